Context: an optimization exercise on an open-source flow, tuned for small area, a short achievable clock period and few clock cycles per item. The choices shown serve that exercise and are no tape-out recipe. Where RTL was checked, it was by simulation tests only, not by an equivalence proof against the original. Order is by start time. A run may have started before the one above it ended, and the first run may already hold edits. Some runs may be left out. An edit can pass the tests and still lose a function that they never use. For runs 2, 5, 6, 10 to 12, 14 to 17 and 21, only the layout was checked, not whether the RTL still works. Power and IR drop assume default switching activity.

File: design.v
module cnetz_bchdec (
    input  wire [14:0] w,
    output reg  [6:0]  data,    
    output reg  [1:0]  nerr,    
    output reg         fail     
);
    localparam [55:0] GEN = 56'hE8_74_3A_1D_E6_73_D1;
    reg [7:0]  syn;      
    reg [7:0]  syn_i;
    reg [7:0]  syn_j;
    reg [14:0] fix;      
    reg        found;
    integer    i, j;
    always @* begin
        syn = w[7:0];
        for (i = 8; i < 15; i = i + 1)
            if (w[i])
                syn = syn ^ GEN[8*(i-8) +: 8];
        fix   = 15'd0;
        nerr  = 2'd0;
        found = (syn == 8'd0);
        for (i = 0; i < 15; i = i + 1) begin
            syn_i = (i >= 8) ? GEN[8*(i-8) +: 8] : (8'd1 << i);
            if (!found && syn == syn_i) begin
                found  = 1'b1;
                fix[i] = 1'b1;
                nerr   = 2'd1;
            end
        end
        for (i = 0; i < 15; i = i + 1) begin
            syn_i = (i >= 8) ? GEN[8*(i-8) +: 8] : (8'd1 << i);
            for (j = i + 1; j < 15; j = j + 1) begin
                syn_j = (j >= 8) ? GEN[8*(j-8) +: 8] : (8'd1 << j);
                if (!found && syn == (syn_i ^ syn_j)) begin
                    found  = 1'b1;
                    fix[i] = 1'b1;
                    fix[j] = 1'b1;
                    nerr   = 2'd2;
                end
            end
        end
        fail = !found;
        if (fail)
            nerr = 2'd0;
        data = w[14:8] ^ fix[14:8];
    end
endmodule
module cnetz_rxdec (
    input  wire         clk,
    input  wire         rst,           
    input  wire         in_valid,
    output wire         in_ready,
    input  wire [149:0] in_frame,
    output reg          out_valid,
    input  wire         out_ready,
    output reg  [2:0]   out_stat,      
    output reg  [63:0]  out_payload,
    output reg  [5:0]   out_pad,
    output reg  [19:0]  out_eflags,    
    output reg  [4:0]   out_errcnt
);
    localparam [2:0] ST_OK        = 3'd1;
    localparam [2:0] ST_CORRECTED = 3'd2;
    localparam [2:0] ST_UNCORR    = 3'd3;
    localparam [2:0] ST_IDLE      = 3'd4;
    wire [14:0] word [0:9];
    wire [6:0]  data [0:9];
    wire [1:0]  nerr [0:9];
    wire [9:0]  fail;
    genvar g, c;
    generate
        for (g = 0; g < 10; g = g + 1) begin : lane
            for (c = 0; c < 15; c = c + 1) begin : bitmap
                assign word[g][14-c] = in_frame[149 - (10*c + g)];
            end
            cnetz_bchdec u_dec (
                .w    (word[g]),
                .data (data[g]),
                .nerr (nerr[g]),
                .fail (fail[g])
            );
        end
    endgenerate
    wire [69:0] info = {data[0], data[1], data[2], data[3], data[4],
                        data[5], data[6], data[7], data[8], data[9]};
    wire [63:0] payload = info[69:6];
    wire [5:0]  pad     = info[5:0];
    wire [19:0] eflags = {nerr[9], nerr[8], nerr[7], nerr[6], nerr[5],
                          nerr[4], nerr[3], nerr[2], nerr[1], nerr[0]};
    reg [4:0] errcnt;
    integer k;
    always @* begin
        errcnt = 5'd0;
        for (k = 0; k < 10; k = k + 1)
            errcnt = errcnt + {3'd0, nerr[k]};
    end
    wire idle = (payload == 64'd0) || (payload == {64{1'b1}});
    reg [2:0] stat;
    always @* begin
        if (|fail)
            stat = ST_UNCORR;
        else if (idle)
            stat = ST_IDLE;
        else if (errcnt == 5'd0)
            stat = ST_OK;
        else
            stat = ST_CORRECTED;
    end
    assign in_ready = !out_valid || out_ready;
    always @(posedge clk) begin
        if (rst)
            out_valid <= 1'b0;
        else if (in_ready)
            out_valid <= in_valid;
    end
    always @(posedge clk) begin
        if (in_valid && in_ready) begin
            out_stat    <= stat;
            out_payload <= payload;
            out_pad     <= pad;
            out_eflags  <= eflags;
            out_errcnt  <= errcnt;
        end
    end
endmodule
File: run.sh
#!/bin/bash
# synth_recipe.tcl (not shown) runs the flow's synth.tcl, then flattens the netlist and writes it again
# the make line also repeats each setting of config.mk as NAME=value (left out here)
make -C /OpenROAD-flow-scripts/flow DESIGN_CONFIG=/design/flow/config.mk WORK_HOME=/design/flow/orfs CLKGATE_MAP_FILE= SYNTH_SCRIPT=/design/flow/synth_recipe.tcl finish
File: config.mk
export PLATFORM = sky130hd
export DESIGN_NAME = cnetz_rxdec
export DESIGN_NICKNAME = cnetz_rxdec
export VERILOG_FILES = /design/flow/design.v
export SDC_FILE = /design/flow/constraint.sdc
export NUM_CORES = 4
export LEC_CHECK = 0
export CAP_MARGIN = 20
export CORE_MARGIN = 2
export CORE_UTILIZATION = 40
export SLEW_MARGIN = 20
File: constraint.sdc
create_clock -name core_clock -period 10.0 [get_ports {clk}]
set_input_delay 2.0000 -clock core_clock [delete_from_list [all_inputs] [get_ports {clk}]]
set_output_delay 2.0000 -clock core_clock [all_outputs]
set_load 0.01 [all_outputs]
==> metrics.yaml, run 1 <==
die:
  ios: 254
  coreArea_mm2: 0.0604
  rows: 90
  fp.dieW_um: 251
  die_h_um: 251
  start_util_pct: 40.5
  fp.dieArea_mm2: 0.0631
cells_and_area:
  final_cells: 4544
  multi_input_area_mm2: 0.0203
  area_delta_synth_final_pct: 21.0
  drive_gt1_share_pct: 11.0
  regArea_mm2: 0.00296
  design_area_mm2: 0.0296
  fillers: 6154
  nNetsFinal: 3926
yosys:
  synthTopCellsByCount: "nand2_1 (371), nor2_1 (331), xnor2_1 (274)"
  synthFlopType: "edfxtp_1"
  ys_types: 96
  synth_top_area_share_pct: 12.0
  yosysMostFrequentCell: "nand2_1"
  async_flop_share_pct: 0
  synth_enable_flop_cells: 98
  syn_area_per_cell_um2: 7.02
  yosys.area.top_type: "edfxtp_1"
  synth_seq_area_share_pct: 12.1
  synthesis.nets: 3651
  yosysWarnings: 2
  netlist_area_mm2: 0.0244
  synthCells: 3479
  ys_ff_latch: 99
  synth_area_leaders: "edfxtp_1 (12%), xnor2_1 (9.8%), nand2_1 (5.7%)"
timing:
  tns_ps: 0
  timing.final.ws_setup_ps: 669
  finalMaxSlewViolations: 0
  slew-limit-headroom_pct: 22.1
  finalSetupViolCount: 0
  fmax_mhz: 107
  rsz0062_at_grt: "false"
  tightest_slew_ps: 1160
  fin_crit_sh_pct: 93.3
  final-hold-violation-count: 0
  final.setup_skew_ps: 18.6
  finalCriticalPeriod_ps: 9330
detailed_routing:
  drtPass1Iterations: 6
  via_per_inst: 6.91
  drt-initial-drc-count: 5444
  post_drt_wl_per_cell_um: 25.6
  drc: 0
  antenna_left: 0
  num_vias: 31400
  wirelength_mm: 116
global_route:
  grt_first_pass_wirelength_mm: 177
  grt_pass1_vias: 28400
  grt_overflow: 0
  grt_max_degree: 52
  antenna_found_initial: 0
  grtUsageTotal_pct: 35.4
critical_path:
  crit_fanout: 9
  crit_type: "input port to register"
  required_ps: 10240
  endpoint_kind: "register"
  crit_arrival_ps: 9570
  worst_setup_path_start_kind: "input port"
clock_tree:
  clockBufferDepth: 2
  tritoncts: "done"
  clk_latency_ps: 420
  post_cts_buffers: 0
  cts.htree.levels: 3
  clk_pin_slew_worst_paths_ps: 90
  hold_buffers: 0
  cts-root-buf: "clkbuf_16"
  cts.sinks: 99
  ctsResizeCount: 0
  cts_made_buffers: 9
placed_design:
  port_buffers: 253
  placedCellCount: 4525
  place_area_mm2: 0.0292
  gp_congestion: 1.05
  place_ws_ps: 360
  dp_hpwl_mm: 88.7
power:
  swShare_pct: 57.0
  pwr-share-seq_pct: 11.0
  p_per_area_mw_per_mm2: 217
  comb_power_share_pct: 82.6
  p_int_mw: 2.76
  peakVddDrop_v: 0.000349
  p_sw_mw: 3.65
  p_clk_share_pct: 6.4
  p_leak_nw: 10.2
worst_hold_path:
  hp-class: "register to register"
run:
  max-cap-violations: 0
status:
  status: "finished clean"
[cell usage in the layout, fill, tap and decap left out, types with 143 or more instances in the layout]
| cell type | instances |
|---|---|
| nand2_1 | 371 |
| buf_4 | 307 |
| nand4_1 | 152 |
| clkdlybuf4s50_1 | 253 |
| nor2_1 | 331 |
| nor3_1 | 214 |
| a21oi_1 | 179 |
| xnor2_1 | 259 |
| o21ai_0 | 159 |
| xor2_1 | 143 |
| nand3_1 | 182 |
[layer usage]
metal / up-vias / share of wire (%) / GRT usage, %
met4: 0 / 3.8 / 10.6
met1: 14600 / 41 / 50.0
met3: 393 / 12 / 7.34
met2: 2558 / 43 / 54.0
li1: 13900 / - / -
met5: - / 0 / 0
[cells by family (layout without fill, tap and decap cells)]
kind of cell,count (synthesis),after routing,share of synthesized area (%)
flops,99,99,12.1
mux,36,36,1.53
simple gates,1546,1546,31.2
compound gates,936,936,26.2
xor+xnor,502,502,21.9
buf+inv,342,622,5.71
other cells,0,3,0
fa+ha+maj,18,18,1.35
[per-stage QoR]
stage,utilization [%],power [mW],hold WS [ps]
global route,49.0,6.81,583
finish,49.0,6.42,544
global placement,48.4,5.91,530
floorplan,-,4.01,593
CTS,48.9,6.26,548
detailed placement,48.4,5.81,537
[worst paths after layout]
kind	startpoint	to	slack (ps)	cells past startpoint
hold / removal	out_valid$_SDFFE_PP0N_	out_valid$_SDFFE_PP0N_	540	2
hold reg to reg	out_valid$_SDFFE_PP0N_	out_valid$_SDFFE_PP0N_	540	2
setup reg to reg	out_valid$_SDFFE_PP0N_	out_pad[0]$_DFFE_PP_	7740	3
setup / recovery	in_frame[84]	out_stat[0]$_SDFFCE_PP1P_	670	22
[state kept, by name, indices dropped and copies added, names as in the netlist]
register,cells
out_eflags,20
out_errcnt,5
out_pad,6
out_payload,64
out_stat,3
out_valid,1
[worst max-delay path, stage by stage]
cell and delay (ps):
clkdlybuf4s50_1 780, xnor2_1 300, xnor2_1 770, nor3_1 270, a31oi_1 280, o211ai_1 240, or4_1 510, nor4_1 330
and4_1 310, nor2_1 90, fa_1 530, fa_1 440, fa_1 550, inv_1 50, fa_1 590, inv_1 60
ha_1 280, a21o_1 170, a21oi_1 170, xnor2_1 110, or4_1 520, o31ai_1 210
[power groups by stage]
stage               Clock, mW  Sequential (mW)  Combinational (mW)
finish                  0.409            0.706                5.30
detailed placement          0            0.710                5.10
floorplan                   0            0.734                3.27
global route            0.428            0.710                5.67
CTS                     0.419            0.703                5.14
global placement            0            0.711                5.20
[final cells by class]
| type | instances | area share [%] |
|---|---|---|
| antenna | 3 | 0.0254 |
| clock inverter | 7 | 0.288 |
| multi-input combinational | 3038 | 68.5 |
| tap | 782 | 3.31 |
| clock buffer | 9 | 0.762 |
| timing repair buffer | 562 | 16.5 |
| sequential | 99 | 10.0 |
| inverter | 44 | 0.559 |
Testbench counts, summed over its fixed seeds: cycles 4,008, items 4,000.
==> inputs of run 2 (changes only) <==
==> design.v (replaced) <==
module cnetz_bchdec (input wire [14:0] w, output wire [6:0] data, output wire [1:0] code);
    wire n1; cnetz_x2 u1 (.a(w[4]), .b(w[14]), .y(n1));
    wire n2; cnetz_x2 u2 (.a(w[0]), .b(w[5]), .y(n2));
    wire n3; cnetz_x2 u3 (.a(w[3]), .b(w[13]), .y(n3));
    wire n4; cnetz_x2 u4 (.a(w[8]), .b(w[12]), .y(n4));
    wire n5; cnetz_x2 u5 (.a(w[7]), .b(n4), .y(n5));
    wire n6; cnetz_x2 u6 (.a(w[9]), .b(n3), .y(n6));
    wire n7; cnetz_x2 u7 (.a(w[6]), .b(n2), .y(n7));
    wire n8; cnetz_x2 u8 (.a(w[1]), .b(n7), .y(n8));
    wire n9; cnetz_x2 u9 (.a(w[2]), .b(n6), .y(n9));
    wire n10; cnetz_x2 u10 (.a(w[10]), .b(n5), .y(n10));
    wire n11; cnetz_x2 u11 (.a(n2), .b(n9), .y(n11));
    wire n12; cnetz_x2 u12 (.a(w[10]), .b(w[11]), .y(n12));
    wire n13; cnetz_x2 u13 (.a(n1), .b(n10), .y(n13));
    wire n14; cnetz_x2 u14 (.a(w[3]), .b(n5), .y(n14));
    wire n15; cnetz_x2 u15 (.a(w[2]), .b(n7), .y(n15));
    wire n16; cnetz_x2 u16 (.a(w[11]), .b(n15), .y(n16));
    wire n17; cnetz_x2 u17 (.a(w[8]), .b(n6), .y(n17));
    wire n18; cnetz_x2 u18 (.a(n8), .b(n14), .y(n18));
    wire n19; cnetz_x2 u19 (.a(n11), .b(n13), .y(n19));
    wire n20; cnetz_x2 u20 (.a(w[7]), .b(n16), .y(n20));
    wire n21; cnetz_x2 u21 (.a(n1), .b(n17), .y(n21));
    wire n22; cnetz_x2 u22 (.a(w[12]), .b(n11), .y(n22));
    wire n23; cnetz_x2 u23 (.a(n1), .b(n20), .y(n23));
    wire n24; cnetz_x2 u24 (.a(w[2]), .b(n3), .y(n24));
    wire n25; cnetz_x2 u25 (.a(w[4]), .b(n22), .y(n25));
    wire n26; cnetz_x2 u26 (.a(n8), .b(n12), .y(n26));
    wire n27; cnetz_x2 u27 (.a(w[13]), .b(n13), .y(n27));
    wire n28; cnetz_x2 u28 (.a(w[0]), .b(n27), .y(n28));
    wire n29; cnetz_x2 u29 (.a(n5), .b(n24), .y(n29));
    wire [3:0] kc;
    cnetz_cube u_cube (.p({n25, n18, n28, n23}), .k(kc));
    wire n30; cnetz_x2 u30 (.a(kc[0]), .b(n19), .y(n30));
    wire n31; cnetz_x2 u31 (.a(kc[1]), .b(n26), .y(n31));
    wire n32; cnetz_x2 u32 (.a(kc[2]), .b(n29), .y(n32));
    wire n33; cnetz_x2 u33 (.a(kc[3]), .b(n21), .y(n33));
    wire n34; cnetz_x2 u34 (.a(n18), .b(n32), .y(n34));
    wire n35; cnetz_x2 u35 (.a(n28), .b(n33), .y(n35));
    wire n36; cnetz_x2 u36 (.a(n23), .b(n31), .y(n36));
    wire n37; cnetz_x2 u37 (.a(n25), .b(n30), .y(n37));
    wire n38; cnetz_x2 u38 (.a(n30), .b(n34), .y(n38));
    wire n39; cnetz_x2 u39 (.a(n25), .b(n32), .y(n39));
    wire n40; cnetz_x2 u40 (.a(n18), .b(n31), .y(n40));
    wire n41; cnetz_x2 u41 (.a(n18), .b(n33), .y(n41));
    wire n42; cnetz_x2 u42 (.a(n34), .b(n35), .y(n42));
    wire n43; cnetz_x2 u43 (.a(n25), .b(n36), .y(n43));
    wire n44; cnetz_x2 u44 (.a(n28), .b(n34), .y(n44));
    wire n45; cnetz_x2 u45 (.a(n35), .b(n37), .y(n45));
    wire n46; cnetz_x2 u46 (.a(n23), .b(n39), .y(n46));
    wire n47; cnetz_x2 u47 (.a(n36), .b(n44), .y(n47));
    wire n48; cnetz_x2 u48 (.a(n37), .b(n41), .y(n48));
    wire n49; cnetz_x2 u49 (.a(n33), .b(n36), .y(n49));
    wire n50; cnetz_x2 u50 (.a(n33), .b(n46), .y(n50));
    wire n51; cnetz_x2 u51 (.a(n33), .b(n38), .y(n51));
    wire n52; cnetz_x2 u52 (.a(n23), .b(n38), .y(n52));
    wire n53; cnetz_x2 u53 (.a(n37), .b(n40), .y(n53));
    wire n54; cnetz_x2 u54 (.a(n32), .b(n49), .y(n54));
    wire n55; cnetz_x2 u55 (.a(n23), .b(n42), .y(n55));
    wire n56; cnetz_x2 u56 (.a(n41), .b(n43), .y(n56));
    wire n57; cnetz_x2 u57 (.a(n35), .b(n43), .y(n57));
    wire n58; cnetz_x2 u58 (.a(n35), .b(n46), .y(n58));
    wire n59; cnetz_x2 u59 (.a(n28), .b(n37), .y(n59));
    wire n60; cnetz_x2 u60 (.a(n31), .b(n34), .y(n60));
    wire n61; cnetz_x2 u61 (.a(n35), .b(n40), .y(n61));
    wire n62; cnetz_or4 u62 (.a(n47), .b(n44), .c(n37), .d(n61), .y(n62));
    cnetz_xn2 u63 (.a(w[8]), .b(n62), .y(data[0]));
    wire n64; cnetz_or4 u64 (.a(n61), .b(n51), .c(n42), .d(n52), .y(n64));
    cnetz_xn2 u65 (.a(w[9]), .b(n64), .y(data[1]));
    wire n66; cnetz_or4 u66 (.a(n56), .b(n50), .c(n54), .d(n38), .y(n66));
    cnetz_xn2 u67 (.a(w[10]), .b(n66), .y(data[2]));
    wire n68; cnetz_or4 u68 (.a(n45), .b(n30), .c(n39), .d(n60), .y(n68));
    cnetz_xn2 u69 (.a(w[11]), .b(n68), .y(data[3]));
    wire n70; cnetz_or4 u70 (.a(n47), .b(n55), .c(n59), .d(n48), .y(n70));
    cnetz_xn2 u71 (.a(w[12]), .b(n70), .y(data[4]));
    wire n72; cnetz_or4 u72 (.a(n60), .b(n41), .c(n57), .d(n59), .y(n72));
    cnetz_xn2 u73 (.a(w[13]), .b(n72), .y(data[5]));
    wire n74; cnetz_or4 u74 (.a(n58), .b(n57), .c(n53), .d(n34), .y(n74));
    cnetz_xn2 u75 (.a(w[14]), .b(n74), .y(data[6]));
    wire n76; cnetz_or4 u76 (.a(n23), .b(n28), .c(n18), .d(n25), .y(n76));
    wire n77; cnetz_or4 u77 (.a(n30), .b(n31), .c(n32), .d(n33), .y(n77));
    wire n78; cnetz_xn2 u78 (.a(n33), .b(n76), .y(n78));
    cnetz_or4 u79 (.a(n30), .b(n31), .c(n32), .d(n78), .y(code[1]));
    wire n80; cnetz_nand2 u80 (.a(n30), .b(kc[1]), .y(n80));
    wire n81; cnetz_nand2 u81 (.a(n31), .b(kc[0]), .y(n81));
    wire n82; cnetz_nand2 u82 (.a(n32), .b(kc[3]), .y(n82));
    wire n83; cnetz_nand2 u83 (.a(n33), .b(kc[2]), .y(n83));
    wire n84; cnetz_x2 u84 (.a(n80), .b(n81), .y(n84));
    wire n85; cnetz_x2 u85 (.a(n82), .b(n83), .y(n85));
    wire n86; cnetz_x2 u86 (.a(n84), .b(n85), .y(n86));
    wire n87; cnetz_mux2i u87 (.a(code[1]), .b(n86), .s(n76), .y(n87));
    cnetz_nand2 u88 (.a(n77), .b(n87), .y(code[0]));
endmodule
module cnetz_cube (input wire [3:0] p, output reg [3:0] k);
    always @* begin
        case (p)
            4'd0: k = 4'd8;
            4'd1: k = 4'd2;
            4'd2: k = 4'd3;
            4'd3: k = 4'd9;
            4'd4: k = 4'd2;
            4'd5: k = 4'd2;
            4'd6: k = 4'd13;
            4'd7: k = 4'd5;
            4'd8: k = 4'd9;
            4'd9: k = 4'd5;
            4'd10: k = 4'd13;
            4'd11: k = 4'd9;
            4'd12: k = 4'd13;
            4'd13: k = 4'd3;
            4'd14: k = 4'd5;
            4'd15: k = 4'd3;
        endcase
    end
endmodule
module cnetz_mux2i (input wire a, input wire b, input wire s, output wire y);
    assign y = ~(s ? b : a);
endmodule
module cnetz_nand2 (input wire a, input wire b, output wire y);
    assign y = ~(a & b);
endmodule
module cnetz_or4 (input wire a, input wire b, input wire c, input wire d, output wire y);
    assign y = a | b | c | d;
endmodule
module cnetz_x2 (input wire a, input wire b, output wire y);
    assign y = a ^ b;
endmodule
module cnetz_xn2 (input wire a, input wire b, output wire y);
    assign y = ~(a ^ b);
endmodule
module cnetz_rxdec (
    input  wire         clk,
    input  wire         rst,           
    input  wire         in_valid,
    output wire         in_ready,
    input  wire [149:0] in_frame,
    output reg          out_valid,
    input  wire         out_ready,
    output reg  [2:0]   out_stat,      
    output wire [63:0]  out_payload,
    output wire [5:0]   out_pad,
    output wire [19:0]  out_eflags,    
    output reg  [4:0]   out_errcnt
);
    localparam [2:0] ST_OK        = 3'd1;
    localparam [2:0] ST_CORRECTED = 3'd2;
    localparam [2:0] ST_UNCORR    = 3'd3;
    localparam [2:0] ST_IDLE      = 3'd4;
    wire [14:0] word [0:9];
    wire [6:0]  data [0:9];
    wire [1:0]  code [0:9];
    genvar g, c;
    generate
        for (g = 0; g < 10; g = g + 1) begin : lane
            for (c = 0; c < 15; c = c + 1) begin : bitmap
                assign word[g][14-c] = in_frame[149 - (10*c + g)];
            end
            cnetz_bchdec u_dec (
                .w    (word[g]),
                .data (data[g]),
                .code (code[g])
            );
        end
    endgenerate
    reg [69:0] info_r;       
    reg [19:0] code_r;       
    assign in_ready = !out_valid || out_ready;
    always @(posedge clk) begin
        if (rst)
            out_valid <= 1'b0;
        else if (in_ready)
            out_valid <= in_valid;
    end
    always @(posedge clk) begin
        if (in_ready) begin
            info_r <= {data[0], data[1], data[2], data[3], data[4],
                       data[5], data[6], data[7], data[8], data[9]};
            code_r <= {code[9], code[8], code[7], code[6], code[5],
                       code[4], code[3], code[2], code[1], code[0]};
        end
    end
    assign out_payload = info_r[69:6];
    assign out_pad     = info_r[5:0];
    assign out_eflags  = code_r;
    reg       any_fail;
    integer k;
    always @* begin
        any_fail   = 1'b0;
        out_errcnt = 5'd0;
        for (k = 0; k < 10; k = k + 1) begin
            any_fail   = any_fail | (&code_r[2*k +: 2]);
            out_errcnt = out_errcnt + {3'd0, code_r[2*k +: 2]};
        end
    end
    wire idle = (&out_payload) || !(|out_payload);
    always @* begin
        if (any_fail)
            out_stat = ST_UNCORR;
        else if (idle)
            out_stat = ST_IDLE;
        else if (!(|code_r))
            out_stat = ST_OK;
        else
            out_stat = ST_CORRECTED;
    end
endmodule
--- a/config.mk
+++ b/config.mk
@@ -9,3 +9,5 @@
 export CORE_MARGIN = 2
 export CORE_UTILIZATION = 40
 export SLEW_MARGIN = 20
+export SYNTH_HIERARCHICAL = 1
+export SYNTH_MINIMUM_KEEP_SIZE = 0
==> metrics.yaml, run 2 <==
die:
  ios: 254
  fp.dieArea_mm2: 0.0309
  rows: 62
  start_util_pct: 40.9
  die_h_um: 176
  coreArea_mm2: 0.0289
  fp.dieW_um: 176
global_route:
  grt_pass1_vias: 9482
  grt_max_degree: 59
  antenna_found_initial: 0
  grt_overflow: 0
  grt_first_pass_wirelength_mm: 50.8
  grtUsageTotal_pct: 20.8
critical_path:
  crit_fanout: 8
  crit_top_cell: "xor2_1"
  cp_slowest_stage_delay_ps: 790
  startpoint: "in_frame[86]"
  required_ps: 10110
  cp_top_family: "XOR/XNOR gates"
  worst_setup_path_start_kind: "input port"
  crit_type: "input port to register"
  crit_arrival_ps: 7700
  path_cells: "clkdlybuf4s50_1 -> xor2_1 -> xor2_1 -> xor2_1 -> xor2_1 -> xor2_1 -> xor2_1 -> ha_1 -> nor3_1 -> a211oi_1 -> xor2_1 -> xor2_1 -> xor2_1 -> xor2_1 -> or4_1 -> xnor2_1"
  rr_startpoint: "out_valid$_SDFFE_PP0P_"
  cp_slowest_cell: "xor2_1"
  crit_buf_inv: 1
  endpoint_kind: "register"
clock_tree:
  cts.sinks: 91
  hold_buffers: 0
  clk_pin_slew_worst_paths_ps: 70
  clk_latency_ps: 350
  tritoncts: "done"
  ctsResizeCount: 0
  cts.htree.levels: 3
  post_cts_buffers: 0
  clockBufferDepth: 2
  cts-root-buf: "clkbuf_16"
  cts_made_buffers: 9
detailed_routing:
  wirelength_mm: 33.0
  drc: 0
  via_per_inst: 5.04
  drtPass1Iterations: 5
  num_vias: 9459
  post_drt_wl_per_cell_um: 17.6
  drt-initial-drc-count: 529
  antenna_left: 0
yosys:
  ys_ff_latch: 91
  synth_area_leaders: "xor2_1 (48%), edfxtp_1 (23%), or4_1 (6.4%)"
  synth_top_area_share_pct: 47.5
  netlist_area_mm2: 0.0118
  synthTopCellsByCount: "xor2_1 (641), or4_1 (100), edfxtp_1 (90)"
  yosysWarnings: 8
  yosys.area.top_type: "xor2_1"
  yosysMostFrequentCell: "xor2_1"
  synth_enable_flop_cells: 90
  syn_area_per_cell_um2: 9.66
  synth_seq_area_share_pct: 23.1
  async_flop_share_pct: 0
  synthCells: 1223
  ys_types: 31
  synthFlopType: "edfxtp_1"
  synthesis.nets: 1405
timing:
  tightest_slew_ps: 939
  finalSetupViolCount: 0
  rsz0062_at_grt: "false"
  final.setup_skew_ps: 8.02
  finalCriticalPeriod_ps: 7590
  fin_crit_sh_pct: 75.9
  fmax_mhz: 132
  tns_ps: 0
  finalMaxSlewViolations: 0
  slew-limit-headroom_pct: 37.2
  final-hold-violation-count: 0
  timing.final.ws_setup_ps: 2410
cells_and_area:
  utilization_pct: 52.4
  nNetsFinal: 1670
  top_regs: "info_r: 70 flops, code_r: 20 flops, out_valid: 1 flops"
  regArea_mm2: 0.00272
  multi_input_area_mm2: 0.00896
  antenna_cells: 0
  regMostFlops: "info_r"
  final_common_cell: "xor2_1"
  fillers: 2702
  design_area_mm2: 0.0151
  final_cell_mix: "xor2_1 (641), clkdlybuf4s50_1 (253), or4_1 (100)"
  area_delta_synth_final_pct: 28.1
  drive_gt1_share_pct: 2.75
  largest_reg_flops: 70
status:
  status: "finished clean"
worst_hold_path:
  hp-class: "register to register"
  hp-start: "out_valid$_SDFFE_PP0P_"
placed_design:
  place_area_mm2: 0.0148
  dp_hpwl_mm: 27.0
  gp_congestion: 0.897
  place_ws_ps: 2020
  port_buffers: 253
run:
  max-cap-violations: 0
## run 2: cell count changes after synthesis, moves of 113 or more
| cell | delta |
|---|---|
| nor2_1 | -320 |
| a21oi_1 | -177 |
| o21ai_0 | -159 |
| nand2_1 | -300 |
| nand3_1 | -170 |
| nor3_1 | -204 |
| nor4_1 | -113 |
| nand4_1 | -132 |
| xor2_1 | +490 |
| xnor2_1 | -193 |
| clkbuf_1 | -198 |
## run 2: layout make-up
cell class | instances | area share (%)
clock buffers | 11 | 1.54
multi-input cells | 1096 | 59.2
clock inverters | 4 | 0.348
repair buffers | 254 | 16.8
well taps | 384 | 3.18
inverters | 36 | 0.894
flip-flops and latches | 91 | 18.0
## run 2: tightest hold or removal path: stages, from the launching register on
cell      delay (ps)
dfxtp_1          340
nand2b_4         410
a21oi_1          140
## run 2: path summary, 6_finish.rpt
path | endpoint | slack, ps | cells after the start
worst min-delay path | out_valid$_SDFFE_PP0P_ | 930 | 2
worst min register to register | out_valid$_SDFFE_PP0P_ | 930 | 2
worst max-delay path | info_r[46]$_DFFE_PP_ | 2410 | 16
worst max register to register | info_r[59]$_DFFE_PP_ | 8070 | 2
## run 2: metrics by stage
stage	hold WS [ps]	cells
global placement	946	1861
finish	930	1876
floorplan	2070	1223
detailed placement	955	1861
CTS	967	1876
global route	1030	1876
## run 2: per-layer routing
metal	GRT usage, %	wire length [um]	up-vias
met4	4.61	493	0
li1	-	-	4711
met1	28.7	15600	4469
met3	3.35	1650	29
met5	0	0	-
met2	34.2	15300	250
## run 2: cells by family (layout without fill, tap and decap cells)
logic type               count (synthesis)  in the layout  synth area share [%]
AND/OR/NAND/NOR                        285            285                  14.7
AO/OA/AOI/OAI                           51             51                  2.87
flip-flops                              91             91                  23.1
buffers and inverters                   36            305                  1.14
adder cells (fa/ha/maj)                 28             28                  3.86
XOR/XNOR                               722            722                  53.5
multiplexers                            10             10                 0.848
## run 2: modules after synthesis, one instance, submodules excluded, excerpt
module / copies in the design / area, um2 / cells inside / flip-flops and latches
cnetz_mux2i: 10 / 10.0 / 1 / 0
cnetz_cube: 10 / 83.8 / 14 / 0
cnetz_or4: 100 / 7.51 / 1 / 0
cnetz_rxdec: 1 / 3630 / 203 / 91
cnetz_x2: 640 / 8.76 / 1 / 0
cnetz_nand2: 50 / 3.75 / 1 / 0
cnetz_xn2: 80 / 8.76 / 1 / 0
Power of run 2 is left out: the tool's default activity adds up to more than one toggle a clock period on the data nets, which glitch-free logic cannot reach.
==> inputs of run 3 (changes only) <==
==> design.v (replaced) <==
module cnetz_bchdec (input wire [14:0] w, output wire [6:0] data, output wire [1:0] code);
    wire n1; cnetz_x2 u1 (.a(w[0]), .b(w[5]), .y(n1));
    wire n2; cnetz_x2 u2 (.a(w[4]), .b(w[14]), .y(n2));
    wire n3; cnetz_x2 u3 (.a(w[3]), .b(w[9]), .y(n3));
    wire n4; cnetz_x2 u4 (.a(w[8]), .b(w[13]), .y(n4));
    wire n5; cnetz_x2 u5 (.a(n1), .b(n3), .y(n5));
    wire n6; cnetz_x2 u6 (.a(w[2]), .b(w[12]), .y(n6));
    wire n7; cnetz_x2 u7 (.a(w[1]), .b(w[11]), .y(n7));
    wire n8; cnetz_x2 u8 (.a(w[7]), .b(w[10]), .y(n8));
    wire n9; cnetz_x2 u9 (.a(n2), .b(n4), .y(n9));
    wire n10; cnetz_x2 u10 (.a(w[6]), .b(w[7]), .y(n10));
    wire n11; cnetz_x2 u11 (.a(n1), .b(n2), .y(n11));
    wire n12; cnetz_x2 u12 (.a(w[2]), .b(w[11]), .y(n12));
    wire n13; cnetz_x2 u13 (.a(w[4]), .b(w[13]), .y(n13));
    wire n14; cnetz_x2 u14 (.a(w[9]), .b(w[10]), .y(n14));
    wire n15; cnetz_x2 u15 (.a(w[9]), .b(w[14]), .y(n15));
    wire n16; cnetz_x2 u16 (.a(w[0]), .b(w[12]), .y(n16));
    wire n17; cnetz_x2 u17 (.a(n7), .b(n15), .y(n17));
    wire n18; cnetz_x2 u18 (.a(n6), .b(n9), .y(n18));
    wire n19; cnetz_x2 u19 (.a(n5), .b(n8), .y(n19));
    wire n20; cnetz_x2 u20 (.a(n6), .b(n10), .y(n20));
    wire n21; cnetz_x2 u21 (.a(n8), .b(n16), .y(n21));
    wire n22; cnetz_x2 u22 (.a(n10), .b(n12), .y(n22));
    wire n23; cnetz_x2 u23 (.a(n18), .b(n19), .y(n23));
    wire n24; cnetz_x2 u24 (.a(n1), .b(n4), .y(n24));
    wire n25; cnetz_x2 u25 (.a(n7), .b(n20), .y(n25));
    wire n26; cnetz_x2 u26 (.a(n6), .b(n13), .y(n26));
    wire n27; cnetz_x2 u27 (.a(n11), .b(n14), .y(n27));
    wire n28; cnetz_x2 u28 (.a(n11), .b(n22), .y(n28));
    wire n29; cnetz_x2 u29 (.a(n5), .b(n26), .y(n29));
    wire n30; cnetz_x2 u30 (.a(n3), .b(n9), .y(n30));
    wire n31; cnetz_x2 u31 (.a(n9), .b(n21), .y(n31));
    wire n32; cnetz_x2 u32 (.a(n17), .b(n24), .y(n32));
    wire [3:0] kc;
    cnetz_cube u_cube (.p({n28, n29, n32, n31}), .k(kc));
    wire n33; cnetz_x2 u33 (.a(n25), .b(kc[1]), .y(n33));
    wire n34; cnetz_x2 u34 (.a(n27), .b(kc[3]), .y(n34));
    wire n35; cnetz_x2 u35 (.a(n30), .b(kc[2]), .y(n35));
    wire n36; cnetz_x2 u36 (.a(n32), .b(n29), .y(n36));
    wire n37; cnetz_x2 u37 (.a(n23), .b(kc[0]), .y(n37));
    wire n38; cnetz_x2 u38 (.a(n33), .b(n35), .y(n38));
    wire n39; cnetz_x2 u39 (.a(n31), .b(n28), .y(n39));
    wire n40; cnetz_x2 u40 (.a(n29), .b(n37), .y(n40));
    wire n41; cnetz_x2 u41 (.a(n32), .b(n28), .y(n41));
    wire n42; cnetz_x2 u42 (.a(n28), .b(n36), .y(n42));
    wire n43; cnetz_x2 u43 (.a(n33), .b(n34), .y(n43));
    wire n44; cnetz_x2 u44 (.a(n34), .b(n42), .y(n44));
    wire n45; cnetz_x2 u45 (.a(n33), .b(n39), .y(n45));
    wire n46; cnetz_x2 u46 (.a(n31), .b(n36), .y(n46));
    wire n47; cnetz_x2 u47 (.a(n36), .b(n37), .y(n47));
    wire n48; cnetz_x2 u48 (.a(n34), .b(n46), .y(n48));
    wire n49; cnetz_x2 u49 (.a(n38), .b(n41), .y(n49));
    wire n50; cnetz_x2 u50 (.a(n34), .b(n38), .y(n50));
    wire n51; cnetz_x2 u51 (.a(n38), .b(n48), .y(n51));
    wire n52; cnetz_x2 u52 (.a(n38), .b(n44), .y(n52));
    wire n53; cnetz_x2 u53 (.a(n40), .b(n45), .y(n53));
    wire n54; cnetz_x2 u54 (.a(n36), .b(n38), .y(n54));
    wire n55; cnetz_x2 u55 (.a(n45), .b(n47), .y(n55));
    wire n56; cnetz_x2 u56 (.a(n31), .b(n40), .y(n56));
    wire n57; cnetz_x2 u57 (.a(n28), .b(n43), .y(n57));
    wire n58; cnetz_or4 u58 (.a(n51), .b(n40), .c(n55), .d(n43), .y(n58));
    cnetz_xn2 u59 (.a(w[8]), .b(n58), .y(data[0]));
    wire n60; cnetz_or4 u60 (.a(n55), .b(n54), .c(n50), .d(n57), .y(n60));
    cnetz_xn2 u61 (.a(w[9]), .b(n60), .y(data[1]));
    wire n62; cnetz_or4 u62 (.a(n57), .b(n40), .c(n52), .d(n44), .y(n62));
    cnetz_xn2 u63 (.a(w[10]), .b(n62), .y(data[2]));
    wire n64; cnetz_or4 u64 (.a(n52), .b(n49), .c(n55), .d(n37), .y(n64));
    cnetz_xn2 u65 (.a(w[11]), .b(n64), .y(data[3]));
    wire n66; cnetz_or4 u66 (.a(n51), .b(n57), .c(n49), .d(n56), .y(n66));
    cnetz_xn2 u67 (.a(w[12]), .b(n66), .y(data[4]));
    wire n68; cnetz_or4 u68 (.a(n53), .b(n43), .c(n54), .d(n52), .y(n68));
    cnetz_xn2 u69 (.a(w[13]), .b(n68), .y(data[5]));
    wire n70; cnetz_or4 u70 (.a(n50), .b(n40), .c(n53), .d(n49), .y(n70));
    cnetz_xn2 u71 (.a(w[14]), .b(n70), .y(data[6]));
    wire n72; cnetz_or4 u72 (.a(n31), .b(n32), .c(n29), .d(n28), .y(n72));
    wire n73; cnetz_or4 u73 (.a(n37), .b(n33), .c(n35), .d(n34), .y(n73));
    wire n74; cnetz_xn2 u74 (.a(n34), .b(n72), .y(n74));
    cnetz_or4 u75 (.a(n37), .b(n33), .c(n35), .d(n74), .y(code[1]));
    wire n76; cnetz_nand2 u76 (.a(n23), .b(kc[1]), .y(n76));
    wire n77; cnetz_nand2 u77 (.a(n25), .b(kc[0]), .y(n77));
    wire n78; cnetz_nand2 u78 (.a(n30), .b(kc[3]), .y(n78));
    wire n79; cnetz_nand2 u79 (.a(n27), .b(kc[2]), .y(n79));
    wire n80; cnetz_x2 u80 (.a(n76), .b(n77), .y(n80));
    wire n81; cnetz_x2 u81 (.a(n78), .b(n79), .y(n81));
    wire n82; cnetz_x2 u82 (.a(n80), .b(n81), .y(n82));
    wire n83; cnetz_mux2i u83 (.a(code[1]), .b(n82), .s(n72), .y(n83));
    cnetz_nand2 u84 (.a(n73), .b(n83), .y(code[0]));
endmodule
module cnetz_cube (input wire [3:0] p, output reg [3:0] k);
    always @* begin
        case (p)
            4'd0: k = 4'd8;
            4'd1: k = 4'd9;
            4'd2: k = 4'd2;
            4'd3: k = 4'd5;
            4'd4: k = 4'd5;
            4'd5: k = 4'd3;
            4'd6: k = 4'd13;
            4'd7: k = 4'd5;
            4'd8: k = 4'd2;
            4'd9: k = 4'd3;
            4'd10: k = 4'd2;
            4'd11: k = 4'd13;
            4'd12: k = 4'd3;
            4'd13: k = 4'd13;
            4'd14: k = 4'd9;
            4'd15: k = 4'd9;
        endcase
    end
endmodule
module cnetz_mux2i (input wire a, input wire b, input wire s, output wire y);
    assign y = ~(s ? b : a);
endmodule
module cnetz_nand2 (input wire a, input wire b, output wire y);
    assign y = ~(a & b);
endmodule
module cnetz_or4 (input wire a, input wire b, input wire c, input wire d, output wire y);
    assign y = a | b | c | d;
endmodule
module cnetz_x2 (input wire a, input wire b, output wire y);
    assign y = a ^ b;
endmodule
module cnetz_xn2 (input wire a, input wire b, output wire y);
    assign y = ~(a ^ b);
endmodule
module cnetz_rxdec (
    input  wire         clk,
    input  wire         rst,           
    input  wire         in_valid,
    output wire         in_ready,
    input  wire [149:0] in_frame,
    output reg          out_valid,
    input  wire         out_ready,
    output reg  [2:0]   out_stat,      
    output wire [63:0]  out_payload,
    output wire [5:0]   out_pad,
    output wire [19:0]  out_eflags,    
    output reg  [4:0]   out_errcnt
);
    localparam [2:0] ST_OK        = 3'd1;
    localparam [2:0] ST_CORRECTED = 3'd2;
    localparam [2:0] ST_UNCORR    = 3'd3;
    localparam [2:0] ST_IDLE      = 3'd4;
    wire [14:0] word [0:9];
    wire [6:0]  data [0:9];
    wire [1:0]  code [0:9];
    genvar g, c;
    generate
        for (g = 0; g < 10; g = g + 1) begin : lane
            for (c = 0; c < 15; c = c + 1) begin : bitmap
                assign word[g][14-c] = in_frame[149 - (10*c + g)];
            end
            cnetz_bchdec u_dec (
                .w    (word[g]),
                .data (data[g]),
                .code (code[g])
            );
        end
    endgenerate
    reg [69:0] info_r;       
    reg [19:0] code_r;       
    assign in_ready = !out_valid || out_ready;
    always @(posedge clk) begin
        if (rst)
            out_valid <= 1'b0;
        else if (in_ready)
            out_valid <= in_valid;
    end
    always @(posedge clk) begin
        if (in_ready) begin
            info_r <= {data[0], data[1], data[2], data[3], data[4],
                       data[5], data[6], data[7], data[8], data[9]};
            code_r <= {code[9], code[8], code[7], code[6], code[5],
                       code[4], code[3], code[2], code[1], code[0]};
        end
    end
    assign out_payload = info_r[69:6];
    assign out_pad     = info_r[5:0];
    assign out_eflags  = code_r;
    reg       any_fail;
    integer k;
    always @* begin
        any_fail   = 1'b0;
        out_errcnt = 5'd0;
        for (k = 0; k < 10; k = k + 1) begin
            any_fail   = any_fail | (&code_r[2*k +: 2]);
            out_errcnt = out_errcnt + {3'd0, code_r[2*k +: 2]};
        end
    end
    wire idle = (&out_payload) || !(|out_payload);
    always @* begin
        if (any_fail)
            out_stat = ST_UNCORR;
        else if (idle)
            out_stat = ST_IDLE;
        else if (!(|code_r))
            out_stat = ST_OK;
        else
            out_stat = ST_CORRECTED;
    end
endmodule
==> flow/run.sh (new file) <==
#!/bin/bash
# The standard layout (standard.sh), with plain buf_1 cells as the port buffers.
export BUFFER_PORTS_ARGS="-buffer_cell sky130_fd_sc_hd__buf_1"
bash standard.sh > standard_run.log 2>&1
==> standard.sh (new file) <==
#!/bin/bash
# synth_recipe.tcl (not shown) runs the flow's synth.tcl, then flattens the netlist and writes it again
# the make line also repeats each setting of config.mk as NAME=value (left out here)
make -C /OpenROAD-flow-scripts/flow DESIGN_CONFIG=/design/flow/config.mk WORK_HOME=/design/flow/orfs CLKGATE_MAP_FILE= SYNTH_SCRIPT=/design/flow/synth_recipe.tcl "${@:-finish}"
--- a/config.mk
+++ b/config.mk
@@ -8,6 +8,7 @@
 export CAP_MARGIN = 20
 export CORE_MARGIN = 2
 export CORE_UTILIZATION = 40
+export SETUP_SLACK_MARGIN = 5
 export SLEW_MARGIN = 20
 export SYNTH_HIERARCHICAL = 1
 export SYNTH_MINIMUM_KEEP_SIZE = 0
removed: run.sh
==> metrics.yaml, run 3 <==
worst_hold_path:
  whs_path_depth: 2
  hp-start: "out_valid$_SDFFE_PP0P_"
  hp-class: "register to register"
  holdPathEnd: "out_valid$_SDFFE_PP0P_"
detailed_routing:
  antenna_left: 0
  drt-initial-drc-count: 389
  num_vias: 10300
  wirelength_mm: 35.8
  drc: 0
  via_per_inst: 5.02
  post_drt_wl_per_cell_um: 17.5
  drtPass1Iterations: 5
clock_tree:
  cts-root-buf: "clkbuf_16"
  clk_latency_ps: 350
  hold_buffers: 0
  cts_made_buffers: 9
  cts.sinks: 91
  tritoncts: "done"
  clk_pin_slew_worst_paths_ps: 70
  cts.htree.levels: 3
  clockBufferDepth: 2
global_route:
  grtUsageTotal_pct: 22.4
  grt_first_pass_wirelength_mm: 53.8
  grt_overflow: 0
  grt_max_degree: 62
  antenna_found_initial: 0
  grt_pass1_vias: 10300
die:
  start_util_pct: 40.6
  fp.dieW_um: 174
  rows: 62
  coreArea_mm2: 0.0286
  fp.dieArea_mm2: 0.0304
  ios: 254
  die_h_um: 174
cells_and_area:
  drive_gt1_share_pct: 37.1
  utilization_pct: 63.8
  area_delta_synth_final_pct: 57.2
  antenna_cells: 0
  largest_reg_flops: 70
  final_cell_mix: "xor2_1 (349), buf_4 (180), buf_1 (159)"
  final_common_cell: "xor2_1"
  top_regs: "info_r: 70 flops, code_r: 20 flops, out_valid: 1 flops"
  regMostFlops: "info_r"
  nNetsFinal: 1834
yosys:
  synthTopCellsByCount: "xor2_1 (601), or4_1 (100), edfxtp_1 (90)"
  yosysMostFrequentCell: "xor2_1"
  syn_area_per_cell_um2: 9.65
  yosysWarnings: 8
  netlist_area_mm2: 0.0116
  synthesis.nets: 1375
  async_flop_share_pct: 0
  synth_seq_area_share_pct: 23.5
  synth_enable_flop_cells: 90
  synthFlopType: "edfxtp_1"
  ys_types: 33
  synthCells: 1203
  synth_top_area_share_pct: 45.3
  yosys.area.top_type: "xor2_1"
  ys_ff_latch: 91
  synth_area_leaders: "xor2_1 (45%), edfxtp_1 (23%), or4_1 (6.5%)"
critical_path:
  crit_type: "register to output port"
  worst_setup_path_start_kind: "register"
  crit_fanout: 2
  endpoint_kind: "output port"
  r2r_cells: 2
  rrSetupSlack_ps: 8130
  rr_startpoint: "out_valid$_SDFFE_PP0P_"
  r2r-end: "info_r[10]$_DFFE_PP_"
  required_ps: 8000
  crit_arrival_ps: 3770
timing:
  tns_ps: 0
  tightest_slew_ps: 941
  finalSetupViolCount: 0
  finalCriticalPeriod_ps: 5770
  rsz0062_at_grt: "true"
  fmax_mhz: 173
  final-hold-violation-count: 0
  final.setup_skew_ps: 8.35
  finalMaxSlewViolations: 0
  fin_crit_sh_pct: 57.7
  slew-limit-headroom_pct: 36.7
placed_design:
  gp_congestion: 0.838
  dp_hpwl_mm: 26.8
  port_buffers: 253
status:
  status: "finished clean"
run:
  max-cap-violations: 0
==> run 3: final cells by class <==
class / count / area, um2
Multi-Input combinational cell: 1077 / 11900
Fill cell: 2260 / 10400
Sequential cell: 91 / 2720
Timing Repair Buffer: 447 / 2690
Tap cell: 384 / 480
Clock buffer: 11 / 233
Inverter: 36 / 135
Clock inverter: 5 / 77.6
==> run 3: logic make-up (layout without fill, tap and decap cells) <==
logic type	count (synthesis)	count (layout)	share of synthesized area, %
AO/OA/AOI/OAI	81	81	4.75
flip-flops	91	91	23.5
AND/OR/NAND/NOR	285	285	15.5
multiplexers	10	10	0.862
adder cells (fa/ha/maj)	18	18	2.85
XOR/XNOR	682	683	51.5
buffers and inverters	36	499	1.16
==> run 3: stage by stage <==
step                      hold WS, ps  instances  area, um2  setup WS, ps
final                             886       2051      18300          4230
after global placement            883       1841      14600          4210
after CTS                         909       1972      16800          4200
after floorplan                  1670       1203      13100          4740
after global routing              965       2051      18300          4090
after detailed placement          900       1841      14600          4140
==> run 3: per-module statistics from Yosys, one instance, submodules excluded, a selection <==
module	cells	flops+latches	times used	cell area (um2)
cnetz_nand2	1	0	50	3.75
cnetz_xn2	1	0	80	8.76
cnetz_x2	1	0	600	8.76
cnetz_mux2i	1	0	10	10.0
cnetz_cube	16	0	10	98.8
cnetz_or4	1	0	100	7.51
cnetz_rxdec	203	91	1	3630
==> run 3: per-layer routing <==
metal	GRT usage, %	up-vias	share of wire (%)
met5	0	-	0
met4	5.39	0	1.9
met3	3.67	41	5.5
met2	39.5	271	52
met1	28.5	5082	41
li1	-	4897	-
==> run 3: repair_timing <==
action | in CTS | in global routing
cloned | 0 | 1
endpoints found under the hold margin | 0 | 0
setup buffers | 115 | 78
endpoints found under the setup margin | 85 | 78
gates resized for setup | 150 | 159
pin swaps | 75 | 105
==> run 3: critical path: stages (launching register included) <==
cell      delay, ps
edfxtp_1        460
fa_1            530
fa_1            510
fa_1            490
inv_1            50
fa_1            490
inv_2            50
ha_1            260
a21o_1          160
a21oi_2         160
xnor2_2         120
buf_2           140
==> run 3: worst max-delay path by stage <==
stage                   startpoint  cells after the start              endpoint
6_report       code_r[1]$_DFFE_PP_                     11         out_errcnt[3]
3_3_place_gp          in_frame[42]                     12  info_r[17]$_DFFE_PP_
5_1_grt        code_r[1]$_DFFE_PP_                     11         out_errcnt[3]
3_5_place_dp         in_frame[132]                     12  info_r[16]$_DFFE_PP_
2_1_floorplan  code_r[7]$_DFFE_PP_                     12         out_errcnt[3]
4_1_cts        code_r[1]$_DFFE_PP_                     11         out_errcnt[3]
Testbench counts for the RTL of run 3, summed over its fixed seeds: cycles 4,008, items 4,000.
Power of run 3 is not shown: the default activity estimate is doubtful for this run.
==> inputs of run 4 (changes only) <==
--- a/config.mk
+++ b/config.mk
@@ -8,7 +8,6 @@
 export CAP_MARGIN = 20
 export CORE_MARGIN = 2
 export CORE_UTILIZATION = 40
-export SETUP_SLACK_MARGIN = 5
 export SLEW_MARGIN = 20
 export SYNTH_HIERARCHICAL = 1
 export SYNTH_MINIMUM_KEEP_SIZE = 0
==> metrics.yaml, run 4 <==
status:
  status: "finished clean"
yosys:
  synthFlopType: "edfxtp_1"
  syn_area_per_cell_um2: 9.65
  synthesis.nets: 1375
  yosysWarnings: 8
  ys_types: 33
  synthCells: 1203
  synth_top_area_share_pct: 45.3
  ys_ff_latch: 91
  synth_area_leaders: "xor2_1 (45%), edfxtp_1 (23%), or4_1 (6.5%)"
  async_flop_share_pct: 0
  netlist_area_mm2: 0.0116
  yosys.area.top_type: "xor2_1"
  synthTopCellsByCount: "xor2_1 (601), or4_1 (100), edfxtp_1 (90)"
  synth_enable_flop_cells: 90
  synth_seq_area_share_pct: 23.5
  yosysMostFrequentCell: "xor2_1"
global_route:
  grtUsageTotal_pct: 19.9
  grt_first_pass_wirelength_mm: 48.8
  grt_overflow: 0
  antenna_found_initial: 0
  grt_pass1_vias: 9297
  grt_max_degree: 49
detailed_routing:
  antenna_left: 0
  num_vias: 9485
  drtPass1Iterations: 6
  wirelength_mm: 30.7
  post_drt_wl_per_cell_um: 16.5
  via_per_inst: 5.10
  drt-initial-drc-count: 479
  drc: 0
timing:
  tightest_slew_ps: 1000
  final.setup_skew_ps: 7.53
  finalSetupViolCount: 0
  slew-limit-headroom_pct: 32.9
  tns_ps: 0
  finalMaxSlewViolations: 0
  final-hold-violation-count: 0
  fin_crit_sh_pct: 60.5
  rsz0062_at_grt: "false"
  finalCriticalPeriod_ps: 6050
  fmax_mhz: 165
cells_and_area:
  antenna_cells: 0
  final_cell_mix: "xor2_1 (601), buf_1 (253), or4_1 (100)"
  final_cells: 1858
  final_common_cell: "xor2_1"
  fillers: 2802
  nNetsFinal: 1641
  largest_reg_flops: 70
  regMostFlops: "info_r"
  drive_gt1_share_pct: 3.05
  top_regs: "info_r: 70 flops, code_r: 20 flops, out_valid: 1 flops"
  area_delta_synth_final_pct: 15.1
placed_design:
  placedCellCount: 1842
  dp_hpwl_mm: 25.2
  port_buffers: 253
  gp_congestion: 0.903
clock_tree:
  ctsResizeCount: 0
  cts-root-buf: "clkbuf_16"
  hold_buffers: 0
  clk_pin_slew_worst_paths_ps: 70
  cts.sinks: 91
  post_cts_buffers: 0
  cts_made_buffers: 9
  tritoncts: "done"
  cts.htree.levels: 3
  clk_latency_ps: 350
  clockBufferDepth: 2
critical_path:
  crit_type: "register to output port"
  crit_arrival_ps: 4050
  endpoint_kind: "output port"
  required_ps: 8000
  worst_setup_path_start_kind: "register"
  crit_fanout: 4
worst_hold_path:
  hp-class: "register to register"
run:
  max-cap-violations: 0
die:
  die_h_um: 174
  rows: 62
  coreArea_mm2: 0.0286
  ios: 254
  fp.dieArea_mm2: 0.0304
  fp.dieW_um: 174
  start_util_pct: 40.6
## run 4: cell type report
class                   count  area [um2]  share of cell area [%]
multi-input cells        1076        8760                    65.5
clock buffers               9         225                    1.69
inverters                  36         135                    1.01
well taps                 384         480                    3.60
repair buffers            255         965                    7.22
clock inverters             7        75.1                   0.562
flip-flops and latches     91        2720                    20.4
## run 4: per-layer routing
metal  global-route usage [%]  part of all wire, %  vias up
li1                         -                    -     4704
met1                     27.3                   46     4498
met2                     33.6                   48      251
met3                     1.99                  4.2       32
met4                     4.97                  1.7        0
met5                        0                    0        -
## run 4: cells by family (layout without fill, tap and decap cells)
logic type | Yosys count | after routing | synth area share, %
muxes | 10 | 10 | 0.862
and+or+nand+nor | 285 | 285 | 15.5
DFF | 91 | 91 | 23.5
AOI/OAI and AO/OA | 81 | 81 | 4.75
adders and majority gates | 18 | 18 | 2.85
buffers and inverters | 36 | 307 | 1.16
xor gates and xnor gates | 682 | 682 | 51.5
## run 4: worst paths after layout
| kind | end | startpoint | slack, ps | cells past startpoint |
|---|---|---|---|---|
| setup / recovery | out_errcnt[3] | code_r[11]$_DFFE_PP_ | 3950 | 13 |
| hold / removal | out_valid$_SDFFE_PP0P_ | out_valid$_SDFFE_PP0P_ | 970 | 2 |
| hold reg to reg | out_valid$_SDFFE_PP0P_ | out_valid$_SDFFE_PP0P_ | 970 | 2 |
| setup reg to reg | info_r[34]$_DFFE_PP_ | out_valid$_SDFFE_PP0P_ | 8130 | 2 |
## run 4: modules after synthesis (local to each module, per instance), excerpt
| module | copies in the design | cells inside | cell area, um2 |
|---|---|---|---|
| cnetz_cube | 10 | 16 | 98.8 |
| cnetz_mux2i | 10 | 1 | 10.0 |
| cnetz_nand2 | 50 | 1 | 3.75 |
| cnetz_or4 | 100 | 1 | 7.51 |
| cnetz_rxdec | 1 | 203 | 3630 |
| cnetz_x2 | 600 | 1 | 8.76 |
| cnetz_xn2 | 80 | 1 | 8.76 |
## run 4: critical path, cell delays in order (launching register included)
cell,delay [ps]
edfxtp_1,510
inv_1,100
fa_1,520
inv_1,60
fa_1,490
fa_1,490
inv_1,50
fa_1,480
inv_1,70
ha_1,270
a21o_1,160
a21oi_1,170
xnor2_1,170
buf_1,180
## run 4: per-stage QoR
stage / utilization [%] / hold slack (ps) / setup slack, ps / instance area [um2]
6_report: 46.7 / 973 / 3950 / 13400
5_1_grt: 46.7 / 1070 / 3660 / 13400
4_1_cts: 46.7 / 1010 / 3880 / 13400
3_5_place_dp: 45.6 / 998 / 3640 / 13100
3_3_place_gp: 45.6 / 973 / 3710 / 13100
2_1_floorplan: - / 2070 / 3720 / 11600
Power of run 4 is not shown: default switching activity piles up to over one toggle a cycle in this logic, so the estimate is an artifact.
==> inputs of run 5 (changes only) <==
==> design.v (replaced) <==
module cnetz_bchdec (input wire [14:0] w, output wire [6:0] data, output wire [1:0] code);
    wire n1; cnetz_x2 u1 (.a(w[0]), .b(w[8]), .y(n1));
    wire n2; cnetz_x2 u2 (.a(w[5]), .b(w[14]), .y(n2));
    wire n3; cnetz_x2 u3 (.a(w[6]), .b(w[7]), .y(n3));
    wire n4; cnetz_x2 u4 (.a(w[9]), .b(w[10]), .y(n4));
    wire n5; cnetz_x2 u5 (.a(w[4]), .b(w[6]), .y(n5));
    wire n6; cnetz_x2 u6 (.a(w[1]), .b(w[13]), .y(n6));
    wire n7; cnetz_x2 u7 (.a(w[1]), .b(w[12]), .y(n7));
    wire n8; cnetz_x2 u8 (.a(w[3]), .b(w[5]), .y(n8));
    wire n9; cnetz_x2 u9 (.a(w[0]), .b(w[4]), .y(n9));
    wire n10; cnetz_x2 u10 (.a(w[2]), .b(w[11]), .y(n10));
    wire n11; cnetz_x2 u11 (.a(w[3]), .b(w[11]), .y(n11));
    wire n12; cnetz_x2 u12 (.a(n2), .b(n6), .y(n12));
    wire n13; cnetz_x2 u13 (.a(w[9]), .b(w[11]), .y(n13));
    wire n14; cnetz_x2 u14 (.a(w[10]), .b(w[13]), .y(n14));
    wire n15; cnetz_x2 u15 (.a(n4), .b(n5), .y(n15));
    wire n16; cnetz_x2 u16 (.a(n3), .b(n7), .y(n16));
    wire n17; cnetz_x2 u17 (.a(n2), .b(n9), .y(n17));
    wire n18; cnetz_x2 u18 (.a(n1), .b(n8), .y(n18));
    wire n19; cnetz_x2 u19 (.a(n1), .b(n13), .y(n19));
    wire n20; cnetz_x2 u20 (.a(n1), .b(n11), .y(n20));
    wire n21; cnetz_x2 u21 (.a(w[3]), .b(w[10]), .y(n21));
    wire n22; cnetz_x2 u22 (.a(n15), .b(n20), .y(n22));
    wire n23; cnetz_x2 u23 (.a(n14), .b(n18), .y(n23));
    wire n24; cnetz_x2 u24 (.a(w[4]), .b(w[7]), .y(n24));
    wire n25; cnetz_x2 u25 (.a(w[7]), .b(w[8]), .y(n25));
    wire n26; cnetz_x2 u26 (.a(w[5]), .b(w[8]), .y(n26));
    wire n27; cnetz_x2 u27 (.a(w[12]), .b(w[13]), .y(n27));
    wire n28; cnetz_x2 u28 (.a(w[2]), .b(w[6]), .y(n28));
    wire n29; cnetz_x2 u29 (.a(w[10]), .b(w[14]), .y(n29));
    wire n30; cnetz_x2 u30 (.a(w[0]), .b(w[14]), .y(n30));
    wire n31; cnetz_x2 u31 (.a(w[9]), .b(w[13]), .y(n31));
    wire n32; cnetz_x2 u32 (.a(n4), .b(n17), .y(n32));
    wire n33; cnetz_x2 u33 (.a(w[1]), .b(w[4]), .y(n33));
    wire n34; cnetz_x2 u34 (.a(w[12]), .b(w[14]), .y(n34));
    wire n35; cnetz_x2 u35 (.a(w[5]), .b(w[11]), .y(n35));
    wire n36; cnetz_x2 u36 (.a(w[2]), .b(w[8]), .y(n36));
    wire n37; cnetz_x2 u37 (.a(w[6]), .b(w[12]), .y(n37));
    wire n38; cnetz_x2 u38 (.a(w[2]), .b(w[9]), .y(n38));
    wire n39; cnetz_x2 u39 (.a(n28), .b(n30), .y(n39));
    wire n40; cnetz_x2 u40 (.a(n33), .b(n36), .y(n40));
    wire n41; cnetz_x2 u41 (.a(n3), .b(n10), .y(n41));
    wire n42; cnetz_x2 u42 (.a(n3), .b(n31), .y(n42));
    wire n43; cnetz_x2 u43 (.a(n4), .b(n7), .y(n43));
    wire n44; cnetz_x2 u44 (.a(n25), .b(n29), .y(n44));
    wire n45; cnetz_x2 u45 (.a(n9), .b(n27), .y(n45));
    wire n46; cnetz_x2 u46 (.a(n10), .b(n14), .y(n46));
    wire n47; cnetz_x2 u47 (.a(n17), .b(n41), .y(n47));
    wire n48; cnetz_x2 u48 (.a(n10), .b(n16), .y(n48));
    wire n49; cnetz_x2 u49 (.a(n11), .b(n34), .y(n49));
    wire n50; cnetz_x2 u50 (.a(n26), .b(n37), .y(n50));
    wire n51; cnetz_x2 u51 (.a(n8), .b(n38), .y(n51));
    wire n52; cnetz_x2 u52 (.a(n24), .b(n35), .y(n52));
    wire n53; cnetz_x2 u53 (.a(n16), .b(n18), .y(n53));
    wire n54; cnetz_x2 u54 (.a(n5), .b(n21), .y(n54));
    wire n55; cnetz_x2 u55 (.a(n12), .b(n19), .y(n55));
    wire n56; cnetz_x2 u56 (.a(n12), .b(n22), .y(n56));
    wire n57; cnetz_nand2 u57 (.a(n40), .b(n19), .y(n57));
    wire n58; cnetz_nor2 u58 (.a(n50), .b(n44), .y(n58));
    wire n59; cnetz_nand2 u59 (.a(n50), .b(n44), .y(n59));
    wire n60; cnetz_nor2 u60 (.a(n40), .b(n19), .y(n60));
    wire n61; cnetz_o22ai u61 (.a(n57), .b(n58), .c(n59), .d(n60), .y(n61));
    cnetz_x2 u62 (.a(w[8]), .b(n61), .y(data[0]));
    wire n63; cnetz_nand2 u63 (.a(n51), .b(n19), .y(n63));
    wire n64; cnetz_nor2 u64 (.a(n43), .b(n42), .y(n64));
    wire n65; cnetz_nand2 u65 (.a(n43), .b(n42), .y(n65));
    wire n66; cnetz_nor2 u66 (.a(n51), .b(n19), .y(n66));
    wire n67; cnetz_o22ai u67 (.a(n63), .b(n64), .c(n65), .d(n66), .y(n67));
    cnetz_x2 u68 (.a(w[9]), .b(n67), .y(data[1]));
    wire n69; cnetz_nand2 u69 (.a(n54), .b(n43), .y(n69));
    wire n70; cnetz_nor2 u70 (.a(n46), .b(n44), .y(n70));
    wire n71; cnetz_nand2 u71 (.a(n46), .b(n44), .y(n71));
    wire n72; cnetz_nor2 u72 (.a(n54), .b(n43), .y(n72));
    wire n73; cnetz_o22ai u73 (.a(n69), .b(n70), .c(n71), .d(n72), .y(n73));
    cnetz_x2 u74 (.a(w[10]), .b(n73), .y(data[2]));
    wire n75; cnetz_nand2 u75 (.a(n52), .b(n19), .y(n75));
    wire n76; cnetz_nor2 u76 (.a(n46), .b(n49), .y(n76));
    wire n77; cnetz_nand2 u77 (.a(n46), .b(n49), .y(n77));
    wire n78; cnetz_nor2 u78 (.a(n52), .b(n19), .y(n78));
    wire n79; cnetz_o22ai u79 (.a(n75), .b(n76), .c(n77), .d(n78), .y(n79));
    cnetz_x2 u80 (.a(w[11]), .b(n79), .y(data[3]));
    wire n81; cnetz_nand2 u81 (.a(n50), .b(n43), .y(n81));
    wire n82; cnetz_nor2 u82 (.a(n45), .b(n49), .y(n82));
    wire n83; cnetz_nand2 u83 (.a(n45), .b(n49), .y(n83));
    wire n84; cnetz_nor2 u84 (.a(n50), .b(n43), .y(n84));
    wire n85; cnetz_o22ai u85 (.a(n81), .b(n82), .c(n83), .d(n84), .y(n85));
    cnetz_x2 u86 (.a(w[12]), .b(n85), .y(data[4]));
    wire n87; cnetz_nand2 u87 (.a(n42), .b(n46), .y(n87));
    wire n88; cnetz_nor2 u88 (.a(n45), .b(n12), .y(n88));
    wire n89; cnetz_nand2 u89 (.a(n45), .b(n12), .y(n89));
    wire n90; cnetz_nor2 u90 (.a(n42), .b(n46), .y(n90));
    wire n91; cnetz_o22ai u91 (.a(n87), .b(n88), .c(n89), .d(n90), .y(n91));
    cnetz_x2 u92 (.a(w[13]), .b(n91), .y(data[5]));
    wire n93; cnetz_nand2 u93 (.a(n39), .b(n44), .y(n93));
    wire n94; cnetz_nor2 u94 (.a(n49), .b(n12), .y(n94));
    wire n95; cnetz_nand2 u95 (.a(n49), .b(n12), .y(n95));
    wire n96; cnetz_nor2 u96 (.a(n39), .b(n44), .y(n96));
    wire n97; cnetz_o22ai u97 (.a(n93), .b(n94), .c(n95), .d(n96), .y(n97));
    cnetz_x2 u98 (.a(w[14]), .b(n97), .y(data[6]));
    wire [3:0] kc;
    cnetz_cube u_cube (.p({n53, n55, n22, n47}), .k(kc));
    wire n99; cnetz_x2 u99 (.a(kc[0]), .b(n32), .y(n99));
    wire n100; cnetz_x2 u100 (.a(kc[1]), .b(n23), .y(n100));
    wire n101; cnetz_x2 u101 (.a(kc[2]), .b(n56), .y(n101));
    wire n102; cnetz_x2 u102 (.a(kc[3]), .b(n48), .y(n102));
    wire n103; cnetz_or4 u103 (.a(n47), .b(n22), .c(n55), .d(n53), .y(n103));
    wire n104; cnetz_or4 u104 (.a(n99), .b(n100), .c(n101), .d(n102), .y(n104));
    wire n105; cnetz_xn2 u105 (.a(n102), .b(n103), .y(n105));
    cnetz_or4 u106 (.a(n99), .b(n100), .c(n101), .d(n105), .y(code[1]));
    wire n107; cnetz_nand2 u107 (.a(n32), .b(kc[1]), .y(n107));
    wire n108; cnetz_nand2 u108 (.a(n23), .b(kc[0]), .y(n108));
    wire n109; cnetz_nand2 u109 (.a(n56), .b(kc[3]), .y(n109));
    wire n110; cnetz_nand2 u110 (.a(n48), .b(kc[2]), .y(n110));
    wire n111; cnetz_x2 u111 (.a(n107), .b(n108), .y(n111));
    wire n112; cnetz_x2 u112 (.a(n109), .b(n110), .y(n112));
    wire n113; cnetz_x2 u113 (.a(n111), .b(n112), .y(n113));
    wire n114; cnetz_mux2i u114 (.a(code[1]), .b(n113), .s(n103), .y(n114));
    cnetz_nand2 u115 (.a(n104), .b(n114), .y(code[0]));
endmodule
module cnetz_cube (input wire [3:0] p, output reg [3:0] k);
    always @* begin
        case (p)
            4'd0: k = 4'd8;
            4'd1: k = 4'd8;
            4'd2: k = 4'd7;
            4'd3: k = 4'd5;
            4'd4: k = 4'd6;
            4'd5: k = 4'd5;
            4'd6: k = 4'd5;
            4'd7: k = 4'd12;
            4'd8: k = 4'd8;
            4'd9: k = 4'd8;
            4'd10: k = 4'd6;
            4'd11: k = 4'd12;
            4'd12: k = 4'd12;
            4'd13: k = 4'd7;
            4'd14: k = 4'd6;
            4'd15: k = 4'd7;
        endcase
    end
endmodule
module cnetz_a2 (input wire a, input wire b, output wire y);
    assign y = a & b;
endmodule
module cnetz_a21o (input wire a, input wire b, input wire c, output wire y);
    assign y = (a & b) | c;
endmodule
module cnetz_maj (input wire a, input wire b, input wire c, output wire y);
    assign y = (a & b) | (a & c) | (b & c);
endmodule
module cnetz_mux2i (input wire a, input wire b, input wire s, output wire y);
    assign y = ~(s ? b : a);
endmodule
module cnetz_nand2 (input wire a, input wire b, output wire y);
    assign y = ~(a & b);
endmodule
module cnetz_nor2 (input wire a, input wire b, output wire y);
    assign y = ~(a | b);
endmodule
module cnetz_o22ai (input wire a, input wire b, input wire c, input wire d, output wire y);
    assign y = ~((a | b) & (c | d));
endmodule
module cnetz_or2 (input wire a, input wire b, output wire y);
    assign y = a | b;
endmodule
module cnetz_or4 (input wire a, input wire b, input wire c, input wire d, output wire y);
    assign y = a | b | c | d;
endmodule
module cnetz_x2 (input wire a, input wire b, output wire y);
    assign y = a ^ b;
endmodule
module cnetz_xn2 (input wire a, input wire b, output wire y);
    assign y = ~(a ^ b);
endmodule
module cnetz_rxdec (
    input  wire         clk,
    input  wire         rst,           
    input  wire         in_valid,
    output wire         in_ready,
    input  wire [149:0] in_frame,
    output reg          out_valid,
    input  wire         out_ready,
    output reg  [2:0]   out_stat,      
    output wire [63:0]  out_payload,
    output wire [5:0]   out_pad,
    output wire [19:0]  out_eflags,    
    output wire [4:0]   out_errcnt
);
    localparam [2:0] ST_OK        = 3'd1;
    localparam [2:0] ST_CORRECTED = 3'd2;
    localparam [2:0] ST_UNCORR    = 3'd3;
    localparam [2:0] ST_IDLE      = 3'd4;
    wire [14:0] word [0:9];
    wire [6:0]  data [0:9];
    wire [1:0]  code [0:9];
    genvar g, c;
    generate
        for (g = 0; g < 10; g = g + 1) begin : lane
            for (c = 0; c < 15; c = c + 1) begin : bitmap
                assign word[g][14-c] = in_frame[149 - (10*c + g)];
            end
            cnetz_bchdec u_dec (
                .w    (word[g]),
                .data (data[g]),
                .code (code[g])
            );
        end
    endgenerate
    reg [69:0] info_r;       
    reg [19:0] code_r;       
    cnetz_or2 u_in_ready (.a(!out_valid), .b(out_ready), .y(in_ready));
    wire load = !out_valid || out_ready;
    always @(posedge clk) begin
        if (rst)
            out_valid <= 1'b0;
        else if (load)
            out_valid <= in_valid;
    end
    always @(posedge clk) begin
        if (load) begin
            info_r <= {data[0], data[1], data[2], data[3], data[4],
                       data[5], data[6], data[7], data[8], data[9]};
            code_r <= {code[9], code[8], code[7], code[6], code[5],
                       code[4], code[3], code[2], code[1], code[0]};
        end
    end
    assign out_payload = info_r[69:6];
    assign out_pad     = info_r[5:0];
    assign out_eflags  = code_r;
    wire [9:0] c_lo, c_hi;
    generate
        for (g = 0; g < 10; g = g + 1) begin : split
            assign c_lo[g] = code_r[2*g];
            assign c_hi[g] = code_r[2*g+1];
        end
    endgenerate
    cnetz_ecsum u_errcnt (.a(c_lo), .b(c_hi), .o(out_errcnt));
    wire any_fail = |(c_lo & c_hi);
    wire idle     = (&out_payload) || !(|out_payload);
    always @* begin
        if (any_fail)
            out_stat = ST_UNCORR;
        else if (idle)
            out_stat = ST_IDLE;
        else if (!(|code_r))
            out_stat = ST_OK;
        else
            out_stat = ST_CORRECTED;
    end
endmodule
module cnetz_ecsum (input wire [9:0] a, input wire [9:0] b, output wire [4:0] o);
    wire e1; cnetz_x2 ue1 (.a(a[0]), .b(a[1]), .y(e1));
    wire e2; cnetz_x2 ue2 (.a(b[0]), .b(b[1]), .y(e2));
    wire e3; cnetz_a21o ue3 (.a(a[0]), .b(a[1]), .c(e2), .y(e3));
    wire e4; cnetz_a2 ue4 (.a(b[0]), .b(b[1]), .y(e4));
    wire e5; cnetz_x2 ue5 (.a(a[2]), .b(a[3]), .y(e5));
    wire e6; cnetz_x2 ue6 (.a(b[2]), .b(b[3]), .y(e6));
    wire e7; cnetz_a21o ue7 (.a(a[2]), .b(a[3]), .c(e6), .y(e7));
    wire e8; cnetz_a2 ue8 (.a(b[2]), .b(b[3]), .y(e8));
    wire e9; cnetz_x2 ue9 (.a(a[4]), .b(a[5]), .y(e9));
    wire e10; cnetz_x2 ue10 (.a(b[4]), .b(b[5]), .y(e10));
    wire e11; cnetz_a21o ue11 (.a(a[4]), .b(a[5]), .c(e10), .y(e11));
    wire e12; cnetz_a2 ue12 (.a(b[4]), .b(b[5]), .y(e12));
    wire e13; cnetz_x2 ue13 (.a(a[6]), .b(a[7]), .y(e13));
    wire e14; cnetz_x2 ue14 (.a(b[6]), .b(b[7]), .y(e14));
    wire e15; cnetz_a21o ue15 (.a(a[6]), .b(a[7]), .c(e14), .y(e15));
    wire e16; cnetz_a2 ue16 (.a(b[6]), .b(b[7]), .y(e16));
    wire e17; cnetz_x2 ue17 (.a(a[8]), .b(a[9]), .y(e17));
    wire e18; cnetz_x2 ue18 (.a(b[8]), .b(b[9]), .y(e18));
    wire e19; cnetz_a21o ue19 (.a(a[8]), .b(a[9]), .c(e18), .y(e19));
    wire e20; cnetz_a2 ue20 (.a(b[8]), .b(b[9]), .y(e20));
    wire e21; cnetz_x2 ue21 (.a(e1), .b(e5), .y(e21));
    wire e22; cnetz_x2 ue22 (.a(e21), .b(e9), .y(e22));
    wire e23; cnetz_maj ue23 (.a(e1), .b(e5), .c(e9), .y(e23));
    wire e24; cnetz_x2 ue24 (.a(e13), .b(e17), .y(e24));
    cnetz_x2 ue25 (.a(e24), .b(e22), .y(o[0]));
    wire e26; cnetz_maj ue26 (.a(e13), .b(e17), .c(e22), .y(e26));
    wire e27; cnetz_x2 ue27 (.a(e3), .b(e7), .y(e27));
    wire e28; cnetz_x2 ue28 (.a(e27), .b(e11), .y(e28));
    wire e29; cnetz_maj ue29 (.a(e3), .b(e7), .c(e11), .y(e29));
    wire e30; cnetz_x2 ue30 (.a(e15), .b(e19), .y(e30));
    wire e31; cnetz_x2 ue31 (.a(e30), .b(e23), .y(e31));
    wire e32; cnetz_maj ue32 (.a(e15), .b(e19), .c(e23), .y(e32));
    wire e33; cnetz_x2 ue33 (.a(e28), .b(e31), .y(e33));
    cnetz_x2 ue34 (.a(e33), .b(e26), .y(o[1]));
    wire e35; cnetz_maj ue35 (.a(e28), .b(e31), .c(e26), .y(e35));
    wire e36; cnetz_x2 ue36 (.a(e4), .b(e8), .y(e36));
    wire e37; cnetz_x2 ue37 (.a(e36), .b(e12), .y(e37));
    wire e38; cnetz_maj ue38 (.a(e4), .b(e8), .c(e12), .y(e38));
    wire e39; cnetz_x2 ue39 (.a(e16), .b(e20), .y(e39));
    wire e40; cnetz_x2 ue40 (.a(e39), .b(e37), .y(e40));
    wire e41; cnetz_maj ue41 (.a(e16), .b(e20), .c(e37), .y(e41));
    wire e42; cnetz_x2 ue42 (.a(e29), .b(e40), .y(e42));
    wire e43; cnetz_x2 ue43 (.a(e42), .b(e32), .y(e43));
    wire e44; cnetz_maj ue44 (.a(e29), .b(e40), .c(e32), .y(e44));
    cnetz_x2 ue45 (.a(e43), .b(e35), .y(o[2]));
    wire e46; cnetz_a2 ue46 (.a(e43), .b(e35), .y(e46));
    wire e47; cnetz_x2 ue47 (.a(e38), .b(e41), .y(e47));
    wire e48; cnetz_x2 ue48 (.a(e47), .b(e44), .y(e48));
    wire e49; cnetz_maj ue49 (.a(e38), .b(e41), .c(e44), .y(e49));
    cnetz_x2 ue50 (.a(e48), .b(e46), .y(o[3]));
    wire e51; cnetz_a2 ue51 (.a(e48), .b(e46), .y(e51));
    cnetz_x2 ue52 (.a(e49), .b(e51), .y(o[4]));
    wire e53; cnetz_a2 ue53 (.a(e49), .b(e51), .y(e53));
endmodule
==> metrics.yaml, run 5 <==
status:
  status: "finished clean"
yosys:
  synth_comb_area_leader: "XOR/XNOR gates"
  netlist_area_mm2: 0.0131
  yosys.area_share.simple_pct: 15.4
  synth_mux_area_share_pct: 3.83
  synthAdderAreaFrac_pct: 3.64
  synth_seq_area_share_pct: 20.8
  synthCells: 1518
  synthFlopType: "edfxtp_1"
  synthTopCellsByCount: "xor2_1 (731), nand2_1 (192), nor2_1 (151)"
  yosys.area.top_type: "xor2_1"
  syn_area_per_cell_um2: 8.62
  synth_top_area_share_pct: 49.0
  ys_ff_latch: 91
  ys_types: 34
  yosysWarnings: 8
  async_flop_share_pct: 0
  synth_xor_area_share_pct: 49.6
  synth_compound_area_share_pct: 5.35
  synthesis.nets: 1702
  synth_enable_flop_cells: 90
  synth_area_leaders: "xor2_1 (49%), edfxtp_1 (21%), nand2_1 (5.5%)"
  yosysMostFrequentCell: "xor2_1"
timing:
  tns_ps: 0
  slew-limit-headroom_pct: 43.0
  fin_crit_sh_pct: 51.7
  final-hold-violation-count: 0
  tightest_slew_ps: 847
  finalCriticalPeriod_ps: 5170
  finalSetupViolCount: 0
  final.setup_skew_ps: 11.0
  rsz0062_at_grt: "false"
  finalMaxSlewViolations: 0
  fin_hold_ws_ps: 965
  fmax_mhz: 193
run:
  max-cap-violations: 0
global_route:
  grt_max_degree: 54
  grt_overflow: 0
  grt_first_pass_wirelength_mm: 53.9
  grtUsageTotal_pct: 20.0
  antenna_found_initial: 0
  grt_pass1_vias: 10400
cells_and_area:
  largest_reg_flops: 70
  final_common_cell: "xor2_1"
  drive_gt1_share_pct: 1.74
  top_regs: "info_r: 70 flops, code_r: 20 flops, out_valid: 1 flops"
  antenna_cells: 0
  final_cell_mix: "xor2_1 (731), buf_1 (253), nand2_1 (192)"
  area_delta_synth_final_pct: 13.7
  regMostFlops: "info_r"
  fillers: 3231
  nNetsFinal: 1959
  regArea_mm2: 0.00272
  multi_input_area_mm2: 0.0102
clock_tree:
  clk_latency_ps: 370
  cts-root-buf: "clkbuf_16"
  clk_pin_slew_worst_paths_ps: 70
  ctsResizeCount: 0
  cts.sinks: 91
  tritoncts: "done"
  cts.htree.levels: 3
  clockBufferDepth: 2
  hold_buffers: 0
  post_cts_buffers: 0
  cts_made_buffers: 9
critical_path:
  crit_type: "input port to register"
  worst_setup_path_start_kind: "input port"
  required_ps: 10120
  crit_arrival_ps: 5290
  crit_fanout: 7
  endpoint_kind: "register"
die:
  start_util_pct: 40.4
  rows: 66
  ios: 254
  fp.dieW_um: 185
  die_h_um: 185
  fp.dieArea_mm2: 0.0342
  coreArea_mm2: 0.0324
detailed_routing:
  num_vias: 10900
  post_drt_wl_per_cell_um: 15.6
  antenna_left: 0
  drt-initial-drc-count: 497
  drc: 0
  via_per_inst: 4.92
  drtPass1Iterations: 5
  wirelength_mm: 34.6
power:
  pwr-share-seq_pct: 21.4
  p_per_area_mw_per_mm2: 270
  peakVddDrop_v: 0.000492
  swShare_pct: 50.4
  p_clk_share_pct: 9.5
  p_sw_mw: 2.03
  comb_power_share_pct: 69.1
  p_int_mw: 1.99
  p_leak_nw: 6.34
placed_design:
  gp_congestion: 0.873
  port_buffers: 253
  dp_hpwl_mm: 28.4
worst_hold_path:
  hp-class: "register to register"
[run 5: cell types whose count changed in the layout (fill, tap and decap cells not counted), sizes merged, moves of 14 or more]
cell,change
or4,-70
nand2,+121
nor2,+130
xnor2,-71
fa,-14
o22ai,+70
xor2,+130
a21oi,-22
mux2i,+40
ha,+26
[run 5: final timing paths]
path,to,slack (ps),cells after the start,from
max,code_r[16]$_DFFE_PP_,4830,11,in_frame[81]
min,out_valid$_SDFFE_PP0P_,970,2,out_valid$_SDFFE_PP0P_
max reg2reg,info_r[38]$_DFFE_PP_,8100,2,out_valid$_SDFFE_PP0P_
min reg2reg,out_valid$_SDFFE_PP0P_,970,2,out_valid$_SDFFE_PP0P_
[run 5: cell families (layout without fill, tap and decap cells)]
kind of cell               count (synthesis)  after routing
AOI/OAI and AO/OA                        103            103
xor gates and xnor gates                 741            741
DFF                                       91             91
and+or+nand+nor                          452            452
muxes                                     50             50
buffers and inverters                     42            304
adders and majority gates                 39             39
[run 5: per-stage QoR]
step / setup WS (ps) / area [um2] / util [%] / instances / power [mW]
finish: 4830 / 14900 / 45.9 / 2222 / 4.02
floorplan: 5290 / 13100 / - / 1518 / 2.92
global route: 4520 / 14900 / 45.9 / 2222 / 4.40
global placement: 4650 / 14600 / 45.0 / 2206 / 3.59
detailed placement: 4480 / 14600 / 45.0 / 2206 / 3.65
CTS: 4860 / 14900 / 45.9 / 2222 / 4.04
[run 5: per-layer routing]
metal  GRT usage [%]  wire [um]
met3            3.19       1720
met4            4.95        485
met5               0          0
met1            26.9      16400
met2            33.4      16000
[run 5: Yosys stat by module, one instance, submodules excluded, excerpt]
module / flops+latches / cells / cell area, um2
cnetz_a2: 0 / 1 / 6.26
cnetz_a21o: 0 / 1 / 7.51
cnetz_cube: 0 / 16 / 124
cnetz_maj: 0 / 1 / 11.3
cnetz_mux2i: 0 / 1 / 10.0
cnetz_nand2: 0 / 1 / 3.75
cnetz_nor2: 0 / 1 / 3.75
cnetz_o22ai: 0 / 1 / 6.26
cnetz_or2: 0 / 1 / 6.26
cnetz_or4: 0 / 1 / 7.51
cnetz_rxdec: 91 / 155 / 3160
cnetz_x2: 0 / 1 / 8.76
cnetz_xn2: 0 / 1 / 8.76
[run 5: layout make-up]
type / instances / area share, %
Clock inverter: 5 / 0.522
Tap cell: 442 / 3.72
Clock buffer: 11 / 1.56
Inverter: 32 / 0.808
Multi-Input combinational cell: 1385 / 68.5
Sequential cell: 91 / 18.3
Timing Repair Buffer: 256 / 6.54
[run 5: power groups by stage]
stage	Combinational (mW)	Clock [mW]	Sequential, mW
final	2.78	0.380	0.860
after global routing	3.12	0.407	0.877
after CTS	2.79	0.396	0.859
after detailed placement	2.78	0	0.865
after global placement	2.72	0	0.867
after floorplan	2.08	0	0.840
[run 5: worst max-delay path, cell delays in order]
cell and delay, ps:
buf_1 340, xor2_1 380, xor2_1 470, xor2_1 490
mux2i_1 200, a221o_1 410, xor2_1 170, xnor2_1 140
or4_1 480, mux2i_1 140, nand2_1 60
==> inputs of run 6 (changes only) <==
==> design.v (replaced) <==
module cnetz_bchdec (input wire [14:0] w, output wire [6:0] data, output wire [1:0] code);
    wire n1; cnetz_x2 u1 (.a(w[11]), .b(w[13]), .y(n1));
    wire n2; cnetz_x2 u2 (.a(w[8]), .b(w[14]), .y(n2));
    wire n3; cnetz_x2 u3 (.a(w[1]), .b(w[12]), .y(n3));
    wire n4; cnetz_x2 u4 (.a(w[0]), .b(w[12]), .y(n4));
    wire n5; cnetz_x2 u5 (.a(w[8]), .b(w[9]), .y(n5));
    wire n6; cnetz_x2 u6 (.a(w[4]), .b(w[5]), .y(n6));
    wire n7; cnetz_x2 u7 (.a(w[2]), .b(w[3]), .y(n7));
    wire n8; cnetz_x2 u8 (.a(w[5]), .b(w[8]), .y(n8));
    wire n9; cnetz_x2 u9 (.a(w[3]), .b(w[14]), .y(n9));
    wire n10; cnetz_x2 u10 (.a(w[13]), .b(w[14]), .y(n10));
    wire n11; cnetz_x2 u11 (.a(w[6]), .b(w[13]), .y(n11));
    wire n12; cnetz_x2 u12 (.a(w[1]), .b(w[8]), .y(n12));
    wire n13; cnetz_x2 u13 (.a(w[7]), .b(w[10]), .y(n13));
    wire n14; cnetz_x2 u14 (.a(w[0]), .b(w[14]), .y(n14));
    wire n15; cnetz_x2 u15 (.a(w[2]), .b(w[10]), .y(n15));
    wire n16; cnetz_x2 u16 (.a(w[4]), .b(w[10]), .y(n16));
    wire n17; cnetz_x2 u17 (.a(w[7]), .b(w[9]), .y(n17));
    wire n18; cnetz_x2 u18 (.a(w[2]), .b(w[6]), .y(n18));
    wire n19; cnetz_x2 u19 (.a(w[11]), .b(w[12]), .y(n19));
    wire n20; cnetz_x2 u20 (.a(w[5]), .b(w[9]), .y(n20));
    wire n21; cnetz_x2 u21 (.a(w[9]), .b(w[10]), .y(n21));
    wire n22; cnetz_x2 u22 (.a(n9), .b(n19), .y(n22));
    wire n23; cnetz_x2 u23 (.a(w[2]), .b(w[4]), .y(n23));
    wire n24; cnetz_x2 u24 (.a(w[0]), .b(w[11]), .y(n24));
    wire n25; cnetz_x2 u25 (.a(w[6]), .b(w[12]), .y(n25));
    wire n26; cnetz_x2 u26 (.a(n7), .b(n20), .y(n26));
    wire n27; cnetz_x2 u27 (.a(w[7]), .b(w[11]), .y(n27));
    wire n28; cnetz_x2 u28 (.a(w[3]), .b(w[6]), .y(n28));
    wire n29; cnetz_x2 u29 (.a(n1), .b(n15), .y(n29));
    wire n30; cnetz_x2 u30 (.a(w[1]), .b(w[5]), .y(n30));
    wire n31; cnetz_x2 u31 (.a(w[4]), .b(w[13]), .y(n31));
    wire n32; cnetz_x2 u32 (.a(n14), .b(n18), .y(n32));
    wire n33; cnetz_x2 u33 (.a(n16), .b(n28), .y(n33));
    wire n34; cnetz_x2 u34 (.a(n10), .b(n30), .y(n34));
    wire n35; cnetz_x2 u35 (.a(n3), .b(n21), .y(n35));
    wire n36; cnetz_x2 u36 (.a(n11), .b(n17), .y(n36));
    wire n37; cnetz_x2 u37 (.a(n5), .b(n24), .y(n37));
    wire n38; cnetz_x2 u38 (.a(n8), .b(n25), .y(n38));
    wire n39; cnetz_x2 u39 (.a(n6), .b(n27), .y(n39));
    wire n40; cnetz_x2 u40 (.a(n2), .b(n13), .y(n40));
    wire n41; cnetz_x2 u41 (.a(n12), .b(n23), .y(n41));
    wire n42; cnetz_x2 u42 (.a(n4), .b(n31), .y(n42));
    wire n43; cnetz_x2 u43 (.a(n33), .b(n34), .y(n43));
    wire n44; cnetz_x2 u44 (.a(n39), .b(n35), .y(n44));
    wire n45; cnetz_x2 u45 (.a(n37), .b(n32), .y(n45));
    wire n46; cnetz_x2 u46 (.a(n38), .b(n35), .y(n46));
    wire n47; cnetz_x2 u47 (.a(n33), .b(n37), .y(n47));
    wire n48; cnetz_x2 u48 (.a(n41), .b(n22), .y(n48));
    wire n49; cnetz_x2 u49 (.a(n41), .b(n45), .y(n49));
    wire n50; cnetz_x2 u50 (.a(n37), .b(n43), .y(n50));
    wire n51; cnetz_x2 u51 (.a(n37), .b(n46), .y(n51));
    wire n52; cnetz_x2 u52 (.a(n32), .b(n44), .y(n52));
    wire n53; cnetz_o211ai u53 (.a(n38), .b(n40), .c(n41), .d(n37), .y(n53));
    wire n54; cnetz_o211ai u54 (.a(n41), .b(n37), .c(n38), .d(n40), .y(n54));
    wire n55; cnetz_nand2 u55 (.a(n53), .b(n54), .y(n55));
    cnetz_x2 u56 (.a(w[8]), .b(n55), .y(data[0]));
    wire n57; cnetz_o211ai u57 (.a(n35), .b(n36), .c(n26), .d(n37), .y(n57));
    wire n58; cnetz_o211ai u58 (.a(n26), .b(n37), .c(n35), .d(n36), .y(n58));
    wire n59; cnetz_nand2 u59 (.a(n57), .b(n58), .y(n59));
    cnetz_x2 u60 (.a(w[9]), .b(n59), .y(data[1]));
    wire n61; cnetz_o211ai u61 (.a(n29), .b(n40), .c(n33), .d(n35), .y(n61));
    wire n62; cnetz_o211ai u62 (.a(n33), .b(n35), .c(n29), .d(n40), .y(n62));
    wire n63; cnetz_nand2 u63 (.a(n61), .b(n62), .y(n63));
    cnetz_x2 u64 (.a(w[10]), .b(n63), .y(data[2]));
    wire n65; cnetz_o211ai u65 (.a(n29), .b(n22), .c(n39), .d(n37), .y(n65));
    wire n66; cnetz_o211ai u66 (.a(n39), .b(n37), .c(n29), .d(n22), .y(n66));
    wire n67; cnetz_nand2 u67 (.a(n65), .b(n66), .y(n67));
    cnetz_x2 u68 (.a(w[11]), .b(n67), .y(data[3]));
    wire n69; cnetz_o211ai u69 (.a(n42), .b(n22), .c(n38), .d(n35), .y(n69));
    wire n70; cnetz_o211ai u70 (.a(n38), .b(n35), .c(n42), .d(n22), .y(n70));
    wire n71; cnetz_nand2 u71 (.a(n69), .b(n70), .y(n71));
    cnetz_x2 u72 (.a(w[12]), .b(n71), .y(data[4]));
    wire n73; cnetz_o211ai u73 (.a(n42), .b(n34), .c(n36), .d(n29), .y(n73));
    wire n74; cnetz_o211ai u74 (.a(n36), .b(n29), .c(n42), .d(n34), .y(n74));
    wire n75; cnetz_nand2 u75 (.a(n73), .b(n74), .y(n75));
    cnetz_x2 u76 (.a(w[13]), .b(n75), .y(data[5]));
    wire n77; cnetz_o211ai u77 (.a(n22), .b(n34), .c(n32), .d(n40), .y(n77));
    wire n78; cnetz_o211ai u78 (.a(n32), .b(n40), .c(n22), .d(n34), .y(n78));
    wire n79; cnetz_nand2 u79 (.a(n77), .b(n78), .y(n79));
    cnetz_x2 u80 (.a(w[14]), .b(n79), .y(data[6]));
    wire [3:0] kc;
    cnetz_cube u_cube (.p({n44, n48, n43, n47}), .k(kc));
    wire n81; cnetz_x2 u81 (.a(kc[0]), .b(n49), .y(n81));
    wire n82; cnetz_x2 u82 (.a(kc[1]), .b(n51), .y(n82));
    wire n83; cnetz_x2 u83 (.a(kc[2]), .b(n50), .y(n83));
    wire n84; cnetz_x2 u84 (.a(kc[3]), .b(n52), .y(n84));
    wire n85; cnetz_or4 u85 (.a(n47), .b(n43), .c(n48), .d(n44), .y(n85));
    wire n86; cnetz_or4 u86 (.a(n49), .b(n51), .c(n50), .d(n52), .y(n86));
    wire n87; cnetz_or4 u87 (.a(n81), .b(n82), .c(n83), .d(n84), .y(n87));
    wire n88; cnetz_nand2 u88 (.a(n49), .b(kc[1]), .y(n88));
    wire n89; cnetz_nand2 u89 (.a(n51), .b(kc[0]), .y(n89));
    wire n90; cnetz_nand2 u90 (.a(n50), .b(kc[3]), .y(n90));
    wire n91; cnetz_nand2 u91 (.a(n52), .b(kc[2]), .y(n91));
    wire n92; cnetz_x2 u92 (.a(n88), .b(n89), .y(n92));
    wire n93; cnetz_x2 u93 (.a(n90), .b(n91), .y(n93));
    wire n94; cnetz_x2 u94 (.a(n92), .b(n93), .y(n94));
    cnetz_mux2 u95 (.a(n86), .b(n87), .s(n85), .y(code[1]));
    wire n96; cnetz_mux2i u96 (.a(n86), .b(n94), .s(n85), .y(n96));
    cnetz_nand2 u97 (.a(n87), .b(n96), .y(code[0]));
endmodule
module cnetz_cube(p, k);
  input [3:0] p;
  wire [3:0] p;
  output [3:0] k;
  wire [3:0] k;
  wire _00_;
  wire _01_;
  wire _02_;
  wire _03_;
  wire _04_;
  wire _05_;
  wire _06_;
  wire _07_;
  wire _08_;
  wire _09_;
  wire _10_;
    cnetz_g_nor2 _11_ (.A(p[3]), .B(p[2]), .Y(_10_));
    cnetz_g_or3 _12_ (.A(p[1]), .B(p[0]), .C(_10_), .X(k[2]));
    cnetz_g_nand2 _13_ (.A(p[0]), .B(p[2]), .Y(_00_));
    cnetz_g_o21ai _14_ (.A1(p[0]), .A2(p[3]), .B1(_00_), .Y(_01_));
    cnetz_g_and3 _15_ (.A(p[0]), .B(p[3]), .C(p[2]), .X(_02_));
    cnetz_g_nor3 _16_ (.A(p[1]), .B(_10_), .C(_02_), .Y(_03_));
    cnetz_g_a21oi _17_ (.A1(p[1]), .A2(_01_), .B1(_03_), .Y(k[1]));
    cnetz_g_inv _18_ (.A(p[0]), .Y(_04_));
    cnetz_g_o21ai _19_ (.A1(_04_), .A2(p[3]), .B1(p[2]), .Y(_05_));
    cnetz_g_nand2 _20_ (.A(p[0]), .B(_10_), .Y(_06_));
    cnetz_g_a21o _21_ (.A1(p[0]), .A2(p[3]), .B1(p[1]), .X(_07_));
    cnetz_g_a21oi _22_ (.A1(_04_), .A2(_10_), .B1(_07_), .Y(_08_));
    cnetz_g_a31oi _23_ (.A1(p[1]), .A2(_05_), .A3(_06_), .B1(_08_), .Y(k[0]));
    cnetz_g_or2 _24_ (.A(p[0]), .B(p[2]), .X(_09_));
    cnetz_g_a21o _25_ (.A1(_00_), .A2(_09_), .B1(p[3]), .X(k[3]));
endmodule
module cnetz_g_nor2 (input wire A, input wire B, output wire Y);
    assign Y = (~A&~B);
endmodule
module cnetz_g_or3 (input wire A, input wire B, input wire C, output wire X);
    assign X = (A) | (B) | (C);
endmodule
module cnetz_g_nand2 (input wire A, input wire B, output wire Y);
    assign Y = (~A) | (~B);
endmodule
module cnetz_g_o21ai (input wire A1, input wire A2, input wire B1, output wire Y);
    assign Y = (~A1&~A2) | (~B1);
endmodule
module cnetz_g_and3 (input wire A, input wire B, input wire C, output wire X);
    assign X = (A&B&C);
endmodule
module cnetz_g_nor3 (input wire A, input wire B, input wire C, output wire Y);
    assign Y = (~A&~B&~C);
endmodule
module cnetz_g_a21oi (input wire A1, input wire A2, input wire B1, output wire Y);
    assign Y = (~A1&~B1) | (~A2&~B1);
endmodule
module cnetz_g_inv (input wire A, output wire Y);
    assign Y = (~A);
endmodule
module cnetz_g_a21o (input wire A1, input wire A2, input wire B1, output wire X);
    assign X = (A1&A2) | (B1);
endmodule
module cnetz_g_a31oi (input wire A1, input wire A2, input wire A3, input wire B1, output wire Y);
    assign Y = (~A1&~B1) | (~A2&~B1) | (~A3&~B1);
endmodule
module cnetz_g_or2 (input wire A, input wire B, output wire X);
    assign X = (A) | (B);
endmodule
module cnetz_a2 (input wire a, input wire b, output wire y);
    assign y = a & b;
endmodule
module cnetz_a21o (input wire a, input wire b, input wire c, output wire y);
    assign y = (a & b) | c;
endmodule
module cnetz_maj (input wire a, input wire b, input wire c, output wire y);
    assign y = (a & b) | (a & c) | (b & c);
endmodule
module cnetz_mux2 (input wire a, input wire b, input wire s, output wire y);
    assign y = s ? b : a;
endmodule
module cnetz_mux2i (input wire a, input wire b, input wire s, output wire y);
    assign y = ~(s ? b : a);
endmodule
module cnetz_nand2 (input wire a, input wire b, output wire y);
    assign y = ~(a & b);
endmodule
module cnetz_o211ai (input wire a, input wire b, input wire c, input wire d, output wire y);
    assign y = ~((a | b) & c & d);
endmodule
module cnetz_or2 (input wire a, input wire b, output wire y);
    assign y = a | b;
endmodule
module cnetz_or4 (input wire a, input wire b, input wire c, input wire d, output wire y);
    assign y = a | b | c | d;
endmodule
module cnetz_x2 (input wire a, input wire b, output wire y);
    assign y = a ^ b;
endmodule
module cnetz_rxdec (
    input  wire         clk,
    input  wire         rst,           
    input  wire         in_valid,
    output wire         in_ready,
    input  wire [149:0] in_frame,
    output reg          out_valid,
    input  wire         out_ready,
    output reg  [2:0]   out_stat,      
    output wire [63:0]  out_payload,
    output wire [5:0]   out_pad,
    output wire [19:0]  out_eflags,    
    output wire [4:0]   out_errcnt
);
    localparam [2:0] ST_OK        = 3'd1;
    localparam [2:0] ST_CORRECTED = 3'd2;
    localparam [2:0] ST_UNCORR    = 3'd3;
    localparam [2:0] ST_IDLE      = 3'd4;
    wire [14:0] word [0:9];
    wire [6:0]  data [0:9];
    wire [1:0]  code [0:9];
    genvar g, c;
    generate
        for (g = 0; g < 10; g = g + 1) begin : lane
            for (c = 0; c < 15; c = c + 1) begin : bitmap
                assign word[g][14-c] = in_frame[149 - (10*c + g)];
            end
            cnetz_bchdec u_dec (
                .w    (word[g]),
                .data (data[g]),
                .code (code[g])
            );
        end
    endgenerate
    reg [69:0] info_r;       
    reg [19:0] code_r;       
    cnetz_or2 u_in_ready (.a(!out_valid), .b(out_ready), .y(in_ready));
    wire load = !out_valid || out_ready;
    always @(posedge clk) begin
        if (rst)
            out_valid <= 1'b0;
        else if (load)
            out_valid <= in_valid;
    end
    always @(posedge clk) begin
        if (load) begin
            info_r <= {data[0], data[1], data[2], data[3], data[4],
                       data[5], data[6], data[7], data[8], data[9]};
            code_r <= {code[9], code[8], code[7], code[6], code[5],
                       code[4], code[3], code[2], code[1], code[0]};
        end
    end
    assign out_payload = info_r[69:6];
    assign out_pad     = info_r[5:0];
    assign out_eflags  = code_r;
    wire [9:0] c_lo, c_hi;
    generate
        for (g = 0; g < 10; g = g + 1) begin : split
            assign c_lo[g] = code_r[2*g];
            assign c_hi[g] = code_r[2*g+1];
        end
    endgenerate
    cnetz_ecsum u_errcnt (.a(c_lo), .b(c_hi), .o(out_errcnt));
    wire any_fail = |(c_lo & c_hi);
    wire idle     = (&out_payload) || !(|out_payload);
    always @* begin
        if (any_fail)
            out_stat = ST_UNCORR;
        else if (idle)
            out_stat = ST_IDLE;
        else if (!(|code_r))
            out_stat = ST_OK;
        else
            out_stat = ST_CORRECTED;
    end
endmodule
module cnetz_ecsum (input wire [9:0] a, input wire [9:0] b, output wire [4:0] o);
    wire e1; cnetz_x2 ue1 (.a(a[0]), .b(a[1]), .y(e1));
    wire e2; cnetz_x2 ue2 (.a(b[0]), .b(b[1]), .y(e2));
    wire e3; cnetz_a21o ue3 (.a(a[0]), .b(a[1]), .c(e2), .y(e3));
    wire e4; cnetz_a2 ue4 (.a(b[0]), .b(b[1]), .y(e4));
    wire e5; cnetz_x2 ue5 (.a(a[2]), .b(a[3]), .y(e5));
    wire e6; cnetz_x2 ue6 (.a(b[2]), .b(b[3]), .y(e6));
    wire e7; cnetz_a21o ue7 (.a(a[2]), .b(a[3]), .c(e6), .y(e7));
    wire e8; cnetz_a2 ue8 (.a(b[2]), .b(b[3]), .y(e8));
    wire e9; cnetz_x2 ue9 (.a(a[4]), .b(a[5]), .y(e9));
    wire e10; cnetz_x2 ue10 (.a(b[4]), .b(b[5]), .y(e10));
    wire e11; cnetz_a21o ue11 (.a(a[4]), .b(a[5]), .c(e10), .y(e11));
    wire e12; cnetz_a2 ue12 (.a(b[4]), .b(b[5]), .y(e12));
    wire e13; cnetz_x2 ue13 (.a(a[6]), .b(a[7]), .y(e13));
    wire e14; cnetz_x2 ue14 (.a(b[6]), .b(b[7]), .y(e14));
    wire e15; cnetz_a21o ue15 (.a(a[6]), .b(a[7]), .c(e14), .y(e15));
    wire e16; cnetz_a2 ue16 (.a(b[6]), .b(b[7]), .y(e16));
    wire e17; cnetz_x2 ue17 (.a(a[8]), .b(a[9]), .y(e17));
    wire e18; cnetz_x2 ue18 (.a(b[8]), .b(b[9]), .y(e18));
    wire e19; cnetz_a21o ue19 (.a(a[8]), .b(a[9]), .c(e18), .y(e19));
    wire e20; cnetz_a2 ue20 (.a(b[8]), .b(b[9]), .y(e20));
    wire e21; cnetz_x2 ue21 (.a(e1), .b(e5), .y(e21));
    wire e22; cnetz_x2 ue22 (.a(e21), .b(e9), .y(e22));
    wire e23; cnetz_maj ue23 (.a(e1), .b(e5), .c(e9), .y(e23));
    wire e24; cnetz_x2 ue24 (.a(e13), .b(e17), .y(e24));
    cnetz_x2 ue25 (.a(e24), .b(e22), .y(o[0]));
    wire e26; cnetz_maj ue26 (.a(e13), .b(e17), .c(e22), .y(e26));
    wire e27; cnetz_x2 ue27 (.a(e3), .b(e7), .y(e27));
    wire e28; cnetz_x2 ue28 (.a(e27), .b(e11), .y(e28));
    wire e29; cnetz_maj ue29 (.a(e3), .b(e7), .c(e11), .y(e29));
    wire e30; cnetz_x2 ue30 (.a(e15), .b(e19), .y(e30));
    wire e31; cnetz_x2 ue31 (.a(e30), .b(e23), .y(e31));
    wire e32; cnetz_maj ue32 (.a(e15), .b(e19), .c(e23), .y(e32));
    wire e33; cnetz_x2 ue33 (.a(e28), .b(e31), .y(e33));
    cnetz_x2 ue34 (.a(e33), .b(e26), .y(o[1]));
    wire e35; cnetz_maj ue35 (.a(e28), .b(e31), .c(e26), .y(e35));
    wire e36; cnetz_x2 ue36 (.a(e4), .b(e8), .y(e36));
    wire e37; cnetz_x2 ue37 (.a(e36), .b(e12), .y(e37));
    wire e38; cnetz_maj ue38 (.a(e4), .b(e8), .c(e12), .y(e38));
    wire e39; cnetz_x2 ue39 (.a(e16), .b(e20), .y(e39));
    wire e40; cnetz_x2 ue40 (.a(e39), .b(e37), .y(e40));
    wire e41; cnetz_maj ue41 (.a(e16), .b(e20), .c(e37), .y(e41));
    wire e42; cnetz_x2 ue42 (.a(e29), .b(e40), .y(e42));
    wire e43; cnetz_x2 ue43 (.a(e42), .b(e32), .y(e43));
    wire e44; cnetz_maj ue44 (.a(e29), .b(e40), .c(e32), .y(e44));
    cnetz_x2 ue45 (.a(e43), .b(e35), .y(o[2]));
    wire e46; cnetz_a2 ue46 (.a(e43), .b(e35), .y(e46));
    wire e47; cnetz_x2 ue47 (.a(e38), .b(e41), .y(e47));
    wire e48; cnetz_x2 ue48 (.a(e47), .b(e44), .y(e48));
    wire e49; cnetz_maj ue49 (.a(e38), .b(e41), .c(e44), .y(e49));
    cnetz_x2 ue50 (.a(e48), .b(e46), .y(o[3]));
    wire e51; cnetz_a2 ue51 (.a(e48), .b(e46), .y(e51));
    cnetz_x2 ue52 (.a(e49), .b(e51), .y(o[4]));
    wire e53; cnetz_a2 ue53 (.a(e49), .b(e51), .y(e53));
endmodule
==> metrics.yaml, run 6 <==
status:
  status: "finished clean"
detailed_routing:
  antenna_left: 0
  drc: 0
  wirelength_mm: 33.2
  via_per_inst: 5.14
  post_drt_wl_per_cell_um: 16.2
  drt-initial-drc-count: 657
  drtPass1Iterations: 6
  num_vias: 10500
yosys:
  synthTopCellsByCount: "xor2_1 (691), nand2_1 (142), o211ai_2 (140)"
  synth_area_leaders: "xor2_1 (47%), edfxtp_1 (21%), o211ai_2 (13%)"
  yosysMostFrequentCell: "xor2_1"
  yosys.area.top_type: "xor2_1"
  ys_ff_latch: 91
  synthCells: 1328
  synth_enable_flop_cells: 90
  syn_area_per_cell_um2: 9.79
  async_flop_share_pct: 0
  synthesis.nets: 1482
  synthFlopType: "edfxtp_1"
  ys_types: 34
  netlist_area_mm2: 0.0130
  yosysWarnings: 7
  synth_seq_area_share_pct: 20.9
  synth_top_area_share_pct: 46.5
global_route:
  grt_overflow: 0
  grtUsageTotal_pct: 19.2
  grt_pass1_vias: 10000
  grt_max_degree: 79
  grt_first_pass_wirelength_mm: 52.5
  antenna_found_initial: 2
cells_and_area:
  multi_input_area_mm2: 0.0102
  final_common_cell: "xor2_1"
  nNetsFinal: 1757
  area_delta_synth_final_pct: 14.4
  utilization_pct: 46.1
  regMostFlops: "info_r"
  regArea_mm2: 0.00272
  design_area_mm2: 0.0149
  drive_gt1_share_pct: 13.8
  largest_reg_flops: 70
  final_cell_mix: "xor2_1 (691), buf_1 (253), nand2_1 (142)"
  top_regs: "info_r: 70 flops, code_r: 20 flops, out_valid: 1 flops"
  fillers: 3112
critical_path:
  crit_fanout: 10
  r2r_cells: 2
  required_ps: 10110
  crit_arrival_ps: 5290
  r2r-end: "info_r[22]$_DFFE_PP_"
  crit_type: "input port to register"
  rrSetupSlack_ps: 8400
  endpoint_kind: "register"
  rr_startpoint: "out_valid$_SDFFE_PP0P_"
  worst_setup_path_start_kind: "input port"
timing:
  tightest_slew_ps: 1070
  final-hold-violation-count: 0
  fmax_mhz: 193
  final.setup_skew_ps: 12.4
  fin_crit_sh_pct: 51.8
  timing.final.ws_setup_ps: 4820
  rsz0062_at_grt: "false"
  finalMaxSlewViolations: 0
  finalCriticalPeriod_ps: 5180
  finalSetupViolCount: 0
  tns_ps: 0
  slew-limit-headroom_pct: 28.1
placed_design:
  dp_hpwl_mm: 26.9
  port_buffers: 253
  place_ws_ps: 4430
  place_area_mm2: 0.0146
  gp_congestion: 0.870
power:
  p_leak_nw: 6.14
  p_per_area_mw_per_mm2: 254
  power.total_mw: 3.79
  peakVddDrop_v: 0.000317
clock_tree:
  clockBufferDepth: 2
  post_cts_buffers: 0
  cts-root-buf: "clkbuf_16"
  clk_latency_ps: 350
  cts.sinks: 91
  tritoncts: "done"
  cts.htree.levels: 3
  cts_made_buffers: 9
  hold_buffers: 0
  clk_pin_slew_worst_paths_ps: 80
  ctsResizeCount: 0
worst_hold_path:
  whs_path_depth: 2
  hp-start: "out_valid$_SDFFE_PP0P_"
  hp-class: "register to register"
  holdPathEnd: "out_valid$_SDFFE_PP0P_"
die:
  die_h_um: 184
  fp.dieArea_mm2: 0.0340
  fp.dieW_um: 184
  coreArea_mm2: 0.0323
  start_util_pct: 40.3
  rows: 66
  ios: 254
run:
  max-cap-violations: 0
run 6: cell types whose count changed after synthesis, moves of 30 or more:
cell,before,now
mux2i_1,50,10
o22ai_1,70,0
nor2_1,151,11
ha_1,30,0
o211ai_2,0,140
xor2_1,731,691
nand2_1,192,142
run 6: how the worst max path moves through the flow:
stage | startpoint | to | slack, ps
floorplan | in_frame[114] | code_r[11]$_DFFE_PP_ | 5140
global placement | in_frame[118] | code_r[3]$_DFFE_PP_ | 4490
detailed placement | in_frame[117] | code_r[5]$_DFFE_PP_ | 4430
CTS | in_frame[117] | code_r[5]$_DFFE_PP_ | 4810
global route | in_frame[118] | code_r[3]$_DFFE_PP_ | 4480
finish | in_frame[117] | code_r[5]$_DFFE_PP_ | 4820
run 6: routing by layer:
layer	track usage, %	wire, um
met1	26.6	16100
met5	0	0
met2	31.4	15300
met3	2.98	1360
met4	4.19	425
run 6: worst max-delay path, cell delays in order:
cell	delay (ps)
buf_1	300
xor2_1	220
xor2_1	860
xor2_1	490
inv_1	130
o21ai_1	140
a31oi_1	130
xor2_1	200
or4_1	540
mux2_4	270
run 6: logic make-up after synthesis:
family	after synthesis	share of synthesized area (%)
fa+ha+maj	9	0.779
flops	91	20.9
buf+inv	12	0.346
compound gates	223	18.1
simple gates	282	11.4
mux	20	1.92
xor+xnor	691	46.5
run 6: area by class of cell:
cell class | count | share of cell area [%]
diodes | 1 | 0.0168
clock buffers | 9 | 1.51
clock inverters | 7 | 0.294
inverters | 12 | 0.303
multi-input cells | 1225 | 68.9
flip-flops and latches | 91 | 18.3
well taps | 442 | 3.72
repair buffers | 264 | 6.96
run 6: per-module statistics from Yosys, one instance, submodules excluded, excerpt:
module | cells inside | copies in the design | cell area [um2] | flops+latches
cnetz_x2 | 1 | 691 | 8.76 | 0
cnetz_rxdec | 155 | 1 | 3160 | 91
cnetz_or4 | 1 | 30 | 7.51 | 0
cnetz_mux2 | 1 | 10 | 15.0 | 0
cnetz_g_a21oi | 1 | 20 | 8.76 | 0
cnetz_maj | 1 | 9 | 11.3 | 0
cnetz_or2 | 1 | 1 | 6.26 | 0
cnetz_g_or3 | 1 | 10 | 6.26 | 0
cnetz_nand2 | 1 | 120 | 3.75 | 0
cnetz_g_a21o | 1 | 20 | 7.51 | 0
cnetz_o211ai | 1 | 140 | 12.5 | 0
cnetz_a2 | 1 | 7 | 6.26 | 0
cnetz_g_a31oi | 1 | 10 | 6.26 | 0
cnetz_g_nand2 | 1 | 20 | 3.75 | 0
run 6: through the flow:
stage               instances  hold slack, ps
floorplan                1328            2070
global placement         2034             675
detailed placement       2034             668
CTS                      2050             679
global route             2050             718
finish                   2051             674
run 6: power by group:
| part | total (mW) | switching, mW | internal, mW |
|---|---|---|---|
| registers | 0.810 | 0.169 | 0.641 |
| clock network | 0.320 | 0.152 | 0.168 |
| logic | 2.66 | 1.62 | 1.03 |
| total | 3.79 | 1.94 | 1.84 |
==> inputs of run 7 (changes only) <==
--- a/design.v
+++ b/design.v
@@ -41,63 +41,79 @@
     wire n40; cnetz_x2 u40 (.a(n2), .b(n13), .y(n40));
     wire n41; cnetz_x2 u41 (.a(n12), .b(n23), .y(n41));
     wire n42; cnetz_x2 u42 (.a(n4), .b(n31), .y(n42));
-    wire n43; cnetz_x2 u43 (.a(n33), .b(n34), .y(n43));
+    wire n43; cnetz_x2 u43 (.a(n41), .b(n22), .y(n43));
     wire n44; cnetz_x2 u44 (.a(n39), .b(n35), .y(n44));
     wire n45; cnetz_x2 u45 (.a(n37), .b(n32), .y(n45));
-    wire n46; cnetz_x2 u46 (.a(n38), .b(n35), .y(n46));
-    wire n47; cnetz_x2 u47 (.a(n33), .b(n37), .y(n47));
-    wire n48; cnetz_x2 u48 (.a(n41), .b(n22), .y(n48));
-    wire n49; cnetz_x2 u49 (.a(n41), .b(n45), .y(n49));
-    wire n50; cnetz_x2 u50 (.a(n37), .b(n43), .y(n50));
-    wire n51; cnetz_x2 u51 (.a(n37), .b(n46), .y(n51));
-    wire n52; cnetz_x2 u52 (.a(n32), .b(n44), .y(n52));
-    wire n53; cnetz_o211ai u53 (.a(n38), .b(n40), .c(n41), .d(n37), .y(n53));
-    wire n54; cnetz_o211ai u54 (.a(n41), .b(n37), .c(n38), .d(n40), .y(n54));
-    wire n55; cnetz_nand2 u55 (.a(n53), .b(n54), .y(n55));
-    cnetz_x2 u56 (.a(w[8]), .b(n55), .y(data[0]));
-    wire n57; cnetz_o211ai u57 (.a(n35), .b(n36), .c(n26), .d(n37), .y(n57));
-    wire n58; cnetz_o211ai u58 (.a(n26), .b(n37), .c(n35), .d(n36), .y(n58));
-    wire n59; cnetz_nand2 u59 (.a(n57), .b(n58), .y(n59));
-    cnetz_x2 u60 (.a(w[9]), .b(n59), .y(data[1]));
-    wire n61; cnetz_o211ai u61 (.a(n29), .b(n40), .c(n33), .d(n35), .y(n61));
-    wire n62; cnetz_o211ai u62 (.a(n33), .b(n35), .c(n29), .d(n40), .y(n62));
-    wire n63; cnetz_nand2 u63 (.a(n61), .b(n62), .y(n63));
-    cnetz_x2 u64 (.a(w[10]), .b(n63), .y(data[2]));
-    wire n65; cnetz_o211ai u65 (.a(n29), .b(n22), .c(n39), .d(n37), .y(n65));
-    wire n66; cnetz_o211ai u66 (.a(n39), .b(n37), .c(n29), .d(n22), .y(n66));
-    wire n67; cnetz_nand2 u67 (.a(n65), .b(n66), .y(n67));
-    cnetz_x2 u68 (.a(w[11]), .b(n67), .y(data[3]));
-    wire n69; cnetz_o211ai u69 (.a(n42), .b(n22), .c(n38), .d(n35), .y(n69));
-    wire n70; cnetz_o211ai u70 (.a(n38), .b(n35), .c(n42), .d(n22), .y(n70));
-    wire n71; cnetz_nand2 u71 (.a(n69), .b(n70), .y(n71));
-    cnetz_x2 u72 (.a(w[12]), .b(n71), .y(data[4]));
-    wire n73; cnetz_o211ai u73 (.a(n42), .b(n34), .c(n36), .d(n29), .y(n73));
-    wire n74; cnetz_o211ai u74 (.a(n36), .b(n29), .c(n42), .d(n34), .y(n74));
-    wire n75; cnetz_nand2 u75 (.a(n73), .b(n74), .y(n75));
-    cnetz_x2 u76 (.a(w[13]), .b(n75), .y(data[5]));
-    wire n77; cnetz_o211ai u77 (.a(n22), .b(n34), .c(n32), .d(n40), .y(n77));
-    wire n78; cnetz_o211ai u78 (.a(n32), .b(n40), .c(n22), .d(n34), .y(n78));
-    wire n79; cnetz_nand2 u79 (.a(n77), .b(n78), .y(n79));
-    cnetz_x2 u80 (.a(w[14]), .b(n79), .y(data[6]));
+    wire n46; cnetz_x2 u46 (.a(n41), .b(n39), .y(n46));
+    wire n47; cnetz_x2 u47 (.a(n35), .b(n32), .y(n47));
+    wire n48; cnetz_x2 u48 (.a(n37), .b(n34), .y(n48));
+    wire n49; cnetz_x2 u49 (.a(n32), .b(n44), .y(n49));
+    wire n50; cnetz_x2 u50 (.a(n41), .b(n45), .y(n50));
+    wire n51; cnetz_x2 u51 (.a(n36), .b(n43), .y(n51));
+    wire n52; cnetz_x2 u52 (.a(n38), .b(n46), .y(n52));
+    wire n53; cnetz_nand2 u53 (.a(n41), .b(n37), .y(n53));
+    wire n54; cnetz_nor2 u54 (.a(n38), .b(n40), .y(n54));
+    wire n55; cnetz_nand2 u55 (.a(n38), .b(n40), .y(n55));
+    wire n56; cnetz_nor2 u56 (.a(n41), .b(n37), .y(n56));
+    wire n57; cnetz_o22ai u57 (.a(n53), .b(n54), .c(n55), .d(n56), .y(n57));
+    cnetz_x2 u58 (.a(w[8]), .b(n57), .y(data[0]));
+    wire n59; cnetz_nand2 u59 (.a(n26), .b(n37), .y(n59));
+    wire n60; cnetz_nor2 u60 (.a(n35), .b(n36), .y(n60));
+    wire n61; cnetz_nand2 u61 (.a(n35), .b(n36), .y(n61));
+    wire n62; cnetz_nor2 u62 (.a(n26), .b(n37), .y(n62));
+    wire n63; cnetz_o22ai u63 (.a(n59), .b(n60), .c(n61), .d(n62), .y(n63));
+    cnetz_x2 u64 (.a(w[9]), .b(n63), .y(data[1]));
+    wire n65; cnetz_nand2 u65 (.a(n33), .b(n35), .y(n65));
+    wire n66; cnetz_nor2 u66 (.a(n29), .b(n40), .y(n66));
+    wire n67; cnetz_nand2 u67 (.a(n29), .b(n40), .y(n67));
+    wire n68; cnetz_nor2 u68 (.a(n33), .b(n35), .y(n68));
+    wire n69; cnetz_o22ai u69 (.a(n65), .b(n66), .c(n67), .d(n68), .y(n69));
+    cnetz_x2 u70 (.a(w[10]), .b(n69), .y(data[2]));
+    wire n71; cnetz_nand2 u71 (.a(n39), .b(n37), .y(n71));
+    wire n72; cnetz_nor2 u72 (.a(n29), .b(n22), .y(n72));
+    wire n73; cnetz_nand2 u73 (.a(n29), .b(n22), .y(n73));
+    wire n74; cnetz_nor2 u74 (.a(n39), .b(n37), .y(n74));
+    wire n75; cnetz_o22ai u75 (.a(n71), .b(n72), .c(n73), .d(n74), .y(n75));
+    cnetz_x2 u76 (.a(w[11]), .b(n75), .y(data[3]));
+    wire n77; cnetz_nand2 u77 (.a(n38), .b(n35), .y(n77));
+    wire n78; cnetz_nor2 u78 (.a(n42), .b(n22), .y(n78));
+    wire n79; cnetz_nand2 u79 (.a(n42), .b(n22), .y(n79));
+    wire n80; cnetz_nor2 u80 (.a(n38), .b(n35), .y(n80));
+    wire n81; cnetz_o22ai u81 (.a(n77), .b(n78), .c(n79), .d(n80), .y(n81));
+    cnetz_x2 u82 (.a(w[12]), .b(n81), .y(data[4]));
+    wire n83; cnetz_nand2 u83 (.a(n36), .b(n29), .y(n83));
+    wire n84; cnetz_nor2 u84 (.a(n42), .b(n34), .y(n84));
+    wire n85; cnetz_nand2 u85 (.a(n42), .b(n34), .y(n85));
+    wire n86; cnetz_nor2 u86 (.a(n36), .b(n29), .y(n86));
+    wire n87; cnetz_o22ai u87 (.a(n83), .b(n84), .c(n85), .d(n86), .y(n87));
+    cnetz_x2 u88 (.a(w[13]), .b(n87), .y(data[5]));
+    wire n89; cnetz_nand2 u89 (.a(n32), .b(n40), .y(n89));
+    wire n90; cnetz_nor2 u90 (.a(n22), .b(n34), .y(n90));
+    wire n91; cnetz_nand2 u91 (.a(n22), .b(n34), .y(n91));
+    wire n92; cnetz_nor2 u92 (.a(n32), .b(n40), .y(n92));
+    wire n93; cnetz_o22ai u93 (.a(n89), .b(n90), .c(n91), .d(n92), .y(n93));
+    cnetz_x2 u94 (.a(w[14]), .b(n93), .y(data[6]));
     wire [3:0] kc;
-    cnetz_cube u_cube (.p({n44, n48, n43, n47}), .k(kc));
-    wire n81; cnetz_x2 u81 (.a(kc[0]), .b(n49), .y(n81));
-    wire n82; cnetz_x2 u82 (.a(kc[1]), .b(n51), .y(n82));
-    wire n83; cnetz_x2 u83 (.a(kc[2]), .b(n50), .y(n83));
-    wire n84; cnetz_x2 u84 (.a(kc[3]), .b(n52), .y(n84));
-    wire n85; cnetz_or4 u85 (.a(n47), .b(n43), .c(n48), .d(n44), .y(n85));
-    wire n86; cnetz_or4 u86 (.a(n49), .b(n51), .c(n50), .d(n52), .y(n86));
-    wire n87; cnetz_or4 u87 (.a(n81), .b(n82), .c(n83), .d(n84), .y(n87));
-    wire n88; cnetz_nand2 u88 (.a(n49), .b(kc[1]), .y(n88));
-    wire n89; cnetz_nand2 u89 (.a(n51), .b(kc[0]), .y(n89));
-    wire n90; cnetz_nand2 u90 (.a(n50), .b(kc[3]), .y(n90));
-    wire n91; cnetz_nand2 u91 (.a(n52), .b(kc[2]), .y(n91));
-    wire n92; cnetz_x2 u92 (.a(n88), .b(n89), .y(n92));
-    wire n93; cnetz_x2 u93 (.a(n90), .b(n91), .y(n93));
-    wire n94; cnetz_x2 u94 (.a(n92), .b(n93), .y(n94));
-    cnetz_mux2 u95 (.a(n86), .b(n87), .s(n85), .y(code[1]));
-    wire n96; cnetz_mux2i u96 (.a(n86), .b(n94), .s(n85), .y(n96));
-    cnetz_nand2 u97 (.a(n87), .b(n96), .y(code[0]));
+    cnetz_cube u_cube (.p({n44, n43, n48, n47}), .k(kc));
+    wire n95; cnetz_x2 u95 (.a(kc[0]), .b(n49), .y(n95));
+    wire n96; cnetz_x2 u96 (.a(kc[1]), .b(n51), .y(n96));
+    wire n97; cnetz_x2 u97 (.a(kc[2]), .b(n50), .y(n97));
+    wire n98; cnetz_x2 u98 (.a(kc[3]), .b(n52), .y(n98));
+    wire n99; cnetz_or4 u99 (.a(n47), .b(n48), .c(n43), .d(n44), .y(n99));
+    wire n100; cnetz_inv u100 (.a(n99), .y(n100));
+    wire n101; cnetz_or4 u101 (.a(n49), .b(n51), .c(n50), .d(n52), .y(n101));
+    wire n102; cnetz_nand2 u102 (.a(n49), .b(kc[1]), .y(n102));
+    wire n103; cnetz_nand2 u103 (.a(n51), .b(kc[0]), .y(n103));
+    wire n104; cnetz_nand2 u104 (.a(n50), .b(kc[3]), .y(n104));
+    wire n105; cnetz_nand2 u105 (.a(n52), .b(kc[2]), .y(n105));
+    wire n106; cnetz_x2 u106 (.a(n102), .b(n103), .y(n106));
+    wire n107; cnetz_x2 u107 (.a(n104), .b(n105), .y(n107));
+    wire n108; cnetz_xn2 u108 (.a(n106), .b(n107), .y(n108));
+    cnetz_or4 u109 (.a(n95), .b(n96), .c(n97), .d(n98), .y(code[1]));
+    wire n110; cnetz_nand2 u110 (.a(code[1]), .b(n108), .y(n110));
+    wire n111; cnetz_nand2 u111 (.a(n99), .b(n110), .y(n111));
+    wire n112; cnetz_nand2 u112 (.a(n100), .b(n101), .y(n112));
+    cnetz_nand2 u113 (.a(n111), .b(n112), .y(code[0]));
 endmodule
 module cnetz_cube(p, k);
   input [3:0] p;
@@ -115,54 +131,55 @@
   wire _08_;
   wire _09_;
   wire _10_;
-    cnetz_g_nor2 _11_ (.A(p[3]), .B(p[2]), .Y(_10_));
-    cnetz_g_or3 _12_ (.A(p[1]), .B(p[0]), .C(_10_), .X(k[2]));
-    cnetz_g_nand2 _13_ (.A(p[0]), .B(p[2]), .Y(_00_));
-    cnetz_g_o21ai _14_ (.A1(p[0]), .A2(p[3]), .B1(_00_), .Y(_01_));
-    cnetz_g_and3 _15_ (.A(p[0]), .B(p[3]), .C(p[2]), .X(_02_));
-    cnetz_g_nor3 _16_ (.A(p[1]), .B(_10_), .C(_02_), .Y(_03_));
-    cnetz_g_a21oi _17_ (.A1(p[1]), .A2(_01_), .B1(_03_), .Y(k[1]));
-    cnetz_g_inv _18_ (.A(p[0]), .Y(_04_));
-    cnetz_g_o21ai _19_ (.A1(_04_), .A2(p[3]), .B1(p[2]), .Y(_05_));
-    cnetz_g_nand2 _20_ (.A(p[0]), .B(_10_), .Y(_06_));
-    cnetz_g_a21o _21_ (.A1(p[0]), .A2(p[3]), .B1(p[1]), .X(_07_));
-    cnetz_g_a21oi _22_ (.A1(_04_), .A2(_10_), .B1(_07_), .Y(_08_));
-    cnetz_g_a31oi _23_ (.A1(p[1]), .A2(_05_), .A3(_06_), .B1(_08_), .Y(k[0]));
-    cnetz_g_or2 _24_ (.A(p[0]), .B(p[2]), .X(_09_));
-    cnetz_g_a21o _25_ (.A1(_00_), .A2(_09_), .B1(p[3]), .X(k[3]));
+  wire _11_;
+  wire _12_;
+    cnetz_g_nand2 _13_ (.A(p[1]), .B(p[3]), .Y(_12_));
+    cnetz_g_or3 _14_ (.A(p[2]), .B(p[1]), .C(p[3]), .X(_00_));
+    cnetz_g_nand2 _15_ (.A(_12_), .B(_00_), .Y(_01_));
+    cnetz_g_inv _16_ (.A(p[3]), .Y(_02_));
+    cnetz_g_nand2 _17_ (.A(p[0]), .B(p[1]), .Y(_03_));
+    cnetz_g_o21ai _18_ (.A1(p[0]), .A2(_02_), .B1(_03_), .Y(_04_));
+    cnetz_g_a22o _19_ (.A1(p[0]), .A2(_01_), .B1(_04_), .B2(p[2]), .X(k[2]));
+    cnetz_g_inv _20_ (.A(p[0]), .Y(_05_));
+    cnetz_g_xnor2 _21_ (.A(p[1]), .B(p[3]), .Y(_06_));
+    cnetz_g_xnor2 _22_ (.A(_05_), .B(_06_), .Y(_07_));
+    cnetz_g_nand2b _23_ (.A_N(p[2]), .B(_07_), .Y(k[1]));
+    cnetz_g_nand2 _24_ (.A(_05_), .B(_02_), .Y(k[0]));
+    cnetz_g_nor2 _25_ (.A(p[0]), .B(_02_), .Y(_08_));
+    cnetz_g_nor2 _26_ (.A(p[2]), .B(p[1]), .Y(_09_));
+    cnetz_g_o21ai _27_ (.A1(_05_), .A2(p[1]), .B1(_12_), .Y(_10_));
+    cnetz_g_and3b _28_ (.A_N(p[1]), .B(_02_), .C(p[0]), .X(_11_));
+    cnetz_g_a221o _29_ (.A1(_08_), .A2(_09_), .B1(_10_), .B2(p[2]), .C1(_11_), .X(k[3]));
 endmodule
-module cnetz_g_nor2 (input wire A, input wire B, output wire Y);
-    assign Y = (~A&~B);
+module cnetz_g_nand2 (input wire A, input wire B, output wire Y);
+    assign Y = (~A) | (~B);
 endmodule
 module cnetz_g_or3 (input wire A, input wire B, input wire C, output wire X);
     assign X = (A) | (B) | (C);
 endmodule
-module cnetz_g_nand2 (input wire A, input wire B, output wire Y);
-    assign Y = (~A) | (~B);
+module cnetz_g_inv (input wire A, output wire Y);
+    assign Y = (~A);
 endmodule
 module cnetz_g_o21ai (input wire A1, input wire A2, input wire B1, output wire Y);
     assign Y = (~A1&~A2) | (~B1);
 endmodule
-module cnetz_g_and3 (input wire A, input wire B, input wire C, output wire X);
-    assign X = (A&B&C);
-endmodule
-module cnetz_g_nor3 (input wire A, input wire B, input wire C, output wire Y);
-    assign Y = (~A&~B&~C);
+module cnetz_g_a22o (input wire A1, input wire A2, input wire B1, input wire B2, output wire X);
+    assign X = (B1&B2) | (A1&A2);
 endmodule
-module cnetz_g_a21oi (input wire A1, input wire A2, input wire B1, output wire Y);
-    assign Y = (~A1&~B1) | (~A2&~B1);
+module cnetz_g_xnor2 (input wire A, input wire B, output wire Y);
+    assign Y = (~A&~B) | (A&B);
 endmodule
-module cnetz_g_inv (input wire A, output wire Y);
-    assign Y = (~A);
+module cnetz_g_nand2b (input wire A_N, input wire B, output wire Y);
+    assign Y = (A_N) | (~B);
 endmodule
-module cnetz_g_a21o (input wire A1, input wire A2, input wire B1, output wire X);
-    assign X = (A1&A2) | (B1);
+module cnetz_g_nor2 (input wire A, input wire B, output wire Y);
+    assign Y = (~A&~B);
 endmodule
-module cnetz_g_a31oi (input wire A1, input wire A2, input wire A3, input wire B1, output wire Y);
-    assign Y = (~A1&~B1) | (~A2&~B1) | (~A3&~B1);
+module cnetz_g_and3b (input wire A_N, input wire B, input wire C, output wire X);
+    assign X = (~A_N&B&C);
 endmodule
-module cnetz_g_or2 (input wire A, input wire B, output wire X);
-    assign X = (A) | (B);
+module cnetz_g_a221o (input wire A1, input wire A2, input wire B1, input wire B2, input wire C1, output wire X);
+    assign X = (B1&B2) | (A1&A2) | (C1);
 endmodule
 module cnetz_a2 (input wire a, input wire b, output wire y);
     assign y = a & b;
@@ -170,20 +187,20 @@
 module cnetz_a21o (input wire a, input wire b, input wire c, output wire y);
     assign y = (a & b) | c;
 endmodule
+module cnetz_inv (input wire a, output wire y);
+    assign y = ~a;
+endmodule
 module cnetz_maj (input wire a, input wire b, input wire c, output wire y);
     assign y = (a & b) | (a & c) | (b & c);
 endmodule
-module cnetz_mux2 (input wire a, input wire b, input wire s, output wire y);
-    assign y = s ? b : a;
-endmodule
-module cnetz_mux2i (input wire a, input wire b, input wire s, output wire y);
-    assign y = ~(s ? b : a);
-endmodule
 module cnetz_nand2 (input wire a, input wire b, output wire y);
     assign y = ~(a & b);
 endmodule
-module cnetz_o211ai (input wire a, input wire b, input wire c, input wire d, output wire y);
-    assign y = ~((a | b) & c & d);
+module cnetz_nor2 (input wire a, input wire b, output wire y);
+    assign y = ~(a | b);
+endmodule
+module cnetz_o22ai (input wire a, input wire b, input wire c, input wire d, output wire y);
+    assign y = ~((a | b) & (c | d));
 endmodule
 module cnetz_or2 (input wire a, input wire b, output wire y);
     assign y = a | b;
@@ -194,6 +211,9 @@
 module cnetz_x2 (input wire a, input wire b, output wire y);
     assign y = a ^ b;
 endmodule
+module cnetz_xn2 (input wire a, input wire b, output wire y);
+    assign y = ~(a ^ b);
+endmodule
 module cnetz_rxdec (
     input  wire         clk,
     input  wire         rst,           
==> metrics.yaml, run 7 <==
global_route:
  antenna_found_initial: 1
  grtUsageTotal_pct: 19.8
  grt_max_degree: 58
  grt_overflow: 0
  grt_pass1_vias: 10300
  grt_first_pass_wirelength_mm: 53.1
worst_hold_path:
  hp-class: "register to register"
  holdPathEnd: "out_valid$_SDFFE_PP0P_"
  whs_path_depth: 2
  hp-start: "out_valid$_SDFFE_PP0P_"
detailed_routing:
  via_per_inst: 5.00
  drc: 0
  drtPass1Iterations: 5
  drt-initial-drc-count: 635
  post_drt_wl_per_cell_um: 15.2
  num_vias: 10900
  antenna_left: 0
  wirelength_mm: 33.0
yosys:
  yosysWarnings: 7
  synthesis.nets: 1662
  synthTopCellsByCount: "xor2_1 (681), nand2_1 (262), nor2_1 (161)"
  synthFlopType: "edfxtp_1"
  synthCells: 1508
  synth_seq_area_share_pct: 21.9
  synth_enable_flop_cells: 90
  synth_top_area_share_pct: 48.0
  ys_ff_latch: 91
  yosys.area.top_type: "xor2_1"
  async_flop_share_pct: 0
  yosysMostFrequentCell: "xor2_1"
  synth_area_leaders: "xor2_1 (48%), edfxtp_1 (22%), nand2_1 (7.9%)"
  syn_area_per_cell_um2: 8.24
  ys_types: 32
  netlist_area_mm2: 0.0124
die:
  coreArea_mm2: 0.0306
  fp.dieArea_mm2: 0.0325
  rows: 64
  ios: 254
  die_h_um: 180
  fp.dieW_um: 180
  start_util_pct: 40.6
critical_path:
  crit_type: "register to output port"
  r2r-end: "info_r[62]$_DFFE_PP_"
  rrSetupSlack_ps: 8070
  cp_top_family: "XOR/XNOR gates"
  r2r_cells: 2
  crit_fanout: 5
  crit_buf_inv: 1
  endpoint_kind: "output port"
  cp_slowest_cell: "edfxtp_1"
  path_cells: "and2_1 -> xor2_1 -> xor2_1 -> xor2_1 -> xor2_1 -> xor2_1 -> and2_1 -> and2_1 -> xor2_1 -> buf_1"
  rr_startpoint: "out_valid$_SDFFE_PP0P_"
  cp_slowest_stage_delay_ps: 550
  required_ps: 8000
  worst_setup_path_start_kind: "register"
  crit_arrival_ps: 2920
  crit_top_cell: "xor2_1"
cells_and_area:
  antenna_cells: 0
  top_regs: "info_r: 70 flops, code_r: 20 flops, out_valid: 1 flops"
  final_common_cell: "xor2_1"
  area_delta_synth_final_pct: 14.3
  largest_reg_flops: 70
  final_cell_mix: "xor2_1 (681), nand2_1 (262), buf_1 (253)"
  regMostFlops: "info_r"
  design_area_mm2: 0.0142
  final_cells: 2175
  drive_gt1_share_pct: 1.74
  nNetsFinal: 1928
  fillers: 3040
timing:
  tns_ps: 0
  slew-limit-headroom_pct: 25.0
  final-hold-violation-count: 0
  fmax_mhz: 203
  finalSetupViolCount: 0
  fin_crit_sh_pct: 49.2
  rsz0062_at_grt: "false"
  tightest_slew_ps: 1120
  finalCriticalPeriod_ps: 4920
  finalMaxSlewViolations: 0
  final.setup_skew_ps: 9.19
placed_design:
  placedCellCount: 2159
  gp_congestion: 0.892
  place_area_mm2: 0.0139
  dp_hpwl_mm: 27.0
  port_buffers: 253
clock_tree:
  cts.htree.levels: 3
  cts_made_buffers: 9
  post_cts_buffers: 0
  clockBufferDepth: 2
  cts.sinks: 91
  ctsResizeCount: 0
  hold_buffers: 0
  cts-root-buf: "clkbuf_16"
  clk_pin_slew_worst_paths_ps: 70
  clk_latency_ps: 360
  tritoncts: "done"
power:
  p_clk_share_pct: 10.0
  p_leak_nw: 6.01
  comb_power_share_pct: 68.6
  swShare_pct: 49.4
  p_sw_mw: 1.86
  p_int_mw: 1.91
  pwr-share-seq_pct: 21.5
  p_per_area_mw_per_mm2: 265
  peakVddDrop_v: 0.000191
status:
  status: "finished clean"
run:
  max-cap-violations: 0
run 7: cell types whose count changed in the layout (fill, tap and decap cells not counted), moves of 20 or more:
cell      previous run  this run
a21oi_2             20         0
a21o_1              25         5
o211ai_2           140         0
inv_1               12        32
nor2_1              11       161
xnor2_1              0        30
o22ai_1              0        70
nand2_1            142       262
run 7: metrics by stage:
stage,util (%),total power [mW],hold slack [ps],setup WS [ps]
2_1_floorplan,-,2.76,2070,5330
3_3_place_gp,45.4,3.35,937,4810
3_5_place_dp,45.4,3.40,930,4750
4_1_cts,46.4,3.80,941,5020
5_1_grt,46.4,4.14,1010,4830
6_report,46.4,3.76,936,5080
run 7: modules after synthesis (local to each module, per instance), a selection:
module | flops+latches | cells
cnetz_g_and3b | 0 | 1
cnetz_g_inv | 0 | 1
cnetz_g_o21ai | 0 | 1
cnetz_or4 | 0 | 1
cnetz_o22ai | 0 | 1
cnetz_g_a221o | 0 | 1
cnetz_nor2 | 0 | 1
cnetz_a21o | 0 | 1
cnetz_g_xnor2 | 0 | 1
cnetz_xn2 | 0 | 1
cnetz_g_nand2b | 0 | 1
cnetz_maj | 0 | 1
run 7: cell type report:
class | count | area [um2] | share of cell area, %
well taps | 396 | 495 | 3.49
flip-flops and latches | 91 | 2720 | 19.2
clock buffers | 11 | 233 | 1.64
inverters | 32 | 120 | 0.846
multi-input cells | 1385 | 9590 | 67.5
repair buffers | 255 | 965 | 6.79
clock inverters | 5 | 77.6 | 0.546
run 7: power by group through the flow:
stage	Sequential (mW)	Clock (mW)	Combinational, mW
after global routing	0.820	0.401	2.91
final	0.807	0.376	2.58
after CTS	0.807	0.390	2.60
after floorplan	0.809	0	1.95
after global placement	0.814	0	2.54
after detailed placement	0.815	0	2.59
run 7: worst min-delay path, cell delays in order (launching register included):
cell and delay [ps]:
dfxtp_1 350, nand2b_4 410, a21oi_1 130
run 7: cells by family after synthesis:
kind of cell / synth area share, %
AO/OA/AOI/OAI: 6.74
adder cells (fa/ha/maj): 0.815
flip-flops: 21.9
buffers and inverters: 0.967
AND/OR/NAND/NOR: 19.5
XOR/XNOR: 50.1
run 7: worst max path at each step:
stage                                   start                  end  slack, ps  cells past startpoint
after floorplan                     out_ready  code_r[0]$_DFFE_PP_       5330                      1
after global placement          in_frame[127]  code_r[4]$_DFFE_PP_       4810                     12
after detailed placement         in_frame[97]  code_r[4]$_DFFE_PP_       4750                     12
after CTS                 code_r[5]$_DFFE_PP_        out_errcnt[4]       5020                     10
after global routing            in_frame[127]  code_r[4]$_DFFE_PP_       4830                     12
final                     code_r[5]$_DFFE_PP_        out_errcnt[4]       5080                     10
run 7: routing by layer:
layer / GRT usage (%) / vias to the layer above / routed length (um)
met5: 0 / - / 0
met4: 4.06 / 0 / 349
met3: 2.77 / 27 / 1420
met2: 34.0 / 274 / 15700
met1: 26.4 / 5013 / 15600
li1: - / 5559 / -
Testbench counts for the RTL of run 7, summed over its fixed seeds: cycles 4,008, items 4,000.
==> inputs of run 8 (changes only) <==
==> design.v (replaced) <==
module cnetz_bchdec (input wire [14:0] w, output wire [6:0] data, output wire [1:0] code);
    wire n1; cnetz_x2 u1 (.a(w[2]), .b(w[10]), .y(n1));
    wire n2; cnetz_x2 u2 (.a(w[4]), .b(w[11]), .y(n2));
    wire n3; cnetz_x2 u3 (.a(w[1]), .b(w[13]), .y(n3));
    wire n4; cnetz_x2 u4 (.a(w[1]), .b(w[2]), .y(n4));
    wire n5; cnetz_x2 u5 (.a(w[3]), .b(w[14]), .y(n5));
    wire n6; cnetz_x2 u6 (.a(w[3]), .b(w[4]), .y(n6));
    wire n7; cnetz_x2 u7 (.a(w[7]), .b(w[14]), .y(n7));
    wire n8; cnetz_x2 u8 (.a(w[0]), .b(w[13]), .y(n8));
    wire n9; cnetz_x2 u9 (.a(w[6]), .b(w[9]), .y(n9));
    wire n10; cnetz_x2 u10 (.a(w[11]), .b(w[13]), .y(n10));
    wire n11; cnetz_x2 u11 (.a(w[8]), .b(w[9]), .y(n11));
    wire n12; cnetz_x2 u12 (.a(w[8]), .b(w[10]), .y(n12));
    wire n13; cnetz_x2 u13 (.a(w[4]), .b(w[12]), .y(n13));
    wire n14; cnetz_x2 u14 (.a(w[11]), .b(w[12]), .y(n14));
    wire n15; cnetz_x2 u15 (.a(w[5]), .b(w[7]), .y(n15));
    wire n16; cnetz_x2 u16 (.a(w[5]), .b(w[14]), .y(n16));
    wire n17; cnetz_x2 u17 (.a(w[4]), .b(w[8]), .y(n17));
    wire n18; cnetz_x2 u18 (.a(w[7]), .b(w[13]), .y(n18));
    wire n19; cnetz_x2 u19 (.a(w[0]), .b(w[11]), .y(n19));
    wire n20; cnetz_x2 u20 (.a(w[6]), .b(w[10]), .y(n20));
    wire n21; cnetz_x2 u21 (.a(n3), .b(n16), .y(n21));
    wire n22; cnetz_x2 u22 (.a(n2), .b(n15), .y(n22));
    wire n23; cnetz_x2 u23 (.a(n9), .b(n18), .y(n23));
    wire n24; cnetz_x2 u24 (.a(n6), .b(n20), .y(n24));
    wire n25; cnetz_x2 u25 (.a(n8), .b(n13), .y(n25));
    wire n26; cnetz_x2 u26 (.a(n11), .b(n19), .y(n26));
    wire n27; cnetz_x2 u27 (.a(n4), .b(n17), .y(n27));
    wire n28; cnetz_x2 u28 (.a(n5), .b(n14), .y(n28));
    wire n29; cnetz_x2 u29 (.a(n1), .b(n10), .y(n29));
    wire n30; cnetz_x2 u30 (.a(n7), .b(n12), .y(n30));
    wire n31; cnetz_x2 u31 (.a(n22), .b(n23), .y(n31));
    wire n32; cnetz_x2 u32 (.a(n24), .b(n29), .y(n32));
    wire n33; cnetz_x2 u33 (.a(n27), .b(n28), .y(n33));
    wire n34; cnetz_x2 u34 (.a(n24), .b(n26), .y(n34));
    wire n35; cnetz_x2 u35 (.a(n25), .b(n26), .y(n35));
    wire n36; cnetz_x2 u36 (.a(n27), .b(n29), .y(n36));
    wire n37; cnetz_x2 u37 (.a(n21), .b(n26), .y(n37));
    wire n38; cnetz_x2 u38 (.a(n25), .b(n28), .y(n38));
    wire n39; cnetz_x2 u39 (.a(n32), .b(n38), .y(n39));
    wire n40; cnetz_x2 u40 (.a(n21), .b(n31), .y(n40));
    wire n41; cnetz_x2 u41 (.a(n27), .b(n23), .y(n41));
    wire n42; cnetz_x2 u42 (.a(n35), .b(n36), .y(n42));
    wire n43; cnetz_x2 u43 (.a(n31), .b(n35), .y(n43));
    wire n44; cnetz_x2 u44 (.a(n31), .b(n32), .y(n44));
    wire n45; cnetz_x2 u45 (.a(n21), .b(n34), .y(n45));
    wire n46; cnetz_x2 u46 (.a(n23), .b(n33), .y(n46));
    wire n47; cnetz_x2 u47 (.a(n27), .b(n32), .y(n47));
    wire n48; cnetz_nand2 u48 (.a(n27), .b(n26), .y(n48));
    wire n49; cnetz_nor2 u49 (.a(n43), .b(n30), .y(n49));
    wire n50; cnetz_nand2 u50 (.a(n43), .b(n30), .y(n50));
    wire n51; cnetz_nor2 u51 (.a(n27), .b(n26), .y(n51));
    wire n52; cnetz_o22ai u52 (.a(n48), .b(n49), .c(n50), .d(n51), .y(n52));
    cnetz_x2 u53 (.a(w[8]), .b(n52), .y(data[0]));
    wire n54; cnetz_nand2 u54 (.a(n44), .b(n26), .y(n54));
    wire n55; cnetz_nor2 u55 (.a(n42), .b(n23), .y(n55));
    wire n56; cnetz_nand2 u56 (.a(n42), .b(n23), .y(n56));
    wire n57; cnetz_nor2 u57 (.a(n44), .b(n26), .y(n57));
    wire n58; cnetz_o22ai u58 (.a(n54), .b(n55), .c(n56), .d(n57), .y(n58));
    cnetz_x2 u59 (.a(w[9]), .b(n58), .y(data[1]));
    wire n60; cnetz_nand2 u60 (.a(n24), .b(n42), .y(n60));
    wire n61; cnetz_nor2 u61 (.a(n29), .b(n30), .y(n61));
    wire n62; cnetz_nand2 u62 (.a(n29), .b(n30), .y(n62));
    wire n63; cnetz_nor2 u63 (.a(n24), .b(n42), .y(n63));
    wire n64; cnetz_o22ai u64 (.a(n60), .b(n61), .c(n62), .d(n63), .y(n64));
    cnetz_x2 u65 (.a(w[10]), .b(n64), .y(data[2]));
    wire n66; cnetz_nand2 u66 (.a(n22), .b(n26), .y(n66));
    wire n67; cnetz_nor2 u67 (.a(n29), .b(n28), .y(n67));
    wire n68; cnetz_nand2 u68 (.a(n29), .b(n28), .y(n68));
    wire n69; cnetz_nor2 u69 (.a(n22), .b(n26), .y(n69));
    wire n70; cnetz_o22ai u70 (.a(n66), .b(n67), .c(n68), .d(n69), .y(n70));
    cnetz_x2 u71 (.a(w[11]), .b(n70), .y(data[3]));
    wire n72; cnetz_nand2 u72 (.a(n43), .b(n42), .y(n72));
    wire n73; cnetz_nor2 u73 (.a(n25), .b(n28), .y(n73));
    wire n74; cnetz_nand2 u74 (.a(n25), .b(n28), .y(n74));
    wire n75; cnetz_nor2 u75 (.a(n43), .b(n42), .y(n75));
    wire n76; cnetz_o22ai u76 (.a(n72), .b(n73), .c(n74), .d(n75), .y(n76));
    cnetz_x2 u77 (.a(w[12]), .b(n76), .y(data[4]));
    wire n78; cnetz_nand2 u78 (.a(n23), .b(n29), .y(n78));
    wire n79; cnetz_nor2 u79 (.a(n25), .b(n21), .y(n79));
    wire n80; cnetz_nand2 u80 (.a(n25), .b(n21), .y(n80));
    wire n81; cnetz_nor2 u81 (.a(n23), .b(n29), .y(n81));
    wire n82; cnetz_o22ai u82 (.a(n78), .b(n79), .c(n80), .d(n81), .y(n82));
    cnetz_x2 u83 (.a(w[13]), .b(n82), .y(data[5]));
    wire n84; cnetz_nand2 u84 (.a(n39), .b(n30), .y(n84));
    wire n85; cnetz_nor2 u85 (.a(n28), .b(n21), .y(n85));
    wire n86; cnetz_nand2 u86 (.a(n28), .b(n21), .y(n86));
    wire n87; cnetz_nor2 u87 (.a(n39), .b(n30), .y(n87));
    wire n88; cnetz_o22ai u88 (.a(n84), .b(n85), .c(n86), .d(n87), .y(n88));
    cnetz_x2 u89 (.a(w[14]), .b(n88), .y(data[6]));
    wire [3:0] kc;
    cnetz_cube u_cube (.p({n34, n33, n41, n37}), .k(kc));
    wire n90; cnetz_x2 u90 (.a(kc[0]), .b(n47), .y(n90));
    wire n91; cnetz_x2 u91 (.a(kc[1]), .b(n40), .y(n91));
    wire n92; cnetz_x2 u92 (.a(kc[2]), .b(n46), .y(n92));
    wire n93; cnetz_x2 u93 (.a(kc[3]), .b(n45), .y(n93));
    wire n94; cnetz_or4 u94 (.a(n37), .b(n41), .c(n33), .d(n34), .y(n94));
    wire n95; cnetz_or4 u95 (.a(n47), .b(n40), .c(n46), .d(n45), .y(n95));
    wire n96; cnetz_nand2 u96 (.a(n47), .b(kc[1]), .y(n96));
    wire n97; cnetz_nand2 u97 (.a(n40), .b(kc[0]), .y(n97));
    wire n98; cnetz_nand2 u98 (.a(n46), .b(kc[3]), .y(n98));
    wire n99; cnetz_nand2 u99 (.a(n45), .b(kc[2]), .y(n99));
    wire n100; cnetz_x2 u100 (.a(n96), .b(n97), .y(n100));
    wire n101; cnetz_x2 u101 (.a(n98), .b(n99), .y(n101));
    wire n102; cnetz_xn2 u102 (.a(n100), .b(n101), .y(n102));
    wire n103; cnetz_nor2 u103 (.a(n90), .b(n91), .y(n103));
    wire n104; cnetz_nor2 u104 (.a(n92), .b(n93), .y(n104));
    cnetz_nand2 u105 (.a(n103), .b(n104), .y(code[1]));
    wire n106; cnetz_nor2 u106 (.a(n94), .b(n95), .y(n106));
    cnetz_a31oi u107 (.a(code[1]), .b(n102), .c(n94), .d(n106), .y(code[0]));
endmodule
module cnetz_cube(p, k);
  input [3:0] p;
  wire [3:0] p;
  output [3:0] k;
  wire [3:0] k;
  wire _00_;
  wire _01_;
  wire _02_;
  wire _03_;
  wire _04_;
  wire _05_;
    cnetz_g_or2 _06_ (.A(p[1]), .B(p[2]), .X(k[2]));
    cnetz_g_nand2 _07_ (.A(p[2]), .B(p[0]), .Y(_00_));
    cnetz_g_nand2 _08_ (.A(p[3]), .B(p[1]), .Y(_01_));
    cnetz_g_xor2 _09_ (.A(_00_), .B(_01_), .X(k[1]));
    cnetz_g_nand2b _10_ (.A_N(p[0]), .B(p[1]), .Y(_02_));
    cnetz_g_nand3 _11_ (.A(p[3]), .B(p[2]), .C(_02_), .Y(_03_));
    cnetz_g_or3 _12_ (.A(p[2]), .B(p[0]), .C(_01_), .X(_04_));
    cnetz_g_nand3b _13_ (.A_N(p[3]), .B(p[1]), .C(p[0]), .Y(_05_));
    cnetz_g_nand3 _14_ (.A(_03_), .B(_04_), .C(_05_), .Y(k[0]));
    cnetz_g_or2 _15_ (.A(p[3]), .B(p[0]), .X(k[3]));
endmodule
module cnetz_g_or2 (input wire A, input wire B, output wire X);
    assign X = (A) | (B);
endmodule
module cnetz_g_nand2 (input wire A, input wire B, output wire Y);
    assign Y = (~A) | (~B);
endmodule
module cnetz_g_xor2 (input wire A, input wire B, output wire X);
    assign X = (A&~B) | (~A&B);
endmodule
module cnetz_g_nand2b (input wire A_N, input wire B, output wire Y);
    assign Y = (A_N) | (~B);
endmodule
module cnetz_g_nand3 (input wire A, input wire B, input wire C, output wire Y);
    assign Y = (~A) | (~B) | (~C);
endmodule
module cnetz_g_or3 (input wire A, input wire B, input wire C, output wire X);
    assign X = (A) | (B) | (C);
endmodule
module cnetz_g_nand3b (input wire A_N, input wire B, input wire C, output wire Y);
    assign Y = (A_N) | (~B) | (~C);
endmodule
module cnetz_a2 (input wire a, input wire b, output wire y);
    assign y = a & b;
endmodule
module cnetz_a21o (input wire a, input wire b, input wire c, output wire y);
    assign y = (a & b) | c;
endmodule
module cnetz_a31oi (input wire a, input wire b, input wire c, input wire d, output wire y);
    assign y = ~((a & b & c) | d);
endmodule
module cnetz_maj (input wire a, input wire b, input wire c, output wire y);
    assign y = (a & b) | (a & c) | (b & c);
endmodule
module cnetz_nand2 (input wire a, input wire b, output wire y);
    assign y = ~(a & b);
endmodule
module cnetz_nor2 (input wire a, input wire b, output wire y);
    assign y = ~(a | b);
endmodule
module cnetz_o22ai (input wire a, input wire b, input wire c, input wire d, output wire y);
    assign y = ~((a | b) & (c | d));
endmodule
module cnetz_or2 (input wire a, input wire b, output wire y);
    assign y = a | b;
endmodule
module cnetz_or4 (input wire a, input wire b, input wire c, input wire d, output wire y);
    assign y = a | b | c | d;
endmodule
module cnetz_x2 (input wire a, input wire b, output wire y);
    assign y = a ^ b;
endmodule
module cnetz_xn2 (input wire a, input wire b, output wire y);
    assign y = ~(a ^ b);
endmodule
module cnetz_rxdec (
    input  wire         clk,
    input  wire         rst,           
    input  wire         in_valid,
    output wire         in_ready,
    input  wire [149:0] in_frame,
    output reg          out_valid,
    input  wire         out_ready,
    output reg  [2:0]   out_stat,      
    output wire [63:0]  out_payload,
    output wire [5:0]   out_pad,
    output wire [19:0]  out_eflags,    
    output wire [4:0]   out_errcnt
);
    localparam [2:0] ST_OK        = 3'd1;
    localparam [2:0] ST_CORRECTED = 3'd2;
    localparam [2:0] ST_UNCORR    = 3'd3;
    localparam [2:0] ST_IDLE      = 3'd4;
    wire [14:0] word [0:9];
    wire [6:0]  data [0:9];
    wire [1:0]  code [0:9];
    genvar g, c;
    generate
        for (g = 0; g < 10; g = g + 1) begin : lane
            for (c = 0; c < 15; c = c + 1) begin : bitmap
                assign word[g][14-c] = in_frame[149 - (10*c + g)];
            end
            cnetz_bchdec u_dec (
                .w    (word[g]),
                .data (data[g]),
                .code (code[g])
            );
        end
    endgenerate
    reg [69:0] info_r;       
    reg [19:0] code_r;       
    cnetz_or2 u_in_ready (.a(!out_valid), .b(out_ready), .y(in_ready));
    wire load = !out_valid || out_ready;
    always @(posedge clk) begin
        if (rst)
            out_valid <= 1'b0;
        else if (load)
            out_valid <= in_valid;
    end
    always @(posedge clk) begin
        if (load) begin
            info_r <= {data[0], data[1], data[2], data[3], data[4],
                       data[5], data[6], data[7], data[8], data[9]};
            code_r <= {code[9], code[8], code[7], code[6], code[5],
                       code[4], code[3], code[2], code[1], code[0]};
        end
    end
    assign out_payload = info_r[69:6];
    assign out_pad     = info_r[5:0];
    assign out_eflags  = code_r;
    wire [9:0] c_lo, c_hi;
    generate
        for (g = 0; g < 10; g = g + 1) begin : split
            assign c_lo[g] = code_r[2*g];
            assign c_hi[g] = code_r[2*g+1];
        end
    endgenerate
    cnetz_ecsum u_errcnt (.a(c_lo), .b(c_hi), .o(out_errcnt));
    wire any_fail = |(c_lo & c_hi);
    wire idle     = (&out_payload) || !(|out_payload);
    always @* begin
        if (any_fail)
            out_stat = ST_UNCORR;
        else if (idle)
            out_stat = ST_IDLE;
        else if (!(|code_r))
            out_stat = ST_OK;
        else
            out_stat = ST_CORRECTED;
    end
endmodule
module cnetz_ecsum (input wire [9:0] a, input wire [9:0] b, output wire [4:0] o);
    wire e1; cnetz_x2 ue1 (.a(a[0]), .b(a[1]), .y(e1));
    wire e2; cnetz_x2 ue2 (.a(b[0]), .b(b[1]), .y(e2));
    wire e3; cnetz_a21o ue3 (.a(a[0]), .b(a[1]), .c(e2), .y(e3));
    wire e4; cnetz_a2 ue4 (.a(b[0]), .b(b[1]), .y(e4));
    wire e5; cnetz_x2 ue5 (.a(a[2]), .b(a[3]), .y(e5));
    wire e6; cnetz_x2 ue6 (.a(b[2]), .b(b[3]), .y(e6));
    wire e7; cnetz_a21o ue7 (.a(a[2]), .b(a[3]), .c(e6), .y(e7));
    wire e8; cnetz_a2 ue8 (.a(b[2]), .b(b[3]), .y(e8));
    wire e9; cnetz_x2 ue9 (.a(a[4]), .b(a[5]), .y(e9));
    wire e10; cnetz_x2 ue10 (.a(b[4]), .b(b[5]), .y(e10));
    wire e11; cnetz_a21o ue11 (.a(a[4]), .b(a[5]), .c(e10), .y(e11));
    wire e12; cnetz_a2 ue12 (.a(b[4]), .b(b[5]), .y(e12));
    wire e13; cnetz_x2 ue13 (.a(a[6]), .b(a[7]), .y(e13));
    wire e14; cnetz_x2 ue14 (.a(b[6]), .b(b[7]), .y(e14));
    wire e15; cnetz_a21o ue15 (.a(a[6]), .b(a[7]), .c(e14), .y(e15));
    wire e16; cnetz_a2 ue16 (.a(b[6]), .b(b[7]), .y(e16));
    wire e17; cnetz_x2 ue17 (.a(a[8]), .b(a[9]), .y(e17));
    wire e18; cnetz_x2 ue18 (.a(b[8]), .b(b[9]), .y(e18));
    wire e19; cnetz_a21o ue19 (.a(a[8]), .b(a[9]), .c(e18), .y(e19));
    wire e20; cnetz_a2 ue20 (.a(b[8]), .b(b[9]), .y(e20));
    wire e21; cnetz_x2 ue21 (.a(e1), .b(e5), .y(e21));
    wire e22; cnetz_x2 ue22 (.a(e21), .b(e9), .y(e22));
    wire e23; cnetz_maj ue23 (.a(e1), .b(e5), .c(e9), .y(e23));
    wire e24; cnetz_x2 ue24 (.a(e13), .b(e17), .y(e24));
    cnetz_x2 ue25 (.a(e24), .b(e22), .y(o[0]));
    wire e26; cnetz_maj ue26 (.a(e13), .b(e17), .c(e22), .y(e26));
    wire e27; cnetz_x2 ue27 (.a(e3), .b(e7), .y(e27));
    wire e28; cnetz_x2 ue28 (.a(e27), .b(e11), .y(e28));
    wire e29; cnetz_maj ue29 (.a(e3), .b(e7), .c(e11), .y(e29));
    wire e30; cnetz_x2 ue30 (.a(e15), .b(e19), .y(e30));
    wire e31; cnetz_x2 ue31 (.a(e30), .b(e23), .y(e31));
    wire e32; cnetz_maj ue32 (.a(e15), .b(e19), .c(e23), .y(e32));
    wire e33; cnetz_x2 ue33 (.a(e28), .b(e31), .y(e33));
    cnetz_x2 ue34 (.a(e33), .b(e26), .y(o[1]));
    wire e35; cnetz_maj ue35 (.a(e28), .b(e31), .c(e26), .y(e35));
    wire e36; cnetz_x2 ue36 (.a(e4), .b(e8), .y(e36));
    wire e37; cnetz_x2 ue37 (.a(e36), .b(e12), .y(e37));
    wire e38; cnetz_maj ue38 (.a(e4), .b(e8), .c(e12), .y(e38));
    wire e39; cnetz_x2 ue39 (.a(e16), .b(e20), .y(e39));
    wire e40; cnetz_x2 ue40 (.a(e39), .b(e37), .y(e40));
    wire e41; cnetz_maj ue41 (.a(e16), .b(e20), .c(e37), .y(e41));
    wire e42; cnetz_x2 ue42 (.a(e29), .b(e40), .y(e42));
    wire e43; cnetz_x2 ue43 (.a(e42), .b(e32), .y(e43));
    wire e44; cnetz_maj ue44 (.a(e29), .b(e40), .c(e32), .y(e44));
    cnetz_x2 ue45 (.a(e43), .b(e35), .y(o[2]));
    wire e46; cnetz_a2 ue46 (.a(e43), .b(e35), .y(e46));
    wire e47; cnetz_x2 ue47 (.a(e38), .b(e41), .y(e47));
    wire e48; cnetz_x2 ue48 (.a(e47), .b(e44), .y(e48));
    wire e49; cnetz_maj ue49 (.a(e38), .b(e41), .c(e44), .y(e49));
    cnetz_x2 ue50 (.a(e48), .b(e46), .y(o[3]));
    wire e51; cnetz_a2 ue51 (.a(e48), .b(e46), .y(e51));
    cnetz_x2 ue52 (.a(e49), .b(e51), .y(o[4]));
    wire e53; cnetz_a2 ue53 (.a(e49), .b(e51), .y(e53));
endmodule
==> metrics.yaml, run 8 <==
status:
  status: "finished clean"
die:
  fp.dieArea_mm2: 0.0303
  start_util_pct: 40.5
  coreArea_mm2: 0.0285
  die_h_um: 174
  ios: 254
  rows: 62
  fp.dieW_um: 174
critical_path:
  crit_arrival_ps: 2900
  required_ps: 8000
  rr_startpoint: "out_valid$_SDFFE_PP0P_"
  endpoint_kind: "output port"
  crit_fanout: 5
  crit_type: "register to output port"
  rrSetupSlack_ps: 8110
  worst_setup_path_start_kind: "register"
  r2r_cells: 2
  r2r-end: "info_r[51]$_DFFE_PP_"
clock_tree:
  ctsResizeCount: 0
  clk_pin_slew_worst_paths_ps: 70
  cts_made_buffers: 9
  tritoncts: "done"
  post_cts_buffers: 0
  clk_latency_ps: 350
  cts-root-buf: "clkbuf_16"
  cts.htree.levels: 3
  hold_buffers: 0
  cts.sinks: 91
  clockBufferDepth: 2
timing:
  final.setup_skew_ps: 4.64
  timing.final.ws_setup_ps: 5100
  final-hold-violation-count: 0
  finalMaxSlewViolations: 0
  tightest_slew_ps: 949
  fmax_mhz: 204
  tns_ps: 0
  rsz0062_at_grt: "false"
  finalCriticalPeriod_ps: 4900
  finalSetupViolCount: 0
  slew-limit-headroom_pct: 36.2
  fin_crit_sh_pct: 49.0
  fin_hold_ws_ps: 899
cells_and_area:
  utilization_pct: 46.6
  antenna_cells: 0
  top_regs: "info_r: 70 flops, code_r: 20 flops, out_valid: 1 flops"
  multi_input_area_mm2: 0.00883
  final_cells: 2033
  final_common_cell: "xor2_1"
  drive_gt1_share_pct: 1.94
  final_cell_mix: "xor2_1 (641), buf_1 (253), nand2_1 (212)"
  largest_reg_flops: 70
  area_delta_synth_final_pct: 15.1
  fillers: 2887
  design_area_mm2: 0.0133
  regArea_mm2: 0.00272
  nNetsFinal: 1798
  regMostFlops: "info_r"
yosys:
  syn_area_per_cell_um2: 8.38
  synthFlopType: "edfxtp_1"
  synthesis.nets: 1532
  yosysMostFrequentCell: "xor2_1"
  yosysWarnings: 7
  synthCells: 1378
  async_flop_share_pct: 0
  synth_seq_area_share_pct: 23.6
  ys_ff_latch: 91
  netlist_area_mm2: 0.0116
  synth_enable_flop_cells: 90
  yosys.area.top_type: "xor2_1"
  ys_types: 31
  synth_top_area_share_pct: 48.6
  synth_area_leaders: "xor2_1 (49%), edfxtp_1 (23%), nand2_1 (6.9%)"
  synthTopCellsByCount: "xor2_1 (641), nand2_1 (212), nor2_1 (171)"
global_route:
  grt_first_pass_wirelength_mm: 47.8
  grt_pass1_vias: 9365
  antenna_found_initial: 0
  grt_max_degree: 60
  grtUsageTotal_pct: 19.4
  grt_overflow: 0
detailed_routing:
  via_per_inst: 4.93
  antenna_left: 0
  post_drt_wl_per_cell_um: 14.8
  drtPass1Iterations: 4
  num_vias: 10000
  wirelength_mm: 30.0
  drt-initial-drc-count: 512
  drc: 0
placed_design:
  place_area_mm2: 0.0130
  placedCellCount: 2017
  gp_congestion: 0.872
  dp_hpwl_mm: 24.9
  place_ws_ps: 5110
  port_buffers: 253
worst_hold_path:
  hp-class: "register to register"
  whs_path_depth: 2
  holdPathEnd: "out_valid$_SDFFE_PP0P_"
  hp-start: "out_valid$_SDFFE_PP0P_"
power:
  power.total_mw: 3.97
  p_leak_nw: 5.32
  p_per_area_mw_per_mm2: 299
  peakVddDrop_v: 0.000184
run:
  max-cap-violations: 0
==> run 8: cell families after synthesis <==
family / share of synthesized area, %
DFF: 23.6
AOI/OAI and AO/OA: 5.30
adders and majority gates: 0.877
xor gates and xnor gates: 49.4
and+or+nand+nor: 20.8
buffers and inverters: 0.0650
==> run 8: area by class of cell <==
cell class,instances,area share (%)
clock inverter,7,0.508
tap,384,3.61
multi-input combinational,1285,66.4
inverter,2,0.0565
clock buffer,9,1.69
sequential,91,20.5
timing repair buffer,255,7.25
==> run 8: worst max-delay path, cell delays in order (launching register included) <==
cell	delay, ps
edfxtp_1	550
and2_1	260
xor2_1	180
xor2_1	250
xor2_1	260
xor2_1	200
xor2_1	220
and2_1	180
and2_1	140
xor2_1	130
buf_1	180
==> run 8: how the worst max path moves through the flow <==
stage / startpoint / end / slack, ps / depth (start not counted)
after floorplan: out_ready / code_r[0]$_DFFE_PP_ / 5330 / 1
after global placement: in_frame[115] / code_r[8]$_DFFE_PP_ / 5270 / 11
after detailed placement: in_frame[117] / code_r[4]$_DFFE_PP_ / 5110 / 11
after CTS: code_r[5]$_DFFE_PP_ / out_errcnt[4] / 5030 / 10
after global routing: code_r[5]$_DFFE_PP_ / out_errcnt[4] / 4880 / 10
final: code_r[5]$_DFFE_PP_ / out_errcnt[4] / 5100 / 10
==> run 8: power by group <==
part | internal (mW) | switching, mW
registers | 0.695 | 0.200
logic | 1.07 | 1.65
clock network | 0.193 | 0.161
==> run 8: modules after synthesis, one instance, submodules excluded, a selection <==
module          flip-flops and latches  times used  cell area (um2)
cnetz_a31oi                          0          10             6.26
cnetz_nor2                           0         170             3.75
cnetz_x2                             0         631             8.76
cnetz_a2                             0           7             6.26
cnetz_g_or3                          0          10             6.26
cnetz_g_nand3                        0          20             5.00
cnetz_g_nand2                        0          20             3.75
cnetz_g_nand2b                       0          10             6.26
cnetz_nand2                          0         190             3.75
cnetz_xn2                            0          10             8.76
cnetz_maj                            0           9             11.3
cnetz_g_nand3b                       0          10             7.51
cnetz_or2                            0           1             6.26
cnetz_a21o                           0           5             7.51
==> run 8: layer usage <==
| metal | GRT usage [%] | routed length [um] |
|---|---|---|
| met5 | 0 | 0 |
| met4 | 5.36 | 486 |
| met3 | 2.10 | 1030 |
| met2 | 32.7 | 14000 |
| met1 | 26.4 | 14500 |
Testbench counts for the RTL of run 8, summed over its fixed seeds: cycles 4,008, items 4,000.
==> inputs of run 9 (changes only) <==
--- a/config.mk
+++ b/config.mk
@@ -8,6 +8,8 @@
 export CAP_MARGIN = 20
 export CORE_MARGIN = 2
 export CORE_UTILIZATION = 40
+export CTS_CLUSTER_DIAMETER = 200
+export CTS_CLUSTER_SIZE = 50
 export SLEW_MARGIN = 20
 export SYNTH_HIERARCHICAL = 1
 export SYNTH_MINIMUM_KEEP_SIZE = 0
==> metrics.yaml, run 9 <==
critical_path:
  cp_slowest_stage_delay_ps: 550
  required_ps: 8000
  crit_type: "register to output port"
  endpoint_kind: "output port"
  crit_top_cell: "xor2_1"
  rrSetupSlack_ps: 8110
  crit_arrival_ps: 2900
  startpoint: "code_r[5]$_DFFE_PP_"
  worst_setup_path_start_kind: "register"
  r2r_cells: 2
  path_cells: "and2_1 -> xor2_1 -> xor2_1 -> xor2_1 -> xor2_1 -> xor2_1 -> and2_1 -> and2_1 -> xor2_1 -> buf_1"
  crit_fanout: 5
  rr_startpoint: "out_valid$_SDFFE_PP0P_"
  cp_slowest_cell: "edfxtp_1"
cells_and_area:
  regMostFlops: "info_r"
  antenna_cells: 0
  utilization_pct: 46.6
  drive_gt1_share_pct: 1.94
  area_delta_synth_final_pct: 15.1
  final_common_cell: "xor2_1"
  design_area_mm2: 0.0133
  top_regs: "info_r: 70 flops, code_r: 20 flops, out_valid: 1 flops"
  fillers: 2887
  nNetsFinal: 1798
  largest_reg_flops: 70
  final_cell_mix: "xor2_1 (641), buf_1 (253), nand2_1 (212)"
power:
  p_per_area_mw_per_mm2: 299
  p_leak_nw: 5.32
  peakVddDrop_v: 0.000184
detailed_routing:
  drt-initial-drc-count: 512
  via_per_inst: 4.93
  drc: 0
  drtPass1Iterations: 4
  antenna_left: 0
  post_drt_wl_per_cell_um: 14.8
  wirelength_mm: 30.0
  num_vias: 10000
yosys:
  ys_types: 31
  synth_area_leaders: "xor2_1 (49%), edfxtp_1 (23%), nand2_1 (6.9%)"
  ys_ff_latch: 91
  yosys.area.top_type: "xor2_1"
  synthCells: 1378
  syn_area_per_cell_um2: 8.38
  yosysWarnings: 7
  synthTopCellsByCount: "xor2_1 (641), nand2_1 (212), nor2_1 (171)"
  yosysMostFrequentCell: "xor2_1"
  synth_enable_flop_cells: 90
  synthesis.nets: 1532
  synthFlopType: "edfxtp_1"
  synth_seq_area_share_pct: 23.6
  async_flop_share_pct: 0
  synth_top_area_share_pct: 48.6
  netlist_area_mm2: 0.0116
die:
  fp.dieArea_mm2: 0.0303
  rows: 62
  coreArea_mm2: 0.0285
  die_h_um: 174
  start_util_pct: 40.5
  fp.dieW_um: 174
  ios: 254
timing:
  timing.final.ws_setup_ps: 5100
  fin_crit_sh_pct: 49.0
  finalSetupViolCount: 0
  fin_hold_ws_ps: 899
  slew-limit-headroom_pct: 36.2
  tns_ps: 0
  finalCriticalPeriod_ps: 4900
  tightest_slew_ps: 949
  fmax_mhz: 204
  finalMaxSlewViolations: 0
  final-hold-violation-count: 0
  final.setup_skew_ps: 4.64
  rsz0062_at_grt: "false"
global_route:
  grt_first_pass_wirelength_mm: 47.8
  grtUsageTotal_pct: 19.4
  grt_max_degree: 60
  gr-usage-met3_pct: 2.10
  grt_overflow: 0
  antenna_found_initial: 0
  grt.busiest_layer: "met2"
  use_met1_pct: 26.4
  grt_pass1_vias: 9365
  use_met2_pct: 32.7
worst_hold_path:
  hp-start: "out_valid$_SDFFE_PP0P_"
  whs_path_depth: 2
  hp-class: "register to register"
placed_design:
  place_area_mm2: 0.0130
  place_ws_ps: 5110
  port_buffers: 253
  gp_congestion: 0.872
  dp_hpwl_mm: 24.9
clock_tree:
  ctsResizeCount: 0
  cts.htree.levels: 3
  cts-root-buf: "clkbuf_16"
  cts_made_buffers: 9
  cts.sinks: 91
  hold_buffers: 0
  tritoncts: "done"
  clk_latency_ps: 350
  clk_pin_slew_worst_paths_ps: 70
  clockBufferDepth: 2
  post_cts_buffers: 0
status:
  status: "finished clean"
run:
  max-cap-violations: 0
==> run 9: per-module statistics from Yosys (local to each module, per instance), excerpt <==
module	flops+latches	cells	cell area (um2)
cnetz_g_xor2	0	1	8.76
cnetz_or2	0	1	6.26
cnetz_rxdec	91	155	3160
cnetz_maj	0	1	11.3
cnetz_a21o	0	1	7.51
cnetz_o22ai	0	1	6.26
cnetz_g_or2	0	1	6.26
cnetz_x2	0	1	8.76
cnetz_nor2	0	1	3.75
cnetz_g_nand3b	0	1	7.51
cnetz_or4	0	1	7.51
==> run 9: worst max-delay path: cells and delay by family (launching register included) <==
family	cells	cell delay [ps]
DFF	1	550
buffers and inverters	1	180
xor gates and xnor gates	6	1240
and+or+nand+nor	3	580
==> run 9: layer usage <==
metal	vias to the layer above	routed length [um]
met5	-	0
met2	213	14000
met1	4629	14500
met4	0	486
met3	28	1030
li1	5155	-
==> run 9: path summary, 6_finish.rpt <==
| kind | end |
|---|---|
| setup reg to reg | info_r[51]$_DFFE_PP_ |
| setup / recovery | out_errcnt[4] |
| hold reg to reg | out_valid$_SDFFE_PP0P_ |
| hold / removal | out_valid$_SDFFE_PP0P_ |
==> run 9: power breakdown <==
group	switching, mW	internal (mW)	total (mW)
clock network	0.161	0.193	0.354
logic	1.65	1.07	2.73
registers	0.200	0.695	0.895
==> run 9: layout make-up <==
class	instances	area, um2	share of cell area (%)
sequential	91	2720	20.5
multi-input combinational	1285	8830	66.4
timing repair buffer	255	965	7.25
tap	384	480	3.61
clock buffer	9	225	1.69
clock inverter	7	67.6	0.508
inverter	2	7.51	0.0565
==> run 9: logic make-up (layout without fill, tap and decap cells) <==
group,after synthesis,count (layout),synth area share [%]
AND/OR/NAND/NOR,532,532,20.8
adder cells (fa/ha/maj),9,9,0.877
flip-flops,91,91,23.6
XOR/XNOR,651,651,49.4
AO/OA/AOI/OAI,93,93,5.30
buffers and inverters,2,273,0.0650
==> run 9: through the flow <==
stage	std cells	power [mW]
finish	2033	3.97
CTS	2033	4.01
global route	2033	4.36
floorplan	1378	2.94
global placement	2017	3.58
detailed placement	2017	3.64
==> inputs of run 10 (changes only) <==
--- a/design.v
+++ b/design.v
@@ -167,9 +167,15 @@
 module cnetz_nand2 (input wire a, input wire b, output wire y);
     assign y = ~(a & b);
 endmodule
+module cnetz_nand4 (input wire a, input wire b, input wire c, input wire d, output wire y);
+    assign y = ~(a & b & c & d);
+endmodule
 module cnetz_nor2 (input wire a, input wire b, output wire y);
     assign y = ~(a | b);
 endmodule
+module cnetz_o21ai (input wire a, input wire b, input wire c, output wire y);
+    assign y = ~((a | b) & c);
+endmodule
 module cnetz_o22ai (input wire a, input wire b, input wire c, input wire d, output wire y);
     assign y = ~((a | b) & (c | d));
 endmodule
@@ -247,72 +253,148 @@
             assign c_hi[g] = code_r[2*g+1];
         end
     endgenerate
-    cnetz_ecsum u_errcnt (.a(c_lo), .b(c_hi), .o(out_errcnt));
+    wire [14:0] psum;        
+    wire        idle;
+    cnetz_ecsum u_errcnt (.a(c_lo), .b(c_hi), .o(out_errcnt), .ps(psum));
+    cnetz_idle  u_idle   (.p(out_payload), .idle(idle));
     wire any_fail = |(c_lo & c_hi);
-    wire idle     = (&out_payload) || !(|out_payload);
     always @* begin
         if (any_fail)
             out_stat = ST_UNCORR;
         else if (idle)
             out_stat = ST_IDLE;
-        else if (!(|code_r))
+        else if (!(|psum))
             out_stat = ST_OK;
         else
             out_stat = ST_CORRECTED;
     end
 endmodule
-module cnetz_ecsum (input wire [9:0] a, input wire [9:0] b, output wire [4:0] o);
-    wire e1; cnetz_x2 ue1 (.a(a[0]), .b(a[1]), .y(e1));
+module cnetz_ecsum (input wire [9:0] a, input wire [9:0] b, output wire [4:0] o, output wire [14:0] ps);
+    cnetz_x2 ue1 (.a(a[0]), .b(a[1]), .y(ps[0]));
     wire e2; cnetz_x2 ue2 (.a(b[0]), .b(b[1]), .y(e2));
-    wire e3; cnetz_a21o ue3 (.a(a[0]), .b(a[1]), .c(e2), .y(e3));
-    wire e4; cnetz_a2 ue4 (.a(b[0]), .b(b[1]), .y(e4));
-    wire e5; cnetz_x2 ue5 (.a(a[2]), .b(a[3]), .y(e5));
+    cnetz_a21o ue3 (.a(a[0]), .b(a[1]), .c(e2), .y(ps[1]));
+    cnetz_a2 ue4 (.a(b[0]), .b(b[1]), .y(ps[2]));
+    cnetz_x2 ue5 (.a(a[2]), .b(a[3]), .y(ps[3]));
     wire e6; cnetz_x2 ue6 (.a(b[2]), .b(b[3]), .y(e6));
-    wire e7; cnetz_a21o ue7 (.a(a[2]), .b(a[3]), .c(e6), .y(e7));
-    wire e8; cnetz_a2 ue8 (.a(b[2]), .b(b[3]), .y(e8));
-    wire e9; cnetz_x2 ue9 (.a(a[4]), .b(a[5]), .y(e9));
+    cnetz_a21o ue7 (.a(a[2]), .b(a[3]), .c(e6), .y(ps[4]));
+    cnetz_a2 ue8 (.a(b[2]), .b(b[3]), .y(ps[5]));
+    cnetz_x2 ue9 (.a(a[4]), .b(a[5]), .y(ps[6]));
     wire e10; cnetz_x2 ue10 (.a(b[4]), .b(b[5]), .y(e10));
-    wire e11; cnetz_a21o ue11 (.a(a[4]), .b(a[5]), .c(e10), .y(e11));
-    wire e12; cnetz_a2 ue12 (.a(b[4]), .b(b[5]), .y(e12));
-    wire e13; cnetz_x2 ue13 (.a(a[6]), .b(a[7]), .y(e13));
+    cnetz_a21o ue11 (.a(a[4]), .b(a[5]), .c(e10), .y(ps[7]));
+    cnetz_a2 ue12 (.a(b[4]), .b(b[5]), .y(ps[8]));
+    cnetz_x2 ue13 (.a(a[6]), .b(a[7]), .y(ps[9]));
     wire e14; cnetz_x2 ue14 (.a(b[6]), .b(b[7]), .y(e14));
-    wire e15; cnetz_a21o ue15 (.a(a[6]), .b(a[7]), .c(e14), .y(e15));
-    wire e16; cnetz_a2 ue16 (.a(b[6]), .b(b[7]), .y(e16));
-    wire e17; cnetz_x2 ue17 (.a(a[8]), .b(a[9]), .y(e17));
+    cnetz_a21o ue15 (.a(a[6]), .b(a[7]), .c(e14), .y(ps[10]));
+    cnetz_a2 ue16 (.a(b[6]), .b(b[7]), .y(ps[11]));
+    cnetz_x2 ue17 (.a(a[8]), .b(a[9]), .y(ps[12]));
     wire e18; cnetz_x2 ue18 (.a(b[8]), .b(b[9]), .y(e18));
-    wire e19; cnetz_a21o ue19 (.a(a[8]), .b(a[9]), .c(e18), .y(e19));
-    wire e20; cnetz_a2 ue20 (.a(b[8]), .b(b[9]), .y(e20));
-    wire e21; cnetz_x2 ue21 (.a(e1), .b(e5), .y(e21));
-    wire e22; cnetz_x2 ue22 (.a(e21), .b(e9), .y(e22));
-    wire e23; cnetz_maj ue23 (.a(e1), .b(e5), .c(e9), .y(e23));
-    wire e24; cnetz_x2 ue24 (.a(e13), .b(e17), .y(e24));
+    cnetz_a21o ue19 (.a(a[8]), .b(a[9]), .c(e18), .y(ps[13]));
+    cnetz_a2 ue20 (.a(b[8]), .b(b[9]), .y(ps[14]));
+    wire e21; cnetz_x2 ue21 (.a(ps[0]), .b(ps[3]), .y(e21));
+    wire e22; cnetz_x2 ue22 (.a(e21), .b(ps[6]), .y(e22));
+    wire e23; cnetz_maj ue23 (.a(ps[0]), .b(ps[3]), .c(ps[6]), .y(e23));
+    wire e24; cnetz_x2 ue24 (.a(ps[9]), .b(ps[12]), .y(e24));
     cnetz_x2 ue25 (.a(e24), .b(e22), .y(o[0]));
-    wire e26; cnetz_maj ue26 (.a(e13), .b(e17), .c(e22), .y(e26));
-    wire e27; cnetz_x2 ue27 (.a(e3), .b(e7), .y(e27));
-    wire e28; cnetz_x2 ue28 (.a(e27), .b(e11), .y(e28));
-    wire e29; cnetz_maj ue29 (.a(e3), .b(e7), .c(e11), .y(e29));
-    wire e30; cnetz_x2 ue30 (.a(e15), .b(e19), .y(e30));
+    wire e26; cnetz_maj ue26 (.a(ps[9]), .b(ps[12]), .c(e22), .y(e26));
+    wire e27; cnetz_x2 ue27 (.a(ps[1]), .b(ps[4]), .y(e27));
+    wire e28; cnetz_x2 ue28 (.a(e27), .b(ps[7]), .y(e28));
+    wire e29; cnetz_maj ue29 (.a(ps[1]), .b(ps[4]), .c(ps[7]), .y(e29));
+    wire e30; cnetz_x2 ue30 (.a(ps[10]), .b(ps[13]), .y(e30));
     wire e31; cnetz_x2 ue31 (.a(e30), .b(e23), .y(e31));
-    wire e32; cnetz_maj ue32 (.a(e15), .b(e19), .c(e23), .y(e32));
+    wire e32; cnetz_maj ue32 (.a(ps[10]), .b(ps[13]), .c(e23), .y(e32));
     wire e33; cnetz_x2 ue33 (.a(e28), .b(e31), .y(e33));
     cnetz_x2 ue34 (.a(e33), .b(e26), .y(o[1]));
     wire e35; cnetz_maj ue35 (.a(e28), .b(e31), .c(e26), .y(e35));
-    wire e36; cnetz_x2 ue36 (.a(e4), .b(e8), .y(e36));
-    wire e37; cnetz_x2 ue37 (.a(e36), .b(e12), .y(e37));
-    wire e38; cnetz_maj ue38 (.a(e4), .b(e8), .c(e12), .y(e38));
-    wire e39; cnetz_x2 ue39 (.a(e16), .b(e20), .y(e39));
+    wire e36; cnetz_x2 ue36 (.a(ps[2]), .b(ps[5]), .y(e36));
+    wire e37; cnetz_x2 ue37 (.a(e36), .b(ps[8]), .y(e37));
+    wire e38; cnetz_maj ue38 (.a(ps[2]), .b(ps[5]), .c(ps[8]), .y(e38));
+    wire e39; cnetz_x2 ue39 (.a(ps[11]), .b(ps[14]), .y(e39));
     wire e40; cnetz_x2 ue40 (.a(e39), .b(e37), .y(e40));
-    wire e41; cnetz_maj ue41 (.a(e16), .b(e20), .c(e37), .y(e41));
-    wire e42; cnetz_x2 ue42 (.a(e29), .b(e40), .y(e42));
-    wire e43; cnetz_x2 ue43 (.a(e42), .b(e32), .y(e43));
-    wire e44; cnetz_maj ue44 (.a(e29), .b(e40), .c(e32), .y(e44));
-    cnetz_x2 ue45 (.a(e43), .b(e35), .y(o[2]));
-    wire e46; cnetz_a2 ue46 (.a(e43), .b(e35), .y(e46));
-    wire e47; cnetz_x2 ue47 (.a(e38), .b(e41), .y(e47));
-    wire e48; cnetz_x2 ue48 (.a(e47), .b(e44), .y(e48));
-    wire e49; cnetz_maj ue49 (.a(e38), .b(e41), .c(e44), .y(e49));
-    cnetz_x2 ue50 (.a(e48), .b(e46), .y(o[3]));
-    wire e51; cnetz_a2 ue51 (.a(e48), .b(e46), .y(e51));
-    cnetz_x2 ue52 (.a(e49), .b(e51), .y(o[4]));
-    wire e53; cnetz_a2 ue53 (.a(e49), .b(e51), .y(e53));
+    wire e41; cnetz_maj ue41 (.a(ps[11]), .b(ps[14]), .c(e37), .y(e41));
+    wire e42; cnetz_x2 ue42 (.a(e29), .b(e32), .y(e42));
+    wire e43; cnetz_x2 ue43 (.a(e42), .b(e40), .y(e43));
+    wire e44; cnetz_maj ue44 (.a(e29), .b(e32), .c(e40), .y(e44));
+    wire e45; cnetz_x2 ue45 (.a(e38), .b(e41), .y(e45));
+    wire e46; cnetz_x2 ue46 (.a(e45), .b(e44), .y(e46));
+    wire e47; cnetz_maj ue47 (.a(e38), .b(e41), .c(e44), .y(e47));
+    cnetz_x2 ue48 (.a(e43), .b(e35), .y(o[2]));
+    wire e49; cnetz_a2 ue49 (.a(e43), .b(e35), .y(e49));
+    cnetz_x2 ue50 (.a(e46), .b(e49), .y(o[3]));
+    wire e51; cnetz_a2 ue51 (.a(e46), .b(e49), .y(e51));
+    cnetz_x2 ue52 (.a(e47), .b(e51), .y(o[4]));
+    wire e53; cnetz_a2 ue53 (.a(e47), .b(e51), .y(e53));
+endmodule
+module cnetz_idle (input wire [63:0] p, output wire idle);
+    wire i1; cnetz_nand4 ui1 (.a(p[0]), .b(p[1]), .c(p[2]), .d(p[3]), .y(i1));
+    wire i2; cnetz_nand4 ui2 (.a(p[4]), .b(p[5]), .c(p[6]), .d(p[7]), .y(i2));
+    wire i3; cnetz_nand4 ui3 (.a(p[8]), .b(p[9]), .c(p[10]), .d(p[11]), .y(i3));
+    wire i4; cnetz_nand4 ui4 (.a(p[12]), .b(p[13]), .c(p[14]), .d(p[15]), .y(i4));
+    wire i5; cnetz_nand4 ui5 (.a(p[16]), .b(p[17]), .c(p[18]), .d(p[19]), .y(i5));
+    wire i6; cnetz_nand4 ui6 (.a(p[20]), .b(p[21]), .c(p[22]), .d(p[23]), .y(i6));
+    wire i7; cnetz_nand4 ui7 (.a(p[24]), .b(p[25]), .c(p[26]), .d(p[27]), .y(i7));
+    wire i8; cnetz_nand4 ui8 (.a(p[28]), .b(p[29]), .c(p[30]), .d(p[31]), .y(i8));
+    wire i9; cnetz_nand4 ui9 (.a(p[32]), .b(p[33]), .c(p[34]), .d(p[35]), .y(i9));
+    wire i10; cnetz_nand4 ui10 (.a(p[36]), .b(p[37]), .c(p[38]), .d(p[39]), .y(i10));
+    wire i11; cnetz_nand4 ui11 (.a(p[40]), .b(p[41]), .c(p[42]), .d(p[43]), .y(i11));
+    wire i12; cnetz_nand4 ui12 (.a(p[44]), .b(p[45]), .c(p[46]), .d(p[47]), .y(i12));
+    wire i13; cnetz_nand4 ui13 (.a(p[48]), .b(p[49]), .c(p[50]), .d(p[51]), .y(i13));
+    wire i14; cnetz_nand4 ui14 (.a(p[52]), .b(p[53]), .c(p[54]), .d(p[55]), .y(i14));
+    wire i15; cnetz_nand4 ui15 (.a(p[56]), .b(p[57]), .c(p[58]), .d(p[59]), .y(i15));
+    wire i16; cnetz_nand4 ui16 (.a(p[60]), .b(p[61]), .c(p[62]), .d(p[63]), .y(i16));
+    wire i17; cnetz_nor2 ui17 (.a(i1), .b(i2), .y(i17));
+    wire i18; cnetz_nor2 ui18 (.a(i3), .b(i4), .y(i18));
+    wire i19; cnetz_nor2 ui19 (.a(i5), .b(i6), .y(i19));
+    wire i20; cnetz_nor2 ui20 (.a(i7), .b(i8), .y(i20));
+    wire i21; cnetz_nor2 ui21 (.a(i9), .b(i10), .y(i21));
+    wire i22; cnetz_nor2 ui22 (.a(i11), .b(i12), .y(i22));
+    wire i23; cnetz_nor2 ui23 (.a(i13), .b(i14), .y(i23));
+    wire i24; cnetz_nor2 ui24 (.a(i15), .b(i16), .y(i24));
+    wire i25; cnetz_nand4 ui25 (.a(i17), .b(i18), .c(i19), .d(i20), .y(i25));
+    wire i26; cnetz_nand4 ui26 (.a(i21), .b(i22), .c(i23), .d(i24), .y(i26));
+    wire i27; cnetz_nor2 ui27 (.a(p[0]), .b(p[1]), .y(i27));
+    wire i28; cnetz_nor2 ui28 (.a(p[2]), .b(p[3]), .y(i28));
+    wire i29; cnetz_nor2 ui29 (.a(p[4]), .b(p[5]), .y(i29));
+    wire i30; cnetz_nor2 ui30 (.a(p[6]), .b(p[7]), .y(i30));
+    wire i31; cnetz_nor2 ui31 (.a(p[8]), .b(p[9]), .y(i31));
+    wire i32; cnetz_nor2 ui32 (.a(p[10]), .b(p[11]), .y(i32));
+    wire i33; cnetz_nor2 ui33 (.a(p[12]), .b(p[13]), .y(i33));
+    wire i34; cnetz_nor2 ui34 (.a(p[14]), .b(p[15]), .y(i34));
+    wire i35; cnetz_nor2 ui35 (.a(p[16]), .b(p[17]), .y(i35));
+    wire i36; cnetz_nor2 ui36 (.a(p[18]), .b(p[19]), .y(i36));
+    wire i37; cnetz_nor2 ui37 (.a(p[20]), .b(p[21]), .y(i37));
+    wire i38; cnetz_nor2 ui38 (.a(p[22]), .b(p[23]), .y(i38));
+    wire i39; cnetz_nor2 ui39 (.a(p[24]), .b(p[25]), .y(i39));
+    wire i40; cnetz_nor2 ui40 (.a(p[26]), .b(p[27]), .y(i40));
+    wire i41; cnetz_nor2 ui41 (.a(p[28]), .b(p[29]), .y(i41));
+    wire i42; cnetz_nor2 ui42 (.a(p[30]), .b(p[31]), .y(i42));
+    wire i43; cnetz_nor2 ui43 (.a(p[32]), .b(p[33]), .y(i43));
+    wire i44; cnetz_nor2 ui44 (.a(p[34]), .b(p[35]), .y(i44));
+    wire i45; cnetz_nor2 ui45 (.a(p[36]), .b(p[37]), .y(i45));
+    wire i46; cnetz_nor2 ui46 (.a(p[38]), .b(p[39]), .y(i46));
+    wire i47; cnetz_nor2 ui47 (.a(p[40]), .b(p[41]), .y(i47));
+    wire i48; cnetz_nor2 ui48 (.a(p[42]), .b(p[43]), .y(i48));
+    wire i49; cnetz_nor2 ui49 (.a(p[44]), .b(p[45]), .y(i49));
+    wire i50; cnetz_nor2 ui50 (.a(p[46]), .b(p[47]), .y(i50));
+    wire i51; cnetz_nor2 ui51 (.a(p[48]), .b(p[49]), .y(i51));
+    wire i52; cnetz_nor2 ui52 (.a(p[50]), .b(p[51]), .y(i52));
+    wire i53; cnetz_nor2 ui53 (.a(p[52]), .b(p[53]), .y(i53));
+    wire i54; cnetz_nor2 ui54 (.a(p[54]), .b(p[55]), .y(i54));
+    wire i55; cnetz_nor2 ui55 (.a(p[56]), .b(p[57]), .y(i55));
+    wire i56; cnetz_nor2 ui56 (.a(p[58]), .b(p[59]), .y(i56));
+    wire i57; cnetz_nor2 ui57 (.a(p[60]), .b(p[61]), .y(i57));
+    wire i58; cnetz_nor2 ui58 (.a(p[62]), .b(p[63]), .y(i58));
+    wire i59; cnetz_nand4 ui59 (.a(i27), .b(i28), .c(i29), .d(i30), .y(i59));
+    wire i60; cnetz_nand4 ui60 (.a(i31), .b(i32), .c(i33), .d(i34), .y(i60));
+    wire i61; cnetz_nand4 ui61 (.a(i35), .b(i36), .c(i37), .d(i38), .y(i61));
+    wire i62; cnetz_nand4 ui62 (.a(i39), .b(i40), .c(i41), .d(i42), .y(i62));
+    wire i63; cnetz_nand4 ui63 (.a(i43), .b(i44), .c(i45), .d(i46), .y(i63));
+    wire i64; cnetz_nand4 ui64 (.a(i47), .b(i48), .c(i49), .d(i50), .y(i64));
+    wire i65; cnetz_nand4 ui65 (.a(i51), .b(i52), .c(i53), .d(i54), .y(i65));
+    wire i66; cnetz_nand4 ui66 (.a(i55), .b(i56), .c(i57), .d(i58), .y(i66));
+    wire i67; cnetz_nor2 ui67 (.a(i59), .b(i60), .y(i67));
+    wire i68; cnetz_nor2 ui68 (.a(i61), .b(i62), .y(i68));
+    wire i69; cnetz_nor2 ui69 (.a(i63), .b(i64), .y(i69));
+    wire i70; cnetz_nor2 ui70 (.a(i65), .b(i66), .y(i70));
+    wire i71; cnetz_nand4 ui71 (.a(i67), .b(i68), .c(i69), .d(i70), .y(i71));
+    cnetz_o21ai ui72 (.a(i25), .b(i26), .c(i71), .y(idle));
 endmodule
--- a/config.mk
+++ b/config.mk
@@ -8,8 +8,6 @@
 export CAP_MARGIN = 20
 export CORE_MARGIN = 2
 export CORE_UTILIZATION = 40
-export CTS_CLUSTER_DIAMETER = 200
-export CTS_CLUSTER_SIZE = 50
 export SLEW_MARGIN = 20
 export SYNTH_HIERARCHICAL = 1
 export SYNTH_MINIMUM_KEEP_SIZE = 0
==> metrics.yaml, run 10 <==
global_route:
  grt_pass1_vias: 9520
  grt_first_pass_wirelength_mm: 47.5
  grtUsageTotal_pct: 19.1
  grt_max_degree: 57
  antenna_found_initial: 0
  grt_overflow: 0
critical_path:
  required_ps: 8000
  rrSetupSlack_ps: 8100
  cp_slowest_cell: "edfxtp_1"
  crit_arrival_ps: 2880
  endpoint_kind: "output port"
  cp_top_family: "XOR/XNOR gates"
  crit_buf_inv: 1
  worst_setup_path_start_kind: "register"
  crit_cells: 9
  crit_top_cell: "xor2_1"
  cp_slowest_stage_delay_ps: 530
  crit_fanout: 4
  path_cells: "xor2_1 -> maj3_2 -> maj3_2 -> xor2_1 -> xor2_1 -> and2_1 -> and2_1 -> xor2_1 -> buf_1"
  r2r-end: "info_r[42]$_DFFE_PP_"
  crit_type: "register to output port"
  r2r_cells: 2
  rr_startpoint: "out_valid$_SDFFE_PP0P_"
power:
  p_per_area_mw_per_mm2: 299
  p_leak_nw: 5.37
  power.total_mw: 3.98
  peakVddDrop_v: 0.000146
yosys:
  synth_seq_area_share_pct: 23.5
  synth_area_leaders: "xor2_1 (48%), edfxtp_1 (23%), nor2_1 (6.9%)"
  synth_top_area_share_pct: 48.4
  synthesis.nets: 1559
  synthFlopType: "edfxtp_1"
  yosys.area.top_type: "xor2_1"
  ys_ff_latch: 91
  synthTopCellsByCount: "xor2_1 (641), nor2_1 (214), nand2_1 (210)"
  synthCells: 1405
  yosysWarnings: 7
  syn_area_per_cell_um2: 8.26
  ys_types: 29
  netlist_area_mm2: 0.0116
  async_flop_share_pct: 0
  yosysMostFrequentCell: "xor2_1"
  synth_enable_flop_cells: 90
cells_and_area:
  top_regs: "info_r: 70 flops, code_r: 20 flops, out_valid: 1 flops"
  regMostFlops: "info_r"
  nNetsFinal: 1824
  drive_gt1_share_pct: 1.79
  final_cell_mix: "xor2_1 (641), buf_1 (253), nor2_1 (214)"
  final_common_cell: "xor2_1"
  largest_reg_flops: 70
  antenna_cells: 0
  area_delta_synth_final_pct: 14.9
clock_tree:
  ctsResizeCount: 0
  cts.sinks: 91
  clk_latency_ps: 360
  cts.htree.levels: 3
  clockBufferDepth: 2
  cts_made_buffers: 9
  cts-root-buf: "clkbuf_16"
  clk_pin_slew_worst_paths_ps: 70
  post_cts_buffers: 0
  tritoncts: "done"
  hold_buffers: 0
timing:
  rsz0062_at_grt: "false"
  finalMaxSlewViolations: 0
  tns_ps: 0
  tightest_slew_ps: 781
  fin_hold_ws_ps: 945
  timing.final.ws_setup_ps: 5120
  fmax_mhz: 205
  final.setup_skew_ps: 8.05
  finalSetupViolCount: 0
  fin_crit_sh_pct: 48.8
  slew-limit-headroom_pct: 47.8
  final-hold-violation-count: 0
  finalCriticalPeriod_ps: 4880
die:
  start_util_pct: 40.5
  rows: 62
  die_h_um: 174
  fp.dieArea_mm2: 0.0304
  coreArea_mm2: 0.0286
  fp.dieW_um: 174
  ios: 254
placed_design:
  gp_congestion: 0.858
  place_ws_ps: 5130
  port_buffers: 253
  dp_hpwl_mm: 24.3
detailed_routing:
  post_drt_wl_per_cell_um: 14.3
  drt-initial-drc-count: 509
  num_vias: 10100
  antenna_left: 0
  wirelength_mm: 29.5
  drc: 0
  drtPass1Iterations: 5
  via_per_inst: 4.89
status:
  status: "finished clean"
worst_hold_path:
  hp-start: "out_valid$_SDFFE_PP0P_"
  hp-class: "register to register"
  holdPathEnd: "out_valid$_SDFFE_PP0P_"
  whs_path_depth: 2
run:
  max-cap-violations: 0
[run 10: changes by cell type in the layout (fill, tap and decap cells not counted), moves of 2 or more]
cell,before,now
a221oi_1,2,0
a22oi_1,1,3
clkbuf_8,0,2
clkinv_2,2,0
nand2_1,212,210
nand4_1,20,28
nor2_1,171,214
nor4_1,24,0
nor4_2,1,3
[run 10: modules after synthesis (local to each module, per instance), a selection]
module / area (um2) / copies in the design / cells inside
cnetz_o22ai: 6.26 / 70 / 1
cnetz_g_or2: 6.26 / 20 / 1
cnetz_xn2: 8.76 / 10 / 1
cnetz_or4: 7.51 / 20 / 1
cnetz_g_nand3b: 7.51 / 10 / 1
cnetz_g_nand2b: 6.26 / 10 / 1
cnetz_g_or3: 6.26 / 10 / 1
cnetz_rxdec: 2870 / 1 / 110
cnetz_g_nand2: 3.75 / 20 / 1
cnetz_g_nand3: 5.00 / 20 / 1
cnetz_nand4: 6.26 / 27 / 1
cnetz_nand2: 3.75 / 190 / 1
cnetz_g_xor2: 8.76 / 10 / 1
cnetz_a31oi: 6.26 / 10 / 1
[run 10: cell type report]
cell class,instances,area (um2)
fillers,2884,15300
multi-input cells,1312,8880
flip-flops and latches,91,2720
repair buffers,254,957
well taps,384,480
clock buffers,12,256
clock inverters,4,32.5
inverters,2,7.51
[run 10: cells by family after synthesis]
kind of cell             Yosys count  share of synthesized area (%)
XOR/XNOR                         651                           49.1
AND/OR/NAND/NOR                  558                           21.2
AO/OA/AOI/OAI                     94                           5.27
flip-flops                        91                           23.5
adder cells (fa/ha/maj)            9                          0.873
buffers and inverters              2                         0.0647
[run 10: layer usage]
layer,vias up,share of wire [%],GRT usage [%]
met2,233,46,31.6
met5,-,0,0
met1,4621,49,26.8
li1,5196,-,-
met4,0,1.2,4.34
met3,23,4.0,1.90
[run 10: tightest hold or removal path: stages (launching register included)]
cell      delay, ps
dfxtp_1         350
nand2b_4        430
a21oi_1         130
[run 10: worst max-delay path by stage]
stage	start	endpoint	slack, ps
after detailed placement	in_frame[119]	code_r[0]$_DFFE_PP_	5130
after floorplan	out_ready	code_r[0]$_DFFE_PP_	5330
after global routing	code_r[8]$_DFFE_PP_	out_errcnt[4]	4970
after global placement	in_frame[119]	code_r[0]$_DFFE_PP_	5210
final	code_r[8]$_DFFE_PP_	out_errcnt[4]	5120
after CTS	code_r[8]$_DFFE_PP_	out_errcnt[4]	5110
[run 10: stage by stage]
stage                     area (um2)  std cells  utilization, %
after floorplan                11600       1405               -
after global placement         13000       2043            45.6
after detailed placement       13000       2043            45.6
after CTS                      13300       2059            46.6
after global routing           13300       2059            46.6
final                          13300       2059            46.6
[run 10: where the power goes]
group | switching, mW | internal, mW | total (mW)
Sequential | 0.179 | 0.695 | 0.874
Clock | 0.157 | 0.184 | 0.341
Combinational | 1.68 | 1.08 | 2.77
Total | 2.02 | 1.96 | 3.98
==> inputs of run 11 (changes only) <==
--- a/design.v
+++ b/design.v
@@ -254,9 +254,8 @@
         end
     endgenerate
     wire [14:0] psum;        
-    wire        idle;
     cnetz_ecsum u_errcnt (.a(c_lo), .b(c_hi), .o(out_errcnt), .ps(psum));
-    cnetz_idle  u_idle   (.p(out_payload), .idle(idle));
+    wire idle = (&out_payload) || !(|out_payload);
     wire any_fail = |(c_lo & c_hi);
     always @* begin
         if (any_fail)
@@ -324,77 +323,3 @@
     cnetz_x2 ue52 (.a(e47), .b(e51), .y(o[4]));
     wire e53; cnetz_a2 ue53 (.a(e47), .b(e51), .y(e53));
 endmodule
-module cnetz_idle (input wire [63:0] p, output wire idle);
-    wire i1; cnetz_nand4 ui1 (.a(p[0]), .b(p[1]), .c(p[2]), .d(p[3]), .y(i1));
-    wire i2; cnetz_nand4 ui2 (.a(p[4]), .b(p[5]), .c(p[6]), .d(p[7]), .y(i2));
-    wire i3; cnetz_nand4 ui3 (.a(p[8]), .b(p[9]), .c(p[10]), .d(p[11]), .y(i3));
-    wire i4; cnetz_nand4 ui4 (.a(p[12]), .b(p[13]), .c(p[14]), .d(p[15]), .y(i4));
-    wire i5; cnetz_nand4 ui5 (.a(p[16]), .b(p[17]), .c(p[18]), .d(p[19]), .y(i5));
-    wire i6; cnetz_nand4 ui6 (.a(p[20]), .b(p[21]), .c(p[22]), .d(p[23]), .y(i6));
-    wire i7; cnetz_nand4 ui7 (.a(p[24]), .b(p[25]), .c(p[26]), .d(p[27]), .y(i7));
-    wire i8; cnetz_nand4 ui8 (.a(p[28]), .b(p[29]), .c(p[30]), .d(p[31]), .y(i8));
-    wire i9; cnetz_nand4 ui9 (.a(p[32]), .b(p[33]), .c(p[34]), .d(p[35]), .y(i9));
-    wire i10; cnetz_nand4 ui10 (.a(p[36]), .b(p[37]), .c(p[38]), .d(p[39]), .y(i10));
-    wire i11; cnetz_nand4 ui11 (.a(p[40]), .b(p[41]), .c(p[42]), .d(p[43]), .y(i11));
-    wire i12; cnetz_nand4 ui12 (.a(p[44]), .b(p[45]), .c(p[46]), .d(p[47]), .y(i12));
-    wire i13; cnetz_nand4 ui13 (.a(p[48]), .b(p[49]), .c(p[50]), .d(p[51]), .y(i13));
-    wire i14; cnetz_nand4 ui14 (.a(p[52]), .b(p[53]), .c(p[54]), .d(p[55]), .y(i14));
-    wire i15; cnetz_nand4 ui15 (.a(p[56]), .b(p[57]), .c(p[58]), .d(p[59]), .y(i15));
-    wire i16; cnetz_nand4 ui16 (.a(p[60]), .b(p[61]), .c(p[62]), .d(p[63]), .y(i16));
-    wire i17; cnetz_nor2 ui17 (.a(i1), .b(i2), .y(i17));
-    wire i18; cnetz_nor2 ui18 (.a(i3), .b(i4), .y(i18));
-    wire i19; cnetz_nor2 ui19 (.a(i5), .b(i6), .y(i19));
-    wire i20; cnetz_nor2 ui20 (.a(i7), .b(i8), .y(i20));
-    wire i21; cnetz_nor2 ui21 (.a(i9), .b(i10), .y(i21));
-    wire i22; cnetz_nor2 ui22 (.a(i11), .b(i12), .y(i22));
-    wire i23; cnetz_nor2 ui23 (.a(i13), .b(i14), .y(i23));
-    wire i24; cnetz_nor2 ui24 (.a(i15), .b(i16), .y(i24));
-    wire i25; cnetz_nand4 ui25 (.a(i17), .b(i18), .c(i19), .d(i20), .y(i25));
-    wire i26; cnetz_nand4 ui26 (.a(i21), .b(i22), .c(i23), .d(i24), .y(i26));
-    wire i27; cnetz_nor2 ui27 (.a(p[0]), .b(p[1]), .y(i27));
-    wire i28; cnetz_nor2 ui28 (.a(p[2]), .b(p[3]), .y(i28));
-    wire i29; cnetz_nor2 ui29 (.a(p[4]), .b(p[5]), .y(i29));
-    wire i30; cnetz_nor2 ui30 (.a(p[6]), .b(p[7]), .y(i30));
-    wire i31; cnetz_nor2 ui31 (.a(p[8]), .b(p[9]), .y(i31));
-    wire i32; cnetz_nor2 ui32 (.a(p[10]), .b(p[11]), .y(i32));
-    wire i33; cnetz_nor2 ui33 (.a(p[12]), .b(p[13]), .y(i33));
-    wire i34; cnetz_nor2 ui34 (.a(p[14]), .b(p[15]), .y(i34));
-    wire i35; cnetz_nor2 ui35 (.a(p[16]), .b(p[17]), .y(i35));
-    wire i36; cnetz_nor2 ui36 (.a(p[18]), .b(p[19]), .y(i36));
-    wire i37; cnetz_nor2 ui37 (.a(p[20]), .b(p[21]), .y(i37));
-    wire i38; cnetz_nor2 ui38 (.a(p[22]), .b(p[23]), .y(i38));
-    wire i39; cnetz_nor2 ui39 (.a(p[24]), .b(p[25]), .y(i39));
-    wire i40; cnetz_nor2 ui40 (.a(p[26]), .b(p[27]), .y(i40));
-    wire i41; cnetz_nor2 ui41 (.a(p[28]), .b(p[29]), .y(i41));
-    wire i42; cnetz_nor2 ui42 (.a(p[30]), .b(p[31]), .y(i42));
-    wire i43; cnetz_nor2 ui43 (.a(p[32]), .b(p[33]), .y(i43));
-    wire i44; cnetz_nor2 ui44 (.a(p[34]), .b(p[35]), .y(i44));
-    wire i45; cnetz_nor2 ui45 (.a(p[36]), .b(p[37]), .y(i45));
-    wire i46; cnetz_nor2 ui46 (.a(p[38]), .b(p[39]), .y(i46));
-    wire i47; cnetz_nor2 ui47 (.a(p[40]), .b(p[41]), .y(i47));
-    wire i48; cnetz_nor2 ui48 (.a(p[42]), .b(p[43]), .y(i48));
-    wire i49; cnetz_nor2 ui49 (.a(p[44]), .b(p[45]), .y(i49));
-    wire i50; cnetz_nor2 ui50 (.a(p[46]), .b(p[47]), .y(i50));
-    wire i51; cnetz_nor2 ui51 (.a(p[48]), .b(p[49]), .y(i51));
-    wire i52; cnetz_nor2 ui52 (.a(p[50]), .b(p[51]), .y(i52));
-    wire i53; cnetz_nor2 ui53 (.a(p[52]), .b(p[53]), .y(i53));
-    wire i54; cnetz_nor2 ui54 (.a(p[54]), .b(p[55]), .y(i54));
-    wire i55; cnetz_nor2 ui55 (.a(p[56]), .b(p[57]), .y(i55));
-    wire i56; cnetz_nor2 ui56 (.a(p[58]), .b(p[59]), .y(i56));
-    wire i57; cnetz_nor2 ui57 (.a(p[60]), .b(p[61]), .y(i57));
-    wire i58; cnetz_nor2 ui58 (.a(p[62]), .b(p[63]), .y(i58));
-    wire i59; cnetz_nand4 ui59 (.a(i27), .b(i28), .c(i29), .d(i30), .y(i59));
-    wire i60; cnetz_nand4 ui60 (.a(i31), .b(i32), .c(i33), .d(i34), .y(i60));
-    wire i61; cnetz_nand4 ui61 (.a(i35), .b(i36), .c(i37), .d(i38), .y(i61));
-    wire i62; cnetz_nand4 ui62 (.a(i39), .b(i40), .c(i41), .d(i42), .y(i62));
-    wire i63; cnetz_nand4 ui63 (.a(i43), .b(i44), .c(i45), .d(i46), .y(i63));
-    wire i64; cnetz_nand4 ui64 (.a(i47), .b(i48), .c(i49), .d(i50), .y(i64));
-    wire i65; cnetz_nand4 ui65 (.a(i51), .b(i52), .c(i53), .d(i54), .y(i65));
-    wire i66; cnetz_nand4 ui66 (.a(i55), .b(i56), .c(i57), .d(i58), .y(i66));
-    wire i67; cnetz_nor2 ui67 (.a(i59), .b(i60), .y(i67));
-    wire i68; cnetz_nor2 ui68 (.a(i61), .b(i62), .y(i68));
-    wire i69; cnetz_nor2 ui69 (.a(i63), .b(i64), .y(i69));
-    wire i70; cnetz_nor2 ui70 (.a(i65), .b(i66), .y(i70));
-    wire i71; cnetz_nand4 ui71 (.a(i67), .b(i68), .c(i69), .d(i70), .y(i71));
-    cnetz_o21ai ui72 (.a(i25), .b(i26), .c(i71), .y(idle));
-endmodule
==> metrics.yaml, run 11 <==
detailed_routing:
  post_drt_wl_per_cell_um: 14.5
  drc: 0
  antenna_left: 0
  drtPass1Iterations: 5
  drt-initial-drc-count: 664
  num_vias: 10000
  via_per_inst: 4.95
  wirelength_mm: 29.4
die:
  start_util_pct: 40.3
  ios: 254
  fp.dieArea_mm2: 0.0302
  coreArea_mm2: 0.0285
  die_h_um: 174
  fp.dieW_um: 174
  rows: 62
yosys:
  async_flop_share_pct: 0
  syn_area_per_cell_um2: 8.37
  synthTopCellsByCount: "xor2_1 (641), nand2_1 (211), nor2_1 (170)"
  yosys.area.top_type: "xor2_1"
  synthCells: 1376
  synthesis.nets: 1530
  ys_ff_latch: 91
  yosysWarnings: 7
  synth_enable_flop_cells: 90
  synth_top_area_share_pct: 48.8
  synth_seq_area_share_pct: 23.6
  netlist_area_mm2: 0.0115
  yosysMostFrequentCell: "xor2_1"
  synthFlopType: "edfxtp_1"
  ys_types: 29
  synth_area_leaders: "xor2_1 (49%), edfxtp_1 (23%), nand2_1 (6.9%)"
critical_path:
  path_cells: "nor4_1 -> nand4_1 -> or4_1 -> nand2_1 -> and2_1 -> buf_1"
  endpoint_kind: "output port"
  crit_buf_inv: 1
  r2r_cells: 2
  cp_top_family: "simple AND/OR/NAND/NOR gates"
  crit_fanout: 3
  worst_setup_path_start_kind: "register"
  crit_type: "register to output port"
  crit_arrival_ps: 2860
  rr_startpoint: "out_valid$_SDFFE_PP0P_"
  cp_slowest_stage_delay_ps: 740
  cp_slowest_cell: "nor4_1"
  r2r-end: "code_r[10]$_DFFE_PP_"
  rrSetupSlack_ps: 8150
  required_ps: 8000
timing:
  tns_ps: 0
  slew-limit-headroom_pct: 42.5
  final.setup_skew_ps: 7.98
  rsz0062_at_grt: "false"
  finalCriticalPeriod_ps: 4860
  final-hold-violation-count: 0
  fin_crit_sh_pct: 48.6
  finalMaxSlewViolations: 0
  tightest_slew_ps: 862
  fmax_mhz: 206
  finalSetupViolCount: 0
worst_hold_path:
  hp-class: "register to register"
  holdPathEnd: "out_valid$_SDFFE_PP0P_"
  whs_path_depth: 2
  hp-start: "out_valid$_SDFFE_PP0P_"
cells_and_area:
  design_area_mm2: 0.0132
  antenna_cells: 0
  top_regs: "info_r: 70 flops, code_r: 20 flops, out_valid: 1 flops"
  final_common_cell: "xor2_1"
  final_cell_mix: "xor2_1 (641), buf_1 (253), nand2_1 (211)"
  regMostFlops: "info_r"
  largest_reg_flops: 70
  nNetsFinal: 1795
  drive_gt1_share_pct: 1.40
  area_delta_synth_final_pct: 14.7
global_route:
  grt_first_pass_wirelength_mm: 47.1
  grt_max_degree: 67
  grt_overflow: 0
  grt_pass1_vias: 9303
  antenna_found_initial: 0
  grtUsageTotal_pct: 19.0
clock_tree:
  cts.sinks: 91
  hold_buffers: 0
  cts-root-buf: "clkbuf_16"
  cts.htree.levels: 3
  post_cts_buffers: 0
  clk_pin_slew_worst_paths_ps: 60
  cts_made_buffers: 9
  ctsResizeCount: 0
  clockBufferDepth: 2
  clk_latency_ps: 350
  tritoncts: "done"
power:
  peakVddDrop_v: 0.000152
  p_leak_nw: 5.28
  p_per_area_mw_per_mm2: 298
placed_design:
  place_area_mm2: 0.0130
  dp_hpwl_mm: 24.2
  gp_congestion: 0.860
  port_buffers: 253
run:
  max-cap-violations: 0
status:
  status: "finished clean"
==> run 11: changes by cell type after synthesis, sizes merged, moves of 2 or more <==
cell / previous run / this run
nor2: 214 / 170
nor4: 3 / 23
a22oi: 3 / 1
nand4: 28 / 22
==> run 11: worst max-delay path by stage <==
stage / cells after the start / slack, ps / endpoint / startpoint
2_1_floorplan: 1 / 5330 / code_r[0]$_DFFE_PP_ / out_ready
3_3_place_gp: 11 / 5230 / code_r[10]$_DFFE_PP_ / in_frame[114]
3_5_place_dp: 11 / 5170 / code_r[4]$_DFFE_PP_ / in_frame[117]
4_1_cts: 6 / 5030 / out_stat[2] / info_r[27]$_DFFE_PP_
5_1_grt: 9 / 5010 / out_errcnt[4] / code_r[2]$_DFFE_PP_
6_report: 6 / 5140 / out_stat[2] / info_r[27]$_DFFE_PP_
==> run 11: through the flow <==
step	setup slack, ps	total power [mW]	hold slack, ps	util, %	instances
floorplan	5330	2.95	2070	-	1376
global placement	5230	3.57	843	45.4	2014
detailed placement	5170	3.63	870	45.4	2014
CTS	5030	3.96	870	46.3	2028
global route	5010	4.30	920	46.3	2028
finish	5140	3.93	843	46.3	2028
==> run 11: logic make-up after synthesis <==
family,Yosys count,synth area share [%]
xor+xnor,651,49.5
fa+ha+maj,9,0.880
compound gates,93,5.17
buf+inv,2,0.0652
simple gates,530,20.7
flops,91,23.6
==> run 11: area by class of cell <==
class / instances / area (um2)
fillers: 2861 / 15300
multi-input cells: 1283 / 8790
repair buffers: 254 / 957
clock inverters: 4 / 20.0
well taps: 384 / 480
inverters: 2 / 7.51
clock buffers: 10 / 229
flip-flops and latches: 91 / 2720
==> run 11: tightest hold or removal path, stage by stage, from the launching register on <==
cell and delay, ps:
dfxtp_1 340, nand2b_4 330, a21oi_1 120
==> run 11: report_power, final <==
group	switching, mW	internal (mW)
logic	1.66	1.08
registers	0.190	0.696
clock network	0.148	0.164
total	2.00	1.94
==> run 11: metal layers <==
| layer | vias up | GRT usage [%] | routed length (um) |
|---|---|---|---|
| met4 | 0 | 4.13 | 382 |
| met3 | 25 | 2.43 | 1440 |
| met2 | 263 | 31.3 | 13400 |
| met5 | - | 0 | 0 |
| met1 | 4616 | 26.7 | 14200 |
| li1 | 5142 | - | - |
==> run 11: modules after synthesis (local to each module, per instance), excerpt <==
module / cells / cell area, um2
cnetz_xn2: 1 / 8.76
cnetz_g_nand2: 1 / 3.75
cnetz_a21o: 1 / 7.51
cnetz_g_nand3b: 1 / 7.51
cnetz_x2: 1 / 8.76
cnetz_a31oi: 1 / 6.26
cnetz_nor2: 1 / 3.75
cnetz_g_or3: 1 / 6.26
cnetz_a2: 1 / 6.26
cnetz_or2: 1 / 6.26
cnetz_nand2: 1 / 3.75
cnetz_g_nand2b: 1 / 6.26
cnetz_g_nand3: 1 / 5.00
cnetz_g_xor2: 1 / 8.76
cnetz_o22ai: 1 / 6.26
==> inputs of run 12 (changes only) <==
--- a/config.mk
+++ b/config.mk
@@ -8,6 +8,7 @@
 export CAP_MARGIN = 20
 export CORE_MARGIN = 2
 export CORE_UTILIZATION = 40
+export CTS_BUF_LIST = sky130_fd_sc_hd__clkbuf_8
 export SLEW_MARGIN = 20
 export SYNTH_HIERARCHICAL = 1
 export SYNTH_MINIMUM_KEEP_SIZE = 0
==> metrics.yaml, run 12 <==
status:
  status: "finished clean"
cells_and_area:
  multi_input_area_mm2: 0.00879
  top_regs: "info_r: 70 flops, code_r: 20 flops, out_valid: 1 flops"
  largest_reg_flops: 70
  area_delta_synth_final_pct: 13.9
  final_cells: 2029
  utilization_pct: 45.9
  regMostFlops: "info_r"
  nNetsFinal: 1795
  fillers: 2873
  final_cell_mix: "xor2_1 (641), buf_1 (253), nand2_1 (211)"
  final_common_cell: "xor2_1"
  regArea_mm2: 0.00272
  drive_gt1_share_pct: 1.40
yosys:
  ys_types: 29
  yosys.area.top_type: "xor2_1"
  async_flop_share_pct: 0
  netlist_area_mm2: 0.0115
  synthFlopType: "edfxtp_1"
  synthCells: 1376
  synth_top_area_share_pct: 48.8
  yosysMostFrequentCell: "xor2_1"
  synthTopCellsByCount: "xor2_1 (641), nand2_1 (211), nor2_1 (170)"
  syn_area_per_cell_um2: 8.37
  synth_area_leaders: "xor2_1 (49%), edfxtp_1 (23%), nand2_1 (6.9%)"
  synthesis.nets: 1530
  yosysWarnings: 7
  ys_ff_latch: 91
  synth_enable_flop_cells: 90
  synth_seq_area_share_pct: 23.6
placed_design:
  dp_hpwl_mm: 24.2
  gp_congestion: 0.860
  placedCellCount: 2014
  port_buffers: 253
global_route:
  antenna_found_initial: 0
  grt_max_degree: 67
  grt_pass1_vias: 9297
  grt_overflow: 0
  grt_first_pass_wirelength_mm: 47.1
  grtUsageTotal_pct: 19.0
die:
  fp.dieW_um: 174
  fp.dieArea_mm2: 0.0302
  ios: 254
  rows: 62
  start_util_pct: 40.3
  die_h_um: 174
  coreArea_mm2: 0.0285
timing:
  fmax_mhz: 205
  final-hold-violation-count: 0
  finalCriticalPeriod_ps: 4890
  fin_crit_sh_pct: 48.9
  slew-limit-headroom_pct: 42.2
  tns_ps: 0
  tightest_slew_ps: 867
  finalMaxSlewViolations: 0
  finalSetupViolCount: 0
  rsz0062_at_grt: "false"
  final.setup_skew_ps: 11.7
critical_path:
  crit_arrival_ps: 2890
  required_ps: 8000
  endpoint_kind: "output port"
  path_cells: "xor2_1 -> maj3_2 -> maj3_2 -> xor2_1 -> xor2_1 -> and2_1 -> and2_1 -> xor2_1 -> buf_1"
  cp_slowest_cell: "edfxtp_1"
  cp_top_family: "XOR/XNOR gates"
  crit_type: "register to output port"
  cp_slowest_stage_delay_ps: 540
  crit_fanout: 4
  worst_setup_path_start_kind: "register"
  crit_buf_inv: 1
  crit_top_cell: "xor2_1"
detailed_routing:
  drc: 0
  post_drt_wl_per_cell_um: 14.5
  via_per_inst: 4.94
  wirelength_mm: 29.5
  drt-initial-drc-count: 621
  drtPass1Iterations: 5
  num_vias: 10000
  antenna_left: 0
clock_tree:
  clk_latency_ps: 380
  ctsResizeCount: 0
  cts-root-buf: "clkbuf_8"
  post_cts_buffers: 0
  cts_made_buffers: 9
  clk_pin_slew_worst_paths_ps: 90
  tritoncts: "done"
  clockBufferDepth: 2
  cts.sinks: 91
  cts.htree.levels: 3
  hold_buffers: 0
run:
  max-cap-violations: 0
worst_hold_path:
  hp-class: "register to register"
power:
  peakVddDrop_v: 0.000152
  p_per_area_mw_per_mm2: 293
  swShare_pct: 51.7
  pwr-share-seq_pct: 23.0
  p_clk_share_pct: 5.8
  comb_power_share_pct: 71.2
  p_sw_mw: 1.99
  p_int_mw: 1.86
  p_leak_nw: 5.24
## run 12: per-stage QoR
stage | setup slack [ps] | hold slack (ps) | power, mW | cell area (um2)
3_5_place_dp | 5170 | 870 | 3.63 | 13000
5_1_grt | 4970 | 924 | 4.21 | 13100
4_1_cts | 4980 | 873 | 3.87 | 13100
3_3_place_gp | 5230 | 843 | 3.57 | 13000
6_report | 5110 | 842 | 3.85 | 13100
2_1_floorplan | 5330 | 2070 | 2.95 | 11500
## run 12: path summary, 6_finish.rpt
kind         slack, ps  depth (start not counted)                      to                    from
max reg2reg       8140                          2    code_r[10]$_DFFE_PP_  out_valid$_SDFFE_PP0P_
max               5110                          9           out_errcnt[4]    code_r[10]$_DFFE_PP_
min                840                          2  out_valid$_SDFFE_PP0P_  out_valid$_SDFFE_PP0P_
min reg2reg        840                          2  out_valid$_SDFFE_PP0P_  out_valid$_SDFFE_PP0P_
## run 12: cells by family (layout without fill, tap and decap cells)
family,Yosys count,in the layout,synth area share [%]
simple gates,530,530,20.7
flops,91,91,23.6
fa+ha+maj,9,9,0.880
xor+xnor,651,651,49.5
buf+inv,2,270,0.0652
compound gates,93,93,5.17
other cells,0,1,0
## run 12: modules after synthesis, one instance, submodules excluded, a selection
module          copies in the design  area (um2)  cells inside  flops+latches
cnetz_a31oi                       10        6.26             1              0
cnetz_g_or3                       10        6.26             1              0
cnetz_nand2                      190        3.75             1              0
cnetz_x2                         631        8.76             1              0
cnetz_or2                          1        6.26             1              0
cnetz_xn2                         10        8.76             1              0
cnetz_or4                         20        7.51             1              0
cnetz_g_xor2                      10        8.76             1              0
cnetz_g_nand2                     20        3.75             1              0
cnetz_nor2                       170        3.75             1              0
cnetz_a21o                         5        7.51             1              0
cnetz_maj                          9        11.3             1              0
cnetz_g_nand2b                    10        6.26             1              0
cnetz_o22ai                       70        6.26             1              0
## run 12: power by group through the flow
stage	Combinational, mW	Sequential (mW)	Clock (mW)
2_1_floorplan	2.05	0.897	0
3_5_place_dp	2.74	0.889	0
4_1_cts	2.75	0.885	0.233
3_3_place_gp	2.68	0.894	0
5_1_grt	3.06	0.906	0.246
6_report	2.74	0.884	0.221
## run 12: metal layers
layer | track usage (%) | part of all wire (%) | vias up
met3 | 2.28 | 4.1 | 21
met5 | 0 | 0 | -
li1 | - | - | 5136
met4 | 3.61 | 0.97 | 0
met2 | 31.4 | 46 | 246
met1 | 26.8 | 49 | 4627
## run 12: worst reg2reg max path, cell delays in order, from the launching register on
cell and delay [ps]:
dfxtp_1 350, nand2b_4 330, buf_4 790
## run 12: final cells by class
type | instances | area share, %
multi-input cells | 1283 | 67.1
flip-flops and latches | 91 | 20.8
repair buffers | 254 | 7.30
well taps | 384 | 3.67
clock buffers | 9 | 0.945
clock inverters | 5 | 0.181
inverters | 2 | 0.0573
diodes | 1 | 0.0191
==> inputs of run 13 (changes only) <==
--- a/design.v
+++ b/design.v
@@ -1,113 +1,112 @@
 module cnetz_bchdec (input wire [14:0] w, output wire [6:0] data, output wire [1:0] code);
-    wire n1; cnetz_x2 u1 (.a(w[2]), .b(w[10]), .y(n1));
-    wire n2; cnetz_x2 u2 (.a(w[4]), .b(w[11]), .y(n2));
+    wire n1; cnetz_x2 u1 (.a(w[0]), .b(w[4]), .y(n1));
+    wire n2; cnetz_x2 u2 (.a(w[1]), .b(w[8]), .y(n2));
     wire n3; cnetz_x2 u3 (.a(w[1]), .b(w[13]), .y(n3));
-    wire n4; cnetz_x2 u4 (.a(w[1]), .b(w[2]), .y(n4));
-    wire n5; cnetz_x2 u5 (.a(w[3]), .b(w[14]), .y(n5));
-    wire n6; cnetz_x2 u6 (.a(w[3]), .b(w[4]), .y(n6));
-    wire n7; cnetz_x2 u7 (.a(w[7]), .b(w[14]), .y(n7));
-    wire n8; cnetz_x2 u8 (.a(w[0]), .b(w[13]), .y(n8));
-    wire n9; cnetz_x2 u9 (.a(w[6]), .b(w[9]), .y(n9));
-    wire n10; cnetz_x2 u10 (.a(w[11]), .b(w[13]), .y(n10));
-    wire n11; cnetz_x2 u11 (.a(w[8]), .b(w[9]), .y(n11));
-    wire n12; cnetz_x2 u12 (.a(w[8]), .b(w[10]), .y(n12));
-    wire n13; cnetz_x2 u13 (.a(w[4]), .b(w[12]), .y(n13));
-    wire n14; cnetz_x2 u14 (.a(w[11]), .b(w[12]), .y(n14));
-    wire n15; cnetz_x2 u15 (.a(w[5]), .b(w[7]), .y(n15));
-    wire n16; cnetz_x2 u16 (.a(w[5]), .b(w[14]), .y(n16));
-    wire n17; cnetz_x2 u17 (.a(w[4]), .b(w[8]), .y(n17));
-    wire n18; cnetz_x2 u18 (.a(w[7]), .b(w[13]), .y(n18));
-    wire n19; cnetz_x2 u19 (.a(w[0]), .b(w[11]), .y(n19));
-    wire n20; cnetz_x2 u20 (.a(w[6]), .b(w[10]), .y(n20));
-    wire n21; cnetz_x2 u21 (.a(n3), .b(n16), .y(n21));
-    wire n22; cnetz_x2 u22 (.a(n2), .b(n15), .y(n22));
-    wire n23; cnetz_x2 u23 (.a(n9), .b(n18), .y(n23));
-    wire n24; cnetz_x2 u24 (.a(n6), .b(n20), .y(n24));
-    wire n25; cnetz_x2 u25 (.a(n8), .b(n13), .y(n25));
-    wire n26; cnetz_x2 u26 (.a(n11), .b(n19), .y(n26));
-    wire n27; cnetz_x2 u27 (.a(n4), .b(n17), .y(n27));
-    wire n28; cnetz_x2 u28 (.a(n5), .b(n14), .y(n28));
-    wire n29; cnetz_x2 u29 (.a(n1), .b(n10), .y(n29));
-    wire n30; cnetz_x2 u30 (.a(n7), .b(n12), .y(n30));
-    wire n31; cnetz_x2 u31 (.a(n22), .b(n23), .y(n31));
-    wire n32; cnetz_x2 u32 (.a(n24), .b(n29), .y(n32));
-    wire n33; cnetz_x2 u33 (.a(n27), .b(n28), .y(n33));
-    wire n34; cnetz_x2 u34 (.a(n24), .b(n26), .y(n34));
-    wire n35; cnetz_x2 u35 (.a(n25), .b(n26), .y(n35));
-    wire n36; cnetz_x2 u36 (.a(n27), .b(n29), .y(n36));
-    wire n37; cnetz_x2 u37 (.a(n21), .b(n26), .y(n37));
-    wire n38; cnetz_x2 u38 (.a(n25), .b(n28), .y(n38));
-    wire n39; cnetz_x2 u39 (.a(n32), .b(n38), .y(n39));
-    wire n40; cnetz_x2 u40 (.a(n21), .b(n31), .y(n40));
-    wire n41; cnetz_x2 u41 (.a(n27), .b(n23), .y(n41));
-    wire n42; cnetz_x2 u42 (.a(n35), .b(n36), .y(n42));
-    wire n43; cnetz_x2 u43 (.a(n31), .b(n35), .y(n43));
-    wire n44; cnetz_x2 u44 (.a(n31), .b(n32), .y(n44));
-    wire n45; cnetz_x2 u45 (.a(n21), .b(n34), .y(n45));
-    wire n46; cnetz_x2 u46 (.a(n23), .b(n33), .y(n46));
-    wire n47; cnetz_x2 u47 (.a(n27), .b(n32), .y(n47));
-    wire n48; cnetz_nand2 u48 (.a(n27), .b(n26), .y(n48));
-    wire n49; cnetz_nor2 u49 (.a(n43), .b(n30), .y(n49));
-    wire n50; cnetz_nand2 u50 (.a(n43), .b(n30), .y(n50));
-    wire n51; cnetz_nor2 u51 (.a(n27), .b(n26), .y(n51));
-    wire n52; cnetz_o22ai u52 (.a(n48), .b(n49), .c(n50), .d(n51), .y(n52));
-    cnetz_x2 u53 (.a(w[8]), .b(n52), .y(data[0]));
-    wire n54; cnetz_nand2 u54 (.a(n44), .b(n26), .y(n54));
-    wire n55; cnetz_nor2 u55 (.a(n42), .b(n23), .y(n55));
-    wire n56; cnetz_nand2 u56 (.a(n42), .b(n23), .y(n56));
-    wire n57; cnetz_nor2 u57 (.a(n44), .b(n26), .y(n57));
-    wire n58; cnetz_o22ai u58 (.a(n54), .b(n55), .c(n56), .d(n57), .y(n58));
-    cnetz_x2 u59 (.a(w[9]), .b(n58), .y(data[1]));
-    wire n60; cnetz_nand2 u60 (.a(n24), .b(n42), .y(n60));
-    wire n61; cnetz_nor2 u61 (.a(n29), .b(n30), .y(n61));
-    wire n62; cnetz_nand2 u62 (.a(n29), .b(n30), .y(n62));
-    wire n63; cnetz_nor2 u63 (.a(n24), .b(n42), .y(n63));
-    wire n64; cnetz_o22ai u64 (.a(n60), .b(n61), .c(n62), .d(n63), .y(n64));
-    cnetz_x2 u65 (.a(w[10]), .b(n64), .y(data[2]));
-    wire n66; cnetz_nand2 u66 (.a(n22), .b(n26), .y(n66));
-    wire n67; cnetz_nor2 u67 (.a(n29), .b(n28), .y(n67));
-    wire n68; cnetz_nand2 u68 (.a(n29), .b(n28), .y(n68));
-    wire n69; cnetz_nor2 u69 (.a(n22), .b(n26), .y(n69));
-    wire n70; cnetz_o22ai u70 (.a(n66), .b(n67), .c(n68), .d(n69), .y(n70));
-    cnetz_x2 u71 (.a(w[11]), .b(n70), .y(data[3]));
-    wire n72; cnetz_nand2 u72 (.a(n43), .b(n42), .y(n72));
-    wire n73; cnetz_nor2 u73 (.a(n25), .b(n28), .y(n73));
-    wire n74; cnetz_nand2 u74 (.a(n25), .b(n28), .y(n74));
-    wire n75; cnetz_nor2 u75 (.a(n43), .b(n42), .y(n75));
-    wire n76; cnetz_o22ai u76 (.a(n72), .b(n73), .c(n74), .d(n75), .y(n76));
-    cnetz_x2 u77 (.a(w[12]), .b(n76), .y(data[4]));
-    wire n78; cnetz_nand2 u78 (.a(n23), .b(n29), .y(n78));
-    wire n79; cnetz_nor2 u79 (.a(n25), .b(n21), .y(n79));
-    wire n80; cnetz_nand2 u80 (.a(n25), .b(n21), .y(n80));
-    wire n81; cnetz_nor2 u81 (.a(n23), .b(n29), .y(n81));
-    wire n82; cnetz_o22ai u82 (.a(n78), .b(n79), .c(n80), .d(n81), .y(n82));
-    cnetz_x2 u83 (.a(w[13]), .b(n82), .y(data[5]));
-    wire n84; cnetz_nand2 u84 (.a(n39), .b(n30), .y(n84));
-    wire n85; cnetz_nor2 u85 (.a(n28), .b(n21), .y(n85));
-    wire n86; cnetz_nand2 u86 (.a(n28), .b(n21), .y(n86));
-    wire n87; cnetz_nor2 u87 (.a(n39), .b(n30), .y(n87));
-    wire n88; cnetz_o22ai u88 (.a(n84), .b(n85), .c(n86), .d(n87), .y(n88));
-    cnetz_x2 u89 (.a(w[14]), .b(n88), .y(data[6]));
+    wire n4; cnetz_x2 u4 (.a(w[0]), .b(w[8]), .y(n4));
+    wire n5; cnetz_x2 u5 (.a(w[3]), .b(w[10]), .y(n5));
+    wire n6; cnetz_x2 u6 (.a(w[7]), .b(w[11]), .y(n6));
+    wire n7; cnetz_x2 u7 (.a(w[6]), .b(w[9]), .y(n7));
+    wire n8; cnetz_x2 u8 (.a(w[3]), .b(w[12]), .y(n8));
+    wire n9; cnetz_x2 u9 (.a(w[9]), .b(w[11]), .y(n9));
+    wire n10; cnetz_x2 u10 (.a(w[2]), .b(w[11]), .y(n10));
+    wire n11; cnetz_x2 u11 (.a(w[11]), .b(w[14]), .y(n11));
+    wire n12; cnetz_x2 u12 (.a(w[10]), .b(w[13]), .y(n12));
+    wire n13; cnetz_x2 u13 (.a(w[12]), .b(w[13]), .y(n13));
+    wire n14; cnetz_x2 u14 (.a(w[5]), .b(w[14]), .y(n14));
+    wire n15; cnetz_x2 u15 (.a(w[4]), .b(w[6]), .y(n15));
+    wire n16; cnetz_x2 u16 (.a(w[7]), .b(w[13]), .y(n16));
+    wire n17; cnetz_x2 u17 (.a(n1), .b(n13), .y(n17));
+    wire n18; cnetz_x2 u18 (.a(w[4]), .b(w[5]), .y(n18));
+    wire n19; cnetz_x2 u19 (.a(w[2]), .b(w[4]), .y(n19));
+    wire n20; cnetz_x2 u20 (.a(n3), .b(n14), .y(n20));
+    wire n21; cnetz_x2 u21 (.a(n10), .b(n12), .y(n21));
+    wire n22; cnetz_x2 u22 (.a(n2), .b(n19), .y(n22));
+    wire n23; cnetz_x2 u23 (.a(n7), .b(n16), .y(n23));
+    wire n24; cnetz_x2 u24 (.a(n4), .b(n9), .y(n24));
+    wire n25; cnetz_x2 u25 (.a(n6), .b(n18), .y(n25));
+    wire n26; cnetz_x2 u26 (.a(n8), .b(n11), .y(n26));
+    wire n27; cnetz_x2 u27 (.a(n5), .b(n15), .y(n27));
+    wire n28; cnetz_x2 u28 (.a(n27), .b(n21), .y(n28));
+    wire n29; cnetz_x2 u29 (.a(n25), .b(n23), .y(n29));
+    wire n30; cnetz_x2 u30 (.a(n22), .b(n26), .y(n30));
+    wire n31; cnetz_x2 u31 (.a(n24), .b(n17), .y(n31));
+    wire n32; cnetz_x2 u32 (.a(n24), .b(n20), .y(n32));
+    wire n33; cnetz_x2 u33 (.a(n22), .b(n21), .y(n33));
+    wire n34; cnetz_x2 u34 (.a(n22), .b(n23), .y(n34));
+    wire n35; cnetz_x2 u35 (.a(n26), .b(n17), .y(n35));
+    wire n36; cnetz_x2 u36 (.a(n28), .b(n35), .y(n36));
+    wire n37; cnetz_x2 u37 (.a(n25), .b(n33), .y(n37));
+    wire n38; cnetz_x2 u38 (.a(n27), .b(n32), .y(n38));
+    wire n39; cnetz_x2 u39 (.a(n24), .b(n27), .y(n39));
+    wire n40; cnetz_x2 u40 (.a(n31), .b(n33), .y(n40));
+    wire n41; cnetz_x2 u41 (.a(n29), .b(n31), .y(n41));
+    wire n42; cnetz_x2 u42 (.a(n28), .b(n29), .y(n42));
+    wire n43; cnetz_x2 u43 (.a(n23), .b(n30), .y(n43));
+    wire n44; cnetz_x2 u44 (.a(n20), .b(n37), .y(n44));
+    wire n45; cnetz_x2 u45 (.a(n20), .b(n29), .y(n45));
+    wire n46; cnetz_x2 u46 (.a(n22), .b(n28), .y(n46));
+    wire n47; cnetz_nand2 u47 (.a(n22), .b(n24), .y(n47));
+    wire n48; cnetz_nor2 u48 (.a(n41), .b(n44), .y(n48));
+    wire n49; cnetz_nand2 u49 (.a(n41), .b(n44), .y(n49));
+    wire n50; cnetz_nor2 u50 (.a(n22), .b(n24), .y(n50));
+    wire n51; cnetz_o22ai u51 (.a(n47), .b(n48), .c(n49), .d(n50), .y(n51));
+    cnetz_x2 u52 (.a(w[8]), .b(n51), .y(data[0]));
+    wire n53; cnetz_nand2 u53 (.a(n42), .b(n24), .y(n53));
+    wire n54; cnetz_nor2 u54 (.a(n40), .b(n23), .y(n54));
+    wire n55; cnetz_nand2 u55 (.a(n40), .b(n23), .y(n55));
+    wire n56; cnetz_nor2 u56 (.a(n42), .b(n24), .y(n56));
+    wire n57; cnetz_o22ai u57 (.a(n53), .b(n54), .c(n55), .d(n56), .y(n57));
+    cnetz_x2 u58 (.a(w[9]), .b(n57), .y(data[1]));
+    wire n59; cnetz_nand2 u59 (.a(n27), .b(n40), .y(n59));
+    wire n60; cnetz_nor2 u60 (.a(n21), .b(n44), .y(n60));
+    wire n61; cnetz_nand2 u61 (.a(n21), .b(n44), .y(n61));
+    wire n62; cnetz_nor2 u62 (.a(n27), .b(n40), .y(n62));
+    wire n63; cnetz_o22ai u63 (.a(n59), .b(n60), .c(n61), .d(n62), .y(n63));
+    cnetz_x2 u64 (.a(w[10]), .b(n63), .y(data[2]));
+    wire n65; cnetz_nand2 u65 (.a(n25), .b(n24), .y(n65));
+    wire n66; cnetz_nor2 u66 (.a(n21), .b(n26), .y(n66));
+    wire n67; cnetz_nand2 u67 (.a(n21), .b(n26), .y(n67));
+    wire n68; cnetz_nor2 u68 (.a(n25), .b(n24), .y(n68));
+    wire n69; cnetz_o22ai u69 (.a(n65), .b(n66), .c(n67), .d(n68), .y(n69));
+    cnetz_x2 u70 (.a(w[11]), .b(n69), .y(data[3]));
+    wire n71; cnetz_nand2 u71 (.a(n41), .b(n40), .y(n71));
+    wire n72; cnetz_nor2 u72 (.a(n17), .b(n26), .y(n72));
+    wire n73; cnetz_nand2 u73 (.a(n17), .b(n26), .y(n73));
+    wire n74; cnetz_nor2 u74 (.a(n41), .b(n40), .y(n74));
+    wire n75; cnetz_o22ai u75 (.a(n71), .b(n72), .c(n73), .d(n74), .y(n75));
+    cnetz_x2 u76 (.a(w[12]), .b(n75), .y(data[4]));
+    wire n77; cnetz_nand2 u77 (.a(n23), .b(n21), .y(n77));
+    wire n78; cnetz_nor2 u78 (.a(n17), .b(n20), .y(n78));
+    wire n79; cnetz_nand2 u79 (.a(n17), .b(n20), .y(n79));
+    wire n80; cnetz_nor2 u80 (.a(n23), .b(n21), .y(n80));
+    wire n81; cnetz_o22ai u81 (.a(n77), .b(n78), .c(n79), .d(n80), .y(n81));
+    cnetz_x2 u82 (.a(w[13]), .b(n81), .y(data[5]));
+    wire n83; cnetz_nand2 u83 (.a(n36), .b(n44), .y(n83));
+    wire n84; cnetz_nor2 u84 (.a(n26), .b(n20), .y(n84));
+    wire n85; cnetz_nand2 u85 (.a(n26), .b(n20), .y(n85));
+    wire n86; cnetz_nor2 u86 (.a(n36), .b(n44), .y(n86));
+    wire n87; cnetz_o22ai u87 (.a(n83), .b(n84), .c(n85), .d(n86), .y(n87));
+    cnetz_x2 u88 (.a(w[14]), .b(n87), .y(data[6]));
     wire [3:0] kc;
-    cnetz_cube u_cube (.p({n34, n33, n41, n37}), .k(kc));
-    wire n90; cnetz_x2 u90 (.a(kc[0]), .b(n47), .y(n90));
-    wire n91; cnetz_x2 u91 (.a(kc[1]), .b(n40), .y(n91));
-    wire n92; cnetz_x2 u92 (.a(kc[2]), .b(n46), .y(n92));
-    wire n93; cnetz_x2 u93 (.a(kc[3]), .b(n45), .y(n93));
-    wire n94; cnetz_or4 u94 (.a(n37), .b(n41), .c(n33), .d(n34), .y(n94));
-    wire n95; cnetz_or4 u95 (.a(n47), .b(n40), .c(n46), .d(n45), .y(n95));
-    wire n96; cnetz_nand2 u96 (.a(n47), .b(kc[1]), .y(n96));
-    wire n97; cnetz_nand2 u97 (.a(n40), .b(kc[0]), .y(n97));
-    wire n98; cnetz_nand2 u98 (.a(n46), .b(kc[3]), .y(n98));
-    wire n99; cnetz_nand2 u99 (.a(n45), .b(kc[2]), .y(n99));
-    wire n100; cnetz_x2 u100 (.a(n96), .b(n97), .y(n100));
-    wire n101; cnetz_x2 u101 (.a(n98), .b(n99), .y(n101));
-    wire n102; cnetz_xn2 u102 (.a(n100), .b(n101), .y(n102));
-    wire n103; cnetz_nor2 u103 (.a(n90), .b(n91), .y(n103));
-    wire n104; cnetz_nor2 u104 (.a(n92), .b(n93), .y(n104));
-    cnetz_nand2 u105 (.a(n103), .b(n104), .y(code[1]));
-    wire n106; cnetz_nor2 u106 (.a(n94), .b(n95), .y(n106));
-    cnetz_a31oi u107 (.a(code[1]), .b(n102), .c(n94), .d(n106), .y(code[0]));
+    cnetz_cube u_cube (.p({n39, n30, n34, n32}), .k(kc));
+    wire n89; cnetz_x2 u89 (.a(kc[0]), .b(n46), .y(n89));
+    wire n90; cnetz_x2 u90 (.a(kc[1]), .b(n45), .y(n90));
+    wire n91; cnetz_x2 u91 (.a(kc[2]), .b(n43), .y(n91));
+    wire n92; cnetz_x2 u92 (.a(kc[3]), .b(n38), .y(n92));
+    wire n93; cnetz_or4 u93 (.a(n32), .b(n34), .c(n30), .d(n39), .y(n93));
+    wire n94; cnetz_or4 u94 (.a(n46), .b(n45), .c(n43), .d(n38), .y(n94));
+    wire n95; cnetz_nand2 u95 (.a(n46), .b(kc[1]), .y(n95));
+    wire n96; cnetz_nand2 u96 (.a(n45), .b(kc[0]), .y(n96));
+    wire n97; cnetz_nand2 u97 (.a(n43), .b(kc[3]), .y(n97));
+    wire n98; cnetz_nand2 u98 (.a(n38), .b(kc[2]), .y(n98));
+    wire n99; cnetz_x2 u99 (.a(n95), .b(n96), .y(n99));
+    wire n100; cnetz_x2 u100 (.a(n97), .b(n98), .y(n100));
+    wire n101; cnetz_xn2 u101 (.a(n99), .b(n100), .y(n101));
+    wire n102; cnetz_nor2 u102 (.a(n89), .b(n90), .y(n102));
+    wire n103; cnetz_nor2 u103 (.a(n91), .b(n92), .y(n103));
+    cnetz_nand2 u104 (.a(n102), .b(n103), .y(code[1]));
+    wire n105; cnetz_nor2 u105 (.a(n93), .b(n94), .y(n105));
+    cnetz_a31oi u106 (.a(code[1]), .b(n101), .c(n93), .d(n105), .y(code[0]));
 endmodule
 module cnetz_cube(p, k);
   input [3:0] p;
--- a/config.mk
+++ b/config.mk
@@ -8,7 +8,6 @@
 export CAP_MARGIN = 20
 export CORE_MARGIN = 2
 export CORE_UTILIZATION = 40
-export CTS_BUF_LIST = sky130_fd_sc_hd__clkbuf_8
 export SLEW_MARGIN = 20
 export SYNTH_HIERARCHICAL = 1
 export SYNTH_MINIMUM_KEEP_SIZE = 0
==> metrics.yaml, run 13 <==
timing:
  tightest_slew_ps: 1060
  finalCriticalPeriod_ps: 4850
  final-hold-violation-count: 0
  timing.final.ws_setup_ps: 5150
  slew-limit-headroom_pct: 29.6
  fmax_mhz: 206
  fin_crit_sh_pct: 48.5
  finalSetupViolCount: 0
  final.setup_skew_ps: 12.2
  finalMaxSlewViolations: 0
  tns_ps: 0
  rsz0062_at_grt: "false"
clock_tree:
  tritoncts: "done"
  hold_buffers: 0
  clk_pin_slew_worst_paths_ps: 70
  clk_latency_ps: 350
  cts-root-buf: "clkbuf_16"
  cts.htree.levels: 3
  post_cts_buffers: 0
  cts_made_buffers: 9
  clockBufferDepth: 2
  ctsResizeCount: 0
  cts.sinks: 91
cells_and_area:
  multi_input_area_mm2: 0.00870
  area_delta_synth_final_pct: 15.2
  regMostFlops: "info_r"
  top_regs: "info_r: 70 flops, code_r: 20 flops, out_valid: 1 flops"
  utilization_pct: 47.1
  final_cells: 2016
  final_common_cell: "xor2_1"
  fillers: 2779
  final_cell_mix: "xor2_1 (631), buf_1 (253), nand2_1 (211)"
  nNetsFinal: 1785
  largest_reg_flops: 70
  design_area_mm2: 0.0132
  drive_gt1_share_pct: 1.59
  regArea_mm2: 0.00272
yosys:
  synth_top_area_share_pct: 48.4
  synth_mux_area_share_pct: 0
  synthFlopType: "edfxtp_1"
  synth_xor_area_share_pct: 49.1
  yosysMostFrequentCell: "xor2_1"
  synthTopCellsByCount: "xor2_1 (631), nand2_1 (211), nor2_1 (170)"
  synthCells: 1366
  yosysWarnings: 7
  synthAdderAreaFrac_pct: 0.887
  synth_area_leaders: "xor2_1 (48%), edfxtp_1 (24%), nand2_1 (6.9%)"
  async_flop_share_pct: 0
  synthesis.nets: 1520
  yosys.area_share.simple_pct: 20.9
  yosys.area.top_type: "xor2_1"
  synth_enable_flop_cells: 90
  ys_ff_latch: 91
  synth_compound_area_share_pct: 5.21
  ys_types: 29
  syn_area_per_cell_um2: 8.36
  synth_comb_area_leader: "XOR/XNOR gates"
  netlist_area_mm2: 0.0114
  synth_seq_area_share_pct: 23.8
critical_path:
  crit_arrival_ps: 2850
  required_ps: 8000
  endpoint_kind: "output port"
  crit_fanout: 4
  crit_type: "register to output port"
  crit_top_cell: "xor2_1"
  worst_setup_path_start_kind: "register"
  cp_slowest_stage_delay_ps: 550
  path_cells: "xor2_1 -> xor2_1 -> xor2_1 -> maj3_2 -> maj3_2 -> and2_1 -> and2_1 -> xor2_1 -> buf_1"
  cp_slowest_cell: "edfxtp_1"
placed_design:
  dp_hpwl_mm: 25.1
  place_area_mm2: 0.0129
  place_ws_ps: 5190
  placedCellCount: 1998
  gp_congestion: 0.881
  port_buffers: 253
detailed_routing:
  drc: 0
  drtPass1Iterations: 5
  drt-initial-drc-count: 543
  num_vias: 10000
  wirelength_mm: 30.2
  antenna_left: 0
  via_per_inst: 4.96
  post_drt_wl_per_cell_um: 15.0
global_route:
  grtUsageTotal_pct: 19.4
  grt_max_degree: 77
  grt_overflow: 0
  grt_pass1_vias: 9289
  grt_first_pass_wirelength_mm: 47.5
  antenna_found_initial: 3
die:
  die_h_um: 173
  fp.dieArea_mm2: 0.0299
  start_util_pct: 40.9
  fp.dieW_um: 173
  ios: 254
  rows: 61
  coreArea_mm2: 0.0279
status:
  status: "finished clean"
power:
  p_per_area_mw_per_mm2: 315
  peakVddDrop_v: 0.000177
  p_leak_nw: 5.26
run:
  max-cap-violations: 0
worst_hold_path:
  hp-class: "register to register"
==> run 13: cell types whose count changed after synthesis <==
cell / before / now
xor2_1: 641 / 631
==> run 13: stage by stage <==
stage                     hold WS [ps]  power (mW)
after global placement             712        3.75
after global routing               758        4.55
final                              701        4.15
after detailed placement           714        3.80
after floorplan                   2070        3.09
after CTS                          723        4.17
==> run 13: per-module statistics from Yosys, one instance, submodules excluded, excerpt <==
module / times used / flops+latches
cnetz_a2: 7 / 0
cnetz_g_xor2: 10 / 0
cnetz_or2: 1 / 0
cnetz_o22ai: 70 / 0
cnetz_a31oi: 10 / 0
cnetz_g_nand3b: 10 / 0
cnetz_g_or2: 20 / 0
==> run 13: area by class of cell <==
type | instances | area share [%]
Clock buffer | 10 | 1.74
Tap cell | 378 | 3.59
Multi-Input combinational cell | 1273 | 66.1
Inverter | 2 | 0.0570
Clock inverter | 5 | 0.475
Antenna cell | 3 | 0.0570
Timing Repair Buffer | 254 | 7.27
Sequential cell | 91 | 20.7
==> run 13: routing by layer <==
layer | up-vias | routed length, um | track usage [%]
li1 | 5114 | - | -
met1 | 4596 | 14900 | 27.3
met2 | 259 | 13300 | 30.8
met3 | 31 | 1500 | 3.34
met4 | 0 | 533 | 5.08
met5 | - | 0 | 0
==> run 13: path summary, 6_finish.rpt <==
path	start	end	slack, ps	depth (start not counted)
setup reg to reg	out_valid$_SDFFE_PP0P_	info_r[36]$_DFFE_PP_	8160	2
hold / removal	out_valid$_SDFFE_PP0P_	out_valid$_SDFFE_PP0P_	700	2
hold reg to reg	out_valid$_SDFFE_PP0P_	out_valid$_SDFFE_PP0P_	700	2
setup / recovery	code_r[2]$_DFFE_PP_	out_errcnt[4]	5150	9
==> run 13: kinds of logic after synthesis <==
group	Yosys count
simple gates	530
compound gates	93
xor+xnor	641
fa+ha+maj	9
buf+inv	2
flops	91
==> run 13: report_power, final <==
group	switching, mW	internal (mW)	total, mW
Clock	0.154	0.194	0.348
Combinational	1.77	1.13	2.90
Sequential	0.193	0.706	0.899
Total	2.11	2.03	4.15
==> run 13: critical path, delay by kind of cell, from the launching register on <==
kind                       cells  cell delay (ps)
DFF                            1              550
and+or+nand+nor                2              300
adders and majority gates      2              680
buffers and inverters          1              160
xor gates and xnor gates       4              810
Testbench counts for the RTL of run 13, summed over its fixed seeds: cycles 4,008, items 4,000.
==> inputs of run 14 (changes only) <==
--- a/design.v
+++ b/design.v
@@ -45,68 +45,31 @@
     wire n44; cnetz_x2 u44 (.a(n20), .b(n37), .y(n44));
     wire n45; cnetz_x2 u45 (.a(n20), .b(n29), .y(n45));
     wire n46; cnetz_x2 u46 (.a(n22), .b(n28), .y(n46));
-    wire n47; cnetz_nand2 u47 (.a(n22), .b(n24), .y(n47));
-    wire n48; cnetz_nor2 u48 (.a(n41), .b(n44), .y(n48));
-    wire n49; cnetz_nand2 u49 (.a(n41), .b(n44), .y(n49));
-    wire n50; cnetz_nor2 u50 (.a(n22), .b(n24), .y(n50));
-    wire n51; cnetz_o22ai u51 (.a(n47), .b(n48), .c(n49), .d(n50), .y(n51));
-    cnetz_x2 u52 (.a(w[8]), .b(n51), .y(data[0]));
-    wire n53; cnetz_nand2 u53 (.a(n42), .b(n24), .y(n53));
-    wire n54; cnetz_nor2 u54 (.a(n40), .b(n23), .y(n54));
-    wire n55; cnetz_nand2 u55 (.a(n40), .b(n23), .y(n55));
-    wire n56; cnetz_nor2 u56 (.a(n42), .b(n24), .y(n56));
-    wire n57; cnetz_o22ai u57 (.a(n53), .b(n54), .c(n55), .d(n56), .y(n57));
-    cnetz_x2 u58 (.a(w[9]), .b(n57), .y(data[1]));
-    wire n59; cnetz_nand2 u59 (.a(n27), .b(n40), .y(n59));
-    wire n60; cnetz_nor2 u60 (.a(n21), .b(n44), .y(n60));
-    wire n61; cnetz_nand2 u61 (.a(n21), .b(n44), .y(n61));
-    wire n62; cnetz_nor2 u62 (.a(n27), .b(n40), .y(n62));
-    wire n63; cnetz_o22ai u63 (.a(n59), .b(n60), .c(n61), .d(n62), .y(n63));
-    cnetz_x2 u64 (.a(w[10]), .b(n63), .y(data[2]));
-    wire n65; cnetz_nand2 u65 (.a(n25), .b(n24), .y(n65));
-    wire n66; cnetz_nor2 u66 (.a(n21), .b(n26), .y(n66));
-    wire n67; cnetz_nand2 u67 (.a(n21), .b(n26), .y(n67));
-    wire n68; cnetz_nor2 u68 (.a(n25), .b(n24), .y(n68));
-    wire n69; cnetz_o22ai u69 (.a(n65), .b(n66), .c(n67), .d(n68), .y(n69));
-    cnetz_x2 u70 (.a(w[11]), .b(n69), .y(data[3]));
-    wire n71; cnetz_nand2 u71 (.a(n41), .b(n40), .y(n71));
-    wire n72; cnetz_nor2 u72 (.a(n17), .b(n26), .y(n72));
-    wire n73; cnetz_nand2 u73 (.a(n17), .b(n26), .y(n73));
-    wire n74; cnetz_nor2 u74 (.a(n41), .b(n40), .y(n74));
-    wire n75; cnetz_o22ai u75 (.a(n71), .b(n72), .c(n73), .d(n74), .y(n75));
-    cnetz_x2 u76 (.a(w[12]), .b(n75), .y(data[4]));
-    wire n77; cnetz_nand2 u77 (.a(n23), .b(n21), .y(n77));
-    wire n78; cnetz_nor2 u78 (.a(n17), .b(n20), .y(n78));
-    wire n79; cnetz_nand2 u79 (.a(n17), .b(n20), .y(n79));
-    wire n80; cnetz_nor2 u80 (.a(n23), .b(n21), .y(n80));
-    wire n81; cnetz_o22ai u81 (.a(n77), .b(n78), .c(n79), .d(n80), .y(n81));
-    cnetz_x2 u82 (.a(w[13]), .b(n81), .y(data[5]));
-    wire n83; cnetz_nand2 u83 (.a(n36), .b(n44), .y(n83));
-    wire n84; cnetz_nor2 u84 (.a(n26), .b(n20), .y(n84));
-    wire n85; cnetz_nand2 u85 (.a(n26), .b(n20), .y(n85));
-    wire n86; cnetz_nor2 u86 (.a(n36), .b(n44), .y(n86));
-    wire n87; cnetz_o22ai u87 (.a(n83), .b(n84), .c(n85), .d(n86), .y(n87));
-    cnetz_x2 u88 (.a(w[14]), .b(n87), .y(data[6]));
+    cnetz_thx u47 (.w(w[8]), .a(n22), .b(n24), .c(n41), .d(n44), .y(data[0]));
+    cnetz_thx u48 (.w(w[9]), .a(n42), .b(n24), .c(n40), .d(n23), .y(data[1]));
+    cnetz_thx u49 (.w(w[10]), .a(n27), .b(n40), .c(n21), .d(n44), .y(data[2]));
+    cnetz_thx u50 (.w(w[11]), .a(n25), .b(n24), .c(n21), .d(n26), .y(data[3]));
+    cnetz_thx u51 (.w(w[12]), .a(n41), .b(n40), .c(n17), .d(n26), .y(data[4]));
+    cnetz_thx u52 (.w(w[13]), .a(n23), .b(n21), .c(n17), .d(n20), .y(data[5]));
+    cnetz_thx u53 (.w(w[14]), .a(n36), .b(n44), .c(n26), .d(n20), .y(data[6]));
     wire [3:0] kc;
     cnetz_cube u_cube (.p({n39, n30, n34, n32}), .k(kc));
-    wire n89; cnetz_x2 u89 (.a(kc[0]), .b(n46), .y(n89));
-    wire n90; cnetz_x2 u90 (.a(kc[1]), .b(n45), .y(n90));
-    wire n91; cnetz_x2 u91 (.a(kc[2]), .b(n43), .y(n91));
-    wire n92; cnetz_x2 u92 (.a(kc[3]), .b(n38), .y(n92));
-    wire n93; cnetz_or4 u93 (.a(n32), .b(n34), .c(n30), .d(n39), .y(n93));
-    wire n94; cnetz_or4 u94 (.a(n46), .b(n45), .c(n43), .d(n38), .y(n94));
-    wire n95; cnetz_nand2 u95 (.a(n46), .b(kc[1]), .y(n95));
-    wire n96; cnetz_nand2 u96 (.a(n45), .b(kc[0]), .y(n96));
-    wire n97; cnetz_nand2 u97 (.a(n43), .b(kc[3]), .y(n97));
-    wire n98; cnetz_nand2 u98 (.a(n38), .b(kc[2]), .y(n98));
-    wire n99; cnetz_x2 u99 (.a(n95), .b(n96), .y(n99));
-    wire n100; cnetz_x2 u100 (.a(n97), .b(n98), .y(n100));
-    wire n101; cnetz_xn2 u101 (.a(n99), .b(n100), .y(n101));
-    wire n102; cnetz_nor2 u102 (.a(n89), .b(n90), .y(n102));
-    wire n103; cnetz_nor2 u103 (.a(n91), .b(n92), .y(n103));
-    cnetz_nand2 u104 (.a(n102), .b(n103), .y(code[1]));
-    wire n105; cnetz_nor2 u105 (.a(n93), .b(n94), .y(n105));
-    cnetz_a31oi u106 (.a(code[1]), .b(n101), .c(n93), .d(n105), .y(code[0]));
+    wire n54; cnetz_xn2 u54 (.a(kc[0]), .b(n46), .y(n54));
+    wire n55; cnetz_xn2 u55 (.a(kc[1]), .b(n45), .y(n55));
+    wire n56; cnetz_xn2 u56 (.a(kc[2]), .b(n43), .y(n56));
+    wire n57; cnetz_xn2 u57 (.a(kc[3]), .b(n38), .y(n57));
+    wire n58; cnetz_or4 u58 (.a(n32), .b(n34), .c(n30), .d(n39), .y(n58));
+    wire n59; cnetz_or4 u59 (.a(n46), .b(n45), .c(n43), .d(n38), .y(n59));
+    wire n60; cnetz_nand2 u60 (.a(n46), .b(kc[1]), .y(n60));
+    wire n61; cnetz_nand2 u61 (.a(n45), .b(kc[0]), .y(n61));
+    wire n62; cnetz_nand2 u62 (.a(n43), .b(kc[3]), .y(n62));
+    wire n63; cnetz_nand2 u63 (.a(n38), .b(kc[2]), .y(n63));
+    wire n64; cnetz_x2 u64 (.a(n60), .b(n61), .y(n64));
+    wire n65; cnetz_x2 u65 (.a(n62), .b(n63), .y(n65));
+    wire n66; cnetz_xn2 u66 (.a(n64), .b(n65), .y(n66));
+    cnetz_nand4 u67 (.a(n54), .b(n55), .c(n56), .d(n57), .y(code[1]));
+    wire n68; cnetz_nor2 u68 (.a(n58), .b(n59), .y(n68));
+    cnetz_a31oi u69 (.a(code[1]), .b(n66), .c(n58), .d(n68), .y(code[0]));
 endmodule
 module cnetz_cube(p, k);
   input [3:0] p;
@@ -175,15 +138,15 @@
 module cnetz_o21ai (input wire a, input wire b, input wire c, output wire y);
     assign y = ~((a | b) & c);
 endmodule
-module cnetz_o22ai (input wire a, input wire b, input wire c, input wire d, output wire y);
-    assign y = ~((a | b) & (c | d));
-endmodule
 module cnetz_or2 (input wire a, input wire b, output wire y);
     assign y = a | b;
 endmodule
 module cnetz_or4 (input wire a, input wire b, input wire c, input wire d, output wire y);
     assign y = a | b | c | d;
 endmodule
+module cnetz_thx (input wire w, input wire a, input wire b, input wire c, input wire d, output wire y);
+    assign y = w ^ ((a & b & (c | d)) | (c & d & (a | b)));
+endmodule
 module cnetz_x2 (input wire a, input wire b, output wire y);
     assign y = a ^ b;
 endmodule
==> metrics.yaml, run 14 <==
status:
  status: "finished clean"
worst_hold_path:
  whs_path_depth: 2
  hp-class: "register to register"
  holdPathEnd: "out_valid$_SDFFE_PP0P_"
  hp-start: "out_valid$_SDFFE_PP0P_"
critical_path:
  rrSetupSlack_ps: 8130
  path_cells: "xor2_1 -> maj3_2 -> maj3_2 -> maj3_2 -> xor2_1 -> and2_1 -> xor2_1 -> buf_1"
  worst_setup_path_start_kind: "register"
  endpoint_kind: "output port"
  required_ps: 8000
  crit_arrival_ps: 2830
  crit_type: "register to output port"
  crit_fanout: 4
  cp_slowest_stage_delay_ps: 530
  r2r-end: "info_r[55]$_DFFE_PP_"
  rr_startpoint: "out_valid$_SDFFE_PP0P_"
  cp_slowest_cell: "edfxtp_1"
  r2r_cells: 2
detailed_routing:
  drt-initial-drc-count: 613
  antenna_left: 0
  drtPass1Iterations: 5
  via_per_inst: 5.16
  drc: 0
  post_drt_wl_per_cell_um: 15.6
  num_vias: 9572
  wirelength_mm: 28.9
cells_and_area:
  final_cells: 1854
  fillers: 2698
  nNetsFinal: 1625
  top_regs: "info_r: 70 flops, code_r: 20 flops, out_valid: 1 flops"
  final_cell_mix: "xor2_1 (591), buf_1 (253), o211ai_1 (140)"
  area_delta_synth_final_pct: 15.6
  largest_reg_flops: 70
  final_common_cell: "xor2_1"
  drive_gt1_share_pct: 1.76
  regMostFlops: "info_r"
die:
  fp.dieArea_mm2: 0.0294
  rows: 61
  start_util_pct: 40.4
  die_h_um: 171
  fp.dieW_um: 171
  coreArea_mm2: 0.0277
  ios: 254
timing:
  finalSetupViolCount: 0
  slew-limit-headroom_pct: 39.9
  finalCriticalPeriod_ps: 4830
  fin_hold_ws_ps: 818
  rsz0062_at_grt: "false"
  finalMaxSlewViolations: 0
  final-hold-violation-count: 0
  fmax_mhz: 207
  fin_crit_sh_pct: 48.3
  tightest_slew_ps: 901
  final.setup_skew_ps: 10.5
  tns_ps: 0
run:
  max-cap-violations: 0
placed_design:
  placedCellCount: 1838
  gp_congestion: 0.888
  port_buffers: 253
  dp_hpwl_mm: 23.6
yosys:
  yosysWarnings: 7
  synth_top_area_share_pct: 46.2
  synth_area_leaders: "xor2_1 (46%), edfxtp_1 (24%), o211ai_1 (9.4%)"
  netlist_area_mm2: 0.0112
  synth_enable_flop_cells: 90
  synthTopCellsByCount: "xor2_1 (591), o211ai_1 (140), nand2_1 (131)"
  synthFlopType: "edfxtp_1"
  ys_types: 29
  ys_ff_latch: 91
  syn_area_per_cell_um2: 9.29
  yosysMostFrequentCell: "xor2_1"
  async_flop_share_pct: 0
  yosys.area.top_type: "xor2_1"
  synthesis.nets: 1360
  synth_seq_area_share_pct: 24.3
  synthCells: 1206
clock_tree:
  cts.htree.levels: 3
  clockBufferDepth: 2
  tritoncts: "done"
  cts_made_buffers: 9
  ctsResizeCount: 0
  cts.sinks: 91
  hold_buffers: 0
  clk_latency_ps: 350
  clk_pin_slew_worst_paths_ps: 70
  cts-root-buf: "clkbuf_16"
  post_cts_buffers: 0
global_route:
  grtUsageTotal_pct: 19.3
  grt_max_degree: 68
  antenna_found_initial: 1
  grt_overflow: 0
  grt_pass1_vias: 8840
  grt_first_pass_wirelength_mm: 45.3
power:
  peakVddDrop_v: 0.000156
  p_leak_nw: 4.93
  p_per_area_mw_per_mm2: 313
==> run 14: logic make-up after synthesis <==
kind of cell	Yosys count	share of synthesized area (%)
xor+xnor	641	50.1
simple gates	300	13.8
compound gates	163	10.8
flops	91	24.3
fa+ha+maj	9	0.905
buf+inv	2	0.0671
==> run 14: worst max-delay path by stage <==
stage	startpoint	endpoint	slack, ps	cells after the start
4_1_cts	code_r[10]$_DFFE_PP_	out_errcnt[4]	5130	8
2_1_floorplan	out_ready	code_r[0]$_DFFE_PP_	5330	1
3_5_place_dp	in_frame[112]	code_r[14]$_DFFE_PP_	5210	11
6_report	code_r[10]$_DFFE_PP_	out_errcnt[4]	5170	8
5_1_grt	code_r[10]$_DFFE_PP_	out_errcnt[4]	4990	9
3_3_place_gp	in_frame[112]	code_r[14]$_DFFE_PP_	5280	11
==> run 14: worst max-delay path: cells and delay by family, from the launching register on <==
family / cells / cell delay [ps]
buf+inv: 1 / 160
fa+ha+maj: 3 / 1040
flops: 1 / 530
xor+xnor: 3 / 590
simple gates: 1 / 160
==> run 14: where the power goes <==
part | total (mW) | switching [mW] | internal, mW
Sequential | 0.894 | 0.189 | 0.706
Combinational | 2.79 | 1.68 | 1.11
Clock | 0.365 | 0.147 | 0.217
==> run 14: through the flow <==
stage | instance area, um2 | setup slack, ps | power, mW | utilization [%]
2_1_floorplan | 11200 | 5330 | 3.00 | -
5_1_grt | 12900 | 4990 | 4.43 | 46.7
3_5_place_dp | 12600 | 5210 | 3.69 | 45.6
6_report | 12900 | 5170 | 4.05 | 46.7
4_1_cts | 12900 | 5130 | 4.07 | 46.7
3_3_place_gp | 12600 | 5280 | 3.64 | 45.6
==> run 14: Yosys stat by module (local to each module, per instance), excerpt <==
module	area, um2	copies in the design
cnetz_g_nand2b	6.26	10
cnetz_thx	27.5	70
cnetz_or4	7.51	20
cnetz_a21o	7.51	5
cnetz_or2	6.26	1
cnetz_g_or2	6.26	20
cnetz_nand4	6.26	10
cnetz_g_xor2	8.76	10
cnetz_g_nand2	3.75	20
cnetz_g_nand3	5.00	20
cnetz_a31oi	6.26	10
cnetz_maj	11.3	9
cnetz_g_or3	6.26	10
cnetz_rxdec	3120	1
cnetz_nand2	3.75	40
==> run 14: area by class of cell <==
type	count	area, um2	area share, %
multi-input combinational	1113	8480	65.5
sequential	91	2720	21.0
timing repair buffer	254	957	7.39
tap	378	473	3.65
clock buffer	10	229	1.77
clock inverter	5	78.8	0.609
inverter	2	7.51	0.0580
antenna	1	2.50	0.0193
==> run 14: per-layer routing <==
layer	wire (um)	vias to the layer above	share of wire [%]	GRT usage [%]
li1	-	4803	-	-
met1	13800	4502	48	26.8
met2	13200	250	46	31.5
met3	1540	17	5.3	3.29
met4	329	0	1.1	4.46
met5	0	-	0	0
==> inputs of run 15 (changes only) <==
--- a/design.v
+++ b/design.v
@@ -59,17 +59,16 @@
     wire n56; cnetz_xn2 u56 (.a(kc[2]), .b(n43), .y(n56));
     wire n57; cnetz_xn2 u57 (.a(kc[3]), .b(n38), .y(n57));
     wire n58; cnetz_or4 u58 (.a(n32), .b(n34), .c(n30), .d(n39), .y(n58));
-    wire n59; cnetz_or4 u59 (.a(n46), .b(n45), .c(n43), .d(n38), .y(n59));
-    wire n60; cnetz_nand2 u60 (.a(n46), .b(kc[1]), .y(n60));
-    wire n61; cnetz_nand2 u61 (.a(n45), .b(kc[0]), .y(n61));
-    wire n62; cnetz_nand2 u62 (.a(n43), .b(kc[3]), .y(n62));
-    wire n63; cnetz_nand2 u63 (.a(n38), .b(kc[2]), .y(n63));
-    wire n64; cnetz_x2 u64 (.a(n60), .b(n61), .y(n64));
-    wire n65; cnetz_x2 u65 (.a(n62), .b(n63), .y(n65));
-    wire n66; cnetz_xn2 u66 (.a(n64), .b(n65), .y(n66));
-    cnetz_nand4 u67 (.a(n54), .b(n55), .c(n56), .d(n57), .y(code[1]));
-    wire n68; cnetz_nor2 u68 (.a(n58), .b(n59), .y(n68));
-    cnetz_a31oi u69 (.a(code[1]), .b(n66), .c(n58), .d(n68), .y(code[0]));
+    wire n59; cnetz_nand2 u59 (.a(n46), .b(kc[1]), .y(n59));
+    wire n60; cnetz_nand2 u60 (.a(n45), .b(kc[0]), .y(n60));
+    wire n61; cnetz_nand2 u61 (.a(n43), .b(kc[3]), .y(n61));
+    wire n62; cnetz_nand2 u62 (.a(n38), .b(kc[2]), .y(n62));
+    wire n63; cnetz_x2 u63 (.a(n59), .b(n60), .y(n63));
+    wire n64; cnetz_x2 u64 (.a(n61), .b(n62), .y(n64));
+    wire n65; cnetz_xn2 u65 (.a(n63), .b(n64), .y(n65));
+    cnetz_nand4 u66 (.a(n54), .b(n55), .c(n56), .d(n57), .y(code[1]));
+    wire n67; cnetz_nor2 u67 (.a(n58), .b(code[1]), .y(n67));
+    cnetz_a31oi u68 (.a(code[1]), .b(n65), .c(n58), .d(n67), .y(code[0]));
 endmodule
 module cnetz_cube(p, k);
   input [3:0] p;
==> metrics.yaml, run 15 <==
detailed_routing:
  met2_length_mm: 13.0
  dr_wl_met3_mm: 1.21
  via_per_inst: 5.07
  drt-initial-drc-count: 356
  num_vias: 9355
  wirelength_mm: 28.5
  routed.top_layer: "met4"
  antenna_left: 0
  post_drt_wl_per_cell_um: 15.4
  wirelength_met1_mm: 13.9
  drtPass1Iterations: 4
  drc: 0
die:
  die_h_um: 171
  start_util_pct: 40.4
  rows: 61
  fp.dieW_um: 171
  ios: 254
  coreArea_mm2: 0.0276
  fp.dieArea_mm2: 0.0292
cells_and_area:
  top_regs: "info_r: 70 flops, code_r: 20 flops, out_valid: 1 flops"
  nNetsFinal: 1615
  largest_reg_flops: 70
  final_common_cell: "xor2_1"
  area_delta_synth_final_pct: 15.7
  multi_input_area_mm2: 0.00840
  final_cells: 1845
  fillers: 2744
  drive_gt1_share_pct: 1.77
  regArea_mm2: 0.00272
  regMostFlops: "info_r"
  final_cell_mix: "xor2_1 (591), buf_1 (253), o211ai_1 (140)"
clock_tree:
  clockBufferDepth: 2
  hold_buffers: 0
  clk_pin_slew_worst_paths_ps: 70
  tritoncts: "done"
  cts.htree.levels: 3
  cts-root-buf: "clkbuf_16"
  clk_latency_ps: 350
  cts.sinks: 91
  cts_made_buffers: 9
  post_cts_buffers: 0
  ctsResizeCount: 0
timing:
  fmax_mhz: 207
  fin_crit_sh_pct: 48.2
  finalCriticalPeriod_ps: 4820
  slew-limit-headroom_pct: 28.8
  finalMaxSlewViolations: 0
  final-hold-violation-count: 0
  tightest_slew_ps: 1070
  rsz0062_at_grt: "false"
  tns_ps: 0
  final.setup_skew_ps: 9.90
  finalSetupViolCount: 0
yosys:
  synth_area_leaders: "xor2_1 (47%), edfxtp_1 (24%), o211ai_1 (9.4%)"
  synthCells: 1196
  synth_enable_flop_cells: 90
  yosys.area_share.simple_pct: 13.2
  synth_mux_area_share_pct: 0
  synthFlopType: "edfxtp_1"
  yosysWarnings: 7
  syn_area_per_cell_um2: 9.30
  ys_ff_latch: 91
  synthTopCellsByCount: "xor2_1 (591), o211ai_1 (140), nand2_1 (131)"
  synth_xor_area_share_pct: 50.5
  synthesis.nets: 1350
  synth_compound_area_share_pct: 10.9
  netlist_area_mm2: 0.0111
  synthAdderAreaFrac_pct: 0.911
  ys_types: 29
  yosysMostFrequentCell: "xor2_1"
  yosys.area.top_type: "xor2_1"
  synth_comb_area_leader: "XOR/XNOR gates"
  async_flop_share_pct: 0
  synth_top_area_share_pct: 46.5
  synth_seq_area_share_pct: 24.5
critical_path:
  crit_fanout: 4
  cp_slowest_cell: "edfxtp_1"
  worst_setup_path_start_kind: "register"
  cp_slowest_stage_delay_ps: 530
  crit_top_cell: "xor2_1"
  crit_type: "register to output port"
  path_cells: "xor2_1 -> maj3_2 -> maj3_2 -> xor2_1 -> xor2_1 -> and2_1 -> and2_1 -> xor2_1 -> buf_1"
  endpoint_kind: "output port"
  crit_arrival_ps: 2820
  required_ps: 8000
status:
  status: "finished clean"
global_route:
  grtUsageTotal_pct: 19.5
  grt_pass1_vias: 8722
  antenna_found_initial: 0
  grt_first_pass_wirelength_mm: 45.4
  grt_overflow: 0
  grt_max_degree: 79
placed_design:
  placedCellCount: 1828
  dp_hpwl_mm: 23.7
  port_buffers: 253
  gp_congestion: 0.866
run:
  max-cap-violations: 0
worst_hold_path:
  hp-class: "register to register"
power:
  p_per_area_mw_per_mm2: 312
  peakVddDrop_v: 0.000171
  p_leak_nw: 4.92
run 15: changes by cell type after synthesis, sizes merged:
cell	change
or4	-10
run 15: kinds of logic (layout without fill, tap and decap cells):
| logic type | after synthesis | after routing |
|---|---|---|
| AO/OA/AOI/OAI | 163 | 163 |
| XOR/XNOR | 641 | 641 |
| adder cells (fa/ha/maj) | 9 | 9 |
| buffers and inverters | 2 | 272 |
| flip-flops | 91 | 91 |
| other | 0 | 1 |
| AND/OR/NAND/NOR | 290 | 290 |
run 15: area by class of cell:
cell class | count | share of cell area (%)
inverter | 2 | 0.0583
timing repair buffer | 254 | 7.44
multi-input combinational | 1103 | 65.3
clock inverter | 3 | 0.360
clock buffer | 13 | 2.02
sequential | 91 | 21.2
antenna | 1 | 0.0194
tap | 378 | 3.67
run 15: metrics by stage:
| stage | cell area, um2 | power [mW] | setup slack [ps] | hold slack (ps) | util, % |
|---|---|---|---|---|---|
| floorplan | 11100 | 2.98 | 5330 | 2070 | - |
| global placement | 12600 | 3.62 | 5260 | 668 | 45.6 |
| CTS | 12900 | 4.03 | 5170 | 695 | 46.7 |
| detailed placement | 12600 | 3.66 | 5160 | 685 | 45.6 |
| global route | 12900 | 4.41 | 5000 | 726 | 46.7 |
| finish | 12900 | 4.01 | 5180 | 688 | 46.7 |
run 15: critical path, delay by kind of cell (launching register included):
kind                       cells  cell delay [ps]
and+or+nand+nor                2              320
xor gates and xnor gates       4              780
DFF                            1              530
adders and majority gates      2              680
buffers and inverters          1              160
run 15: report_power, final:
group          internal, mW  switching (mW)  total (mW)
registers             0.706           0.184       0.890
logic                  1.10            1.66        2.77
clock network         0.209           0.148       0.357
total                  2.02            2.00        4.01
run 15: path summary, 6_finish.rpt:
check / startpoint / end / slack, ps / depth (start not counted)
min reg2reg: out_valid$_SDFFE_PP0P_ / out_valid$_SDFFE_PP0P_ / 690 / 2
min: out_valid$_SDFFE_PP0P_ / out_valid$_SDFFE_PP0P_ / 690 / 2
max reg2reg: out_valid$_SDFFE_PP0P_ / code_r[11]$_DFFE_PP_ / 8160 / 2
max: code_r[2]$_DFFE_PP_ / out_errcnt[4] / 5180 / 9
run 15: routing by layer:
metal	track usage, %	up-vias
li1	-	4743
met1	27.7	4371
met2	31.6	220
met3	2.50	21
met4	4.16	0
met5	0	-
run 15: modules after synthesis (local to each module, per instance), a selection:
module	cells	cell area, um2	flip-flops and latches	copies in the design
cnetz_thx	4	27.5	0	70
cnetz_maj	1	11.3	0	9
cnetz_g_xor2	1	8.76	0	10
cnetz_xn2	1	8.76	0	50
cnetz_or4	1	7.51	0	10
cnetz_a21o	1	7.51	0	5
cnetz_g_or2	1	6.26	0	20
cnetz_or2	1	6.26	0	1
cnetz_g_nand2b	1	6.26	0	10
cnetz_g_or3	1	6.26	0	10
==> inputs of run 16 (changes only) <==
--- a/design.v
+++ b/design.v
@@ -215,8 +215,9 @@
         end
     endgenerate
     wire [14:0] psum;        
+    wire        idle;
     cnetz_ecsum u_errcnt (.a(c_lo), .b(c_hi), .o(out_errcnt), .ps(psum));
-    wire idle = (&out_payload) || !(|out_payload);
+    cnetz_idle  u_idle   (.p(out_payload), .idle(idle));
     wire any_fail = |(c_lo & c_hi);
     always @* begin
         if (any_fail)
@@ -280,7 +281,79 @@
     cnetz_x2 ue48 (.a(e43), .b(e35), .y(o[2]));
     wire e49; cnetz_a2 ue49 (.a(e43), .b(e35), .y(e49));
     cnetz_x2 ue50 (.a(e46), .b(e49), .y(o[3]));
-    wire e51; cnetz_a2 ue51 (.a(e46), .b(e49), .y(e51));
-    cnetz_x2 ue52 (.a(e47), .b(e51), .y(o[4]));
-    wire e53; cnetz_a2 ue53 (.a(e47), .b(e51), .y(e53));
+    cnetz_a21o ue51 (.a(e46), .b(e49), .c(e47), .y(o[4]));
+endmodule
+module cnetz_idle (input wire [63:0] p, output wire idle);
+    wire i1; cnetz_nand4 ui1 (.a(p[0]), .b(p[1]), .c(p[2]), .d(p[3]), .y(i1));
+    wire i2; cnetz_nand4 ui2 (.a(p[4]), .b(p[5]), .c(p[6]), .d(p[7]), .y(i2));
+    wire i3; cnetz_nand4 ui3 (.a(p[8]), .b(p[9]), .c(p[10]), .d(p[11]), .y(i3));
+    wire i4; cnetz_nand4 ui4 (.a(p[12]), .b(p[13]), .c(p[14]), .d(p[15]), .y(i4));
+    wire i5; cnetz_nand4 ui5 (.a(p[16]), .b(p[17]), .c(p[18]), .d(p[19]), .y(i5));
+    wire i6; cnetz_nand4 ui6 (.a(p[20]), .b(p[21]), .c(p[22]), .d(p[23]), .y(i6));
+    wire i7; cnetz_nand4 ui7 (.a(p[24]), .b(p[25]), .c(p[26]), .d(p[27]), .y(i7));
+    wire i8; cnetz_nand4 ui8 (.a(p[28]), .b(p[29]), .c(p[30]), .d(p[31]), .y(i8));
+    wire i9; cnetz_nand4 ui9 (.a(p[32]), .b(p[33]), .c(p[34]), .d(p[35]), .y(i9));
+    wire i10; cnetz_nand4 ui10 (.a(p[36]), .b(p[37]), .c(p[38]), .d(p[39]), .y(i10));
+    wire i11; cnetz_nand4 ui11 (.a(p[40]), .b(p[41]), .c(p[42]), .d(p[43]), .y(i11));
+    wire i12; cnetz_nand4 ui12 (.a(p[44]), .b(p[45]), .c(p[46]), .d(p[47]), .y(i12));
+    wire i13; cnetz_nand4 ui13 (.a(p[48]), .b(p[49]), .c(p[50]), .d(p[51]), .y(i13));
+    wire i14; cnetz_nand4 ui14 (.a(p[52]), .b(p[53]), .c(p[54]), .d(p[55]), .y(i14));
+    wire i15; cnetz_nand4 ui15 (.a(p[56]), .b(p[57]), .c(p[58]), .d(p[59]), .y(i15));
+    wire i16; cnetz_nand4 ui16 (.a(p[60]), .b(p[61]), .c(p[62]), .d(p[63]), .y(i16));
+    wire i17; cnetz_nor2 ui17 (.a(i1), .b(i2), .y(i17));
+    wire i18; cnetz_nor2 ui18 (.a(i3), .b(i4), .y(i18));
+    wire i19; cnetz_nor2 ui19 (.a(i5), .b(i6), .y(i19));
+    wire i20; cnetz_nor2 ui20 (.a(i7), .b(i8), .y(i20));
+    wire i21; cnetz_nor2 ui21 (.a(i9), .b(i10), .y(i21));
+    wire i22; cnetz_nor2 ui22 (.a(i11), .b(i12), .y(i22));
+    wire i23; cnetz_nor2 ui23 (.a(i13), .b(i14), .y(i23));
+    wire i24; cnetz_nor2 ui24 (.a(i15), .b(i16), .y(i24));
+    wire i25; cnetz_nand4 ui25 (.a(i17), .b(i18), .c(i19), .d(i20), .y(i25));
+    wire i26; cnetz_nand4 ui26 (.a(i21), .b(i22), .c(i23), .d(i24), .y(i26));
+    wire i27; cnetz_nor2 ui27 (.a(p[0]), .b(p[1]), .y(i27));
+    wire i28; cnetz_nor2 ui28 (.a(p[2]), .b(p[3]), .y(i28));
+    wire i29; cnetz_nor2 ui29 (.a(p[4]), .b(p[5]), .y(i29));
+    wire i30; cnetz_nor2 ui30 (.a(p[6]), .b(p[7]), .y(i30));
+    wire i31; cnetz_nor2 ui31 (.a(p[8]), .b(p[9]), .y(i31));
+    wire i32; cnetz_nor2 ui32 (.a(p[10]), .b(p[11]), .y(i32));
+    wire i33; cnetz_nor2 ui33 (.a(p[12]), .b(p[13]), .y(i33));
+    wire i34; cnetz_nor2 ui34 (.a(p[14]), .b(p[15]), .y(i34));
+    wire i35; cnetz_nor2 ui35 (.a(p[16]), .b(p[17]), .y(i35));
+    wire i36; cnetz_nor2 ui36 (.a(p[18]), .b(p[19]), .y(i36));
+    wire i37; cnetz_nor2 ui37 (.a(p[20]), .b(p[21]), .y(i37));
+    wire i38; cnetz_nor2 ui38 (.a(p[22]), .b(p[23]), .y(i38));
+    wire i39; cnetz_nor2 ui39 (.a(p[24]), .b(p[25]), .y(i39));
+    wire i40; cnetz_nor2 ui40 (.a(p[26]), .b(p[27]), .y(i40));
+    wire i41; cnetz_nor2 ui41 (.a(p[28]), .b(p[29]), .y(i41));
+    wire i42; cnetz_nor2 ui42 (.a(p[30]), .b(p[31]), .y(i42));
+    wire i43; cnetz_nor2 ui43 (.a(p[32]), .b(p[33]), .y(i43));
+    wire i44; cnetz_nor2 ui44 (.a(p[34]), .b(p[35]), .y(i44));
+    wire i45; cnetz_nor2 ui45 (.a(p[36]), .b(p[37]), .y(i45));
+    wire i46; cnetz_nor2 ui46 (.a(p[38]), .b(p[39]), .y(i46));
+    wire i47; cnetz_nor2 ui47 (.a(p[40]), .b(p[41]), .y(i47));
+    wire i48; cnetz_nor2 ui48 (.a(p[42]), .b(p[43]), .y(i48));
+    wire i49; cnetz_nor2 ui49 (.a(p[44]), .b(p[45]), .y(i49));
+    wire i50; cnetz_nor2 ui50 (.a(p[46]), .b(p[47]), .y(i50));
+    wire i51; cnetz_nor2 ui51 (.a(p[48]), .b(p[49]), .y(i51));
+    wire i52; cnetz_nor2 ui52 (.a(p[50]), .b(p[51]), .y(i52));
+    wire i53; cnetz_nor2 ui53 (.a(p[52]), .b(p[53]), .y(i53));
+    wire i54; cnetz_nor2 ui54 (.a(p[54]), .b(p[55]), .y(i54));
+    wire i55; cnetz_nor2 ui55 (.a(p[56]), .b(p[57]), .y(i55));
+    wire i56; cnetz_nor2 ui56 (.a(p[58]), .b(p[59]), .y(i56));
+    wire i57; cnetz_nor2 ui57 (.a(p[60]), .b(p[61]), .y(i57));
+    wire i58; cnetz_nor2 ui58 (.a(p[62]), .b(p[63]), .y(i58));
+    wire i59; cnetz_nand4 ui59 (.a(i27), .b(i28), .c(i29), .d(i30), .y(i59));
+    wire i60; cnetz_nand4 ui60 (.a(i31), .b(i32), .c(i33), .d(i34), .y(i60));
+    wire i61; cnetz_nand4 ui61 (.a(i35), .b(i36), .c(i37), .d(i38), .y(i61));
+    wire i62; cnetz_nand4 ui62 (.a(i39), .b(i40), .c(i41), .d(i42), .y(i62));
+    wire i63; cnetz_nand4 ui63 (.a(i43), .b(i44), .c(i45), .d(i46), .y(i63));
+    wire i64; cnetz_nand4 ui64 (.a(i47), .b(i48), .c(i49), .d(i50), .y(i64));
+    wire i65; cnetz_nand4 ui65 (.a(i51), .b(i52), .c(i53), .d(i54), .y(i65));
+    wire i66; cnetz_nand4 ui66 (.a(i55), .b(i56), .c(i57), .d(i58), .y(i66));
+    wire i67; cnetz_nor2 ui67 (.a(i59), .b(i60), .y(i67));
+    wire i68; cnetz_nor2 ui68 (.a(i61), .b(i62), .y(i68));
+    wire i69; cnetz_nor2 ui69 (.a(i63), .b(i64), .y(i69));
+    wire i70; cnetz_nor2 ui70 (.a(i65), .b(i66), .y(i70));
+    wire i71; cnetz_nand4 ui71 (.a(i67), .b(i68), .c(i69), .d(i70), .y(i71));
+    cnetz_o21ai ui72 (.a(i25), .b(i26), .c(i71), .y(idle));
 endmodule
==> metrics.yaml, run 16 <==
clock_tree:
  ctsResizeCount: 0
  cts.sinks: 91
  hold_buffers: 0
  clockBufferDepth: 2
  clk_pin_slew_worst_paths_ps: 80
  cts-root-buf: "clkbuf_16"
  cts_made_buffers: 9
  post_cts_buffers: 0
  tritoncts: "done"
  cts.htree.levels: 3
  clk_latency_ps: 350
detailed_routing:
  drc: 0
  wirelength_mm: 28.6
  drtPass1Iterations: 5
  via_per_inst: 5.11
  num_vias: 9560
  post_drt_wl_per_cell_um: 15.3
  antenna_left: 0
  drt-initial-drc-count: 481
timing:
  slew-limit-headroom_pct: 42.6
  rsz0062_at_grt: "false"
  final-hold-violation-count: 0
  timing.final.ws_setup_ps: 5230
  final.setup_skew_ps: 8.04
  fin_hold_ws_ps: 873
  fmax_mhz: 210
  fin_crit_sh_pct: 47.7
  finalCriticalPeriod_ps: 4770
  finalMaxSlewViolations: 0
  tns_ps: 0
  tightest_slew_ps: 861
  finalSetupViolCount: 0
yosys:
  synth_top_area_share_pct: 46.1
  synth_compound_area_share_pct: 11.0
  syn_area_per_cell_um2: 9.16
  synth_comb_area_leader: "XOR/XNOR gates"
  async_flop_share_pct: 0
  yosys.area_share.simple_pct: 13.7
  ys_ff_latch: 91
  yosys.area.top_type: "xor2_1"
  synth_enable_flop_cells: 90
  synthFlopType: "edfxtp_1"
  yosysWarnings: 7
  netlist_area_mm2: 0.0112
  synth_area_leaders: "xor2_1 (46%), edfxtp_1 (24%), o211ai_1 (9.4%)"
  yosysMostFrequentCell: "xor2_1"
  synthCells: 1224
  synthTopCellsByCount: "xor2_1 (590), o211ai_1 (141), nand2_1 (130)"
  synthAdderAreaFrac_pct: 0.904
  synth_xor_area_share_pct: 50.0
  synth_seq_area_share_pct: 24.3
  synthesis.nets: 1378
  ys_types: 28
  synth_mux_area_share_pct: 0
global_route:
  use_met1_pct: 26.4
  antenna_found_initial: 0
  grt.busiest_layer: "met2"
  use_met2_pct: 31.8
  grt_pass1_vias: 8975
  gr-usage-met3_pct: 2.83
  grt_overflow: 0
  grtUsageTotal_pct: 19.2
  grt_first_pass_wirelength_mm: 45.1
  grt_max_degree: 63
die:
  start_util_pct: 40.5
  ios: 254
  rows: 61
  fp.dieW_um: 171
  coreArea_mm2: 0.0277
  fp.dieArea_mm2: 0.0294
  die_h_um: 171
cells_and_area:
  regArea_mm2: 0.00272
  final_cells: 1872
  fillers: 2752
  final_cell_mix: "xor2_1 (590), buf_1 (253), o211ai_1 (141)"
  design_area_mm2: 0.0129
  largest_reg_flops: 70
  utilization_pct: 46.7
  regMostFlops: "info_r"
  area_delta_synth_final_pct: 15.5
  multi_input_area_mm2: 0.00849
  top_regs: "info_r: 70 flops, code_r: 20 flops, out_valid: 1 flops"
  drive_gt1_share_pct: 1.87
  final_common_cell: "xor2_1"
  antenna_cells: 0
  nNetsFinal: 1643
critical_path:
  cp_top_family: "adder cells"
  worst_setup_path_start_kind: "register"
  cp_slowest_cell: "edfxtp_1"
  required_ps: 8000
  startpoint: "code_r[8]$_DFFE_PP_"
  r2r-end: "info_r[24]$_DFFE_PP_"
  crit_top_cell: "maj3_2"
  path_cells: "xor2_1 -> maj3_2 -> maj3_2 -> maj3_2 -> maj3_2 -> a21o_1 -> buf_1"
  crit_type: "register to output port"
  rrSetupSlack_ps: 8110
  endpoint_kind: "output port"
  cp_slowest_stage_delay_ps: 530
  crit_arrival_ps: 2770
  crit_fanout: 4
  crit_buf_inv: 1
  rr_startpoint: "out_valid$_SDFFE_PP0P_"
  r2r_cells: 2
placed_design:
  dp_hpwl_mm: 23.7
  gp_congestion: 0.828
  place_area_mm2: 0.0126
  port_buffers: 253
  placedCellCount: 1856
  place_ws_ps: 5210
power:
  p_leak_nw: 4.98
  peakVddDrop_v: 0.000137
  p_per_area_mw_per_mm2: 309
  power.total_mw: 4.00
worst_hold_path:
  hp-class: "register to register"
  whs_path_depth: 2
  hp-start: "out_valid$_SDFFE_PP0P_"
  holdPathEnd: "out_valid$_SDFFE_PP0P_"
run:
  max-cap-violations: 0
status:
  status: "finished clean"
## run 16: changes by cell type after synthesis, moves of 2 or more
| cell | delta |
|---|---|
| nor4_1 | -22 |
| nand4_1 | +6 |
| and2_1 | -2 |
| nor4_2 | +2 |
| a22oi_1 | +2 |
| nor2_1 | +44 |
| o21ai_0 | -2 |
| a221oi_1 | -2 |
## run 16: worst reg2reg max path, cell delays in order, from the launching register on
cell	delay [ps]
dfxtp_1	350
nand2b_4	360
buf_4	770
## run 16: how the worst max path moves through the flow
stage          depth (start not counted)              endpoint
2_1_floorplan                          1   code_r[0]$_DFFE_PP_
3_3_place_gp                          11  code_r[10]$_DFFE_PP_
3_5_place_dp                          11   code_r[6]$_DFFE_PP_
4_1_cts                                8         out_errcnt[3]
5_1_grt                                8         out_errcnt[3]
6_report                               7         out_errcnt[4]
## run 16: kinds of logic (layout without fill, tap and decap cells)
| kind of cell | Yosys count | count (layout) |
|---|---|---|
| adder cells (fa/ha/maj) | 9 | 9 |
| XOR/XNOR | 640 | 640 |
| AND/OR/NAND/NOR | 317 | 317 |
| flip-flops | 91 | 91 |
| AO/OA/AOI/OAI | 165 | 165 |
| buffers and inverters | 2 | 272 |
## run 16: layout make-up
cell class,instances,share of cell area [%]
Tap cell,378,3.65
Sequential cell,91,21.0
Inverter,2,0.0580
Timing Repair Buffer,254,7.40
Clock buffer,13,1.93
Multi-Input combinational cell,1131,65.6
Clock inverter,3,0.358
## run 16: modules after synthesis (local to each module, per instance), a selection
module	flops+latches	cells inside	times used
cnetz_a21o	0	1	6
cnetz_a31oi	0	1	10
cnetz_g_nand2b	0	1	10
cnetz_g_nand3	0	1	20
cnetz_g_or2	0	1	20
cnetz_g_or3	0	1	10
cnetz_g_xor2	0	1	10
cnetz_maj	0	1	9
cnetz_nand4	0	1	37
cnetz_nor2	0	1	54
cnetz_o21ai	0	1	1
cnetz_or2	0	1	1
cnetz_thx	0	4	70
## run 16: power breakdown
group          switching (mW)  leakage (nW)  internal [mW]
registers               0.171         0.916          0.705
clock network           0.156         0.140          0.202
logic                    1.67          3.92           1.10
total                    1.99          4.98           2.01
## run 16: per-layer routing
layer  routed length, um  share of wire (%)
met1               13300                 47
met2               13400                 47
met3                1520                5.3
met4                 404                1.4
met5                   0                  0
==> inputs of run 17 (changes only) <==
--- a/config.mk
+++ b/config.mk
@@ -8,6 +8,7 @@
 export CAP_MARGIN = 20
 export CORE_MARGIN = 2
 export CORE_UTILIZATION = 40
+export CTS_BUF_LIST = sky130_fd_sc_hd__clkbuf_8
 export SLEW_MARGIN = 20
 export SYNTH_HIERARCHICAL = 1
 export SYNTH_MINIMUM_KEEP_SIZE = 0
==> metrics.yaml, run 17 <==
critical_path:
  crit_fanout: 4
  cp_slowest_stage_delay_ps: 540
  required_ps: 8000
  path_cells: "xor2_1 -> maj3_2 -> maj3_2 -> maj3_2 -> maj3_2 -> a21o_1 -> buf_1"
  cp_slowest_cell: "edfxtp_1"
  crit_type: "register to output port"
  worst_setup_path_start_kind: "register"
  crit_top_cell: "maj3_2"
  crit_arrival_ps: 2810
  endpoint_kind: "output port"
clock_tree:
  clockBufferDepth: 2
  clk_pin_slew_worst_paths_ps: 110
  clk_latency_ps: 370
  cts.htree.levels: 3
  cts.sinks: 91
  cts_made_buffers: 9
  cts-root-buf: "clkbuf_8"
  ctsResizeCount: 0
  tritoncts: "done"
  post_cts_buffers: 0
  hold_buffers: 0
worst_hold_path:
  hp-class: "register to register"
status:
  status: "finished clean"
power:
  peakVddDrop_v: 0.000137
  comb_power_share_pct: 70.8
  power.total_mw: 3.91
  p_per_area_mw_per_mm2: 304
  p_leak_nw: 4.95
  p_clk_share_pct: 6.8
  pwr-share-seq_pct: 22.4
  swShare_pct: 50.8
  p_sw_mw: 1.98
  p_int_mw: 1.92
cells_and_area:
  largest_reg_flops: 70
  antenna_cells: 0
  drive_gt1_share_pct: 1.87
  design_area_mm2: 0.0128
  regMostFlops: "info_r"
  final_cells: 1872
  utilization_pct: 46.3
  area_delta_synth_final_pct: 14.6
  fillers: 2763
  final_cell_mix: "xor2_1 (590), buf_1 (253), o211ai_1 (141)"
  final_common_cell: "xor2_1"
  top_regs: "info_r: 70 flops, code_r: 20 flops, out_valid: 1 flops"
  nNetsFinal: 1643
placed_design:
  port_buffers: 253
  place_ws_ps: 5210
  place_area_mm2: 0.0126
  dp_hpwl_mm: 23.7
  placedCellCount: 1856
  gp_congestion: 0.828
timing:
  final.setup_skew_ps: 12.6
  fmax_mhz: 208
  tns_ps: 0
  finalCriticalPeriod_ps: 4810
  slew-limit-headroom_pct: 42.7
  timing.final.ws_setup_ps: 5190
  finalMaxSlewViolations: 0
  fin_crit_sh_pct: 48.1
  final-hold-violation-count: 0
  tightest_slew_ps: 860
  fin_hold_ws_ps: 878
  rsz0062_at_grt: "false"
  finalSetupViolCount: 0
detailed_routing:
  drc: 0
  wirelength_mm: 28.6
  drt-initial-drc-count: 491
  antenna_left: 0
  via_per_inst: 5.11
  num_vias: 9571
  drtPass1Iterations: 5
  post_drt_wl_per_cell_um: 15.3
yosys:
  netlist_area_mm2: 0.0112
  async_flop_share_pct: 0
  ys_ff_latch: 91
  synthCells: 1224
  ys_types: 28
  synthFlopType: "edfxtp_1"
  syn_area_per_cell_um2: 9.16
  yosysWarnings: 7
  synth_area_leaders: "xor2_1 (46%), edfxtp_1 (24%), o211ai_1 (9.4%)"
  synth_top_area_share_pct: 46.1
  yosys.area.top_type: "xor2_1"
  synth_enable_flop_cells: 90
  yosysMostFrequentCell: "xor2_1"
  synth_seq_area_share_pct: 24.3
  synthTopCellsByCount: "xor2_1 (590), o211ai_1 (141), nand2_1 (130)"
  synthesis.nets: 1378
global_route:
  grt_max_degree: 63
  grt_first_pass_wirelength_mm: 45.1
  grtUsageTotal_pct: 19.2
  grt_overflow: 0
  antenna_found_initial: 0
  grt_pass1_vias: 8975
die:
  rows: 61
  ios: 254
  start_util_pct: 40.5
  die_h_um: 171
  fp.dieArea_mm2: 0.0294
  coreArea_mm2: 0.0277
  fp.dieW_um: 171
run:
  max-cap-violations: 0
[run 17: changes by cell type in the layout (fill, tap and decap cells not counted), sizes merged]
cell	previous run	this run
inv	3	6
clkbuf	13	10
[run 17: Yosys stat by module, one instance, submodules excluded, a selection]
module / cells / flip-flops and latches / times used
cnetz_g_or3: 1 / 0 / 10
cnetz_nor2: 1 / 0 / 54
cnetz_nand2: 1 / 0 / 40
cnetz_nand4: 1 / 0 / 37
cnetz_a31oi: 1 / 0 / 10
cnetz_xn2: 1 / 0 / 50
[run 17: path summary, 6_finish.rpt]
| kind | startpoint | endpoint | slack [ps] | cells after the start |
|---|---|---|---|---|
| max reg2reg | out_valid$_SDFFE_PP0P_ | info_r[24]$_DFFE_PP_ | 8100 | 2 |
| min reg2reg | out_valid$_SDFFE_PP0P_ | out_valid$_SDFFE_PP0P_ | 880 | 2 |
| max | code_r[8]$_DFFE_PP_ | out_errcnt[4] | 5190 | 7 |
| min | out_valid$_SDFFE_PP0P_ | out_valid$_SDFFE_PP0P_ | 880 | 2 |
[run 17: layer usage]
metal  global-route usage, %  vias to the layer above  share of wire (%)
met2                    31.8                      228                 47
li1                        -                     4806                  -
met5                       0                        -                  0
met4                    4.24                        0                1.4
met3                    2.83                       21                5.1
met1                    26.4                     4516                 47
[run 17: cells by family after synthesis]
family                   after synthesis  share of synthesized area, %
AND/OR/NAND/NOR                      317                          13.7
adder cells (fa/ha/maj)                9                         0.904
buffers and inverters                  2                        0.0670
flip-flops                            91                          24.3
XOR/XNOR                             640                          50.0
AO/OA/AOI/OAI                        165                          11.0
[run 17: layout make-up]
cell class	count	area, um2	area share (%)
multi-input combinational	1131	8490	66.1
timing repair buffer	254	957	7.45
sequential	91	2720	21.2
clock inverter	6	57.6	0.448
tap	378	473	3.68
clock buffer	10	138	1.07
inverter	2	7.51	0.0585
[run 17: power by group through the flow]
stage | logic, mW | registers, mW | clock network, mW
floorplan | 2.08 | 0.907 | 0
CTS | 2.78 | 0.877 | 0.282
finish | 2.76 | 0.876 | 0.267
global placement | 2.71 | 0.885 | 0
detailed placement | 2.77 | 0.884 | 0
global route | 3.12 | 0.896 | 0.298
[run 17: worst max-delay path, delay by kind of cell (launching register included)]
kind	cells	cell delay, ps
AO/OA/AOI/OAI	1	150
flip-flops	1	540
adder cells (fa/ha/maj)	4	1360
buffers and inverters	1	120
XOR/XNOR	1	240
==> inputs of run 18 (changes only) <==
--- a/design.v
+++ b/design.v
@@ -215,9 +215,8 @@
         end
     endgenerate
     wire [14:0] psum;        
-    wire        idle;
     cnetz_ecsum u_errcnt (.a(c_lo), .b(c_hi), .o(out_errcnt), .ps(psum));
-    cnetz_idle  u_idle   (.p(out_payload), .idle(idle));
+    wire idle = (&out_payload) || !(|out_payload);
     wire any_fail = |(c_lo & c_hi);
     always @* begin
         if (any_fail)
@@ -283,77 +282,3 @@
     cnetz_x2 ue50 (.a(e46), .b(e49), .y(o[3]));
     cnetz_a21o ue51 (.a(e46), .b(e49), .c(e47), .y(o[4]));
 endmodule
-module cnetz_idle (input wire [63:0] p, output wire idle);
-    wire i1; cnetz_nand4 ui1 (.a(p[0]), .b(p[1]), .c(p[2]), .d(p[3]), .y(i1));
-    wire i2; cnetz_nand4 ui2 (.a(p[4]), .b(p[5]), .c(p[6]), .d(p[7]), .y(i2));
-    wire i3; cnetz_nand4 ui3 (.a(p[8]), .b(p[9]), .c(p[10]), .d(p[11]), .y(i3));
-    wire i4; cnetz_nand4 ui4 (.a(p[12]), .b(p[13]), .c(p[14]), .d(p[15]), .y(i4));
-    wire i5; cnetz_nand4 ui5 (.a(p[16]), .b(p[17]), .c(p[18]), .d(p[19]), .y(i5));
-    wire i6; cnetz_nand4 ui6 (.a(p[20]), .b(p[21]), .c(p[22]), .d(p[23]), .y(i6));
-    wire i7; cnetz_nand4 ui7 (.a(p[24]), .b(p[25]), .c(p[26]), .d(p[27]), .y(i7));
-    wire i8; cnetz_nand4 ui8 (.a(p[28]), .b(p[29]), .c(p[30]), .d(p[31]), .y(i8));
-    wire i9; cnetz_nand4 ui9 (.a(p[32]), .b(p[33]), .c(p[34]), .d(p[35]), .y(i9));
-    wire i10; cnetz_nand4 ui10 (.a(p[36]), .b(p[37]), .c(p[38]), .d(p[39]), .y(i10));
-    wire i11; cnetz_nand4 ui11 (.a(p[40]), .b(p[41]), .c(p[42]), .d(p[43]), .y(i11));
-    wire i12; cnetz_nand4 ui12 (.a(p[44]), .b(p[45]), .c(p[46]), .d(p[47]), .y(i12));
-    wire i13; cnetz_nand4 ui13 (.a(p[48]), .b(p[49]), .c(p[50]), .d(p[51]), .y(i13));
-    wire i14; cnetz_nand4 ui14 (.a(p[52]), .b(p[53]), .c(p[54]), .d(p[55]), .y(i14));
-    wire i15; cnetz_nand4 ui15 (.a(p[56]), .b(p[57]), .c(p[58]), .d(p[59]), .y(i15));
-    wire i16; cnetz_nand4 ui16 (.a(p[60]), .b(p[61]), .c(p[62]), .d(p[63]), .y(i16));
-    wire i17; cnetz_nor2 ui17 (.a(i1), .b(i2), .y(i17));
-    wire i18; cnetz_nor2 ui18 (.a(i3), .b(i4), .y(i18));
-    wire i19; cnetz_nor2 ui19 (.a(i5), .b(i6), .y(i19));
-    wire i20; cnetz_nor2 ui20 (.a(i7), .b(i8), .y(i20));
-    wire i21; cnetz_nor2 ui21 (.a(i9), .b(i10), .y(i21));
-    wire i22; cnetz_nor2 ui22 (.a(i11), .b(i12), .y(i22));
-    wire i23; cnetz_nor2 ui23 (.a(i13), .b(i14), .y(i23));
-    wire i24; cnetz_nor2 ui24 (.a(i15), .b(i16), .y(i24));
-    wire i25; cnetz_nand4 ui25 (.a(i17), .b(i18), .c(i19), .d(i20), .y(i25));
-    wire i26; cnetz_nand4 ui26 (.a(i21), .b(i22), .c(i23), .d(i24), .y(i26));
-    wire i27; cnetz_nor2 ui27 (.a(p[0]), .b(p[1]), .y(i27));
-    wire i28; cnetz_nor2 ui28 (.a(p[2]), .b(p[3]), .y(i28));
-    wire i29; cnetz_nor2 ui29 (.a(p[4]), .b(p[5]), .y(i29));
-    wire i30; cnetz_nor2 ui30 (.a(p[6]), .b(p[7]), .y(i30));
-    wire i31; cnetz_nor2 ui31 (.a(p[8]), .b(p[9]), .y(i31));
-    wire i32; cnetz_nor2 ui32 (.a(p[10]), .b(p[11]), .y(i32));
-    wire i33; cnetz_nor2 ui33 (.a(p[12]), .b(p[13]), .y(i33));
-    wire i34; cnetz_nor2 ui34 (.a(p[14]), .b(p[15]), .y(i34));
-    wire i35; cnetz_nor2 ui35 (.a(p[16]), .b(p[17]), .y(i35));
-    wire i36; cnetz_nor2 ui36 (.a(p[18]), .b(p[19]), .y(i36));
-    wire i37; cnetz_nor2 ui37 (.a(p[20]), .b(p[21]), .y(i37));
-    wire i38; cnetz_nor2 ui38 (.a(p[22]), .b(p[23]), .y(i38));
-    wire i39; cnetz_nor2 ui39 (.a(p[24]), .b(p[25]), .y(i39));
-    wire i40; cnetz_nor2 ui40 (.a(p[26]), .b(p[27]), .y(i40));
-    wire i41; cnetz_nor2 ui41 (.a(p[28]), .b(p[29]), .y(i41));
-    wire i42; cnetz_nor2 ui42 (.a(p[30]), .b(p[31]), .y(i42));
-    wire i43; cnetz_nor2 ui43 (.a(p[32]), .b(p[33]), .y(i43));
-    wire i44; cnetz_nor2 ui44 (.a(p[34]), .b(p[35]), .y(i44));
-    wire i45; cnetz_nor2 ui45 (.a(p[36]), .b(p[37]), .y(i45));
-    wire i46; cnetz_nor2 ui46 (.a(p[38]), .b(p[39]), .y(i46));
-    wire i47; cnetz_nor2 ui47 (.a(p[40]), .b(p[41]), .y(i47));
-    wire i48; cnetz_nor2 ui48 (.a(p[42]), .b(p[43]), .y(i48));
-    wire i49; cnetz_nor2 ui49 (.a(p[44]), .b(p[45]), .y(i49));
-    wire i50; cnetz_nor2 ui50 (.a(p[46]), .b(p[47]), .y(i50));
-    wire i51; cnetz_nor2 ui51 (.a(p[48]), .b(p[49]), .y(i51));
-    wire i52; cnetz_nor2 ui52 (.a(p[50]), .b(p[51]), .y(i52));
-    wire i53; cnetz_nor2 ui53 (.a(p[52]), .b(p[53]), .y(i53));
-    wire i54; cnetz_nor2 ui54 (.a(p[54]), .b(p[55]), .y(i54));
-    wire i55; cnetz_nor2 ui55 (.a(p[56]), .b(p[57]), .y(i55));
-    wire i56; cnetz_nor2 ui56 (.a(p[58]), .b(p[59]), .y(i56));
-    wire i57; cnetz_nor2 ui57 (.a(p[60]), .b(p[61]), .y(i57));
-    wire i58; cnetz_nor2 ui58 (.a(p[62]), .b(p[63]), .y(i58));
-    wire i59; cnetz_nand4 ui59 (.a(i27), .b(i28), .c(i29), .d(i30), .y(i59));
-    wire i60; cnetz_nand4 ui60 (.a(i31), .b(i32), .c(i33), .d(i34), .y(i60));
-    wire i61; cnetz_nand4 ui61 (.a(i35), .b(i36), .c(i37), .d(i38), .y(i61));
-    wire i62; cnetz_nand4 ui62 (.a(i39), .b(i40), .c(i41), .d(i42), .y(i62));
-    wire i63; cnetz_nand4 ui63 (.a(i43), .b(i44), .c(i45), .d(i46), .y(i63));
-    wire i64; cnetz_nand4 ui64 (.a(i47), .b(i48), .c(i49), .d(i50), .y(i64));
-    wire i65; cnetz_nand4 ui65 (.a(i51), .b(i52), .c(i53), .d(i54), .y(i65));
-    wire i66; cnetz_nand4 ui66 (.a(i55), .b(i56), .c(i57), .d(i58), .y(i66));
-    wire i67; cnetz_nor2 ui67 (.a(i59), .b(i60), .y(i67));
-    wire i68; cnetz_nor2 ui68 (.a(i61), .b(i62), .y(i68));
-    wire i69; cnetz_nor2 ui69 (.a(i63), .b(i64), .y(i69));
-    wire i70; cnetz_nor2 ui70 (.a(i65), .b(i66), .y(i70));
-    wire i71; cnetz_nand4 ui71 (.a(i67), .b(i68), .c(i69), .d(i70), .y(i71));
-    cnetz_o21ai ui72 (.a(i25), .b(i26), .c(i71), .y(idle));
-endmodule
--- a/config.mk
+++ b/config.mk
@@ -8,7 +8,6 @@
 export CAP_MARGIN = 20
 export CORE_MARGIN = 2
 export CORE_UTILIZATION = 40
-export CTS_BUF_LIST = sky130_fd_sc_hd__clkbuf_8
 export SLEW_MARGIN = 20
 export SYNTH_HIERARCHICAL = 1
 export SYNTH_MINIMUM_KEEP_SIZE = 0
==> metrics.yaml, run 18 <==
timing:
  finalSetupViolCount: 0
  fin_crit_sh_pct: 47.8
  tightest_slew_ps: 930
  rsz0062_at_grt: "false"
  slew-limit-headroom_pct: 38.0
  tns_ps: 0
  fmax_mhz: 209
  finalCriticalPeriod_ps: 4780
  final-hold-violation-count: 0
  final.setup_skew_ps: 6.28
  finalMaxSlewViolations: 0
global_route:
  antenna_found_initial: 5
  grtUsageTotal_pct: 19.8
  grt_first_pass_wirelength_mm: 45.8
  grt_overflow: 0
  grt_pass1_vias: 8896
  grt_max_degree: 69
cells_and_area:
  area_delta_synth_final_pct: 15.7
  design_area_mm2: 0.0129
  nNetsFinal: 1614
  drive_gt1_share_pct: 1.77
  regMostFlops: "info_r"
  largest_reg_flops: 70
  final_common_cell: "xor2_1"
  top_regs: "info_r: 70 flops, code_r: 20 flops, out_valid: 1 flops"
  final_cell_mix: "xor2_1 (590), buf_1 (253), o211ai_1 (140)"
critical_path:
  rrSetupSlack_ps: 8130
  worst_setup_path_start_kind: "register"
  startpoint: "info_r[38]$_DFFE_PP_"
  cp_top_family: "simple AND/OR/NAND/NOR gates"
  r2r-end: "info_r[59]$_DFFE_PP_"
  endpoint_kind: "output port"
  crit_cells: 6
  crit_type: "register to output port"
  crit_fanout: 3
  endpoint: "out_stat[2]"
  required_ps: 8000
  cp_slowest_stage_delay_ps: 720
  path_cells: "nor4_1 -> nand4_1 -> or4_1 -> nand2_1 -> and2_1 -> buf_1"
  r2r_cells: 2
  crit_buf_inv: 1
  rr_startpoint: "out_valid$_SDFFE_PP0P_"
  crit_arrival_ps: 2780
  cp_slowest_cell: "nor4_1"
yosys:
  yosys.area.top_type: "xor2_1"
  synthCells: 1195
  ys_ff_latch: 91
  async_flop_share_pct: 0
  netlist_area_mm2: 0.0111
  syn_area_per_cell_um2: 9.30
  synth_top_area_share_pct: 46.5
  yosysWarnings: 7
  synth_seq_area_share_pct: 24.5
  yosysMostFrequentCell: "xor2_1"
  synth_enable_flop_cells: 90
  ys_types: 29
  synthFlopType: "edfxtp_1"
  synthTopCellsByCount: "xor2_1 (590), o211ai_1 (140), nand2_1 (131)"
  synth_area_leaders: "xor2_1 (46%), edfxtp_1 (24%), o211ai_1 (9.5%)"
  synthesis.nets: 1349
die:
  fp.dieW_um: 171
  ios: 254
  die_h_um: 171
  rows: 61
  fp.dieArea_mm2: 0.0291
  start_util_pct: 40.3
  coreArea_mm2: 0.0276
clock_tree:
  ctsResizeCount: 0
  post_cts_buffers: 0
  clk_pin_slew_worst_paths_ps: 70
  cts-root-buf: "clkbuf_16"
  hold_buffers: 0
  cts.htree.levels: 3
  clockBufferDepth: 2
  cts_made_buffers: 9
  clk_latency_ps: 340
  cts.sinks: 91
  tritoncts: "done"
detailed_routing:
  num_vias: 9480
  drtPass1Iterations: 5
  antenna_left: 0
  drc: 0
  via_per_inst: 5.14
  drt-initial-drc-count: 441
  wirelength_mm: 29.2
  post_drt_wl_per_cell_um: 15.8
power:
  p_leak_nw: 4.92
  p_per_area_mw_per_mm2: 312
  peakVddDrop_v: 0.000176
worst_hold_path:
  hp-class: "register to register"
status:
  status: "finished clean"
placed_design:
  place_area_mm2: 0.0126
  dp_hpwl_mm: 24.0
  port_buffers: 253
  gp_congestion: 0.869
run:
  max-cap-violations: 0
[run 18: power by group]
group / switching [mW] / internal, mW
logic: 1.66 / 1.09
clock network: 0.159 / 0.196
registers: 0.196 / 0.706
total: 2.02 / 1.99
[run 18: modules after synthesis, one instance, submodules excluded, a selection]
module          area [um2]  copies in the design  flops+latches  cells inside
cnetz_maj             11.3                     9              0             1
cnetz_a21o            7.51                     6              0             1
cnetz_g_nand3b        7.51                    10              0             1
cnetz_a31oi           6.26                    10              0             1
cnetz_nand4           6.26                    10              0             1
cnetz_g_nand2b        6.26                    10              0             1
[run 18: metrics by stage]
stage | cells | hold WS (ps) | worst slack, ps | util (%) | power, mW
6_report | 1846 | 814 | 5220 | 46.7 | 4.01
5_1_grt | 1843 | 889 | 5130 | 46.7 | 4.40
4_1_cts | 1843 | 836 | 5200 | 46.7 | 4.04
3_5_place_dp | 1827 | 832 | 5180 | 45.6 | 3.66
3_3_place_gp | 1827 | 819 | 5240 | 45.6 | 3.60
2_1_floorplan | 1195 | 2070 | 5330 | - | 2.97
[run 18: kinds of logic (layout without fill, tap and decap cells)]
group                    count (synthesis)  after routing  share of synthesized area (%)
buffers and inverters                    2            272                         0.0676
other                                    0              3                              0
AND/OR/NAND/NOR                        289            289                           13.2
XOR/XNOR                               640            640                           50.4
adder cells (fa/ha/maj)                  9              9                          0.912
AO/OA/AOI/OAI                          164            164                           10.9
flip-flops                              91             91                           24.5
[run 18: area by class of cell]
type | count | area (um2)
Multi-Input combinational cell | 1102 | 8390
Inverter | 2 | 7.51
Timing Repair Buffer | 254 | 957
Tap cell | 378 | 473
Clock inverter | 7 | 75.1
Clock buffer | 9 | 225
Sequential cell | 91 | 2720
Fill cell | 2709 | 14700
Antenna cell | 3 | 7.51
[run 18: how the worst min path moves through the flow]
stage / end / slack (ps) / start / cells past startpoint
6_report: out_valid$_SDFFE_PP0P_ / 810 / out_valid$_SDFFE_PP0P_ / 2
2_1_floorplan: out_valid$_SDFFE_PP0P_ / 2070 / rst / 1
3_3_place_gp: out_valid$_SDFFE_PP0P_ / 820 / out_valid$_SDFFE_PP0P_ / 2
4_1_cts: out_valid$_SDFFE_PP0P_ / 840 / out_valid$_SDFFE_PP0P_ / 2
5_1_grt: out_valid$_SDFFE_PP0P_ / 890 / out_valid$_SDFFE_PP0P_ / 2
3_5_place_dp: out_valid$_SDFFE_PP0P_ / 830 / out_valid$_SDFFE_PP0P_ / 2
[run 18: metal layers]
layer	GRT usage, %	routed length [um]	share of wire, %	vias up
met5	0	24	0.082	-
met2	33.0	13600	47	247
met3	4.14	1820	6.2	24
met1	26.5	13400	46	4442
met4	4.05	363	1.2	4
li1	-	-	-	4763
[run 18: worst register-to-register path, delay by kind of cell (launching register included)]
family	cells	cell delay [ps]
buffers and inverters	1	800
flip-flops	1	350
AND/OR/NAND/NOR	1	310
Testbench counts for the RTL of run 18, summed over its fixed seeds: cycles 4,008, items 4,000.
==> inputs of run 19 (changes only) <==
--- a/config.mk
+++ b/config.mk
@@ -7,7 +7,7 @@
 export LEC_CHECK = 0
 export CAP_MARGIN = 20
 export CORE_MARGIN = 2
-export CORE_UTILIZATION = 40
+export CORE_UTILIZATION = 75
 export SLEW_MARGIN = 20
 export SYNTH_HIERARCHICAL = 1
 export SYNTH_MINIMUM_KEEP_SIZE = 0
==> metrics.yaml, run 19 <==
cells_and_area:
  utilization_pct: 86.5
  antenna_cells: 0
  drive_gt1_share_pct: 1.71
  design_area_mm2: 0.0126
  final_common_cell: "xor2_1"
  area_delta_synth_final_pct: 13.1
  largest_reg_flops: 70
  fillers: 861
  nNetsFinal: 1614
  top_regs: "info_r: 70 flops, code_r: 20 flops, out_valid: 1 flops"
  final_cell_mix: "xor2_1 (590), buf_1 (253), o211ai_1 (140)"
  regMostFlops: "info_r"
critical_path:
  crit_top_cell: "xor2_1"
  cp_slowest_cell: "edfxtp_1"
  r2r-end: "info_r[58]$_DFFE_PP_"
  crit_arrival_ps: 2780
  r2r_cells: 2
  rr_startpoint: "out_valid$_SDFFE_PP0P_"
  crit_fanout: 4
  crit_type: "register to output port"
  worst_setup_path_start_kind: "register"
  cp_slowest_stage_delay_ps: 530
  path_cells: "xor2_1 -> maj3_2 -> maj3_2 -> xor2_1 -> xor2_1 -> and2_1 -> xor2_1 -> buf_1"
  rrSetupSlack_ps: 8160
  endpoint_kind: "output port"
  required_ps: 8000
yosys:
  synth_top_area_share_pct: 46.5
  ys_types: 29
  yosysMostFrequentCell: "xor2_1"
  synthCells: 1195
  synth_enable_flop_cells: 90
  synth_area_leaders: "xor2_1 (46%), edfxtp_1 (24%), o211ai_1 (9.5%)"
  synth_seq_area_share_pct: 24.5
  ys_ff_latch: 91
  synthTopCellsByCount: "xor2_1 (590), o211ai_1 (140), nand2_1 (131)"
  yosysWarnings: 7
  syn_area_per_cell_um2: 9.30
  async_flop_share_pct: 0
  synthesis.nets: 1349
  yosys.area.top_type: "xor2_1"
  netlist_area_mm2: 0.0111
  synthFlopType: "edfxtp_1"
die:
  die_h_um: 126
  fp.dieArea_mm2: 0.0158
  ios: 254
  start_util_pct: 76.5
  rows: 44
  fp.dieW_um: 126
  coreArea_mm2: 0.0145
clock_tree:
  cts.htree.levels: 3
  cts_made_buffers: 9
  post_cts_buffers: 0
  ctsResizeCount: 0
  clk_pin_slew_worst_paths_ps: 60
  tritoncts: "done"
  cts-root-buf: "clkbuf_16"
  clk_latency_ps: 350
  cts.sinks: 91
  clockBufferDepth: 2
  hold_buffers: 0
placed_design:
  place_area_mm2: 0.0123
  port_buffers: 253
  dp_hpwl_mm: 22.9
  gp_congestion: 0.929
detailed_routing:
  antenna_left: 0
  drtPass1Iterations: 6
  post_drt_wl_per_cell_um: 17.3
  drt-initial-drc-count: 734
  num_vias: 10000
  drc: 0
  via_per_inst: 6.07
  wirelength_mm: 28.5
power:
  p_leak_nw: 4.90
  power.total_mw: 4.02
  p_per_area_mw_per_mm2: 320
  peakVddDrop_v: 0.000220
timing:
  fmax_mhz: 209
  slew-limit-headroom_pct: 45.1
  finalCriticalPeriod_ps: 4780
  final-hold-violation-count: 0
  fin_hold_ws_ps: 871
  finalSetupViolCount: 0
  tightest_slew_ps: 821
  rsz0062_at_grt: "false"
  tns_ps: 0
  final.setup_skew_ps: 7.98
  finalMaxSlewViolations: 0
  fin_crit_sh_pct: 47.8
global_route:
  grt_overflow: 0
  grt_pass1_vias: 9628
  grt_first_pass_wirelength_mm: 46.3
  antenna_found_initial: 0
  grtUsageTotal_pct: 35.7
  grt_max_degree: 62
status:
  status: "finished clean"
worst_hold_path:
  hp-start: "out_valid$_SDFFE_PP0P_"
  holdPathEnd: "out_valid$_SDFFE_PP0P_"
  hp-class: "register to register"
  whs_path_depth: 2
run:
  max-cap-violations: 0
[run 19: worst max-delay path by stage]
stage / slack, ps / end / startpoint
final: 5220 / out_errcnt[3] / code_r[6]$_DFFE_PP_
after detailed placement: 5200 / code_r[8]$_DFFE_PP_ / in_frame[115]
after CTS: 5230 / out_errcnt[3] / code_r[6]$_DFFE_PP_
after global placement: 5310 / code_r[10]$_DFFE_PP_ / in_frame[114]
after global routing: 5070 / out_errcnt[3] / code_r[6]$_DFFE_PP_
after floorplan: 5330 / code_r[0]$_DFFE_PP_ / out_ready
[run 19: kinds of logic (layout without fill, tap and decap cells)]
| family | count (synthesis) | count (layout) | synth area share, % |
|---|---|---|---|
| flip-flops | 91 | 91 | 24.5 |
| XOR/XNOR | 640 | 640 | 50.4 |
| buffers and inverters | 2 | 272 | 0.0676 |
| AO/OA/AOI/OAI | 164 | 164 | 10.9 |
| adder cells (fa/ha/maj) | 9 | 9 | 0.912 |
| AND/OR/NAND/NOR | 289 | 289 | 13.2 |
[run 19: modules after synthesis, one instance, submodules excluded, a selection]
module          flops+latches  area [um2]  cells  copies in the design
cnetz_a2                    0        6.26      1                     6
cnetz_maj                   0        11.3      1                     9
cnetz_g_nand2b              0        6.26      1                    10
cnetz_nor2                  0        3.75      1                    10
cnetz_nand2                 0        3.75      1                    40
cnetz_rxdec                91        3120    153                     1
cnetz_or2                   0        6.26      1                     1
cnetz_g_nand3b              0        7.51      1                    10
cnetz_g_or3                 0        6.26      1                    10
cnetz_g_nand3               0        5.00      1                    20
cnetz_x2                    0        8.76      1                   510
cnetz_or4                   0        7.51      1                    10
cnetz_thx                   0        27.5      4                    70
cnetz_xn2                   0        8.76      1                    50
[run 19: stage by stage]
stage               setup WS (ps)  std cells
finish                       5220       1649
global route                 5070       1649
CTS                          5230       1649
detailed placement           5200       1633
global placement             5310       1633
floorplan                    5330       1195
[run 19: routing by layer]
layer / global-route usage [%] / vias to the layer above / part of all wire, %
met2: 61.4 / 483 / 48
met3: 7.94 / 72 / 8.7
li1: - / 4748 / -
met1: 44.2 / 4703 / 39
met4: 13.1 / 0 / 3.5
met5: 0 / - / 0
[run 19: worst max-delay path: cells and delay by family (launching register included)]
family	cells	cell delay, ps
buffers and inverters	1	170
AND/OR/NAND/NOR	1	200
XOR/XNOR	4	840
adder cells (fa/ha/maj)	2	690
flip-flops	1	530
[run 19: report_power, final]
part / switching (mW) / internal, mW
clock network: 0.147 / 0.167
registers: 0.188 / 0.706
logic: 1.72 / 1.09
total: 2.06 / 1.96
[run 19: layout make-up]
class / instances / area (um2) / area share, %
multi-input combinational: 1102 / 8390 / 66.8
sequential: 91 / 2720 / 21.7
timing repair buffer: 254 / 957 / 7.61
clock buffer: 11 / 233 / 1.85
tap: 184 / 230 / 1.83
clock inverter: 5 / 30.0 / 0.239
inverter: 2 / 7.51 / 0.0597
==> inputs of run 20 (changes only) <==
--- a/config.mk
+++ b/config.mk
@@ -8,6 +8,7 @@
 export CAP_MARGIN = 20
 export CORE_MARGIN = 2
 export CORE_UTILIZATION = 75
+export CTS_BUF_LIST = sky130_fd_sc_hd__clkbuf_8
 export SLEW_MARGIN = 20
 export SYNTH_HIERARCHICAL = 1
 export SYNTH_MINIMUM_KEEP_SIZE = 0
==> metrics.yaml, run 20 <==
status:
  status: "finished clean"
die:
  ios: 254
  fp.dieArea_mm2: 0.0158
  die_h_um: 126
  start_util_pct: 76.5
  fp.dieW_um: 126
  coreArea_mm2: 0.0145
  rows: 44
yosys:
  yosysWarnings: 7
  yosys.area.top_type: "xor2_1"
  synthFlopType: "edfxtp_1"
  synth_enable_flop_cells: 90
  syn_area_per_cell_um2: 9.30
  synthesis.nets: 1349
  async_flop_share_pct: 0
  synthCells: 1195
  ys_ff_latch: 91
  netlist_area_mm2: 0.0111
  synthTopCellsByCount: "xor2_1 (590), o211ai_1 (140), nand2_1 (131)"
  yosysMostFrequentCell: "xor2_1"
  synth_top_area_share_pct: 46.5
  synth_area_leaders: "xor2_1 (46%), edfxtp_1 (24%), o211ai_1 (9.5%)"
  synth_seq_area_share_pct: 24.5
  ys_types: 29
cells_and_area:
  drive_gt1_share_pct: 1.71
  final_common_cell: "xor2_1"
  regMostFlops: "info_r"
  area_delta_synth_final_pct: 12.2
  multi_input_area_mm2: 0.00839
  top_regs: "info_r: 70 flops, code_r: 20 flops, out_valid: 1 flops"
  largest_reg_flops: 70
  regArea_mm2: 0.00272
  final_cell_mix: "xor2_1 (590), buf_1 (253), o211ai_1 (140)"
  nNetsFinal: 1614
  fillers: 877
  utilization_pct: 85.8
detailed_routing:
  num_vias: 9978
  antenna_left: 0
  drt-initial-drc-count: 655
  wirelength_mm: 28.5
  via_per_inst: 6.05
  post_drt_wl_per_cell_um: 17.3
  drc: 0
  drtPass1Iterations: 6
worst_hold_path:
  hp-class: "register to register"
  hp-start: "out_valid$_SDFFE_PP0P_"
  whs_path_depth: 2
  holdPathEnd: "out_valid$_SDFFE_PP0P_"
clock_tree:
  clk_pin_slew_worst_paths_ps: 90
  cts_made_buffers: 9
  hold_buffers: 0
  clk_latency_ps: 390
  cts.htree.levels: 3
  cts.sinks: 91
  clockBufferDepth: 2
  tritoncts: "done"
  post_cts_buffers: 0
  cts-root-buf: "clkbuf_8"
  ctsResizeCount: 0
timing:
  slew-limit-headroom_pct: 46.4
  finalMaxSlewViolations: 0
  final.setup_skew_ps: 12.5
  finalCriticalPeriod_ps: 4840
  fmax_mhz: 207
  fin_crit_sh_pct: 48.4
  final-hold-violation-count: 0
  finalSetupViolCount: 0
  tightest_slew_ps: 801
  fin_hold_ws_ps: 872
  tns_ps: 0
  rsz0062_at_grt: "false"
placed_design:
  dp_hpwl_mm: 22.9
  port_buffers: 253
  gp_congestion: 0.929
global_route:
  grt_max_degree: 62
  grt_pass1_vias: 9632
  grt_first_pass_wirelength_mm: 45.6
  grt_overflow: 0
  grtUsageTotal_pct: 35.4
  antenna_found_initial: 1
power:
  p_leak_nw: 4.86
  peakVddDrop_v: 0.000223
  p_per_area_mw_per_mm2: 315
critical_path:
  worst_setup_path_start_kind: "register"
  r2r_cells: 2
  r2r-end: "info_r[62]$_DFFE_PP_"
  crit_arrival_ps: 2840
  crit_fanout: 4
  endpoint_kind: "output port"
  required_ps: 8000
  rrSetupSlack_ps: 8170
  crit_type: "register to output port"
  rr_startpoint: "out_valid$_SDFFE_PP0P_"
run:
  max-cap-violations: 0
run 20: cell counts after synthesis:
Identical to the previous run, type by type.
run 20: power breakdown:
group	total, mW	switching [mW]	leakage, nW	internal [mW]
Clock	0.226	0.138	0.0890	0.0874
Combinational	2.81	1.72	3.85	1.09
Sequential	0.893	0.189	0.916	0.705
run 20: how the worst max path moves through the flow:
stage / from / endpoint / slack, ps / cells past startpoint
2_1_floorplan: out_ready / code_r[0]$_DFFE_PP_ / 5330 / 1
3_3_place_gp: in_frame[114] / code_r[10]$_DFFE_PP_ / 5310 / 11
3_5_place_dp: in_frame[115] / code_r[8]$_DFFE_PP_ / 5200 / 11
4_1_cts: code_r[6]$_DFFE_PP_ / out_errcnt[3] / 5180 / 8
5_1_grt: code_r[6]$_DFFE_PP_ / out_errcnt[3] / 5020 / 8
6_report: code_r[6]$_DFFE_PP_ / out_errcnt[3] / 5160 / 8
run 20: cells by family (layout without fill, tap and decap cells):
kind of cell	Yosys count	count (layout)	synth area share [%]
flip-flops	91	91	24.5
XOR/XNOR	640	640	50.4
AO/OA/AOI/OAI	164	164	10.9
other	0	1	0
adder cells (fa/ha/maj)	9	9	0.912
AND/OR/NAND/NOR	289	289	13.2
buffers and inverters	2	272	0.0676
run 20: modules after synthesis, one instance, submodules excluded, a selection:
module,cell area (um2),flip-flops and latches,cells,copies in the design
cnetz_g_or3,6.26,0,1,10
cnetz_g_nand3,5.00,0,1,20
cnetz_a21o,7.51,0,1,6
cnetz_maj,11.3,0,1,9
cnetz_nor2,3.75,0,1,10
cnetz_g_xor2,8.76,0,1,10
cnetz_a31oi,6.26,0,1,10
cnetz_g_or2,6.26,0,1,20
cnetz_or4,7.51,0,1,10
cnetz_g_nand3b,7.51,0,1,10
cnetz_x2,8.76,0,1,510
cnetz_g_nand2,3.75,0,1,20
cnetz_rxdec,3120,91,153,1
cnetz_nand4,6.26,0,1,10
cnetz_a2,6.26,0,1,6
cnetz_nand2,3.75,0,1,40
run 20: through the flow:
step | total power [mW] | cells | instance area [um2] | setup slack (ps)
CTS | 3.90 | 1649 | 12500 | 5180
finish | 3.93 | 1650 | 12500 | 5160
detailed placement | 3.65 | 1633 | 12300 | 5200
global route | 4.24 | 1649 | 12500 | 5020
floorplan | 2.97 | 1195 | 11100 | 5330
global placement | 3.52 | 1633 | 12300 | 5310
run 20: worst max-delay path, cell delays in order (launching register included):
cell and delay, ps:
edfxtp_1 550, xor2_1 250, maj3_2 350, maj3_2 340
xor2_1 190, xor2_1 230, and2_1 200, xor2_1 180
buf_1 170
run 20: final cells by class:
cell class | instances | share of cell area, %
Multi-Input combinational cell | 1102 | 67.3
Tap cell | 184 | 1.85
Antenna cell | 1 | 0.0201
Clock inverter | 7 | 0.301
Inverter | 2 | 0.0602
Timing Repair Buffer | 254 | 7.67
Clock buffer | 9 | 0.993
Sequential cell | 91 | 21.8
run 20: per-layer routing:
metal	part of all wire (%)	GRT usage [%]	wire length (um)	vias up
li1	-	-	-	4756
met1	39	43.4	11200	4673
met2	48	60.2	13800	473
met3	8.8	8.79	2520	76
met4	3.7	14.0	1070	0
met5	0	0	0	-
==> inputs of run 21 (changes only) <==
--- a/design.v
+++ b/design.v
@@ -122,12 +122,12 @@
 module cnetz_a31oi (input wire a, input wire b, input wire c, input wire d, output wire y);
     assign y = ~((a & b & c) | d);
 endmodule
-module cnetz_maj (input wire a, input wire b, input wire c, output wire y);
-    assign y = (a & b) | (a & c) | (b & c);
-endmodule
 module cnetz_nand2 (input wire a, input wire b, output wire y);
     assign y = ~(a & b);
 endmodule
+module cnetz_nand3 (input wire a, input wire b, input wire c, output wire y);
+    assign y = ~(a & b & c);
+endmodule
 module cnetz_nand4 (input wire a, input wire b, input wire c, input wire d, output wire y);
     assign y = ~(a & b & c & d);
 endmodule
@@ -215,8 +215,9 @@
         end
     endgenerate
     wire [14:0] psum;        
+    wire        idle;
     cnetz_ecsum u_errcnt (.a(c_lo), .b(c_hi), .o(out_errcnt), .ps(psum));
-    wire idle = (&out_payload) || !(|out_payload);
+    cnetz_idle  u_idle   (.p(out_payload), .idle(idle));
     wire any_fail = |(c_lo & c_hi);
     always @* begin
         if (any_fail)
@@ -252,33 +253,134 @@
     cnetz_a2 ue20 (.a(b[8]), .b(b[9]), .y(ps[14]));
     wire e21; cnetz_x2 ue21 (.a(ps[0]), .b(ps[3]), .y(e21));
     wire e22; cnetz_x2 ue22 (.a(e21), .b(ps[6]), .y(e22));
-    wire e23; cnetz_maj ue23 (.a(ps[0]), .b(ps[3]), .c(ps[6]), .y(e23));
-    wire e24; cnetz_x2 ue24 (.a(ps[9]), .b(ps[12]), .y(e24));
-    cnetz_x2 ue25 (.a(e24), .b(e22), .y(o[0]));
-    wire e26; cnetz_maj ue26 (.a(ps[9]), .b(ps[12]), .c(e22), .y(e26));
-    wire e27; cnetz_x2 ue27 (.a(ps[1]), .b(ps[4]), .y(e27));
-    wire e28; cnetz_x2 ue28 (.a(e27), .b(ps[7]), .y(e28));
-    wire e29; cnetz_maj ue29 (.a(ps[1]), .b(ps[4]), .c(ps[7]), .y(e29));
-    wire e30; cnetz_x2 ue30 (.a(ps[10]), .b(ps[13]), .y(e30));
-    wire e31; cnetz_x2 ue31 (.a(e30), .b(e23), .y(e31));
-    wire e32; cnetz_maj ue32 (.a(ps[10]), .b(ps[13]), .c(e23), .y(e32));
-    wire e33; cnetz_x2 ue33 (.a(e28), .b(e31), .y(e33));
-    cnetz_x2 ue34 (.a(e33), .b(e26), .y(o[1]));
-    wire e35; cnetz_maj ue35 (.a(e28), .b(e31), .c(e26), .y(e35));
-    wire e36; cnetz_x2 ue36 (.a(ps[2]), .b(ps[5]), .y(e36));
-    wire e37; cnetz_x2 ue37 (.a(e36), .b(ps[8]), .y(e37));
-    wire e38; cnetz_maj ue38 (.a(ps[2]), .b(ps[5]), .c(ps[8]), .y(e38));
-    wire e39; cnetz_x2 ue39 (.a(ps[11]), .b(ps[14]), .y(e39));
-    wire e40; cnetz_x2 ue40 (.a(e39), .b(e37), .y(e40));
-    wire e41; cnetz_maj ue41 (.a(ps[11]), .b(ps[14]), .c(e37), .y(e41));
-    wire e42; cnetz_x2 ue42 (.a(e29), .b(e32), .y(e42));
-    wire e43; cnetz_x2 ue43 (.a(e42), .b(e40), .y(e43));
-    wire e44; cnetz_maj ue44 (.a(e29), .b(e32), .c(e40), .y(e44));
-    wire e45; cnetz_x2 ue45 (.a(e38), .b(e41), .y(e45));
-    wire e46; cnetz_x2 ue46 (.a(e45), .b(e44), .y(e46));
-    wire e47; cnetz_maj ue47 (.a(e38), .b(e41), .c(e44), .y(e47));
-    cnetz_x2 ue48 (.a(e43), .b(e35), .y(o[2]));
-    wire e49; cnetz_a2 ue49 (.a(e43), .b(e35), .y(e49));
-    cnetz_x2 ue50 (.a(e46), .b(e49), .y(o[3]));
-    cnetz_a21o ue51 (.a(e46), .b(e49), .c(e47), .y(o[4]));
+    wire e23; cnetz_nand2 ue23 (.a(ps[0]), .b(ps[3]), .y(e23));
+    wire e24; cnetz_nand2 ue24 (.a(ps[0]), .b(ps[6]), .y(e24));
+    wire e25; cnetz_nand2 ue25 (.a(ps[3]), .b(ps[6]), .y(e25));
+    wire e26; cnetz_nand3 ue26 (.a(e23), .b(e24), .c(e25), .y(e26));
+    wire e27; cnetz_x2 ue27 (.a(ps[9]), .b(ps[12]), .y(e27));
+    cnetz_x2 ue28 (.a(e27), .b(e22), .y(o[0]));
+    wire e29; cnetz_nand2 ue29 (.a(ps[9]), .b(ps[12]), .y(e29));
+    wire e30; cnetz_nand2 ue30 (.a(ps[9]), .b(e22), .y(e30));
+    wire e31; cnetz_nand2 ue31 (.a(ps[12]), .b(e22), .y(e31));
+    wire e32; cnetz_nand3 ue32 (.a(e29), .b(e30), .c(e31), .y(e32));
+    wire e33; cnetz_x2 ue33 (.a(e26), .b(ps[1]), .y(e33));
+    wire e34; cnetz_x2 ue34 (.a(e33), .b(ps[4]), .y(e34));
+    wire e35; cnetz_nand2 ue35 (.a(e26), .b(ps[1]), .y(e35));
+    wire e36; cnetz_nand2 ue36 (.a(e26), .b(ps[4]), .y(e36));
+    wire e37; cnetz_nand2 ue37 (.a(ps[1]), .b(ps[4]), .y(e37));
+    wire e38; cnetz_nand3 ue38 (.a(e35), .b(e36), .c(e37), .y(e38));
+    wire e39; cnetz_x2 ue39 (.a(ps[7]), .b(ps[10]), .y(e39));
+    wire e40; cnetz_x2 ue40 (.a(e39), .b(ps[13]), .y(e40));
+    wire e41; cnetz_nand2 ue41 (.a(ps[7]), .b(ps[10]), .y(e41));
+    wire e42; cnetz_nand2 ue42 (.a(ps[7]), .b(ps[13]), .y(e42));
+    wire e43; cnetz_nand2 ue43 (.a(ps[10]), .b(ps[13]), .y(e43));
+    wire e44; cnetz_nand3 ue44 (.a(e41), .b(e42), .c(e43), .y(e44));
+    wire e45; cnetz_x2 ue45 (.a(e32), .b(e34), .y(e45));
+    cnetz_x2 ue46 (.a(e45), .b(e40), .y(o[1]));
+    wire e47; cnetz_nand2 ue47 (.a(e32), .b(e34), .y(e47));
+    wire e48; cnetz_nand2 ue48 (.a(e32), .b(e40), .y(e48));
+    wire e49; cnetz_nand2 ue49 (.a(e34), .b(e40), .y(e49));
+    wire e50; cnetz_nand3 ue50 (.a(e47), .b(e48), .c(e49), .y(e50));
+    wire e51; cnetz_x2 ue51 (.a(ps[2]), .b(ps[5]), .y(e51));
+    wire e52; cnetz_x2 ue52 (.a(e51), .b(ps[8]), .y(e52));
+    wire e53; cnetz_nand2 ue53 (.a(ps[2]), .b(ps[5]), .y(e53));
+    wire e54; cnetz_nand2 ue54 (.a(ps[2]), .b(ps[8]), .y(e54));
+    wire e55; cnetz_nand2 ue55 (.a(ps[5]), .b(ps[8]), .y(e55));
+    wire e56; cnetz_nand3 ue56 (.a(e53), .b(e54), .c(e55), .y(e56));
+    wire e57; cnetz_x2 ue57 (.a(ps[11]), .b(ps[14]), .y(e57));
+    wire e58; cnetz_x2 ue58 (.a(e57), .b(e38), .y(e58));
+    wire e59; cnetz_nand2 ue59 (.a(ps[11]), .b(ps[14]), .y(e59));
+    wire e60; cnetz_nand2 ue60 (.a(ps[11]), .b(e38), .y(e60));
+    wire e61; cnetz_nand2 ue61 (.a(ps[14]), .b(e38), .y(e61));
+    wire e62; cnetz_nand3 ue62 (.a(e59), .b(e60), .c(e61), .y(e62));
+    wire e63; cnetz_x2 ue63 (.a(e44), .b(e52), .y(e63));
+    wire e64; cnetz_x2 ue64 (.a(e63), .b(e58), .y(e64));
+    wire e65; cnetz_nand2 ue65 (.a(e44), .b(e52), .y(e65));
+    wire e66; cnetz_nand2 ue66 (.a(e44), .b(e58), .y(e66));
+    wire e67; cnetz_nand2 ue67 (.a(e52), .b(e58), .y(e67));
+    wire e68; cnetz_nand3 ue68 (.a(e65), .b(e66), .c(e67), .y(e68));
+    wire e69; cnetz_x2 ue69 (.a(e56), .b(e62), .y(e69));
+    wire e70; cnetz_x2 ue70 (.a(e69), .b(e68), .y(e70));
+    wire e71; cnetz_nand2 ue71 (.a(e56), .b(e62), .y(e71));
+    wire e72; cnetz_nand2 ue72 (.a(e56), .b(e68), .y(e72));
+    wire e73; cnetz_nand2 ue73 (.a(e62), .b(e68), .y(e73));
+    wire e74; cnetz_nand3 ue74 (.a(e71), .b(e72), .c(e73), .y(e74));
+    cnetz_x2 ue75 (.a(e64), .b(e50), .y(o[2]));
+    wire e76; cnetz_a2 ue76 (.a(e64), .b(e50), .y(e76));
+    cnetz_x2 ue77 (.a(e70), .b(e76), .y(o[3]));
+    cnetz_a21o ue78 (.a(e70), .b(e76), .c(e74), .y(o[4]));
+endmodule
+module cnetz_idle (input wire [63:0] p, output wire idle);
+    wire i1; cnetz_nand4 ui1 (.a(p[0]), .b(p[1]), .c(p[2]), .d(p[3]), .y(i1));
+    wire i2; cnetz_nand4 ui2 (.a(p[4]), .b(p[5]), .c(p[6]), .d(p[7]), .y(i2));
+    wire i3; cnetz_nand4 ui3 (.a(p[8]), .b(p[9]), .c(p[10]), .d(p[11]), .y(i3));
+    wire i4; cnetz_nand4 ui4 (.a(p[12]), .b(p[13]), .c(p[14]), .d(p[15]), .y(i4));
+    wire i5; cnetz_nand4 ui5 (.a(p[16]), .b(p[17]), .c(p[18]), .d(p[19]), .y(i5));
+    wire i6; cnetz_nand4 ui6 (.a(p[20]), .b(p[21]), .c(p[22]), .d(p[23]), .y(i6));
+    wire i7; cnetz_nand4 ui7 (.a(p[24]), .b(p[25]), .c(p[26]), .d(p[27]), .y(i7));
+    wire i8; cnetz_nand4 ui8 (.a(p[28]), .b(p[29]), .c(p[30]), .d(p[31]), .y(i8));
+    wire i9; cnetz_nand4 ui9 (.a(p[32]), .b(p[33]), .c(p[34]), .d(p[35]), .y(i9));
+    wire i10; cnetz_nand4 ui10 (.a(p[36]), .b(p[37]), .c(p[38]), .d(p[39]), .y(i10));
+    wire i11; cnetz_nand4 ui11 (.a(p[40]), .b(p[41]), .c(p[42]), .d(p[43]), .y(i11));
+    wire i12; cnetz_nand4 ui12 (.a(p[44]), .b(p[45]), .c(p[46]), .d(p[47]), .y(i12));
+    wire i13; cnetz_nand4 ui13 (.a(p[48]), .b(p[49]), .c(p[50]), .d(p[51]), .y(i13));
+    wire i14; cnetz_nand4 ui14 (.a(p[52]), .b(p[53]), .c(p[54]), .d(p[55]), .y(i14));
+    wire i15; cnetz_nand4 ui15 (.a(p[56]), .b(p[57]), .c(p[58]), .d(p[59]), .y(i15));
+    wire i16; cnetz_nand4 ui16 (.a(p[60]), .b(p[61]), .c(p[62]), .d(p[63]), .y(i16));
+    wire i17; cnetz_nor2 ui17 (.a(i1), .b(i2), .y(i17));
+    wire i18; cnetz_nor2 ui18 (.a(i3), .b(i4), .y(i18));
+    wire i19; cnetz_nor2 ui19 (.a(i5), .b(i6), .y(i19));
+    wire i20; cnetz_nor2 ui20 (.a(i7), .b(i8), .y(i20));
+    wire i21; cnetz_nor2 ui21 (.a(i9), .b(i10), .y(i21));
+    wire i22; cnetz_nor2 ui22 (.a(i11), .b(i12), .y(i22));
+    wire i23; cnetz_nor2 ui23 (.a(i13), .b(i14), .y(i23));
+    wire i24; cnetz_nor2 ui24 (.a(i15), .b(i16), .y(i24));
+    wire i25; cnetz_nand4 ui25 (.a(i17), .b(i18), .c(i19), .d(i20), .y(i25));
+    wire i26; cnetz_nand4 ui26 (.a(i21), .b(i22), .c(i23), .d(i24), .y(i26));
+    wire i27; cnetz_nor2 ui27 (.a(p[0]), .b(p[1]), .y(i27));
+    wire i28; cnetz_nor2 ui28 (.a(p[2]), .b(p[3]), .y(i28));
+    wire i29; cnetz_nor2 ui29 (.a(p[4]), .b(p[5]), .y(i29));
+    wire i30; cnetz_nor2 ui30 (.a(p[6]), .b(p[7]), .y(i30));
+    wire i31; cnetz_nor2 ui31 (.a(p[8]), .b(p[9]), .y(i31));
+    wire i32; cnetz_nor2 ui32 (.a(p[10]), .b(p[11]), .y(i32));
+    wire i33; cnetz_nor2 ui33 (.a(p[12]), .b(p[13]), .y(i33));
+    wire i34; cnetz_nor2 ui34 (.a(p[14]), .b(p[15]), .y(i34));
+    wire i35; cnetz_nor2 ui35 (.a(p[16]), .b(p[17]), .y(i35));
+    wire i36; cnetz_nor2 ui36 (.a(p[18]), .b(p[19]), .y(i36));
+    wire i37; cnetz_nor2 ui37 (.a(p[20]), .b(p[21]), .y(i37));
+    wire i38; cnetz_nor2 ui38 (.a(p[22]), .b(p[23]), .y(i38));
+    wire i39; cnetz_nor2 ui39 (.a(p[24]), .b(p[25]), .y(i39));
+    wire i40; cnetz_nor2 ui40 (.a(p[26]), .b(p[27]), .y(i40));
+    wire i41; cnetz_nor2 ui41 (.a(p[28]), .b(p[29]), .y(i41));
+    wire i42; cnetz_nor2 ui42 (.a(p[30]), .b(p[31]), .y(i42));
+    wire i43; cnetz_nor2 ui43 (.a(p[32]), .b(p[33]), .y(i43));
+    wire i44; cnetz_nor2 ui44 (.a(p[34]), .b(p[35]), .y(i44));
+    wire i45; cnetz_nor2 ui45 (.a(p[36]), .b(p[37]), .y(i45));
+    wire i46; cnetz_nor2 ui46 (.a(p[38]), .b(p[39]), .y(i46));
+    wire i47; cnetz_nor2 ui47 (.a(p[40]), .b(p[41]), .y(i47));
+    wire i48; cnetz_nor2 ui48 (.a(p[42]), .b(p[43]), .y(i48));
+    wire i49; cnetz_nor2 ui49 (.a(p[44]), .b(p[45]), .y(i49));
+    wire i50; cnetz_nor2 ui50 (.a(p[46]), .b(p[47]), .y(i50));
+    wire i51; cnetz_nor2 ui51 (.a(p[48]), .b(p[49]), .y(i51));
+    wire i52; cnetz_nor2 ui52 (.a(p[50]), .b(p[51]), .y(i52));
+    wire i53; cnetz_nor2 ui53 (.a(p[52]), .b(p[53]), .y(i53));
+    wire i54; cnetz_nor2 ui54 (.a(p[54]), .b(p[55]), .y(i54));
+    wire i55; cnetz_nor2 ui55 (.a(p[56]), .b(p[57]), .y(i55));
+    wire i56; cnetz_nor2 ui56 (.a(p[58]), .b(p[59]), .y(i56));
+    wire i57; cnetz_nor2 ui57 (.a(p[60]), .b(p[61]), .y(i57));
+    wire i58; cnetz_nor2 ui58 (.a(p[62]), .b(p[63]), .y(i58));
+    wire i59; cnetz_nand4 ui59 (.a(i27), .b(i28), .c(i29), .d(i30), .y(i59));
+    wire i60; cnetz_nand4 ui60 (.a(i31), .b(i32), .c(i33), .d(i34), .y(i60));
+    wire i61; cnetz_nand4 ui61 (.a(i35), .b(i36), .c(i37), .d(i38), .y(i61));
+    wire i62; cnetz_nand4 ui62 (.a(i39), .b(i40), .c(i41), .d(i42), .y(i62));
+    wire i63; cnetz_nand4 ui63 (.a(i43), .b(i44), .c(i45), .d(i46), .y(i63));
+    wire i64; cnetz_nand4 ui64 (.a(i47), .b(i48), .c(i49), .d(i50), .y(i64));
+    wire i65; cnetz_nand4 ui65 (.a(i51), .b(i52), .c(i53), .d(i54), .y(i65));
+    wire i66; cnetz_nand4 ui66 (.a(i55), .b(i56), .c(i57), .d(i58), .y(i66));
+    wire i67; cnetz_nor2 ui67 (.a(i59), .b(i60), .y(i67));
+    wire i68; cnetz_nor2 ui68 (.a(i61), .b(i62), .y(i68));
+    wire i69; cnetz_nor2 ui69 (.a(i63), .b(i64), .y(i69));
+    wire i70; cnetz_nor2 ui70 (.a(i65), .b(i66), .y(i70));
+    wire i71; cnetz_nand4 ui71 (.a(i67), .b(i68), .c(i69), .d(i70), .y(i71));
+    cnetz_o21ai ui72 (.a(i25), .b(i26), .c(i71), .y(idle));
 endmodule
--- a/config.mk
+++ b/config.mk
@@ -7,8 +7,7 @@
 export LEC_CHECK = 0
 export CAP_MARGIN = 20
 export CORE_MARGIN = 2
-export CORE_UTILIZATION = 75
-export CTS_BUF_LIST = sky130_fd_sc_hd__clkbuf_8
+export CORE_UTILIZATION = 40
 export SLEW_MARGIN = 20
 export SYNTH_HIERARCHICAL = 1
 export SYNTH_MINIMUM_KEEP_SIZE = 0
==> metrics.yaml, run 21 <==
global_route:
  antenna_found_initial: 0
  gr-usage-met3_pct: 2.05
  grt_pass1_vias: 8725
  grt_max_degree: 63
  use_met1_pct: 25.7
  grtUsageTotal_pct: 19.0
  grt.busiest_layer: "met2"
  use_met2_pct: 32.5
  grt_first_pass_wirelength_mm: 44.3
  grt_overflow: 0
cells_and_area:
  final_cell_mix: "xor2_1 (590), buf_1 (253), nand2_1 (157)"
  final_cells: 1899
  utilization_pct: 46.8
  nNetsFinal: 1670
  final_common_cell: "xor2_1"
  top_regs: "info_r: 70 flops, code_r: 20 flops, out_valid: 1 flops"
  area_delta_synth_final_pct: 15.2
  drive_gt1_share_pct: 1.38
  antenna_cells: 0
  regMostFlops: "info_r"
  design_area_mm2: 0.0130
  largest_reg_flops: 70
yosys:
  synthAdderAreaFrac_pct: 0
  yosysWarnings: 7
  yosys.area_share.simple_pct: 15.0
  async_flop_share_pct: 0
  synthTopCellsByCount: "xor2_1 (590), nand2_1 (157), o211ai_1 (141)"
  syn_area_per_cell_um2: 9.00
  ys_types: 27
  yosys.area.top_type: "xor2_1"
  yosysMostFrequentCell: "xor2_1"
  synth_enable_flop_cells: 90
  synth_compound_area_share_pct: 11.0
  synthFlopType: "edfxtp_1"
  synthesis.nets: 1405
  netlist_area_mm2: 0.0113
  synth_area_leaders: "xor2_1 (46%), edfxtp_1 (24%), o211ai_1 (9.4%)"
  ys_ff_latch: 91
  synth_mux_area_share_pct: 0
  synth_top_area_share_pct: 45.9
  synth_comb_area_leader: "XOR/XNOR gates"
  synth_xor_area_share_pct: 49.8
  synthCells: 1251
  synth_seq_area_share_pct: 24.2
timing:
  final-hold-violation-count: 0
  timing.final.ws_setup_ps: 5190
  tns_ps: 0
  finalCriticalPeriod_ps: 4810
  finalMaxSlewViolations: 0
  tightest_slew_ps: 860
  fin_hold_ws_ps: 863
  rsz0062_at_grt: "false"
  finalSetupViolCount: 0
  slew-limit-headroom_pct: 42.7
  fin_crit_sh_pct: 48.1
  final.setup_skew_ps: 7.36
  fmax_mhz: 208
critical_path:
  crit_fanout: 4
  required_ps: 8000
  worst_setup_path_start_kind: "register"
  crit_type: "register to output port"
  path_cells: "xor2_1 -> nand2_1 -> nand3_1 -> nand2_1 -> nand3_1 -> xor2_1 -> nand2_1 -> nand3_1 -> xor2_1 -> xor2_1 -> buf_1"
  endpoint_kind: "output port"
  cp_top_family: "XOR/XNOR gates"
  cp_slowest_stage_delay_ps: 550
  crit_arrival_ps: 2810
  cp_slowest_cell: "edfxtp_1"
  crit_top_cell: "xor2_1"
  crit_buf_inv: 1
die:
  die_h_um: 172
  start_util_pct: 40.6
  fp.dieW_um: 172
  coreArea_mm2: 0.0277
  rows: 61
  fp.dieArea_mm2: 0.0295
  ios: 254
power:
  peakVddDrop_v: 0.000136
  p_per_area_mw_per_mm2: 314
  p_leak_nw: 5.04
  power.total_mw: 4.07
placed_design:
  gp_congestion: 0.849
  placedCellCount: 1883
  port_buffers: 253
  place_ws_ps: 5210
  dp_hpwl_mm: 23.8
  place_area_mm2: 0.0127
detailed_routing:
  num_vias: 9599
  post_drt_wl_per_cell_um: 15.1
  antenna_left: 0
  drtPass1Iterations: 6
  via_per_inst: 5.05
  drc: 0
  wirelength_mm: 28.7
  drt-initial-drc-count: 411
clock_tree:
  clk_latency_ps: 360
  cts.sinks: 91
  hold_buffers: 0
  tritoncts: "done"
  ctsResizeCount: 0
  cts_made_buffers: 9
  clk_pin_slew_worst_paths_ps: 70
  cts.htree.levels: 3
  post_cts_buffers: 0
  clockBufferDepth: 2
  cts-root-buf: "clkbuf_16"
worst_hold_path:
  hp-class: "register to register"
run:
  max-cap-violations: 0
status:
  status: "finished clean"
-- run 21: changes by cell type in the layout (fill, tap and decap cells not counted), sizes merged, moves of 6 or more --
cell,before,now
nor2,10,54
nand2,131,157
nor4,23,3
nand3,20,30
maj3,9,0
nand4,32,38
-- run 21: worst paths after layout --
kind,start,endpoint,slack [ps],cells past startpoint
setup / recovery,code_r[8]$_DFFE_PP_,out_errcnt[3],5190,11
hold / removal,out_valid$_SDFFE_PP0P_,out_valid$_SDFFE_PP0P_,860,2
setup reg to reg,out_valid$_SDFFE_PP0P_,code_r[10]$_DFFE_PP_,8120,2
hold reg to reg,out_valid$_SDFFE_PP0P_,out_valid$_SDFFE_PP0P_,860,2
-- run 21: cell type report --
cell class                      count  area, um2
Fill cell                        2738      14700
Multi-Input combinational cell   1158       8530
Sequential cell                    91       2720
Timing Repair Buffer              254        957
Tap cell                          378        473
Clock buffer                       10        229
Clock inverter                      6       41.3
Inverter                            2       7.51
-- run 21: layer usage --
layer,vias to the layer above,wire [um]
li1,4895,-
met1,4487,13600
met2,198,13700
met3,19,1100
met4,0,295
met5,-,0
-- run 21: cell families after synthesis --
family          after synthesis
xor+xnor                    640
simple gates                353
compound gates              165
flops                        91
buf+inv                       2
-- run 21: per-module statistics from Yosys (local to each module, per instance), a selection --
module | cell area, um2 | times used | cells
cnetz_rxdec | 2870 | 1 | 110
cnetz_g_nand3b | 7.51 | 10 | 1
cnetz_g_or2 | 6.26 | 20 | 1
cnetz_nand4 | 6.26 | 37 | 1
cnetz_g_nand2 | 3.75 | 20 | 1
cnetz_nor2 | 3.75 | 54 | 1
cnetz_g_nand2b | 6.26 | 10 | 1
cnetz_or2 | 6.26 | 1 | 1
cnetz_xn2 | 8.76 | 50 | 1
cnetz_a2 | 6.26 | 6 | 1
cnetz_or4 | 7.51 | 10 | 1
cnetz_g_or3 | 6.26 | 10 | 1
cnetz_nand3 | 5.00 | 9 | 1
-- run 21: power breakdown --
group          internal [mW]  switching (mW)
Sequential             0.705           0.173
Combinational           1.11            1.75
Clock                  0.169           0.161
Total                   1.99            2.08
-- run 21: worst min-delay path, stage by stage, from the launching register on --
cell	delay, ps
dfxtp_1	340
nand2b_4	360
a21oi_1	120
==> inputs of run 22 (changes only) <==
--- a/design.v
+++ b/design.v
@@ -263,23 +263,23 @@
     wire e30; cnetz_nand2 ue30 (.a(ps[9]), .b(e22), .y(e30));
     wire e31; cnetz_nand2 ue31 (.a(ps[12]), .b(e22), .y(e31));
     wire e32; cnetz_nand3 ue32 (.a(e29), .b(e30), .c(e31), .y(e32));
-    wire e33; cnetz_x2 ue33 (.a(e26), .b(ps[1]), .y(e33));
-    wire e34; cnetz_x2 ue34 (.a(e33), .b(ps[4]), .y(e34));
-    wire e35; cnetz_nand2 ue35 (.a(e26), .b(ps[1]), .y(e35));
-    wire e36; cnetz_nand2 ue36 (.a(e26), .b(ps[4]), .y(e36));
-    wire e37; cnetz_nand2 ue37 (.a(ps[1]), .b(ps[4]), .y(e37));
+    wire e33; cnetz_x2 ue33 (.a(ps[1]), .b(ps[4]), .y(e33));
+    wire e34; cnetz_x2 ue34 (.a(e33), .b(ps[7]), .y(e34));
+    wire e35; cnetz_nand2 ue35 (.a(ps[1]), .b(ps[4]), .y(e35));
+    wire e36; cnetz_nand2 ue36 (.a(ps[1]), .b(ps[7]), .y(e36));
+    wire e37; cnetz_nand2 ue37 (.a(ps[4]), .b(ps[7]), .y(e37));
     wire e38; cnetz_nand3 ue38 (.a(e35), .b(e36), .c(e37), .y(e38));
-    wire e39; cnetz_x2 ue39 (.a(ps[7]), .b(ps[10]), .y(e39));
-    wire e40; cnetz_x2 ue40 (.a(e39), .b(ps[13]), .y(e40));
-    wire e41; cnetz_nand2 ue41 (.a(ps[7]), .b(ps[10]), .y(e41));
-    wire e42; cnetz_nand2 ue42 (.a(ps[7]), .b(ps[13]), .y(e42));
-    wire e43; cnetz_nand2 ue43 (.a(ps[10]), .b(ps[13]), .y(e43));
+    wire e39; cnetz_x2 ue39 (.a(ps[10]), .b(ps[13]), .y(e39));
+    wire e40; cnetz_x2 ue40 (.a(e39), .b(e26), .y(e40));
+    wire e41; cnetz_nand2 ue41 (.a(ps[10]), .b(ps[13]), .y(e41));
+    wire e42; cnetz_nand2 ue42 (.a(ps[10]), .b(e26), .y(e42));
+    wire e43; cnetz_nand2 ue43 (.a(ps[13]), .b(e26), .y(e43));
     wire e44; cnetz_nand3 ue44 (.a(e41), .b(e42), .c(e43), .y(e44));
-    wire e45; cnetz_x2 ue45 (.a(e32), .b(e34), .y(e45));
-    cnetz_x2 ue46 (.a(e45), .b(e40), .y(o[1]));
-    wire e47; cnetz_nand2 ue47 (.a(e32), .b(e34), .y(e47));
-    wire e48; cnetz_nand2 ue48 (.a(e32), .b(e40), .y(e48));
-    wire e49; cnetz_nand2 ue49 (.a(e34), .b(e40), .y(e49));
+    wire e45; cnetz_x2 ue45 (.a(e34), .b(e40), .y(e45));
+    cnetz_x2 ue46 (.a(e45), .b(e32), .y(o[1]));
+    wire e47; cnetz_nand2 ue47 (.a(e34), .b(e40), .y(e47));
+    wire e48; cnetz_nand2 ue48 (.a(e34), .b(e32), .y(e48));
+    wire e49; cnetz_nand2 ue49 (.a(e40), .b(e32), .y(e49));
     wire e50; cnetz_nand3 ue50 (.a(e47), .b(e48), .c(e49), .y(e50));
     wire e51; cnetz_x2 ue51 (.a(ps[2]), .b(ps[5]), .y(e51));
     wire e52; cnetz_x2 ue52 (.a(e51), .b(ps[8]), .y(e52));
@@ -288,16 +288,16 @@
     wire e55; cnetz_nand2 ue55 (.a(ps[5]), .b(ps[8]), .y(e55));
     wire e56; cnetz_nand3 ue56 (.a(e53), .b(e54), .c(e55), .y(e56));
     wire e57; cnetz_x2 ue57 (.a(ps[11]), .b(ps[14]), .y(e57));
-    wire e58; cnetz_x2 ue58 (.a(e57), .b(e38), .y(e58));
+    wire e58; cnetz_x2 ue58 (.a(e57), .b(e52), .y(e58));
     wire e59; cnetz_nand2 ue59 (.a(ps[11]), .b(ps[14]), .y(e59));
-    wire e60; cnetz_nand2 ue60 (.a(ps[11]), .b(e38), .y(e60));
-    wire e61; cnetz_nand2 ue61 (.a(ps[14]), .b(e38), .y(e61));
+    wire e60; cnetz_nand2 ue60 (.a(ps[11]), .b(e52), .y(e60));
+    wire e61; cnetz_nand2 ue61 (.a(ps[14]), .b(e52), .y(e61));
     wire e62; cnetz_nand3 ue62 (.a(e59), .b(e60), .c(e61), .y(e62));
-    wire e63; cnetz_x2 ue63 (.a(e44), .b(e52), .y(e63));
+    wire e63; cnetz_x2 ue63 (.a(e38), .b(e44), .y(e63));
     wire e64; cnetz_x2 ue64 (.a(e63), .b(e58), .y(e64));
-    wire e65; cnetz_nand2 ue65 (.a(e44), .b(e52), .y(e65));
-    wire e66; cnetz_nand2 ue66 (.a(e44), .b(e58), .y(e66));
-    wire e67; cnetz_nand2 ue67 (.a(e52), .b(e58), .y(e67));
+    wire e65; cnetz_nand2 ue65 (.a(e38), .b(e44), .y(e65));
+    wire e66; cnetz_nand2 ue66 (.a(e38), .b(e58), .y(e66));
+    wire e67; cnetz_nand2 ue67 (.a(e44), .b(e58), .y(e67));
     wire e68; cnetz_nand3 ue68 (.a(e65), .b(e66), .c(e67), .y(e68));
     wire e69; cnetz_x2 ue69 (.a(e56), .b(e62), .y(e69));
     wire e70; cnetz_x2 ue70 (.a(e69), .b(e68), .y(e70));
==> metrics.yaml, run 22 <==
critical_path:
  cp_top_family: "XOR/XNOR gates"
  crit_arrival_ps: 2650
  path_cells: "xor2_1 -> xor2_1 -> xor2_1 -> nand2_1 -> nand3_1 -> nand2_1 -> nand3_1 -> and2_1 -> xor2_1 -> buf_1"
  crit_fanout: 4
  cp_slowest_stage_delay_ps: 510
  crit_top_cell: "xor2_1"
  worst_setup_path_start_kind: "register"
  endpoint_kind: "output port"
  crit_type: "register to output port"
  required_ps: 8000
  crit_buf_inv: 1
  cp_slowest_cell: "edfxtp_1"
placed_design:
  port_buffers: 253
  gp_congestion: 0.827
  place_ws_ps: 5130
  dp_hpwl_mm: 23.2
clock_tree:
  cts-root-buf: "clkbuf_16"
  hold_buffers: 0
  clk_latency_ps: 350
  ctsResizeCount: 0
  cts.sinks: 91
  post_cts_buffers: 0
  clk_pin_slew_worst_paths_ps: 70
  tritoncts: "done"
  clockBufferDepth: 2
  cts.htree.levels: 3
  cts_made_buffers: 9
detailed_routing:
  drt-initial-drc-count: 535
  antenna_left: 0
  via_per_inst: 5.05
  wirelength_mm: 28.0
  drtPass1Iterations: 5
  num_vias: 9586
  drc: 0
  post_drt_wl_per_cell_um: 14.7
yosys:
  synthCells: 1251
  yosysMostFrequentCell: "xor2_1"
  yosys.area.top_type: "xor2_1"
  synth_enable_flop_cells: 90
  yosysWarnings: 7
  ys_ff_latch: 91
  synth_area_leaders: "xor2_1 (46%), edfxtp_1 (24%), o211ai_1 (9.4%)"
  netlist_area_mm2: 0.0113
  synthFlopType: "edfxtp_1"
  async_flop_share_pct: 0
  syn_area_per_cell_um2: 9.00
  synthTopCellsByCount: "xor2_1 (590), nand2_1 (157), o211ai_1 (141)"
  ys_types: 27
  synth_seq_area_share_pct: 24.2
  synth_top_area_share_pct: 45.9
  synthesis.nets: 1405
cells_and_area:
  largest_reg_flops: 70
  multi_input_area_mm2: 0.00853
  antenna_cells: 0
  area_delta_synth_final_pct: 15.5
  regMostFlops: "info_r"
  regArea_mm2: 0.00272
  top_regs: "info_r: 70 flops, code_r: 20 flops, out_valid: 1 flops"
  fillers: 2728
  nNetsFinal: 1670
  drive_gt1_share_pct: 1.25
  final_common_cell: "xor2_1"
  final_cell_mix: "xor2_1 (590), buf_1 (253), nand2_1 (157)"
die:
  coreArea_mm2: 0.0277
  ios: 254
  start_util_pct: 40.6
  fp.dieW_um: 172
  die_h_um: 172
  rows: 61
  fp.dieArea_mm2: 0.0295
global_route:
  grt_first_pass_wirelength_mm: 44.1
  grtUsageTotal_pct: 18.5
  antenna_found_initial: 0
  grt_pass1_vias: 8834
  grt_overflow: 0
  grt_max_degree: 61
timing:
  timing.final.ws_setup_ps: 5350
  fin_crit_sh_pct: 46.5
  rsz0062_at_grt: "false"
  final-hold-violation-count: 0
  tightest_slew_ps: 836
  tns_ps: 0
  slew-limit-headroom_pct: 44.3
  finalCriticalPeriod_ps: 4650
  fmax_mhz: 215
  final.setup_skew_ps: 7.46
  finalSetupViolCount: 0
  finalMaxSlewViolations: 0
status:
  status: "finished clean"
worst_hold_path:
  hp-class: "register to register"
power:
  p_leak_nw: 5.07
  peakVddDrop_v: 0.000188
  p_per_area_mw_per_mm2: 314
run:
  max-cap-violations: 0
-- run 22: area by class of cell --
class	count	area share (%)
Multi-Input combinational cell	1158	65.6
Sequential cell	91	20.9
Timing Repair Buffer	254	7.36
Tap cell	378	3.64
Clock buffer	11	1.79
Clock inverter	5	0.597
Inverter	2	0.0577
-- run 22: cell families after synthesis --
family / synth area share (%)
xor+xnor: 49.8
simple gates: 15.0
compound gates: 11.0
flops: 24.2
buf+inv: 0.0667
-- run 22: worst paths after layout --
kind                          start  depth (start not counted)                      to  slack [ps]
max             code_r[6]$_DFFE_PP_                         10           out_errcnt[3]        5350
min          out_valid$_SDFFE_PP0P_                          1    info_r[16]$_DFFE_PP_         960
max reg2reg  out_valid$_SDFFE_PP0P_                          3  out_valid$_SDFFE_PP0P_        8030
min reg2reg  out_valid$_SDFFE_PP0P_                          1    info_r[16]$_DFFE_PP_         960
-- run 22: per-module statistics from Yosys, one instance, submodules excluded, excerpt --
module          cells inside  flip-flops and latches  area (um2)  copies in the design
cnetz_xn2                  1                       0        8.76                    50
cnetz_a21o                 1                       0        7.51                     6
cnetz_g_nand3b             1                       0        7.51                    10
cnetz_a2                   1                       0        6.26                     6
cnetz_or2                  1                       0        6.26                     1
cnetz_a31oi                1                       0        6.26                    10
cnetz_g_nand3              1                       0        5.00                    20
cnetz_o21ai                1                       0        5.00                     1
-- run 22: metrics by stage --
step                hold WS (ps)  power, mW  utilization [%]  instance area, um2  cells
global placement             964       3.68             45.8               12700   1883
CTS                          991       4.12             46.9               13000   1899
global route                1040       4.50             46.9               13000   1899
floorplan                   2070       3.05                -               11300   1251
detailed placement           979       3.74             45.8               12700   1883
finish                       959       4.09             46.9               13000   1899
-- run 22: worst reg2reg max path: cells and delay by family, from the launching register on --
family	cells	cell delay [ps]
and+or+nand+nor	1	380
AOI/OAI and AO/OA	1	320
DFF	1	340
buffers and inverters	1	740
-- run 22: per-layer routing --
| metal | vias to the layer above | GRT usage (%) | part of all wire, % |
|---|---|---|---|
| met1 | 4483 | 25.1 | 47 |
| met3 | 12 | 2.95 | 5.0 |
| li1 | 4891 | - | - |
| met5 | - | 0 | 0 |
| met2 | 200 | 31.7 | 48 |
| met4 | 0 | 2.48 | 0.48 |
-- run 22: where the power goes --
group          switching (mW)  internal [mW]
clock                   0.152          0.219
combinational            1.74           1.11
sequential              0.167          0.705
Testbench counts for the RTL of run 22, summed over its fixed seeds: cycles 4,008, items 4,000.

==> afterwards: timing with drivers on the ports <==
In the flow no input, the clock included, has a driving cell. The finished layouts below were timed again as built, in two steps.
Step 1: set_driving_cell puts a clkbuf_16 on clk and a buf_2 on each other input, an assumption about the parent block.
Step 2 moves the port delays by t, midway between the first and last clock arrival at a register: inputs arrive t later, outputs are due t later. That takes back most of the time a late clock gives input paths.
Three values: ideal, step 1, step 2; two values: the first two.
run	t (ns)	setup WS [ns]	latest minus earliest clock arrival (ns)
run 1	0.454	0.669 / 0.691 / 0.237	0.026 / 0.026
run 2	0.396	2.411 / 2.429 / 2.033	0.009 / 0.009
run 3	0.394	4.232 / 4.187 / 4.581	0.012 / 0.012
run 4	0.390	3.952 / 3.909 / 3.616	0.011 / 0.010
run 5	0.404	4.831 / 4.845 / 4.441	0.011 / 0.011
run 6	0.388	4.817 / 4.838 / 4.450	0.015 / 0.015
run 7	0.398	5.078 / 5.034 / 4.730	0.009 / 0.009
run 8	0.391	5.103 / 5.060 / 5.100	0.007 / 0.006
run 9	0.391	5.103 / 5.060 / 5.100	0.007 / 0.006
run 10	0.390	5.121 / 5.080 / 5.088	0.013 / 0.013
run 11	0.393	5.144 / 5.097 / 5.147	0.011 / 0.012
run 12	0.412	5.112 / 5.070 / 5.131	0.017 / 0.018
run 13	0.393	5.148 / 5.101 / 5.161	0.015 / 0.014
run 14	0.391	5.175 / 5.128 / 5.162	0.011 / 0.012
run 15	0.388	5.180 / 5.134 / 5.167	0.013 / 0.013
run 16	0.388	5.231 / 5.189 / 5.199	0.014 / 0.014
run 17	0.410	5.193 / 5.156 / 5.209	0.023 / 0.023
run 18	0.389	5.216 / 5.171 / 5.161	0.011 / 0.011
run 19	0.389	5.220 / 5.178 / 5.083	0.011 / 0.011
run 20	0.419	5.163 / 5.123 / 5.082	0.017 / 0.017
run 21	0.401	5.190 / 5.142 / 5.139	0.008 / 0.008
run 22	0.381	5.355 / 5.316 / 5.112	0.009 / 0.009
After both steps every run listed still meets setup and hold. The setup slack of run 1, which loses most, moves by +0.022 ns with the drivers and by -0.432 ns with both steps.
